Background: an optimization exercise with open tools, aiming at small area. Do not read the settings as production practice.
Function was checked by simulation only, so behaviour that the tests miss may differ from the original.
Runs are listed by start time; runs that overlapped did not see each other's results, and the first one shown may already differ from the original design.
The series may have gaps, and a smaller design here may also do less where the tests do not look.

`design.v`:
```
module fr_tone_rom (
    input  wire [6:0]  note,
    output reg  [10:0] freq
);
    always @(*) begin
        case (note)
            7'd0: freq = 11'd44;
            7'd1: freq = 11'd157;
            7'd2: freq = 11'd263;
            7'd3: freq = 11'd363;
            7'd4: freq = 11'd457;
            7'd5: freq = 11'd547;
            7'd6: freq = 11'd631;
            7'd7: freq = 11'd711;
            7'd8: freq = 11'd786;
            7'd9: freq = 11'd856;
            7'd10: freq = 11'd923;
            7'd11: freq = 11'd986;
            7'd12: freq = 11'd1046;
            7'd13: freq = 11'd1102;
            7'd14: freq = 11'd1155;
            7'd15: freq = 11'd1205;
            7'd16: freq = 11'd1253;
            7'd17: freq = 11'd1297;
            7'd18: freq = 11'd1339;
            7'd19: freq = 11'd1379;
            7'd20: freq = 11'd1417;
            7'd21: freq = 11'd1452;
            7'd22: freq = 11'd1486;
            7'd23: freq = 11'd1517;
            7'd24: freq = 11'd1547;
            7'd25: freq = 11'd1575;
            7'd26: freq = 11'd1602;
            7'd27: freq = 11'd1627;
            7'd28: freq = 11'd1650;
            7'd29: freq = 11'd1673;
            7'd30: freq = 11'd1694;
            7'd31: freq = 11'd1714;
            7'd32: freq = 11'd1732;
            7'd33: freq = 11'd1750;
            7'd34: freq = 11'd1767;
            7'd35: freq = 11'd1783;
            7'd36: freq = 11'd1798;
            7'd37: freq = 11'd1812;
            7'd38: freq = 11'd1825;
            7'd39: freq = 11'd1837;
            7'd40: freq = 11'd1849;
            7'd41: freq = 11'd1860;
            7'd42: freq = 11'd1871;
            7'd43: freq = 11'd1881;
            7'd44: freq = 11'd1890;
            7'd45: freq = 11'd1899;
            7'd46: freq = 11'd1907;
            7'd47: freq = 11'd1915;
            7'd48: freq = 11'd1923;
            7'd49: freq = 11'd1930;
            7'd50: freq = 11'd1936;
            7'd51: freq = 11'd1943;
            7'd52: freq = 11'd1949;
            7'd53: freq = 11'd1954;
            7'd54: freq = 11'd1959;
            7'd55: freq = 11'd1964;
            7'd56: freq = 11'd1969;
            7'd57: freq = 11'd1974;
            7'd58: freq = 11'd1978;
            7'd59: freq = 11'd1982;
            7'd60: freq = 11'd1985;
            7'd61: freq = 11'd1989;
            7'd62: freq = 11'd1992;
            7'd63: freq = 11'd1995;
            7'd64: freq = 11'd1998;
            7'd65: freq = 11'd2001;
            7'd66: freq = 11'd2004;
            7'd67: freq = 11'd2006;
            7'd68: freq = 11'd2009;
            7'd69: freq = 11'd2011;
            7'd70: freq = 11'd2013;
            7'd71: freq = 11'd2015;
            default: freq = 11'd0;
        endcase
    end
endmodule
module fr_noise_rom (
    input  wire [6:0] note,
    output reg  [7:0] ctrl
);
    always @(*) begin
        case (note)
            7'd0: ctrl = 8'hD7;
            7'd1: ctrl = 8'hD6;
            7'd2: ctrl = 8'hD5;
            7'd3: ctrl = 8'hD4;
            7'd4: ctrl = 8'hC7;
            7'd5: ctrl = 8'hC6;
            7'd6: ctrl = 8'hC5;
            7'd7: ctrl = 8'hC4;
            7'd8: ctrl = 8'hB7;
            7'd9: ctrl = 8'hB6;
            7'd10: ctrl = 8'hB5;
            7'd11: ctrl = 8'hB4;
            7'd12: ctrl = 8'hA7;
            7'd13: ctrl = 8'hA6;
            7'd14: ctrl = 8'hA5;
            7'd15: ctrl = 8'hA4;
            7'd16: ctrl = 8'h97;
            7'd17: ctrl = 8'h96;
            7'd18: ctrl = 8'h95;
            7'd19: ctrl = 8'h94;
            7'd20: ctrl = 8'h87;
            7'd21: ctrl = 8'h86;
            7'd22: ctrl = 8'h85;
            7'd23: ctrl = 8'h84;
            7'd24: ctrl = 8'h77;
            7'd25: ctrl = 8'h76;
            7'd26: ctrl = 8'h75;
            7'd27: ctrl = 8'h74;
            7'd28: ctrl = 8'h67;
            7'd29: ctrl = 8'h66;
            7'd30: ctrl = 8'h65;
            7'd31: ctrl = 8'h64;
            7'd32: ctrl = 8'h57;
            7'd33: ctrl = 8'h56;
            7'd34: ctrl = 8'h55;
            7'd35: ctrl = 8'h54;
            7'd36: ctrl = 8'h47;
            7'd37: ctrl = 8'h46;
            7'd38: ctrl = 8'h45;
            7'd39: ctrl = 8'h44;
            7'd40: ctrl = 8'h37;
            7'd41: ctrl = 8'h36;
            7'd42: ctrl = 8'h35;
            7'd43: ctrl = 8'h34;
            7'd44: ctrl = 8'h27;
            7'd45: ctrl = 8'h26;
            7'd46: ctrl = 8'h25;
            7'd47: ctrl = 8'h24;
            7'd48: ctrl = 8'h17;
            7'd49: ctrl = 8'h16;
            7'd50: ctrl = 8'h15;
            7'd51: ctrl = 8'h14;
            7'd52: ctrl = 8'h07;
            7'd53: ctrl = 8'h06;
            7'd54: ctrl = 8'h05;
            7'd55: ctrl = 8'h04;
            7'd56: ctrl = 8'h03;
            7'd57: ctrl = 8'h02;
            7'd58: ctrl = 8'h01;
            7'd59: ctrl = 8'h00;
            7'd60: ctrl = 8'h00;
            7'd61: ctrl = 8'h00;
            7'd62: ctrl = 8'h00;
            7'd63: ctrl = 8'h00;
            7'd64: ctrl = 8'h00;
            7'd65: ctrl = 8'h00;
            7'd66: ctrl = 8'h00;
            7'd67: ctrl = 8'h00;
            7'd68: ctrl = 8'h00;
            7'd69: ctrl = 8'h00;
            7'd70: ctrl = 8'h00;
            7'd71: ctrl = 8'h00;
            default: ctrl = 8'h00;
        endcase
    end
endmodule
module fr_channel #(
    parameter NOISE = 0
) (
    input  wire        clk,
    input  wire        rst,
    input  wire        sel,
    input  wire [2:0]  op,
    input  wire [7:0]  arg0,
    input  wire [7:0]  arg1,
    input  wire [1:0]  flags,
    output wire [10:0] freq
);
    localparam OP_NOTE   = 3'd1;
    localparam OP_EFFECT = 3'd2;
    localparam OP_USEINS = 3'd3;
    localparam OP_STEP   = 3'd4;
    localparam MODE_NONE  = 2'd0;
    localparam MODE_PORTA = 2'd1;
    localparam MODE_UP    = 2'd2;
    localparam MODE_DOWN  = 2'd3;
    reg [6:0]         note;
    reg [10:0]        cur;
    reg [10:0]        target;
    reg [1:0]         mode;
    reg [7:0]         slide_speed;
    reg signed [7:0]  tune;
    reg [3:0]         arp_x, arp_y;
    reg [1:0]         arp_phase;
    reg [3:0]         vib_speed, vib_extent;
    reg [7:0]         vib_delay;
    reg [7:0]         vib_delay_cnt;
    reg [3:0]         vib_timer;
    reg [1:0]         vib_phase;
    reg signed [11:0] inst_pitch;
    wire signed [7:0]  inst_arp_new = flags[0] ? $signed(arg0) : 8'sd0;
    wire signed [12:0] pitch_sum    = {inst_pitch[11], inst_pitch} + {{5{arg1[7]}}, arg1};
    wire signed [11:0] pitch_clamped =
        (pitch_sum > 13'sd2047)  ? 12'sd2047 :
        (pitch_sum < -13'sd2048) ? -12'sd2048 :
                                   pitch_sum[11:0];
    wire signed [11:0] inst_pitch_new = flags[1] ? pitch_clamped : inst_pitch;
    wire [11:0] cur_plus  = {1'b0, cur} + {4'd0, slide_speed};
    wire [11:0] cur_minus = {1'b0, cur} - {4'd0, slide_speed};
    reg  [10:0] cur_new;
    always @(*) begin
        cur_new = cur;
        case (mode)
            MODE_PORTA: begin
                if (cur < target)
                    cur_new = (cur_plus > {1'b0, target}) ? target : cur_plus[10:0];
                else if (cur > target)
                    cur_new = (cur_minus[11] || cur_minus[10:0] < target) ? target : cur_minus[10:0];
            end
            MODE_UP:   cur_new = cur_plus[11] ? 11'd2047 : cur_plus[10:0];
            MODE_DOWN: cur_new = cur_minus[11] ? 11'd0 : cur_minus[10:0];
            default:   cur_new = cur;
        endcase
    end
    wire       arp_on = (arp_x != 4'd0) || (arp_y != 4'd0);
    reg  [3:0] eff_off;
    always @(*) begin
        case (arp_phase)
            2'd1:    eff_off = arp_x;
            2'd2:    eff_off = arp_y;
            default: eff_off = 4'd0;
        endcase
        if (!arp_on)
            eff_off = 4'd0;
    end
    wire [1:0] arp_phase_new = !arp_on ? arp_phase :
                               (arp_phase == 2'd2) ? 2'd0 : arp_phase + 2'd1;
    wire signed [9:0] note_sum = $signed({3'b000, note}) + $signed({6'b000000, eff_off})
                               + $signed({{2{inst_arp_new[7]}}, inst_arp_new});
    wire [6:0] note2 = note_sum[9]             ? 7'd0  :
                       (note_sum > 10'sd71)    ? 7'd71 :
                                                 note_sum[6:0];
    wire [10:0] tone_base, tone_arp;
    fr_tone_rom u_rom_base (.note(note),  .freq(tone_base));
    fr_tone_rom u_rom_arp  (.note(note2), .freq(tone_arp));
    wire signed [12:0] arp_delta = $signed({2'b00, tone_arp}) - $signed({2'b00, tone_base});
    wire vib_on = (vib_speed != 4'd0) && (vib_extent != 4'd0);
    reg signed [5:0] vib;
    always @(*) begin
        vib = 6'sd0;
        if (vib_on && vib_delay_cnt == 8'd0) begin
            case (vib_phase)
                2'd1:    vib = $signed({2'b00, vib_extent});
                2'd3:    vib = -$signed({2'b00, vib_extent});
                default: vib = 6'sd0;
            endcase
        end
    end
    wire [3:0] vib_timer_inc = vib_timer + 4'd1;
    wire signed [14:0] f_sum = $signed({4'b0000, cur_new})
                             + $signed({{2{arp_delta[12]}}, arp_delta})
                             + $signed({{7{tune[7]}}, tune})
                             + $signed({{3{inst_pitch_new[11]}}, inst_pitch_new})
                             + $signed({{9{vib[5]}}, vib});
    wire [10:0] tone_out = f_sum[14]             ? 11'd0    :
                           (f_sum > 15'sd2047)   ? 11'd2047 :
                                                   f_sum[10:0];
    wire [10:0] tone_rom_note;
    fr_tone_rom u_rom_note (.note(arg0[6:0]), .freq(tone_rom_note));
    wire [7:0] noise_out;
    fr_noise_rom u_noise (.note(note2), .ctrl(noise_out));
    assign freq = NOISE ? {3'b000, noise_out} : tone_out;
    always @(posedge clk) begin
        if (rst) begin
            note          <= 7'd0;
            cur           <= 11'd0;
            target        <= 11'd0;
            mode          <= MODE_NONE;
            slide_speed   <= 8'd0;
            tune          <= 8'sd0;
            arp_x         <= 4'd0;
            arp_y         <= 4'd0;
            arp_phase     <= 2'd0;
            vib_speed     <= 4'd0;
            vib_extent    <= 4'd0;
            vib_delay     <= 8'd0;
            vib_delay_cnt <= 8'd0;
            vib_timer     <= 4'd0;
            vib_phase     <= 2'd0;
            inst_pitch    <= 12'sd0;
        end else if (sel) begin
            case (op)
                OP_NOTE: begin
                    note      <= arg0[6:0];
                    arp_phase <= 2'd0;
                    if (!NOISE) begin
                        if (mode == MODE_PORTA && flags[0]) begin
                            target <= tone_rom_note;
                        end else begin
                            cur    <= tone_rom_note;
                            target <= tone_rom_note;
                        end
                        vib_delay_cnt <= vib_delay;
                        vib_timer     <= 4'd0;
                        vib_phase     <= 2'd0;
                    end
                end
                OP_EFFECT: begin
                    case (arg1)
                        8'h08: begin  
                            arp_x     <= arg0[7:4];
                            arp_y     <= arg0[3:0];
                            arp_phase <= 2'd0;
                        end
                        8'h09, 8'h0A, 8'h0B: begin  
                            slide_speed <= arg0;
                            if (arg0 == 8'd0)
                                mode <= MODE_NONE;
                            else if (arg1 == 8'h09)
                                mode <= MODE_UP;
                            else if (arg1 == 8'h0A)
                                mode <= MODE_DOWN;
                            else
                                mode <= MODE_PORTA;
                        end
                        8'h0C: begin  
                            vib_speed  <= arg0[7:4];
                            vib_extent <= arg0[3:0];
                            vib_timer  <= 4'd0;
                            vib_phase  <= 2'd0;
                        end
                        8'h0D: vib_delay <= arg0;                  
                        8'h0E: tune      <= $signed(arg0 ^ 8'h80);  
                        default: ;
                    endcase
                end
                OP_USEINS: begin
                    inst_pitch <= 12'sd0;
                end
                OP_STEP: begin
                    inst_pitch <= inst_pitch_new;
                    arp_phase  <= arp_phase_new;
                    if (!NOISE) begin
                        cur <= cur_new;
                        if (vib_on) begin
                            if (vib_delay_cnt != 8'd0) begin
                                vib_delay_cnt <= vib_delay_cnt - 8'd1;
                            end else if (vib_timer_inc >= vib_speed) begin
                                vib_timer <= 4'd0;
                                vib_phase <= vib_phase + 2'd1;
                            end else begin
                                vib_timer <= vib_timer_inc;
                            end
                        end
                    end
                end
                default: ;
            endcase
        end
    end
endmodule
module freqres4 (
    input  wire        clk,
    input  wire        rst,
    input  wire [2:0]  cmd_op,
    input  wire [1:0]  cmd_ch,
    input  wire [7:0]  cmd_arg0,
    input  wire [7:0]  cmd_arg1,
    input  wire [1:0]  cmd_flags,
    output reg         out_valid,
    output reg  [1:0]  out_ch,
    output reg  [10:0] out_freq
);
    localparam OP_STEP = 3'd4;
    wire [10:0] ch_freq [0:3];
    genvar c;
    generate
        for (c = 0; c < 4; c = c + 1) begin : g_ch
            fr_channel #(.NOISE(c == 3 ? 1 : 0)) u_ch (
                .clk   (clk),
                .rst   (rst),
                .sel   (cmd_ch == c),
                .op    (cmd_op),
                .arg0  (cmd_arg0),
                .arg1  (cmd_arg1),
                .flags (cmd_flags),
                .freq  (ch_freq[c])
            );
        end
    endgenerate
    always @(posedge clk) begin
        if (rst) begin
            out_valid <= 1'b0;
            out_ch    <= 2'd0;
            out_freq  <= 11'd0;
        end else begin
            out_valid <= (cmd_op == OP_STEP);
            out_ch    <= cmd_ch;
            out_freq  <= ch_freq[cmd_ch];
        end
    end
endmodule
```
`config.mk`:
```
export PLATFORM = sky130hd
export DESIGN_NAME = freqres4
export DESIGN_NICKNAME = freqres4
export VERILOG_FILES = /design/flow/design.v
export SDC_FILE = /design/flow/constraint.sdc
export NUM_CORES = 4
export LEC_CHECK = 0
export CAP_MARGIN = 20
export CORE_MARGIN = 2
export CORE_UTILIZATION = 40
export SLEW_MARGIN = 20
```
`run.sh`:
```
#!/bin/bash
# synth_recipe.tcl (not shown) runs the flow's synth.tcl, then flattens the netlist and writes it again
# the make line also repeats each setting of config.mk as NAME=value (left out here)
make -C /OpenROAD-flow-scripts/flow DESIGN_CONFIG=/design/flow/config.mk WORK_HOME=/design/flow/orfs CLKGATE_MAP_FILE= SYNTH_SCRIPT=/design/flow/synth_recipe.tcl finish
```
`constraint.sdc`:
```
create_clock -name core_clock -period 15.0 [get_ports {clk}]
set_input_delay 3.0000 -clock core_clock [delete_from_list [all_inputs] [get_ports {clk}]]
set_output_delay 3.0000 -clock core_clock [all_outputs]
set_load 0.01 [all_outputs]
```
==> impl_metrics.yaml, run 1 <==
critical_path:
  critical_path.max_fanout: 11
  required_ns: 15.50
  critical_path_class: "in2reg"
  crit_end_element: "register"
  ff2ff_path_depth: 44
  worst_path_largest_cell_delay_ns: 0.63
  crit_path_start_kind: "primary input"
  critical_path.slowest_cell: "sky130_fd_sc_hd__clkdlybuf4s50_1"
  crit_arrival_ns: 14.61
global_route:
  grt_pass1_vias: 36664
  grt_start_max_net_pins: 135
  grt_pass1_wl_mm: 216.1
  grt_util_all_layers: 0.2629
  antenna_found_initial: 1
  gr-total-overflow: 0
floorplan:
  start_util: 0.4028
  floorplan.die.width_um: 321.4
  rows: 116
  chipHeight_um: 321.4
  core_area_mm2: 0.1000
  io-pin-count: 39
  floorplan.die_area_mm2: 0.1033
synth:
  mappedNetlistNets: 5948
  synthArstFlopShare: 0
  post_synthesis_register_bit_count: 361
  synth-edff-count: 0
  post_synth.cell_area_avg_um2: 7.485
  post_synth_inst_count: 5382
  dominantRegCellSynth: "sky130_fd_sc_hd__dfxtp_1"
  synth.yosys.warnings: 5
  library_cells_used_by_synthesis: 106
  synth_seq_area_share: 0.1794
  post_synthesis_cell_area_mm2: 0.04028
clocking:
  number_of_clock_sinks: 361
  worst_skew_pair.late_latency_ns: 0.60
  count_of_buffers_added_by_post_cts_timing_repair_for_setup: 0
  cts_tree: "done"
  h-tree-depth: 2
  clkTransAtPathRegs_ns: 0.06
  cts_max_path_buffers: 3
  tritoncts.num_buffers: 48
  clk_root_buffer_cell: "sky130_fd_sc_hd__clkbuf_16"
flow_run:
  cap_viol_max_count: 0
route:
  drc: 0
  drt_iter0_markers: 4309
  final_routed_wirelength_across_all_metal_layers_mm: 141.0
  postRouteAntennaNets: 0
  total_number_of_vias: 40101
  post_dr_wirelength_cell_um: 21.39
  first_pass_iters: 10
  detail_route.vias_per_cell: 6.083
timing:
  final-hold-violation-count: 0
  final.period_utilization: 0.9407
  rsz0062_at_grt: "no"
  holdWs_ns: 0.4639
  worst_slew_slack_as_a_fraction_of_its_limit: 0.2496
  number_of_max_slew_violations_in_the_final_report: 0
  timing.clock.skew_ns: 0.03341
  timing_worst_slew_pin_value_ns: 1.126
  setup-violations-final: 0
  timing.fmax_mhz: 70.87
  tns_ns: 0
  final_period_minus_worst_setup_slack_ns: 14.11
finish:
  number_of_filler_cells_placed_in_the_layout: 10199
  layout.cells.most_common_list: "546 x sky130_fd_sc_hd__nor2_1, 506 x sky130_fd_sc_hd__nand2_1, 443 x sky130_fd_sc_hd__a21oi_1"
  num_antenna_cells: 0
  fin_area_mm2: 0.04337
  multi_input_area_mm2: 0.03040
  final_net_count: 5822
  register_area_mm2: 0.007227
  area_delta_synth_final_pct: 7.662
  final_core_utilization: 0.4337
  drive_gt1_frac: 0.05157
  mostFrequentLayoutCell: "sky130_fd_sc_hd__nor2_1"
placed_design:
  place.gp.congestion: 0.9828
  dp_hpwl_mm: 106.9
  instance_area_at_placement_mm2: 0.04169
  port-buffer-count: 38
hold_path:
  hp-class: "reg2reg"
  number_of_cells_on_the_worst_hold_path: 2
outcome:
  run_status: "no timing/DRC/antenna violations"
path summary, 6_finish.rpt:
| path | start | to | slack [ns] |
|---|---|---|---|
| worst max-delay path | cmd_flags[0] | out_freq[3] | 0.89 |
| worst min register to register | g_ch[3].u_ch.note[3] | g_ch[3].u_ch.note[3] | 0.46 |
| worst min-delay path | g_ch[3].u_ch.note[3] | g_ch[3].u_ch.note[3] | 0.46 |
| worst max register to register | g_ch[2].u_ch.arp_x[0] | out_freq[1] | 2.54 |
flip-flops by register name (all words and copies together), names as in the netlist, 16 cells and up:
register	cells
g_ch.u_ch.arp_x	16
g_ch.u_ch.arp_y	16
g_ch.u_ch.cur	33
g_ch.u_ch.inst_pitch	36
g_ch.u_ch.note	28
g_ch.u_ch.slide_speed	24
g_ch.u_ch.target	33
g_ch.u_ch.tone_base	33
g_ch.u_ch.tune	24
g_ch.u_ch.vib_delay	24
g_ch.u_ch.vib_delay_cnt	24
synthesized netlist by cell type, types with 20 or more instances:
cell	number	area [µm²]
sky130_fd_sc_hd__and2_1	29	181.4
sky130_fd_sc_hd__a21oi_1	444	2222
sky130_fd_sc_hd__nand2_1	507	1903
sky130_fd_sc_hd__buf_2	20	100.1
sky130_fd_sc_hd__a211oi_1	100	750.7
sky130_fd_sc_hd__nor4_1	30	187.7
sky130_fd_sc_hd__maj3_1	23	230.2
sky130_fd_sc_hd__o211ai_1	72	540.5
sky130_fd_sc_hd__dfxtp_1	361	7227
sky130_fd_sc_hd__nand3_1	97	485.5
sky130_fd_sc_hd__a31oi_1	49	306.5
sky130_fd_sc_hd__and3_1	24	150.1
sky130_fd_sc_hd__a22o_1	41	359.1
sky130_fd_sc_hd__nor2_1	546	2049
sky130_fd_sc_hd__nor3_1	119	595.6
sky130_fd_sc_hd__or3_1	39	244.0
sky130_fd_sc_hd__o21bai_1	35	262.8
sky130_fd_sc_hd__a221oi_1	38	332.8
sky130_fd_sc_hd__o21a_1	79	593.1
sky130_fd_sc_hd__ha_1	440	5505
sky130_fd_sc_hd__o31ai_1	36	270.3
sky130_fd_sc_hd__nor2b_1	57	356.6
sky130_fd_sc_hd__a21boi_0	23	172.7
sky130_fd_sc_hd__o22ai_1	55	344.1
sky130_fd_sc_hd__xor2_1	68	595.6
sky130_fd_sc_hd__o21ai_0	338	1692
sky130_fd_sc_hd__buf_1	23	86.33
sky130_fd_sc_hd__inv_1	412	1546
sky130_fd_sc_hd__a211o_1	21	183.9
sky130_fd_sc_hd__mux2i_1	158	1582
sky130_fd_sc_hd__fa_1	101	2022
sky130_fd_sc_hd__a21o_1	85	638.1
sky130_fd_sc_hd__xnor2_1	148	1296
sky130_fd_sc_hd__nand4_1	29	181.4
sky130_fd_sc_hd__a22oi_1	40	300.3
sky130_fd_sc_hd__clkbuf_1	235	882.1
sky130_fd_sc_hd__or2_2	41	256.5
sky130_fd_sc_hd__nand2b_1	64	400.4
worst max-delay path: cells and delay by family:
kind                     cells  cell delay [ns]
XOR/XNOR                     2             0.20
AND/OR/NAND/NOR             11             2.14
adder cells (fa/ha/maj)      8             3.08
AO/OA/AOI/OAI               21             4.78
buffers and inverters        7             1.37
timing repair:
action | in CTS | in global routing
hold buffers | 0 | 0
setup endpoints to repair | 0 | 11
gates resized for setup | 0 | 2
hold endpoints to repair | 0 | 0
metrics by stage:
stage               worst slack [ns]  cells
floorplan                      1.831   5382
global placement              0.3503   6504
detailed placement            0.3344   6504
CTS                           0.9216   6592
global route                 0.05178   6592
finish                        0.8902   6592
layout make-up:
| class | count | share of cell area |
|---|---|---|
| multi-input cells | 4315 | 0.7010 |
| clock inverters | 21 | 0.006318 |
| clock buffers | 67 | 0.03194 |
| inverters | 424 | 0.03670 |
| flip-flops and latches | 361 | 0.1666 |
| repair buffers | 106 | 0.02002 |
| well taps | 1298 | 0.03745 |
cells by family (layout without fill, tap and decap cells):
kind of cell | after synthesis | in the layout | share of synthesized area
compound gates | 1708 | 1708 | 0.2807
xor+xnor | 218 | 218 | 0.04777
fa+ha+maj | 564 | 564 | 0.1926
buf+inv | 706 | 618 | 0.06696
flops | 361 | 361 | 0.1794
mux | 181 | 181 | 0.04709
simple gates | 1644 | 1644 | 0.1855
layer usage:
layer / wire (µm) / global-route usage / up-vias
met3: 10920 / 0.03337 / 283
met4: 5392 / 0.09128 / 2
met1: 63290 / 0.3691 / 18987
li1: - / - / 19072
met2: 61380 / 0.4127 / 1757
met5: 11 / 0 / -
Power of run 1 is not shown: the default activity estimate is doubtful for this run.
==> run 2: changes to the inputs <==
==> design.v (replaced) <==
module fr_tone_rom (
    input  wire [6:0]  note,
    output reg  [10:0] freq
);
    always @(*) begin
        case (note)
            7'd0: freq = 11'd44;
            7'd1: freq = 11'd157;
            7'd2: freq = 11'd263;
            7'd3: freq = 11'd363;
            7'd4: freq = 11'd457;
            7'd5: freq = 11'd547;
            7'd6: freq = 11'd631;
            7'd7: freq = 11'd711;
            7'd8: freq = 11'd786;
            7'd9: freq = 11'd856;
            7'd10: freq = 11'd923;
            7'd11: freq = 11'd986;
            7'd12: freq = 11'd1046;
            7'd13: freq = 11'd1102;
            7'd14: freq = 11'd1155;
            7'd15: freq = 11'd1205;
            7'd16: freq = 11'd1253;
            7'd17: freq = 11'd1297;
            7'd18: freq = 11'd1339;
            7'd19: freq = 11'd1379;
            7'd20: freq = 11'd1417;
            7'd21: freq = 11'd1452;
            7'd22: freq = 11'd1486;
            7'd23: freq = 11'd1517;
            7'd24: freq = 11'd1547;
            7'd25: freq = 11'd1575;
            7'd26: freq = 11'd1602;
            7'd27: freq = 11'd1627;
            7'd28: freq = 11'd1650;
            7'd29: freq = 11'd1673;
            7'd30: freq = 11'd1694;
            7'd31: freq = 11'd1714;
            7'd32: freq = 11'd1732;
            7'd33: freq = 11'd1750;
            7'd34: freq = 11'd1767;
            7'd35: freq = 11'd1783;
            7'd36: freq = 11'd1798;
            7'd37: freq = 11'd1812;
            7'd38: freq = 11'd1825;
            7'd39: freq = 11'd1837;
            7'd40: freq = 11'd1849;
            7'd41: freq = 11'd1860;
            7'd42: freq = 11'd1871;
            7'd43: freq = 11'd1881;
            7'd44: freq = 11'd1890;
            7'd45: freq = 11'd1899;
            7'd46: freq = 11'd1907;
            7'd47: freq = 11'd1915;
            7'd48: freq = 11'd1923;
            7'd49: freq = 11'd1930;
            7'd50: freq = 11'd1936;
            7'd51: freq = 11'd1943;
            7'd52: freq = 11'd1949;
            7'd53: freq = 11'd1954;
            7'd54: freq = 11'd1959;
            7'd55: freq = 11'd1964;
            7'd56: freq = 11'd1969;
            7'd57: freq = 11'd1974;
            7'd58: freq = 11'd1978;
            7'd59: freq = 11'd1982;
            7'd60: freq = 11'd1985;
            7'd61: freq = 11'd1989;
            7'd62: freq = 11'd1992;
            7'd63: freq = 11'd1995;
            7'd64: freq = 11'd1998;
            7'd65: freq = 11'd2001;
            7'd66: freq = 11'd2004;
            7'd67: freq = 11'd2006;
            7'd68: freq = 11'd2009;
            7'd69: freq = 11'd2011;
            7'd70: freq = 11'd2013;
            7'd71: freq = 11'd2015;
            default: freq = 11'd0;
        endcase
    end
endmodule
module fr_noise_rom (
    input  wire [6:0] note,
    output reg  [7:0] ctrl
);
    always @(*) begin
        case (note)
            7'd0: ctrl = 8'hD7;
            7'd1: ctrl = 8'hD6;
            7'd2: ctrl = 8'hD5;
            7'd3: ctrl = 8'hD4;
            7'd4: ctrl = 8'hC7;
            7'd5: ctrl = 8'hC6;
            7'd6: ctrl = 8'hC5;
            7'd7: ctrl = 8'hC4;
            7'd8: ctrl = 8'hB7;
            7'd9: ctrl = 8'hB6;
            7'd10: ctrl = 8'hB5;
            7'd11: ctrl = 8'hB4;
            7'd12: ctrl = 8'hA7;
            7'd13: ctrl = 8'hA6;
            7'd14: ctrl = 8'hA5;
            7'd15: ctrl = 8'hA4;
            7'd16: ctrl = 8'h97;
            7'd17: ctrl = 8'h96;
            7'd18: ctrl = 8'h95;
            7'd19: ctrl = 8'h94;
            7'd20: ctrl = 8'h87;
            7'd21: ctrl = 8'h86;
            7'd22: ctrl = 8'h85;
            7'd23: ctrl = 8'h84;
            7'd24: ctrl = 8'h77;
            7'd25: ctrl = 8'h76;
            7'd26: ctrl = 8'h75;
            7'd27: ctrl = 8'h74;
            7'd28: ctrl = 8'h67;
            7'd29: ctrl = 8'h66;
            7'd30: ctrl = 8'h65;
            7'd31: ctrl = 8'h64;
            7'd32: ctrl = 8'h57;
            7'd33: ctrl = 8'h56;
            7'd34: ctrl = 8'h55;
            7'd35: ctrl = 8'h54;
            7'd36: ctrl = 8'h47;
            7'd37: ctrl = 8'h46;
            7'd38: ctrl = 8'h45;
            7'd39: ctrl = 8'h44;
            7'd40: ctrl = 8'h37;
            7'd41: ctrl = 8'h36;
            7'd42: ctrl = 8'h35;
            7'd43: ctrl = 8'h34;
            7'd44: ctrl = 8'h27;
            7'd45: ctrl = 8'h26;
            7'd46: ctrl = 8'h25;
            7'd47: ctrl = 8'h24;
            7'd48: ctrl = 8'h17;
            7'd49: ctrl = 8'h16;
            7'd50: ctrl = 8'h15;
            7'd51: ctrl = 8'h14;
            7'd52: ctrl = 8'h07;
            7'd53: ctrl = 8'h06;
            7'd54: ctrl = 8'h05;
            7'd55: ctrl = 8'h04;
            7'd56: ctrl = 8'h03;
            7'd57: ctrl = 8'h02;
            7'd58: ctrl = 8'h01;
            7'd59: ctrl = 8'h00;
            7'd60: ctrl = 8'h00;
            7'd61: ctrl = 8'h00;
            7'd62: ctrl = 8'h00;
            7'd63: ctrl = 8'h00;
            7'd64: ctrl = 8'h00;
            7'd65: ctrl = 8'h00;
            7'd66: ctrl = 8'h00;
            7'd67: ctrl = 8'h00;
            7'd68: ctrl = 8'h00;
            7'd69: ctrl = 8'h00;
            7'd70: ctrl = 8'h00;
            7'd71: ctrl = 8'h00;
            default: ctrl = 8'h00;
        endcase
    end
endmodule
module fr_channel #(
    parameter NOISE = 0
) (
    input  wire        clk,
    input  wire        rst,
    input  wire        sel,
    input  wire [11:0] we,
    input  wire [6:0]  b_note,
    input  wire        b_has,
    input  wire [10:0] b_cur,
    input  wire [1:0]  b_mode,
    input  wire [7:0]  b_speed,
    input  wire [7:0]  b_tune,
    input  wire [3:0]  b_ax,
    input  wire [3:0]  b_ay,
    input  wire [1:0]  b_aph,
    input  wire [3:0]  b_vsp,
    input  wire [3:0]  b_vex,
    input  wire [7:0]  b_vdl,
    input  wire [7:0]  b_vcnt,
    input  wire [3:0]  b_vtm,
    input  wire [1:0]  b_vph,
    input  wire [11:0] b_ip,
    output reg  [6:0]  note,
    output wire        has,
    output wire [10:0] cur,
    output wire [1:0]  mode,
    output wire [7:0]  speed,
    output wire [7:0]  tune,
    output reg  [3:0]  ax,
    output reg  [3:0]  ay,
    output reg  [1:0]  aph,
    output wire [3:0]  vsp,
    output wire [3:0]  vex,
    output wire [7:0]  vdl,
    output wire [7:0]  vcnt,
    output wire [3:0]  vtm,
    output wire [1:0]  vph,
    output wire [11:0] ip
);
    wire [11:0] en = {12{rst}} | ({12{sel}} & we);
    always @(posedge clk) begin
        if (en[0]) note <= b_note;
        if (en[4]) begin ax <= b_ax; ay <= b_ay; end
        if (en[5]) aph <= b_aph;
    end
    generate
        if (NOISE) begin : g_noise
            assign has = 1'b0;  assign cur = 11'd0; assign mode = 2'd0;
            assign speed = 8'd0; assign tune = 8'd0; assign vsp = 4'd0;
            assign vex = 4'd0;   assign vdl = 8'd0;  assign vcnt = 8'd0;
            assign vtm = 4'd0;   assign vph = 2'd0;  assign ip = 12'd0;
        end else begin : g_tone
            reg  has_r;
            reg  [10:0] cur_r;
            reg  [1:0]  mode_r;
            reg  [7:0]  speed_r;
            reg  [7:0]  tune_r;
            reg  [3:0]  vsp_r;
            reg  [3:0]  vex_r;
            reg  [7:0]  vdl_r;
            reg  [7:0]  vcnt_r;
            reg  [3:0]  vtm_r;
            reg  [1:0]  vph_r;
            reg  [11:0] ip_r;
            always @(posedge clk) begin
                if (en[0])  has_r <= b_has;
                if (en[1])  cur_r <= b_cur;
                if (en[2])  begin mode_r <= b_mode; speed_r <= b_speed; end
                if (en[3])  tune_r <= b_tune;
                if (en[6])  begin vsp_r <= b_vsp; vex_r <= b_vex; end
                if (en[7])  vdl_r <= b_vdl;
                if (en[8])  vcnt_r <= b_vcnt;
                if (en[9])  vtm_r <= b_vtm;
                if (en[10]) vph_r <= b_vph;
                if (en[11]) ip_r <= b_ip;
            end
            assign {has, cur, mode, speed, tune, vsp, vex, vdl, vcnt, vtm, vph, ip} = {has_r, cur_r, mode_r, speed_r, tune_r, vsp_r, vex_r, vdl_r, vcnt_r, vtm_r, vph_r, ip_r};
        end
    endgenerate
endmodule
module freqres4 (
    input  wire        clk,
    input  wire        rst,
    input  wire [2:0]  cmd_op,
    input  wire [1:0]  cmd_ch,
    input  wire [7:0]  cmd_arg0,
    input  wire [7:0]  cmd_arg1,
    input  wire [1:0]  cmd_flags,
    output reg         out_valid,
    output reg  [1:0]  out_ch,
    output reg  [10:0] out_freq
);
    localparam OP_NOTE   = 3'd1;
    localparam OP_EFFECT = 3'd2;
    localparam OP_USEINS = 3'd3;
    localparam OP_STEP   = 3'd4;
    localparam MODE_NONE  = 2'd0;
    localparam MODE_UP    = 2'd1;   
    localparam MODE_DOWN  = 2'd2;   
    localparam MODE_PORTA = 2'd3;   
    wire is_note = (cmd_op == OP_NOTE);
    wire is_eff  = (cmd_op == OP_EFFECT);
    wire is_ins  = (cmd_op == OP_USEINS);
    wire is_step = (cmd_op == OP_STEP);
    wire e08   = is_eff && (cmd_arg1 == 8'h08);
    wire e_sl  = is_eff && (cmd_arg1 == 8'h09 || cmd_arg1 == 8'h0A || cmd_arg1 == 8'h0B);
    wire e0C   = is_eff && (cmd_arg1 == 8'h0C);
    wire e0D   = is_eff && (cmd_arg1 == 8'h0D);
    wire e0E   = is_eff && (cmd_arg1 == 8'h0E);
    wire [11:0] we;
    wire [6:0]  b_note;
    wire        b_has;
    wire [10:0] b_cur;
    wire [1:0]  b_mode;
    wire [7:0]  b_speed, b_tune;
    wire [3:0]  b_ax, b_ay;
    wire [1:0]  b_aph;
    wire [3:0]  b_vsp, b_vex;
    wire [7:0]  b_vdl, b_vcnt;
    wire [3:0]  b_vtm;
    wire [1:0]  b_vph;
    wire [11:0] b_ip;
    wire [6:0]  q_note [0:3];
    wire        q_has  [0:3];
    wire [10:0] q_cur  [0:3];
    wire [1:0]  q_mode [0:3];
    wire [7:0]  q_speed[0:3];
    wire [7:0]  q_tune [0:3];
    wire [3:0]  q_ax   [0:3];
    wire [3:0]  q_ay   [0:3];
    wire [1:0]  q_aph  [0:3];
    wire [3:0]  q_vsp  [0:3];
    wire [3:0]  q_vex  [0:3];
    wire [7:0]  q_vdl  [0:3];
    wire [7:0]  q_vcnt [0:3];
    wire [3:0]  q_vtm  [0:3];
    wire [1:0]  q_vph  [0:3];
    wire [11:0] q_ip   [0:3];
    genvar c;
    generate
        for (c = 0; c < 4; c = c + 1) begin : g_ch
            fr_channel #(.NOISE(c == 3 ? 1 : 0)) u_ch (
                .clk(clk), .rst(rst), .sel(cmd_ch == c), .we(we),
                .b_note(b_note), .b_has(b_has), .b_cur(b_cur), .b_mode(b_mode),
                .b_speed(b_speed), .b_tune(b_tune), .b_ax(b_ax), .b_ay(b_ay),
                .b_aph(b_aph), .b_vsp(b_vsp), .b_vex(b_vex), .b_vdl(b_vdl),
                .b_vcnt(b_vcnt), .b_vtm(b_vtm), .b_vph(b_vph), .b_ip(b_ip),
                .note(q_note[c]), .has(q_has[c]), .cur(q_cur[c]), .mode(q_mode[c]),
                .speed(q_speed[c]), .tune(q_tune[c]), .ax(q_ax[c]), .ay(q_ay[c]),
                .aph(q_aph[c]), .vsp(q_vsp[c]), .vex(q_vex[c]), .vdl(q_vdl[c]),
                .vcnt(q_vcnt[c]), .vtm(q_vtm[c]), .vph(q_vph[c]), .ip(q_ip[c])
            );
        end
    endgenerate
    wire [1:0] tch = cmd_ch[1] ? 2'd2 : {1'b0, cmd_ch[0]};
    wire [6:0]  r_note  = q_note[cmd_ch];
    wire [3:0]  r_ax    = q_ax[cmd_ch];
    wire [3:0]  r_ay    = q_ay[cmd_ch];
    wire [1:0]  r_aph   = q_aph[cmd_ch];
    wire        r_has   = q_has[tch];
    wire [10:0] r_cur   = q_cur[tch];
    wire [1:0]  r_mode  = q_mode[tch];
    wire [7:0]  r_speed = q_speed[tch];
    wire [7:0]  r_tune  = q_tune[tch];
    wire [3:0]  r_vsp   = q_vsp[tch];
    wire [3:0]  r_vex   = q_vex[tch];
    wire [7:0]  r_vdl   = q_vdl[tch];
    wire [7:0]  r_vcnt  = q_vcnt[tch];
    wire [3:0]  r_vtm   = q_vtm[tch];
    wire [1:0]  r_vph   = q_vph[tch];
    wire [11:0] r_ip    = q_ip[tch];
    wire [6:0]  n2;
    wire [10:0] tone_a, tone_b;
    wire [7:0]  noise_b;
    fr_tone_rom  u_rom_a (.note(is_note ? cmd_arg0[6:0] : r_note), .freq(tone_a));
    fr_tone_rom  u_rom_b (.note(n2), .freq(tone_b));
    fr_noise_rom u_rom_n (.note(n2), .ctrl(noise_b));
    wire [10:0] target = r_has ? tone_a : 11'd0;
    wire signed [12:0] pitch_sum = {r_ip[11], r_ip} + {{5{cmd_arg1[7]}}, cmd_arg1};
    wire [11:0] pitch_clamped =
        (pitch_sum[12] != pitch_sum[11]) ? (pitch_sum[12] ? 12'h800 : 12'h7FF) : pitch_sum[11:0];
    wire [11:0] ip_new = cmd_flags[1] ? pitch_clamped : r_ip;
    wire [11:0] cur_plus  = {1'b0, r_cur} + {4'd0, r_speed};
    wire [11:0] cur_minus = {1'b0, r_cur} - {4'd0, r_speed};
    reg  [10:0] cur_new;
    always @(*) begin
        cur_new = r_cur;
        case (r_mode)
            MODE_PORTA: begin
                if (r_cur < target)
                    cur_new = (cur_plus > {1'b0, target}) ? target : cur_plus[10:0];
                else if (r_cur > target)
                    cur_new = (cur_minus[11] || cur_minus[10:0] < target) ? target : cur_minus[10:0];
            end
            MODE_UP:   cur_new = cur_plus[11] ? 11'd2047 : cur_plus[10:0];
            MODE_DOWN: cur_new = cur_minus[11] ? 11'd0 : cur_minus[10:0];
            default:   cur_new = r_cur;
        endcase
    end
    wire       arp_on = (r_ax != 4'd0) || (r_ay != 4'd0);
    wire [3:0] eff_off = (r_aph == 2'd1) ? r_ax : (r_aph == 2'd2) ? r_ay : 4'd0;
    wire [1:0] aph_next = (r_aph == 2'd2) ? 2'd0 : r_aph + 2'd1;
    wire [7:0] inst_arp = cmd_flags[0] ? cmd_arg0 : 8'd0;
    wire signed [9:0] note_sum = $signed({3'b000, r_note}) + $signed({6'b000000, eff_off})
                               + $signed({{2{inst_arp[7]}}, inst_arp});
    assign n2 = note_sum[9]          ? 7'd0  :
                (note_sum > 10'sd71) ? 7'd71 :
                                       note_sum[6:0];
    wire vib_on  = (r_vsp != 4'd0) && (r_vex != 4'd0);
    wire vcnt0   = (r_vcnt == 8'd0);
    wire vib_act = vib_on && vcnt0;
    wire signed [5:0] vib = !vib_act        ? 6'sd0 :
                            (r_vph == 2'd1) ? $signed({2'b00, r_vex}) :
                            (r_vph == 2'd3) ? -$signed({2'b00, r_vex}) : 6'sd0;
    wire [3:0] vtm_inc = r_vtm + 4'd1;
    wire vwrap = (vtm_inc == r_vsp);
    wire signed [14:0] f_sum = $signed({4'b0000, cur_new})
                             + $signed({4'b0000, tone_b})
                             - $signed({4'b0000, tone_a})
                             + $signed({{7{r_tune[7]}}, r_tune})
                             + $signed({{3{ip_new[11]}}, ip_new})
                             + $signed({{9{vib[5]}}, vib});
    wire [10:0] tone_out = f_sum[14]           ? 11'd0    :
                           (f_sum > 15'sd2047) ? 11'd2047 :
                                                 f_sum[10:0];
    wire porta_hold = (r_mode == MODE_PORTA) && cmd_flags[0];
    assign we[0]  = is_note;
    assign we[1]  = is_step || (is_note && !porta_hold);
    assign we[2]  = e_sl;
    assign we[3]  = e0E;
    assign we[4]  = e08;
    assign we[5]  = is_note || e08 || (is_step && arp_on);
    assign we[6]  = e0C;
    assign we[7]  = e0D;
    assign we[8]  = is_note || (is_step && vib_on && !vcnt0);
    assign we[9]  = is_note || e0C || (is_step && vib_act);
    assign we[10] = is_note || e0C || (is_step && vib_act && vwrap);
    assign we[11] = is_ins || (is_step && cmd_flags[1]);
    wire [7:0] a0 = rst ? 8'd0 : cmd_arg0;
    assign b_note  = a0[6:0];
    assign b_has   = !rst;
    assign b_cur   = rst ? 11'd0 : is_note ? tone_a : cur_new;
    assign b_mode  = (rst || cmd_arg0 == 8'd0) ? MODE_NONE : cmd_arg1[1:0];
    assign b_speed = a0;
    assign b_tune  = {!rst && !cmd_arg0[7], a0[6:0]};   
    assign b_ax    = a0[7:4];
    assign b_ay    = a0[3:0];
    assign b_aph   = (rst || !is_step) ? 2'd0 : aph_next;
    assign b_vsp   = a0[7:4];
    assign b_vex   = a0[3:0];
    assign b_vdl   = a0;
    assign b_vcnt  = rst ? 8'd0 : is_note ? r_vdl : r_vcnt - 8'd1;
    assign b_vtm   = (rst || !is_step || vwrap) ? 4'd0 : vtm_inc;
    assign b_vph   = (rst || !is_step) ? 2'd0 : r_vph + 2'd1;
    assign b_ip    = (rst || !is_step) ? 12'd0 : ip_new;
    always @(posedge clk) begin
        out_valid <= !rst && is_step;
        out_ch    <= cmd_ch;
        out_freq  <= (cmd_ch == 2'd3) ? {3'b000, noise_b} : tone_out;
    end
endmodule
--- a/config.mk
+++ b/config.mk
@@ -6,4 +6,5 @@
 export NUM_CORES = 4
 export LEC_CHECK = 0
+export ABC_AREA = 1
 export CAP_MARGIN = 20
 export CORE_MARGIN = 2
==> run 2 against run 1 <==
Effect of this change: still clean on timing, DRC and antenna; sequential share of layout area up 23 points; synthesized area down 51%; final area down 49%; via count down 60%; non-clock buffer count down 21; wire length down 60%; register-to-register slack better by 2.2 ns; critical endpoint is now out_freq[1].
==> impl_metrics.yaml, run 2 <==
outcome:
  run_status: "no timing/DRC/antenna violations"
clocking:
  cts_tree: "done"
  h-tree-depth: 1
  count_of_buffers_added_by_post_cts_timing_repair_for_setup: 0
  clk_root_buffer_cell: "sky130_fd_sc_hd__clkbuf_16"
  number_of_clock_sinks: 298
  post_cts.resized_instances: 0
  postCtsHoldBufs: 0
  worst_skew_pair.late_latency_ns: 0.58
  cts_max_path_buffers: 3
  tritoncts.num_buffers: 29
  clkTransAtPathRegs_ns: 0.06
critical_path:
  critical_path.slowest_cell: "sky130_fd_sc_hd__clkdlybuf4s50_1"
  critical_path_class: "in2reg"
  crit_arrival_ns: 14.07
  worst_path_largest_cell_delay_ns: 0.76
  crit_end_element: "register"
  crit_path_start_kind: "primary input"
  critical_path.max_fanout: 19
  required_ns: 15.44
  path_common_cell: "sky130_fd_sc_hd__nand2_1"
synth:
  synth.yosys.warnings: 5
  library_cells_used_by_synthesis: 61
  synth-edff-count: 284
  commonest_cells_post_synth: "508 x sky130_fd_sc_hd__nand2_1, 284 x sky130_fd_sc_hd__edfxtp_1, 249 x sky130_fd_sc_hd__inv_1"
  mappedNetlistNets: 2434
  post_synth.cell_area_avg_um2: 8.873
  synth_top_cell_by_area: "sky130_fd_sc_hd__edfxtp_1"
  synth_top_area_cells: "sky130_fd_sc_hd__edfxtp_1 43%, sky130_fd_sc_hd__nand2_1 9.6%, sky130_fd_sc_hd__ha_1 7.7%, sky130_fd_sc_hd__inv_1 4.7%, sky130_fd_sc_hd__fa_1 4.1%"
  yosysTopAreaCellShare: 0.4281
  post_synthesis_register_bit_count: 298
  post_synth_inst_count: 2245
  synth_seq_area_share: 0.4422
  dominantRegCellSynth: "sky130_fd_sc_hd__edfxtp_1"
  synthArstFlopShare: 0
  post_synthesis_cell_area_mm2: 0.01992
  post-synth-top-count-cell: "sky130_fd_sc_hd__nand2_1"
route:
  final_routed_wirelength_across_all_metal_layers_mm: 56.94
  drc: 0
  postRouteAntennaNets: 0
  drt_iter0_markers: 1380
  first_pass_iters: 5
  detail_route.vias_per_cell: 5.384
  total_number_of_vias: 16016
  post_dr_wirelength_cell_um: 19.14
floorplan:
  floorplan.die.width_um: 227.2
  rows: 81
  floorplan.die_area_mm2: 0.05160
  chipHeight_um: 227.2
  core_area_mm2: 0.04905
  io-pin-count: 39
  start_util: 0.4061
timing:
  final.period_utilization: 0.9089
  rsz0062_at_grt: "no"
  worst_slew_slack_as_a_fraction_of_its_limit: 0.3110
  number_of_max_slew_violations_in_the_final_report: 0
  timing.clock.skew_ns: 0.01861
  final_period_minus_worst_setup_slack_ns: 13.63
  timing.fmax_mhz: 73.35
  holdWs_ns: 0.7456
  final-hold-violation-count: 0
  timing_worst_slew_pin_value_ns: 1.027
  tns_ns: 0
  setup-violations-final: 0
global_route:
  gr-usage-met1: 0.3032
  met3_usage: 0.02659
  highest_utilization_routing_layer_at_the_global_route_stage: "met2"
  grt_start_max_net_pins: 62
  antenna_found_initial: 0
  grtUsageMet2: 0.3729
  grt_util_all_layers: 0.2226
  grt_pass1_vias: 15609
  gr-total-overflow: 0
  grt_pass1_wl_mm: 88.69
placed_design:
  dpl.cell_count: 2922
  port-buffer-count: 38
  place.gp.congestion: 0.9750
  dp_hpwl_mm: 42.20
flow_run:
  cap_viol_max_count: 0
finish:
  num_antenna_cells: 0
  post_layout_nonfiller_instances: 2975
  drive_gt1_frac: 0.09087
  layout.cells.most_common_list: "508 x sky130_fd_sc_hd__nand2_1, 284 x sky130_fd_sc_hd__edfxtp_1, 249 x sky130_fd_sc_hd__inv_1"
  largest_register_ff_count: 36
  top_regs: "g_ch.u_ch.g_tone.ip_r: 36 flops, g_ch.u_ch.g_tone.cur_r: 33 flops, g_ch.u_ch.note: 28 flops"
  mostFrequentLayoutCell: "sky130_fd_sc_hd__nand2_1"
  area_delta_synth_final_pct: 10.58
  largest-register: "g_ch.u_ch.g_tone.ip_r"
  final_net_count: 2478
hold_path:
  hp-class: "reg2reg"
[run 2: changes by cell type after synthesis, sizes merged, moves of 154 or more]
| cell | previous run | this run |
|---|---|---|
| nor2 | 549 | 186 |
| dfxtp | 361 | 14 |
| a21oi | 445 | 126 |
| ha | 440 | 123 |
| edfxtp | 0 | 284 |
| o21ai | 346 | 135 |
| clkbuf | 235 | 28 |
| mux2i | 158 | 0 |
| inv | 419 | 265 |
[run 2: critical path: cells and delay by family]
| kind | cells | cell delay [ns] |
|---|---|---|
| AND/OR/NAND/NOR | 36 | 3.65 |
| AO/OA/AOI/OAI | 14 | 2.72 |
| adder cells (fa/ha/maj) | 7 | 2.67 |
| buffers and inverters | 8 | 1.63 |
| XOR/XNOR | 2 | 0.39 |
[run 2: routing by layer]
metal,wire length (µm),vias up
li1,-,7765
met2,26770,483
met5,0,-
met3,2995,83
met4,1621,0
met1,25550,7685
[run 2: per-stage QoR]
| stage | utilization | worst slack (ns) | cell area, µm² |
|---|---|---|---|
| floorplan | - | 2.955 | 19920 |
| global placement | 0.4302 | 1.157 | 21100 |
| detailed placement | 0.4302 | 0.9135 | 21100 |
| CTS | 0.4490 | 1.499 | 22020 |
| global route | 0.4490 | 0.2737 | 22030 |
| finish | 0.4490 | 1.366 | 22030 |
[run 2: cell families after synthesis]
group                      share of synthesized area
adders and majority gates                     0.1185
AOI/OAI and AO/OA                             0.1253
buffers and inverters                        0.06954
xor gates and xnor gates                     0.02814
DFF                                           0.4422
and+or+nand+nor                               0.2164
[run 2: worst paths after layout]
kind / cells after the start / slack [ns] / startpoint / to
hold reg to reg: 3 / 0.75 / g_ch[0].u_ch.aph[1] / g_ch[2].u_ch.aph[0]
hold / removal: 3 / 0.75 / g_ch[0].u_ch.aph[1] / g_ch[2].u_ch.aph[0]
setup / recovery: 67 / 1.37 / cmd_ch[1] / out_freq[1]
setup reg to reg: 64 / 4.71 / g_ch[3].u_ch.aph[1] / out_freq[1]
[run 2: layout make-up]
class	count	area, µm²
timing repair buffer	85	733.2
sequential	298	8808
clock buffer	37	765.7
tap	664	830.8
inverter	266	1001
clock inverter	16	156.4
fill	4789	27030
multi-input combinational	1609	9731
Power of run 2 is not shown: the default activity estimate is doubtful for this run.
==> run 3: changes to the inputs <==
--- a/design.v
+++ b/design.v
@@ -244,4 +244,178 @@
     endgenerate
 endmodule
+module fr_add #(
+    parameter W = 8
+) (
+    input  wire [W-1:0] a,
+    input  wire [W-1:0] b,
+    input  wire         ci,
+    output wire [W-1:0] s,
+    output wire         co
+);
+    wire [W:0] c;
+    assign c[0] = ci;
+    genvar i;
+    generate
+        for (i = 0; i < W; i = i + 1) begin : g_bit
+            assign s[i]   = a[i] ^ b[i] ^ c[i];
+            assign c[i+1] = (a[i] & b[i]) | (a[i] & c[i]) | (b[i] & c[i]);
+        end
+    endgenerate
+    assign co = c[W];
+endmodule
+module fr_carry #(
+    parameter W = 8
+) (
+    input  wire [W-1:0] a,
+    input  wire [W-1:0] b,
+    input  wire         ci,
+    output wire         co
+);
+    wire [W:0] c;
+    assign c[0] = ci;
+    genvar i;
+    generate
+        for (i = 0; i < W; i = i + 1) begin : g_bit
+            assign c[i+1] = (a[i] & b[i]) | (a[i] & c[i]) | (b[i] & c[i]);
+        end
+    endgenerate
+    assign co = c[W];
+endmodule
+module fr_fsum (
+    input  wire [10:0] a,
+    input  wire [10:0] b,
+    input  wire [10:0] c,
+    input  wire [7:0] d,
+    input  wire [11:0] e,
+    input  wire [4:0] f,
+    input  wire g,
+    output wire [13:0] s
+);
+    wire t1 = a[0] ^ b[0] ^ c[0];
+    wire t2 = (a[0] & b[0]) | (a[0] & c[0]) | (b[0] & c[0]);
+    wire t3 = d[0] ^ e[0] ^ f[0];
+    wire t4 = (d[0] & e[0]) | (d[0] & f[0]) | (e[0] & f[0]);
+    wire t5 = a[1] ^ b[1] ^ c[1];
+    wire t6 = (a[1] & b[1]) | (a[1] & c[1]) | (b[1] & c[1]);
+    wire t7 = d[1] ^ e[1] ^ f[1];
+    wire t8 = (d[1] & e[1]) | (d[1] & f[1]) | (e[1] & f[1]);
+    wire t9 = a[2] ^ b[2] ^ c[2];
+    wire t10 = (a[2] & b[2]) | (a[2] & c[2]) | (b[2] & c[2]);
+    wire t11 = d[2] ^ e[2] ^ f[2];
+    wire t12 = (d[2] & e[2]) | (d[2] & f[2]) | (e[2] & f[2]);
+    wire t13 = a[3] ^ b[3] ^ c[3];
+    wire t14 = (a[3] & b[3]) | (a[3] & c[3]) | (b[3] & c[3]);
+    wire t15 = d[3] ^ e[3] ^ f[3];
+    wire t16 = (d[3] & e[3]) | (d[3] & f[3]) | (e[3] & f[3]);
+    wire t17 = a[4] ^ b[4] ^ c[4];
+    wire t18 = (a[4] & b[4]) | (a[4] & c[4]) | (b[4] & c[4]);
+    wire t19 = d[4] ^ e[4] ^ f[4];
+    wire t20 = (d[4] & e[4]) | (d[4] & f[4]) | (e[4] & f[4]);
+    wire t21 = a[5] ^ b[5] ^ c[5];
+    wire t22 = (a[5] & b[5]) | (a[5] & c[5]) | (b[5] & c[5]);
+    wire t23 = d[5] ^ e[5] ^ 1'b1;
+    wire t24 = (d[5] & e[5]) | (d[5] & 1'b1) | (e[5] & 1'b1);
+    wire t25 = a[6] ^ b[6] ^ c[6];
+    wire t26 = (a[6] & b[6]) | (a[6] & c[6]) | (b[6] & c[6]);
+    wire t27 = d[6] ^ e[6] ^ 1'b1;
+    wire t28 = (d[6] & e[6]) | (d[6] & 1'b1) | (e[6] & 1'b1);
+    wire t29 = a[7] ^ b[7] ^ c[7];
+    wire t30 = (a[7] & b[7]) | (a[7] & c[7]) | (b[7] & c[7]);
+    wire t31 = a[8] ^ b[8] ^ c[8];
+    wire t32 = (a[8] & b[8]) | (a[8] & c[8]) | (b[8] & c[8]);
+    wire t33 = a[9] ^ b[9] ^ c[9];
+    wire t34 = (a[9] & b[9]) | (a[9] & c[9]) | (b[9] & c[9]);
+    wire t35 = a[10] ^ b[10] ^ c[10];
+    wire t36 = (a[10] & b[10]) | (a[10] & c[10]) | (b[10] & c[10]);
+    wire t37 = t1 ^ t3 ^ g;
+    wire t38 = (t1 & t3) | (t1 & g) | (t3 & g);
+    wire t39 = t2 ^ t4 ^ t5;
+    wire t40 = (t2 & t4) | (t2 & t5) | (t4 & t5);
+    wire t41 = t6 ^ t8 ^ t9;
+    wire t42 = (t6 & t8) | (t6 & t9) | (t8 & t9);
+    wire t43 = t10 ^ t12 ^ t13;
+    wire t44 = (t10 & t12) | (t10 & t13) | (t12 & t13);
+    wire t45 = t14 ^ t16 ^ t17;
+    wire t46 = (t14 & t16) | (t14 & t17) | (t16 & t17);
+    wire t47 = t18 ^ t20 ^ t21;
+    wire t48 = (t18 & t20) | (t18 & t21) | (t20 & t21);
+    wire t49 = t22 ^ t24 ^ t25;
+    wire t50 = (t22 & t24) | (t22 & t25) | (t24 & t25);
+    wire t51 = t26 ^ t28 ^ t29;
+    wire t52 = (t26 & t28) | (t26 & t29) | (t28 & t29);
+    wire t53 = t30 ^ t31 ^ e[8];
+    wire t54 = (t30 & t31) | (t30 & e[8]) | (t31 & e[8]);
+    wire t55 = t32 ^ t33 ^ e[9];
+    wire t56 = (t32 & t33) | (t32 & e[9]) | (t33 & e[9]);
+    wire t57 = t34 ^ t35 ^ e[10];
+    wire t58 = (t34 & t35) | (t34 & e[10]) | (t35 & e[10]);
+    wire t59 = t36 ^ e[11] ^ 1'b1;
+    wire t60 = (t36 & e[11]) | (t36 & 1'b1) | (e[11] & 1'b1);
+    wire t61 = t38 ^ t39 ^ t7;
+    wire t62 = (t38 & t39) | (t38 & t7) | (t39 & t7);
+    wire t63 = t40 ^ t41 ^ t11;
+    wire t64 = (t40 & t41) | (t40 & t11) | (t41 & t11);
+    wire t65 = t42 ^ t43 ^ t15;
+    wire t66 = (t42 & t43) | (t42 & t15) | (t43 & t15);
+    wire t67 = t44 ^ t45 ^ t19;
+    wire t68 = (t44 & t45) | (t44 & t19) | (t45 & t19);
+    wire t69 = t46 ^ t47 ^ t23;
+    wire t70 = (t46 & t47) | (t46 & t23) | (t47 & t23);
+    wire t71 = t48 ^ t49 ^ t27;
+    wire t72 = (t48 & t49) | (t48 & t27) | (t49 & t27);
+    wire t73 = t50 ^ t51 ^ d[7];
+    wire t74 = (t50 & t51) | (t50 & d[7]) | (t51 & d[7]);
+    wire t75 = t52 ^ t53 ^ 1'b1;
+    wire t76 = (t52 & t53) | (t52 & 1'b1) | (t53 & 1'b1);
+    wire t77 = t54 ^ t55 ^ 1'b1;
+    wire t78 = (t54 & t55) | (t54 & 1'b1) | (t55 & 1'b1);
+    wire t79 = t56 ^ t57 ^ 1'b1;
+    wire t80 = (t56 & t57) | (t56 & 1'b1) | (t57 & 1'b1);
+    wire t81 = t66 ^ t67 ^ 1'b1;
+    wire t82 = (t66 & t67) | (t66 & 1'b1) | (t67 & 1'b1);
+    wire t83 = t72 ^ t73 ^ e[7];
+    wire t84 = (t72 & t73) | (t72 & e[7]) | (t73 & e[7]);
+    wire t85 = t80 ^ t58 ^ t59;
+    wire t86 = (t80 & t58) | (t80 & t59) | (t58 & t59);
+    wire t87 = t82 ^ t68 ^ t69;
+    wire t88 = (t82 & t68) | (t82 & t69) | (t68 & t69);
+    wire t89 = t84 ^ t74 ^ t75;
+    wire t90 = (t84 & t74) | (t84 & t75) | (t74 & t75);
+    wire t91 = t88 ^ t70 ^ t71;
+    wire t92 = (t88 & t70) | (t88 & t71) | (t70 & t71);
+    wire t93 = t90 ^ t76 ^ t77;
+    wire t94 = (t90 & t76) | (t90 & t77) | (t76 & t77);
+    wire t95 = t94 ^ t78 ^ t79;
+    wire t96 = (t94 & t78) | (t94 & t79) | (t78 & t79);
+    wire t97 = t37 ^ 1'b1;
+    wire t98 = t37 & 1'b1;
+    wire t99 = t61 ^ t98;
+    wire t100 = t61 & t98;
+    wire t101 = t62 ^ t63 ^ t100;
+    wire t102 = (t62 & t63) | (t62 & t100) | (t63 & t100);
+    wire t103 = t64 ^ t65 ^ t102;
+    wire t104 = (t64 & t65) | (t64 & t102) | (t65 & t102);
+    wire t105 = t81 ^ t104;
+    wire t106 = t81 & t104;
+    wire t107 = t87 ^ t106;
+    wire t108 = t87 & t106;
+    wire t109 = t91 ^ t108;
+    wire t110 = t91 & t108;
+    wire t111 = t92 ^ t83 ^ t110;
+    wire t112 = (t92 & t83) | (t92 & t110) | (t83 & t110);
+    wire t113 = t89 ^ t112;
+    wire t114 = t89 & t112;
+    wire t115 = t93 ^ t114;
+    wire t116 = t93 & t114;
+    wire t117 = t95 ^ t116;
+    wire t118 = t95 & t116;
+    wire t119 = t96 ^ t85 ^ t118;
+    wire t120 = (t96 & t85) | (t96 & t118) | (t85 & t118);
+    wire t121 = t86 ^ t60 ^ t120;
+    wire t122 = (t86 & t60) | (t86 & t120) | (t60 & t120);
+    wire t123 = 1'b1 ^ t122;
+    wire t124 = 1'b1 & t122;
+    assign s = {t123, t121, t119, t117, t115, t113, t111, t109, t107, t105, t103, t101, t99, t97};
+endmodule
 module freqres4 (
     input  wire        clk,
@@ -318,21 +492,31 @@
         end
     endgenerate
-    wire [1:0] tch = cmd_ch[1] ? 2'd2 : {1'b0, cmd_ch[0]};
-    wire [6:0]  r_note  = q_note[cmd_ch];
-    wire [3:0]  r_ax    = q_ax[cmd_ch];
-    wire [3:0]  r_ay    = q_ay[cmd_ch];
-    wire [1:0]  r_aph   = q_aph[cmd_ch];
-    wire        r_has   = q_has[tch];
-    wire [10:0] r_cur   = q_cur[tch];
-    wire [1:0]  r_mode  = q_mode[tch];
-    wire [7:0]  r_speed = q_speed[tch];
-    wire [7:0]  r_tune  = q_tune[tch];
-    wire [3:0]  r_vsp   = q_vsp[tch];
-    wire [3:0]  r_vex   = q_vex[tch];
-    wire [7:0]  r_vdl   = q_vdl[tch];
-    wire [7:0]  r_vcnt  = q_vcnt[tch];
-    wire [3:0]  r_vtm   = q_vtm[tch];
-    wire [1:0]  r_vph   = q_vph[tch];
-    wire [11:0] r_ip    = q_ip[tch];
+    wire [3:0] chs = {cmd_ch == 2'd3, cmd_ch == 2'd2, cmd_ch == 2'd1, cmd_ch == 2'd0};
+    function [11:0] rd4;
+        input [3:0]  s;
+        input [11:0] v0, v1, v2, v3;
+        rd4 = ({12{s[0]}} & v0) | ({12{s[1]}} & v1) | ({12{s[2]}} & v2) | ({12{s[3]}} & v3);
+    endfunction
+    function [11:0] rd3;
+        input [3:0]  s;
+        input [11:0] v0, v1, v2;
+        rd3 = ({12{s[0]}} & v0) | ({12{s[1]}} & v1) | ({12{s[2]}} & v2);
+    endfunction
+    wire [6:0]  r_note  = rd4(chs, q_note[0], q_note[1], q_note[2], q_note[3]);
+    wire [3:0]  r_ax    = rd4(chs, q_ax[0], q_ax[1], q_ax[2], q_ax[3]);
+    wire [3:0]  r_ay    = rd4(chs, q_ay[0], q_ay[1], q_ay[2], q_ay[3]);
+    wire [1:0]  r_aph   = rd4(chs, q_aph[0], q_aph[1], q_aph[2], q_aph[3]);
+    wire        r_has   = rd3(chs, q_has[0], q_has[1], q_has[2]);
+    wire [10:0] r_cur   = rd3(chs, q_cur[0], q_cur[1], q_cur[2]);
+    wire [1:0]  r_mode  = rd3(chs, q_mode[0], q_mode[1], q_mode[2]);
+    wire [7:0]  r_speed = rd3(chs, q_speed[0], q_speed[1], q_speed[2]);
+    wire [7:0]  r_tune  = rd3(chs, q_tune[0], q_tune[1], q_tune[2]);
+    wire [3:0]  r_vsp   = rd3(chs, q_vsp[0], q_vsp[1], q_vsp[2]);
+    wire [3:0]  r_vex   = rd3(chs, q_vex[0], q_vex[1], q_vex[2]);
+    wire [7:0]  r_vdl   = rd3(chs, q_vdl[0], q_vdl[1], q_vdl[2]);
+    wire [7:0]  r_vcnt  = rd3(chs, q_vcnt[0], q_vcnt[1], q_vcnt[2]);
+    wire [3:0]  r_vtm   = rd3(chs, q_vtm[0], q_vtm[1], q_vtm[2]);
+    wire [1:0]  r_vph   = rd3(chs, q_vph[0], q_vph[1], q_vph[2]);
+    wire [11:0] r_ip    = rd3(chs, q_ip[0], q_ip[1], q_ip[2]);
     wire [6:0]  n2;
     wire [10:0] tone_a, tone_b;
@@ -341,53 +525,58 @@
     fr_tone_rom  u_rom_b (.note(n2), .freq(tone_b));
     fr_noise_rom u_rom_n (.note(n2), .ctrl(noise_b));
-    wire [10:0] target = r_has ? tone_a : 11'd0;
-    wire signed [12:0] pitch_sum = {r_ip[11], r_ip} + {{5{cmd_arg1[7]}}, cmd_arg1};
-    wire [11:0] pitch_clamped =
-        (pitch_sum[12] != pitch_sum[11]) ? (pitch_sum[12] ? 12'h800 : 12'h7FF) : pitch_sum[11:0];
-    wire [11:0] ip_new = cmd_flags[1] ? pitch_clamped : r_ip;
-    wire [11:0] cur_plus  = {1'b0, r_cur} + {4'd0, r_speed};
-    wire [11:0] cur_minus = {1'b0, r_cur} - {4'd0, r_speed};
-    reg  [10:0] cur_new;
-    always @(*) begin
-        cur_new = r_cur;
-        case (r_mode)
-            MODE_PORTA: begin
-                if (r_cur < target)
-                    cur_new = (cur_plus > {1'b0, target}) ? target : cur_plus[10:0];
-                else if (r_cur > target)
-                    cur_new = (cur_minus[11] || cur_minus[10:0] < target) ? target : cur_minus[10:0];
-            end
-            MODE_UP:   cur_new = cur_plus[11] ? 11'd2047 : cur_plus[10:0];
-            MODE_DOWN: cur_new = cur_minus[11] ? 11'd0 : cur_minus[10:0];
-            default:   cur_new = r_cur;
-        endcase
-    end
+    wire [10:0] target = {11{r_has}} & tone_a;
+    wire [11:0] p_sum;
+    wire        p_co;
+    fr_add #(12) u_padd (.a(r_ip), .b({{4{cmd_arg1[7]}}, cmd_arg1}), .ci(1'b0), .s(p_sum), .co(p_co));
+    wire        p_ovf = (r_ip[11] == cmd_arg1[7]) && (p_sum[11] != r_ip[11]);
+    wire [11:0] ip_new = !cmd_flags[1] ? r_ip :
+                         p_ovf ? {r_ip[11], {11{!r_ip[11]}}} : p_sum;
+    wire m_po = (r_mode == MODE_PORTA);
+    wire gt;   
+    fr_carry #(11) u_gt (.a(target), .b(~r_cur), .ci(1'b0), .co(gt));
+    wire dir_up = (r_mode == MODE_UP) || (m_po && gt);
+    wire nd = !dir_up;
+    wire [10:0] g_s;
+    wire        g_co;
+    fr_add #(11) u_gadd (.a(r_cur), .b({{3{nd}}, r_speed ^ {8{nd}}}), .ci(nd), .s(g_s), .co(g_co));
+    wire g_ovf = g_co ^ nd;     
+    wire g_c;                   
+    fr_carry #(11) u_reach (.a(g_s), .b(~target), .ci(dir_up), .co(g_c));
+    wire g_reach = g_ovf || (g_c ^ nd);
+    wire g_clamp = m_po ? g_reach : g_ovf;
+    wire [10:0] g_bound = m_po ? target : {11{dir_up}};
+    wire [10:0] cur_new = g_clamp ? g_bound : g_s;
     wire       arp_on = (r_ax != 4'd0) || (r_ay != 4'd0);
-    wire [3:0] eff_off = (r_aph == 2'd1) ? r_ax : (r_aph == 2'd2) ? r_ay : 4'd0;
-    wire [1:0] aph_next = (r_aph == 2'd2) ? 2'd0 : r_aph + 2'd1;
+    wire [3:0] eff_off = ({4{r_aph == 2'd1}} & r_ax) | ({4{r_aph == 2'd2}} & r_ay);
+    wire [1:0] aph_next = {r_aph[0], !(r_aph[1] || r_aph[0])};
     wire [7:0] inst_arp = cmd_flags[0] ? cmd_arg0 : 8'd0;
-    wire signed [9:0] note_sum = $signed({3'b000, r_note}) + $signed({6'b000000, eff_off})
-                               + $signed({{2{inst_arp[7]}}, inst_arp});
-    assign n2 = note_sum[9]          ? 7'd0  :
-                (note_sum > 10'sd71) ? 7'd71 :
-                                       note_sum[6:0];
+    wire [6:0] ne;
+    wire       ne_co;
+    fr_add #(7) u_nadd (.a(r_note), .b({3'b000, eff_off}), .ci(1'b0), .s(ne), .co(ne_co));
+    wire [7:0] ns;
+    wire       ns_co;
+    fr_add #(8) u_nadd2 (.a({1'b0, ne}), .b({!inst_arp[7], inst_arp[6:0]}), .ci(1'b0), .s(ns), .co(ns_co));
+    wire n_neg = !ns_co && !ns[7];                                    
+    wire n_big = ns_co || (ns[7] && ns[6] && (ns[5] || ns[4] || ns[3]));  
+    assign n2 = n_neg ? 7'd0 : n_big ? 7'd71 : ns[6:0];
     wire vib_on  = (r_vsp != 4'd0) && (r_vex != 4'd0);
     wire vcnt0   = (r_vcnt == 8'd0);
     wire vib_act = vib_on && vcnt0;
-    wire signed [5:0] vib = !vib_act        ? 6'sd0 :
-                            (r_vph == 2'd1) ? $signed({2'b00, r_vex}) :
-                            (r_vph == 2'd3) ? -$signed({2'b00, r_vex}) : 6'sd0;
-    wire [3:0] vtm_inc = r_vtm + 4'd1;
+    wire v_pos = vib_act && (r_vph == 2'd1);
+    wire v_neg = vib_act && (r_vph == 2'd3);
+    wire [4:0] vib_f = {!v_neg, ({4{v_pos}} & r_vex) | ({4{v_neg}} & ~r_vex)};
+    wire [3:0] vtm_inc;
+    wire       vtm_co;
+    fr_add #(4) u_vtm (.a(r_vtm), .b(4'd0), .ci(1'b1), .s(vtm_inc), .co(vtm_co));
     wire vwrap = (vtm_inc == r_vsp);
-    wire signed [14:0] f_sum = $signed({4'b0000, cur_new})
-                             + $signed({4'b0000, tone_b})
-                             - $signed({4'b0000, tone_a})
-                             + $signed({{7{r_tune[7]}}, r_tune})
-                             + $signed({{3{ip_new[11]}}, ip_new})
-                             + $signed({{9{vib[5]}}, vib});
-    wire [10:0] tone_out = f_sum[14]           ? 11'd0    :
-                           (f_sum > 15'sd2047) ? 11'd2047 :
-                                                 f_sum[10:0];
-    wire porta_hold = (r_mode == MODE_PORTA) && cmd_flags[0];
+    wire [7:0] vcnt_dec;
+    wire       vcnt_co;
+    fr_add #(8) u_vcnt (.a(r_vcnt), .b(8'hFF), .ci(1'b0), .s(vcnt_dec), .co(vcnt_co));
+    wire [13:0] f_sum;
+    fr_fsum u_fsum (.a(cur_new), .b(tone_b), .c(~tone_a), .d(r_tune),
+                    .e({!ip_new[11], ip_new[10:0]}), .f(vib_f), .g(v_neg), .s(f_sum));
+    wire [10:0] tone_out = f_sum[13] ? 11'd0 :
+                           (f_sum[12] || f_sum[11]) ? 11'd2047 : f_sum[10:0];
+    wire porta_hold = m_po && cmd_flags[0];
     assign we[0]  = is_note;
     assign we[1]  = is_step || (is_note && !porta_hold);
@@ -402,21 +591,21 @@
     assign we[10] = is_note || e0C || (is_step && vib_act && vwrap);
     assign we[11] = is_ins || (is_step && cmd_flags[1]);
-    wire [7:0] a0 = rst ? 8'd0 : cmd_arg0;
+    wire [7:0] a0 = {8{!rst}} & cmd_arg0;
     assign b_note  = a0[6:0];
     assign b_has   = !rst;
-    assign b_cur   = rst ? 11'd0 : is_note ? tone_a : cur_new;
-    assign b_mode  = (rst || cmd_arg0 == 8'd0) ? MODE_NONE : cmd_arg1[1:0];
+    assign b_cur   = {11{!rst}} & (is_note ? tone_a : cur_new);
+    assign b_mode  = {2{!rst && cmd_arg0 != 8'd0}} & cmd_arg1[1:0];
     assign b_speed = a0;
-    assign b_tune  = {!rst && !cmd_arg0[7], a0[6:0]};   
+    assign b_tune  = {rst || cmd_arg0[7], a0[6:0]};   
     assign b_ax    = a0[7:4];
     assign b_ay    = a0[3:0];
-    assign b_aph   = (rst || !is_step) ? 2'd0 : aph_next;
+    assign b_aph   = {2{!rst && is_step}} & aph_next;
     assign b_vsp   = a0[7:4];
     assign b_vex   = a0[3:0];
     assign b_vdl   = a0;
-    assign b_vcnt  = rst ? 8'd0 : is_note ? r_vdl : r_vcnt - 8'd1;
-    assign b_vtm   = (rst || !is_step || vwrap) ? 4'd0 : vtm_inc;
-    assign b_vph   = (rst || !is_step) ? 2'd0 : r_vph + 2'd1;
-    assign b_ip    = (rst || !is_step) ? 12'd0 : ip_new;
+    assign b_vcnt  = {8{!rst}} & (is_note ? r_vdl : vcnt_dec);
+    assign b_vtm   = {4{!rst && is_step && !vwrap}} & vtm_inc;
+    assign b_vph   = {2{!rst && is_step}} & (r_vph + 2'd1);
+    assign b_ip    = {12{!rst && is_step}} & ip_new;
     always @(posedge clk) begin
         out_valid <= !rst && is_step;
==> run 3 against run 2 <==
Effect of this change: global-route usage up 0.26 points; die area is 13% lower; first-iteration DRC count fell by 33%; sequential cell count is the same; final cell count is 8.5% lower; register-to-register slack worse by 1.7 ns; largest cell class is now registers; synthesized area decreased by 13%.
==> impl_metrics.yaml, run 3 <==
critical_path:
  critical_path_buf_inv_count: 16
  regToRegEndpoint: "out_freq[0]"
  crit_arrival_ns: 15.02
  path_common_cell: "sky130_fd_sc_hd__fa_1"
  critical_path.max_fanout: 21
  ff2ff_path_depth: 68
  r2r_setup_slack_ns: 2.99
  crit_end_element: "register"
  worst_path_largest_cell_delay_ns: 0.56
  crit_path_start_kind: "primary input"
  rr_startpoint: "g_ch[3].u_ch.note[1]"
  critical_path_class: "in2reg"
  required_ns: 15.48
  critical_path_cell_count: 50
  critical_path.slowest_cell: "sky130_fd_sc_hd__fa_1"
  cp-startpoint: "cmd_ch[0]"
  cp_top_family: "adder cells"
clocking:
  clk_root_buffer_cell: "sky130_fd_sc_hd__clkbuf_16"
  postCtsHoldBufs: 0
  tritoncts.num_buffers: 31
  number_of_clock_sinks: 298
  cts_max_path_buffers: 3
  clkTransAtPathRegs_ns: 0.06
  worst_skew_pair.late_latency_ns: 0.58
  cts_tree: "done"
  h-tree-depth: 1
global_route:
  gr-total-overflow: 0
  gr-usage-met1: 0.2848
  grt_start_max_net_pins: 76
  grt_pass1_wl_mm: 77.18
  grt_util_all_layers: 0.2251
  grtUsageMet2: 0.3946
  antenna_found_initial: 0
  highest_utilization_routing_layer_at_the_global_route_stage: "met2"
  met3_usage: 0.02982
  grt_pass1_vias: 14088
timing:
  setup_ws_ns: 0.4585
  final-hold-violation-count: 0
  number_of_max_slew_violations_in_the_final_report: 0
  timing.clock.skew_ns: 0.02620
  setup-violations-final: 0
  worst_slew_slack_as_a_fraction_of_its_limit: 0.2925
  timing_worst_slew_pin_value_ns: 1.060
  timing.fmax_mhz: 68.77
  final_period_minus_worst_setup_slack_ns: 14.54
  final.period_utilization: 0.9694
route:
  postRouteAntennaNets: 0
  drt_iter0_markers: 930
  final_routed_wirelength_across_all_metal_layers_mm: 50.02
  first_pass_iters: 6
  detail_route.vias_per_cell: 5.098
  drc: 0
  total_number_of_vias: 13883
  post_dr_wirelength_cell_um: 18.37
finish:
  mostFrequentLayoutCell: "sky130_fd_sc_hd__nand2_1"
  final_net_count: 2264
  layout.cells.most_common_list: "493 x sky130_fd_sc_hd__nand2_1, 285 x sky130_fd_sc_hd__buf_4, 284 x sky130_fd_sc_hd__edfxtp_1"
  num_antenna_cells: 0
  drive_gt1_frac: 0.2381
  largest-register: "g_ch.u_ch.g_tone.ip_r"
  final_core_utilization: 0.5142
  area_delta_synth_final_pct: 27.69
  top_regs: "g_ch.u_ch.g_tone.ip_r: 36 flops, g_ch.u_ch.g_tone.cur_r: 33 flops, g_ch.u_ch.note: 28 flops"
  largest_register_ff_count: 36
  number_of_filler_cells_placed_in_the_layout: 3930
flow_run:
  cap_viol_max_count: 0
synth:
  synth-edff-count: 284
  dominantRegCellSynth: "sky130_fd_sc_hd__edfxtp_1"
  commonest_cells_post_synth: "518 x sky130_fd_sc_hd__nand2_1, 284 x sky130_fd_sc_hd__edfxtp_1, 215 x sky130_fd_sc_hd__inv_1"
  post_synthesis_cell_area_mm2: 0.01727
  synth.yosys.warnings: 5
  post_synth_inst_count: 1809
  synth_seq_area_share: 0.5101
  library_cells_used_by_synthesis: 52
  post_synth.cell_area_avg_um2: 9.546
  synth_top_area_cells: "sky130_fd_sc_hd__edfxtp_1 49%, sky130_fd_sc_hd__nand2_1 11%, sky130_fd_sc_hd__fa_1 8.8%, sky130_fd_sc_hd__inv_1 4.7%, sky130_fd_sc_hd__nand3_1 4.1%"
  post_synthesis_register_bit_count: 298
  synthArstFlopShare: 0
  post-synth-top-count-cell: "sky130_fd_sc_hd__nand2_1"
  yosysTopAreaCellShare: 0.4939
  mappedNetlistNets: 1960
  synth_top_cell_by_area: "sky130_fd_sc_hd__edfxtp_1"
floorplan:
  start_util: 0.4026
  floorplan.die_area_mm2: 0.04485
  floorplan.die.width_um: 211.8
  io-pin-count: 39
  rows: 76
  chipHeight_um: 211.8
  core_area_mm2: 0.04289
placed_design:
  worst_case_setup_slack_after_placement_ns: -1.084
  dp_hpwl_mm: 36.87
  port-buffer-count: 38
  place.gp.congestion: 0.9486
hold_path:
  min_delay_worst_endpoint: "g_ch[1].u_ch.g_tone.vcnt_r[0]"
  number_of_cells_on_the_worst_hold_path: 2
  min-delay-start: "g_ch[2].u_ch.g_tone.vdl_r[0]"
  hp-class: "reg2reg"
outcome:
  run_status: "no timing/DRC/antenna violations"
-- run 3: cell types whose count changed in the layout (fill, tap and decap cells not counted), sizes merged, moves of 38 or more --
cell	previous run	this run
buf	47	303
nor2	186	102
ha	123	50
a21oi	126	66
o21ai	135	86
inv	267	223
xor2	44	6
-- run 3: worst min-delay path, cell delays in order, from the launching register on --
cell	delay, ns
sky130_fd_sc_hd__edfxtp_1	0.36
sky130_fd_sc_hd__nand2_1	0.07
sky130_fd_sc_hd__a21oi_1	0.09
-- run 3: worst max-delay path by stage --
stage,to,slack (ns)
6_report,out_freq[0],0.46
5_1_grt,out_freq[0],-0.06
4_1_cts,out_freq[0],0.007
3_3_place_gp,out_freq[0],-0.75
2_1_floorplan,out_freq[5],0.03
3_5_place_dp,out_freq[5],-1.08
-- run 3: cell families (layout without fill, tap and decap cells) --
| family | after synthesis | after routing | share of synthesized area |
|---|---|---|---|
| simple gates | 818 | 819 | 0.1974 |
| fa+ha+maj | 126 | 126 | 0.1243 |
| flops | 298 | 298 | 0.5101 |
| compound gates | 256 | 256 | 0.09239 |
| buf+inv | 296 | 624 | 0.06811 |
| xor+xnor | 15 | 15 | 0.007608 |
-- run 3: per-stage QoR --
stage	cell area, µm²	hold WS, ns	TNS, ns	instances
6_report	22050	0.6815	0	2723
5_1_grt	22050	0.7395	-0.08784	2723
4_1_cts	21570	0.6811	0	2710
3_5_place_dp	20280	0.6908	-10.76	2641
3_3_place_gp	20280	0.6798	-7.623	2641
2_1_floorplan	17300	0.6314	0	1809
-- run 3: timing repair --
action                                  CTS  global route
gates cloned                              0             2
pin swaps                                16            37
endpoints found under the hold margin     0             0
endpoints found under the setup margin   11            11
setup buffers                            11            12
gates resized for setup                  50           112
-- run 3: area by class of cell --
class | count | area, µm² | share of cell area
clock buffers | 46 | 852.1 | 0.03864
clock inverters | 12 | 198.9 | 0.009022
well taps | 585 | 732.0 | 0.03320
inverters | 225 | 852.1 | 0.03864
flip-flops and latches | 298 | 8808 | 0.3995
repair buffers | 341 | 2786 | 0.1264
multi-input cells | 1216 | 7820 | 0.3547
-- run 3: per-layer routing --
layer | part of all wire | vias to the layer above | routed length [µm]
met2 | 0.50 | 300 | 24840
li1 | - | 6693 | -
met3 | 0.041 | 98 | 2075
met4 | 0.035 | 0 | 1731
met1 | 0.43 | 6792 | 21380
met5 | 0 | - | 0
Power of run 3 is not shown: the default activity estimate is doubtful for this run.
==> run 4: changes to the inputs <==
--- a/design.v
+++ b/design.v
@@ -282,139 +282,154 @@
     assign co = c[W];
 endmodule
-module fr_fsum (
-    input  wire [10:0] a,
-    input  wire [10:0] b,
-    input  wire [10:0] c,
+module fr_rsum (
     input  wire [7:0] d,
-    input  wire [11:0] e,
     input  wire [4:0] f,
     input  wire g,
+    input  wire [10:0] c,
+    input  wire [10:0] b,
+    input  wire [11:0] e,
+    output wire [13:0] rs,
+    output wire [13:0] rc
+);
+    wire t1 = 1'b1 ^ d[0] ^ f[0];
+    wire t2 = (1'b1 & d[0]) | (1'b1 & f[0]) | (d[0] & f[0]);
+    wire t3 = g ^ c[0] ^ t1;
+    wire t4 = (g & c[0]) | (g & t1) | (c[0] & t1);
+    wire t5 = t3 ^ b[0] ^ e[0];
+    wire t6 = (t3 & b[0]) | (t3 & e[0]) | (b[0] & e[0]);
+    wire t7 = d[1] ^ f[1] ^ c[1];
+    wire t8 = (d[1] & f[1]) | (d[1] & c[1]) | (f[1] & c[1]);
+    wire t9 = t2 ^ t4 ^ t7;
+    wire t10 = (t2 & t4) | (t2 & t7) | (t4 & t7);
+    wire t11 = t9 ^ b[1] ^ e[1];
+    wire t12 = (t9 & b[1]) | (t9 & e[1]) | (b[1] & e[1]);
+    wire t13 = d[2] ^ f[2] ^ c[2];
+    wire t14 = (d[2] & f[2]) | (d[2] & c[2]) | (f[2] & c[2]);
+    wire t15 = t8 ^ t13 ^ t10;
+    wire t16 = (t8 & t13) | (t8 & t10) | (t13 & t10);
+    wire t17 = b[2] ^ t15 ^ e[2];
+    wire t18 = (b[2] & t15) | (b[2] & e[2]) | (t15 & e[2]);
+    wire t19 = d[3] ^ f[3] ^ c[3];
+    wire t20 = (d[3] & f[3]) | (d[3] & c[3]) | (f[3] & c[3]);
+    wire t21 = t14 ^ t19 ^ b[3];
+    wire t22 = (t14 & t19) | (t14 & b[3]) | (t19 & b[3]);
+    wire t23 = t16 ^ e[3] ^ t21;
+    wire t24 = (t16 & e[3]) | (t16 & t21) | (e[3] & t21);
+    wire t25 = 1'b1 ^ d[4] ^ f[4];
+    wire t26 = (1'b1 & d[4]) | (1'b1 & f[4]) | (d[4] & f[4]);
+    wire t27 = c[4] ^ t25 ^ t20;
+    wire t28 = (c[4] & t25) | (c[4] & t20) | (t25 & t20);
+    wire t29 = t27 ^ b[4] ^ e[4];
+    wire t30 = (t27 & b[4]) | (t27 & e[4]) | (b[4] & e[4]);
+    wire t31 = t22 ^ t24 ^ t29;
+    wire t32 = (t22 & t24) | (t22 & t29) | (t24 & t29);
+    wire t33 = 1'b1 ^ d[5] ^ c[5];
+    wire t34 = (1'b1 & d[5]) | (1'b1 & c[5]) | (d[5] & c[5]);
+    wire t35 = t26 ^ t33 ^ t28;
+    wire t36 = (t26 & t33) | (t26 & t28) | (t33 & t28);
+    wire t37 = b[5] ^ t35 ^ e[5];
+    wire t38 = (b[5] & t35) | (b[5] & e[5]) | (t35 & e[5]);
+    wire t39 = t30 ^ t37 ^ t32;
+    wire t40 = (t30 & t37) | (t30 & t32) | (t37 & t32);
+    wire t41 = 1'b1 ^ d[6] ^ c[6];
+    wire t42 = (1'b1 & d[6]) | (1'b1 & c[6]) | (d[6] & c[6]);
+    wire t43 = t34 ^ t41 ^ b[6];
+    wire t44 = (t34 & t41) | (t34 & b[6]) | (t41 & b[6]);
+    wire t45 = t36 ^ e[6] ^ t43;
+    wire t46 = (t36 & e[6]) | (t36 & t43) | (e[6] & t43);
+    wire t47 = t38 ^ t45 ^ t40;
+    wire t48 = (t38 & t45) | (t38 & t40) | (t45 & t40);
+    wire t49 = d[7] ^ c[7] ^ t42;
+    wire t50 = (d[7] & c[7]) | (d[7] & t42) | (c[7] & t42);
+    wire t51 = t49 ^ b[7] ^ e[7];
+    wire t52 = (t49 & b[7]) | (t49 & e[7]) | (b[7] & e[7]);
+    wire t53 = t44 ^ t46 ^ t51;
+    wire t54 = (t44 & t46) | (t44 & t51) | (t46 & t51);
+    wire t55 = 1'b1 ^ c[8] ^ t50;
+    wire t56 = (1'b1 & c[8]) | (1'b1 & t50) | (c[8] & t50);
+    wire t57 = b[8] ^ t55 ^ e[8];
+    wire t58 = (b[8] & t55) | (b[8] & e[8]) | (t55 & e[8]);
+    wire t59 = t52 ^ t57 ^ t54;
+    wire t60 = (t52 & t57) | (t52 & t54) | (t57 & t54);
+    wire t61 = 1'b1 ^ c[9] ^ b[9];
+    wire t62 = (1'b1 & c[9]) | (1'b1 & b[9]) | (c[9] & b[9]);
+    wire t63 = t56 ^ e[9] ^ t61;
+    wire t64 = (t56 & e[9]) | (t56 & t61) | (e[9] & t61);
+    wire t65 = t58 ^ t63 ^ t60;
+    wire t66 = (t58 & t63) | (t58 & t60) | (t63 & t60);
+    wire t67 = 1'b1 ^ c[10] ^ b[10];
+    wire t68 = (1'b1 & c[10]) | (1'b1 & b[10]) | (c[10] & b[10]);
+    wire t69 = e[10] ^ t62 ^ t67;
+    wire t70 = (e[10] & t62) | (e[10] & t67) | (t62 & t67);
+    wire t71 = t64 ^ t69 ^ t66;
+    wire t72 = (t64 & t69) | (t64 & t66) | (t69 & t66);
+    wire t73 = 1'b1 ^ e[11] ^ t68;
+    wire t74 = (1'b1 & e[11]) | (1'b1 & t68) | (e[11] & t68);
+    wire t75 = t70 ^ t73 ^ t72;
+    wire t76 = (t70 & t73) | (t70 & t72) | (t73 & t72);
+    assign rs = {1'b1, t74, t75, t71, t65, t59, t48, t47, t39, t31, t18, t12, t6, t5};
+    assign rc = {1'b0, t76, 1'b0, 1'b0, 1'b0, 1'b0, t53, 1'b0, 1'b0, 1'b0, t23, t17, t11, 1'b0};
+endmodule
+module fr_osum (
+    input  wire [13:0] r,
+    input  wire [13:0] q,
+    input  wire [10:0] a,
     output wire [13:0] s
 );
-    wire t1 = a[0] ^ b[0] ^ c[0];
-    wire t2 = (a[0] & b[0]) | (a[0] & c[0]) | (b[0] & c[0]);
-    wire t3 = d[0] ^ e[0] ^ f[0];
-    wire t4 = (d[0] & e[0]) | (d[0] & f[0]) | (e[0] & f[0]);
-    wire t5 = a[1] ^ b[1] ^ c[1];
-    wire t6 = (a[1] & b[1]) | (a[1] & c[1]) | (b[1] & c[1]);
-    wire t7 = d[1] ^ e[1] ^ f[1];
-    wire t8 = (d[1] & e[1]) | (d[1] & f[1]) | (e[1] & f[1]);
-    wire t9 = a[2] ^ b[2] ^ c[2];
-    wire t10 = (a[2] & b[2]) | (a[2] & c[2]) | (b[2] & c[2]);
-    wire t11 = d[2] ^ e[2] ^ f[2];
-    wire t12 = (d[2] & e[2]) | (d[2] & f[2]) | (e[2] & f[2]);
-    wire t13 = a[3] ^ b[3] ^ c[3];
-    wire t14 = (a[3] & b[3]) | (a[3] & c[3]) | (b[3] & c[3]);
-    wire t15 = d[3] ^ e[3] ^ f[3];
-    wire t16 = (d[3] & e[3]) | (d[3] & f[3]) | (e[3] & f[3]);
-    wire t17 = a[4] ^ b[4] ^ c[4];
-    wire t18 = (a[4] & b[4]) | (a[4] & c[4]) | (b[4] & c[4]);
-    wire t19 = d[4] ^ e[4] ^ f[4];
-    wire t20 = (d[4] & e[4]) | (d[4] & f[4]) | (e[4] & f[4]);
-    wire t21 = a[5] ^ b[5] ^ c[5];
-    wire t22 = (a[5] & b[5]) | (a[5] & c[5]) | (b[5] & c[5]);
-    wire t23 = d[5] ^ e[5] ^ 1'b1;
-    wire t24 = (d[5] & e[5]) | (d[5] & 1'b1) | (e[5] & 1'b1);
-    wire t25 = a[6] ^ b[6] ^ c[6];
-    wire t26 = (a[6] & b[6]) | (a[6] & c[6]) | (b[6] & c[6]);
-    wire t27 = d[6] ^ e[6] ^ 1'b1;
-    wire t28 = (d[6] & e[6]) | (d[6] & 1'b1) | (e[6] & 1'b1);
-    wire t29 = a[7] ^ b[7] ^ c[7];
-    wire t30 = (a[7] & b[7]) | (a[7] & c[7]) | (b[7] & c[7]);
-    wire t31 = a[8] ^ b[8] ^ c[8];
-    wire t32 = (a[8] & b[8]) | (a[8] & c[8]) | (b[8] & c[8]);
-    wire t33 = a[9] ^ b[9] ^ c[9];
-    wire t34 = (a[9] & b[9]) | (a[9] & c[9]) | (b[9] & c[9]);
-    wire t35 = a[10] ^ b[10] ^ c[10];
-    wire t36 = (a[10] & b[10]) | (a[10] & c[10]) | (b[10] & c[10]);
-    wire t37 = t1 ^ t3 ^ g;
-    wire t38 = (t1 & t3) | (t1 & g) | (t3 & g);
-    wire t39 = t2 ^ t4 ^ t5;
-    wire t40 = (t2 & t4) | (t2 & t5) | (t4 & t5);
-    wire t41 = t6 ^ t8 ^ t9;
-    wire t42 = (t6 & t8) | (t6 & t9) | (t8 & t9);
-    wire t43 = t10 ^ t12 ^ t13;
-    wire t44 = (t10 & t12) | (t10 & t13) | (t12 & t13);
-    wire t45 = t14 ^ t16 ^ t17;
-    wire t46 = (t14 & t16) | (t14 & t17) | (t16 & t17);
-    wire t47 = t18 ^ t20 ^ t21;
-    wire t48 = (t18 & t20) | (t18 & t21) | (t20 & t21);
-    wire t49 = t22 ^ t24 ^ t25;
-    wire t50 = (t22 & t24) | (t22 & t25) | (t24 & t25);
-    wire t51 = t26 ^ t28 ^ t29;
-    wire t52 = (t26 & t28) | (t26 & t29) | (t28 & t29);
-    wire t53 = t30 ^ t31 ^ e[8];
-    wire t54 = (t30 & t31) | (t30 & e[8]) | (t31 & e[8]);
-    wire t55 = t32 ^ t33 ^ e[9];
-    wire t56 = (t32 & t33) | (t32 & e[9]) | (t33 & e[9]);
-    wire t57 = t34 ^ t35 ^ e[10];
-    wire t58 = (t34 & t35) | (t34 & e[10]) | (t35 & e[10]);
-    wire t59 = t36 ^ e[11] ^ 1'b1;
-    wire t60 = (t36 & e[11]) | (t36 & 1'b1) | (e[11] & 1'b1);
-    wire t61 = t38 ^ t39 ^ t7;
-    wire t62 = (t38 & t39) | (t38 & t7) | (t39 & t7);
-    wire t63 = t40 ^ t41 ^ t11;
-    wire t64 = (t40 & t41) | (t40 & t11) | (t41 & t11);
-    wire t65 = t42 ^ t43 ^ t15;
-    wire t66 = (t42 & t43) | (t42 & t15) | (t43 & t15);
-    wire t67 = t44 ^ t45 ^ t19;
-    wire t68 = (t44 & t45) | (t44 & t19) | (t45 & t19);
-    wire t69 = t46 ^ t47 ^ t23;
-    wire t70 = (t46 & t47) | (t46 & t23) | (t47 & t23);
-    wire t71 = t48 ^ t49 ^ t27;
-    wire t72 = (t48 & t49) | (t48 & t27) | (t49 & t27);
-    wire t73 = t50 ^ t51 ^ d[7];
-    wire t74 = (t50 & t51) | (t50 & d[7]) | (t51 & d[7]);
-    wire t75 = t52 ^ t53 ^ 1'b1;
-    wire t76 = (t52 & t53) | (t52 & 1'b1) | (t53 & 1'b1);
-    wire t77 = t54 ^ t55 ^ 1'b1;
-    wire t78 = (t54 & t55) | (t54 & 1'b1) | (t55 & 1'b1);
-    wire t79 = t56 ^ t57 ^ 1'b1;
-    wire t80 = (t56 & t57) | (t56 & 1'b1) | (t57 & 1'b1);
-    wire t81 = t66 ^ t67 ^ 1'b1;
-    wire t82 = (t66 & t67) | (t66 & 1'b1) | (t67 & 1'b1);
-    wire t83 = t72 ^ t73 ^ e[7];
-    wire t84 = (t72 & t73) | (t72 & e[7]) | (t73 & e[7]);
-    wire t85 = t80 ^ t58 ^ t59;
-    wire t86 = (t80 & t58) | (t80 & t59) | (t58 & t59);
-    wire t87 = t82 ^ t68 ^ t69;
-    wire t88 = (t82 & t68) | (t82 & t69) | (t68 & t69);
-    wire t89 = t84 ^ t74 ^ t75;
-    wire t90 = (t84 & t74) | (t84 & t75) | (t74 & t75);
-    wire t91 = t88 ^ t70 ^ t71;
-    wire t92 = (t88 & t70) | (t88 & t71) | (t70 & t71);
-    wire t93 = t90 ^ t76 ^ t77;
-    wire t94 = (t90 & t76) | (t90 & t77) | (t76 & t77);
-    wire t95 = t94 ^ t78 ^ t79;
-    wire t96 = (t94 & t78) | (t94 & t79) | (t78 & t79);
-    wire t97 = t37 ^ 1'b1;
-    wire t98 = t37 & 1'b1;
-    wire t99 = t61 ^ t98;
-    wire t100 = t61 & t98;
-    wire t101 = t62 ^ t63 ^ t100;
-    wire t102 = (t62 & t63) | (t62 & t100) | (t63 & t100);
-    wire t103 = t64 ^ t65 ^ t102;
-    wire t104 = (t64 & t65) | (t64 & t102) | (t65 & t102);
-    wire t105 = t81 ^ t104;
-    wire t106 = t81 & t104;
-    wire t107 = t87 ^ t106;
-    wire t108 = t87 & t106;
-    wire t109 = t91 ^ t108;
-    wire t110 = t91 & t108;
-    wire t111 = t92 ^ t83 ^ t110;
-    wire t112 = (t92 & t83) | (t92 & t110) | (t83 & t110);
-    wire t113 = t89 ^ t112;
-    wire t114 = t89 & t112;
-    wire t115 = t93 ^ t114;
-    wire t116 = t93 & t114;
-    wire t117 = t95 ^ t116;
-    wire t118 = t95 & t116;
-    wire t119 = t96 ^ t85 ^ t118;
-    wire t120 = (t96 & t85) | (t96 & t118) | (t85 & t118);
-    wire t121 = t86 ^ t60 ^ t120;
-    wire t122 = (t86 & t60) | (t86 & t120) | (t60 & t120);
-    wire t123 = 1'b1 ^ t122;
-    wire t124 = 1'b1 & t122;
-    assign s = {t123, t121, t119, t117, t115, t113, t111, t109, t107, t105, t103, t101, t99, t97};
+    wire t1 = r[0] ^ q[0] ^ a[0];
+    wire t2 = (r[0] & q[0]) | (r[0] & a[0]) | (q[0] & a[0]);
+    wire t3 = r[1] ^ q[1] ^ a[1];
+    wire t4 = (r[1] & q[1]) | (r[1] & a[1]) | (q[1] & a[1]);
+    wire t5 = r[2] ^ q[2] ^ a[2];
+    wire t6 = (r[2] & q[2]) | (r[2] & a[2]) | (q[2] & a[2]);
+    wire t7 = r[3] ^ q[3] ^ a[3];
+    wire t8 = (r[3] & q[3]) | (r[3] & a[3]) | (q[3] & a[3]);
+    wire t9 = r[4] ^ q[4] ^ a[4];
+    wire t10 = (r[4] & q[4]) | (r[4] & a[4]) | (q[4] & a[4]);
+    wire t11 = r[5] ^ q[5] ^ a[5];
+    wire t12 = (r[5] & q[5]) | (r[5] & a[5]) | (q[5] & a[5]);
+    wire t13 = r[6] ^ q[6] ^ a[6];
+    wire t14 = (r[6] & q[6]) | (r[6] & a[6]) | (q[6] & a[6]);
+    wire t15 = r[7] ^ q[7] ^ a[7];
+    wire t16 = (r[7] & q[7]) | (r[7] & a[7]) | (q[7] & a[7]);
+    wire t17 = r[8] ^ q[8] ^ a[8];
+    wire t18 = (r[8] & q[8]) | (r[8] & a[8]) | (q[8] & a[8]);
+    wire t19 = r[9] ^ q[9] ^ a[9];
+    wire t20 = (r[9] & q[9]) | (r[9] & a[9]) | (q[9] & a[9]);
+    wire t21 = r[10] ^ q[10] ^ a[10];
+    wire t22 = (r[10] & q[10]) | (r[10] & a[10]) | (q[10] & a[10]);
+    wire t23 = r[11] ^ q[11] ^ t22;
+    wire t24 = (r[11] & q[11]) | (r[11] & t22) | (q[11] & t22);
+    wire t25 = r[12] ^ q[12] ^ t24;
+    wire t26 = (r[12] & q[12]) | (r[12] & t24) | (q[12] & t24);
+    wire t27 = r[13] ^ q[13] ^ t26;
+    wire t28 = (r[13] & q[13]) | (r[13] & t26) | (q[13] & t26);
+    wire t29 = t2 ^ t3;
+    wire t30 = t2 & t3;
+    wire t31 = t4 ^ t5 ^ t30;
+    wire t32 = (t4 & t5) | (t4 & t30) | (t5 & t30);
+    wire t33 = t6 ^ t7 ^ t32;
+    wire t34 = (t6 & t7) | (t6 & t32) | (t7 & t32);
+    wire t35 = t8 ^ t9 ^ t34;
+    wire t36 = (t8 & t9) | (t8 & t34) | (t9 & t34);
+    wire t37 = t10 ^ t11 ^ t36;
+    wire t38 = (t10 & t11) | (t10 & t36) | (t11 & t36);
+    wire t39 = t12 ^ t13 ^ t38;
+    wire t40 = (t12 & t13) | (t12 & t38) | (t13 & t38);
+    wire t41 = t14 ^ t15 ^ t40;
+    wire t42 = (t14 & t15) | (t14 & t40) | (t15 & t40);
+    wire t43 = t16 ^ t17 ^ t42;
+    wire t44 = (t16 & t17) | (t16 & t42) | (t17 & t42);
+    wire t45 = t18 ^ t19 ^ t44;
+    wire t46 = (t18 & t19) | (t18 & t44) | (t19 & t44);
+    wire t47 = t20 ^ t21 ^ t46;
+    wire t48 = (t20 & t21) | (t20 & t46) | (t21 & t46);
+    wire t49 = t23 ^ t48;
+    wire t50 = t23 & t48;
+    wire t51 = t25 ^ t50;
+    wire t52 = t25 & t50;
+    wire t53 = t27 ^ t52;
+    wire t54 = t27 & t52;
+    assign s = {t53, t51, t49, t47, t45, t43, t41, t39, t37, t35, t33, t31, t29, t1};
 endmodule
 module freqres4 (
@@ -428,5 +443,5 @@
     output reg         out_valid,
     output reg  [1:0]  out_ch,
-    output reg  [10:0] out_freq
+    output wire [10:0] out_freq
 );
     localparam OP_NOTE   = 3'd1;
@@ -573,9 +588,7 @@
     wire       vcnt_co;
     fr_add #(8) u_vcnt (.a(r_vcnt), .b(8'hFF), .ci(1'b0), .s(vcnt_dec), .co(vcnt_co));
-    wire [13:0] f_sum;
-    fr_fsum u_fsum (.a(cur_new), .b(tone_b), .c(~tone_a), .d(r_tune),
-                    .e({!ip_new[11], ip_new[10:0]}), .f(vib_f), .g(v_neg), .s(f_sum));
-    wire [10:0] tone_out = f_sum[13] ? 11'd0 :
-                           (f_sum[12] || f_sum[11]) ? 11'd2047 : f_sum[10:0];
+    wire [13:0] rs_s, rs_c;
+    fr_rsum u_rsum (.b(tone_b), .c(~tone_a), .d(r_tune),
+                    .e({!ip_new[11], ip_new[10:0]}), .f(vib_f), .g(v_neg), .rs(rs_s), .rc(rs_c));
     wire porta_hold = m_po && cmd_flags[0];
     assign we[0]  = is_note;
@@ -608,8 +621,16 @@
     assign b_vph   = {2{!rst && is_step}} & (r_vph + 2'd1);
     assign b_ip    = {12{!rst && is_step}} & ip_new;
+    reg [13:0] ro_s, ro_c;
     always @(posedge clk) begin
         out_valid <= !rst && is_step;
         out_ch    <= cmd_ch;
-        out_freq  <= (cmd_ch == 2'd3) ? {3'b000, noise_b} : tone_out;
+        ro_s      <= chs[3] ? {6'd0, noise_b} : rs_s;
+        ro_c      <= {14{!chs[3]}} & rs_c;
     end
+    wire [3:0] ochs = {out_ch == 2'd3, out_ch == 2'd2, out_ch == 2'd1, out_ch == 2'd0};
+    wire [10:0] o_cur = rd3(ochs, q_cur[0], q_cur[1], q_cur[2]);
+    wire [13:0] f_sum;
+    fr_osum u_osum (.r(ro_s), .q(ro_c), .a(o_cur), .s(f_sum));
+    assign out_freq = f_sum[13] ? 11'd0 :
+                      (f_sum[12] || f_sum[11]) ? 11'd2047 : f_sum[10:0];
 endmodule
--- a/config.mk
+++ b/config.mk
@@ -6,5 +6,4 @@
 export NUM_CORES = 4
 export LEC_CHECK = 0
-export ABC_AREA = 1
 export CAP_MARGIN = 20
 export CORE_MARGIN = 2
==> run 4 against run 3 <==
Effect of this change: still clean; wire length increased by 10%; utilization fell by 6.8 points; final cell count is 13% lower; non-clock buffer count decreased by 253; global-route usage down 0.28 points; first-iteration DRC count is 63% higher; sequential share of layout area is 2.5 points higher; critical endpoint is now g_ch[2].u_ch.g_tone.cur_r[9].
==> impl_metrics.yaml, run 4 <==
placed_design:
  place.gp.congestion: 0.9462
  worst_case_setup_slack_after_placement_ns: 1.047
  port-buffer-count: 38
  dp_hpwl_mm: 39.18
clocking:
  tritoncts.num_buffers: 35
  cts_max_path_buffers: 3
  count_of_buffers_added_by_post_cts_timing_repair_for_setup: 0
  postCtsHoldBufs: 0
  cts_tree: "done"
  worst_skew_pair.late_latency_ns: 0.54
  clkTransAtPathRegs_ns: 0.06
  post_cts.resized_instances: 0
  clk_root_buffer_cell: "sky130_fd_sc_hd__clkbuf_16"
  number_of_clock_sinks: 306
  h-tree-depth: 2
route:
  post_dr_wirelength_cell_um: 23.14
  detail_route.vias_per_cell: 5.916
  drc: 0
  drt_iter0_markers: 1512
  first_pass_iters: 5
  total_number_of_vias: 14087
  final_routed_wirelength_across_all_metal_layers_mm: 55.09
  postRouteAntennaNets: 0
floorplan:
  floorplan.die_area_mm2: 0.04948
  core_area_mm2: 0.04745
  chipHeight_um: 222.4
  start_util: 0.4022
  floorplan.die.width_um: 222.4
  rows: 80
  io-pin-count: 39
hold_path:
  hp-class: "reg2reg"
critical_path:
  critical_path.max_fanout: 18
  worst_path_largest_cell_delay_ns: 0.73
  path_common_cell: "sky130_fd_sc_hd__fa_1"
  crit_end_element: "register"
  crit_path_start_kind: "primary input"
  critical_path.slowest_cell: "sky130_fd_sc_hd__clkdlybuf4s50_1"
  crit_arrival_ns: 14.00
  required_ns: 15.23
  critical_path_class: "in2reg"
timing:
  worst_slew_slack_as_a_fraction_of_its_limit: 0.3011
  rsz0062_at_grt: "no"
  final-hold-violation-count: 0
  setup_ws_ns: 1.234
  final_period_minus_worst_setup_slack_ns: 13.77
  holdWs_ns: 0.7909
  tns_ns: 0
  timing.clock.skew_ns: 0.007411
  timing.fmax_mhz: 72.64
  setup-violations-final: 0
  timing_worst_slew_pin_value_ns: 1.041
  final.period_utilization: 0.9178
  number_of_max_slew_violations_in_the_final_report: 0
synth:
  synth_seq_area_share: 0.4699
  post_synthesis_cell_area_mm2: 0.01908
  post_synth_inst_count: 1728
  synth-edff-count: 284
  synthArstFlopShare: 0
  yosysTopAreaCellShare: 0.4469
  dominantRegCellSynth: "sky130_fd_sc_hd__edfxtp_1"
  library_cells_used_by_synthesis: 103
  synth_top_cell_by_area: "sky130_fd_sc_hd__edfxtp_1"
  post-synth-top-count-cell: "sky130_fd_sc_hd__edfxtp_1"
  post_synth.cell_area_avg_um2: 11.04
  mappedNetlistNets: 1879
  commonest_cells_post_synth: "284 x sky130_fd_sc_hd__edfxtp_1, 180 x sky130_fd_sc_hd__nor2_1, 134 x sky130_fd_sc_hd__nand2_1"
  synth.yosys.warnings: 5
  post_synthesis_register_bit_count: 306
  synth_top_area_cells: "sky130_fd_sc_hd__edfxtp_1 45%, sky130_fd_sc_hd__fa_1 7.8%, sky130_fd_sc_hd__mux2i_1 5.0%, sky130_fd_sc_hd__nor2_1 3.5%, sky130_fd_sc_hd__ha_1 3.4%"
finish:
  final_core_utilization: 0.4458
  largest_register_ff_count: 36
  area_delta_synth_final_pct: 10.82
  register_area_mm2: 0.008969
  drive_gt1_frac: 0.09287
  num_antenna_cells: 0
  number_of_filler_cells_placed_in_the_layout: 4414
  layout.cells.most_common_list: "284 x sky130_fd_sc_hd__edfxtp_1, 180 x sky130_fd_sc_hd__nor2_1, 134 x sky130_fd_sc_hd__nand2_1"
  top_regs: "g_ch.u_ch.g_tone.ip_r: 36 flops, g_ch.u_ch.g_tone.cur_r: 33 flops, g_ch.u_ch.note: 28 flops"
  largest-register: "g_ch.u_ch.g_tone.ip_r"
  final_net_count: 1895
  multi_input_area_mm2: 0.009219
  mostFrequentLayoutCell: "sky130_fd_sc_hd__edfxtp_1"
global_route:
  grt_pass1_wl_mm: 83.96
  grt_start_max_net_pins: 55
  grt_pass1_vias: 13747
  gr-total-overflow: 0
  antenna_found_initial: 0
  grt_util_all_layers: 0.2223
flow_run:
  cap_viol_max_count: 0
outcome:
  run_status: "no timing/DRC/antenna violations"
==> run 4: changes by cell type in the layout (fill, tap and decap cells not counted), moves of 26 or more <==
cell                      change
sky130_fd_sc_hd__mux2i_1     +95
sky130_fd_sc_hd__and2_1      +26
sky130_fd_sc_hd__nor2_1     +100
sky130_fd_sc_hd__inv_1       -99
sky130_fd_sc_hd__o21ai_0     +36
sky130_fd_sc_hd__nand3_1    -105
sky130_fd_sc_hd__a21oi_1     +39
sky130_fd_sc_hd__nand2_2     -27
sky130_fd_sc_hd__nand2_1    -359
sky130_fd_sc_hd__buf_4      -234
==> run 4: kinds of logic (layout without fill, tap and decap cells) <==
group | count (synthesis) | in the layout | synth area share
buffers and inverters | 215 | 253 | 0.04786
xor gates and xnor gates | 23 | 23 | 0.01056
muxes | 125 | 125 | 0.08064
DFF | 306 | 306 | 0.4699
and+or+nand+nor | 501 | 501 | 0.1239
AOI/OAI and AO/OA | 432 | 432 | 0.1554
adders and majority gates | 126 | 126 | 0.1117
==> run 4: critical path: cells and delay by family <==
family,cells,cell delay [ns]
adders and majority gates,11,4.18
AOI/OAI and AO/OA,12,3.59
buffers and inverters,8,1.72
and+or+nand+nor,3,0.85
xor gates and xnor gates,1,0.53
muxes,1,0.11
==> run 4: stage by stage <==
step,cells,instance area (µm²)
after floorplan,1728,19080
after global placement,2322,20110
after detailed placement,2322,20110
after CTS,2381,21150
after global routing,2381,21150
final,2381,21150
==> run 4: path summary, 6_finish.rpt <==
| kind | from | endpoint | slack [ns] | cells past startpoint |
|---|---|---|---|---|
| setup / recovery | cmd_op[0] | g_ch[2].u_ch.g_tone.cur_r[9] | 1.23 | 36 |
| hold / removal | g_ch[2].u_ch.g_tone.vtm_r[0] | g_ch[1].u_ch.g_tone.vtm_r[0] | 0.79 | 3 |
| setup reg to reg | g_ch[2].u_ch.note[0] | g_ch[2].u_ch.g_tone.cur_r[9] | 4.17 | 35 |
| hold reg to reg | g_ch[2].u_ch.g_tone.vtm_r[0] | g_ch[1].u_ch.g_tone.vtm_r[0] | 0.79 | 3 |
==> run 4: cell type report <==
type / count / share of cell area
clock buffers: 40 / 0.04331
clock inverters: 19 / 0.005857
inverters: 106 / 0.01881
multi-input cells: 1207 / 0.4359
flip-flops and latches: 306 / 0.4241
well taps: 615 / 0.03638
repair buffers: 88 / 0.03567
==> run 4: metal layers <==
| layer | track usage | routed length (µm) | up-vias |
|---|---|---|---|
| met5 | 0 | 0 | - |
| li1 | - | - | 6405 |
| met3 | 0.04364 | 3904 | 125 |
| met1 | 0.3057 | 24080 | 6981 |
| met2 | 0.3466 | 24920 | 576 |
| met4 | 0.08920 | 2194 | 0 |
Power of run 4 is not shown: the default activity estimate is doubtful for this run.
==> run 5: changes to the inputs <==
==> flow/run.sh (new file) <==
#!/bin/bash
# The standard layout (standard.sh), with the synthesis script replaced by
# flow/area_synth.tcl: the same synthesis, but ABC maps for area.
set -euo pipefail
W=$PWD
sed "s#SYNTH_SCRIPT=[^ ]*#SYNTH_SCRIPT=$W/flow/area_synth.tcl#" standard.sh > area_standard.sh
grep -q "SYNTH_SCRIPT=$W/flow/area_synth.tcl" area_standard.sh
bash area_standard.sh > layout.log 2>&1
==> flow/abc_area.script (new file) <==
strash; dch -f; map -a; topo; stime -c; buffer -c; upsize -c; dnsize -c
==> flow/area_synth.tcl (new file) <==
# The standard synthesis (synth_recipe.tcl in the work folder), except that
# ABC maps the combinational logic with an area-oriented script. Flip-flops are
# mapped before ABC runs, so the registers are the standard synthesis's.
set area_flow_dir [file dirname [file normalize [info script]]]
set ::area_abc_script [file join $area_flow_dir abc_area.script]
proc abc {args} {
  set i [lsearch -exact $args -script]
  if { $i >= 0 } {
    lset args [expr { $i + 1 }] $::area_abc_script
  }
  yosys abc {*}$args
}
source [file join [file dirname $area_flow_dir] synth_recipe.tcl]
==> standard.sh (new file) <==
#!/bin/bash
# synth_recipe.tcl (not shown) runs the flow's synth.tcl, then flattens the netlist and writes it again
# the make line also repeats each setting of config.mk as NAME=value (left out here)
make -C /OpenROAD-flow-scripts/flow DESIGN_CONFIG=/design/flow/config.mk WORK_HOME=/design/flow/orfs CLKGATE_MAP_FILE= SYNTH_SCRIPT=/design/flow/synth_recipe.tcl "${@:-finish}"
--- a/config.mk
+++ b/config.mk
@@ -6,6 +6,7 @@
 export NUM_CORES = 4
 export LEC_CHECK = 0
+export ABC_AREA = 1
 export CAP_MARGIN = 20
 export CORE_MARGIN = 2
-export CORE_UTILIZATION = 40
+export CORE_UTILIZATION = 60
 export SLEW_MARGIN = 20
removed: run.sh
==> run 5 against run 4 <==
Effect of this change: hold slack got worse by 0.044 ns; die area decreased by 40%; utilization increased by 23 points; first-iteration DRC count increased by 16%; setup slack better by 0.20 ns; global-route usage rose by 8.8 points; sequential share of layout area increased by 4.8 points; non-clock buffer count is 9 lower; still clean on timing, DRC and antenna.
==> impl_metrics.yaml, run 5 <==
floorplan:
  core_area_mm2: 0.02793
  floorplan.die.width_um: 172.7
  rows: 61
  floorplan.die_area_mm2: 0.02984
  chipHeight_um: 172.7
  start_util: 0.6115
  io-pin-count: 39
global_route:
  gr-total-overflow: 0
  grt_util_all_layers: 0.3108
  grt_start_max_net_pins: 51
  antenna_found_initial: 1
  grt_pass1_wl_mm: 71.60
  grt_pass1_vias: 12320
synth:
  mappedNetlistNets: 1775
  post_synthesis_register_bit_count: 306
  yosysTopAreaCellShare: 0.4992
  library_cells_used_by_synthesis: 60
  dominantRegCellSynth: "sky130_fd_sc_hd__edfxtp_1"
  synth_top_cell_by_area: "sky130_fd_sc_hd__edfxtp_1"
  post_synth_inst_count: 1624
  synthArstFlopShare: 0
  post_synthesis_cell_area_mm2: 0.01708
  synth.yosys.warnings: 5
  synth_seq_area_share: 0.5250
  post_synth.cell_area_avg_um2: 10.52
  commonest_cells_post_synth: "284 x sky130_fd_sc_hd__edfxtp_1, 198 x sky130_fd_sc_hd__nand2_1, 191 x sky130_fd_sc_hd__inv_1"
  synth-edff-count: 284
  synth_top_area_cells: "sky130_fd_sc_hd__edfxtp_1 50%, sky130_fd_sc_hd__fa_1 8.7%, sky130_fd_sc_hd__nand2_1 4.4%, sky130_fd_sc_hd__inv_1 4.2%, sky130_fd_sc_hd__a22oi_1 3.9%"
  post-synth-top-count-cell: "sky130_fd_sc_hd__edfxtp_1"
timing:
  setup-violations-final: 0
  rsz0062_at_grt: "no"
  final-hold-violation-count: 0
  timing.clock.skew_ns: 0.04542
  number_of_max_slew_violations_in_the_final_report: 0
  timing.fmax_mhz: 73.73
  final.period_utilization: 0.9041
  setup_ws_ns: 1.438
  final_period_minus_worst_setup_slack_ns: 13.56
  timing_worst_slew_pin_value_ns: 1.026
  worst_slew_slack_as_a_fraction_of_its_limit: 0.3149
  tns_ns: 0
route:
  drt_iter0_markers: 1748
  drc: 0
  detail_route.vias_per_cell: 6.252
  total_number_of_vias: 12923
  postRouteAntennaNets: 0
  first_pass_iters: 6
  post_dr_wirelength_cell_um: 22.45
  final_routed_wirelength_across_all_metal_layers_mm: 46.40
critical_path:
  critical_path.slowest_cell: "sky130_fd_sc_hd__nor2_4"
  required_ns: 15.31
  critical_path_class: "in2reg"
  crit_arrival_ns: 13.87
  crit_end_element: "register"
  crit_path_start_kind: "primary input"
  worst_path_largest_cell_delay_ns: 0.69
  path_common_cell: "sky130_fd_sc_hd__fa_1"
  critical_path.max_fanout: 30
finish:
  fin_area_mm2: 0.01899
  number_of_filler_cells_placed_in_the_layout: 2134
  area_delta_synth_final_pct: 11.14
  register_area_mm2: 0.008969
  mostFrequentLayoutCell: "sky130_fd_sc_hd__edfxtp_1"
  largest_register_ff_count: 36
  top_regs: "g_ch.u_ch.g_tone.ip_r: 36 flops, g_ch.u_ch.g_tone.cur_r: 33 flops, g_ch.u_ch.note: 28 flops"
  drive_gt1_frac: 0.07583
  multi_input_area_mm2: 0.007067
  largest-register: "g_ch.u_ch.g_tone.ip_r"
  final_net_count: 1815
  layout.cells.most_common_list: "284 x sky130_fd_sc_hd__edfxtp_1, 198 x sky130_fd_sc_hd__nand2_1, 191 x sky130_fd_sc_hd__inv_1"
clocking:
  cts_max_path_buffers: 3
  post_cts.resized_instances: 0
  worst_skew_pair.late_latency_ns: 0.59
  cts_tree: "done"
  clk_root_buffer_cell: "sky130_fd_sc_hd__clkbuf_16"
  clkTransAtPathRegs_ns: 0.06
  tritoncts.num_buffers: 30
  h-tree-depth: 1
  count_of_buffers_added_by_post_cts_timing_repair_for_setup: 0
  number_of_clock_sinks: 306
  postCtsHoldBufs: 0
placed_design:
  instance_area_at_placement_mm2: 0.01797
  dp_hpwl_mm: 33.44
  worst_case_setup_slack_after_placement_ns: 1.007
  place.gp.congestion: 0.9712
  port-buffer-count: 38
hold_path:
  hp-class: "reg2reg"
outcome:
  run_status: "no timing/DRC/antenna violations"
flow_run:
  cap_viol_max_count: 0
==> run 5: cell types whose count changed after synthesis, sizes merged, moves of 24 or more <==
cell	previous run	this run
and2	33	9
o21ai	112	136
mux2i	97	0
nand2	134	201
a22oi	6	90
inv	104	201
==> run 5: layer usage <==
layer  up-vias  GRT usage  share of wire
met2       677     0.5017           0.47
met3       135    0.04090          0.083
met1      6295     0.4428           0.41
li1       5816          -              -
met5         -          0              0
met4         0     0.1013          0.037
==> run 5: path summary, 6_finish.rpt <==
kind                                     start                             to  slack (ns)  depth (start not counted)
hold / removal    g_ch[1].u_ch.g_tone.vdl_r[0]  g_ch[2].u_ch.g_tone.vcnt_r[0]        0.75                          2
setup reg to reg          g_ch[0].u_ch.note[0]   g_ch[1].u_ch.g_tone.cur_r[0]        4.60                         44
hold reg to reg   g_ch[1].u_ch.g_tone.vdl_r[0]  g_ch[2].u_ch.g_tone.vcnt_r[0]        0.75                          2
setup / recovery                     cmd_ch[1]   g_ch[1].u_ch.g_tone.cur_r[0]        1.44                         46
==> run 5: cell type report <==
cell class                      instances  area share
Multi-Input combinational cell       1040      0.3722
Inverter                              207     0.04093
Sequential cell                       306      0.4724
Timing Repair Buffer                   79     0.03625
Tap cell                              378     0.02491
Clock buffer                           42     0.04462
Antenna cell                            1   0.0001318
Clock inverter                         14    0.008567
==> run 5: critical path: cells and delay by family <==
kind | cells | cell delay (ns)
adders and majority gates | 10 | 3.69
AOI/OAI and AO/OA | 16 | 2.87
and+or+nand+nor | 10 | 2.37
buffers and inverters | 9 | 1.59
xor gates and xnor gates | 1 | 0.30
==> run 5: per-stage QoR <==
step,std cells,hold slack [ns],utilization
after floorplan,1624,0.6655,-
after global placement,2010,0.7070,0.6434
after detailed placement,2010,0.7225,0.6434
after CTS,2066,0.7385,0.6796
after global routing,2066,0.7789,0.6796
final,2067,0.7474,0.6797
==> run 5: cells by family (layout without fill, tap and decap cells) <==
family | after synthesis | count (layout) | share of synthesized area
flip-flops | 306 | 306 | 0.5250
adder cells (fa/ha/maj) | 130 | 130 | 0.1274
AO/OA/AOI/OAI | 451 | 451 | 0.1693
AND/OR/NAND/NOR | 442 | 442 | 0.1068
buffers and inverters | 278 | 342 | 0.06277
XOR/XNOR | 17 | 17 | 0.008716
other | 0 | 1 | 0
Power of run 5 is not shown: the default activity estimate is doubtful for this run.
==> run 6: changes to the inputs <==
--- a/design.v
+++ b/design.v
@@ -171,5 +171,5 @@
     input  wire [11:0] we,
     input  wire [6:0]  b_note,
-    input  wire        b_has,
+    input  wire [10:0] b_tn,
     input  wire [10:0] b_cur,
     input  wire [1:0]  b_mode,
@@ -187,5 +187,5 @@
     input  wire [11:0] b_ip,
     output reg  [6:0]  note,
-    output wire        has,
+    output wire [10:0] tn,
     output wire [10:0] cur,
     output wire [1:0]  mode,
@@ -211,10 +211,10 @@
     generate
         if (NOISE) begin : g_noise
-            assign has = 1'b0;  assign cur = 11'd0; assign mode = 2'd0;
+            assign tn = 11'd0;  assign cur = 11'd0; assign mode = 2'd0;
             assign speed = 8'd0; assign tune = 8'd0; assign vsp = 4'd0;
             assign vex = 4'd0;   assign vdl = 8'd0;  assign vcnt = 8'd0;
             assign vtm = 4'd0;   assign vph = 2'd0;  assign ip = 12'd0;
         end else begin : g_tone
-            reg  has_r;
+            reg  [10:0] tn_r;
             reg  [10:0] cur_r;
             reg  [1:0]  mode_r;
@@ -229,5 +229,5 @@
             reg  [11:0] ip_r;
             always @(posedge clk) begin
-                if (en[0])  has_r <= b_has;
+                if (en[0])  tn_r <= b_tn;
                 if (en[1])  cur_r <= b_cur;
                 if (en[2])  begin mode_r <= b_mode; speed_r <= b_speed; end
@@ -240,5 +240,5 @@
                 if (en[11]) ip_r <= b_ip;
             end
-            assign {has, cur, mode, speed, tune, vsp, vex, vdl, vcnt, vtm, vph, ip} = {has_r, cur_r, mode_r, speed_r, tune_r, vsp_r, vex_r, vdl_r, vcnt_r, vtm_r, vph_r, ip_r};
+            assign {tn, cur, mode, speed, tune, vsp, vex, vdl, vcnt, vtm, vph, ip} = {tn_r, cur_r, mode_r, speed_r, tune_r, vsp_r, vex_r, vdl_r, vcnt_r, vtm_r, vph_r, ip_r};
         end
     endgenerate
@@ -296,78 +296,78 @@
     wire t3 = g ^ c[0] ^ t1;
     wire t4 = (g & c[0]) | (g & t1) | (c[0] & t1);
-    wire t5 = t3 ^ b[0] ^ e[0];
-    wire t6 = (t3 & b[0]) | (t3 & e[0]) | (b[0] & e[0]);
-    wire t7 = d[1] ^ f[1] ^ c[1];
-    wire t8 = (d[1] & f[1]) | (d[1] & c[1]) | (f[1] & c[1]);
-    wire t9 = t2 ^ t4 ^ t7;
-    wire t10 = (t2 & t4) | (t2 & t7) | (t4 & t7);
-    wire t11 = t9 ^ b[1] ^ e[1];
-    wire t12 = (t9 & b[1]) | (t9 & e[1]) | (b[1] & e[1]);
-    wire t13 = d[2] ^ f[2] ^ c[2];
-    wire t14 = (d[2] & f[2]) | (d[2] & c[2]) | (f[2] & c[2]);
-    wire t15 = t8 ^ t13 ^ t10;
-    wire t16 = (t8 & t13) | (t8 & t10) | (t13 & t10);
-    wire t17 = b[2] ^ t15 ^ e[2];
-    wire t18 = (b[2] & t15) | (b[2] & e[2]) | (t15 & e[2]);
-    wire t19 = d[3] ^ f[3] ^ c[3];
-    wire t20 = (d[3] & f[3]) | (d[3] & c[3]) | (f[3] & c[3]);
-    wire t21 = t14 ^ t19 ^ b[3];
-    wire t22 = (t14 & t19) | (t14 & b[3]) | (t19 & b[3]);
-    wire t23 = t16 ^ e[3] ^ t21;
-    wire t24 = (t16 & e[3]) | (t16 & t21) | (e[3] & t21);
-    wire t25 = 1'b1 ^ d[4] ^ f[4];
-    wire t26 = (1'b1 & d[4]) | (1'b1 & f[4]) | (d[4] & f[4]);
-    wire t27 = c[4] ^ t25 ^ t20;
-    wire t28 = (c[4] & t25) | (c[4] & t20) | (t25 & t20);
-    wire t29 = t27 ^ b[4] ^ e[4];
-    wire t30 = (t27 & b[4]) | (t27 & e[4]) | (b[4] & e[4]);
-    wire t31 = t22 ^ t24 ^ t29;
-    wire t32 = (t22 & t24) | (t22 & t29) | (t24 & t29);
-    wire t33 = 1'b1 ^ d[5] ^ c[5];
-    wire t34 = (1'b1 & d[5]) | (1'b1 & c[5]) | (d[5] & c[5]);
-    wire t35 = t26 ^ t33 ^ t28;
-    wire t36 = (t26 & t33) | (t26 & t28) | (t33 & t28);
-    wire t37 = b[5] ^ t35 ^ e[5];
-    wire t38 = (b[5] & t35) | (b[5] & e[5]) | (t35 & e[5]);
-    wire t39 = t30 ^ t37 ^ t32;
-    wire t40 = (t30 & t37) | (t30 & t32) | (t37 & t32);
-    wire t41 = 1'b1 ^ d[6] ^ c[6];
-    wire t42 = (1'b1 & d[6]) | (1'b1 & c[6]) | (d[6] & c[6]);
-    wire t43 = t34 ^ t41 ^ b[6];
-    wire t44 = (t34 & t41) | (t34 & b[6]) | (t41 & b[6]);
-    wire t45 = t36 ^ e[6] ^ t43;
-    wire t46 = (t36 & e[6]) | (t36 & t43) | (e[6] & t43);
-    wire t47 = t38 ^ t45 ^ t40;
-    wire t48 = (t38 & t45) | (t38 & t40) | (t45 & t40);
-    wire t49 = d[7] ^ c[7] ^ t42;
-    wire t50 = (d[7] & c[7]) | (d[7] & t42) | (c[7] & t42);
-    wire t51 = t49 ^ b[7] ^ e[7];
-    wire t52 = (t49 & b[7]) | (t49 & e[7]) | (b[7] & e[7]);
-    wire t53 = t44 ^ t46 ^ t51;
-    wire t54 = (t44 & t46) | (t44 & t51) | (t46 & t51);
-    wire t55 = 1'b1 ^ c[8] ^ t50;
-    wire t56 = (1'b1 & c[8]) | (1'b1 & t50) | (c[8] & t50);
-    wire t57 = b[8] ^ t55 ^ e[8];
-    wire t58 = (b[8] & t55) | (b[8] & e[8]) | (t55 & e[8]);
-    wire t59 = t52 ^ t57 ^ t54;
-    wire t60 = (t52 & t57) | (t52 & t54) | (t57 & t54);
-    wire t61 = 1'b1 ^ c[9] ^ b[9];
-    wire t62 = (1'b1 & c[9]) | (1'b1 & b[9]) | (c[9] & b[9]);
-    wire t63 = t56 ^ e[9] ^ t61;
-    wire t64 = (t56 & e[9]) | (t56 & t61) | (e[9] & t61);
-    wire t65 = t58 ^ t63 ^ t60;
-    wire t66 = (t58 & t63) | (t58 & t60) | (t63 & t60);
-    wire t67 = 1'b1 ^ c[10] ^ b[10];
-    wire t68 = (1'b1 & c[10]) | (1'b1 & b[10]) | (c[10] & b[10]);
-    wire t69 = e[10] ^ t62 ^ t67;
-    wire t70 = (e[10] & t62) | (e[10] & t67) | (t62 & t67);
-    wire t71 = t64 ^ t69 ^ t66;
-    wire t72 = (t64 & t69) | (t64 & t66) | (t69 & t66);
-    wire t73 = 1'b1 ^ e[11] ^ t68;
-    wire t74 = (1'b1 & e[11]) | (1'b1 & t68) | (e[11] & t68);
-    wire t75 = t70 ^ t73 ^ t72;
-    wire t76 = (t70 & t73) | (t70 & t72) | (t73 & t72);
-    assign rs = {1'b1, t74, t75, t71, t65, t59, t48, t47, t39, t31, t18, t12, t6, t5};
-    assign rc = {1'b0, t76, 1'b0, 1'b0, 1'b0, 1'b0, t53, 1'b0, 1'b0, 1'b0, t23, t17, t11, 1'b0};
+    wire t5 = d[1] ^ f[1] ^ c[1];
+    wire t6 = (d[1] & f[1]) | (d[1] & c[1]) | (f[1] & c[1]);
+    wire t7 = t2 ^ t4 ^ t5;
+    wire t8 = (t2 & t4) | (t2 & t5) | (t4 & t5);
+    wire t9 = d[2] ^ f[2] ^ c[2];
+    wire t10 = (d[2] & f[2]) | (d[2] & c[2]) | (f[2] & c[2]);
+    wire t11 = t6 ^ t9 ^ t8;
+    wire t12 = (t6 & t9) | (t6 & t8) | (t9 & t8);
+    wire t13 = d[3] ^ f[3] ^ c[3];
+    wire t14 = (d[3] & f[3]) | (d[3] & c[3]) | (f[3] & c[3]);
+    wire t15 = t10 ^ t13 ^ t12;
+    wire t16 = (t10 & t13) | (t10 & t12) | (t13 & t12);
+    wire t17 = 1'b1 ^ d[4] ^ f[4];
+    wire t18 = (1'b1 & d[4]) | (1'b1 & f[4]) | (d[4] & f[4]);
+    wire t19 = c[4] ^ t17 ^ t14;
+    wire t20 = (c[4] & t17) | (c[4] & t14) | (t17 & t14);
+    wire t21 = 1'b1 ^ d[5] ^ c[5];
+    wire t22 = (1'b1 & d[5]) | (1'b1 & c[5]) | (d[5] & c[5]);
+    wire t23 = t18 ^ t21 ^ t20;
+    wire t24 = (t18 & t21) | (t18 & t20) | (t21 & t20);
+    wire t25 = 1'b1 ^ d[6] ^ c[6];
+    wire t26 = (1'b1 & d[6]) | (1'b1 & c[6]) | (d[6] & c[6]);
+    wire t27 = t22 ^ t25 ^ t24;
+    wire t28 = (t22 & t25) | (t22 & t24) | (t25 & t24);
+    wire t29 = d[7] ^ c[7] ^ t26;
+    wire t30 = (d[7] & c[7]) | (d[7] & t26) | (c[7] & t26);
+    wire t31 = 1'b1 ^ c[8] ^ t30;
+    wire t32 = (1'b1 & c[8]) | (1'b1 & t30) | (c[8] & t30);
+    wire t33 = 1'b1 ^ c[9] ^ t32;
+    wire t34 = (1'b1 & c[9]) | (1'b1 & t32) | (c[9] & t32);
+    wire t35 = 1'b1 ^ c[10] ^ t34;
+    wire t36 = (1'b1 & c[10]) | (1'b1 & t34) | (c[10] & t34);
+    wire t37 = t19 ^ b[4] ^ t16;
+    wire t38 = (t19 & b[4]) | (t19 & t16) | (b[4] & t16);
+    wire t39 = t23 ^ b[5];
+    wire t40 = t23 & b[5];
+    wire t41 = b[6] ^ t27;
+    wire t42 = b[6] & t27;
+    wire t43 = t29 ^ b[7] ^ t28;
+    wire t44 = (t29 & b[7]) | (t29 & t28) | (b[7] & t28);
+    wire t45 = t31 ^ b[8];
+    wire t46 = t31 & b[8];
+    wire t47 = b[9] ^ t33;
+    wire t48 = b[9] & t33;
+    wire t49 = b[10] ^ t35;
+    wire t50 = b[10] & t35;
+    wire t51 = 1'b1 ^ t36;
+    wire t52 = 1'b1 & t36;
+    wire t53 = t3 ^ b[0] ^ e[0];
+    wire t54 = (t3 & b[0]) | (t3 & e[0]) | (b[0] & e[0]);
+    wire t55 = t7 ^ b[1] ^ e[1];
+    wire t56 = (t7 & b[1]) | (t7 & e[1]) | (b[1] & e[1]);
+    wire t57 = t11 ^ b[2] ^ e[2];
+    wire t58 = (t11 & b[2]) | (t11 & e[2]) | (b[2] & e[2]);
+    wire t59 = b[3] ^ t15 ^ e[3];
+    wire t60 = (b[3] & t15) | (b[3] & e[3]) | (t15 & e[3]);
+    wire t61 = e[4] ^ t37;
+    wire t62 = e[4] & t37;
+    wire t63 = t39 ^ e[5] ^ t38;
+    wire t64 = (t39 & e[5]) | (t39 & t38) | (e[5] & t38);
+    wire t65 = t40 ^ e[6] ^ t41;
+    wire t66 = (t40 & e[6]) | (t40 & t41) | (e[6] & t41);
+    wire t67 = e[7] ^ t42 ^ t43;
+    wire t68 = (e[7] & t42) | (e[7] & t43) | (t42 & t43);
+    wire t69 = t45 ^ e[8] ^ t44;
+    wire t70 = (t45 & e[8]) | (t45 & t44) | (e[8] & t44);
+    wire t71 = t46 ^ e[9] ^ t47;
+    wire t72 = (t46 & e[9]) | (t46 & t47) | (e[9] & t47);
+    wire t73 = e[10] ^ t48 ^ t49;
+    wire t74 = (e[10] & t48) | (e[10] & t49) | (t48 & t49);
+    wire t75 = e[11] ^ t50 ^ t51;
+    wire t76 = (e[11] & t50) | (e[11] & t51) | (t50 & t51);
+    assign rs = {1'b1, t76, t74, t72, t70, t68, t66, t64, t62, t60, t58, t56, t54, t53};
+    assign rc = {1'b0, t52, t75, t73, t71, t69, t67, t65, t63, t61, t59, t57, t55, 1'b0};
 endmodule
 module fr_osum (
@@ -464,5 +464,5 @@
     wire [11:0] we;
     wire [6:0]  b_note;
-    wire        b_has;
+    wire [10:0] b_tn;
     wire [10:0] b_cur;
     wire [1:0]  b_mode;
@@ -476,5 +476,5 @@
     wire [11:0] b_ip;
     wire [6:0]  q_note [0:3];
-    wire        q_has  [0:3];
+    wire [10:0] q_tn   [0:3];
     wire [10:0] q_cur  [0:3];
     wire [1:0]  q_mode [0:3];
@@ -496,9 +496,9 @@
             fr_channel #(.NOISE(c == 3 ? 1 : 0)) u_ch (
                 .clk(clk), .rst(rst), .sel(cmd_ch == c), .we(we),
-                .b_note(b_note), .b_has(b_has), .b_cur(b_cur), .b_mode(b_mode),
+                .b_note(b_note), .b_tn(b_tn), .b_cur(b_cur), .b_mode(b_mode),
                 .b_speed(b_speed), .b_tune(b_tune), .b_ax(b_ax), .b_ay(b_ay),
                 .b_aph(b_aph), .b_vsp(b_vsp), .b_vex(b_vex), .b_vdl(b_vdl),
                 .b_vcnt(b_vcnt), .b_vtm(b_vtm), .b_vph(b_vph), .b_ip(b_ip),
-                .note(q_note[c]), .has(q_has[c]), .cur(q_cur[c]), .mode(q_mode[c]),
+                .note(q_note[c]), .tn(q_tn[c]), .cur(q_cur[c]), .mode(q_mode[c]),
                 .speed(q_speed[c]), .tune(q_tune[c]), .ax(q_ax[c]), .ay(q_ay[c]),
                 .aph(q_aph[c]), .vsp(q_vsp[c]), .vex(q_vex[c]), .vdl(q_vdl[c]),
@@ -522,5 +522,5 @@
     wire [3:0]  r_ay    = rd4(chs, q_ay[0], q_ay[1], q_ay[2], q_ay[3]);
     wire [1:0]  r_aph   = rd4(chs, q_aph[0], q_aph[1], q_aph[2], q_aph[3]);
-    wire        r_has   = rd3(chs, q_has[0], q_has[1], q_has[2]);
+    wire [10:0] r_tn    = rd3(chs, q_tn[0], q_tn[1], q_tn[2]);
     wire [10:0] r_cur   = rd3(chs, q_cur[0], q_cur[1], q_cur[2]);
     wire [1:0]  r_mode  = rd3(chs, q_mode[0], q_mode[1], q_mode[2]);
@@ -535,10 +535,12 @@
     wire [11:0] r_ip    = rd3(chs, q_ip[0], q_ip[1], q_ip[2]);
     wire [6:0]  n2;
-    wire [10:0] tone_a, tone_b;
+    wire [10:0] tone_x;
     wire [7:0]  noise_b;
-    fr_tone_rom  u_rom_a (.note(is_note ? cmd_arg0[6:0] : r_note), .freq(tone_a));
-    fr_tone_rom  u_rom_b (.note(n2), .freq(tone_b));
+    fr_tone_rom  u_rom   (.note(is_note ? cmd_arg0[6:0] : n2), .freq(tone_x));
     fr_noise_rom u_rom_n (.note(n2), .ctrl(noise_b));
-    wire [10:0] target = {11{r_has}} & tone_a;
+    wire [10:0] tone_b = tone_x;
+    wire [10:0] target = r_tn;
+    wire        tn0    = (r_tn == 11'd0);
+    wire [10:0] tone_a = r_tn | {5'd0, tn0, 1'b0, tn0, tn0, 2'b00};
     wire [11:0] p_sum;
     wire        p_co;
@@ -606,6 +608,6 @@
     wire [7:0] a0 = {8{!rst}} & cmd_arg0;
     assign b_note  = a0[6:0];
-    assign b_has   = !rst;
-    assign b_cur   = {11{!rst}} & (is_note ? tone_a : cur_new);
+    assign b_tn    = {11{!rst}} & tone_x;
+    assign b_cur   = {11{!rst}} & (is_note ? tone_x : cur_new);
     assign b_mode  = {2{!rst && cmd_arg0 != 8'd0}} & cmd_arg1[1:0];
     assign b_speed = a0;
==> flow/abc_area.script (replaced) <==
strash; dch -f; amap; topo; stime -c; buffer -c; upsize -c; dnsize -c
--- a/config.mk
+++ b/config.mk
@@ -9,4 +9,6 @@
 export CAP_MARGIN = 20
 export CORE_MARGIN = 2
-export CORE_UTILIZATION = 60
+export CORE_UTILIZATION = 70
+export CTS_BUF_LIST = sky130_fd_sc_hd__clkbuf_8
+export CTS_CLUSTER_SIZE = 30
 export SLEW_MARGIN = 20
==> run 6 against run 5 <==
Effect of this change: register-to-register slack improved by 0.20 ns; maximum frequency is 3.3% higher; final area shrank 0.25%; via count decreased by 7.2%; largest cell class unchanged; setup slack better by 0.43 ns; synthesized area is 0.42% lower; hold slack improved by 0.0016 ns; non-clock buffer count increased by 4; critical endpoint is now g_ch[0].u_ch.g_tone.cur_r[4]; wire length decreased by 6.7%; die area shrank 14%; critical path depth unchanged; utilization increased by 11 points.
==> impl_metrics.yaml, run 6 <==
outcome:
  run_status: "no timing/DRC/antenna violations"
timing:
  timing.fmax_mhz: 76.16
  holdWs_ns: 0.7489
  timing.clock.skew_ns: 0.02309
  worst_slew_slack_as_a_fraction_of_its_limit: 0.2996
  number_of_max_slew_violations_in_the_final_report: 0
  timing_worst_slew_pin_value_ns: 1.050
  final.period_utilization: 0.8753
  tns_ns: 0
  final-hold-violation-count: 0
  setup_ws_ns: 1.870
  rsz0062_at_grt: "no"
  final_period_minus_worst_setup_slack_ns: 13.13
  setup-violations-final: 0
route:
  drt_iter0_markers: 1941
  drc: 0
  postRouteAntennaNets: 0
  final_routed_wirelength_across_all_metal_layers_mm: 43.29
  post_dr_wirelength_cell_um: 24.12
  first_pass_iters: 9
  detail_route.vias_per_cell: 6.681
  total_number_of_vias: 11993
floorplan:
  floorplan.die.width_um: 159.9
  start_util: 0.7057
  chipHeight_um: 159.9
  io-pin-count: 39
  rows: 57
  core_area_mm2: 0.02411
  floorplan.die_area_mm2: 0.02556
synth:
  post_synthesis_register_bit_count: 343
  synth-edff-count: 314
  library_cells_used_by_synthesis: 52
  post_synth_inst_count: 1364
  synth_top_cell_by_area: "sky130_fd_sc_hd__edfxtp_1"
  dominantRegCellSynth: "sky130_fd_sc_hd__edfxtp_1"
  mappedNetlistNets: 1506
  synth.yosys.warnings: 5
  yosysTopAreaCellShare: 0.5543
  commonest_cells_post_synth: "314 x sky130_fd_sc_hd__edfxtp_1, 192 x sky130_fd_sc_hd__inv_1, 135 x sky130_fd_sc_hd__nor2_1"
  synth_top_area_cells: "sky130_fd_sc_hd__edfxtp_1 55%, sky130_fd_sc_hd__fa_1 8.8%, sky130_fd_sc_hd__a222oi_1 6.5%, sky130_fd_sc_hd__inv_1 4.2%, sky130_fd_sc_hd__dfxtp_1 3.4%"
  post_synth.cell_area_avg_um2: 12.47
  post-synth-top-count-cell: "sky130_fd_sc_hd__edfxtp_1"
  synth_seq_area_share: 0.5884
  synthArstFlopShare: 0
  post_synthesis_cell_area_mm2: 0.01701
critical_path:
  cp-startpoint: "cmd_ch[0]"
  path_common_cell: "sky130_fd_sc_hd__fa_1"
  critical_path.max_fanout: 21
  required_ns: 15.35
  r2r_setup_slack_ns: 4.80
  critical_path_class: "in2reg"
  critical_path.slowest_cell: "sky130_fd_sc_hd__a222oi_1"
  rr_startpoint: "g_ch[0].u_ch.g_tone.tn_r[1]"
  crit_arrival_ns: 13.48
  worst_path_largest_cell_delay_ns: 0.58
  crit_end_element: "register"
  crit_path_start_kind: "primary input"
clocking:
  postCtsHoldBufs: 0
  clk_root_buffer_cell: "sky130_fd_sc_hd__clkbuf_8"
  post_cts.resized_instances: 0
  h-tree-depth: 2
  count_of_buffers_added_by_post_cts_timing_repair_for_setup: 0
  worst_skew_pair.late_latency_ns: 0.61
  cts_max_path_buffers: 3
  number_of_clock_sinks: 343
  clkTransAtPathRegs_ns: 0.06
  cts_tree: "done"
  tritoncts.num_buffers: 53
finish:
  num_antenna_cells: 0
  largest_register_ff_count: 36
  drive_gt1_frac: 0.09313
  largest-register: "g_ch.u_ch.g_tone.ip_r"
  top_regs: "g_ch.u_ch.g_tone.ip_r: 36 flops, g_ch.u_ch.g_tone.cur_r: 33 flops, g_ch.u_ch.g_tone.tn_r: 33 flops"
  final_core_utilization: 0.7856
  area_delta_synth_final_pct: 11.33
  layout.cells.most_common_list: "314 x sky130_fd_sc_hd__edfxtp_1, 215 x sky130_fd_sc_hd__inv_1, 129 x sky130_fd_sc_hd__nor2_1"
  mostFrequentLayoutCell: "sky130_fd_sc_hd__edfxtp_1"
  final_net_count: 1569
placed_design:
  dp_hpwl_mm: 29.59
  place.gp.congestion: 0.9466
  port-buffer-count: 38
  worst_case_setup_slack_after_placement_ns: 1.444
global_route:
  gr-total-overflow: 0
  grt_pass1_vias: 11628
  grt_pass1_wl_mm: 65.98
  antenna_found_initial: 0
  grt_start_max_net_pins: 78
  grt_util_all_layers: 0.3418
flow_run:
  cap_viol_max_count: 0
hold_path:
  hp-class: "reg2reg"
  min-delay-start: "g_ch[3].u_ch.aph[1]"
==> run 6: cell types whose count changed after synthesis, sizes merged, moves of 12 or more <==
| cell | before | now |
|---|---|---|
| nand2 | 201 | 53 |
| xor2 | 12 | 0 |
| o21ai | 136 | 96 |
| a21oi | 101 | 39 |
| nand3 | 17 | 3 |
| o21a | 4 | 18 |
| a222oi | 0 | 110 |
| a22oi | 90 | 2 |
| edfxtp | 284 | 314 |
| nor2 | 174 | 136 |
==> run 6: final timing paths <==
kind / endpoint / cells past startpoint
worst max-delay path: g_ch[0].u_ch.g_tone.cur_r[4] / 46
worst max register to register: g_ch[0].u_ch.g_tone.cur_r[4] / 43
worst min register to register: g_ch[3].u_ch.aph[0] / 3
worst min-delay path: g_ch[3].u_ch.aph[0] / 3
==> run 6: critical path: cells and delay by family <==
kind | cells | cell delay, ns
AOI/OAI and AO/OA | 20 | 4.77
buffers and inverters | 8 | 1.43
and+or+nand+nor | 9 | 1.28
adders and majority gates | 9 | 2.96
==> run 6: metrics by stage <==
stage                     cell area, µm²  std cells
after floorplan                    17010       1364
after global placement             17890       1696
after detailed placement           17890       1696
after CTS                          18940       1795
after global routing               18940       1795
final                              18940       1795
==> run 6: cells by family (layout without fill, tap and decap cells) <==
logic type	after synthesis	count (layout)	synth area share
adders and majority gates	117	117	0.1192
AOI/OAI and AO/OA	379	379	0.1668
DFF	343	343	0.5884
and+or+nand+nor	252	252	0.06450
buffers and inverters	273	380	0.06112
==> run 6: metal layers <==
layer | GRT usage | share of wire | vias up
li1 | - | - | 5299
met3 | 0.06208 | 0.11 | 101
met5 | 0 | 0 | -
met1 | 0.4733 | 0.37 | 5760
met2 | 0.5567 | 0.49 | 833
met4 | 0.1208 | 0.029 | 0
==> run 6: cell type report <==
type / instances / area (µm²)
Fill cell: 1514 / 5167
Tap cell: 324 / 405.4
Multi-Input combinational cell: 748 / 6002
Clock inverter: 35 / 166.4
Timing Repair Buffer: 83 / 730.7
Sequential cell: 343 / 10010
Clock buffer: 64 / 880.8
Inverter: 198 / 743.2
Power of run 6 is not shown: the default activity estimate is doubtful for this run.
==> run 7: changes to the inputs <==
--- a/config.mk
+++ b/config.mk
@@ -9,6 +9,5 @@
 export CAP_MARGIN = 20
 export CORE_MARGIN = 2
-export CORE_UTILIZATION = 70
-export CTS_BUF_LIST = sky130_fd_sc_hd__clkbuf_8
-export CTS_CLUSTER_SIZE = 30
+export CORE_UTILIZATION = 60
+export CTS_BUF_LIST = sky130_fd_sc_hd__clkbuf_4
 export SLEW_MARGIN = 20
==> run 7 against run 6 <==
Effect of this change: wire length up 4.8%; sequential cell count unchanged; first-iteration DRC count down 19%; synthesized area unchanged; final cell count up 6.8%; synthesized cell count unchanged; still clean on timing, DRC and antenna; critical path type unchanged; utilization down 9.7 points; critical path depth down 1; final area up 1.3%; non-clock buffer count up 10; hold slack worse by 0.020 ns.
==> impl_metrics.yaml, run 7 <==
synth:
  synth_seq_area_share: 0.5884
  yosysTopAreaCellShare: 0.5543
  synthArstFlopShare: 0
  library_cells_used_by_synthesis: 52
  post-synth-top-count-cell: "sky130_fd_sc_hd__edfxtp_1"
  synth-edff-count: 314
  post_synthesis_register_bit_count: 343
  post_synth_inst_count: 1364
  commonest_cells_post_synth: "314 x sky130_fd_sc_hd__edfxtp_1, 192 x sky130_fd_sc_hd__inv_1, 135 x sky130_fd_sc_hd__nor2_1"
  post_synthesis_cell_area_mm2: 0.01701
  mappedNetlistNets: 1506
  synth.yosys.warnings: 5
  post_synth.cell_area_avg_um2: 12.47
  synth_top_area_cells: "sky130_fd_sc_hd__edfxtp_1 55%, sky130_fd_sc_hd__fa_1 8.8%, sky130_fd_sc_hd__a222oi_1 6.5%, sky130_fd_sc_hd__inv_1 4.2%, sky130_fd_sc_hd__dfxtp_1 3.4%"
  dominantRegCellSynth: "sky130_fd_sc_hd__edfxtp_1"
  synth_top_cell_by_area: "sky130_fd_sc_hd__edfxtp_1"
timing:
  final-hold-violation-count: 0
  final.period_utilization: 0.8864
  number_of_max_slew_violations_in_the_final_report: 0
  timing.fmax_mhz: 75.21
  timing_worst_slew_pin_value_ns: 1.022
  timing.clock.skew_ns: 0.04244
  setup-violations-final: 0
  tns_ns: 0
  rsz0062_at_grt: "no"
  final_period_minus_worst_setup_slack_ns: 13.30
  worst_slew_slack_as_a_fraction_of_its_limit: 0.3095
placed_design:
  instance_area_at_placement_mm2: 0.01803
  place.gp.congestion: 0.8962
  dp_hpwl_mm: 30.66
  port-buffer-count: 38
floorplan:
  start_util: 0.6106
  io-pin-count: 39
  rows: 61
  core_area_mm2: 0.02786
  floorplan.die_area_mm2: 0.02971
  chipHeight_um: 172.4
  floorplan.die.width_um: 172.4
global_route:
  antenna_found_initial: 1
  gr-total-overflow: 0
  grt_pass1_wl_mm: 67.97
  grt_util_all_layers: 0.3131
  grt_pass1_vias: 11724
  grt_start_max_net_pins: 80
route:
  detail_route.wirelength.met1_mm: 18.25
  first_pass_iters: 9
  detail_route.vias_per_cell: 6.367
  postRouteAntennaNets: 0
  topRoutingLayerUsed: "met4"
  post_dr_wirelength_cell_um: 23.67
  drc: 0
  total_number_of_vias: 12206
  met2_wirelength_mm: 21.82
  wl_met3_mm: 3.950
  drt_iter0_markers: 1569
  final_routed_wirelength_across_all_metal_layers_mm: 45.38
finish:
  final_net_count: 1612
  top_regs: "g_ch.u_ch.g_tone.ip_r: 36 flops, g_ch.u_ch.g_tone.cur_r: 33 flops, g_ch.u_ch.g_tone.tn_r: 33 flops"
  fin_area_mm2: 0.01918
  largest-register: "g_ch.u_ch.g_tone.ip_r"
  largest_register_ff_count: 36
  layout.cells.most_common_list: "314 x sky130_fd_sc_hd__edfxtp_1, 192 x sky130_fd_sc_hd__inv_1, 130 x sky130_fd_sc_hd__nor2_1"
  mostFrequentLayoutCell: "sky130_fd_sc_hd__edfxtp_1"
  number_of_filler_cells_placed_in_the_layout: 2073
  area_delta_synth_final_pct: 12.77
  drive_gt1_frac: 0.1333
critical_path:
  critical_path.slowest_cell: "sky130_fd_sc_hd__nor2_4"
  crit_arrival_ns: 13.77
  crit_end_element: "register"
  worst_path_largest_cell_delay_ns: 0.71
  critical_path.max_fanout: 27
  path_common_cell: "sky130_fd_sc_hd__fa_1"
  required_ns: 15.48
  critical_path_class: "in2reg"
  crit_path_start_kind: "primary input"
clocking:
  cts_tree: "done"
  number_of_clock_sinks: 343
  tritoncts.num_buffers: 86
  cts_max_path_buffers: 3
  clk_root_buffer_cell: "sky130_fd_sc_hd__clkbuf_4"
  worst_skew_pair.late_latency_ns: 0.72
  h-tree-depth: 3
  postCtsHoldBufs: 0
  clkTransAtPathRegs_ns: 0.07
  count_of_buffers_added_by_post_cts_timing_repair_for_setup: 0
  post_cts.resized_instances: 0
outcome:
  run_status: "no timing/DRC/antenna violations"
hold_path:
  hp-class: "reg2reg"
flow_run:
  cap_viol_max_count: 0
[run 7: metal layers]
metal / track usage / vias up
li1: - / 5432
met1: 0.4269 / 6012
met2: 0.5031 / 677
met3: 0.05882 / 85
met4: 0.1235 / 0
met5: 0 / -
[run 7: kinds of logic (layout without fill, tap and decap cells)]
logic type                 count (synthesis)  after routing  share of synthesized area
AOI/OAI and AO/OA                        379            379                     0.1668
adders and majority gates                117            117                     0.1192
buffers and inverters                    273            447                    0.06112
DFF                                      343            343                     0.5884
other                                      0              1                          0
and+or+nand+nor                          252            252                    0.06450
[run 7: through the flow]
stage                     setup slack (ns)  hold slack, ns  instances  utilization
final                                1.704          0.7291       1917       0.6886
after global routing                0.8454          0.7937       1917       0.6886
after CTS                            1.891          0.7268       1916       0.6884
after detailed placement             1.180          0.7185       1760       0.6472
after global placement               1.273          0.7148       1760       0.6472
after floorplan                      2.909          0.6611       1364            -
[run 7: final timing paths]
check	startpoint	end	slack [ns]	cells after the start
worst max-delay path	cmd_ch[1]	g_ch[0].u_ch.g_tone.cur_r[5]	1.70	45
worst min-delay path	g_ch[2].u_ch.g_tone.vph_r[0]	g_ch[0].u_ch.g_tone.vph_r[0]	0.73	3
worst max register to register	g_ch[1].u_ch.g_tone.tn_r[0]	g_ch[0].u_ch.g_tone.cur_r[5]	4.55	43
worst min register to register	g_ch[2].u_ch.g_tone.vph_r[0]	g_ch[0].u_ch.g_tone.vph_r[0]	0.73	3
[run 7: area by class of cell]
type                       instances  area [µm²]  area share
antenna                            1       2.502   0.0001304
sequential                       343       10010      0.5218
tap                              378       473.0     0.02465
timing repair buffer              93       805.8     0.04200
inverter                         198       743.2     0.03874
clock buffer                     116       870.8     0.04540
clock inverter                    40       279.0     0.01454
multi-input combinational        748        6000      0.3127
[run 7: worst max-delay path: cells and delay by family]
kind,cells,cell delay [ns]
fa+ha+maj,9,3.01
compound gates,20,4.53
buf+inv,8,1.42
simple gates,8,1.77
Power of run 7 is not shown: the default activity estimate is doubtful for this run.
==> run 8: changes to the inputs <==
==> flow/run.sh (replaced) <==
#!/bin/bash
# The standard layout (standard.sh), with the synthesis script replaced by
# flow/area_synth.tcl (the same synthesis, but ABC maps for area) and CTS
# without dummy loads.
set -euo pipefail
W=$PWD
export CTS_ARGS="-sink_clustering_enable -repair_clock_nets -dont_use_dummy_load"
sed "s#SYNTH_SCRIPT=[^ ]*#SYNTH_SCRIPT=$W/flow/area_synth.tcl#" standard.sh > area_standard.sh
grep -q "SYNTH_SCRIPT=$W/flow/area_synth.tcl" area_standard.sh
bash area_standard.sh > layout.log 2>&1
--- a/config.mk
+++ b/config.mk
@@ -10,4 +10,3 @@
 export CORE_MARGIN = 2
 export CORE_UTILIZATION = 60
-export CTS_BUF_LIST = sky130_fd_sc_hd__clkbuf_4
 export SLEW_MARGIN = 20
==> run 8 against run 7 <==
Effect of this change: still clean on timing, DRC and antenna; setup slack worse by 0.13 ns; die area is the same; synthesized cell count unchanged; clock skew grew 0.0039 ns; sequential share of layout area rose by 0.69 points; global-route usage decreased by 0.71 points; count of clock-buffer cells in the layout decreased by 80; critical path type unchanged; highest routed layer unchanged.
==> impl_metrics.yaml, run 8 <==
clocking:
  worst_skew_pair.late_latency_ns: 0.51
  count_of_buffers_added_by_post_cts_timing_repair_for_setup: 0
  post_cts.resized_instances: 0
  tritoncts.num_buffers: 36
  h-tree-depth: 2
  clk_root_buffer_cell: "sky130_fd_sc_hd__clkbuf_16"
  cts_max_path_buffers: 3
  number_of_clock_sinks: 343
  cts_tree: "done"
  postCtsHoldBufs: 0
  clkTransAtPathRegs_ns: 0.05
finish:
  area_delta_synth_final_pct: 11.29
  num_antenna_cells: 0
  final_net_count: 1562
  drive_gt1_frac: 0.07828
  mostFrequentLayoutCell: "sky130_fd_sc_hd__edfxtp_1"
  largest_register_ff_count: 36
  layout.cells.most_common_list: "314 x sky130_fd_sc_hd__edfxtp_1, 192 x sky130_fd_sc_hd__inv_1, 130 x sky130_fd_sc_hd__nor2_1"
  top_regs: "g_ch.u_ch.g_tone.ip_r: 36 flops, g_ch.u_ch.g_tone.cur_r: 33 flops, g_ch.u_ch.g_tone.tn_r: 33 flops"
  largest-register: "g_ch.u_ch.g_tone.ip_r"
route:
  postRouteAntennaNets: 0
  topRoutingLayerUsed: "met4"
  total_number_of_vias: 11816
  first_pass_iters: 7
  post_dr_wirelength_cell_um: 24.68
  drc: 0
  detail_route.vias_per_cell: 6.579
  met2_wirelength_mm: 21.28
  final_routed_wirelength_across_all_metal_layers_mm: 44.32
  wl_met3_mm: 3.646
  drt_iter0_markers: 1755
  detail_route.wirelength.met1_mm: 18.17
critical_path:
  critical_path_class: "in2reg"
  worst_path_largest_cell_delay_ns: 0.71
  critical_path.slowest_cell: "sky130_fd_sc_hd__nor2_4"
  crit_arrival_ns: 13.69
  required_ns: 15.26
  path_common_cell: "sky130_fd_sc_hd__fa_1"
  crit_end_element: "register"
  critical_path.max_fanout: 27
  crit_path_start_kind: "primary input"
timing:
  setup-violations-final: 0
  setup_ws_ns: 1.571
  final_period_minus_worst_setup_slack_ns: 13.43
  final.period_utilization: 0.8953
  timing_worst_slew_pin_value_ns: 1.025
  holdWs_ns: 0.7321
  worst_slew_slack_as_a_fraction_of_its_limit: 0.3077
  number_of_max_slew_violations_in_the_final_report: 0
  tns_ns: 0
  timing.clock.skew_ns: 0.04629
  timing.fmax_mhz: 74.46
  final-hold-violation-count: 0
  rsz0062_at_grt: "no"
synth:
  commonest_cells_post_synth: "314 x sky130_fd_sc_hd__edfxtp_1, 192 x sky130_fd_sc_hd__inv_1, 135 x sky130_fd_sc_hd__nor2_1"
  yosysTopAreaCellShare: 0.5543
  post_synthesis_cell_area_mm2: 0.01701
  synth-edff-count: 314
  synth.yosys.warnings: 5
  mappedNetlistNets: 1506
  dominantRegCellSynth: "sky130_fd_sc_hd__edfxtp_1"
  synthArstFlopShare: 0
  library_cells_used_by_synthesis: 52
  synth_top_cell_by_area: "sky130_fd_sc_hd__edfxtp_1"
  post_synthesis_register_bit_count: 343
  post_synth.cell_area_avg_um2: 12.47
  post_synth_inst_count: 1364
  post-synth-top-count-cell: "sky130_fd_sc_hd__edfxtp_1"
  synth_seq_area_share: 0.5884
  synth_top_area_cells: "sky130_fd_sc_hd__edfxtp_1 55%, sky130_fd_sc_hd__fa_1 8.8%, sky130_fd_sc_hd__a222oi_1 6.5%, sky130_fd_sc_hd__inv_1 4.2%, sky130_fd_sc_hd__dfxtp_1 3.4%"
placed_design:
  place.gp.congestion: 0.8962
  dp_hpwl_mm: 30.66
  worst_case_setup_slack_after_placement_ns: 1.180
  port-buffer-count: 38
floorplan:
  core_area_mm2: 0.02786
  floorplan.die_area_mm2: 0.02971
  start_util: 0.6106
  rows: 61
  chipHeight_um: 172.4
  floorplan.die.width_um: 172.4
  io-pin-count: 39
global_route:
  antenna_found_initial: 0
  grt_start_max_net_pins: 80
  grt_pass1_vias: 11196
  gr-total-overflow: 0
  grt_pass1_wl_mm: 66.65
  grt_util_all_layers: 0.3060
flow_run:
  cap_viol_max_count: 0
hold_path:
  hp-class: "reg2reg"
outcome:
  run_status: "no timing/DRC/antenna violations"
run 8: cell counts after synthesis:
Identical to the previous run, type by type.
run 8: worst max-delay path: cells and delay by family:
kind / cells / cell delay (ns)
buffers and inverters: 8 / 1.42
AO/OA/AOI/OAI: 20 / 4.49
adder cells (fa/ha/maj): 9 / 3.00
AND/OR/NAND/NOR: 8 / 1.76
run 8: layer usage:
metal	vias up	global-route usage
met5	-	0
met3	77	0.04074
li1	5256	-
met4	0	0.09353
met2	597	0.4991
met1	5886	0.4335
run 8: cells by family (layout without fill, tap and decap cells):
| family | after synthesis | count (layout) | synth area share |
|---|---|---|---|
| compound gates | 379 | 379 | 0.1668 |
| flops | 343 | 343 | 0.5884 |
| buf+inv | 273 | 327 | 0.06112 |
| simple gates | 252 | 252 | 0.06450 |
| fa+ha+maj | 117 | 117 | 0.1192 |
run 8: path summary, 6_finish.rpt:
| kind | end | depth (start not counted) | slack [ns] | from |
|---|---|---|---|---|
| max | g_ch[1].u_ch.g_tone.cur_r[5] | 45 | 1.57 | cmd_ch[1] |
| max reg2reg | g_ch[1].u_ch.g_tone.cur_r[5] | 43 | 4.64 | g_ch[1].u_ch.g_tone.tn_r[0] |
| min | g_ch[1].u_ch.g_tone.vph_r[0] | 3 | 0.73 | g_ch[2].u_ch.g_tone.vph_r[0] |
| min reg2reg | g_ch[1].u_ch.g_tone.vph_r[0] | 3 | 0.73 | g_ch[2].u_ch.g_tone.vph_r[0] |
run 8: through the flow:
stage | instance area [µm²] | std cells | utilization
after global routing | 18930 | 1796 | 0.6796
final | 18930 | 1796 | 0.6796
after CTS | 18930 | 1796 | 0.6795
after global placement | 18030 | 1760 | 0.6472
after floorplan | 17010 | 1364 | -
after detailed placement | 18030 | 1760 | 0.6472
run 8: area by class of cell:
cell class	instances	area [µm²]
fill	2047	8926
clock buffer	36	900.9
timing repair buffer	93	805.8
inverter	198	743.2
tap	378	473.0
multi-input combinational	748	6000
sequential	343	10010
Power of run 8 is not shown: the default activity estimate is doubtful for this run.
==> run 9: changes to the inputs <==
--- a/flow/run.sh
+++ b/flow/run.sh
@@ -5,5 +5,6 @@
 set -euo pipefail
 W=$PWD
-export CTS_ARGS="-sink_clustering_enable -repair_clock_nets -dont_use_dummy_load"
+export CTS_ARGS="-sink_clustering_enable -repair_clock_nets -dont_use_dummy_load -buf_list sky130_fd_sc_hd__clkbuf_8 -sink_clustering_size 25"
+export BUFFER_PORTS_ARGS="-buffer_cell sky130_fd_sc_hd__buf_2"
 sed "s#SYNTH_SCRIPT=[^ ]*#SYNTH_SCRIPT=$W/flow/area_synth.tcl#" standard.sh > area_standard.sh
 grep -q "SYNTH_SCRIPT=$W/flow/area_synth.tcl" area_standard.sh
==> run 9 against run 8 <==
Effect of this change: count of clock-buffer cells in the layout increased by 16; register-to-register slack about the same; non-clock buffer count unchanged; final cell count increased by 0.89%; critical path depth increased by 2; via count decreased by 1.3%; sequential cell count unchanged; hold slack got worse by 0.013 ns; synthesized area unchanged; utilization decreased by 1.4 points; maximum frequency increased by 2.8%; critical path type unchanged.
==> impl_metrics.yaml, run 9 <==
hold_path:
  min-delay-start: "g_ch[2].u_ch.g_tone.vph_r[0]"
  hp-class: "reg2reg"
finish:
  layout.cells.most_common_list: "314 x sky130_fd_sc_hd__edfxtp_1, 192 x sky130_fd_sc_hd__inv_1, 131 x sky130_fd_sc_hd__nor2_1"
  top_regs: "g_ch.u_ch.g_tone.ip_r: 36 flops, g_ch.u_ch.g_tone.cur_r: 33 flops, g_ch.u_ch.g_tone.tn_r: 33 flops"
  num_antenna_cells: 0
  area_delta_synth_final_pct: 9.017
  register_area_mm2: 0.01001
  multi_input_area_mm2: 0.006001
  mostFrequentLayoutCell: "sky130_fd_sc_hd__edfxtp_1"
  largest-register: "g_ch.u_ch.g_tone.ip_r"
  drive_gt1_frac: 0.1151
  number_of_filler_cells_placed_in_the_layout: 2114
  final_net_count: 1578
  largest_register_ff_count: 36
floorplan:
  core_area_mm2: 0.02786
  floorplan.die.width_um: 172.4
  start_util: 0.6106
  chipHeight_um: 172.4
  rows: 61
  io-pin-count: 39
  floorplan.die_area_mm2: 0.02971
critical_path:
  critical_path_class: "in2reg"
  cp-startpoint: "cmd_ch[0]"
  r2r_setup_slack_ns: 4.64
  regToRegEndpoint: "g_ch[2].u_ch.g_tone.cur_r[3]"
  cp-endpoint: "g_ch[2].u_ch.g_tone.cur_r[3]"
  worst_path_largest_cell_delay_ns: 0.60
  ff2ff_path_depth: 43
  critical_path.max_fanout: 30
  required_ns: 15.33
  critical_path.slowest_cell: "sky130_fd_sc_hd__a222oi_1"
  crit_path_start_kind: "primary input"
  crit_end_element: "register"
  path_common_cell: "sky130_fd_sc_hd__fa_1"
  crit_arrival_ns: 13.40
  rr_startpoint: "g_ch[0].u_ch.g_tone.tn_r[1]"
synth:
  synth.yosys.warnings: 5
  post_synth_inst_count: 1364
  synth-edff-count: 314
  dominantRegCellSynth: "sky130_fd_sc_hd__edfxtp_1"
  library_cells_used_by_synthesis: 52
  post-synth-top-count-cell: "sky130_fd_sc_hd__edfxtp_1"
  commonest_cells_post_synth: "314 x sky130_fd_sc_hd__edfxtp_1, 192 x sky130_fd_sc_hd__inv_1, 135 x sky130_fd_sc_hd__nor2_1"
  synth_seq_area_share: 0.5884
  synth_simple_gate_area_frac: 0.06450
  synthArstFlopShare: 0
  mappedNetlistNets: 1506
  synth_top_area_cells: "sky130_fd_sc_hd__edfxtp_1 55%, sky130_fd_sc_hd__fa_1 8.8%, sky130_fd_sc_hd__a222oi_1 6.5%, sky130_fd_sc_hd__inv_1 4.2%, sky130_fd_sc_hd__dfxtp_1 3.4%"
  post_synthesis_cell_area_mm2: 0.01701
  yosysTopAreaCellShare: 0.5543
  synth_top_cell_by_area: "sky130_fd_sc_hd__edfxtp_1"
  post_synth_mux_area_share: 0
  synth_comb_area_leader: "compound AO/OA/AOI/OAI gates"
  post_synthesis_register_bit_count: 343
  complex_gate_fraction_of_the_synthesized_area: 0.1668
  synth_xor_area_frac: 0
  post_synth.cell_area_avg_um2: 12.47
  synthAdderAreaFrac: 0.1192
timing:
  final_period_minus_worst_setup_slack_ns: 13.06
  tns_ns: 0
  setup-violations-final: 0
  timing_worst_slew_pin_value_ns: 1.063
  final.period_utilization: 0.8710
  timing.fmax_mhz: 76.54
  worst_slew_slack_as_a_fraction_of_its_limit: 0.2835
  rsz0062_at_grt: "no"
  holdWs_ns: 0.7187
  timing.clock.skew_ns: 0.08572
  final-hold-violation-count: 0
  number_of_max_slew_violations_in_the_final_report: 0
route:
  post_dr_wirelength_cell_um: 24.36
  drc: 0
  drt_iter0_markers: 1752
  first_pass_iters: 8
  detail_route.vias_per_cell: 6.435
  final_routed_wirelength_across_all_metal_layers_mm: 44.14
  postRouteAntennaNets: 0
  total_number_of_vias: 11661
global_route:
  antenna_found_initial: 0
  gr-total-overflow: 0
  grt_pass1_wl_mm: 66.79
  grt_start_max_net_pins: 45
  grt_util_all_layers: 0.3053
  grt_pass1_vias: 11205
clocking:
  post_cts.resized_instances: 0
  postCtsHoldBufs: 0
  clk_root_buffer_cell: "sky130_fd_sc_hd__clkbuf_8"
  clkTransAtPathRegs_ns: 0.06
  cts_max_path_buffers: 3
  cts_tree: "done"
  count_of_buffers_added_by_post_cts_timing_repair_for_setup: 0
  h-tree-depth: 2
  worst_skew_pair.late_latency_ns: 0.60
  tritoncts.num_buffers: 52
  number_of_clock_sinks: 343
placed_design:
  place.gp.congestion: 0.9350
  port-buffer-count: 38
  dp_hpwl_mm: 31.24
flow_run:
  cap_viol_max_count: 0
outcome:
  run_status: "no timing/DRC/antenna violations"
==> run 9: cell counts after synthesis <==
No cell type changed its count.
==> run 9: through the flow <==
| step | utilization | instances | area, µm² | setup WS, ns |
|---|---|---|---|---|
| after floorplan | - | 1364 | 17010 | 2.909 |
| after CTS | 0.6657 | 1812 | 18550 | 2.175 |
| after detailed placement | 0.6400 | 1760 | 17830 | 1.640 |
| after global placement | 0.6400 | 1760 | 17830 | 1.878 |
| final | 0.6657 | 1812 | 18550 | 1.935 |
| after global routing | 0.6657 | 1812 | 18550 | 0.9722 |
==> run 9: how the worst min path moves through the flow <==
stage                              endpoint  cells after the start  slack (ns)
2_1_floorplan           g_ch[0].u_ch.aph[0]                      3        0.66
3_3_place_gp   g_ch[1].u_ch.g_tone.vph_r[0]                      3        0.71
3_5_place_dp   g_ch[1].u_ch.g_tone.vph_r[0]                      3        0.72
4_1_cts        g_ch[1].u_ch.g_tone.vph_r[0]                      3        0.72
5_1_grt        g_ch[1].u_ch.g_tone.vph_r[0]                      3        0.77
6_report       g_ch[1].u_ch.g_tone.vph_r[0]                      3        0.72
==> run 9: metal layers <==
layer  GRT usage  routed length (µm)  up-vias
met1      0.4353               18290     5743
li1            -                   -     5272
met4      0.1049                1355        0
met5           0                   0        -
met2      0.4901               20860      578
met3     0.03983                3635       68
==> run 9: area by class of cell <==
class | instances | area share
clock buffer | 52 | 0.03859
sequential | 343 | 0.5397
tap | 378 | 0.02550
inverter | 198 | 0.04008
multi-input combinational | 748 | 0.3236
timing repair buffer | 93 | 0.03252
==> run 9: critical path, delay by kind of cell <==
family / cells / cell delay [ns]
compound gates: 20 / 4.93
simple gates: 9 / 1.26
fa+ha+maj: 9 / 2.99
buf+inv: 9 / 1.19
==> run 9: cell families (layout without fill, tap and decap cells) <==
family	Yosys count	in the layout
adders and majority gates	117	117
buffers and inverters	273	343
DFF	343	343
and+or+nand+nor	252	252
AOI/OAI and AO/OA	379	379
Power of run 9 is not shown: the default activity estimate is doubtful for this run.
==> run 10: changes to the inputs <==
--- a/flow/run.sh
+++ b/flow/run.sh
@@ -5,5 +5,5 @@
 set -euo pipefail
 W=$PWD
-export CTS_ARGS="-sink_clustering_enable -repair_clock_nets -dont_use_dummy_load -buf_list sky130_fd_sc_hd__clkbuf_8 -sink_clustering_size 25"
+export CTS_ARGS="-sink_clustering_enable -repair_clock_nets -dont_use_dummy_load -sink_clustering_size 22 -sink_clustering_max_diameter 100"
 export BUFFER_PORTS_ARGS="-buffer_cell sky130_fd_sc_hd__buf_2"
 sed "s#SYNTH_SCRIPT=[^ ]*#SYNTH_SCRIPT=$W/flow/area_synth.tcl#" standard.sh > area_standard.sh
==> flow/abc_area.script (replaced) <==
strash; dc2; dch -f; amap; topo; stime -c; buffer -c; upsize -c; dnsize -c
==> run 10 against run 9 <==
Effect of this change: hold slack worse by 0.012 ns; setup slack gained 0.89 ns; sequential cell count unchanged; first-iteration DRC count grew 6.9%; final area is 2.3% lower; count of clock-buffer cells in the layout shrank 33; clock skew down 0.054 ns; die area is 0.54% lower; largest cell class unchanged; synthesized area fell by 0.56%; critical path depth shrank 14; synthesized cell count decreased by 0.73%; sequential share of layout area is 1.3 points higher.
==> impl_metrics.yaml, run 10 <==
outcome:
  run_status: "no timing/DRC/antenna violations"
floorplan:
  rows: 61
  core_area_mm2: 0.02778
  start_util: 0.6089
  chipHeight_um: 171.9
  floorplan.die_area_mm2: 0.02955
  floorplan.die.width_um: 171.9
  io-pin-count: 39
global_route:
  grt_util_all_layers: 0.2998
  gr-total-overflow: 0
  grt_pass1_vias: 10739
  grt_pass1_wl_mm: 65.24
  antenna_found_initial: 1
  grt_start_max_net_pins: 87
synth:
  post_synth_inst_count: 1354
  library_cells_used_by_synthesis: 55
  dominantRegCellSynth: "sky130_fd_sc_hd__edfxtp_1"
  yosysTopAreaCellShare: 0.5574
  commonest_cells_post_synth: "314 x sky130_fd_sc_hd__edfxtp_1, 189 x sky130_fd_sc_hd__inv_1, 180 x sky130_fd_sc_hd__nor2_1"
  synth_seq_area_share: 0.5917
  synth.yosys.warnings: 5
  post_synth.cell_area_avg_um2: 12.49
  synth_top_area_cells: "sky130_fd_sc_hd__edfxtp_1 56%, sky130_fd_sc_hd__fa_1 8.9%, sky130_fd_sc_hd__a222oi_1 6.0%, sky130_fd_sc_hd__inv_1 4.2%, sky130_fd_sc_hd__nor2_1 4.0%"
  synthArstFlopShare: 0
  post_synthesis_register_bit_count: 343
  post_synthesis_cell_area_mm2: 0.01692
  mappedNetlistNets: 1496
  synth-edff-count: 314
  post-synth-top-count-cell: "sky130_fd_sc_hd__edfxtp_1"
  synth_top_cell_by_area: "sky130_fd_sc_hd__edfxtp_1"
timing:
  final_period_minus_worst_setup_slack_ns: 12.18
  timing.clock.skew_ns: 0.03203
  final-hold-violation-count: 0
  timing_worst_slew_pin_value_ns: 1.127
  number_of_max_slew_violations_in_the_final_report: 0
  tns_ns: 0
  rsz0062_at_grt: "no"
  final.period_utilization: 0.8118
  timing.fmax_mhz: 82.12
  worst_slew_slack_as_a_fraction_of_its_limit: 0.2461
  holdWs_ns: 0.7066
  setup_ws_ns: 2.823
  setup-violations-final: 0
critical_path:
  critical_path_class: "in2reg"
  rr_startpoint: "g_ch[1].u_ch.g_tone.cur_r[2]"
  critical_path.max_fanout: 34
  cp-startpoint: "cmd_ch[1]"
  crit_end_element: "register"
  crit_path_start_kind: "primary input"
  required_ns: 15.37
  path_common_cell: "sky130_fd_sc_hd__fa_1"
  worst_path_largest_cell_delay_ns: 0.68
  crit_arrival_ns: 12.55
  critical_path.slowest_cell: "sky130_fd_sc_hd__nor2_4"
finish:
  area_delta_synth_final_pct: 7.056
  largest_register_ff_count: 36
  register_area_mm2: 0.01001
  final_net_count: 1526
  top_regs: "g_ch.u_ch.g_tone.ip_r: 36 flops, g_ch.u_ch.g_tone.cur_r: 33 flops, g_ch.u_ch.g_tone.tn_r: 33 flops"
  layout.cells.most_common_list: "314 x sky130_fd_sc_hd__edfxtp_1, 189 x sky130_fd_sc_hd__inv_1, 176 x sky130_fd_sc_hd__nor2_1"
  largest-register: "g_ch.u_ch.g_tone.ip_r"
  drive_gt1_frac: 0.08321
  multi_input_area_mm2: 0.005962
  number_of_filler_cells_placed_in_the_layout: 2133
  num_antenna_cells: 0
  mostFrequentLayoutCell: "sky130_fd_sc_hd__edfxtp_1"
route:
  total_number_of_vias: 11426
  detail_route.vias_per_cell: 6.492
  topRoutingLayerUsed: "met4"
  detail_route.wirelength.met1_mm: 17.55
  wl_met3_mm: 3.856
  post_dr_wirelength_cell_um: 24.79
  met2_wirelength_mm: 20.76
  drt_iter0_markers: 1873
  postRouteAntennaNets: 0
  drc: 0
  final_routed_wirelength_across_all_metal_layers_mm: 43.64
  first_pass_iters: 8
placed_design:
  place.gp.congestion: 0.9676
  port-buffer-count: 38
  worst_case_setup_slack_after_placement_ns: 2.422
  dp_hpwl_mm: 30.99
clocking:
  worst_skew_pair.late_latency_ns: 0.52
  tritoncts.num_buffers: 19
  cts_tree: "done"
  count_of_buffers_added_by_post_cts_timing_repair_for_setup: 0
  number_of_clock_sinks: 343
  h-tree-depth: 1
  clkTransAtPathRegs_ns: 0.08
  post_cts.resized_instances: 0
  postCtsHoldBufs: 0
  cts_max_path_buffers: 3
  clk_root_buffer_cell: "sky130_fd_sc_hd__clkbuf_16"
flow_run:
  cap_viol_max_count: 0
hold_path:
  hp-class: "reg2reg"
  min-delay-start: "g_ch[1].u_ch.g_tone.vdl_r[7]"
run 10: cell count changes after synthesis, sizes merged, moves of 9 or more:
cell,change
a222oi,-9
a21oi,-15
o21a,+13
a21boi,+12
a31oi,+14
nor2b,+9
a211oi,-18
a221oi,-16
a22oi,+10
o21ai,-52
clkbuf,-12
nor2,+48
run 10: layout make-up:
| type | count | area share |
|---|---|---|
| sequential | 343 | 0.5527 |
| multi-input combinational | 753 | 0.3292 |
| inverter | 195 | 0.04042 |
| clock buffer | 19 | 0.02625 |
| tap | 378 | 0.02612 |
| timing repair buffer | 72 | 0.02529 |
run 10: worst max-delay path: cells and delay by family:
family	cells	cell delay, ns
buffers and inverters	7	1.50
and+or+nand+nor	6	1.24
AOI/OAI and AO/OA	8	2.33
adders and majority gates	12	4.43
run 10: stage by stage:
step | utilization | cell area [µm²] | std cells
floorplan | - | 16920 | 1354
global placement | 0.6348 | 17630 | 1741
detailed placement | 0.6348 | 17630 | 1741
CTS | 0.6519 | 18110 | 1760
global route | 0.6519 | 18110 | 1760
finish | 0.6519 | 18110 | 1760
run 10: logic make-up after synthesis:
kind of cell | Yosys count | share of synthesized area
buf+inv | 258 | 0.05791
flops | 343 | 0.5917
fa+ha+maj | 117 | 0.1198
compound gates | 321 | 0.1492
xor+xnor | 1 | 0.0005178
simple gates | 314 | 0.08084
run 10: final timing paths:
kind / to / slack (ns) / cells after the start
hold / removal: g_ch[2].u_ch.g_tone.vcnt_r[7] / 0.71 / 2
setup reg to reg: g_ch[0].u_ch.g_tone.cur_r[4] / 5.93 / 37
hold reg to reg: g_ch[2].u_ch.g_tone.vcnt_r[7] / 0.71 / 2
setup / recovery: ro_c[8] / 2.82 / 33
run 10: metal layers:
metal	global-route usage	vias to the layer above
met5	0	-
met4	0.08805	0
met3	0.04967	81
met2	0.4901	600
met1	0.4195	5660
li1	-	5085
Power of run 10 is not shown: the default activity estimate is doubtful for this run.
==> run 11: changes to the inputs <==
--- a/flow/run.sh
+++ b/flow/run.sh
@@ -5,5 +5,5 @@
 set -euo pipefail
 W=$PWD
-export CTS_ARGS="-sink_clustering_enable -repair_clock_nets -dont_use_dummy_load -sink_clustering_size 22 -sink_clustering_max_diameter 100"
+export CTS_ARGS="-sink_clustering_enable -repair_clock_nets -dont_use_dummy_load -buf_list sky130_fd_sc_hd__clkbuf_8 -sink_clustering_size 18 -sink_clustering_max_diameter 80"
 export BUFFER_PORTS_ARGS="-buffer_cell sky130_fd_sc_hd__buf_2"
 sed "s#SYNTH_SCRIPT=[^ ]*#SYNTH_SCRIPT=$W/flow/area_synth.tcl#" standard.sh > area_standard.sh
==> run 11 against run 10 <==
Effect of this change: final cell count is 0.23% higher; count of clock-buffer cells in the layout increased by 4; hold slack gained 0.0046 ns; sequential cell count stayed put; clock skew rose by 0.093 ns; die area is the same; synthesized area unchanged; via count down 0.27%; register-to-register slack got worse by 0.06 ns; setup slack better by 0.011 ns; final area down 0.88%; critical path depth unchanged; largest cell class unchanged.
==> impl_metrics.yaml, run 11 <==
synth:
  library_cells_used_by_synthesis: 55
  synth_seq_area_share: 0.5917
  post_synth_inst_count: 1354
  synth_comb_area_leader: "compound AO/OA/AOI/OAI gates"
  commonest_cells_post_synth: "314 x sky130_fd_sc_hd__edfxtp_1, 189 x sky130_fd_sc_hd__inv_1, 180 x sky130_fd_sc_hd__nor2_1"
  synthAdderAreaFrac: 0.1198
  synth_simple_gate_area_frac: 0.08084
  post-synth-top-count-cell: "sky130_fd_sc_hd__edfxtp_1"
  synth_top_cell_by_area: "sky130_fd_sc_hd__edfxtp_1"
  mappedNetlistNets: 1496
  post_synthesis_register_bit_count: 343
  yosysTopAreaCellShare: 0.5574
  synthArstFlopShare: 0
  synth_top_area_cells: "sky130_fd_sc_hd__edfxtp_1 56%, sky130_fd_sc_hd__fa_1 8.9%, sky130_fd_sc_hd__a222oi_1 6.0%, sky130_fd_sc_hd__inv_1 4.2%, sky130_fd_sc_hd__nor2_1 4.0%"
  synth.yosys.warnings: 5
  post_synth.cell_area_avg_um2: 12.49
  dominantRegCellSynth: "sky130_fd_sc_hd__edfxtp_1"
  synth-edff-count: 314
  complex_gate_fraction_of_the_synthesized_area: 0.1492
  synth_xor_area_frac: 0.0005178
  post_synth_mux_area_share: 0
  post_synthesis_cell_area_mm2: 0.01692
critical_path:
  required_ns: 15.42
  regToRegEndpoint: "g_ch[1].u_ch.g_tone.cur_r[4]"
  ff2ff_path_depth: 37
  critical_path_cell_count: 33
  r2r_setup_slack_ns: 5.87
  cp-endpoint: "ro_c[8]"
  critical_path_buf_inv_count: 7
  critical_path_class: "in2reg"
  path_common_cell: "sky130_fd_sc_hd__fa_1"
  crit_end_element: "register"
  crit_arrival_ns: 12.59
  crit_path_start_kind: "primary input"
  worst_path_largest_cell_delay_ns: 0.69
  cp-startpoint: "cmd_ch[1]"
  cp_top_family: "adder cells"
  critical_path.max_fanout: 34
  rr_startpoint: "g_ch[1].u_ch.g_tone.cur_r[2]"
  critical_path.slowest_cell: "sky130_fd_sc_hd__nor2_4"
global_route:
  grt_util_all_layers: 0.3004
  grt_start_max_net_pins: 87
  grt_pass1_vias: 10787
  gr-usage-met1: 0.4267
  antenna_found_initial: 1
  grt_pass1_wl_mm: 65.61
  gr-total-overflow: 0
  highest_utilization_routing_layer_at_the_global_route_stage: "met2"
  met3_usage: 0.03983
  grtUsageMet2: 0.4872
finish:
  layout.cells.most_common_list: "314 x sky130_fd_sc_hd__edfxtp_1, 189 x sky130_fd_sc_hd__inv_1, 176 x sky130_fd_sc_hd__nor2_1"
  mostFrequentLayoutCell: "sky130_fd_sc_hd__edfxtp_1"
  drive_gt1_frac: 0.08586
  num_antenna_cells: 0
  final_net_count: 1530
  number_of_filler_cells_placed_in_the_layout: 2142
  largest_register_ff_count: 36
  top_regs: "g_ch.u_ch.g_tone.ip_r: 36 flops, g_ch.u_ch.g_tone.cur_r: 33 flops, g_ch.u_ch.g_tone.tn_r: 33 flops"
  post_layout_nonfiller_instances: 1764
  area_delta_synth_final_pct: 6.117
  largest-register: "g_ch.u_ch.g_tone.ip_r"
  register_area_mm2: 0.01001
  multi_input_area_mm2: 0.005962
floorplan:
  floorplan.die.width_um: 171.9
  io-pin-count: 39
  core_area_mm2: 0.02778
  floorplan.die_area_mm2: 0.02955
  chipHeight_um: 171.9
  rows: 61
  start_util: 0.6089
timing:
  final_period_minus_worst_setup_slack_ns: 12.17
  number_of_max_slew_violations_in_the_final_report: 0
  final.period_utilization: 0.8111
  tns_ns: 0
  setup-violations-final: 0
  timing.clock.skew_ns: 0.1248
  worst_slew_slack_as_a_fraction_of_its_limit: 0.2726
  timing_worst_slew_pin_value_ns: 1.087
  timing.fmax_mhz: 82.20
  rsz0062_at_grt: "no"
  final-hold-violation-count: 0
route:
  total_number_of_vias: 11395
  drt_iter0_markers: 1796
  first_pass_iters: 6
  post_dr_wirelength_cell_um: 24.78
  final_routed_wirelength_across_all_metal_layers_mm: 43.71
  drc: 0
  postRouteAntennaNets: 0
  detail_route.vias_per_cell: 6.460
placed_design:
  dp_hpwl_mm: 30.99
  port-buffer-count: 38
  dpl.cell_count: 1741
  place.gp.congestion: 0.9676
clocking:
  cts_max_path_buffers: 3
  clk_root_buffer_cell: "sky130_fd_sc_hd__clkbuf_8"
  postCtsHoldBufs: 0
  post_cts.resized_instances: 0
  h-tree-depth: 1
  tritoncts.num_buffers: 23
  cts_tree: "done"
  number_of_clock_sinks: 343
  clkTransAtPathRegs_ns: 0.10
  worst_skew_pair.late_latency_ns: 0.60
  count_of_buffers_added_by_post_cts_timing_repair_for_setup: 0
hold_path:
  hp-class: "reg2reg"
outcome:
  run_status: "no timing/DRC/antenna violations"
flow_run:
  cap_viol_max_count: 0
[run 11: layer usage]
layer / wire length [µm] / up-vias
met5: 13 / -
met1: 17760 / 5639
met3: 3882 / 90
met2: 20470 / 587
li1: - / 5077
met4: 1581 / 2
[run 11: how the worst min path moves through the flow]
stage	from	to	slack (ns)	cells past startpoint
after CTS	g_ch[1].u_ch.g_tone.vdl_r[7]	g_ch[1].u_ch.g_tone.vcnt_r[7]	0.72	2
after global placement	g_ch[3].u_ch.aph[0]	g_ch[3].u_ch.aph[0]	0.70	3
after global routing	g_ch[1].u_ch.g_tone.vdl_r[7]	g_ch[1].u_ch.g_tone.vcnt_r[7]	0.76	2
after detailed placement	g_ch[1].u_ch.g_tone.vdl_r[7]	g_ch[2].u_ch.g_tone.vcnt_r[7]	0.70	2
final	g_ch[1].u_ch.g_tone.vdl_r[7]	g_ch[1].u_ch.g_tone.vcnt_r[7]	0.71	2
after floorplan	g_ch[3].u_ch.aph[1]	g_ch[0].u_ch.aph[0]	0.66	3
[run 11: stage by stage]
| step | util | worst slack [ns] | hold WS (ns) | instance area, µm² |
|---|---|---|---|---|
| final | 0.6461 | 2.834 | 0.7113 | 17950 |
| after global routing | 0.6461 | 2.087 | 0.7628 | 17950 |
| after CTS | 0.6461 | 2.976 | 0.7159 | 17950 |
| after detailed placement | 0.6348 | 2.422 | 0.6995 | 17630 |
| after global placement | 0.6348 | 2.448 | 0.6984 | 17630 |
| after floorplan | - | 3.063 | 0.6611 | 16920 |
[run 11: final cells by class]
type / count / area share
flip-flops and latches: 343 / 0.5576
repair buffers: 72 / 0.02551
well taps: 378 / 0.02635
clock buffers: 23 / 0.01763
inverters: 195 / 0.04077
multi-input cells: 753 / 0.3321
[run 11: logic make-up after synthesis]
kind of cell / Yosys count
buffers and inverters: 258
XOR/XNOR: 1
AND/OR/NAND/NOR: 314
flip-flops: 343
AO/OA/AOI/OAI: 321
adder cells (fa/ha/maj): 117
[run 11: tightest hold or removal path: cells and delay by family (launching register included)]
| kind | cells | cell delay [ns] |
|---|---|---|
| flip-flops | 1 | 0.37 |
| AND/OR/NAND/NOR | 1 | 0.06 |
| AO/OA/AOI/OAI | 1 | 0.11 |
Power of run 11 is not shown: the default activity estimate is doubtful for this run.
==> run 12: changes to the inputs <==
--- a/flow/area_synth.tcl
+++ b/flow/area_synth.tcl
@@ -1,4 +1,5 @@
 # The standard synthesis (synth_recipe.tcl in the work folder), except that
-# ABC maps the combinational logic with an area-oriented script. Flip-flops are
+# ABC maps the combinational logic with an area-oriented script and only full
+# adders are extracted as adder cells. Flip-flops are
 # mapped before ABC runs, so the registers are the standard synthesis's.
 set area_flow_dir [file dirname [file normalize [info script]]]
@@ -11,3 +12,6 @@
   yosys abc {*}$args
 }
+proc extract_fa {args} {
+  yosys extract_fa -fa {*}$args
+}
 source [file join [file dirname $area_flow_dir] synth_recipe.tcl]
==> run 12 against run 11 <==
Effect of this change: synthesized cell count up 0.44%; still clean; hold slack better by 0.0083 ns; sequential cell count unchanged; critical path depth down 1; clock skew down 0.037 ns; final area down 1.5%; utilization up 0.60 points; count of clock-buffer cells in the layout unchanged.
==> impl_metrics.yaml, run 12 <==
clocking:
  cts_max_path_buffers: 3
  cts_tree: "done"
  number_of_clock_sinks: 343
  postCtsHoldBufs: 0
  count_of_buffers_added_by_post_cts_timing_repair_for_setup: 0
  h-tree-depth: 1
  clk_root_buffer_cell: "sky130_fd_sc_hd__clkbuf_8"
  worst_skew_pair.late_latency_ns: 0.59
  post_cts.resized_instances: 0
  clkTransAtPathRegs_ns: 0.11
  tritoncts.num_buffers: 23
timing:
  number_of_max_slew_violations_in_the_final_report: 0
  final.period_utilization: 0.7962
  final_period_minus_worst_setup_slack_ns: 11.94
  timing_worst_slew_pin_value_ns: 1.119
  timing.clock.skew_ns: 0.08800
  setup-violations-final: 0
  timing.fmax_mhz: 83.73
  tns_ns: 0
  rsz0062_at_grt: "no"
  worst_slew_slack_as_a_fraction_of_its_limit: 0.2469
  final-hold-violation-count: 0
route:
  detail_route.vias_per_cell: 6.428
  drt_iter0_markers: 1690
  postRouteAntennaNets: 0
  post_dr_wirelength_cell_um: 24.20
  total_number_of_vias: 11345
  first_pass_iters: 9
  drc: 0
  final_routed_wirelength_across_all_metal_layers_mm: 42.71
synth:
  mappedNetlistNets: 1460
  synthAdderAreaFrac: 0.09029
  post_synth_inst_count: 1360
  library_cells_used_by_synthesis: 54
  post_synth_mux_area_share: 0
  post_synthesis_cell_area_mm2: 0.01663
  synth_top_cell_by_area: "sky130_fd_sc_hd__edfxtp_1"
  synthArstFlopShare: 0
  post-synth-top-count-cell: "sky130_fd_sc_hd__edfxtp_1"
  post_synth.cell_area_avg_um2: 12.23
  synth_top_area_cells: "sky130_fd_sc_hd__edfxtp_1 57%, sky130_fd_sc_hd__fa_1 9.0%, sky130_fd_sc_hd__a222oi_1 6.1%, sky130_fd_sc_hd__nor2_1 4.8%, sky130_fd_sc_hd__inv_1 3.8%"
  synth_simple_gate_area_frac: 0.09834
  yosysTopAreaCellShare: 0.5670
  commonest_cells_post_synth: "314 x sky130_fd_sc_hd__edfxtp_1, 214 x sky130_fd_sc_hd__nor2_1, 168 x sky130_fd_sc_hd__inv_1"
  synth.yosys.warnings: 5
  synth_xor_area_frac: 0
  post_synthesis_register_bit_count: 343
  synth_seq_area_share: 0.6020
  complex_gate_fraction_of_the_synthesized_area: 0.1549
  synth_comb_area_leader: "compound AO/OA/AOI/OAI gates"
  dominantRegCellSynth: "sky130_fd_sc_hd__edfxtp_1"
  synth-edff-count: 314
critical_path:
  critical_path.max_fanout: 28
  path_common_cell: "sky130_fd_sc_hd__fa_1"
  cp_top_family: "adder cells"
  crit_arrival_ns: 12.38
  critical_path_buf_inv_count: 6
  critical_path_class: "in2reg"
  required_ns: 15.44
  worst_path_largest_cell_delay_ns: 0.87
  crit_end_element: "register"
  critical_path.slowest_cell: "sky130_fd_sc_hd__nor4_1"
  crit_path_start_kind: "primary input"
hold_path:
  hp-class: "reg2reg"
floorplan:
  core_area_mm2: 0.02710
  rows: 60
  chipHeight_um: 170.5
  io-pin-count: 39
  floorplan.die.width_um: 170.5
  start_util: 0.6136
  floorplan.die_area_mm2: 0.02906
global_route:
  antenna_found_initial: 0
  grt_pass1_vias: 10923
  grt_pass1_wl_mm: 64.90
  gr-total-overflow: 0
  grt_util_all_layers: 0.3009
  grt_start_max_net_pins: 51
finish:
  largest_register_ff_count: 36
  largest-register: "g_ch.u_ch.g_tone.ip_r"
  final_net_count: 1495
  num_antenna_cells: 0
  layout.cells.most_common_list: "314 x sky130_fd_sc_hd__edfxtp_1, 207 x sky130_fd_sc_hd__nor2_1, 168 x sky130_fd_sc_hd__inv_1"
  top_regs: "g_ch.u_ch.g_tone.ip_r: 36 flops, g_ch.u_ch.g_tone.cur_r: 33 flops, g_ch.u_ch.g_tone.tn_r: 33 flops"
  drive_gt1_frac: 0.08973
  mostFrequentLayoutCell: "sky130_fd_sc_hd__edfxtp_1"
  area_delta_synth_final_pct: 6.283
placed_design:
  place.gp.congestion: 0.9025
  port-buffer-count: 38
  dp_hpwl_mm: 29.97
flow_run:
  cap_viol_max_count: 0
outcome:
  run_status: "no timing/DRC/antenna violations"
-- run 12: stage by stage --
step	worst slack, ns	instances	instance area [µm²]	hold WS, ns	util
4_1_cts	2.987	1764	17660	0.7144	0.6516
6_report	3.057	1765	17670	0.7195	0.6521
5_1_grt	2.540	1765	17670	0.7580	0.6521
2_1_floorplan	3.308	1360	16630	0.6479	-
3_3_place_gp	2.482	1740	17330	0.7041	0.6395
3_5_place_dp	2.461	1741	17340	0.7007	0.6399
-- run 12: final cells by class --
cell class              instances  area, µm²
inverters                     171      641.9
fillers                      2081       9428
well taps                     372      465.4
repair buffers                 75      478.0
flip-flops and latches        343      10010
clock buffers                  23      316.6
multi-input cells             781       5762
-- run 12: kinds of logic (layout without fill, tap and decap cells) --
logic type	Yosys count	in the layout
compound gates	326	326
buf+inv	236	269
simple gates	380	380
fa+ha+maj	75	75
flops	343	343
-- run 12: final timing paths --
check                                    start                            end  slack, ns  depth (start not counted)
hold / removal    g_ch[2].u_ch.g_tone.vdl_r[5]  g_ch[0].u_ch.g_tone.vcnt_r[5]       0.72                          2
setup reg to reg           g_ch[2].u_ch.aph[1]                        ro_c[5]       6.10                         28
setup / recovery                     cmd_ch[1]                        ro_c[5]       3.06                         32
hold reg to reg   g_ch[2].u_ch.g_tone.vdl_r[5]  g_ch[0].u_ch.g_tone.vcnt_r[5]       0.72                          2
-- run 12: per-layer routing --
metal  part of all wire  up-vias  track usage
li1                   -     5129            -
met1               0.41     5550       0.4265
met2               0.48      604       0.5023
met3              0.082       62      0.03558
met4              0.026        0      0.07729
met5                  0        -            0
-- run 12: worst reg2reg max path, delay by kind of cell (launching register included) --
family	cells	cell delay (ns)
compound gates	8	2.31
fa+ha+maj	8	3.52
flops	1	0.39
buf+inv	3	0.33
simple gates	9	2.20
Power of run 12 is not shown: the default activity estimate is doubtful for this run.
==> run 13: changes to the inputs <==
--- a/design.v
+++ b/design.v
@@ -171,5 +171,5 @@
     input  wire [11:0] we,
     input  wire [6:0]  b_note,
-    input  wire [10:0] b_tn,
+    input  wire        b_has,
     input  wire [10:0] b_cur,
     input  wire [1:0]  b_mode,
@@ -187,5 +187,5 @@
     input  wire [11:0] b_ip,
     output reg  [6:0]  note,
-    output wire [10:0] tn,
+    output wire        has,
     output wire [10:0] cur,
     output wire [1:0]  mode,
@@ -211,10 +211,10 @@
     generate
         if (NOISE) begin : g_noise
-            assign tn = 11'd0;  assign cur = 11'd0; assign mode = 2'd0;
+            assign has = 1'b0;  assign cur = 11'd0; assign mode = 2'd0;
             assign speed = 8'd0; assign tune = 8'd0; assign vsp = 4'd0;
             assign vex = 4'd0;   assign vdl = 8'd0;  assign vcnt = 8'd0;
             assign vtm = 4'd0;   assign vph = 2'd0;  assign ip = 12'd0;
         end else begin : g_tone
-            reg  [10:0] tn_r;
+            reg  has_r;
             reg  [10:0] cur_r;
             reg  [1:0]  mode_r;
@@ -229,5 +229,5 @@
             reg  [11:0] ip_r;
             always @(posedge clk) begin
-                if (en[0])  tn_r <= b_tn;
+                if (en[0])  has_r <= b_has;
                 if (en[1])  cur_r <= b_cur;
                 if (en[2])  begin mode_r <= b_mode; speed_r <= b_speed; end
@@ -240,5 +240,5 @@
                 if (en[11]) ip_r <= b_ip;
             end
-            assign {tn, cur, mode, speed, tune, vsp, vex, vdl, vcnt, vtm, vph, ip} = {tn_r, cur_r, mode_r, speed_r, tune_r, vsp_r, vex_r, vdl_r, vcnt_r, vtm_r, vph_r, ip_r};
+            assign {has, cur, mode, speed, tune, vsp, vex, vdl, vcnt, vtm, vph, ip} = {has_r, cur_r, mode_r, speed_r, tune_r, vsp_r, vex_r, vdl_r, vcnt_r, vtm_r, vph_r, ip_r};
         end
     endgenerate
@@ -464,5 +464,5 @@
     wire [11:0] we;
     wire [6:0]  b_note;
-    wire [10:0] b_tn;
+    wire        b_has;
     wire [10:0] b_cur;
     wire [1:0]  b_mode;
@@ -476,5 +476,5 @@
     wire [11:0] b_ip;
     wire [6:0]  q_note [0:3];
-    wire [10:0] q_tn   [0:3];
+    wire        q_has  [0:3];
     wire [10:0] q_cur  [0:3];
     wire [1:0]  q_mode [0:3];
@@ -496,9 +496,9 @@
             fr_channel #(.NOISE(c == 3 ? 1 : 0)) u_ch (
                 .clk(clk), .rst(rst), .sel(cmd_ch == c), .we(we),
-                .b_note(b_note), .b_tn(b_tn), .b_cur(b_cur), .b_mode(b_mode),
+                .b_note(b_note), .b_has(b_has), .b_cur(b_cur), .b_mode(b_mode),
                 .b_speed(b_speed), .b_tune(b_tune), .b_ax(b_ax), .b_ay(b_ay),
                 .b_aph(b_aph), .b_vsp(b_vsp), .b_vex(b_vex), .b_vdl(b_vdl),
                 .b_vcnt(b_vcnt), .b_vtm(b_vtm), .b_vph(b_vph), .b_ip(b_ip),
-                .note(q_note[c]), .tn(q_tn[c]), .cur(q_cur[c]), .mode(q_mode[c]),
+                .note(q_note[c]), .has(q_has[c]), .cur(q_cur[c]), .mode(q_mode[c]),
                 .speed(q_speed[c]), .tune(q_tune[c]), .ax(q_ax[c]), .ay(q_ay[c]),
                 .aph(q_aph[c]), .vsp(q_vsp[c]), .vex(q_vex[c]), .vdl(q_vdl[c]),
@@ -522,5 +522,5 @@
     wire [3:0]  r_ay    = rd4(chs, q_ay[0], q_ay[1], q_ay[2], q_ay[3]);
     wire [1:0]  r_aph   = rd4(chs, q_aph[0], q_aph[1], q_aph[2], q_aph[3]);
-    wire [10:0] r_tn    = rd3(chs, q_tn[0], q_tn[1], q_tn[2]);
+    wire        r_has   = rd3(chs, q_has[0], q_has[1], q_has[2]);
     wire [10:0] r_cur   = rd3(chs, q_cur[0], q_cur[1], q_cur[2]);
     wire [1:0]  r_mode  = rd3(chs, q_mode[0], q_mode[1], q_mode[2]);
@@ -535,12 +535,10 @@
     wire [11:0] r_ip    = rd3(chs, q_ip[0], q_ip[1], q_ip[2]);
     wire [6:0]  n2;
-    wire [10:0] tone_x;
+    wire [10:0] tone_a, tone_b;
     wire [7:0]  noise_b;
-    fr_tone_rom  u_rom   (.note(is_note ? cmd_arg0[6:0] : n2), .freq(tone_x));
+    fr_tone_rom  u_rom_a (.note(is_note ? cmd_arg0[6:0] : r_note), .freq(tone_a));
+    fr_tone_rom  u_rom_b (.note(n2), .freq(tone_b));
     fr_noise_rom u_rom_n (.note(n2), .ctrl(noise_b));
-    wire [10:0] tone_b = tone_x;
-    wire [10:0] target = r_tn;
-    wire        tn0    = (r_tn == 11'd0);
-    wire [10:0] tone_a = r_tn | {5'd0, tn0, 1'b0, tn0, tn0, 2'b00};
+    wire [10:0] target = {11{r_has}} & tone_a;
     wire [11:0] p_sum;
     wire        p_co;
@@ -608,6 +606,6 @@
     wire [7:0] a0 = {8{!rst}} & cmd_arg0;
     assign b_note  = a0[6:0];
-    assign b_tn    = {11{!rst}} & tone_x;
-    assign b_cur   = {11{!rst}} & (is_note ? tone_x : cur_new);
+    assign b_has   = !rst;
+    assign b_cur   = {11{!rst}} & (is_note ? tone_a : cur_new);
     assign b_mode  = {2{!rst && cmd_arg0 != 8'd0}} & cmd_arg1[1:0];
     assign b_speed = a0;
--- a/config.mk
+++ b/config.mk
@@ -9,4 +9,4 @@
 export CAP_MARGIN = 20
 export CORE_MARGIN = 2
-export CORE_UTILIZATION = 60
+export CORE_UTILIZATION = 72
 export SLEW_MARGIN = 20
==> run 13 against run 12 <==
Effect of this change: global-route usage up 7.4 points; critical endpoint is now g_ch[1].u_ch.g_tone.cur_r[5]; setup slack lost 1.8 ns; maximum frequency down 13%; synthesized area shrank 1.1%; synthesized cell count grew 7.4%.
==> impl_metrics.yaml, run 13 <==
outcome:
  run_status: "no timing/DRC/antenna violations"
clocking:
  number_of_clock_sinks: 313
  count_of_buffers_added_by_post_cts_timing_repair_for_setup: 0
  post_cts.resized_instances: 0
  cts_tree: "done"
  tritoncts.num_buffers: 21
  cts_max_path_buffers: 3
  clk_root_buffer_cell: "sky130_fd_sc_hd__clkbuf_8"
  h-tree-depth: 1
  clkTransAtPathRegs_ns: 0.11
  postCtsHoldBufs: 0
  worst_skew_pair.late_latency_ns: 0.59
synth:
  library_cells_used_by_synthesis: 65
  complex_gate_fraction_of_the_synthesized_area: 0.1860
  post_synth_mux_area_share: 0
  synth_comb_area_leader: "compound AO/OA/AOI/OAI gates"
  synth_simple_gate_area_frac: 0.1095
  post_synthesis_register_bit_count: 313
  synth_top_area_cells: "sky130_fd_sc_hd__edfxtp_1 52%, sky130_fd_sc_hd__fa_1 9.1%, sky130_fd_sc_hd__a222oi_1 5.2%, sky130_fd_sc_hd__nor2_1 4.2%, sky130_fd_sc_hd__inv_1 3.8%"
  dominantRegCellSynth: "sky130_fd_sc_hd__edfxtp_1"
  synth-edff-count: 284
  post_synth_inst_count: 1460
  synth.yosys.warnings: 5
  post_synth.cell_area_avg_um2: 11.26
  yosysTopAreaCellShare: 0.5186
  post_synthesis_cell_area_mm2: 0.01644
  mappedNetlistNets: 1560
  synthArstFlopShare: 0
  synthAdderAreaFrac: 0.09130
  post-synth-top-count-cell: "sky130_fd_sc_hd__edfxtp_1"
  synth_seq_area_share: 0.5539
  synth_top_cell_by_area: "sky130_fd_sc_hd__edfxtp_1"
  commonest_cells_post_synth: "284 x sky130_fd_sc_hd__edfxtp_1, 183 x sky130_fd_sc_hd__nor2_1, 167 x sky130_fd_sc_hd__inv_1"
  synth_xor_area_frac: 0
route:
  postRouteAntennaNets: 0
  post_dr_wirelength_cell_um: 24.87
  total_number_of_vias: 12587
  drc: 0
  drt_iter0_markers: 2287
  final_routed_wirelength_across_all_metal_layers_mm: 44.35
  detail_route.vias_per_cell: 7.059
  first_pass_iters: 9
finish:
  num_antenna_cells: 0
  area_delta_synth_final_pct: 5.836
  multi_input_area_mm2: 0.006381
  largest_register_ff_count: 36
  final_net_count: 1600
  drive_gt1_frac: 0.1142
  number_of_filler_cells_placed_in_the_layout: 1413
  register_area_mm2: 0.009109
  layout.cells.most_common_list: "284 x sky130_fd_sc_hd__edfxtp_1, 180 x sky130_fd_sc_hd__nor2_1, 167 x sky130_fd_sc_hd__inv_1"
  largest-register: "g_ch.u_ch.g_tone.ip_r"
  mostFrequentLayoutCell: "sky130_fd_sc_hd__edfxtp_1"
  top_regs: "g_ch.u_ch.g_tone.ip_r: 36 flops, g_ch.u_ch.g_tone.cur_r: 33 flops, g_ch.u_ch.note: 28 flops"
timing:
  final-hold-violation-count: 0
  setup-violations-final: 0
  number_of_max_slew_violations_in_the_final_report: 0
  tns_ns: 0
  timing_worst_slew_pin_value_ns: 1.069
  worst_slew_slack_as_a_fraction_of_its_limit: 0.2864
  timing.clock.skew_ns: 0.04254
  final.period_utilization: 0.9146
  rsz0062_at_grt: "no"
  timing.fmax_mhz: 72.89
  final_period_minus_worst_setup_slack_ns: 13.72
critical_path:
  critical_path.slowest_cell: "sky130_fd_sc_hd__nor2_2"
  crit_end_element: "register"
  cp-startpoint: "cmd_ch[1]"
  rr_startpoint: "g_ch[0].u_ch.note[2]"
  crit_path_start_kind: "primary input"
  critical_path_buf_inv_count: 8
  worst_path_largest_cell_delay_ns: 0.50
  cp-endpoint: "g_ch[1].u_ch.g_tone.cur_r[5]"
  crit_arrival_ns: 14.07
  ff2ff_path_depth: 51
  cp_top_family: "simple AND/OR/NAND/NOR gates"
  path_common_cell: "sky130_fd_sc_hd__fa_1"
  required_ns: 15.35
  r2r_setup_slack_ns: 4.03
  critical_path.max_fanout: 19
  critical_path_cell_count: 56
  critical_path_class: "in2reg"
  regToRegEndpoint: "g_ch[1].u_ch.g_tone.cur_r[5]"
placed_design:
  port-buffer-count: 38
  place.gp.congestion: 0.9735
  dp_hpwl_mm: 31.74
global_route:
  grt_pass1_vias: 12312
  antenna_found_initial: 0
  gr-total-overflow: 0
  grt_pass1_wl_mm: 68.43
  grt_start_max_net_pins: 60
  grt_util_all_layers: 0.3746
floorplan:
  rows: 55
  chipHeight_um: 155.1
  start_util: 0.7308
  floorplan.die.width_um: 155.1
  io-pin-count: 39
  core_area_mm2: 0.02250
  floorplan.die_area_mm2: 0.02406
flow_run:
  cap_viol_max_count: 0
hold_path:
  hp-class: "reg2reg"
[run 13: cell types whose count changed after synthesis, sizes merged, moves of 20 or more]
cell	change
edfxtp	-30
a21oi	+20
o21ai	+54
nor2	-21
nand2	+21
[run 13: worst min path at each step]
stage                     slack, ns                       endpoint  cells after the start                         start
after detailed placement       0.71  g_ch[2].u_ch.g_tone.vcnt_r[0]                      2  g_ch[1].u_ch.g_tone.vdl_r[0]
after global routing           0.78  g_ch[1].u_ch.g_tone.vcnt_r[5]                      2  g_ch[2].u_ch.g_tone.vdl_r[5]
after global placement         0.69  g_ch[0].u_ch.g_tone.vcnt_r[5]                      2  g_ch[2].u_ch.g_tone.vdl_r[5]
final                          0.73  g_ch[2].u_ch.g_tone.vcnt_r[0]                      2  g_ch[1].u_ch.g_tone.vdl_r[0]
after CTS                      0.73  g_ch[2].u_ch.g_tone.vcnt_r[0]                      2  g_ch[1].u_ch.g_tone.vdl_r[0]
after floorplan                0.66  g_ch[0].u_ch.g_tone.vcnt_r[0]                      2  g_ch[1].u_ch.g_tone.vdl_r[0]
[run 13: final cells by class]
cell class | count | area share
flip-flops and latches | 313 | 0.5234
multi-input cells | 892 | 0.3666
well taps | 285 | 0.02049
clock buffers | 21 | 0.01661
repair buffers | 90 | 0.03336
inverters | 182 | 0.03954
[run 13: kinds of logic after synthesis]
kind of cell             after synthesis
AND/OR/NAND/NOR                      397
flip-flops                           313
AO/OA/AOI/OAI                        420
buffers and inverters                255
adder cells (fa/ha/maj)               75
[run 13: worst reg2reg max path: cells and delay by family, from the launching register on]
kind / cells / cell delay (ns)
AO/OA/AOI/OAI: 17 / 2.90
adder cells (fa/ha/maj): 10 / 3.53
buffers and inverters: 6 / 0.61
flip-flops: 1 / 0.40
AND/OR/NAND/NOR: 18 / 3.39
[run 13: metrics by stage]
stage / util / setup slack (ns) / hold slack [ns] / cell area (µm²) / std cells
after global routing: 0.7734 / 0.3482 / 0.7792 / 17400 / 1783
after floorplan: - / 3.239 / 0.6559 / 16440 / 1460
after detailed placement: 0.7604 / 0.8812 / 0.7122 / 17110 / 1762
final: 0.7734 / 1.281 / 0.7341 / 17400 / 1783
after global placement: 0.7604 / 1.192 / 0.6931 / 17110 / 1762
after CTS: 0.7732 / 1.471 / 0.7312 / 17400 / 1783
[run 13: per-layer routing]
metal  global-route usage  part of all wire  up-vias  routed length (µm)
met5                    0                 0        -                   0
met3              0.05153              0.12      150                5183
met4               0.1336             0.036        0                1596
met1               0.5089              0.36     6009               15960
met2               0.6311              0.49      966               21610
li1                     -                 -     5462                   -
Power of run 13 is not shown: the default activity estimate is doubtful for this run.
==> run 14: changes to the inputs <==
==> flow/abc_area.script (replaced) <==
strash; dc2; dch -f; amap; topo; stime -c; dnsize -c
--- a/config.mk
+++ b/config.mk
@@ -9,4 +9,4 @@
 export CAP_MARGIN = 20
 export CORE_MARGIN = 2
-export CORE_UTILIZATION = 72
+export CORE_UTILIZATION = 60
 export SLEW_MARGIN = 20
==> run 14 against run 13 <==
Effect of this change: utilization fell by 11 points; wire length fell by 1.3%; register-to-register slack improved by 0.04 ns; count of clock-buffer cells in the layout rose by 1; non-clock buffer count rose by 10; critical path depth rose by 2; synthesized area fell by 2.6%; maximum frequency rose by 0.93%; via count fell by 2.3%; final cell count rose by 3.4%.
==> impl_metrics.yaml, run 14 <==
critical_path:
  critical_path_class: "in2reg"
  crit_arrival_ns: 13.92
  worst_path_largest_cell_delay_ns: 0.57
  critical_path_cell_count: 58
  critical_path.slowest_cell: "sky130_fd_sc_hd__o22ai_1"
  path_common_cell: "sky130_fd_sc_hd__nor2_1"
  critical_path_buf_inv_count: 11
  crit_end_element: "register"
  rr_startpoint: "g_ch[0].u_ch.note[1]"
  crit_path_start_kind: "primary input"
  critical_path.max_fanout: 18
  ff2ff_path_depth: 56
  cp-startpoint: "cmd_op[0]"
  required_ns: 15.32
  cp_top_family: "adder cells"
clocking:
  count_of_buffers_added_by_post_cts_timing_repair_for_setup: 0
  worst_skew_pair.late_latency_ns: 0.56
  tritoncts.num_buffers: 22
  number_of_clock_sinks: 313
  cts_max_path_buffers: 3
  post_cts.resized_instances: 0
  cts_tree: "done"
  postCtsHoldBufs: 0
  h-tree-depth: 1
  clk_root_buffer_cell: "sky130_fd_sc_hd__clkbuf_8"
  clkTransAtPathRegs_ns: 0.10
finish:
  final_net_count: 1611
  top_regs: "g_ch.u_ch.g_tone.ip_r: 36 flops, g_ch.u_ch.g_tone.cur_r: 33 flops, g_ch.u_ch.note: 28 flops"
  num_antenna_cells: 0
  largest_register_ff_count: 36
  layout.cells.most_common_list: "284 x sky130_fd_sc_hd__edfxtp_1, 192 x sky130_fd_sc_hd__nor2_1, 182 x sky130_fd_sc_hd__clkinv_1"
  mostFrequentLayoutCell: "sky130_fd_sc_hd__edfxtp_1"
  number_of_filler_cells_placed_in_the_layout: 2012
  largest-register: "g_ch.u_ch.g_tone.ip_r"
  final_core_utilization: 0.6674
  drive_gt1_frac: 0.08549
  area_delta_synth_final_pct: 8.882
route:
  total_number_of_vias: 12297
  post_dr_wirelength_cell_um: 23.73
  drc: 0
  postRouteAntennaNets: 0
  drt_iter0_markers: 1891
  final_routed_wirelength_across_all_metal_layers_mm: 43.76
  detail_route.vias_per_cell: 6.669
  first_pass_iters: 19
synth:
  post_synthesis_register_bit_count: 313
  post_synthesis_cell_area_mm2: 0.01602
  mappedNetlistNets: 1487
  post-synth-top-count-cell: "sky130_fd_sc_hd__edfxtp_1"
  synthArstFlopShare: 0
  commonest_cells_post_synth: "284 x sky130_fd_sc_hd__edfxtp_1, 197 x sky130_fd_sc_hd__nor2_1, 182 x sky130_fd_sc_hd__clkinv_1"
  post_synth.cell_area_avg_um2: 11.55
  synth_seq_area_share: 0.5687
  post_synth_inst_count: 1387
  synth_top_area_cells: "sky130_fd_sc_hd__edfxtp_1 53%, sky130_fd_sc_hd__fa_1 9.4%, sky130_fd_sc_hd__a222oi_1 5.4%, sky130_fd_sc_hd__nor2_1 4.6%, sky130_fd_sc_hd__clkinv_1 4.3%"
  synth.yosys.warnings: 5
  dominantRegCellSynth: "sky130_fd_sc_hd__edfxtp_1"
  yosysTopAreaCellShare: 0.5324
  library_cells_used_by_synthesis: 45
  synth-edff-count: 284
  synth_top_cell_by_area: "sky130_fd_sc_hd__edfxtp_1"
floorplan:
  start_util: 0.6129
  floorplan.die.width_um: 167.4
  floorplan.die_area_mm2: 0.02802
  core_area_mm2: 0.02613
  io-pin-count: 39
  chipHeight_um: 167.4
  rows: 59
timing:
  tns_ns: 0
  number_of_max_slew_violations_in_the_final_report: 0
  setup-violations-final: 0
  rsz0062_at_grt: "no"
  final_period_minus_worst_setup_slack_ns: 13.59
  timing.clock.skew_ns: 0.07823
  timing.fmax_mhz: 73.57
  timing_worst_slew_pin_value_ns: 0.9525
  worst_slew_slack_as_a_fraction_of_its_limit: 0.3596
  setup_ws_ns: 1.407
  final-hold-violation-count: 0
  holdWs_ns: 0.7243
  final.period_utilization: 0.9062
hold_path:
  hp-class: "reg2reg"
  min-delay-start: "g_ch[1].u_ch.g_tone.vdl_r[0]"
  number_of_cells_on_the_worst_hold_path: 2
global_route:
  grt_util_all_layers: 0.3157
  gr-total-overflow: 0
  grt_start_max_net_pins: 42
  grt_pass1_wl_mm: 68.26
  antenna_found_initial: 0
  grt_pass1_vias: 11898
placed_design:
  worst_case_setup_slack_after_placement_ns: 1.098
  place.gp.congestion: 1.006
  dp_hpwl_mm: 31.96
  port-buffer-count: 38
outcome:
  run_status: "no timing/DRC/antenna violations"
flow_run:
  cap_viol_max_count: 0
==> run 14: changes by cell type after synthesis, sizes merged <==
cell | before | now
inv | 177 | 0
clkbuf | 57 | 0
buf | 16 | 0
clkinv | 5 | 182
==> run 14: cells by family after synthesis <==
group,Yosys count,share of synthesized area
buffers and inverters,182,0.04265
flip-flops,313,0.5687
adder cells (fa/ha/maj),75,0.09374
AND/OR/NAND/NOR,397,0.1069
AO/OA/AOI/OAI,420,0.1880
==> run 14: final cells by class <==
type / instances / area, µm² / share of cell area
clock buffer: 22 / 302.8 / 0.01736
inverter: 182 / 683.2 / 0.03917
multi-input combinational: 892 / 6276 / 0.3599
sequential: 313 / 9109 / 0.5223
tap: 335 / 419.2 / 0.02403
timing repair buffer: 100 / 650.6 / 0.03731
==> run 14: worst paths after layout <==
kind,endpoint,slack (ns)
setup reg to reg,g_ch[1].u_ch.g_tone.cur_r[5],4.07
hold reg to reg,g_ch[1].u_ch.g_tone.vcnt_r[0],0.72
hold / removal,g_ch[1].u_ch.g_tone.vcnt_r[0],0.72
setup / recovery,g_ch[1].u_ch.g_tone.cur_r[5],1.41
==> run 14: metrics by stage <==
step | std cells | cell area, µm²
floorplan | 1387 | 16050
global route | 1844 | 17440
detailed placement | 1821 | 17130
finish | 1844 | 17440
CTS | 1843 | 17430
global placement | 1820 | 17130
==> run 14: routing by layer <==
metal | share of wire | vias up | global-route usage
li1 | - | 5503 | -
met1 | 0.40 | 6001 | 0.4504
met2 | 0.48 | 728 | 0.5214
met3 | 0.095 | 65 | 0.04207
met4 | 0.022 | 0 | 0.08015
met5 | 0 | - | 0
==> run 14: tightest hold or removal path, stage by stage (launching register included) <==
cell and delay, ns:
sky130_fd_sc_hd__edfxtp_1 0.37, sky130_fd_sc_hd__nand3_1 0.07, sky130_fd_sc_hd__a31oi_1 0.10
Power of run 14 is not shown: the default activity estimate is doubtful for this run.
==> run 15: changes to the inputs <==
==> flow/abc_area.script (replaced) <==
strash; dc2; dch -f; amap; topo; stime -c; buffer -c; upsize -c; dnsize -c
==> run 15 against run 14 <==
Effect of this change: global-route usage fell by 0.78 points; still clean on timing, DRC and antenna; critical path depth down 3; via count fell by 1.1%; critical endpoint is now g_ch[2].u_ch.g_tone.cur_r[3].
==> impl_metrics.yaml, run 15 <==
outcome:
  run_status: "no timing/DRC/antenna violations"
global_route:
  antenna_found_initial: 0
  gr-total-overflow: 0
  grt_start_max_net_pins: 63
  grt_util_all_layers: 0.3079
  grt_pass1_vias: 11802
  grt_pass1_wl_mm: 66.93
finish:
  largest_register_ff_count: 36
  layout.cells.most_common_list: "284 x sky130_fd_sc_hd__edfxtp_1, 180 x sky130_fd_sc_hd__nor2_1, 167 x sky130_fd_sc_hd__inv_1"
  top_regs: "g_ch.u_ch.g_tone.ip_r: 36 flops, g_ch.u_ch.g_tone.cur_r: 33 flops, g_ch.u_ch.note: 28 flops"
  final_net_count: 1599
  drive_gt1_frac: 0.1122
  area_delta_synth_final_pct: 6.201
  num_antenna_cells: 0
  largest-register: "g_ch.u_ch.g_tone.ip_r"
  mostFrequentLayoutCell: "sky130_fd_sc_hd__edfxtp_1"
  final_core_utilization: 0.6480
  number_of_filler_cells_placed_in_the_layout: 2124
route:
  total_number_of_vias: 12164
  drt_iter0_markers: 1670
  postRouteAntennaNets: 0
  final_routed_wirelength_across_all_metal_layers_mm: 44.03
  detail_route.vias_per_cell: 6.618
  post_dr_wirelength_cell_um: 23.96
  first_pass_iters: 6
  drc: 0
synth:
  library_cells_used_by_synthesis: 65
  post_synthesis_cell_area_mm2: 0.01644
  mappedNetlistNets: 1560
  synth_top_area_cells: "sky130_fd_sc_hd__edfxtp_1 52%, sky130_fd_sc_hd__fa_1 9.1%, sky130_fd_sc_hd__a222oi_1 5.2%, sky130_fd_sc_hd__nor2_1 4.2%, sky130_fd_sc_hd__inv_1 3.8%"
  post_synth_inst_count: 1460
  commonest_cells_post_synth: "284 x sky130_fd_sc_hd__edfxtp_1, 183 x sky130_fd_sc_hd__nor2_1, 167 x sky130_fd_sc_hd__inv_1"
  synth.yosys.warnings: 5
  synth_top_cell_by_area: "sky130_fd_sc_hd__edfxtp_1"
  post_synth.cell_area_avg_um2: 11.26
  synthArstFlopShare: 0
  synth-edff-count: 284
  yosysTopAreaCellShare: 0.5186
  synth_seq_area_share: 0.5539
  post_synthesis_register_bit_count: 313
  dominantRegCellSynth: "sky130_fd_sc_hd__edfxtp_1"
  post-synth-top-count-cell: "sky130_fd_sc_hd__edfxtp_1"
clocking:
  clkTransAtPathRegs_ns: 0.10
  tritoncts.num_buffers: 21
  cts_max_path_buffers: 3
  postCtsHoldBufs: 0
  post_cts.resized_instances: 0
  worst_skew_pair.late_latency_ns: 0.56
  h-tree-depth: 1
  clk_root_buffer_cell: "sky130_fd_sc_hd__clkbuf_8"
  number_of_clock_sinks: 313
  cts_tree: "done"
  count_of_buffers_added_by_post_cts_timing_repair_for_setup: 0
hold_path:
  min-delay-start: "g_ch[1].u_ch.aph[0]"
  min_delay_worst_endpoint: "g_ch[2].u_ch.aph[0]"
  number_of_cells_on_the_worst_hold_path: 3
  hp-class: "reg2reg"
critical_path:
  required_ns: 15.35
  critical_path.max_fanout: 27
  critical_path_buf_inv_count: 7
  crit_arrival_ns: 13.97
  rr_startpoint: "g_ch[0].u_ch.note[2]"
  regToRegEndpoint: "g_ch[2].u_ch.g_tone.cur_r[3]"
  r2r_setup_slack_ns: 4.02
  path_common_cell: "sky130_fd_sc_hd__fa_1"
  ff2ff_path_depth: 51
  crit_end_element: "register"
  cp_top_family: "simple AND/OR/NAND/NOR gates"
  critical_path.slowest_cell: "sky130_fd_sc_hd__nor2_4"
  critical_path_class: "in2reg"
  worst_path_largest_cell_delay_ns: 0.61
  crit_path_start_kind: "primary input"
timing:
  setup-violations-final: 0
  worst_slew_slack_as_a_fraction_of_its_limit: 0.2529
  tns_ns: 0
  final_period_minus_worst_setup_slack_ns: 13.62
  timing_worst_slew_pin_value_ns: 1.121
  final-hold-violation-count: 0
  holdWs_ns: 0.7011
  final.period_utilization: 0.9082
  rsz0062_at_grt: "no"
  number_of_max_slew_violations_in_the_final_report: 0
  timing.fmax_mhz: 73.40
  timing.clock.skew_ns: 0.03336
floorplan:
  floorplan.die.width_um: 169.6
  core_area_mm2: 0.02695
  start_util: 0.6102
  chipHeight_um: 169.6
  floorplan.die_area_mm2: 0.02875
  rows: 60
  io-pin-count: 39
placed_design:
  port-buffer-count: 38
  dp_hpwl_mm: 31.47
  place.gp.congestion: 0.9914
flow_run:
  cap_viol_max_count: 0
## run 15: cell count changes in the layout (fill, tap and decap cells not counted), moves of 4 or more
cell / delta
sky130_fd_sc_hd__or2_2: +17
sky130_fd_sc_hd__clkinv_1: -178
sky130_fd_sc_hd__inv_2: +10
sky130_fd_sc_hd__or2_0: -26
sky130_fd_sc_hd__inv_1: +167
sky130_fd_sc_hd__nor2_1: -12
sky130_fd_sc_hd__nor2_2: +9
sky130_fd_sc_hd__o22ai_2: +4
sky130_fd_sc_hd__buf_4: -9
sky130_fd_sc_hd__o22ai_1: -4
sky130_fd_sc_hd__or2_1: +9
## run 15: metal layers
metal	GRT usage	share of wire	vias up
met5	0	0	-
met4	0.1263	0.044	0
met3	0.04174	0.095	97
met2	0.4937	0.46	675
met1	0.4303	0.40	5925
li1	-	-	5467
## run 15: how the worst max path moves through the flow
stage / from / to / depth (start not counted)
floorplan: cmd_ch[0] / g_ch[0].u_ch.g_tone.cur_r[0] / 56
global placement: cmd_ch[1] / g_ch[0].u_ch.g_tone.cur_r[3] / 53
detailed placement: cmd_ch[1] / g_ch[1].u_ch.g_tone.cur_r[3] / 55
CTS: cmd_ch[1] / g_ch[2].u_ch.g_tone.cur_r[3] / 53
global route: cmd_ch[1] / g_ch[2].u_ch.g_tone.cur_r[3] / 55
finish: cmd_ch[1] / g_ch[2].u_ch.g_tone.cur_r[3] / 55
## run 15: cell type report
| class | instances | area [µm²] | area share |
|---|---|---|---|
| Multi-Input combinational cell | 892 | 6379 | 0.3652 |
| Timing Repair Buffer | 89 | 573.1 | 0.03281 |
| Sequential cell | 313 | 9109 | 0.5216 |
| Tap cell | 341 | 426.7 | 0.02443 |
| Inverter | 182 | 688.2 | 0.03940 |
| Clock buffer | 21 | 289.0 | 0.01655 |
## run 15: kinds of logic after synthesis
group,share of synthesized area
AOI/OAI and AO/OA,0.1860
and+or+nand+nor,0.1095
adders and majority gates,0.09130
DFF,0.5539
buffers and inverters,0.05927
## run 15: metrics by stage
step | worst slack [ns] | cell area [µm²] | cells
6_report | 1.377 | 17460 | 1838
5_1_grt | 0.3876 | 17460 | 1838
4_1_cts | 1.523 | 17460 | 1838
3_5_place_dp | 0.9432 | 17180 | 1817
3_3_place_gp | 1.073 | 17180 | 1817
2_1_floorplan | 3.239 | 16440 | 1460
## run 15: worst register-to-register path, delay by kind of cell (launching register included)
kind            cells  cell delay [ns]
fa+ha+maj          10             3.50
simple gates       18             3.38
compound gates     17             2.89
buf+inv             6             0.61
flops               1             0.38
Power of run 15 is not shown: the default activity estimate is doubtful for this run.
==> run 16: changes to the inputs <==
--- a/flow/run.sh
+++ b/flow/run.sh
@@ -6,5 +6,5 @@
 W=$PWD
 export CTS_ARGS="-sink_clustering_enable -repair_clock_nets -dont_use_dummy_load -buf_list sky130_fd_sc_hd__clkbuf_8 -sink_clustering_size 18 -sink_clustering_max_diameter 80"
-export BUFFER_PORTS_ARGS="-buffer_cell sky130_fd_sc_hd__buf_2"
+export BUFFER_PORTS_ARGS="-buffer_cell sky130_fd_sc_hd__buf_1"
 sed "s#SYNTH_SCRIPT=[^ ]*#SYNTH_SCRIPT=$W/flow/area_synth.tcl#" standard.sh > area_standard.sh
 grep -q "SYNTH_SCRIPT=$W/flow/area_synth.tcl" area_standard.sh
--- a/config.mk
+++ b/config.mk
@@ -7,6 +7,6 @@
 export LEC_CHECK = 0
 export ABC_AREA = 1
-export CAP_MARGIN = 20
+export CAP_MARGIN = 5
 export CORE_MARGIN = 2
 export CORE_UTILIZATION = 60
-export SLEW_MARGIN = 20
+export SLEW_MARGIN = 5
==> run 16 against run 15 <==
Effect of this change: setup slack worse by 0.041 ns; final cell count up 0.33%; synthesized area unchanged; maximum frequency down 0.30%; final area about the same; utilization about the same; hold slack better by 0.031 ns; global-route usage up 0.31 points; first-iteration DRC count up 1.2%; sequential cell count unchanged; critical path depth down 4.
==> impl_metrics.yaml, run 16 <==
clocking:
  h-tree-depth: 1
  cts_tree: "done"
  post_cts.resized_instances: 0
  count_of_buffers_added_by_post_cts_timing_repair_for_setup: 0
  clk_root_buffer_cell: "sky130_fd_sc_hd__clkbuf_8"
  clkTransAtPathRegs_ns: 0.10
  postCtsHoldBufs: 0
  worst_skew_pair.late_latency_ns: 0.56
  tritoncts.num_buffers: 21
  cts_max_path_buffers: 3
  number_of_clock_sinks: 313
finish:
  top_regs: "g_ch.u_ch.g_tone.ip_r: 36 flops, g_ch.u_ch.g_tone.cur_r: 33 flops, g_ch.u_ch.note: 28 flops"
  multi_input_area_mm2: 0.006379
  layout.cells.most_common_list: "284 x sky130_fd_sc_hd__edfxtp_1, 180 x sky130_fd_sc_hd__nor2_1, 167 x sky130_fd_sc_hd__inv_1"
  num_antenna_cells: 0
  largest_register_ff_count: 36
  number_of_filler_cells_placed_in_the_layout: 2107
  register_area_mm2: 0.009109
  final_net_count: 1605
  drive_gt1_frac: 0.09049
  area_delta_synth_final_pct: 6.186
  mostFrequentLayoutCell: "sky130_fd_sc_hd__edfxtp_1"
  largest-register: "g_ch.u_ch.g_tone.ip_r"
synth:
  post_synthesis_register_bit_count: 313
  synth.yosys.warnings: 5
  post-synth-top-count-cell: "sky130_fd_sc_hd__edfxtp_1"
  synth_top_cell_by_area: "sky130_fd_sc_hd__edfxtp_1"
  synthAdderAreaFrac: 0.09130
  post_synth.cell_area_avg_um2: 11.26
  synth_seq_area_share: 0.5539
  post_synth_inst_count: 1460
  complex_gate_fraction_of_the_synthesized_area: 0.1860
  yosysTopAreaCellShare: 0.5186
  synth_xor_area_frac: 0
  dominantRegCellSynth: "sky130_fd_sc_hd__edfxtp_1"
  library_cells_used_by_synthesis: 65
  post_synth_mux_area_share: 0
  synth_simple_gate_area_frac: 0.1095
  synthArstFlopShare: 0
  post_synthesis_cell_area_mm2: 0.01644
  synth-edff-count: 284
  synth_comb_area_leader: "compound AO/OA/AOI/OAI gates"
  commonest_cells_post_synth: "284 x sky130_fd_sc_hd__edfxtp_1, 183 x sky130_fd_sc_hd__nor2_1, 167 x sky130_fd_sc_hd__inv_1"
  synth_top_area_cells: "sky130_fd_sc_hd__edfxtp_1 52%, sky130_fd_sc_hd__fa_1 9.1%, sky130_fd_sc_hd__a222oi_1 5.2%, sky130_fd_sc_hd__nor2_1 4.2%, sky130_fd_sc_hd__inv_1 3.8%"
  mappedNetlistNets: 1560
critical_path:
  path_common_cell: "sky130_fd_sc_hd__fa_1"
  rr_startpoint: "g_ch[0].u_ch.note[2]"
  critical_path_buf_inv_count: 10
  worst_path_largest_cell_delay_ns: 0.70
  critical_path_class: "in2reg"
  critical_path.slowest_cell: "sky130_fd_sc_hd__nor2_4"
  ff2ff_path_depth: 50
  r2r_setup_slack_ns: 4.28
  cp_top_family: "adder cells"
  critical_path.max_fanout: 30
  crit_end_element: "register"
  crit_arrival_ns: 14.03
  required_ns: 15.37
  regToRegEndpoint: "g_ch[2].u_ch.g_tone.cur_r[3]"
  crit_path_start_kind: "primary input"
hold_path:
  number_of_cells_on_the_worst_hold_path: 2
  hp-class: "reg2reg"
  min_delay_worst_endpoint: "g_ch[1].u_ch.g_tone.vcnt_r[0]"
  min-delay-start: "g_ch[1].u_ch.g_tone.vdl_r[0]"
timing:
  final.period_utilization: 0.9109
  tns_ns: 0
  timing.clock.skew_ns: 0.03634
  timing_worst_slew_pin_value_ns: 1.119
  final_period_minus_worst_setup_slack_ns: 13.66
  timing.fmax_mhz: 73.18
  final-hold-violation-count: 0
  setup-violations-final: 0
  number_of_max_slew_violations_in_the_final_report: 0
  worst_slew_slack_as_a_fraction_of_its_limit: 0.2530
  rsz0062_at_grt: "no"
global_route:
  gr-total-overflow: 0
  grt_pass1_wl_mm: 67.50
  grt_start_max_net_pins: 62
  grt_util_all_layers: 0.3110
  antenna_found_initial: 0
  grt_pass1_vias: 11708
route:
  final_routed_wirelength_across_all_metal_layers_mm: 44.30
  post_dr_wirelength_cell_um: 24.02
  drc: 0
  drt_iter0_markers: 1690
  first_pass_iters: 8
  detail_route.vias_per_cell: 6.633
  postRouteAntennaNets: 0
  total_number_of_vias: 12231
floorplan:
  chipHeight_um: 169.6
  floorplan.die_area_mm2: 0.02875
  rows: 60
  core_area_mm2: 0.02695
  start_util: 0.6102
  floorplan.die.width_um: 169.6
  io-pin-count: 39
placed_design:
  port-buffer-count: 38
  dp_hpwl_mm: 31.67
  place.gp.congestion: 1.060
outcome:
  run_status: "no timing/DRC/antenna violations"
flow_run:
  cap_viol_max_count: 0
run 16: changes by cell type in the layout (fill, tap and decap cells not counted), sizes merged:
cell | before | now
buf | 89 | 95
run 16: layout make-up:
| type | instances | share of cell area |
|---|---|---|
| clock buffers | 21 | 0.01655 |
| inverters | 182 | 0.03941 |
| well taps | 341 | 0.02443 |
| multi-input cells | 892 | 0.3653 |
| repair buffers | 95 | 0.03267 |
| flip-flops and latches | 313 | 0.5216 |
run 16: worst max path at each step:
stage	startpoint	to	slack, ns	depth (start not counted)
3_3_place_gp	cmd_ch[1]	g_ch[0].u_ch.g_tone.cur_r[3]	1.09	52
6_report	cmd_ch[1]	g_ch[2].u_ch.g_tone.cur_r[3]	1.34	51
4_1_cts	cmd_ch[0]	g_ch[2].u_ch.g_tone.cur_r[3]	1.62	56
3_5_place_dp	cmd_ch[0]	g_ch[0].u_ch.g_tone.cur_r[3]	1.02	56
2_1_floorplan	cmd_ch[0]	g_ch[0].u_ch.g_tone.cur_r[0]	3.24	56
5_1_grt	cmd_ch[0]	g_ch[2].u_ch.g_tone.cur_r[3]	0.56	56
run 16: kinds of logic (layout without fill, tap and decap cells):
kind of cell / count (synthesis) / after routing
flops: 313 / 313
buf+inv: 255 / 298
compound gates: 420 / 420
fa+ha+maj: 75 / 75
simple gates: 397 / 397
run 16: layer usage:
metal  vias up  GRT usage  part of all wire
met5         -          0                 0
met4         0    0.09736             0.030
met3        88    0.04384             0.091
met2       706     0.5045              0.47
met1      5951     0.4414              0.41
li1       5486          -                 -
run 16: stage by stage:
| step | area (µm²) | worst slack [ns] | hold WS [ns] | utilization | cells |
|---|---|---|---|---|---|
| 2_1_floorplan | 16440 | 3.239 | 0.6559 | - | 1460 |
| 3_3_place_gp | 17170 | 1.088 | 0.6687 | 0.6372 | 1823 |
| 3_5_place_dp | 17170 | 1.015 | 0.7177 | 0.6372 | 1823 |
| 4_1_cts | 17460 | 1.623 | 0.7301 | 0.6479 | 1844 |
| 5_1_grt | 17460 | 0.5611 | 0.7557 | 0.6479 | 1844 |
| 6_report | 17460 | 1.336 | 0.7323 | 0.6479 | 1844 |
run 16: tightest hold or removal path: cells and delay by family (launching register included):
family             cells  cell delay, ns
AOI/OAI and AO/OA      1            0.11
DFF                    1            0.37
and+or+nand+nor        1            0.08
Power of run 16 is not shown: the default activity estimate is doubtful for this run.
==> run 17: changes to the inputs <==
==> flow/run.sh (replaced) <==
#!/bin/bash
# The standard layout (standard.sh), with the synthesis script replaced by
# flow/area_synth.tcl (the same synthesis, but ABC maps for area) and CTS
# without dummy loads.
set -euo pipefail
W=$PWD
export CTS_ARGS="-sink_clustering_enable -repair_clock_nets -dont_use_dummy_load -buf_list sky130_fd_sc_hd__clkbuf_4 -sink_clustering_size 10 -sink_clustering_max_diameter 60"
export BUFFER_PORTS_ARGS="-buffer_cell sky130_fd_sc_hd__buf_2"
sed "s#SYNTH_SCRIPT=[^ ]*#SYNTH_SCRIPT=$W/flow/area_synth.tcl#" standard.sh > area_standard.sh
grep -q "SYNTH_SCRIPT=$W/flow/area_synth.tcl" area_standard.sh
bash area_standard.sh > layout.log 2>&1
--- a/config.mk
+++ b/config.mk
@@ -7,6 +7,6 @@
 export LEC_CHECK = 0
 export ABC_AREA = 1
-export CAP_MARGIN = 5
+export CAP_MARGIN = 20
 export CORE_MARGIN = 2
 export CORE_UTILIZATION = 60
-export SLEW_MARGIN = 5
+export SLEW_MARGIN = 20
==> run 17 against run 16 <==
Effect of this change: utilization about the same; global-route usage about the same; sequential cell count unchanged; synthesized cell count unchanged; critical path type unchanged; largest cell class unchanged.
==> impl_metrics.yaml, run 17 <==
route:
  total_number_of_vias: 12128
  postRouteAntennaNets: 0
  final_routed_wirelength_across_all_metal_layers_mm: 44.26
  drt_iter0_markers: 1731
  post_dr_wirelength_cell_um: 23.85
  detail_route.vias_per_cell: 6.534
  first_pass_iters: 6
  drc: 0
hold_path:
  hp-class: "reg2reg"
global_route:
  grtUsageMet2: 0.4974
  grt_util_all_layers: 0.3115
  grt_start_max_net_pins: 63
  gr-total-overflow: 0
  gr-usage-met1: 0.4306
  grt_pass1_wl_mm: 67.39
  grt_pass1_vias: 11904
  antenna_found_initial: 1
  met3_usage: 0.04804
  highest_utilization_routing_layer_at_the_global_route_stage: "met2"
synth:
  synth_top_area_cells: "sky130_fd_sc_hd__edfxtp_1 52%, sky130_fd_sc_hd__fa_1 9.1%, sky130_fd_sc_hd__a222oi_1 5.2%, sky130_fd_sc_hd__nor2_1 4.2%, sky130_fd_sc_hd__inv_1 3.8%"
  post_synthesis_register_bit_count: 313
  post_synthesis_cell_area_mm2: 0.01644
  commonest_cells_post_synth: "284 x sky130_fd_sc_hd__edfxtp_1, 183 x sky130_fd_sc_hd__nor2_1, 167 x sky130_fd_sc_hd__inv_1"
  synth.yosys.warnings: 5
  post-synth-top-count-cell: "sky130_fd_sc_hd__edfxtp_1"
  post_synth.cell_area_avg_um2: 11.26
  synth_comb_area_leader: "compound AO/OA/AOI/OAI gates"
  synth_top_cell_by_area: "sky130_fd_sc_hd__edfxtp_1"
  complex_gate_fraction_of_the_synthesized_area: 0.1860
  synth-edff-count: 284
  dominantRegCellSynth: "sky130_fd_sc_hd__edfxtp_1"
  yosysTopAreaCellShare: 0.5186
  synth_seq_area_share: 0.5539
  synth_simple_gate_area_frac: 0.1095
  synthArstFlopShare: 0
  mappedNetlistNets: 1560
  synthAdderAreaFrac: 0.09130
  library_cells_used_by_synthesis: 65
  synth_xor_area_frac: 0
  post_synth_inst_count: 1460
  post_synth_mux_area_share: 0
critical_path:
  worst_path_largest_cell_delay_ns: 0.62
  critical_path_buf_inv_count: 7
  crit_end_element: "register"
  required_ns: 15.45
  critical_path_class: "in2reg"
  critical_path.slowest_cell: "sky130_fd_sc_hd__nor2_4"
  crit_arrival_ns: 13.97
  crit_path_start_kind: "primary input"
  critical_path.max_fanout: 27
  cp_top_family: "simple AND/OR/NAND/NOR gates"
  path_common_cell: "sky130_fd_sc_hd__fa_1"
timing:
  final-hold-violation-count: 0
  timing.clock.skew_ns: 0.1148
  rsz0062_at_grt: "no"
  timing_worst_slew_pin_value_ns: 1.202
  number_of_max_slew_violations_in_the_final_report: 0
  tns_ns: 0
  final.period_utilization: 0.9014
  timing.fmax_mhz: 73.96
  worst_slew_slack_as_a_fraction_of_its_limit: 0.1986
  final_period_minus_worst_setup_slack_ns: 13.52
  setup-violations-final: 0
floorplan:
  start_util: 0.6102
  chipHeight_um: 169.6
  floorplan.die.width_um: 169.6
  rows: 60
  core_area_mm2: 0.02695
  io-pin-count: 39
  floorplan.die_area_mm2: 0.02875
placed_design:
  dp_hpwl_mm: 31.47
  place.gp.congestion: 0.9914
  port-buffer-count: 38
  instance_area_at_placement_mm2: 0.01718
finish:
  number_of_filler_cells_placed_in_the_layout: 2133
  final_net_count: 1616
  mostFrequentLayoutCell: "sky130_fd_sc_hd__edfxtp_1"
  largest-register: "g_ch.u_ch.g_tone.ip_r"
  largest_register_ff_count: 36
  area_delta_synth_final_pct: 6.193
  layout.cells.most_common_list: "284 x sky130_fd_sc_hd__edfxtp_1, 180 x sky130_fd_sc_hd__nor2_1, 167 x sky130_fd_sc_hd__inv_1"
  top_regs: "g_ch.u_ch.g_tone.ip_r: 36 flops, g_ch.u_ch.g_tone.cur_r: 33 flops, g_ch.u_ch.note: 28 flops"
  fin_area_mm2: 0.01746
  drive_gt1_frac: 0.1222
outcome:
  run_status: "no timing/DRC/antenna violations"
clocking:
  clk_root_buffer_cell: "sky130_fd_sc_hd__clkbuf_4"
  clkTransAtPathRegs_ns: 0.11
  postCtsHoldBufs: 0
  h-tree-depth: 2
  worst_skew_pair.late_latency_ns: 0.68
  post_cts.resized_instances: 0
  tritoncts.num_buffers: 38
  cts_max_path_buffers: 3
  cts_tree: "done"
  count_of_buffers_added_by_post_cts_timing_repair_for_setup: 0
  number_of_clock_sinks: 313
flow_run:
  cap_viol_max_count: 0
[run 17: per-layer routing]
layer / up-vias / share of wire
li1: 5511 / -
met1: 5843 / 0.40
met2: 665 / 0.46
met4: 0 / 0.042
met5: - / 0
met3: 109 / 0.095
[run 17: worst paths after layout]
path | cells after the start | from | slack [ns] | to
worst max-delay path | 55 | cmd_ch[1] | 1.48 | g_ch[1].u_ch.g_tone.cur_r[3]
worst min-delay path | 2 | g_ch[2].u_ch.g_tone.vdl_r[5] | 0.72 | g_ch[2].u_ch.g_tone.vcnt_r[5]
worst max register to register | 51 | g_ch[0].u_ch.note[2] | 4.13 | g_ch[1].u_ch.g_tone.cur_r[3]
worst min register to register | 2 | g_ch[2].u_ch.g_tone.vdl_r[5] | 0.72 | g_ch[2].u_ch.g_tone.vcnt_r[5]
[run 17: logic make-up after synthesis]
| group | count (synthesis) |
|---|---|
| buf+inv | 255 |
| fa+ha+maj | 75 |
| compound gates | 420 |
| flops | 313 |
| simple gates | 397 |
[run 17: layout make-up]
| class | instances | area (µm²) | area share |
|---|---|---|---|
| flip-flops and latches | 313 | 9109 | 0.5216 |
| well taps | 341 | 426.7 | 0.02443 |
| repair buffers | 89 | 573.1 | 0.03282 |
| inverters | 182 | 688.2 | 0.03941 |
| clock buffers | 38 | 285.3 | 0.01634 |
| multi-input cells | 892 | 6379 | 0.3653 |
| diodes | 1 | 2.502 | 0.0001433 |
[run 17: stage by stage]
stage | hold WS [ns] | std cells | worst slack (ns) | utilization
after floorplan | 0.6559 | 1460 | 3.239 | -
after global placement | 0.6758 | 1817 | 1.073 | 0.6373
after detailed placement | 0.7071 | 1817 | 0.9432 | 0.6373
after CTS | 0.7206 | 1855 | 1.631 | 0.6479
after global routing | 0.7630 | 1856 | 0.5013 | 0.6480
final | 0.7165 | 1856 | 1.478 | 0.6480
[run 17: worst min-delay path, cell delays in order, from the launching register on]
cell                       delay, ns
sky130_fd_sc_hd__edfxtp_1       0.37
sky130_fd_sc_hd__nand2_1        0.06
sky130_fd_sc_hd__a221oi_1       0.10
Power of run 17 is not shown: the default activity estimate is doubtful for this run.
==> run 18: changes to the inputs <==
--- a/flow/run.sh
+++ b/flow/run.sh
@@ -5,5 +5,5 @@
 set -euo pipefail
 W=$PWD
-export CTS_ARGS="-sink_clustering_enable -repair_clock_nets -dont_use_dummy_load -buf_list sky130_fd_sc_hd__clkbuf_4 -sink_clustering_size 10 -sink_clustering_max_diameter 60"
+export CTS_ARGS="-sink_clustering_enable -repair_clock_nets -dont_use_dummy_load -buf_list sky130_fd_sc_hd__clkbuf_8 -sink_clustering_size 18 -sink_clustering_max_diameter 80"
 export BUFFER_PORTS_ARGS="-buffer_cell sky130_fd_sc_hd__buf_2"
 sed "s#SYNTH_SCRIPT=[^ ]*#SYNTH_SCRIPT=$W/flow/area_synth.tcl#" standard.sh > area_standard.sh
==> flow/abc_area.script (replaced) <==
strash; &get -n; &deepsyn -T 30; &put; dch -f; amap; topo; stime -c; buffer -c; upsize -c; dnsize -c
==> run 18 against run 17 <==
Effect of this change: critical path depth rose by 4; first-iteration DRC count up 4.9%; clock skew shrank 0.062 ns; final cell count shrank 0.43%; via count grew 0.62%; sequential share of layout area grew 0.20 points; utilization down 0.25 points; sequential cell count unchanged; register-to-register slack improved by 0.55 ns; count of clock-buffer cells in the layout is 16 lower; maximum frequency increased by 1.6%; critical endpoint is now g_ch[0].u_ch.g_tone.cur_r[0].
==> impl_metrics.yaml, run 18 <==
outcome:
  run_status: "no timing/DRC/antenna violations"
hold_path:
  hp-class: "reg2reg"
  min-delay-start: "g_ch[1].u_ch.g_tone.vph_r[0]"
timing:
  final_period_minus_worst_setup_slack_ns: 13.30
  setup-violations-final: 0
  timing.clock.skew_ns: 0.05236
  tns_ns: 0
  worst_slew_slack_as_a_fraction_of_its_limit: 0.2873
  rsz0062_at_grt: "no"
  final-hold-violation-count: 0
  timing_worst_slew_pin_value_ns: 1.069
  final.period_utilization: 0.8868
  timing.fmax_mhz: 75.17
  number_of_max_slew_violations_in_the_final_report: 0
critical_path:
  critical_path.max_fanout: 28
  path_common_cell: "sky130_fd_sc_hd__fa_1"
  crit_arrival_ns: 13.64
  crit_end_element: "register"
  cp-startpoint: "cmd_ch[1]"
  critical_path_class: "in2reg"
  required_ns: 15.34
  worst_path_largest_cell_delay_ns: 0.59
  crit_path_start_kind: "primary input"
  rr_startpoint: "g_ch[3].u_ch.note[0]"
  critical_path.slowest_cell: "sky130_fd_sc_hd__o22ai_2"
clocking:
  worst_skew_pair.late_latency_ns: 0.57
  clkTransAtPathRegs_ns: 0.10
  post_cts.resized_instances: 0
  count_of_buffers_added_by_post_cts_timing_repair_for_setup: 0
  postCtsHoldBufs: 0
  number_of_clock_sinks: 313
  clk_root_buffer_cell: "sky130_fd_sc_hd__clkbuf_8"
  h-tree-depth: 1
  cts_tree: "done"
  tritoncts.num_buffers: 22
  cts_max_path_buffers: 3
route:
  post_dr_wirelength_cell_um: 24.39
  drc: 0
  final_routed_wirelength_across_all_metal_layers_mm: 45.07
  postRouteAntennaNets: 0
  total_number_of_vias: 12203
  drt_iter0_markers: 1816
  first_pass_iters: 6
  detail_route.vias_per_cell: 6.603
finish:
  largest-register: "g_ch.u_ch.g_tone.ip_r"
  top_regs: "g_ch.u_ch.g_tone.ip_r: 36 flops, g_ch.u_ch.g_tone.cur_r: 33 flops, g_ch.u_ch.note: 28 flops"
  register_area_mm2: 0.009109
  fin_area_mm2: 0.01740
  layout.cells.most_common_list: "284 x sky130_fd_sc_hd__edfxtp_1, 266 x sky130_fd_sc_hd__nor2_1, 176 x sky130_fd_sc_hd__inv_1"
  multi_input_area_mm2: 0.006376
  drive_gt1_frac: 0.1161
  num_antenna_cells: 0
  final_net_count: 1609
  number_of_filler_cells_placed_in_the_layout: 2060
  area_delta_synth_final_pct: 5.581
  largest_register_ff_count: 36
  mostFrequentLayoutCell: "sky130_fd_sc_hd__edfxtp_1"
flow_run:
  cap_viol_max_count: 0
synth:
  commonest_cells_post_synth: "284 x sky130_fd_sc_hd__edfxtp_1, 272 x sky130_fd_sc_hd__nor2_1, 176 x sky130_fd_sc_hd__inv_1"
  synth-edff-count: 284
  post_synth_inst_count: 1477
  synth.yosys.warnings: 5
  post-synth-top-count-cell: "sky130_fd_sc_hd__edfxtp_1"
  synthArstFlopShare: 0
  synth_top_area_cells: "sky130_fd_sc_hd__edfxtp_1 52%, sky130_fd_sc_hd__fa_1 9.1%, sky130_fd_sc_hd__nor2_1 6.2%, sky130_fd_sc_hd__a222oi_1 4.1%, sky130_fd_sc_hd__inv_1 4.0%"
  mappedNetlistNets: 1577
  synth_seq_area_share: 0.5528
  synth_top_cell_by_area: "sky130_fd_sc_hd__edfxtp_1"
  yosysTopAreaCellShare: 0.5176
  post_synth.cell_area_avg_um2: 11.16
  dominantRegCellSynth: "sky130_fd_sc_hd__edfxtp_1"
  post_synthesis_cell_area_mm2: 0.01648
  library_cells_used_by_synthesis: 70
  post_synthesis_register_bit_count: 313
placed_design:
  instance_area_at_placement_mm2: 0.01709
  dp_hpwl_mm: 32.65
  port-buffer-count: 38
  place.gp.congestion: 1.022
floorplan:
  chipHeight_um: 169.7
  floorplan.die.width_um: 169.7
  core_area_mm2: 0.02695
  io-pin-count: 39
  floorplan.die_area_mm2: 0.02880
  start_util: 0.6114
  rows: 60
global_route:
  grt_util_all_layers: 0.3164
  antenna_found_initial: 0
  grt_pass1_wl_mm: 68.17
  gr-total-overflow: 0
  grt_pass1_vias: 11552
  grt_start_max_net_pins: 44
==> run 18: cell types whose count changed after synthesis, moves of 11 or more <==
cell	delta
sky130_fd_sc_hd__a221oi_1	+12
sky130_fd_sc_hd__a222oi_1	-18
sky130_fd_sc_hd__a31oi_1	-14
sky130_fd_sc_hd__clkbuf_1	-19
sky130_fd_sc_hd__inv_2	+11
sky130_fd_sc_hd__nand2_1	-20
sky130_fd_sc_hd__nand3_1	-12
sky130_fd_sc_hd__nor2_1	+89
sky130_fd_sc_hd__o21ai_0	-55
sky130_fd_sc_hd__o21ai_1	+16
sky130_fd_sc_hd__o22ai_1	+22
==> run 18: routing by layer <==
layer | share of wire | wire [µm] | GRT usage | vias to the layer above
met5 | 0 | 0 | 0 | -
met4 | 0.036 | 1613 | 0.1122 | 0
met3 | 0.094 | 4249 | 0.03685 | 87
met2 | 0.46 | 20540 | 0.4946 | 711
met1 | 0.41 | 18670 | 0.4653 | 5951
li1 | - | - | - | 5454
==> run 18: area by class of cell <==
| class | count | area share |
|---|---|---|
| inverter | 203 | 0.04423 |
| multi-input combinational | 901 | 0.3665 |
| timing repair buffer | 68 | 0.02373 |
| sequential | 313 | 0.5236 |
| clock buffer | 22 | 0.01741 |
| tap | 341 | 0.02453 |
==> run 18: worst max-delay path: cells and delay by family <==
kind                       cells  cell delay (ns)
AOI/OAI and AO/OA             19             3.07
buffers and inverters         12             1.67
adders and majority gates     10             3.56
and+or+nand+nor               18             2.30
==> run 18: cell families after synthesis <==
group / share of synthesized area
buffers and inverters: 0.06174
DFF: 0.5528
and+or+nand+nor: 0.1191
adders and majority gates: 0.09112
AOI/OAI and AO/OA: 0.1753
==> run 18: final timing paths <==
path | cells past startpoint | end | slack (ns)
worst max-delay path | 59 | g_ch[0].u_ch.g_tone.cur_r[0] | 1.70
worst min-delay path | 3 | g_ch[1].u_ch.g_tone.vph_r[0] | 0.75
worst max register to register | 55 | g_ch[0].u_ch.g_tone.cur_r[0] | 4.68
worst min register to register | 3 | g_ch[1].u_ch.g_tone.vph_r[0] | 0.75
==> run 18: through the flow <==
| stage | instances | setup WS (ns) | util | hold slack, ns |
|---|---|---|---|---|
| after floorplan | 1477 | 3.013 | - | 0.6726 |
| after detailed placement | 1826 | 1.384 | 0.6340 | 0.7338 |
| after CTS | 1848 | 1.897 | 0.6452 | 0.7472 |
| final | 1848 | 1.698 | 0.6455 | 0.7457 |
| after global routing | 1848 | 0.9800 | 0.6455 | 0.8080 |
| after global placement | 1824 | 1.508 | 0.6335 | 0.7301 |
Power of run 18 is not shown: the default activity estimate is doubtful for this run.
==> run 19: changes to the inputs <==
--- a/design.v
+++ b/design.v
@@ -171,5 +171,4 @@
     input  wire [11:0] we,
     input  wire [6:0]  b_note,
-    input  wire        b_has,
     input  wire [10:0] b_cur,
     input  wire [1:0]  b_mode,
@@ -187,5 +186,4 @@
     input  wire [11:0] b_ip,
     output reg  [6:0]  note,
-    output wire        has,
     output wire [10:0] cur,
     output wire [1:0]  mode,
@@ -211,10 +209,9 @@
     generate
         if (NOISE) begin : g_noise
-            assign has = 1'b0;  assign cur = 11'd0; assign mode = 2'd0;
+            assign cur = 11'd0; assign mode = 2'd0;
             assign speed = 8'd0; assign tune = 8'd0; assign vsp = 4'd0;
             assign vex = 4'd0;   assign vdl = 8'd0;  assign vcnt = 8'd0;
             assign vtm = 4'd0;   assign vph = 2'd0;  assign ip = 12'd0;
         end else begin : g_tone
-            reg  has_r;
             reg  [10:0] cur_r;
             reg  [1:0]  mode_r;
@@ -229,5 +226,4 @@
             reg  [11:0] ip_r;
             always @(posedge clk) begin
-                if (en[0])  has_r <= b_has;
                 if (en[1])  cur_r <= b_cur;
                 if (en[2])  begin mode_r <= b_mode; speed_r <= b_speed; end
@@ -240,5 +236,5 @@
                 if (en[11]) ip_r <= b_ip;
             end
-            assign {has, cur, mode, speed, tune, vsp, vex, vdl, vcnt, vtm, vph, ip} = {has_r, cur_r, mode_r, speed_r, tune_r, vsp_r, vex_r, vdl_r, vcnt_r, vtm_r, vph_r, ip_r};
+            assign {cur, mode, speed, tune, vsp, vex, vdl, vcnt, vtm, vph, ip} = {cur_r, mode_r, speed_r, tune_r, vsp_r, vex_r, vdl_r, vcnt_r, vtm_r, vph_r, ip_r};
         end
     endgenerate
@@ -464,5 +460,4 @@
     wire [11:0] we;
     wire [6:0]  b_note;
-    wire        b_has;
     wire [10:0] b_cur;
     wire [1:0]  b_mode;
@@ -476,5 +471,4 @@
     wire [11:0] b_ip;
     wire [6:0]  q_note [0:3];
-    wire        q_has  [0:3];
     wire [10:0] q_cur  [0:3];
     wire [1:0]  q_mode [0:3];
@@ -496,9 +490,9 @@
             fr_channel #(.NOISE(c == 3 ? 1 : 0)) u_ch (
                 .clk(clk), .rst(rst), .sel(cmd_ch == c), .we(we),
-                .b_note(b_note), .b_has(b_has), .b_cur(b_cur), .b_mode(b_mode),
+                .b_note(b_note), .b_cur(b_cur), .b_mode(b_mode),
                 .b_speed(b_speed), .b_tune(b_tune), .b_ax(b_ax), .b_ay(b_ay),
                 .b_aph(b_aph), .b_vsp(b_vsp), .b_vex(b_vex), .b_vdl(b_vdl),
                 .b_vcnt(b_vcnt), .b_vtm(b_vtm), .b_vph(b_vph), .b_ip(b_ip),
-                .note(q_note[c]), .has(q_has[c]), .cur(q_cur[c]), .mode(q_mode[c]),
+                .note(q_note[c]), .cur(q_cur[c]), .mode(q_mode[c]),
                 .speed(q_speed[c]), .tune(q_tune[c]), .ax(q_ax[c]), .ay(q_ay[c]),
                 .aph(q_aph[c]), .vsp(q_vsp[c]), .vex(q_vex[c]), .vdl(q_vdl[c]),
@@ -518,9 +512,10 @@
         rd3 = ({12{s[0]}} & v0) | ({12{s[1]}} & v1) | ({12{s[2]}} & v2);
     endfunction
-    wire [6:0]  r_note  = rd4(chs, q_note[0], q_note[1], q_note[2], q_note[3]);
+    wire [6:0]  r_nreg  = rd4(chs, q_note[0], q_note[1], q_note[2], q_note[3]);
+    wire        no_note = r_nreg[6] && r_nreg[5];
+    wire [6:0]  r_note  = {r_nreg[6] && !r_nreg[5], r_nreg[5] && !r_nreg[6], r_nreg[4:0]};
     wire [3:0]  r_ax    = rd4(chs, q_ax[0], q_ax[1], q_ax[2], q_ax[3]);
     wire [3:0]  r_ay    = rd4(chs, q_ay[0], q_ay[1], q_ay[2], q_ay[3]);
     wire [1:0]  r_aph   = rd4(chs, q_aph[0], q_aph[1], q_aph[2], q_aph[3]);
-    wire        r_has   = rd3(chs, q_has[0], q_has[1], q_has[2]);
     wire [10:0] r_cur   = rd3(chs, q_cur[0], q_cur[1], q_cur[2]);
     wire [1:0]  r_mode  = rd3(chs, q_mode[0], q_mode[1], q_mode[2]);
@@ -540,5 +535,5 @@
     fr_tone_rom  u_rom_b (.note(n2), .freq(tone_b));
     fr_noise_rom u_rom_n (.note(n2), .ctrl(noise_b));
-    wire [10:0] target = {11{r_has}} & tone_a;
+    wire [10:0] target = {11{!no_note}} & tone_a;
     wire [11:0] p_sum;
     wire        p_co;
@@ -605,6 +600,5 @@
     assign we[11] = is_ins || (is_step && cmd_flags[1]);
     wire [7:0] a0 = {8{!rst}} & cmd_arg0;
-    assign b_note  = a0[6:0];
-    assign b_has   = !rst;
+    assign b_note  = {{2{rst}} | cmd_arg0[6:5], a0[4:0]};   
     assign b_cur   = {11{!rst}} & (is_note ? tone_a : cur_new);
     assign b_mode  = {2{!rst && cmd_arg0 != 8'd0}} & cmd_arg1[1:0];
==> flow/abc_area.script (replaced) <==
strash; dc2; dch -f; amap; topo; stime -c; buffer -c; upsize -c; dnsize -c
==> run 19 against run 18 <==
Effect of this change: global-route usage shrank 0.93 points; synthesized area decreased by 0.74%; final area is 0.11% higher; utilization increased by 0.25 points; synthesized cell count grew 0.14%; die area fell by 0.72%; highest routed layer unchanged; wire length fell by 3.6%; count of clock-buffer cells in the layout is the same; largest cell class unchanged; first-iteration DRC count is the same; still clean; setup slack got worse by 0.16 ns.
==> impl_metrics.yaml, run 19 <==
finish:
  top_regs: "g_ch.u_ch.g_tone.ip_r: 36 flops, g_ch.u_ch.g_tone.cur_r: 33 flops, g_ch.u_ch.note: 28 flops"
  drive_gt1_frac: 0.1126
  layout.cells.most_common_list: "281 x sky130_fd_sc_hd__edfxtp_1, 193 x sky130_fd_sc_hd__nor2_1, 164 x sky130_fd_sc_hd__inv_1"
  mostFrequentLayoutCell: "sky130_fd_sc_hd__edfxtp_1"
  final_net_count: 1621
  largest-register: "g_ch.u_ch.g_tone.ip_r"
  largest_register_ff_count: 36
  number_of_filler_cells_placed_in_the_layout: 2142
  area_delta_synth_final_pct: 6.487
  num_antenna_cells: 0
critical_path:
  crit_arrival_ns: 13.76
  required_ns: 15.30
  worst_path_largest_cell_delay_ns: 0.92
  critical_path.max_fanout: 25
  crit_path_start_kind: "primary input"
  critical_path.slowest_cell: "sky130_fd_sc_hd__o32ai_1"
  path_common_cell: "sky130_fd_sc_hd__fa_1"
  critical_path_class: "in2reg"
  critical_path_buf_inv_count: 10
  cp_top_family: "adder cells"
  crit_end_element: "register"
synth:
  mappedNetlistNets: 1579
  post_synth_inst_count: 1479
  synth_top_cell_by_area: "sky130_fd_sc_hd__edfxtp_1"
  post_synth.cell_area_avg_um2: 11.06
  synth-edff-count: 281
  synth.yosys.warnings: 5
  dominantRegCellSynth: "sky130_fd_sc_hd__edfxtp_1"
  commonest_cells_post_synth: "281 x sky130_fd_sc_hd__edfxtp_1, 196 x sky130_fd_sc_hd__nor2_1, 164 x sky130_fd_sc_hd__inv_1"
  synth_top_area_cells: "sky130_fd_sc_hd__edfxtp_1 52%, sky130_fd_sc_hd__fa_1 9.2%, sky130_fd_sc_hd__a222oi_1 5.4%, sky130_fd_sc_hd__nor2_1 4.5%, sky130_fd_sc_hd__inv_1 3.8%"
  synthArstFlopShare: 0
  post_synthesis_cell_area_mm2: 0.01636
  yosysTopAreaCellShare: 0.5159
  synth_seq_area_share: 0.5514
  post-synth-top-count-cell: "sky130_fd_sc_hd__edfxtp_1"
  post_synthesis_register_bit_count: 310
  library_cells_used_by_synthesis: 67
global_route:
  grt_pass1_wl_mm: 67.38
  met3_usage: 0.03601
  grtUsageMet2: 0.4802
  gr-total-overflow: 0
  antenna_found_initial: 0
  grt_start_max_net_pins: 59
  gr-usage-met1: 0.4561
  grt_pass1_vias: 11705
  highest_utilization_routing_layer_at_the_global_route_stage: "met2"
  grt_util_all_layers: 0.3071
timing:
  tns_ns: 0
  final_period_minus_worst_setup_slack_ns: 13.46
  number_of_max_slew_violations_in_the_final_report: 0
  setup-violations-final: 0
  timing.fmax_mhz: 74.30
  rsz0062_at_grt: "no"
  timing.clock.skew_ns: 0.08506
  worst_slew_slack_as_a_fraction_of_its_limit: 0.3168
  timing_worst_slew_pin_value_ns: 1.023
  final-hold-violation-count: 0
  final.period_utilization: 0.8973
clocking:
  worst_skew_pair.late_latency_ns: 0.57
  post_cts.resized_instances: 0
  number_of_clock_sinks: 310
  cts_tree: "done"
  cts_max_path_buffers: 3
  h-tree-depth: 1
  clkTransAtPathRegs_ns: 0.11
  count_of_buffers_added_by_post_cts_timing_repair_for_setup: 0
  postCtsHoldBufs: 0
  clk_root_buffer_cell: "sky130_fd_sc_hd__clkbuf_8"
  tritoncts.num_buffers: 22
placed_design:
  dp_hpwl_mm: 31.09
  port-buffer-count: 38
  place.gp.congestion: 0.9274
route:
  drt_iter0_markers: 1816
  postRouteAntennaNets: 0
  post_dr_wirelength_cell_um: 23.35
  total_number_of_vias: 12219
  first_pass_iters: 7
  final_routed_wirelength_across_all_metal_layers_mm: 43.43
  detail_route.vias_per_cell: 6.569
  drc: 0
outcome:
  run_status: "no timing/DRC/antenna violations"
floorplan:
  floorplan.die_area_mm2: 0.02860
  start_util: 0.6086
  rows: 60
  floorplan.die.width_um: 169.1
  io-pin-count: 39
  chipHeight_um: 169.1
  core_area_mm2: 0.02688
flow_run:
  cap_viol_max_count: 0
hold_path:
  hp-class: "reg2reg"
## run 19: cell count changes in the layout (fill, tap and decap cells not counted), sizes merged, moves of 21 or more
cell    previous run  this run
a222oi            68        89
o21ai             66       113
buf               68        90
nor2             289       206
nand2             70       102
o22ai             49        20
## run 19: worst register-to-register path, delay by kind of cell, from the launching register on
kind	cells	cell delay, ns
adders and majority gates	10	3.46
and+or+nand+nor	19	3.04
AOI/OAI and AO/OA	16	2.74
buffers and inverters	6	0.59
DFF	1	0.39
## run 19: cell families (layout without fill, tap and decap cells)
logic type / Yosys count / after routing / synth area share
DFF: 310 / 310 / 0.5514
buffers and inverters: 258 / 298 / 0.06082
adders and majority gates: 75 / 75 / 0.09180
AOI/OAI and AO/OA: 408 / 408 / 0.1807
and+or+nand+nor: 428 / 428 / 0.1153
## run 19: final timing paths
check | from | endpoint | slack, ns | cells after the start
setup / recovery | cmd_ch[0] | g_ch[2].u_ch.g_tone.cur_r[3] | 1.54 | 51
hold / removal | g_ch[1].u_ch.aph[0] | g_ch[2].u_ch.aph[0] | 0.74 | 3
setup reg to reg | g_ch[0].u_ch.note[2] | g_ch[2].u_ch.g_tone.cur_r[3] | 4.56 | 51
hold reg to reg | g_ch[1].u_ch.aph[0] | g_ch[2].u_ch.aph[0] | 0.74 | 3
## run 19: routing by layer
| metal | vias up | part of all wire | wire length [µm] |
|---|---|---|---|
| li1 | 5491 | - | - |
| met4 | 0 | 0.034 | 1498 |
| met1 | 5932 | 0.41 | 17980 |
| met3 | 101 | 0.094 | 4097 |
| met5 | - | 0 | 0 |
| met2 | 695 | 0.46 | 19850 |
## run 19: final cells by class
class	count	area (µm²)	area share
clock buffer	22	302.8	0.01739
inverter	186	711.9	0.04088
multi-input combinational	911	6376	0.3661
sequential	310	9019	0.5178
tap	341	426.7	0.02450
timing repair buffer	90	580.6	0.03333
## run 19: stage by stage
| step | instances | instance area (µm²) | util | hold slack (ns) | setup WS (ns) |
|---|---|---|---|---|---|
| 5_1_grt | 1860 | 17420 | 0.6480 | 0.7857 | 0.8175 |
| 3_5_place_dp | 1837 | 17100 | 0.6364 | 0.7177 | 1.211 |
| 3_3_place_gp | 1837 | 17100 | 0.6363 | 0.7019 | 1.254 |
| 4_1_cts | 1859 | 17410 | 0.6477 | 0.7282 | 1.770 |
| 2_1_floorplan | 1479 | 16360 | - | 0.6559 | 3.124 |
| 6_report | 1860 | 17420 | 0.6480 | 0.7357 | 1.540 |
Power of run 19 is not shown: the default activity estimate is doubtful for this run.
==> run 20: changes to the inputs <==
--- a/flow/run.sh
+++ b/flow/run.sh
@@ -1,6 +1,12 @@
 #!/bin/bash
-# The standard layout (standard.sh), with the synthesis script replaced by
-# flow/area_synth.tcl (the same synthesis, but ABC maps for area) and CTS
-# without dummy loads.
+# The standard layout (standard.sh), with three changes:
+#  - synthesis runs flow/area_synth.tcl: the standard synthesis script, but
+#    ABC maps the logic for area (flow/abc_area.script) and only full adders
+#    are extracted as adder cells. Flip-flops are mapped before both steps, so
+#    the registers are the standard synthesis's.
+#  - clock tree: no dummy loads, clkbuf_8 buffers, at most 18 sinks per
+#    cluster.
+#  - ports are buffered with buf_2 cells.
+# Each ORFS step writes its log under orfs/logs/; make's output is layout.log.
 set -euo pipefail
 W=$PWD
==> run 20 against run 19 <==
Effect of this change: still clean; die area stayed put; maximum frequency stayed put; final area stayed put; non-clock buffer count stayed put; utilization stayed put; critical path depth stayed put; critical endpoint unchanged; highest routed layer unchanged.
==> impl_metrics.yaml, run 20 <==
timing:
  rsz0062_at_grt: "no"
  timing.clock.skew_ns: 0.08506
  worst_slew_slack_as_a_fraction_of_its_limit: 0.3168
  final-hold-violation-count: 0
  tns_ns: 0
  timing_worst_slew_pin_value_ns: 1.023
  number_of_max_slew_violations_in_the_final_report: 0
  final_period_minus_worst_setup_slack_ns: 13.46
  timing.fmax_mhz: 74.30
  final.period_utilization: 0.8973
  setup-violations-final: 0
clocking:
  cts_tree: "done"
  clkTransAtPathRegs_ns: 0.11
  clk_root_buffer_cell: "sky130_fd_sc_hd__clkbuf_8"
  tritoncts.num_buffers: 22
  postCtsHoldBufs: 0
  count_of_buffers_added_by_post_cts_timing_repair_for_setup: 0
  cts_max_path_buffers: 3
  worst_skew_pair.late_latency_ns: 0.57
  post_cts.resized_instances: 0
  number_of_clock_sinks: 310
  h-tree-depth: 1
placed_design:
  dp_hpwl_mm: 31.09
  port-buffer-count: 38
  place.gp.congestion: 0.9274
finish:
  number_of_filler_cells_placed_in_the_layout: 2142
  register_area_mm2: 0.009019
  largest-register: "g_ch.u_ch.g_tone.ip_r"
  mostFrequentLayoutCell: "sky130_fd_sc_hd__edfxtp_1"
  num_antenna_cells: 0
  area_delta_synth_final_pct: 6.487
  final_net_count: 1621
  largest_register_ff_count: 36
  layout.cells.most_common_list: "281 x sky130_fd_sc_hd__edfxtp_1, 193 x sky130_fd_sc_hd__nor2_1, 164 x sky130_fd_sc_hd__inv_1"
  top_regs: "g_ch.u_ch.g_tone.ip_r: 36 flops, g_ch.u_ch.g_tone.cur_r: 33 flops, g_ch.u_ch.note: 28 flops"
  multi_input_area_mm2: 0.006376
  drive_gt1_frac: 0.1126
synth:
  synth_seq_area_share: 0.5514
  post-synth-top-count-cell: "sky130_fd_sc_hd__edfxtp_1"
  synth.yosys.warnings: 5
  yosysTopAreaCellShare: 0.5159
  mappedNetlistNets: 1579
  post_synthesis_register_bit_count: 310
  synth-edff-count: 281
  post_synthesis_cell_area_mm2: 0.01636
  post_synth_inst_count: 1479
  commonest_cells_post_synth: "281 x sky130_fd_sc_hd__edfxtp_1, 196 x sky130_fd_sc_hd__nor2_1, 164 x sky130_fd_sc_hd__inv_1"
  synth_top_cell_by_area: "sky130_fd_sc_hd__edfxtp_1"
  synthArstFlopShare: 0
  dominantRegCellSynth: "sky130_fd_sc_hd__edfxtp_1"
  library_cells_used_by_synthesis: 67
  post_synth.cell_area_avg_um2: 11.06
  synth_top_area_cells: "sky130_fd_sc_hd__edfxtp_1 52%, sky130_fd_sc_hd__fa_1 9.2%, sky130_fd_sc_hd__a222oi_1 5.4%, sky130_fd_sc_hd__nor2_1 4.5%, sky130_fd_sc_hd__inv_1 3.8%"
route:
  first_pass_iters: 7
  post_dr_wirelength_cell_um: 23.35
  detail_route.vias_per_cell: 6.569
  postRouteAntennaNets: 0
  total_number_of_vias: 12219
  drc: 0
  final_routed_wirelength_across_all_metal_layers_mm: 43.43
  drt_iter0_markers: 1816
floorplan:
  floorplan.die.width_um: 169.1
  io-pin-count: 39
  start_util: 0.6086
  core_area_mm2: 0.02688
  chipHeight_um: 169.1
  floorplan.die_area_mm2: 0.02860
  rows: 60
outcome:
  run_status: "no timing/DRC/antenna violations"
critical_path:
  worst_path_largest_cell_delay_ns: 0.92
  critical_path.max_fanout: 25
  path_common_cell: "sky130_fd_sc_hd__fa_1"
  required_ns: 15.30
  crit_path_start_kind: "primary input"
  crit_arrival_ns: 13.76
  crit_end_element: "register"
  critical_path.slowest_cell: "sky130_fd_sc_hd__o32ai_1"
  critical_path_class: "in2reg"
global_route:
  grt_start_max_net_pins: 59
  antenna_found_initial: 0
  grt_pass1_vias: 11705
  grt_util_all_layers: 0.3071
  grt_pass1_wl_mm: 67.38
  gr-total-overflow: 0
hold_path:
  hp-class: "reg2reg"
flow_run:
  cap_viol_max_count: 0
run 20: through the flow:
| step | instance area [µm²] | hold WS (ns) | instances | worst slack (ns) | util |
|---|---|---|---|---|---|
| 2_1_floorplan | 16360 | 0.6559 | 1479 | 3.124 | - |
| 3_3_place_gp | 17100 | 0.7019 | 1837 | 1.254 | 0.6363 |
| 3_5_place_dp | 17100 | 0.7177 | 1837 | 1.211 | 0.6364 |
| 4_1_cts | 17410 | 0.7282 | 1859 | 1.770 | 0.6477 |
| 5_1_grt | 17420 | 0.7857 | 1860 | 0.8175 | 0.6480 |
| 6_report | 17420 | 0.7357 | 1860 | 1.540 | 0.6480 |
run 20: cell families after synthesis:
family	synth area share
buffers and inverters	0.06082
adders and majority gates	0.09180
DFF	0.5514
AOI/OAI and AO/OA	0.1807
and+or+nand+nor	0.1153
run 20: worst paths after layout:
path / start / endpoint / slack [ns] / cells after the start
max: cmd_ch[0] / g_ch[2].u_ch.g_tone.cur_r[3] / 1.54 / 51
min: g_ch[1].u_ch.aph[0] / g_ch[2].u_ch.aph[0] / 0.74 / 3
max reg2reg: g_ch[0].u_ch.note[2] / g_ch[2].u_ch.g_tone.cur_r[3] / 4.56 / 51
min reg2reg: g_ch[1].u_ch.aph[0] / g_ch[2].u_ch.aph[0] / 0.74 / 3
run 20: critical path: cells and delay by family:
| kind | cells | cell delay (ns) |
|---|---|---|
| buffers and inverters | 10 | 1.55 |
| and+or+nand+nor | 16 | 2.50 |
| adders and majority gates | 10 | 3.46 |
| AOI/OAI and AO/OA | 15 | 3.24 |
run 20: final cells by class:
| type | instances | share of cell area |
|---|---|---|
| clock buffer | 22 | 0.01739 |
| multi-input combinational | 911 | 0.3661 |
| sequential | 310 | 0.5178 |
| timing repair buffer | 90 | 0.03333 |
| inverter | 186 | 0.04088 |
| tap | 341 | 0.02450 |
run 20: routing by layer:
layer,wire [µm],up-vias,GRT usage
li1,-,5491,-
met1,17980,5932,0.4561
met2,19850,695,0.4802
met3,4097,101,0.03601
met4,1498,0,0.09848
met5,0,-,0
Power of run 20 is not shown: the default activity estimate is doubtful for this run.
==> run 21: changes to the inputs <==
--- a/design.v
+++ b/design.v
@@ -619,11 +619,11 @@
         out_valid <= !rst && is_step;
         out_ch    <= cmd_ch;
-        ro_s      <= chs[3] ? {6'd0, noise_b} : rs_s;
-        ro_c      <= {14{!chs[3]}} & rs_c;
+        ro_s      <= ~(chs[3] ? {6'd0, noise_b} : rs_s);   
+        ro_c      <= ~({14{!chs[3]}} & rs_c);
     end
     wire [3:0] ochs = {out_ch == 2'd3, out_ch == 2'd2, out_ch == 2'd1, out_ch == 2'd0};
     wire [10:0] o_cur = rd3(ochs, q_cur[0], q_cur[1], q_cur[2]);
     wire [13:0] f_sum;
-    fr_osum u_osum (.r(ro_s), .q(ro_c), .a(o_cur), .s(f_sum));
+    fr_osum u_osum (.r(~ro_s), .q(~ro_c), .a(o_cur), .s(f_sum));
     assign out_freq = f_sum[13] ? 11'd0 :
                       (f_sum[12] || f_sum[11]) ? 11'd2047 : f_sum[10:0];
==> flow/run.sh (replaced) <==
#!/bin/bash
# The standard layout (standard.sh), with the synthesis script replaced by
# flow/area_synth.tcl (the same synthesis, but ABC maps for area) and CTS
# without dummy loads.
set -euo pipefail
W=$PWD
export CTS_ARGS="-sink_clustering_enable -repair_clock_nets -dont_use_dummy_load -buf_list sky130_fd_sc_hd__clkbuf_8 -sink_clustering_size 18 -sink_clustering_max_diameter 80"
export BUFFER_PORTS_ARGS="-buffer_cell sky130_fd_sc_hd__buf_2"
sed "s#SYNTH_SCRIPT=[^ ]*#SYNTH_SCRIPT=$W/flow/area_synth.tcl#" standard.sh > area_standard.sh
grep -q "SYNTH_SCRIPT=$W/flow/area_synth.tcl" area_standard.sh
bash area_standard.sh > layout.log 2>&1
==> run 21 against run 20 <==
Effect of this change: count of clock-buffer cells in the layout is the same; final area shrank 0.56%; utilization fell by 0.18 points; non-clock buffer count up 4; register-to-register slack lost 0.40 ns.
==> impl_metrics.yaml, run 21 <==
outcome:
  run_status: "no timing/DRC/antenna violations"
route:
  detail_route.vias_per_cell: 6.682
  final_routed_wirelength_across_all_metal_layers_mm: 44.03
  drc: 0
  post_dr_wirelength_cell_um: 24.19
  postRouteAntennaNets: 0
  total_number_of_vias: 12162
  first_pass_iters: 9
  drt_iter0_markers: 1695
critical_path:
  critical_path_class: "in2reg"
  crit_arrival_ns: 14.05
  worst_path_largest_cell_delay_ns: 0.67
  critical_path_buf_inv_count: 7
  cp_top_family: "simple AND/OR/NAND/NOR gates"
  critical_path.max_fanout: 26
  crit_path_start_kind: "primary input"
  critical_path.slowest_cell: "sky130_fd_sc_hd__nor2_4"
  crit_end_element: "register"
  required_ns: 15.33
  r2r_setup_slack_ns: 4.16
timing:
  holdWs_ns: 0.7324
  final.period_utilization: 0.9146
  tns_ns: 0
  rsz0062_at_grt: "no"
  number_of_max_slew_violations_in_the_final_report: 0
  timing.clock.skew_ns: 0.04082
  worst_slew_slack_as_a_fraction_of_its_limit: 0.2622
  final-hold-violation-count: 0
  final_period_minus_worst_setup_slack_ns: 13.72
  timing_worst_slew_pin_value_ns: 1.098
  timing.fmax_mhz: 72.89
  setup-violations-final: 0
  setup_ws_ns: 1.282
finish:
  top_regs: "g_ch.u_ch.g_tone.ip_r: 36 flops, g_ch.u_ch.g_tone.cur_r: 33 flops, g_ch.u_ch.note: 28 flops"
  largest-register: "g_ch.u_ch.g_tone.ip_r"
  area_delta_synth_final_pct: 6.633
  final_core_utilization: 0.6462
  final_net_count: 1580
  layout.cells.most_common_list: "281 x sky130_fd_sc_hd__edfxtp_1, 183 x sky130_fd_sc_hd__nor2_1, 131 x sky130_fd_sc_hd__inv_1"
  mostFrequentLayoutCell: "sky130_fd_sc_hd__edfxtp_1"
  largest_register_ff_count: 36
  num_antenna_cells: 0
  drive_gt1_frac: 0.1197
synth:
  post_synth.cell_area_avg_um2: 11.31
  synth-edff-count: 281
  mappedNetlistNets: 1535
  commonest_cells_post_synth: "281 x sky130_fd_sc_hd__edfxtp_1, 183 x sky130_fd_sc_hd__nor2_1, 131 x sky130_fd_sc_hd__inv_1"
  dominantRegCellSynth: "sky130_fd_sc_hd__edfxtp_1"
  library_cells_used_by_synthesis: 68
  post-synth-top-count-cell: "sky130_fd_sc_hd__edfxtp_1"
  synth_top_area_cells: "sky130_fd_sc_hd__edfxtp_1 52%, sky130_fd_sc_hd__fa_1 9.1%, sky130_fd_sc_hd__a222oi_1 5.3%, sky130_fd_sc_hd__nor2_1 4.2%, sky130_fd_sc_hd__dfxtp_1 3.6%"
  synthArstFlopShare: 0
  synth.yosys.warnings: 5
  post_synthesis_cell_area_mm2: 0.01624
  synth_seq_area_share: 0.5553
  post_synthesis_register_bit_count: 310
  post_synth_inst_count: 1436
  yosysTopAreaCellShare: 0.5195
  synth_top_cell_by_area: "sky130_fd_sc_hd__edfxtp_1"
clocking:
  postCtsHoldBufs: 0
  cts_tree: "done"
  cts_max_path_buffers: 3
  post_cts.resized_instances: 0
  number_of_clock_sinks: 310
  clkTransAtPathRegs_ns: 0.11
  clk_root_buffer_cell: "sky130_fd_sc_hd__clkbuf_8"
  tritoncts.num_buffers: 22
  worst_skew_pair.late_latency_ns: 0.57
  count_of_buffers_added_by_post_cts_timing_repair_for_setup: 0
  h-tree-depth: 1
placed_design:
  worst_case_setup_slack_after_placement_ns: 0.9104
  port-buffer-count: 38
  dp_hpwl_mm: 31.80
  place.gp.congestion: 0.9846
global_route:
  grt_pass1_wl_mm: 67.75
  antenna_found_initial: 0
  grt_util_all_layers: 0.3128
  gr-total-overflow: 0
  grt_start_max_net_pins: 59
  grt_pass1_vias: 11619
floorplan:
  start_util: 0.6060
  io-pin-count: 39
  rows: 60
  floorplan.die.width_um: 168.5
  chipHeight_um: 168.5
  floorplan.die_area_mm2: 0.02840
  core_area_mm2: 0.02680
hold_path:
  hp-class: "reg2reg"
flow_run:
  cap_viol_max_count: 0
run 21: cell types whose count changed after synthesis, moves of 5 or more:
| cell | before | now |
|---|---|---|
| sky130_fd_sc_hd__o21a_1 | 28 | 20 |
| sky130_fd_sc_hd__or3_1 | 10 | 4 |
| sky130_fd_sc_hd__a211oi_1 | 1 | 8 |
| sky130_fd_sc_hd__nand2_1 | 102 | 89 |
| sky130_fd_sc_hd__o221ai_1 | 5 | 10 |
| sky130_fd_sc_hd__a31oi_1 | 31 | 26 |
| sky130_fd_sc_hd__or2_0 | 0 | 9 |
| sky130_fd_sc_hd__o22ai_1 | 16 | 21 |
| sky130_fd_sc_hd__inv_1 | 164 | 131 |
| sky130_fd_sc_hd__nor2_1 | 196 | 183 |
| sky130_fd_sc_hd__and3_1 | 4 | 9 |
| sky130_fd_sc_hd__or2_1 | 9 | 0 |
run 21: worst paths after layout:
check / from / to / cells past startpoint
worst max-delay path: cmd_ch[1] / g_ch[2].u_ch.g_tone.cur_r[9] / 52
worst min-delay path: g_ch[0].u_ch.aph[1] / g_ch[3].u_ch.aph[0] / 3
worst max register to register: g_ch[0].u_ch.note[1] / g_ch[2].u_ch.g_tone.cur_r[9] / 55
worst min register to register: g_ch[0].u_ch.aph[1] / g_ch[3].u_ch.aph[0] / 3
run 21: layer usage:
layer	share of wire	GRT usage
met3	0.078	0.03016
met5	0	0
met4	0.041	0.1064
met2	0.46	0.4938
met1	0.42	0.4637
run 21: cell type report:
cell class	count	area [µm²]
fill	2108	9482
clock buffer	22	302.8
multi-input combinational	900	6385
timing repair buffer	94	611.8
tap	341	426.7
inverter	153	574.3
sequential	310	9019
run 21: cell families (layout without fill, tap and decap cells):
logic type / count (synthesis) / count (layout) / share of synthesized area
DFF: 310 / 310 / 0.5553
adders and majority gates: 74 / 74 / 0.09121
buffers and inverters: 226 / 269 / 0.05254
AOI/OAI and AO/OA: 413 / 413 / 0.1855
and+or+nand+nor: 413 / 413 / 0.1155
run 21: worst reg2reg max path, delay by kind of cell, from the launching register on:
family	cells	cell delay, ns
and+or+nand+nor	20	2.78
adders and majority gates	10	3.27
DFF	1	0.41
buffers and inverters	8	0.80
AOI/OAI and AO/OA	17	3.37
run 21: stage by stage:
| step | cell area, µm² | std cells |
|---|---|---|
| after detailed placement | 17020 | 1798 |
| after CTS | 17320 | 1820 |
| after floorplan | 16240 | 1436 |
| after global placement | 17000 | 1796 |
| final | 17320 | 1820 |
| after global routing | 17320 | 1820 |
Power of run 21 is not shown: the default activity estimate is doubtful for this run.
==> run 22: changes to the inputs <==
--- a/flow/run.sh
+++ b/flow/run.sh
@@ -1,6 +1,12 @@
 #!/bin/bash
-# The standard layout (standard.sh), with the synthesis script replaced by
-# flow/area_synth.tcl (the same synthesis, but ABC maps for area) and CTS
-# without dummy loads.
+# The standard layout (standard.sh), with three changes:
+#  - synthesis runs flow/area_synth.tcl: the standard synthesis script, but
+#    ABC maps the logic for area (flow/abc_area.script) and only full adders
+#    are extracted as adder cells. Flip-flops are mapped before both steps, so
+#    the registers are the standard synthesis's.
+#  - clock tree: no dummy loads, clkbuf_8 buffers, at most 18 sinks per
+#    cluster.
+#  - ports are buffered with buf_2 cells.
+# Each ORFS step writes its log under orfs/logs/; make's output is layout.log.
 set -euo pipefail
 W=$PWD
==> run 22 against run 21 <==
Effect of this change: setup slack unchanged; register-to-register slack about the same; first-iteration DRC count unchanged; wire length unchanged; sequential share of layout area unchanged; synthesized cell count unchanged; die area unchanged; critical path depth unchanged; clock skew unchanged; maximum frequency unchanged; final area unchanged; critical path type unchanged; critical endpoint unchanged; highest routed layer unchanged.
==> impl_metrics.yaml, run 22 <==
global_route:
  grt_util_all_layers: 0.3128
  grtUsageMet2: 0.4938
  grt_pass1_vias: 11619
  gr-usage-met1: 0.4637
  grt_pass1_wl_mm: 67.75
  met3_usage: 0.03016
  gr-total-overflow: 0
  antenna_found_initial: 0
  grt_start_max_net_pins: 59
  highest_utilization_routing_layer_at_the_global_route_stage: "met2"
finish:
  num_antenna_cells: 0
  largest_register_ff_count: 36
  drive_gt1_frac: 0.1197
  post_layout_nonfiller_instances: 1820
  layout.cells.most_common_list: "281 x sky130_fd_sc_hd__edfxtp_1, 183 x sky130_fd_sc_hd__nor2_1, 131 x sky130_fd_sc_hd__inv_1"
  final_net_count: 1580
  top_regs: "g_ch.u_ch.g_tone.ip_r: 36 flops, g_ch.u_ch.g_tone.cur_r: 33 flops, g_ch.u_ch.note: 28 flops"
  area_delta_synth_final_pct: 6.633
  largest-register: "g_ch.u_ch.g_tone.ip_r"
  number_of_filler_cells_placed_in_the_layout: 2108
  mostFrequentLayoutCell: "sky130_fd_sc_hd__edfxtp_1"
timing:
  setup-violations-final: 0
  final_period_minus_worst_setup_slack_ns: 13.72
  timing_worst_slew_pin_value_ns: 1.098
  rsz0062_at_grt: "no"
  worst_slew_slack_as_a_fraction_of_its_limit: 0.2622
  holdWs_ns: 0.7324
  timing.fmax_mhz: 72.89
  final.period_utilization: 0.9146
  final-hold-violation-count: 0
  tns_ns: 0
  number_of_max_slew_violations_in_the_final_report: 0
  timing.clock.skew_ns: 0.04082
synth:
  synth_top_cell_by_area: "sky130_fd_sc_hd__edfxtp_1"
  synthArstFlopShare: 0
  mappedNetlistNets: 1535
  synth_top_area_cells: "sky130_fd_sc_hd__edfxtp_1 52%, sky130_fd_sc_hd__fa_1 9.1%, sky130_fd_sc_hd__a222oi_1 5.3%, sky130_fd_sc_hd__nor2_1 4.2%, sky130_fd_sc_hd__dfxtp_1 3.6%"
  post_synth_inst_count: 1436
  synth-edff-count: 281
  dominantRegCellSynth: "sky130_fd_sc_hd__edfxtp_1"
  library_cells_used_by_synthesis: 68
  commonest_cells_post_synth: "281 x sky130_fd_sc_hd__edfxtp_1, 183 x sky130_fd_sc_hd__nor2_1, 131 x sky130_fd_sc_hd__inv_1"
  post_synthesis_cell_area_mm2: 0.01624
  post_synth.cell_area_avg_um2: 11.31
  synth.yosys.warnings: 5
  yosysTopAreaCellShare: 0.5195
  synth_seq_area_share: 0.5553
  post-synth-top-count-cell: "sky130_fd_sc_hd__edfxtp_1"
  post_synthesis_register_bit_count: 310
floorplan:
  core_area_mm2: 0.02680
  io-pin-count: 39
  start_util: 0.6060
  floorplan.die_area_mm2: 0.02840
  rows: 60
  chipHeight_um: 168.5
  floorplan.die.width_um: 168.5
critical_path:
  ff2ff_path_depth: 55
  crit_arrival_ns: 14.05
  critical_path_buf_inv_count: 7
  critical_path.max_fanout: 26
  cp-startpoint: "cmd_ch[1]"
  crit_path_start_kind: "primary input"
  crit_end_element: "register"
  r2r_setup_slack_ns: 4.16
  critical_path_class: "in2reg"
  cp_top_family: "simple AND/OR/NAND/NOR gates"
  worst_path_largest_cell_delay_ns: 0.67
  regToRegEndpoint: "g_ch[2].u_ch.g_tone.cur_r[9]"
  required_ns: 15.33
  rr_startpoint: "g_ch[0].u_ch.note[1]"
  critical_path.slowest_cell: "sky130_fd_sc_hd__nor2_4"
clocking:
  count_of_buffers_added_by_post_cts_timing_repair_for_setup: 0
  clkTransAtPathRegs_ns: 0.11
  tritoncts.num_buffers: 22
  cts_tree: "done"
  post_cts.resized_instances: 0
  number_of_clock_sinks: 310
  h-tree-depth: 1
  worst_skew_pair.late_latency_ns: 0.57
  cts_max_path_buffers: 3
  postCtsHoldBufs: 0
  clk_root_buffer_cell: "sky130_fd_sc_hd__clkbuf_8"
flow_run:
  cap_viol_max_count: 0
route:
  drt_iter0_markers: 1695
  final_routed_wirelength_across_all_metal_layers_mm: 44.03
  first_pass_iters: 9
  post_dr_wirelength_cell_um: 24.19
  postRouteAntennaNets: 0
  detail_route.vias_per_cell: 6.682
  drc: 0
  total_number_of_vias: 12162
placed_design:
  dp_hpwl_mm: 31.80
  place.gp.congestion: 0.9846
  port-buffer-count: 38
  dpl.cell_count: 1798
hold_path:
  hp-class: "reg2reg"
  number_of_cells_on_the_worst_hold_path: 3
  min-delay-start: "g_ch[0].u_ch.aph[1]"
  min_delay_worst_endpoint: "g_ch[3].u_ch.aph[0]"
outcome:
  run_status: "no timing/DRC/antenna violations"
[run 22: cell counts in the layout (fill, tap and decap cells not counted)]
No cell type changed its count.
[run 22: kinds of logic after synthesis]
kind of cell               share of synthesized area
adders and majority gates                    0.09121
buffers and inverters                        0.05254
AOI/OAI and AO/OA                             0.1855
DFF                                           0.5553
and+or+nand+nor                               0.1155
[run 22: worst min-delay path, delay by kind of cell, from the launching register on]
| family | cells | cell delay [ns] |
|---|---|---|
| DFF | 1 | 0.34 |
| and+or+nand+nor | 3 | 0.22 |
[run 22: per-stage QoR]
stage                     utilization  cell area, µm²  setup WS [ns]
after CTS                      0.6462           17320          1.504
after global placement         0.6343           17000          1.158
after detailed placement       0.6349           17020         0.9104
after global routing           0.6462           17320         0.4846
after floorplan                     -           16240          3.019
final                          0.6462           17320          1.282
[run 22: cell type report]
cell class	count	area, µm²	area share
repair buffers	94	611.8	0.03533
well taps	341	426.7	0.02464
flip-flops and latches	310	9019	0.5207
clock buffers	22	302.8	0.01748
multi-input cells	900	6385	0.3687
inverters	153	574.3	0.03316
[run 22: metal layers]
metal | share of wire | up-vias
met4 | 0.041 | 0
met2 | 0.46 | 666
met1 | 0.42 | 5947
li1 | - | 5439
met5 | 0 | -
met3 | 0.078 | 110
[run 22: how the worst max path moves through the flow]
| stage | slack [ns] | cells after the start | endpoint |
|---|---|---|---|
| after floorplan | 3.02 | 58 | g_ch[0].u_ch.g_tone.cur_r[9] |
| after global placement | 1.16 | 55 | g_ch[0].u_ch.g_tone.cur_r[9] |
| after detailed placement | 0.91 | 55 | g_ch[2].u_ch.g_tone.cur_r[9] |
| after CTS | 1.50 | 55 | g_ch[2].u_ch.g_tone.cur_r[9] |
| after global routing | 0.48 | 52 | g_ch[0].u_ch.g_tone.cur_r[9] |
| final | 1.28 | 52 | g_ch[2].u_ch.g_tone.cur_r[9] |
Power of run 22 is not shown: the default activity estimate is doubtful for this run.

## port drivers added, routing unchanged
The results above use ideal ports. As a check the final layouts listed here were re-extracted and re-timed, cells and wires unchanged. Step 1: set_driving_cell puts a clkbuf_16 on clk and a buf_2 on each other input, an assumption about the parent block. Step 2, shift: input delay + t, output delay - t, t = (earliest + latest rising clock arrival at the registers) / 2. This alone moves slack from input paths to output paths. a / b / c = ideal / step 1 / step 2; a / b = the first two.
run	shift t [ns]	setup slack, ns	hold WS [ns]	clock arrival spread, ns	pins driven straight from the clock port
run 1	0.656	0.890 / 0.936 / 0.280	0.464 / 0.464 / 0.464	0.033 / 0.034	1
run 2	0.621	1.366 / 1.393 / 0.771	0.746 / 0.746 / 0.746	0.018 / 0.019	1
run 3	0.625	0.459 / 0.492 / -0.133	0.682 / 0.682 / 0.682	0.027 / 0.027	1
run 4	0.601	1.234 / 1.232 / 0.631	0.791 / 0.791 / 0.791	0.008 / 0.008	1
run 5	0.619	1.438 / 1.467 / 0.849	0.747 / 0.747 / 0.747	0.046 / 0.045	1
run 6	0.644	1.870 / 1.895 / 1.251	0.749 / 0.749 / 0.749	0.024 / 0.024	1
run 7	0.748	1.704 / 1.714 / 0.966	0.729 / 0.729 / 0.729	0.046 / 0.045	1
run 8	0.540	1.571 / 1.586 / 1.046	0.732 / 0.732 / 0.732	0.048 / 0.048	1
run 9	0.601	1.935 / 1.960 / 1.360	0.719 / 0.719 / 0.719	0.093 / 0.093	1
run 10	0.554	2.823 / 2.849 / 2.294	0.707 / 0.707 / 0.707	0.033 / 0.033	1
run 11	0.585	2.834 / 2.857 / 2.273	0.711 / 0.711 / 0.711	0.125 / 0.125	1
run 12	0.596	3.057 / 3.083 / 2.487	0.720 / 0.720 / 0.720	0.088 / 0.088	1
run 13	0.605	1.281 / 1.299 / 0.694	0.734 / 0.734 / 0.734	0.044 / 0.044	1
run 14	0.577	1.407 / 1.436 / 0.860	0.724 / 0.724 / 0.724	0.087 / 0.087	1
run 15	0.585	1.377 / 1.397 / 0.812	0.701 / 0.701 / 0.701	0.034 / 0.034	1
run 16	0.592	1.336 / 1.358 / 0.766	0.732 / 0.732 / 0.732	0.046 / 0.046	1
run 17	0.659	1.478 / 1.492 / 0.832	0.717 / 0.717 / 0.717	0.118 / 0.117	1
run 18	0.594	1.698 / 1.723 / 1.129	0.746 / 0.746 / 0.746	0.054 / 0.054	1
run 19	0.561	1.540 / 1.562 / 1.000	0.736 / 0.736 / 0.736	0.101 / 0.101	1
run 20	0.561	1.540 / 1.562 / 1.000	0.736 / 0.736 / 0.736	0.101 / 0.101	1
run 21	0.591	1.282 / 1.302 / 0.710	0.732 / 0.732 / 0.732	0.046 / 0.045	1
run 22	0.591	1.282 / 1.302 / 0.710	0.732 / 0.732 / 0.732	0.046 / 0.045	1
With both steps, setup timing fails in run 3, where it was met with ideal ports. The setup slack of run 7, which loses most, moves by +0.010 ns with the drivers and by -0.738 ns with both steps.
